This design comes from an exercise in tuning for small area, a short achievable clock period and few clock cycles per item on the open sky130 flow, not from production work.
In this exercise RTL edits were held to simulation tests only and were not proved equivalent to the original.
The runs stand in the order in which they began. Some may have run side by side, so a run need not build on the results above it, and the first need not be the original design.
Not every run is shown, and edits may drop behaviour that the tests do not exercise.

[flow/design.v]
module rng90_crc_step (
    input  wire [15:0] crc_in,
    input  wire [7:0]  data,
    output wire [15:0] crc_out
);
    reg [15:0] c;
    integer i;
    always @* begin
        c = crc_in;
        for (i = 0; i < 8; i = i + 1) begin
            if (data[i] ^ c[15])
                c = {c[14:0], 1'b0} ^ 16'h8005;
            else
                c = {c[14:0], 1'b0};
        end
    end
    assign crc_out = c;
endmodule
module rng90_framer (
    input  wire        clk,
    input  wire        rst,
    input  wire        cmd_valid,
    output wire        cmd_ready,
    input  wire [7:0]  cmd_opcode,
    input  wire [7:0]  cmd_param1,
    input  wire [15:0] cmd_param2,
    input  wire [7:0]  cmd_len,
    input  wire        din_valid,
    output wire        din_ready,
    input  wire [7:0]  din_data,
    output reg         tx_valid,
    input  wire        tx_ready,
    output reg  [7:0]  tx_data,
    output wire        tx_last
);
    localparam [3:0] S_IDLE  = 4'd0,
                     S_SEL   = 4'd1,
                     S_COUNT = 4'd2,
                     S_OP    = 4'd3,
                     S_P1    = 4'd4,
                     S_P2L   = 4'd5,
                     S_P2H   = 4'd6,
                     S_DATA  = 4'd7,
                     S_CRCL  = 4'd8,
                     S_CRCH  = 4'd9;
    localparam [7:0] SEL_CMD = 8'h03;
    reg [3:0]  state;
    reg [7:0]  opcode;
    reg [7:0]  param1;
    reg [15:0] param2;
    reg [7:0]  len;
    reg [7:0]  remaining;
    reg [15:0] crc;
    wire [15:0] crc_next;
    wire        fire = tx_valid && tx_ready;
    rng90_crc_step u_crc (
        .crc_in (crc),
        .data   (tx_data),
        .crc_out(crc_next)
    );
    assign cmd_ready = (state == S_IDLE);
    assign din_ready = (state == S_DATA) && tx_ready;
    assign tx_last   = (state == S_CRCH);
    always @* begin
        tx_valid = 1'b1;
        tx_data  = 8'h00;
        case (state)
            S_IDLE:  tx_valid = 1'b0;
            S_SEL:   tx_data  = SEL_CMD;
            S_COUNT: tx_data  = len + 8'd7;
            S_OP:    tx_data  = opcode;
            S_P1:    tx_data  = param1;
            S_P2L:   tx_data  = param2[7:0];
            S_P2H:   tx_data  = param2[15:8];
            S_DATA: begin
                tx_valid = din_valid;
                tx_data  = din_data;
            end
            S_CRCL:  tx_data  = crc[7:0];
            S_CRCH:  tx_data  = crc[15:8];
            default: tx_valid = 1'b0;
        endcase
    end
    always @(posedge clk) begin
        if (rst) begin
            state     <= S_IDLE;
            opcode    <= 8'h00;
            param1    <= 8'h00;
            param2    <= 16'h0000;
            len       <= 8'h00;
            remaining <= 8'h00;
            crc       <= 16'h0000;
        end else begin
            case (state)
                S_IDLE: begin
                    if (cmd_valid) begin
                        opcode    <= cmd_opcode;
                        param1    <= cmd_param1;
                        param2    <= cmd_param2;
                        len       <= cmd_len;
                        remaining <= cmd_len;
                        crc       <= 16'h0000;
                        state     <= S_SEL;
                    end
                end
                S_SEL:   if (fire) state <= S_COUNT;
                S_COUNT: if (fire) begin crc <= crc_next; state <= S_OP;  end
                S_OP:    if (fire) begin crc <= crc_next; state <= S_P1;  end
                S_P1:    if (fire) begin crc <= crc_next; state <= S_P2L; end
                S_P2L:   if (fire) begin crc <= crc_next; state <= S_P2H; end
                S_P2H: begin
                    if (fire) begin
                        crc <= crc_next;
                        if (remaining == 8'd0)
                            state <= S_CRCL;
                        else
                            state <= S_DATA;
                    end
                end
                S_DATA: begin
                    if (fire) begin
                        crc       <= crc_next;
                        remaining <= remaining - 8'd1;
                        if (remaining == 8'd1)
                            state <= S_CRCL;
                    end
                end
                S_CRCL:  if (fire) state <= S_CRCH;
                S_CRCH:  if (fire) state <= S_IDLE;
                default: state <= S_IDLE;
            endcase
        end
    end
endmodule
module rng90_validator (
    input  wire       clk,
    input  wire       rst,
    input  wire       rsp_valid,
    output wire       rsp_ready,
    input  wire [5:0] rsp_cap,
    input  wire       rx_valid,
    output wire       rx_ready,
    input  wire [7:0] rx_data,
    output wire       res_valid,
    input  wire       res_ready,
    output reg        res_ok,
    output reg  [7:0] res_count,
    output wire       pl_valid,
    input  wire       pl_ready,
    output wire [7:0] pl_data,
    output wire       pl_last
);
    localparam [2:0] V_IDLE  = 3'd0,
                     V_COUNT = 3'd1,
                     V_REST  = 3'd2,
                     V_CHECK = 3'd3,
                     V_RES   = 3'd4,
                     V_PAY   = 3'd5;
    localparam integer BUF_LEN = 35;
    reg [2:0]  state;
    reg [5:0]  cap;
    reg [7:0]  count;
    reg [5:0]  total;       
    reg [5:0]  idx;
    reg [15:0] crc;
    reg [7:0]  buffer [0:BUF_LEN-1];
    wire [15:0] crc_next;
    wire        rx_fire = rx_valid && rx_ready;
    wire        in_crc = ({2'b00, idx} + 8'd2) < count;
    rng90_crc_step u_crc (
        .crc_in ((state == V_COUNT) ? 16'h0000 : crc),
        .data   (rx_data),
        .crc_out(crc_next)
    );
    wire [5:0] total_from_count =
        (rx_data == 8'd0)                ? 6'd1 :
        (rx_data < {2'b00, cap})         ? rx_data[5:0] :
                                           cap;
    wire [5:0] crc_lo_idx  = count[5:0] - 6'd2;
    wire [5:0] crc_hi_idx  = count[5:0] - 6'd1;
    wire [7:0] crc_lo_byte = buffer[crc_lo_idx];
    wire [7:0] crc_hi_byte = buffer[crc_hi_idx];
    wire       frame_ok = (count >= 8'd3) && (count <= {2'b00, cap}) &&
                          (crc == {crc_hi_byte, crc_lo_byte});
    assign rsp_ready = (state == V_IDLE);
    assign rx_ready  = (state == V_COUNT) || (state == V_REST);
    assign res_valid = (state == V_RES);
    assign pl_valid  = (state == V_PAY);
    assign pl_data   = buffer[idx];
    assign pl_last   = ({2'b00, idx} == count - 8'd3);
    always @(posedge clk) begin
        if (rx_fire)
            buffer[idx] <= rx_data;
    end
    always @(posedge clk) begin
        if (rst) begin
            state     <= V_IDLE;
            cap       <= 6'd0;
            count     <= 8'd0;
            total     <= 6'd0;
            idx       <= 6'd0;
            crc       <= 16'h0000;
            res_ok    <= 1'b0;
            res_count <= 8'd0;
        end else begin
            case (state)
                V_IDLE: begin
                    if (rsp_valid) begin
                        cap   <= rsp_cap;
                        idx   <= 6'd0;
                        state <= V_COUNT;
                    end
                end
                V_COUNT: begin
                    if (rx_fire) begin
                        count <= rx_data;
                        total <= total_from_count;
                        crc   <= crc_next;
                        idx   <= 6'd1;
                        if (total_from_count == 6'd1)
                            state <= V_CHECK;
                        else
                            state <= V_REST;
                    end
                end
                V_REST: begin
                    if (rx_fire) begin
                        if (in_crc)
                            crc <= crc_next;
                        idx <= idx + 6'd1;
                        if (idx + 6'd1 == total)
                            state <= V_CHECK;
                    end
                end
                V_CHECK: begin
                    res_ok    <= frame_ok;
                    res_count <= count;
                    state     <= V_RES;
                end
                V_RES: begin
                    if (res_ready) begin
                        idx <= 6'd1;
                        if (res_ok && count > 8'd3)
                            state <= V_PAY;
                        else
                            state <= V_IDLE;
                    end
                end
                V_PAY: begin
                    if (pl_ready) begin
                        idx <= idx + 6'd1;
                        if (pl_last)
                            state <= V_IDLE;
                    end
                end
                default: state <= V_IDLE;
            endcase
        end
    end
endmodule
module rng90_codec (
    input  wire        clk,
    input  wire        rst,
    input  wire        cmd_valid,
    output wire        cmd_ready,
    input  wire [7:0]  cmd_opcode,
    input  wire [7:0]  cmd_param1,
    input  wire [15:0] cmd_param2,
    input  wire [7:0]  cmd_len,
    input  wire        din_valid,
    output wire        din_ready,
    input  wire [7:0]  din_data,
    output wire        tx_valid,
    input  wire        tx_ready,
    output wire [7:0]  tx_data,
    output wire        tx_last,
    input  wire        rsp_valid,
    output wire        rsp_ready,
    input  wire [5:0]  rsp_cap,
    input  wire        rx_valid,
    output wire        rx_ready,
    input  wire [7:0]  rx_data,
    output wire        res_valid,
    input  wire        res_ready,
    output wire        res_ok,
    output wire [7:0]  res_count,
    output wire        pl_valid,
    input  wire        pl_ready,
    output wire [7:0]  pl_data,
    output wire        pl_last
);
    rng90_framer u_framer (
        .clk       (clk),
        .rst       (rst),
        .cmd_valid (cmd_valid),
        .cmd_ready (cmd_ready),
        .cmd_opcode(cmd_opcode),
        .cmd_param1(cmd_param1),
        .cmd_param2(cmd_param2),
        .cmd_len   (cmd_len),
        .din_valid (din_valid),
        .din_ready (din_ready),
        .din_data  (din_data),
        .tx_valid  (tx_valid),
        .tx_ready  (tx_ready),
        .tx_data   (tx_data),
        .tx_last   (tx_last)
    );
    rng90_validator u_validator (
        .clk      (clk),
        .rst      (rst),
        .rsp_valid(rsp_valid),
        .rsp_ready(rsp_ready),
        .rsp_cap  (rsp_cap),
        .rx_valid (rx_valid),
        .rx_ready (rx_ready),
        .rx_data  (rx_data),
        .res_valid(res_valid),
        .res_ready(res_ready),
        .res_ok   (res_ok),
        .res_count(res_count),
        .pl_valid (pl_valid),
        .pl_ready (pl_ready),
        .pl_data  (pl_data),
        .pl_last  (pl_last)
    );
endmodule
[flow/run.sh]
#!/bin/bash
# synth_recipe.tcl (not shown) runs the flow's synth.tcl, then flattens the netlist and writes it again
# the make line also repeats each setting of config.mk as NAME=value (left out here)
make -C /OpenROAD-flow-scripts/flow DESIGN_CONFIG=/design/flow/config.mk WORK_HOME=/design/flow/orfs CLKGATE_MAP_FILE= SYNTH_SCRIPT=/design/flow/synth_recipe.tcl finish
[flow/config.mk]
export PLATFORM = sky130hd
export DESIGN_NAME = rng90_codec
export DESIGN_NICKNAME = rng90_codec
export VERILOG_FILES = /design/flow/design.v
export SDC_FILE = /design/flow/constraint.sdc
export NUM_CORES = 4
export LEC_CHECK = 0
export CAP_MARGIN = 20
export CORE_MARGIN = 2
export CORE_UTILIZATION = 40
export PLACE_DENSITY = 0.6
export SLEW_MARGIN = 20
[flow/constraint.sdc]
create_clock -name core_clock -period 5.5 [get_ports {clk}]
set_input_delay 1.1000 -clock core_clock [delete_from_list [all_inputs] [get_ports {clk}]]
set_output_delay 1.1000 -clock core_clock [all_outputs]
set_load 0.01 [all_outputs]
==> run notes, run 1 <==
Area after DPL=around 25000 um^2; post-route cell area=between 20000 and 30000 um^2; crit share post-route=0.921; worst min path class=reg2reg; post-synthesis cell area=roughly 23000 um^2; max-slew violation count=0; Multi-input gate area=about 12000 um^2; ANT cells=0; Worst Path Required=4.40 ns; Vias=between 15k and 20k; gr ovfl total=0; Distinct cells, synth=79; Synth Flop Type=edfxtp_1; Critical Path End=pl_data[5]; reg2reg start=u_validator.count[2]$_SDFFE_PP0P_; 1st-iter DRT viols=2297; die area=~60000 um^2; RSZ-0062 raised after global routing=no; Routed Antenna Nets=0; Max-cap violations=0; Slowest cell on crit path=dfxtp_4; Final min period=~5 ns; first-pass GRT wire length=between 100000 and 150000 um; H-tree depth=2; Site Rows=between 80 and 90; Area Overhead vs Synth=15.5%; total track usage=0.248; initial antenna violation count=1; Synth Instances=1845; R2R setup slack=approximately 0.94 ns; FF/Latch Area=about 11000 um^2; Post CTS Setup Buffer Count=0; final worst slack=approximately 0.43 ns; CTS sink count=approximately 410; crit-path cells=buf_4, mux4_2, mux4_2, mux2i_1, o21ai_0, clkdlybuf4s50_1; yosys warns=3; outcome=finished clean; # fillers=roughly 5k; Seq/Total Area, Yosys=0.471; Root Driver=clkbuf_16; CTS tree=built; vias in the first global route=roughly 16k; arrival time worst endpoint=around 4 ns; WS Path Type=reg2out; Synth Net Count=roughly 2k; First-pass DRT Iterations=6; final hold vios=0; FMAX=just under 200 MHz; endpoints failing setup=0; CP dominant cell by count=mux4_2; Initial Util=0.404; Largest stage delay, worst path=0.86 ns; average routed wire per standard cell=27.6 um; Die Span Y=approximately 250 um; Layout Skew=between 0.03 and 0.04 ns; detailed placement HPWL=slightly above 50000 um; routed vias/inst=roughly 6.3; Longest Clk Path Bufs=3; core area=57600 um^2; cell taking the most area after synthesis=edfxtp_1; post-synth top area share=0.361; TritonCTS Buffers=45; Worst Setup Start Kind=register; Placer Congestion=approximately 0.99; share of cells above drive strength 1=0.201; DRC errors left=0; IO Port Bufs=around 100; DRT Wirelength=between 70000 and 80000 um; Nets=a little over 2k; CP endpoint kind=output port; chip width=between 200 and 250 um; largest net degree at the start of global routing=slightly below 80; Clock transition at path regs=approximately 0.060 ns; Post-CTS Hold Buffers=0; I/O pin count=roughly 110; crit-path max FO=35; synth top area cells=edfxtp_1, mux4_2, dfxtp_1; worst-margin pin slew=1.22 ns; slew margin rel.=0.181; Setup TNS=0 ns; syn_area_per_cell=approximately 13 um^2; Synth async-reset ratio=0; #FFs+latches synth=408; clock latency at the later pin of the worst-skew pair=0.60 ns; number of enable flip-flop cells after synthesis=280; Critical R2R Capture=u_validator.res_ok$_SDFFE_PP0P_; post_cts resized=0; pre-CTS worst setup slack=around 1 ns; FF-to-FF path depth=12
==> flip-flops by register name, indices dropped and copies added (netlist names), named ones only <==
signal                 cells
u_framer.crc              16
u_framer.len               8
u_framer.opcode            8
u_framer.param1            8
u_framer.param2           16
u_framer.remaining         8
u_framer.state             4
u_validator.buffer       280
u_validator.cap            6
u_validator.count          8
u_validator.crc           16
u_validator.idx            6
u_validator.res_count      8
u_validator.res_ok         1
u_validator.state          3
u_validator.total          6
==> Yosys cell counts (12+ instances only) <==
library cell    n
buf_1          21
o21ai_0        57
xnor2_1        66
clkbuf_1       75
mux2_2         12
mux4_2        212
inv_1          32
buf_2          33
xor2_1         33
dfxtp_1       128
ha_1           31
edfxtp_1      280
a21oi_1       133
nand3_1        49
mux2i_1        89
nor3_1         29
nand2_1       196
nor2_1        135
==> kinds of logic after synthesis <==
logic type,share of synthesized area
AND/OR/NAND/NOR,0.0978
flip-flops,0.471
multiplexers,0.260
AO/OA/AOI/OAI,0.0766
buffers and inverters,0.0357
XOR/XNOR,0.0422
adder cells (fa/ha/maj),0.0167
==> worst min-delay path by stage <==
stage / startpoint / endpoint / depth (start not counted)
after floorplan: u_framer.param1[5]$_SDFFE_PP0P_ / u_framer.param1[5]$_SDFFE_PP0P_ / 2
after global routing: u_framer.param2[0]$_SDFFE_PP0P_ / u_framer.param2[0]$_SDFFE_PP0P_ / 2
final: u_framer.param2[5]$_SDFFE_PP0P_ / u_framer.param2[5]$_SDFFE_PP0P_ / 2
after CTS: u_framer.param2[13]$_SDFFE_PP0P_ / u_framer.param2[13]$_SDFFE_PP0P_ / 2
after detailed placement: u_framer.param2[13]$_SDFFE_PP0P_ / u_framer.param2[13]$_SDFFE_PP0P_ / 2
after global placement: u_framer.param2[8]$_SDFFE_PP0P_ / u_framer.param2[8]$_SDFFE_PP0P_ / 2
==> per-layer routing <==
layer / wire [um] / GRT usage
met5: 15 / 0
met4: 3000 / 0.0997
met3: 8950 / 0.0734
met2: 34600 / 0.379
met1: 28600 / 0.330
==> layout by cell type, fill, tap and decap left out, types with 32 or more instances in the layout <==
cell and n:
a21oi_1 133, buf_4 68, clkbuf_16 46, clkdlybuf4s50_1 102, dfxtp_1 124, edfxtp_1 280, inv_1 32, mux2i_1 89
mux4_2 212, nand2_1 195, nand3_1 49, nor2_1 132, o21ai_0 57, xnor2_1 65, xor2_1 32
==> critical path: cells and delay by family (launching register included) <==
| kind | cells | cell delay (ns) |
|---|---|---|
| AO/OA/AOI/OAI | 1 | 0.16 |
| buffers and inverters | 2 | 0.92 |
| flip-flops | 1 | 0.86 |
| multiplexers | 3 | 1.41 |
==> metrics by stage <==
step            util  hold WS (ns)  instances
2_1_floorplan      -         0.432       1845
3_3_place_gp   0.439         0.442       2637
3_5_place_dp   0.439         0.448       2638
4_1_cts        0.467         0.456       2720
5_1_grt        0.467         0.476       2721
6_report       0.467         0.457       2721
==> layout make-up <==
cell class / count / share of cell area
well taps: 765 / 0.0356
repair buffers: 177 / 0.0611
clock inverters: 30 / 0.0158
clock buffers: 52 / 0.0437
inverters: 34 / 0.00484
flip-flops and latches: 408 / 0.409
multi-input cells: 1255 / 0.431
Testbench counts, summed over its fixed seeds: cycles 59,503, items 2,080.
Power of run 1 is not shown: the default activity estimate is doubtful for this run.
==> inputs of run 2 (changes only) <==
==> flow/design.v (replaced) <==
module rng90_crc_step (
    input  wire [15:0] crc_in,
    input  wire [7:0]  data,
    output wire [15:0] crc_out
);
    reg [15:0] c;
    integer i;
    always @* begin
        c = crc_in;
        for (i = 0; i < 8; i = i + 1) begin
            if (data[i] ^ c[15])
                c = {c[14:0], 1'b0} ^ 16'h8005;
            else
                c = {c[14:0], 1'b0};
        end
    end
    assign crc_out = c;
endmodule
module rng90_framer (
    input  wire        clk,
    input  wire        rst,
    input  wire        cmd_valid,
    output wire        cmd_ready,
    input  wire [7:0]  cmd_opcode,
    input  wire [7:0]  cmd_param1,
    input  wire [15:0] cmd_param2,
    input  wire [7:0]  cmd_len,
    input  wire        din_valid,
    output wire        din_ready,
    input  wire [7:0]  din_data,
    output wire        tx_valid,
    input  wire        tx_ready,
    output wire [7:0]  tx_data,
    output wire        tx_last
);
    localparam [3:0] N_SEL  = 4'd0,
                     N_CNT  = 4'd1,
                     N_OP   = 4'd2,
                     N_P1   = 4'd3,
                     N_P2L  = 4'd4,
                     N_P2H  = 4'd5,
                     N_DATA = 4'd6,
                     N_CRCL = 4'd7,
                     N_CRCH = 4'd8;
    reg [7:0]  f_op, f_p1, f_len;
    reg [15:0] f_p2;
    reg        f_pend;       
    reg        cmd_rdy;
    reg [7:0]  din_left;     
    reg        din_rdy;
    reg [7:0]  q0, q1;
    reg [1:0]  qn;
    reg [3:0]  ns;
    reg [7:0]  seq_left;
    reg [15:0] crc;          
    reg        tx_v, tx_l, tx_cov;
    reg [7:0]  tx_d;
    assign cmd_ready = cmd_rdy;
    assign din_ready = din_rdy;
    assign tx_valid  = tx_v;
    assign tx_data   = tx_d;
    assign tx_last   = tx_l;
    wire [15:0] crc_full;
    rng90_crc_step u_crc (
        .crc_in (crc),
        .data   (tx_d),
        .crc_out(crc_full)
    );
    wire cmd_fire = cmd_valid && cmd_rdy;
    wire din_fire = din_valid && din_rdy;
    wire tx_fire  = tx_v && tx_ready;
    wire adv      = !tx_v || tx_ready;
    reg        avail;
    reg [7:0]  nb;
    reg        nb_cov, nb_last;
    reg [3:0]  ns_nxt;
    always @* begin
        avail   = 1'b1;
        nb      = 8'h00;
        nb_cov  = 1'b1;
        nb_last = 1'b0;
        ns_nxt  = ns;
        case (ns)
            N_SEL:  begin avail = f_pend; nb = 8'h03; nb_cov = 1'b0; ns_nxt = N_CNT; end
            N_CNT:  begin nb = f_len + 8'd7; ns_nxt = N_OP; end
            N_OP:   begin nb = f_op;        ns_nxt = N_P1; end
            N_P1:   begin nb = f_p1;        ns_nxt = N_P2L; end
            N_P2L:  begin nb = f_p2[7:0];   ns_nxt = N_P2H; end
            N_P2H:  begin nb = f_p2[15:8];  ns_nxt = (seq_left == 8'd0) ? N_CRCL : N_DATA; end
            N_DATA: begin avail = (qn != 2'd0); nb = q0;
                          ns_nxt = (seq_left == 8'd1) ? N_CRCL : N_DATA; end
            N_CRCL: begin nb = crc_full[7:0]; nb_cov = 1'b0; ns_nxt = N_CRCH; end
            default: begin nb = crc[15:8]; nb_cov = 1'b0; nb_last = 1'b1; ns_nxt = N_SEL; end
        endcase
    end
    wire load    = adv && avail;
    wire pop     = load && (ns == N_DATA);
    wire hdr_end = load && (ns == N_P2H);
    wire       f_pend_n   = cmd_fire ? 1'b1 : (hdr_end ? 1'b0 : f_pend);
    wire [7:0] din_left_n = cmd_fire ? cmd_len : (din_fire ? din_left - 8'd1 : din_left);
    wire [1:0] qn_n       = qn + {1'b0, din_fire} - {1'b0, pop};
    always @(posedge clk) begin
        if (cmd_fire) begin
            f_op  <= cmd_opcode;
            f_p1  <= cmd_param1;
            f_p2  <= cmd_param2;
            f_len <= cmd_len;
        end
        if (pop) begin
            if (din_fire && qn == 2'd1) q0 <= din_data;
            else                         q0 <= q1;
            if (din_fire) q1 <= din_data;
        end else if (din_fire) begin
            if (qn == 2'd0) q0 <= din_data;
            else             q1 <= din_data;
        end
        if (load) begin
            tx_d   <= nb;
            tx_l   <= nb_last;
            tx_cov <= nb_cov;
        end
        if (load && ns == N_CNT)
            crc <= 16'h0000;
        else if (tx_fire && tx_cov)
            crc <= crc_full;
        if (load && ns == N_CNT)
            seq_left <= f_len;
        else if (pop)
            seq_left <= seq_left - 8'd1;
    end
    always @(posedge clk) begin
        if (rst) begin
            f_pend   <= 1'b0;
            cmd_rdy  <= 1'b0;
            din_left <= 8'd0;
            din_rdy  <= 1'b0;
            qn       <= 2'd0;
            ns       <= N_SEL;
            tx_v     <= 1'b0;
        end else begin
            f_pend   <= f_pend_n;
            din_left <= din_left_n;
            qn       <= qn_n;
            cmd_rdy  <= !f_pend_n && (din_left_n == 8'd0);
            din_rdy  <= (din_left_n != 8'd0) && (qn_n != 2'd2);
            if (adv) tx_v <= avail;
            if (load) ns <= ns_nxt;
        end
    end
endmodule
module rng90_validator (
    input  wire       clk,
    input  wire       rst,
    input  wire       rsp_valid,
    output wire       rsp_ready,
    input  wire [5:0] rsp_cap,
    input  wire       rx_valid,
    output wire       rx_ready,
    input  wire [7:0] rx_data,
    output wire       res_valid,
    input  wire       res_ready,
    output wire       res_ok,
    output wire [7:0] res_count,
    output wire       pl_valid,
    input  wire       pl_ready,
    output wire [7:0] pl_data,
    output wire       pl_last
);
    localparam integer DEPTH = 32;
    reg        q_v;
    reg  [5:0] q_cap;
    reg        rsp_rdy;
    reg        r_act;        
    reg  [7:0] rc;           
    reg  [5:0] cc;           
    reg        rx_rdy;
    reg        b_v, b_first, b_last, b_cov, b_lo, b_hi, b_pay, b_plast;
    reg  [7:0] b_d;
    reg  [7:0] cnt;
    reg [15:0] crc;
    reg        lo_ok;
    reg  [8:0] mem [0:DEPTH-1];
    reg  [5:0] wptr, cptr, rptr;
    reg        o_v, o_ok, s_v, s_ok;
    reg  [7:0] o_cnt, s_cnt;
    reg        p_v, p_l;
    reg  [7:0] p_d;
    assign rsp_ready = rsp_rdy;
    assign rx_ready  = rx_rdy;
    assign res_valid = o_v;
    assign res_ok    = o_ok;
    assign res_count = o_cnt;
    assign pl_valid  = p_v;
    assign pl_data   = p_d;
    assign pl_last   = p_l;
    wire rsp_fire = rsp_valid && rsp_rdy;
    wire rx_fire  = rx_valid && rx_rdy;
    wire first    = !r_act;
    wire a_last  = first ? ((rx_data[7:1] == 7'd0) || (q_cap == 6'd1))
                         : ((rc == 8'd2) || (cc == 6'd2));
    wire n_cov   = (rc[7:2] != 6'd0);            
    wire a_pay   = !first && n_cov && (cc[5:2] != 4'd0);
    wire       r_act_n = rx_fire ? !a_last : r_act;
    wire       q_v_n   = rsp_fire || (q_v && !(rx_fire && first));
    wire [15:0] crc_next;
    rng90_crc_step u_crc (
        .crc_in (crc),
        .data   (b_d),
        .crc_out(crc_next)
    );
    wire ok     = b_hi && lo_ok && (b_d == crc[15:8]);
    wire push   = b_v && b_last;
    wire wr     = b_v && b_pay;
    wire [5:0] occ    = wptr - rptr;
    wire       a_pay2 = first || ((rc > 8'd4) && (cc > 6'd4));
    wire       nxt_pay = rx_fire ? a_pay2 : a_pay;
    wire [6:0] p_need = {1'b0, occ} + {6'd0, wr} + {6'd0, rx_fire && a_pay} + {6'd0, nxt_pay};
    wire       p_room = (p_need <= DEPTH);
    wire [2:0] r_need = {2'b00, o_v} + {2'b00, s_v} + {2'b00, push} +
                        {2'b00, rx_fire && a_last} + 3'd1;
    wire       r_room = (r_need <= 3'd2);
    wire p_pop = (rptr != cptr) && (!p_v || pl_ready);
    wire o_pop = !o_v || res_ready;
    always @(posedge clk) begin
        if (rsp_fire)
            q_cap <= rsp_cap;
        if (rx_fire) begin
            rc      <= first ? rx_data : rc - 8'd1;
            cc      <= first ? q_cap   : cc - 6'd1;
            b_d     <= rx_data;
            b_first <= first;
            b_last  <= a_last;
            b_cov   <= first || n_cov;
            b_lo    <= !first && (rc == 8'd3);
            b_hi    <= !first && (rc == 8'd2);
            b_pay   <= a_pay;
            b_plast <= (rc == 8'd4);
        end
        if (b_v) begin
            if (b_first) cnt <= b_d;
            if (b_first)
                lo_ok <= 1'b0;
            else if (b_lo)
                lo_ok <= (b_d == crc[7:0]);
        end
        if (wr)
            mem[wptr[4:0]] <= {b_plast, b_d};
        if (p_pop) begin
            p_d <= mem[rptr[4:0]][7:0];
            p_l <= mem[rptr[4:0]][8];
        end
        if (o_pop) begin
            if (s_v) begin
                o_ok  <= s_ok;
                o_cnt <= s_cnt;
            end else begin
                o_ok  <= ok;
                o_cnt <= cnt;
            end
        end
        if (push && (s_v || !o_pop)) begin
            s_ok  <= ok;
            s_cnt <= cnt;
        end
    end
    always @(posedge clk) begin
        if (rst) begin
            q_v     <= 1'b0;
            rsp_rdy <= 1'b0;
            r_act   <= 1'b0;
            rx_rdy  <= 1'b0;
            b_v     <= 1'b0;
            crc     <= 16'h0000;
            wptr    <= 6'd0;
            cptr    <= 6'd0;
            rptr    <= 6'd0;
            o_v     <= 1'b0;
            s_v     <= 1'b0;
            p_v     <= 1'b0;
        end else begin
            q_v     <= q_v_n;
            rsp_rdy <= !q_v_n;
            r_act   <= r_act_n;
            rx_rdy  <= (r_act_n || q_v_n) && p_room && r_room;
            b_v     <= rx_fire;
            if (b_v && b_last)
                crc <= 16'h0000;
            else if (b_v && b_cov)
                crc <= crc_next;
            if (push) begin
                if (ok) cptr <= wptr + {5'd0, wr};
                else    wptr <= cptr;
            end
            if (wr && !(push && !ok))
                wptr <= wptr + 6'd1;
            if (p_pop)
                rptr <= rptr + 6'd1;
            if (p_pop)
                p_v <= 1'b1;
            else if (pl_ready)
                p_v <= 1'b0;
            if (o_pop) begin
                o_v <= s_v || push;
                s_v <= s_v && push;
            end else if (push)
                s_v <= 1'b1;
        end
    end
endmodule
module rng90_codec (
    input  wire        clk,
    input  wire        rst,
    input  wire        cmd_valid,
    output wire        cmd_ready,
    input  wire [7:0]  cmd_opcode,
    input  wire [7:0]  cmd_param1,
    input  wire [15:0] cmd_param2,
    input  wire [7:0]  cmd_len,
    input  wire        din_valid,
    output wire        din_ready,
    input  wire [7:0]  din_data,
    output wire        tx_valid,
    input  wire        tx_ready,
    output wire [7:0]  tx_data,
    output wire        tx_last,
    input  wire        rsp_valid,
    output wire        rsp_ready,
    input  wire [5:0]  rsp_cap,
    input  wire        rx_valid,
    output wire        rx_ready,
    input  wire [7:0]  rx_data,
    output wire        res_valid,
    input  wire        res_ready,
    output wire        res_ok,
    output wire [7:0]  res_count,
    output wire        pl_valid,
    input  wire        pl_ready,
    output wire [7:0]  pl_data,
    output wire        pl_last
);
    rng90_framer u_framer (
        .clk       (clk),
        .rst       (rst),
        .cmd_valid (cmd_valid),
        .cmd_ready (cmd_ready),
        .cmd_opcode(cmd_opcode),
        .cmd_param1(cmd_param1),
        .cmd_param2(cmd_param2),
        .cmd_len   (cmd_len),
        .din_valid (din_valid),
        .din_ready (din_ready),
        .din_data  (din_data),
        .tx_valid  (tx_valid),
        .tx_ready  (tx_ready),
        .tx_data   (tx_data),
        .tx_last   (tx_last)
    );
    rng90_validator u_validator (
        .clk      (clk),
        .rst      (rst),
        .rsp_valid(rsp_valid),
        .rsp_ready(rsp_ready),
        .rsp_cap  (rsp_cap),
        .rx_valid (rx_valid),
        .rx_ready (rx_ready),
        .rx_data  (rx_data),
        .res_valid(res_valid),
        .res_ready(res_ready),
        .res_ok   (res_ok),
        .res_count(res_count),
        .pl_valid (pl_valid),
        .pl_ready (pl_ready),
        .pl_data  (pl_data),
        .pl_last  (pl_last)
    );
endmodule
==> run notes, run 2 <==
DRC errors left=0 (unchanged); max FFs per register=288 (+2.9%); first-pass GRT wire length=72500 um (-34%); yosys warns=3 (unchanged); TritonCTS Buffers=52 (+16%); RSZ-0062 raised after global routing=no; Area Overhead vs Synth=16.8%; FF-to-FF path depth=12 (unchanged); max-slew violation count=0 (unchanged); area share of and/or/nand/nor cells after synthesis=0.0739 (-0.0239); Routed met3 length=2550 um (-71%); clock latency at the later pin of the worst-skew pair=0.58 ns (-0.02 ns); Vias=11.7k (-31%); post-synthesis mux area share=0.115 (-0.145); initial antenna violation count=2 (+1); synth top area cells=edfxtp_1, mux4_2, dfxtp_1; I/O pin count=105 (unchanged); FMAX=273 MHz (+38%); final hold vios=0 (unchanged); CTS sink count=509 (+25%); Worst Path Required=6.01 ns (+1.61 ns); Synth Instances=1374 (-26%); core area=52600 um^2 (-8.7%); arrival time worst endpoint=4.16 ns (+0.19 ns); post_cts resized=0 (unchanged); routed vias/inst=5.27 (-16%); detailed placement HPWL=30400 um (-40%); gr ovfl total=0 (unchanged); Compound-Gate Fraction of Synth Area=0.0421 (-0.0345); Core Util, Final=0.473 (+0.00635); worst-margin pin slew=1.10 ns (-0.120 ns); Nets=1600 (-21%); Synth async-reset ratio=0 (unchanged); number of enable flip-flop cells after synthesis=433 (+55%); hold depth=2 (unchanged); 1st-iter DRT viols=1015 (-56%); IO Port Bufs=104 (unchanged); DRT Wirelength=47400 um (-37%); Longest Clk Path Bufs=3 (unchanged); outcome=finished clean; share of cells above drive strength 1=0.143 (-0.0581); CP endpoint kind=register; cell taking the most area after synthesis=edfxtp_1; CTS tree=built; Placer Congestion=0.794 (-20%); largest family of logic cells by synthesized area=multiplexers; cell with the most instances after synthesis=edfxtp_1; Top Layer Used=met4; Final min period=3.66 ns (-1.41 ns); xor and xnor area share after synthesis=0.0467 (+0.00441); First-pass DRT Iterations=5 (-1); total track usage=0.171 (-0.0764); post-synthesis adder-cell area fraction=0.0219 (+0.00520); crit-path max FO=28 (-20%); Initial Util=0.405 (+0.000949); final std cells w/o fill=2225 (-18%); chip width=235 um (-4.3%); Synth Net Count=1479 (-24%); Seq/Total Area, Yosys=0.682 (+0.211); Routed Antenna Nets=0 (unchanged); Site Rows=84 (-4.5%); Post-CTS Hold Buffers=0 (unchanged); commonest non-fill, non-tap cell in the layout=edfxtp_1; WS Path Type=reg2reg; Die Span Y=235 um (-4.3%); largest net degree at the start of global routing=62 (-19%); Detail Route met2 WL=23100 um (-33%); Max-cap violations=0 (unchanged); Synth Flop Type=edfxtp_1; crit share post-route=0.665 (-0.256); Root Driver=clkbuf_16; average routed wire per standard cell=21.3 um (-23%); Synth top cells by count=edfxtp_1, nor2_1, nand2_1; worst min path class=reg2reg; endpoints failing setup=0 (unchanged); H-tree depth=2 (unchanged); Setup TNS=0 ns (unchanged); slew margin rel.=0.262 (+0.0815); Clock transition at path regs=0.06 ns (about the same); Distinct cells, synth=64 (-19%); vias in the first global route=11.8k (-27%); Post CTS Setup Buffer Count=0 (unchanged); placed insts=2129 (-19%); Worst Setup Start Kind=register; die area=55100 um^2 (-8.4%); syn_area_per_cell=15.5 um^2 (+23%); commonest cells after routing, fill and taps aside=edfxtp_1, nor2_1, nand2_1; #FFs+latches synth=509 (+25%); post-synth top area share=0.611 (+0.249); DRT met1 WL=20800 um (-27%); Layout Skew=0.0139 ns (-0.0240 ns); post-synthesis cell area=21300 um^2 (-8.5%)
[run 2: path summary, 6_finish.rpt]
path                                                      end                    startpoint  slack, ns
worst max-delay path            u_validator.rx_rdy$_SDFF_PP0_  u_validator.r_act$_SDFF_PP0_       1.84
worst min-delay path            u_framer.crc[12]$_SDFFE_PP0P_  u_framer.crc[4]$_SDFFE_PP0P_       0.45
worst max register to register  u_validator.rx_rdy$_SDFF_PP0_  u_validator.r_act$_SDFF_PP0_       1.84
worst min register to register  u_framer.crc[12]$_SDFFE_PP0P_  u_framer.crc[4]$_SDFFE_PP0P_       0.45
[run 2: cell families after synthesis]
group	count (synthesis)
AO/OA/AOI/OAI	139
buffers and inverters	98
AND/OR/NAND/NOR	353
flip-flops	509
XOR/XNOR	110
multiplexers	130
adder cells (fa/ha/maj)	35
[run 2: metal layers]
metal  track usage  vias up
li1              -     5442
met1         0.238     5910
met2         0.280      307
met3        0.0302       60
met4        0.0433        0
met5             0        -
[run 2: critical path, cell delays in order, from the launching register on]
cell      delay (ns)
dfxtp_1         0.94
inv_2           0.28
nor3_1          0.35
o21ai_0         0.16
fa_1            0.50
inv_1           0.04
ha_1            0.22
fa_1            0.42
o21ai_0         0.18
nand2_1         0.07
o22ai_1         0.11
mux2i_1         0.11
a211oi_1        0.20
[run 2: layout make-up]
class                   instances  area, um^2
fillers                      4531       27700
multi-input cells             767        6380
inverters                      40         150
clock buffers                  70        1430
clock inverters                24         313
repair buffers                125        1190
diodes                          2        5.00
flip-flops and latches        509       14500
well taps                     688         861
[run 2: metrics by stage]
| step | setup WS (ns) | area, um^2 | hold slack, ns |
|---|---|---|---|
| final | 1.84 | 24900 | 0.454 |
| after global routing | 1.41 | 24900 | 0.470 |
| after CTS | 1.87 | 24900 | 0.453 |
| after detailed placement | 1.41 | 23100 | 0.440 |
| after global placement | 1.50 | 23100 | 0.426 |
| after floorplan | 1.50 | 21300 | 0.422 |
Testbench counts for the RTL of run 2, summed over its fixed seeds: cycles 39,623, items 2,080.
Power of run 2 is not shown: the default activity estimate is doubtful for this run.
==> inputs of run 3 (changes only) <==
--- a/flow/design.v
+++ b/flow/design.v
@@ -33,118 +33,107 @@
     output wire [7:0]  tx_data,
     output wire        tx_last
 );
-    localparam [3:0] N_SEL  = 4'd0,
-                     N_CNT  = 4'd1,
-                     N_OP   = 4'd2,
-                     N_P1   = 4'd3,
-                     N_P2L  = 4'd4,
-                     N_P2H  = 4'd5,
-                     N_DATA = 4'd6,
-                     N_CRCL = 4'd7,
-                     N_CRCH = 4'd8;
-    reg [7:0]  f_op, f_p1, f_len;
-    reg [15:0] f_p2;
-    reg        f_pend;       
-    reg        cmd_rdy;
-    reg [7:0]  din_left;     
-    reg        din_rdy;
-    reg [7:0]  q0, q1;
-    reg [1:0]  qn;
-    reg [3:0]  ns;
-    reg [7:0]  seq_left;
+    localparam [3:0] P_SEL  = 4'd0,
+                     P_CNT  = 4'd1,
+                     P_OP   = 4'd2,
+                     P_P1   = 4'd3,
+                     P_P2L  = 4'd4,
+                     P_P2H  = 4'd5,
+                     P_DATA = 4'd6,
+                     P_CRCL = 4'd7,
+                     P_CRCH = 4'd8;
+    reg [3:0]  ps;
+    reg [7:0]  left;         
+    reg        cmd_rdy, din_rdy;
     reg [15:0] crc;          
     reg        tx_v, tx_l, tx_cov;
     reg [7:0]  tx_d;
+    reg        sk_v, sk_l, sk_cov;
+    reg [7:0]  sk_d;
     assign cmd_ready = cmd_rdy;
     assign din_ready = din_rdy;
     assign tx_valid  = tx_v;
     assign tx_data   = tx_d;
     assign tx_last   = tx_l;
-    wire [15:0] crc_full;
+    wire [15:0] crc_full;    
     rng90_crc_step u_crc (
         .crc_in (crc),
         .data   (tx_d),
         .crc_out(crc_full)
     );
-    wire cmd_fire = cmd_valid && cmd_rdy;
-    wire din_fire = din_valid && din_rdy;
-    wire tx_fire  = tx_v && tx_ready;
-    wire adv      = !tx_v || tx_ready;
-    reg        avail;
-    reg [7:0]  nb;
-    reg        nb_cov, nb_last;
-    reg [3:0]  ns_nxt;
+    wire [15:0] crc_now = (tx_v && tx_cov) ? crc_full : crc;
+    wire pop = tx_v && tx_ready;
+    reg        push;
+    reg [7:0]  pd;
+    reg        p_cov, p_last;
+    reg [3:0]  ps_n;
     always @* begin
-        avail   = 1'b1;
-        nb      = 8'h00;
-        nb_cov  = 1'b1;
-        nb_last = 1'b0;
-        ns_nxt  = ns;
-        case (ns)
-            N_SEL:  begin avail = f_pend; nb = 8'h03; nb_cov = 1'b0; ns_nxt = N_CNT; end
-            N_CNT:  begin nb = f_len + 8'd7; ns_nxt = N_OP; end
-            N_OP:   begin nb = f_op;        ns_nxt = N_P1; end
-            N_P1:   begin nb = f_p1;        ns_nxt = N_P2L; end
-            N_P2L:  begin nb = f_p2[7:0];   ns_nxt = N_P2H; end
-            N_P2H:  begin nb = f_p2[15:8];  ns_nxt = (seq_left == 8'd0) ? N_CRCL : N_DATA; end
-            N_DATA: begin avail = (qn != 2'd0); nb = q0;
-                          ns_nxt = (seq_left == 8'd1) ? N_CRCL : N_DATA; end
-            N_CRCL: begin nb = crc_full[7:0]; nb_cov = 1'b0; ns_nxt = N_CRCH; end
-            default: begin nb = crc[15:8]; nb_cov = 1'b0; nb_last = 1'b1; ns_nxt = N_SEL; end
+        push   = 1'b0;
+        pd     = 8'h00;
+        p_cov  = 1'b1;
+        p_last = 1'b0;
+        ps_n   = ps;
+        case (ps)
+            P_SEL:  begin push = cmd_valid; pd = 8'h03; p_cov = 1'b0; end
+            P_CNT:  begin push = 1'b1;      pd = left + 8'd7; end
+            P_OP:   begin push = cmd_valid; pd = cmd_opcode; end
+            P_P1:   begin push = cmd_valid; pd = cmd_param1; end
+            P_P2L:  begin push = cmd_valid; pd = cmd_param2[7:0]; end
+            P_P2H:  begin push = cmd_valid && cmd_rdy; pd = cmd_param2[15:8]; end
+            P_DATA: begin push = din_valid && din_rdy; pd = din_data; end
+            P_CRCL: begin push = !(sk_v && sk_cov); pd = crc_now[7:0];  p_cov = 1'b0; end
+            default: begin push = 1'b1; pd = crc_now[15:8]; p_cov = 1'b0; p_last = 1'b1; end
         endcase
+        push = push && !sk_v;
+        if (push) begin
+            case (ps)
+                P_SEL:  ps_n = P_CNT;
+                P_CNT:  ps_n = P_OP;
+                P_OP:   ps_n = P_P1;
+                P_P1:   ps_n = P_P2L;
+                P_P2L:  ps_n = P_P2H;
+                P_P2H:  ps_n = (left == 8'd0) ? P_CRCL : P_DATA;
+                P_DATA: ps_n = (left == 8'd1) ? P_CRCL : P_DATA;
+                P_CRCL: ps_n = P_CRCH;
+                default: ps_n = P_SEL;
+            endcase
+        end
     end
-    wire load    = adv && avail;
-    wire pop     = load && (ns == N_DATA);
-    wire hdr_end = load && (ns == N_P2H);
-    wire       f_pend_n   = cmd_fire ? 1'b1 : (hdr_end ? 1'b0 : f_pend);
-    wire [7:0] din_left_n = cmd_fire ? cmd_len : (din_fire ? din_left - 8'd1 : din_left);
-    wire [1:0] qn_n       = qn + {1'b0, din_fire} - {1'b0, pop};
+    wire head_free = !tx_v || pop;
+    wire sk_v_n    = head_free ? (sk_v && push) : (sk_v || push);
     always @(posedge clk) begin
-        if (cmd_fire) begin
-            f_op  <= cmd_opcode;
-            f_p1  <= cmd_param1;
-            f_p2  <= cmd_param2;
-            f_len <= cmd_len;
-        end
-        if (pop) begin
-            if (din_fire && qn == 2'd1) q0 <= din_data;
-            else                         q0 <= q1;
-            if (din_fire) q1 <= din_data;
-        end else if (din_fire) begin
-            if (qn == 2'd0) q0 <= din_data;
-            else             q1 <= din_data;
+        if (head_free) begin
+            tx_d   <= sk_v ? sk_d   : pd;
+            tx_l   <= sk_v ? sk_l   : p_last;
+            tx_cov <= sk_v ? sk_cov : p_cov;
         end
-        if (load) begin
-            tx_d   <= nb;
-            tx_l   <= nb_last;
-            tx_cov <= nb_cov;
+        if (push && !(head_free && !sk_v)) begin
+            sk_d   <= pd;
+            sk_l   <= p_last;
+            sk_cov <= p_cov;
         end
-        if (load && ns == N_CNT)
-            crc <= 16'h0000;
-        else if (tx_fire && tx_cov)
-            crc <= crc_full;
-        if (load && ns == N_CNT)
-            seq_left <= f_len;
-        else if (pop)
-            seq_left <= seq_left - 8'd1;
+        if (push && ps == P_SEL)
+            left <= cmd_len;
+        else if (push && ps == P_DATA)
+            left <= left - 8'd1;
     end
     always @(posedge clk) begin
         if (rst) begin
-            f_pend   <= 1'b0;
-            cmd_rdy  <= 1'b0;
-            din_left <= 8'd0;
-            din_rdy  <= 1'b0;
-            qn       <= 2'd0;
-            ns       <= N_SEL;
-            tx_v     <= 1'b0;
+            ps      <= P_SEL;
+            cmd_rdy <= 1'b0;
+            din_rdy <= 1'b0;
+            crc     <= 16'h0000;
+            tx_v    <= 1'b0;
+            sk_v    <= 1'b0;
         end else begin
-            f_pend   <= f_pend_n;
-            din_left <= din_left_n;
-            qn       <= qn_n;
-            cmd_rdy  <= !f_pend_n && (din_left_n == 8'd0);
-            din_rdy  <= (din_left_n != 8'd0) && (qn_n != 2'd2);
-            if (adv) tx_v <= avail;
-            if (load) ns <= ns_nxt;
+            ps      <= ps_n;
+            cmd_rdy <= (ps_n == P_P2H) && !sk_v_n;
+            din_rdy <= (ps_n == P_DATA) && !sk_v_n;
+            if (pop)
+                crc <= tx_l ? 16'h0000 : crc_now;
+            if (head_free)
+                tx_v <= sk_v || push;
+            sk_v    <= sk_v_n;
         end
     end
 endmodule
--- a/flow/config.mk
+++ b/flow/config.mk
@@ -5,8 +5,10 @@
 export SDC_FILE = /design/flow/constraint.sdc
 export NUM_CORES = 4
 export LEC_CHECK = 0
+export ABC_CLOCK_PERIOD_IN_PS = 2300
 export CAP_MARGIN = 20
 export CORE_MARGIN = 2
 export CORE_UTILIZATION = 40
 export PLACE_DENSITY = 0.6
+export SETUP_SLACK_MARGIN = 3.2
 export SLEW_MARGIN = 20
==> run notes, run 3 <==
delay-heaviest family, CP=simple AND/OR/NAND/NOR gates; detailed placement HPWL=28200 um (-7.1%); Critical R2R Capture=u_validator.rx_rdy$_SDFF_PP0_; outcome=finished clean; Synth async-reset ratio=0 (unchanged); Die Span Y=225 um (-4.0%); Multi-input gate area=7150 um^2 (+12%); Synth Net Count=1397 (-5.5%); final worst slack=2.04 ns (+0.197 ns); commonest non-fill, non-tap cell in the layout=edfxtp_1; Area Overhead vs Synth=25.0%; #FFs+latches synth=453 (-11%); crit share post-route=0.629 (-0.0358); R2R setup slack=2.04 ns (+0.20 ns); yosys warns=3 (unchanged); worst min path class=reg2reg; endpoints failing setup=0 (unchanged); cell with the most instances after synthesis=edfxtp_1; clock latency at the later pin of the worst-skew pair=0.59 ns (about the same); Final min period=3.46 ns (-0.197 ns); routed vias/inst=5.48 (+4.0%); WS Path Type=reg2reg; hold depth=0 (-2); Site Rows=81 (-3.6%); number of enable flip-flop cells after synthesis=387 (-11%); Largest stage delay, worst path=0.60 ns (-0.34 ns); total track usage=0.187 (+0.0156); average routed wire per standard cell=22.3 um (+4.9%); Synth top cells by count=edfxtp_1, nor2_1, nand2_1; Initial Util=0.403 (-0.00210); reg2reg start=u_validator.rc[4]$_DFFE_PP_; worst path bufs/invs=1 (-1); vias in the first global route=11.5k (-2.7%); gr ovfl total=0 (unchanged); final hold vios=0 (unchanged); IO Port Bufs=104 (unchanged); hold endpoint=u_validator.s_cnt[5]$_DFFE_PP_; CTS tree=built; 1st-iter DRT viols=1043 (+2.8%); pre-CTS worst setup slack=1.12 ns (-0.294 ns); FF-to-FF path depth=14 (+2); post-synthesis cell area=19600 um^2 (-7.9%); largest net degree at the start of global routing=50 (-19%); CP endpoint kind=register; Max-cap violations=0 (unchanged); Distinct cells, synth=68 (+6.3%); Layout Skew=0.0318 ns (+0.0179 ns); chip width=225 um (-4.0%); worst-margin pin slew=0.794 ns (-0.309 ns); FF/Latch Area=13000 um^2 (-11%); die area=50800 um^2 (-7.8%); Placer Congestion=0.834 (+5.1%); FMAX=289 MHz (+5.7%); synth top area cells=edfxtp_1, mux4_2, dfxtp_1; max-slew violation count=0 (unchanged); Root Driver=clkbuf_16; arrival time worst endpoint=3.97 ns (-0.19 ns); Synth Instances=1295 (-5.7%); Nets=1574 (-1.6%); CTS sink count=453 (-11%); post-synth top area share=0.593 (-0.0180); # fillers=4038 (-11%); Worst Setup Start Kind=register; syn_area_per_cell=15.1 um^2 (-2.3%); first-pass GRT wire length=71000 um (-2.1%); First-pass DRT Iterations=5 (unchanged); Clock transition at path regs=0.06 ns (about the same); TritonCTS Buffers=47 (-9.6%); hold path start=u_validator.cnt[5]$_DFFE_PP_; DRC errors left=0 (unchanged); H-tree depth=2 (unchanged); Routed Antenna Nets=0 (unchanged); initial antenna violation count=0 (-2); crit-path max FO=3 (-89%); Post-CTS Hold Buffers=0 (unchanged); slew margin rel.=0.471 (+0.209); commonest cells after routing, fill and taps aside=edfxtp_1, nor2_1, mux4_2; share of cells above drive strength 1=0.298 (+0.155); crit-path cells=or4_4, nor3_4, nor3_2, a22oi_2, fa_1, inv_2, ha_4, fa_1, nor2_1, and3_1, a21oi_2, o22ai_2, nor3_2, nor3b_1; I/O pin count=105 (unchanged); Seq/Total Area, Yosys=0.660 (-0.0221); Vias=11.7k (-0.40%); core area=48600 um^2 (-7.4%); Synth Flop Type=edfxtp_1; Setup TNS=0 ns (unchanged); RSZ-0062 raised after global routing=yes; cell taking the most area after synthesis=edfxtp_1; Worst Path Required=6.01 ns (about the same); DRT Wirelength=47600 um (+0.49%); Slowest cell on crit path=or4_4; Longest Clk Path Bufs=3 (unchanged); max FFs per register=288 (unchanged); ANT cells=0 (-2)
[run 3: changes by cell type after synthesis, sizes merged, moves of 5 or more]
cell / delta
nor2: -7
o21ai: +5
a22oi: +16
edfxtp: -46
dfxtp: -10
inv: -12
nor3: -9
clkbuf: +14
nand2: -12
xor2: -11
a211oi: -13
[run 3: final cells by class]
cell class / count / share of cell area
Multi-Input combinational cell: 745 / 0.292
Tap cell: 622 / 0.0318
Clock buffer: 55 / 0.0505
Inverter: 29 / 0.00490
Sequential cell: 453 / 0.529
Timing Repair Buffer: 196 / 0.0789
Clock inverter: 31 / 0.0127
[run 3: worst max-delay path by stage]
stage / from / end / slack (ns) / cells past startpoint
after floorplan: rx_valid / u_validator.rx_rdy$_SDFF_PP0_ / 1.67 / 14
after global placement: rx_valid / u_validator.rx_rdy$_SDFF_PP0_ / 1.12 / 14
after detailed placement: rx_valid / u_validator.rx_rdy$_SDFF_PP0_ / 1.12 / 15
after CTS: u_validator.rc[5]$_DFFE_PP_ / u_validator.rx_rdy$_SDFF_PP0_ / 2.07 / 13
after global routing: u_validator.rc[4]$_DFFE_PP_ / u_validator.rx_rdy$_SDFF_PP0_ / 1.84 / 15
final: u_validator.rc[4]$_DFFE_PP_ / u_validator.rx_rdy$_SDFF_PP0_ / 2.04 / 14
[run 3: kinds of logic (layout without fill, tap and decap cells)]
family	Yosys count	after routing	share of synthesized area
buffers and inverters	97	311	0.0191
adders and majority gates	32	32	0.0218
AOI/OAI and AO/OA	150	150	0.0493
xor gates and xnor gates	98	98	0.0464
muxes	129	129	0.125
and+or+nand+nor	336	336	0.0787
DFF	453	453	0.660
[run 3: timing repair]
action                                  4_1_cts  5_1_grt
gates resized for setup                     229      112
endpoints found under the setup margin      407      331
setup buffers                                43       23
cloned                                        4        0
pin swaps                                    31       45
hold endpoints to repair                      0        0
[run 3: stage by stage]
stage               cell area [um^2]  instances  hold slack (ns)  utilization
finish                         24500       2131            0.453        0.504
global route                   24500       2131            0.472        0.504
CTS                            23800       2106            0.452        0.489
detailed placement             21400       1973            0.436        0.440
global placement               21400       1973            0.433        0.440
floorplan                      19700       1295            0.422            -
[run 3: layer usage]
layer / vias to the layer above / part of all wire / GRT usage
met2: 336 / 0.48 / 0.298
met3: 65 / 0.057 / 0.0321
li1: 5285 / - / -
met1: 5986 / 0.44 / 0.265
met4: 0 / 0.021 / 0.0498
met5: - / 0 / 0
Testbench counts for the RTL of run 3, summed over its fixed seeds: cycles 39,607, items 2,080.
Power of run 3 is not shown: the default activity estimate is doubtful for this run.
==> inputs of run 4 (changes only) <==
--- a/flow/design.v
+++ b/flow/design.v
@@ -163,7 +163,7 @@
     reg  [7:0] rc;           
     reg  [5:0] cc;           
     reg        rx_rdy;
-    reg        b_v, b_first, b_last, b_cov, b_lo, b_hi, b_pay, b_plast;
+    reg        b_v, b_first;
     reg  [7:0] b_d;
     reg  [7:0] cnt;
     reg [15:0] crc;
@@ -191,6 +191,13 @@
     wire a_pay   = !first && n_cov && (cc[5:2] != 4'd0);
     wire       r_act_n = rx_fire ? !a_last : r_act;
     wire       q_v_n   = rsp_fire || (q_v && !(rx_fire && first));
+    wire b_last  = (rc == 8'd1) || (cc == 6'd1) || (b_first && rc == 8'd0);
+    wire b_cov   = b_first || (rc[7:2] != 6'd0) || (rc == 8'd3);
+    wire b_lo    = !b_first && (rc == 8'd2);
+    wire b_hi    = !b_first && (rc == 8'd1);
+    wire b_plast = !b_first && (rc == 8'd3);
+    wire b_pay   = !b_first && ((rc[7:2] != 6'd0) || (rc == 8'd3)) &&
+                   ((cc[5:2] != 4'd0) || (cc == 6'd3));
     wire [15:0] crc_next;
     rng90_crc_step u_crc (
         .crc_in (crc),
@@ -200,16 +207,25 @@
     wire ok     = b_hi && lo_ok && (b_d == crc[15:8]);
     wire push   = b_v && b_last;
     wire wr     = b_v && b_pay;
+    wire commit = push && ok;
+    wire p_pop  = ((rptr != cptr) || (commit && (wptr != cptr))) && (!p_v || pl_ready);
+    wire o_pop = !o_v || res_ready;
     wire [5:0] occ    = wptr - rptr;
+    wire       occ29  = (occ[5] == 1'b0) && (occ[4:0] <= 5'd29);
+    wire       occ30  = (occ == 6'd30);
+    wire       occ31  = (occ == 6'd31);
     wire       a_pay2 = first || ((rc > 8'd4) && (cc > 6'd4));
     wire       nxt_pay = rx_fire ? a_pay2 : a_pay;
-    wire [6:0] p_need = {1'b0, occ} + {6'd0, wr} + {6'd0, rx_fire && a_pay} + {6'd0, nxt_pay};
-    wire       p_room = (p_need <= DEPTH);
+    wire       fp     = rx_fire && a_pay;
+    wire [2:0] p_add  = {2'b00, wr} + {2'b00, fp} + {2'b00, nxt_pay};
+    wire [2:0] p_sub  = {2'b00, p_pop};
+    wire       p_room = occ29 ||
+                        (occ30 && (p_add <= 3'd2 + p_sub)) ||
+                        (occ31 && (p_add <= 3'd1 + p_sub)) ||
+                        (p_add <= p_sub);
     wire [2:0] r_need = {2'b00, o_v} + {2'b00, s_v} + {2'b00, push} +
                         {2'b00, rx_fire && a_last} + 3'd1;
     wire       r_room = (r_need <= 3'd2);
-    wire p_pop = (rptr != cptr) && (!p_v || pl_ready);
-    wire o_pop = !o_v || res_ready;
     always @(posedge clk) begin
         if (rsp_fire)
             q_cap <= rsp_cap;
@@ -218,12 +234,6 @@
             cc      <= first ? q_cap   : cc - 6'd1;
             b_d     <= rx_data;
             b_first <= first;
-            b_last  <= a_last;
-            b_cov   <= first || n_cov;
-            b_lo    <= !first && (rc == 8'd3);
-            b_hi    <= !first && (rc == 8'd2);
-            b_pay   <= a_pay;
-            b_plast <= (rc == 8'd4);
         end
         if (b_v) begin
             if (b_first) cnt <= b_d;
--- a/flow/config.mk
+++ b/flow/config.mk
@@ -5,10 +5,10 @@
 export SDC_FILE = /design/flow/constraint.sdc
 export NUM_CORES = 4
 export LEC_CHECK = 0
-export ABC_CLOCK_PERIOD_IN_PS = 2300
+export ABC_CLOCK_PERIOD_IN_PS = 2500
 export CAP_MARGIN = 20
 export CORE_MARGIN = 2
 export CORE_UTILIZATION = 40
 export PLACE_DENSITY = 0.6
-export SETUP_SLACK_MARGIN = 3.2
+export SETUP_SLACK_MARGIN = 3.0
 export SLEW_MARGIN = 20
==> run notes, run 4 <==
CTS sink count=447 (-1.3%); Routed Antenna Nets=0 (unchanged); Synth Flop Type=edfxtp_1; FMAX=280 MHz (-2.9%); Initial Util=0.404 (+0.00127); endpoints failing setup=0 (unchanged); average routed wire per standard cell=20.8 um (-6.8%); Longest Clk Path Bufs=3 (unchanged); IO Port Bufs=104 (unchanged); Post-CTS Hold Buffers=0 (unchanged); DRT Wirelength=45500 um (-4.4%); worst min path class=reg2reg; chip width=226 um (+0.26%); Synth Instances=1317 (+1.7%); number of enable flip-flop cells after synthesis=381 (-1.6%); I/O pin count=105 (unchanged); First-pass DRT Iterations=5 (unchanged); cell with the most instances after synthesis=edfxtp_1; clock latency at the later pin of the worst-skew pair=0.59 ns (about the same); Worst Setup Start Kind=register; initial antenna violation count=0 (unchanged); Root Driver=clkbuf_16; DRC errors left=0 (unchanged); crit share post-route=0.649 (+0.0191); final hold vios=0 (unchanged); WS Path Type=reg2reg; max FFs per register=288 (unchanged); worst-margin pin slew=1.02 ns (+0.226 ns); total track usage=0.178 (-0.00851); post-synthesis cell area=19700 um^2 (+0.52%); Synth top cells by count=edfxtp_1, nor2_1, nand2_1; Synth Net Count=1425 (+2.0%); core area=48700 um^2 (+0.21%); ANT cells=0 (unchanged); share of cells above drive strength 1=0.245 (-0.0533); crit-path max FO=11 (+8); Setup TNS=0 ns (unchanged); cell taking the most area after synthesis=edfxtp_1; Die Span Y=226 um (+0.26%); Site Rows=81 (unchanged); vias in the first global route=11.7k (+1.6%); Layout Skew=0.0197 ns (-0.0120 ns); CTS tree=built; RSZ-0062 raised after global routing=yes; gr ovfl total=0 (unchanged); Synth async-reset ratio=0 (unchanged); max-slew violation count=0 (unchanged); Nets=1592 (+1.1%); Placer Congestion=0.808 (-3.1%); Area Overhead vs Synth=24.2%; CP endpoint kind=register; syn_area_per_cell=15.0 um^2 (-1.2%); die area=51100 um^2 (+0.51%); TritonCTS Buffers=47 (unchanged); commonest cells after routing, fill and taps aside=edfxtp_1, nor2_1, nand2_1; 1st-iter DRT viols=940 (-9.9%); outcome=finished clean; H-tree depth=2 (unchanged); Seq/Total Area, Yosys=0.647 (-0.0126); Worst Path Required=5.95 ns (-0.06 ns); slew margin rel.=0.319 (-0.152); synth top area cells=edfxtp_1, mux4_2, dfxtp_1; yosys warns=3 (unchanged); arrival time worst endpoint=4.02 ns (+0.05 ns); Final min period=3.57 ns (+0.105 ns); Clock transition at path regs=0.06 ns (about the same); commonest non-fill, non-tap cell in the layout=edfxtp_1; largest net degree at the start of global routing=65 (+30%); first-pass GRT wire length=68700 um (-3.2%); routed vias/inst=5.27 (-3.7%); #FFs+latches synth=447 (-1.3%); Max-cap violations=0 (unchanged); detailed placement HPWL=27900 um (-1.0%); post-synth top area share=0.580 (-0.0122); Distinct cells, synth=70 (+2.9%); Vias=11.5k (-1.2%)
run 4: cell types whose count changed after synthesis, sizes merged, moves of 7 or more:
cell and delta:
nor3 +7, a211oi +7, xor2 +9, clkbuf -10, buf +7, nand3 +7
a22oi -8
run 4: timing repair:
item	CTS	global route
endpoints found under the setup margin	408	326
gates resized for setup	146	72
pin swaps	26	32
cloned	1	3
setup buffers	31	22
run 4: path summary, 6_finish.rpt:
kind | start | end | slack [ns] | cells after the start
worst max-delay path | u_validator.rc[4]$_DFFE_PP_ | u_validator.rx_rdy$_SDFF_PP0_ | 1.93 | 15
worst max register to register | u_validator.rc[4]$_DFFE_PP_ | u_validator.rx_rdy$_SDFF_PP0_ | 1.93 | 15
worst min register to register | u_validator.cnt[7]$_DFFE_PP_ | u_validator.s_cnt[7]$_DFFE_PP_ | 0.45 | 0
worst min-delay path | u_validator.cnt[7]$_DFFE_PP_ | u_validator.s_cnt[7]$_DFFE_PP_ | 0.45 | 0
run 4: logic make-up (layout without fill, tap and decap cells):
family                     count (synthesis)  in the layout  synth area share
DFF                                      447            447             0.647
xor gates and xnor gates                 105            105            0.0497
AOI/OAI and AO/OA                        147            147            0.0483
muxes                                    133            133             0.126
and+or+nand+nor                          347            347            0.0824
buffers and inverters                    100            306            0.0204
adders and majority gates                 38             38            0.0255
run 4: stage by stage:
step | area (um^2) | std cells | worst slack (ns) | hold slack, ns | util
after floorplan | 19800 | 1317 | 1.71 | 0.422 | -
after global placement | 21600 | 2042 | 1.27 | 0.434 | 0.442
after detailed placement | 21600 | 2042 | 1.15 | 0.440 | 0.442
after CTS | 23900 | 2162 | 1.86 | 0.455 | 0.490
after global routing | 24500 | 2187 | 1.76 | 0.465 | 0.502
final | 24500 | 2187 | 1.93 | 0.452 | 0.502
run 4: per-layer routing:
layer,global-route usage,part of all wire,vias up,routed length (um)
met5,0,0,-,0
met4,0.0489,0.024,0,1100
met3,0.0444,0.057,69,2610
met2,0.285,0.47,279,21600
met1,0.243,0.44,5845,20200
li1,-,-,5343,-
run 4: layout make-up:
| class | count | area [um^2] |
|---|---|---|
| inverter | 35 | 131 |
| tap | 664 | 831 |
| multi-input combinational | 770 | 7230 |
| sequential | 447 | 12800 |
| timing repair buffer | 183 | 2020 |
| fill | 4095 | 24300 |
| clock inverter | 31 | 287 |
| clock buffer | 57 | 1210 |
run 4: critical path: stages, from the launching register on:
cell and delay (ns):
edfxtp_1 0.40, or4_4 0.56, nor3_4 0.22, a2111oi_4 0.10, buf_4 0.16, buf_6 0.15, inv_2 0.06, fa_2 0.49
ha_4 0.19, nor3b_2 0.17, nor2_1 0.08, o31ai_2 0.26, nand4_1 0.11, or3_1 0.32, nand3b_1 0.11, a221oi_2 0.06
Testbench counts for the RTL of run 4, summed over its fixed seeds: cycles 38,851, items 2,080.
Power of run 4 is not shown: the default activity estimate is doubtful for this run.
==> inputs of run 5 (changes only) <==
--- a/flow/config.mk
+++ b/flow/config.mk
@@ -5,10 +5,8 @@
 export SDC_FILE = /design/flow/constraint.sdc
 export NUM_CORES = 4
 export LEC_CHECK = 0
-export ABC_CLOCK_PERIOD_IN_PS = 2500
 export CAP_MARGIN = 20
 export CORE_MARGIN = 2
 export CORE_UTILIZATION = 40
 export PLACE_DENSITY = 0.6
-export SETUP_SLACK_MARGIN = 3.0
 export SLEW_MARGIN = 20
==> run notes, run 5 <==
outcome=finished clean; clock latency at the later pin of the worst-skew pair=0.57 ns (-0.02 ns); max-slew violation count=0 (unchanged); Slowest cell on crit path=or4_1; Synth Instances=1317 (unchanged); ANT cells=0 (unchanged); Core Util, Final=0.472 (-0.0307); DRC errors left=0 (unchanged); R2R setup slack=1.52 ns (-0.42 ns); slew margin rel.=0.270 (-0.0485); arrival time worst endpoint=4.41 ns (+0.39 ns); die area=51100 um^2 (unchanged); first-pass GRT wire length=67100 um (-2.5%); worst-margin pin slew=1.09 ns (+0.0753 ns); Seq/Total Area, Yosys=0.647 (unchanged); Site Rows=81 (unchanged); endpoints failing setup=0 (unchanged); Worst Path Required=5.92 ns (-0.03 ns); post-synth top area share=0.580 (unchanged); synth top area cells=edfxtp_1, mux4_2, dfxtp_1; Longest Clk Path Bufs=3 (unchanged); Distinct cells, synth=70 (unchanged); Setup TNS=0 ns (unchanged); Detail Route met2 WL=20200 um (-6.2%); total track usage=0.174 (-0.00440); crit-path max FO=12 (+1); Layout Skew=0.0182 ns (-0.00155 ns); chip width=226 um (unchanged); average routed wire per standard cell=20.4 um (-1.7%); cell taking the most area after synthesis=edfxtp_1; initial antenna violation count=0 (unchanged); Clock transition at path regs=0.06 ns (about the same); gr ovfl total=0 (unchanged); Top Layer Used=met4; I/O pin count=105 (unchanged); #FFs+latches synth=447 (unchanged); RSZ-0062 raised after global routing=no; Routed met3 length=2470 um (-5.5%); IO Port Bufs=104 (unchanged); Initial Util=0.404 (unchanged); routed vias/inst=5.26 (-0.28%); Vias=11.2k (-2.9%); yosys warns=3 (unchanged); share of cells above drive strength 1=0.157 (-0.0879); TritonCTS Buffers=48 (+2.1%); CTS tree=built; hold depth=0 (unchanged); commonest cells after routing, fill and taps aside=edfxtp_1, nor2_1, clkdlybuf4s50_1; Routed Antenna Nets=0 (unchanged); Synth Flop Type=edfxtp_1; FMAX=251 MHz (-10%); syn_area_per_cell=15.0 um^2 (unchanged); worst path bufs/invs=1 (-2); core area=48700 um^2 (unchanged); post-synthesis cell area=19700 um^2 (unchanged); Critical R2R Capture=u_validator.rx_rdy$_SDFF_PP0_; worst min path class=reg2reg; # fillers=4268 (+4.2%); FF-to-FF path depth=14 (-1); hold path start=u_validator.cnt[6]$_DFFE_PP_; Multi-input gate area=6580 um^2 (-9.0%); FF/Latch Area=12800 um^2 (about the same); CP endpoint kind=register; crit-path cells=or4_1, nor3_2, a2111oi_2, buf_4, ha_1, ha_1, fa_1, nor3b_1, nor2_1, o31ai_1, nand4_1, or3_1, nand3b_1, a221oi_1; Synth async-reset ratio=0 (unchanged); cell with the most instances after synthesis=edfxtp_1; Synth Net Count=1425 (unchanged); WS Path Type=reg2reg; hold endpoint=u_validator.s_cnt[6]$_DFFE_PP_; Placer Congestion=0.824 (+2.0%); largest net degree at the start of global routing=73 (+12%); detailed placement HPWL=28200 um (+0.86%); number of enable flip-flop cells after synthesis=381 (unchanged); CTS sink count=447 (unchanged); Final min period=3.98 ns (+0.417 ns); crit share post-route=0.724 (+0.0758); Worst Setup Start Kind=register; reg2reg start=u_validator.rc[3]$_DFFE_PP_; max FFs per register=288 (unchanged); delay-heaviest family, CP=simple AND/OR/NAND/NOR gates; Nets=1536 (-3.5%); Synth top cells by count=edfxtp_1, nor2_1, nand2_1; post_cts resized=0 (-100%); Largest stage delay, worst path=0.63 ns (+0.07 ns); CP dominant cell by count=ha_1; H-tree depth=2 (unchanged); 1st-iter DRT viols=823 (-12%); Root Driver=clkbuf_16; Post-CTS Hold Buffers=0 (unchanged); Die Span Y=226 um (unchanged); Post CTS Setup Buffer Count=0 (-100%); DRT met1 WL=20100 um (-0.60%); First-pass DRT Iterations=5 (unchanged); vias in the first global route=11.1k (-4.7%); DRT Wirelength=43500 um (-4.3%); final hold vios=0 (unchanged); Max-cap violations=0 (unchanged); Area Overhead vs Synth=16.7%; commonest non-fill, non-tap cell in the layout=edfxtp_1
## run 5: cells by family after synthesis
| logic type | count (synthesis) | synth area share |
|---|---|---|
| flops | 447 | 0.647 |
| xor+xnor | 105 | 0.0497 |
| compound gates | 147 | 0.0483 |
| mux | 133 | 0.126 |
| fa+ha+maj | 38 | 0.0255 |
| simple gates | 347 | 0.0824 |
| buf+inv | 100 | 0.0204 |
## run 5: routing by layer
| layer | track usage | vias up |
|---|---|---|
| met5 | 0 | - |
| met2 | 0.273 | 282 |
| met1 | 0.251 | 5641 |
| li1 | - | 5218 |
| met3 | 0.0350 | 58 |
| met4 | 0.0376 | 0 |
## run 5: final cells by class
cell class / instances / area share
clock buffer: 58 / 0.0548
sequential: 447 / 0.555
inverter: 35 / 0.00571
timing repair buffer: 126 / 0.0522
tap: 664 / 0.0361
clock inverter: 29 / 0.00979
multi-input combinational: 770 / 0.286
## run 5: worst reg2reg max path, cell delays in order, from the launching register on
cell and delay, ns:
edfxtp_1 0.49, or4_1 0.63, nor3_2 0.32, a2111oi_2 0.12, buf_4 0.20, ha_1 0.30
ha_1 0.22, fa_1 0.49, nor3b_1 0.18, nor2_1 0.06, o31ai_1 0.22, nand4_1 0.12
or3_1 0.33, nand3b_1 0.10, a221oi_1 0.07
## run 5: how the worst max path moves through the flow
stage / from / to / slack (ns) / depth (start not counted)
CTS: u_validator.rc[3]$_DFFE_PP_ / u_validator.rx_rdy$_SDFF_PP0_ / 1.51 / 14
finish: u_validator.rc[3]$_DFFE_PP_ / u_validator.rx_rdy$_SDFF_PP0_ / 1.52 / 14
global placement: rx_valid / u_validator.rx_rdy$_SDFF_PP0_ / 1.33 / 13
global route: u_validator.b_d[3]$_DFFE_PP_ / u_validator.rx_rdy$_SDFF_PP0_ / 1.09 / 17
detailed placement: rx_valid / u_validator.rx_rdy$_SDFF_PP0_ / 1.27 / 13
floorplan: u_validator.b_d[4]$_DFFE_PP_ / u_validator.rx_rdy$_SDFF_PP0_ / 1.13 / 14
## run 5: metrics by stage
step,setup slack (ns),cells,area (um^2),hold WS [ns]
floorplan,1.13,1317,19700,0.422
detailed placement,1.27,2042,21500,0.437
finish,1.52,2129,23000,0.453
global placement,1.33,2042,21500,0.434
global route,1.09,2129,23000,0.472
CTS,1.51,2129,23000,0.455
Power of run 5 is not shown: the default activity estimate is doubtful for this run.
==> inputs of run 6 (changes only) <==
--- a/flow/design.v
+++ b/flow/design.v
@@ -217,15 +217,15 @@
     wire       a_pay2 = first || ((rc > 8'd4) && (cc > 6'd4));
     wire       nxt_pay = rx_fire ? a_pay2 : a_pay;
     wire       fp     = rx_fire && a_pay;
-    wire [2:0] p_add  = {2'b00, wr} + {2'b00, fp} + {2'b00, nxt_pay};
-    wire [2:0] p_sub  = {2'b00, p_pop};
+    wire       a1     = wr || fp || nxt_pay;
+    wire       a2     = (wr && fp) || (wr && nxt_pay) || (fp && nxt_pay);
+    wire       a3     = wr && fp && nxt_pay;
     wire       p_room = occ29 ||
-                        (occ30 && (p_add <= 3'd2 + p_sub)) ||
-                        (occ31 && (p_add <= 3'd1 + p_sub)) ||
-                        (p_add <= p_sub);
-    wire [2:0] r_need = {2'b00, o_v} + {2'b00, s_v} + {2'b00, push} +
-                        {2'b00, rx_fire && a_last} + 3'd1;
-    wire       r_room = (r_need <= 3'd2);
+                        (occ30 && (!a3 || p_pop)) ||
+                        (occ31 && (!a2 || (p_pop && !a3))) ||
+                        (!a1 || (p_pop && !a2));
+    wire       lk     = rx_fire && a_last;
+    wire       r_room = !s_v && !(o_v && push) && !(o_v && lk) && !(push && lk);
     always @(posedge clk) begin
         if (rsp_fire)
             q_cap <= rsp_cap;
--- a/flow/config.mk
+++ b/flow/config.mk
@@ -5,8 +5,10 @@
 export SDC_FILE = /design/flow/constraint.sdc
 export NUM_CORES = 4
 export LEC_CHECK = 0
+export ABC_CLOCK_PERIOD_IN_PS = 2500
 export CAP_MARGIN = 20
 export CORE_MARGIN = 2
 export CORE_UTILIZATION = 40
 export PLACE_DENSITY = 0.6
+export SETUP_SLACK_MARGIN = 3.0
 export SLEW_MARGIN = 20
==> run notes, run 6 <==
TritonCTS Buffers=47 (-2.1%); gr ovfl total=0 (unchanged); Slowest cell on crit path=edfxtp_1; Worst Path Required=4.40 ns (-1.52 ns); final hold vios=0 (unchanged); FF/Latch Area=12800 um^2 (about the same); DRC errors left=0 (unchanged); worst min path class=reg2reg; reg2reg start=u_validator.rptr[1]$_SDFFE_PP0P_; Synth Net Count=1411 (-0.98%); #FFs+latches synth=447 (unchanged); Longest Clk Path Bufs=3 (unchanged); die area=50900 um^2 (-0.44%); outcome=finished clean; Post-CTS Hold Buffers=0 (unchanged); Multi-input gate area=6990 um^2 (+6.3%); cell with the most instances after synthesis=edfxtp_1; 1st-iter DRT viols=771 (-6.3%); Die Span Y=226 um (-0.22%); CTS sink count=447 (unchanged); cell taking the most area after synthesis=edfxtp_1; ANT cells=0 (unchanged); commonest non-fill, non-tap cell in the layout=edfxtp_1; # fillers=4131 (-3.2%); post-synthesis cell area=19600 um^2 (-0.45%); Clock transition at path regs=0.06 ns (about the same); total track usage=0.177 (+0.00290); Largest stage delay, worst path=0.45 ns (-0.18 ns); slew margin rel.=0.301 (+0.0305); CP Launch Point=u_framer.tx_d[2]$_DFFE_PN_; share of cells above drive strength 1=0.223 (+0.0664); chip width=226 um (-0.22%); Synth Instances=1314 (-0.23%); initial antenna violation count=2 (+2); Vias=11.5k (+2.6%); WS Path Type=reg2out; FMAX=406 MHz (+62%); max-slew violation count=0 (unchanged); Routed Antenna Nets=0 (unchanged); vias in the first global route=11.5k (+3.6%); Site Rows=81 (unchanged); Area Overhead vs Synth=21.4%; Seq/Total Area, Yosys=0.650 (+0.00293); yosys warns=3 (unchanged); delay-heaviest family, CP=flip-flops; max FFs per register=288 (unchanged); post-synth top area share=0.583 (+0.00263); Nets=1563 (+1.8%); synth top area cells=edfxtp_1, mux4_2, dfxtp_1; Placer Congestion=0.834 (+1.2%); DRT Wirelength=44800 um (+2.8%); RSZ-0062 raised after global routing=yes; syn_area_per_cell=14.9 um^2 (-0.22%); crit-path max FO=2 (-10); Max-cap violations=0 (unchanged); endpoints failing setup=0 (unchanged); IO Port Bufs=104 (unchanged); arrival time worst endpoint=1.36 ns (-3.05 ns); commonest cells after routing, fill and taps aside=edfxtp_1, nand2_1, nor2_1; Synth async-reset ratio=0 (unchanged); Initial Util=0.403 (-0.000984); worst-margin pin slew=1.04 ns (-0.0503 ns); Worst Setup Start Kind=register; hold path start=u_validator.cnt[3]$_DFFE_PP_; R2R setup slack=3.09 ns (+1.57 ns); average routed wire per standard cell=21.1 um (+3.0%); CP endpoint kind=output port; Root Driver=clkbuf_16; first-pass GRT wire length=68500 um (+2.2%); crit share post-route=0.448 (-0.277); Layout Skew=0.0165 ns (-0.00173 ns); routed vias/inst=5.40 (+2.7%); crit-path cells=dlygate4sd2_1; largest net degree at the start of global routing=69 (-5.5%); Distinct cells, synth=76 (+8.6%); I/O pin count=105 (unchanged); H-tree depth=2 (unchanged); Synth Flop Type=edfxtp_1; First-pass DRT Iterations=5 (unchanged); Setup TNS=0 ns (unchanged); number of enable flip-flop cells after synthesis=381 (unchanged); clock latency at the later pin of the worst-skew pair=0.59 ns (+0.02 ns); Final min period=2.46 ns (-1.52 ns); core area=48600 um^2 (-0.21%); Synth top cells by count=edfxtp_1, nor2_1, nand2_1; detailed placement HPWL=28500 um (+1.2%); worst path bufs/invs=1 (unchanged); CTS tree=built
## run 6: cell count changes after synthesis, moves of 4 or more
cell / delta
o211ai_1: +7
clkbuf_1: +6
nand2_1: +9
inv_1: -7
xnor2_1: -4
nor3_1: -9
nand2b_1: +6
ha_1: -8
mux2_2: -8
nor3b_1: -5
o21a_1: +4
buf_2: -7
## run 6: cell families (layout without fill, tap and decap cells)
| logic type | after synthesis | after routing | synth area share |
|---|---|---|---|
| adder cells (fa/ha/maj) | 26 | 26 | 0.0170 |
| AO/OA/AOI/OAI | 173 | 173 | 0.0594 |
| AND/OR/NAND/NOR | 348 | 348 | 0.0832 |
| XOR/XNOR | 101 | 101 | 0.0487 |
| flip-flops | 447 | 447 | 0.650 |
| multiplexers | 127 | 127 | 0.123 |
| buffers and inverters | 92 | 282 | 0.0181 |
## run 6: final cells by class
| cell class | count | area share |
|---|---|---|
| Tap cell | 622 | 0.0327 |
| Multi-Input combinational cell | 775 | 0.293 |
| Timing Repair inverter | 1 | 0.000210 |
| Inverter | 28 | 0.00488 |
| Sequential cell | 447 | 0.536 |
| Clock inverter | 29 | 0.0131 |
| Timing Repair Buffer | 166 | 0.0665 |
| Clock buffer | 58 | 0.0528 |
## run 6: path summary, 6_finish.rpt
kind	endpoint	depth (start not counted)
setup reg to reg	u_validator.p_d[5]$_DFFE_PP_	5
hold reg to reg	u_validator.s_cnt[3]$_DFFE_PP_	0
setup / recovery	tx_data[2]	1
hold / removal	u_validator.s_cnt[3]$_DFFE_PP_	0
## run 6: through the flow
stage | hold WS (ns) | util | area (um^2) | setup WS (ns) | std cells
after floorplan | 0.422 | - | 19700 | 2.90 | 1314
after global placement | 0.426 | 0.440 | 21400 | 2.21 | 1997
after detailed placement | 0.437 | 0.440 | 21400 | 2.17 | 1997
after CTS | 0.451 | 0.478 | 23300 | 2.83 | 2091
after global routing | 0.461 | 0.490 | 23800 | 2.96 | 2126
final | 0.451 | 0.490 | 23800 | 3.04 | 2126
## run 6: timing repair
item,4_1_cts,5_1_grt
setup buffers,6,34
resized for setup,117,71
cloned,1,1
setup endpoints to repair,398,318
pin swaps,2,15
## run 6: routing by layer
metal / GRT usage / up-vias / routed length [um]
met5: 0 / - / 0
li1: - / 5370 / -
met1: 0.260 / 5799 / 21300
met3: 0.0253 / 65 / 1770
met4: 0.0526 / 0 / 949
met2: 0.273 / 251 / 20800
Testbench counts for the RTL of run 6, summed over its fixed seeds: cycles 38,851, items 2,080.
Power of run 6 is not shown: the default activity estimate is doubtful for this run.
==> inputs of run 7 (changes only) <==
--- a/flow/config.mk
+++ b/flow/config.mk
@@ -5,10 +5,10 @@
 export SDC_FILE = /design/flow/constraint.sdc
 export NUM_CORES = 4
 export LEC_CHECK = 0
-export ABC_CLOCK_PERIOD_IN_PS = 2500
+export ABC_CLOCK_PERIOD_IN_PS = 2300
 export CAP_MARGIN = 20
 export CORE_MARGIN = 2
 export CORE_UTILIZATION = 40
 export PLACE_DENSITY = 0.6
-export SETUP_SLACK_MARGIN = 3.0
+export SETUP_SLACK_MARGIN = 3.2
 export SLEW_MARGIN = 20
==> run notes, run 7 <==
post-synthesis cell area=19600 um^2 (unchanged); syn_area_per_cell=14.9 um^2 (unchanged); First-pass DRT Iterations=5 (unchanged); initial antenna violation count=0 (-2); Worst Setup Start Kind=input pin; die area=50900 um^2 (unchanged); average routed wire per standard cell=21.9 um (+4.1%); arrival time worst endpoint=2.67 ns (+1.31 ns); outcome=finished clean; FMAX=428 MHz (+5.4%); Area Overhead vs Synth=28.1%; hold path start=u_validator.cnt[5]$_DFFE_PP_; crit-path cells=clkdlybuf4s50_1, mux2_2, a222oi_1, a32oi_1, mux2_2; share of cells above drive strength 1=0.305 (+0.0813); Longest Clk Path Bufs=3 (unchanged); Largest stage delay, worst path=0.43 ns (-0.02 ns); core area=48600 um^2 (unchanged); crit-path max FO=2 (unchanged); Vias=12.0k (+4.1%); final hold slack=0.448 ns (-0.00285 ns); RSZ-0062 raised after global routing=yes; Die Span Y=226 um (unchanged); CTS tree=built; worst min path class=reg2reg; ANT cells=0 (unchanged); Synth async-reset ratio=0 (unchanged); TritonCTS Buffers=48 (+2.1%); DRT Wirelength=47800 um (+6.8%); 1st-iter DRT viols=909 (+18%); worst-margin pin slew=0.747 ns (-0.297 ns); Layout Skew=0.0145 ns (-0.00193 ns); #FFs+latches synth=447 (unchanged); Distinct cells, synth=76 (unchanged); number of enable flip-flop cells after synthesis=381 (unchanged); clock latency at the later pin of the worst-skew pair=0.59 ns (about the same); Core Util, Final=0.517 (+0.0267); max FFs per register=288 (unchanged); Seq/Total Area, Yosys=0.650 (unchanged); DRC errors left=0 (unchanged); Synth Net Count=1411 (unchanged); crit share post-route=0.425 (-0.0230); reg2reg start=u_validator.rptr[2]$_SDFFE_PP0P_; max-slew violation count=0 (unchanged); endpoints failing setup=0 (unchanged); Crit path depth=5 (+4); chip width=226 um (unchanged); slew margin rel.=0.502 (+0.201); Synth top cells by count=edfxtp_1, nor2_1, nand2_1; cell with the most instances after synthesis=edfxtp_1; Site Rows=81 (unchanged); Nets=1619 (+3.6%); total track usage=0.187 (+0.0105); Final min period=2.33 ns (-0.127 ns); gr ovfl total=0 (unchanged); Routed Antenna Nets=0 (unchanged); Worst Path Required=5.84 ns (+1.44 ns); CP dominant cell by count=mux2_2; Clock transition at path regs=0.06 ns (about the same); IO Port Bufs=104 (unchanged); worst path bufs/invs=1 (unchanged); commonest non-fill, non-tap cell in the layout=edfxtp_1; Slowest cell on crit path=a222oi_1; WS Path Type=in2reg; Setup TNS=0 ns (unchanged); CTS sink count=447 (unchanged); FF-to-FF path depth=9 (+4); Synth Instances=1314 (unchanged); vias in the first global route=11.9k (+3.3%); Initial Util=0.403 (unchanged); commonest cells after routing, fill and taps aside=edfxtp_1, nand2_1, nor2_1; Synth Flop Type=edfxtp_1; final hold vios=0 (unchanged); cell taking the most area after synthesis=edfxtp_1; Root Driver=clkbuf_16; Post-CTS Hold Buffers=0 (unchanged); largest net degree at the start of global routing=61 (-12%); first-pass GRT wire length=71600 um (+4.4%); Placer Congestion=0.823 (-1.3%); CP endpoint kind=register; delay-heaviest family, CP=compound AO/OA/AOI/OAI gates; Max-cap violations=0 (unchanged); hold depth=0 (unchanged); synth top area cells=edfxtp_1, mux4_2, dfxtp_1; routed vias/inst=5.48 (+1.5%); H-tree depth=2 (unchanged); CP Launch Point=cmd_param2[10]; detailed placement HPWL=28600 um (+0.32%); post-synth top area share=0.583 (unchanged); yosys warns=3 (unchanged); I/O pin count=105 (unchanged); R2R setup slack=3.21 ns (+0.12 ns)
==> run 7: worst register-to-register path: stages (launching register included) <==
cell      delay [ns]
dfxtp_2         0.39
buf_12          0.19
inv_1           0.11
ha_1            0.37
o21a_1          0.19
o31ai_1         0.11
o21a_1          0.22
o211ai_1        0.11
a211o_1         0.32
a221oi_2        0.22
==> run 7: final cells by class <==
type / instances / area [um^2]
sequential: 447 / 12800
clock buffer: 61 / 1310
multi-input combinational: 776 / 7350
timing repair buffer: 220 / 2330
fill: 3960 / 23500
tap: 622 / 778
inverter: 28 / 116
clock inverter: 26 / 443
timing repair inverter: 1 / 5.00
==> run 7: logic make-up (layout without fill, tap and decap cells) <==
logic type	Yosys count	in the layout	synth area share
flip-flops	447	447	0.650
AND/OR/NAND/NOR	348	349	0.0832
AO/OA/AOI/OAI	173	173	0.0594
adder cells (fa/ha/maj)	26	26	0.0170
buffers and inverters	92	336	0.0181
multiplexers	127	127	0.123
XOR/XNOR	101	101	0.0487
==> run 7: metal layers <==
layer | part of all wire | vias up | track usage
met3 | 0.048 | 67 | 0.0343
met5 | 0 | - | 0
met1 | 0.46 | 6083 | 0.268
met4 | 0.023 | 0 | 0.0540
met2 | 0.47 | 322 | 0.293
li1 | - | 5484 | -
==> run 7: timing repair <==
| action | CTS | global route |
|---|---|---|
| endpoints found under the setup margin | 425 | 312 |
| gates cloned | 6 | 2 |
| pin swaps | 39 | 31 |
| hold endpoints to repair | 0 | 0 |
| setup buffers | 56 | 33 |
| gates resized for setup | 307 | 54 |
==> run 7: path summary, 6_finish.rpt <==
| check | end |
|---|---|
| setup reg to reg | u_validator.rx_rdy$_SDFF_PP0_ |
| setup / recovery | u_framer.tx_d[2]$_DFFE_PN_ |
| hold / removal | u_validator.s_cnt[5]$_DFFE_PP_ |
| hold reg to reg | u_validator.s_cnt[5]$_DFFE_PP_ |
==> run 7: per-stage QoR <==
stage,std cells,area [um^2],setup WS (ns)
after floorplan,1314,19700,2.90
after global placement,1996,21400,2.22
after detailed placement,1996,21400,2.16
after CTS,2145,24400,3.10
after global routing,2181,25100,3.09
final,2181,25100,3.17
Power of run 7 is not shown: the default activity estimate is doubtful for this run.
==> inputs of run 8 (changes only) <==
==> flow/flow/run.sh (new file) <==
#!/bin/bash
# The standard layout, with plain buffers on the ports (instead of the delay
# cells buffer_ports picks by default) and resizing not tied to footprints.
set -euo pipefail
bash standard.sh \
  "BUFFER_PORTS_ARGS=-buffer_cell sky130_fd_sc_hd__buf_2" \
  MATCH_CELL_FOOTPRINT=0 \
  finish > flow_make.log 2>&1
==> flow/standard.sh (new file) <==
#!/bin/bash
# synth_recipe.tcl (not shown) runs the flow's synth.tcl, then flattens the netlist and writes it again
# the make line also repeats each setting of config.mk as NAME=value (left out here)
make -C /OpenROAD-flow-scripts/flow DESIGN_CONFIG=/design/flow/config.mk WORK_HOME=/design/flow/orfs CLKGATE_MAP_FILE= SYNTH_SCRIPT=/design/flow/synth_recipe.tcl "${@:-finish}"
--- a/flow/config.mk
+++ b/flow/config.mk
@@ -5,10 +5,10 @@
 export SDC_FILE = /design/flow/constraint.sdc
 export NUM_CORES = 4
 export LEC_CHECK = 0
-export ABC_CLOCK_PERIOD_IN_PS = 2300
+export ABC_CLOCK_PERIOD_IN_PS = 2500
 export CAP_MARGIN = 20
 export CORE_MARGIN = 2
 export CORE_UTILIZATION = 40
 export PLACE_DENSITY = 0.6
-export SETUP_SLACK_MARGIN = 3.2
+export SETUP_SLACK_MARGIN = 3.0
 export SLEW_MARGIN = 20
removed: flow/run.sh
==> run notes, run 8 <==
outcome=finished clean; Largest stage delay, worst path=0.55 ns (+0.12 ns); max FFs per register=288 (unchanged); Synth Net Count=1411 (unchanged); Post-CTS Hold Buffers=0 (unchanged); syn_area_per_cell=14.9 um^2 (unchanged); First-pass DRT Iterations=5 (unchanged); Root Driver=clkbuf_16; Initial Util=0.403 (unchanged); ANT cells=0 (unchanged); post-synth top area share=0.583 (unchanged); chip width=226 um (unchanged); H-tree depth=2 (unchanged); xor and xnor area share after synthesis=0.0487 (unchanged); commonest cells after routing, fill and taps aside=edfxtp_1, buf_2, nor2_1, nand2_1, mux4_2; Die Span Y=226 um (unchanged); detailed placement HPWL=28700 um (+0.19%); Area after DPL=20900 um^2 (-2.6%); crit share post-route=0.463 (+0.0387); worst-margin pin slew=0.851 ns (+0.104 ns); Longest Clk Path Bufs=3 (unchanged); worst path bufs/invs=1 (unchanged); cell taking the most area after synthesis=edfxtp_1; Vias=11.6k (-2.6%); arrival time worst endpoint=2.99 ns (+0.32 ns); delay-heaviest family, CP=compound AO/OA/AOI/OAI gates; DRT Wirelength=45700 um (-4.5%); I/O pin count=105 (unchanged); largest family of logic cells by synthesized area=multiplexers; Area Overhead vs Synth=18.1%; largest net degree at the start of global routing=67 (+9.8%); DRC errors left=0 (unchanged); final std cells w/o fill=2106 (-3.4%); Seq/Total Area, Yosys=0.650 (unchanged); endpoints failing setup=0 (unchanged); Site Rows=81 (unchanged); commonest non-fill, non-tap cell in the layout=edfxtp_1; synth top area cells=edfxtp_1, mux4_2, dfxtp_1; WS Path Type=reg2reg; core area=48600 um^2 (unchanged); Distinct cells, synth=76 (unchanged); 1st-iter DRT viols=1089 (+20%); IO Port Bufs=104 (unchanged); share of cells above drive strength 1=0.276 (-0.0291); Synth top cells by count=edfxtp_1, nor2_1, nand2_1; TritonCTS Buffers=47 (-2.1%); worst min path class=reg2reg; Setup TNS=0 ns (unchanged); FMAX=392 MHz (-8.4%); CTS tree=built; CTS sink count=447 (unchanged); post-synthesis mux area share=0.123 (unchanged); clock latency at the later pin of the worst-skew pair=0.58 ns (about the same); max-slew violation count=0 (unchanged); yosys warns=3 (unchanged); gr ovfl total=0 (unchanged); RSZ-0062 raised after global routing=yes; Compound-Gate Fraction of Synth Area=0.0594 (unchanged); first-pass GRT wire length=69300 um (-3.2%); Nets=1545 (-4.6%); #FFs+latches synth=447 (unchanged); slew margin rel.=0.429 (-0.0732); Layout Skew=0.0150 ns (+0.000500 ns); CP endpoint kind=register; crit-path max FO=13 (+11); average routed wire per standard cell=21.7 um (-1.1%); routed vias/inst=5.53 (+0.87%); cell with the most instances after synthesis=edfxtp_1; post-synthesis cell area=19600 um^2 (unchanged); post-route cell area=23200 um^2 (-7.7%); vias in the first global route=11.4k (-4.5%); placed insts=1994 (-0.10%); crit-path cells=clkinvlp_4, ha_1, and2_1, a2111oi_0, o211ai_1, a31oi_1, a221oi_2; post-synthesis adder-cell area fraction=0.0170 (unchanged); Final min period=2.55 ns (+0.213 ns); Synth async-reset ratio=0 (unchanged); final hold vios=0 (unchanged); Synth Flop Type=edfxtp_1; die area=50900 um^2 (unchanged); Clock transition at path regs=0.06 ns (about the same); Synth Instances=1314 (unchanged); initial antenna violation count=0 (unchanged); Worst Setup Start Kind=register; Max-cap violations=0 (unchanged); number of enable flip-flop cells after synthesis=381 (unchanged); Placer Congestion=0.858 (+4.3%); Worst Path Required=5.94 ns (+0.10 ns); Routed Antenna Nets=0 (unchanged); total track usage=0.181 (-0.00663); area share of and/or/nand/nor cells after synthesis=0.0832 (unchanged); Slowest cell on crit path=dfxtp_2
## run 8: changes by cell type in the layout (fill, tap and decap cells not counted), sizes merged
cell,previous run,this run
clkdlybuf4s50,66,0
bufinv,11,5
clkbuf,63,58
clkinv,13,18
buf,143,147
bufbuf,4,0
dlygate4sd2,3,0
inv,25,28
clkdlybuf4s15,2,0
clkinvlp,6,5
nand2b,14,13
o211ai,9,10
## run 8: timing repair
item                       in CTS  in global routing
setup endpoints to repair     373                377
gates resized for setup        84                 41
pin swaps                       2                 12
gates cloned                    1                  0
setup buffers                   8                 17
## run 8: kinds of logic (layout without fill, tap and decap cells)
| logic type | count (synthesis) | after routing |
|---|---|---|
| multiplexers | 127 | 127 |
| AO/OA/AOI/OAI | 173 | 174 |
| adder cells (fa/ha/maj) | 26 | 26 |
| buffers and inverters | 92 | 261 |
| AND/OR/NAND/NOR | 348 | 348 |
| XOR/XNOR | 101 | 101 |
| flip-flops | 447 | 447 |
## run 8: cell type report
| cell class | count | area [um^2] |
|---|---|---|
| flip-flops and latches | 447 | 12800 |
| multi-input cells | 776 | 6970 |
| clock buffers | 57 | 1280 |
| well taps | 622 | 778 |
| repair buffers | 148 | 983 |
| clock inverters | 28 | 280 |
| fillers | 4181 | 25500 |
| inverters | 28 | 116 |
## run 8: worst paths after layout
kind	from	endpoint	slack (ns)	depth (start not counted)
max	u_validator.rptr[4]$_SDFFE_PP0P_	u_validator.rx_rdy$_SDFF_PP0_	2.95	7
min	u_validator.cnt[4]$_DFFE_PP_	u_validator.s_cnt[4]$_DFFE_PP_	0.46	0
max reg2reg	u_validator.rptr[4]$_SDFFE_PP0P_	u_validator.rx_rdy$_SDFF_PP0_	2.95	7
min reg2reg	u_validator.cnt[4]$_DFFE_PP_	u_validator.s_cnt[4]$_DFFE_PP_	0.46	0
## run 8: per-stage QoR
stage	hold WS [ns]	setup WS [ns]	util
detailed placement	0.436	2.09	0.429
CTS	0.460	2.84	0.469
floorplan	0.422	2.90	-
finish	0.458	2.95	0.477
global placement	0.440	2.26	0.429
global route	0.478	2.85	0.477
## run 8: per-layer routing
metal | vias to the layer above | GRT usage | routed length (um)
met2 | 413 | 0.276 | 21000
met1 | 5822 | 0.264 | 20300
met3 | 72 | 0.0347 | 3290
met4 | 0 | 0.0513 | 1050
met5 | - | 0 | 0
li1 | 5338 | - | -
Power of run 8 is not shown: the default activity estimate is doubtful for this run.
==> inputs of run 9 (changes only) <==
--- a/flow/design.v
+++ b/flow/design.v
@@ -33,93 +33,77 @@
     output wire [7:0]  tx_data,
     output wire        tx_last
 );
-    localparam [3:0] P_SEL  = 4'd0,
-                     P_CNT  = 4'd1,
-                     P_OP   = 4'd2,
-                     P_P1   = 4'd3,
-                     P_P2L  = 4'd4,
-                     P_P2H  = 4'd5,
-                     P_DATA = 4'd6,
-                     P_CRCL = 4'd7,
-                     P_CRCH = 4'd8;
-    reg [3:0]  ps;
+    localparam integer P_SEL  = 0,
+                       P_CNT  = 1,
+                       P_OP   = 2,
+                       P_P1   = 3,
+                       P_P2L  = 4,
+                       P_P2H  = 5,
+                       P_DATA = 6,
+                       P_CRCL = 7,
+                       P_CRCH = 8;
+    reg [8:0]  ps;
     reg [7:0]  left;         
     reg        cmd_rdy, din_rdy;
     reg [15:0] crc;          
-    reg        tx_v, tx_l, tx_cov;
+    reg        tx_v, tx_l;
     reg [7:0]  tx_d;
-    reg        sk_v, sk_l, sk_cov;
+    reg        sk_v;         
     reg [7:0]  sk_d;
     assign cmd_ready = cmd_rdy;
     assign din_ready = din_rdy;
     assign tx_valid  = tx_v;
     assign tx_data   = tx_d;
     assign tx_last   = tx_l;
-    wire [15:0] crc_full;    
+    wire pop = tx_v && tx_ready;
+    wire [7:0] cnt_b  = left + 8'd7;
+    wire       push_r = (ps[P_SEL] && cmd_valid) || ps[P_CNT] ||
+                        ((ps[P_OP] || ps[P_P1] || ps[P_P2L]) && cmd_valid) ||
+                        (cmd_valid && cmd_rdy) || (din_valid && din_rdy) ||
+                        ps[P_CRCL] || ps[P_CRCH];
+    wire       push   = push_r && !sk_v;
+    wire [7:0] pd     = ({8{ps[P_SEL]}}  & 8'h03) |
+                        ({8{ps[P_CNT]}}  & cnt_b) |
+                        ({8{ps[P_OP]}}   & cmd_opcode) |
+                        ({8{ps[P_P1]}}   & cmd_param1) |
+                        ({8{ps[P_P2L]}}  & cmd_param2[7:0]) |
+                        ({8{ps[P_P2H]}}  & cmd_param2[15:8]) |
+                        ({8{ps[P_DATA]}} & din_data) |
+                        ({8{ps[P_CRCL]}} & crc[7:0]) |
+                        ({8{ps[P_CRCH]}} & crc[15:8]);
+    wire       p_cov  = |ps[P_DATA:P_CNT];
+    wire       p_last = ps[P_CRCH];
+    wire       l_zero = (left == 8'd0);
+    wire       l_one  = (left == 8'd1);
+    wire [8:0] ps_adv = {ps[P_CRCL],
+                         (ps[P_P2H] && l_zero) || (ps[P_DATA] && l_one),
+                         (ps[P_P2H] && !l_zero) || (ps[P_DATA] && !l_one),
+                         ps[P_P2L], ps[P_P1], ps[P_OP], ps[P_CNT], ps[P_SEL],
+                         ps[P_CRCH]};
+    wire [8:0] ps_n   = push ? ps_adv : ps;
+    wire [15:0] crc_next;
     rng90_crc_step u_crc (
         .crc_in (crc),
-        .data   (tx_d),
-        .crc_out(crc_full)
+        .data   (pd),
+        .crc_out(crc_next)
     );
-    wire [15:0] crc_now = (tx_v && tx_cov) ? crc_full : crc;
-    wire pop = tx_v && tx_ready;
-    reg        push;
-    reg [7:0]  pd;
-    reg        p_cov, p_last;
-    reg [3:0]  ps_n;
-    always @* begin
-        push   = 1'b0;
-        pd     = 8'h00;
-        p_cov  = 1'b1;
-        p_last = 1'b0;
-        ps_n   = ps;
-        case (ps)
-            P_SEL:  begin push = cmd_valid; pd = 8'h03; p_cov = 1'b0; end
-            P_CNT:  begin push = 1'b1;      pd = left + 8'd7; end
-            P_OP:   begin push = cmd_valid; pd = cmd_opcode; end
-            P_P1:   begin push = cmd_valid; pd = cmd_param1; end
-            P_P2L:  begin push = cmd_valid; pd = cmd_param2[7:0]; end
-            P_P2H:  begin push = cmd_valid && cmd_rdy; pd = cmd_param2[15:8]; end
-            P_DATA: begin push = din_valid && din_rdy; pd = din_data; end
-            P_CRCL: begin push = !(sk_v && sk_cov); pd = crc_now[7:0];  p_cov = 1'b0; end
-            default: begin push = 1'b1; pd = crc_now[15:8]; p_cov = 1'b0; p_last = 1'b1; end
-        endcase
-        push = push && !sk_v;
-        if (push) begin
-            case (ps)
-                P_SEL:  ps_n = P_CNT;
-                P_CNT:  ps_n = P_OP;
-                P_OP:   ps_n = P_P1;
-                P_P1:   ps_n = P_P2L;
-                P_P2L:  ps_n = P_P2H;
-                P_P2H:  ps_n = (left == 8'd0) ? P_CRCL : P_DATA;
-                P_DATA: ps_n = (left == 8'd1) ? P_CRCL : P_DATA;
-                P_CRCL: ps_n = P_CRCH;
-                default: ps_n = P_SEL;
-            endcase
-        end
-    end
     wire head_free = !tx_v || pop;
     wire sk_v_n    = head_free ? (sk_v && push) : (sk_v || push);
     always @(posedge clk) begin
         if (head_free) begin
-            tx_d   <= sk_v ? sk_d   : pd;
-            tx_l   <= sk_v ? sk_l   : p_last;
-            tx_cov <= sk_v ? sk_cov : p_cov;
+            tx_d <= sk_v ? sk_d : pd;
+            tx_l <= sk_v ? ps[P_SEL] : p_last;
         end
-        if (push && !(head_free && !sk_v)) begin
-            sk_d   <= pd;
-            sk_l   <= p_last;
-            sk_cov <= p_cov;
-        end
-        if (push && ps == P_SEL)
+        if (push && !(head_free && !sk_v))
+            sk_d <= pd;
+        if (push && ps[P_SEL])
             left <= cmd_len;
-        else if (push && ps == P_DATA)
+        else if (push && ps[P_DATA])
             left <= left - 8'd1;
     end
     always @(posedge clk) begin
         if (rst) begin
-            ps      <= P_SEL;
+            ps      <= 9'd1;
             cmd_rdy <= 1'b0;
             din_rdy <= 1'b0;
             crc     <= 16'h0000;
@@ -127,10 +111,12 @@
             sk_v    <= 1'b0;
         end else begin
             ps      <= ps_n;
-            cmd_rdy <= (ps_n == P_P2H) && !sk_v_n;
-            din_rdy <= (ps_n == P_DATA) && !sk_v_n;
-            if (pop)
-                crc <= tx_l ? 16'h0000 : crc_now;
+            cmd_rdy <= ps_n[P_P2H] && !sk_v_n;
+            din_rdy <= ps_n[P_DATA] && !sk_v_n;
+            if (push && ps[P_SEL])
+                crc <= 16'h0000;
+            else if (push && p_cov)
+                crc <= crc_next;
             if (head_free)
                 tx_v <= sk_v || push;
             sk_v    <= sk_v_n;
@@ -163,7 +149,7 @@
     reg  [7:0] rc;           
     reg  [5:0] cc;           
     reg        rx_rdy;
-    reg        b_v, b_first;
+    reg        b_v, b_first, b_last, b_pay;
     reg  [7:0] b_d;
     reg  [7:0] cnt;
     reg [15:0] crc;
@@ -191,13 +177,10 @@
     wire a_pay   = !first && n_cov && (cc[5:2] != 4'd0);
     wire       r_act_n = rx_fire ? !a_last : r_act;
     wire       q_v_n   = rsp_fire || (q_v && !(rx_fire && first));
-    wire b_last  = (rc == 8'd1) || (cc == 6'd1) || (b_first && rc == 8'd0);
     wire b_cov   = b_first || (rc[7:2] != 6'd0) || (rc == 8'd3);
     wire b_lo    = !b_first && (rc == 8'd2);
     wire b_hi    = !b_first && (rc == 8'd1);
     wire b_plast = !b_first && (rc == 8'd3);
-    wire b_pay   = !b_first && ((rc[7:2] != 6'd0) || (rc == 8'd3)) &&
-                   ((cc[5:2] != 4'd0) || (cc == 6'd3));
     wire [15:0] crc_next;
     rng90_crc_step u_crc (
         .crc_in (crc),
@@ -210,10 +193,7 @@
     wire commit = push && ok;
     wire p_pop  = ((rptr != cptr) || (commit && (wptr != cptr))) && (!p_v || pl_ready);
     wire o_pop = !o_v || res_ready;
-    wire [5:0] occ    = wptr - rptr;
-    wire       occ29  = (occ[5] == 1'b0) && (occ[4:0] <= 5'd29);
-    wire       occ30  = (occ == 6'd30);
-    wire       occ31  = (occ == 6'd31);
+    reg        occ29, occ30, occ31;
     wire       a_pay2 = first || ((rc > 8'd4) && (cc > 6'd4));
     wire       nxt_pay = rx_fire ? a_pay2 : a_pay;
     wire       fp     = rx_fire && a_pay;
@@ -226,6 +206,10 @@
                         (!a1 || (p_pop && !a2));
     wire       lk     = rx_fire && a_last;
     wire       r_room = !s_v && !(o_v && push) && !(o_v && lk) && !(push && lk);
+    wire       rewind = push && !ok;
+    wire [5:0] wptr_n = rewind ? cptr : (wptr + {5'd0, wr});
+    wire [5:0] rptr_n = rptr + {5'd0, p_pop};
+    wire [5:0] occ_n  = wptr_n - rptr_n;
     always @(posedge clk) begin
         if (rsp_fire)
             q_cap <= rsp_cap;
@@ -234,6 +218,8 @@
             cc      <= first ? q_cap   : cc - 6'd1;
             b_d     <= rx_data;
             b_first <= first;
+            b_last  <= a_last;
+            b_pay   <= a_pay;
         end
         if (b_v) begin
             if (b_first) cnt <= b_d;
@@ -273,6 +259,9 @@
             wptr    <= 6'd0;
             cptr    <= 6'd0;
             rptr    <= 6'd0;
+            occ29   <= 1'b1;
+            occ30   <= 1'b0;
+            occ31   <= 1'b0;
             o_v     <= 1'b0;
             s_v     <= 1'b0;
             p_v     <= 1'b0;
@@ -286,14 +275,13 @@
                 crc <= 16'h0000;
             else if (b_v && b_cov)
                 crc <= crc_next;
-            if (push) begin
-                if (ok) cptr <= wptr + {5'd0, wr};
-                else    wptr <= cptr;
-            end
-            if (wr && !(push && !ok))
-                wptr <= wptr + 6'd1;
-            if (p_pop)
-                rptr <= rptr + 6'd1;
+            if (commit)
+                cptr <= wptr + {5'd0, wr};
+            wptr  <= wptr_n;
+            rptr  <= rptr_n;
+            occ29 <= !occ_n[5] && (occ_n[4:0] <= 5'd29);
+            occ30 <= (occ_n == 6'd30);
+            occ31 <= (occ_n == 6'd31);
             if (p_pop)
                 p_v <= 1'b1;
             else if (pl_ready)
--- a/flow/config.mk
+++ b/flow/config.mk
@@ -5,10 +5,10 @@
 export SDC_FILE = /design/flow/constraint.sdc
 export NUM_CORES = 4
 export LEC_CHECK = 0
-export ABC_CLOCK_PERIOD_IN_PS = 2500
+export ABC_CLOCK_PERIOD_IN_PS = 2400
 export CAP_MARGIN = 20
 export CORE_MARGIN = 2
 export CORE_UTILIZATION = 40
 export PLACE_DENSITY = 0.6
-export SETUP_SLACK_MARGIN = 3.0
+export SETUP_SLACK_MARGIN = 3.1
 export SLEW_MARGIN = 20
==> run notes, run 9 <==
outcome=finished clean; gr ovfl total=0 (unchanged); TritonCTS Buffers=48 (+2.1%); 1st-iter DRT viols=975 (-10%); Die Span Y=224 um (-0.70%); #FFs+latches synth=454 (+1.6%); detailed placement HPWL=27700 um (-3.3%); FF-to-FF path depth=18 (+11); largest net degree at the start of global routing=73 (+9.0%); initial antenna violation count=0 (unchanged); Worst Setup Start Kind=register; CP endpoint kind=register; arrival time worst endpoint=4.14 ns (+1.15 ns); max FFs per register=288 (unchanged); DRC errors left=0 (unchanged); CTS tree=built; Synth Instances=1217 (-7.4%); Root Driver=clkbuf_16; Seq/Total Area, Yosys=0.666 (+0.0161); reg2reg start=u_validator.b_d[4]$_DFFE_PP_; crit-path max FO=36 (+23); # fillers=3973 (-5.0%); Routed Antenna Nets=0 (unchanged); RSZ-0062 raised after global routing=yes; post-synthesis cell area=19300 um^2 (-1.4%); final hold vios=0 (unchanged); Synth Flop Type=edfxtp_1; worst min path class=reg2reg; Max-cap violations=0 (unchanged); vias in the first global route=11.3k (-1.0%); I/O pin count=105 (unchanged); CP dominant cell by count=ha_4; yosys warns=3 (unchanged); H-tree depth=2 (unchanged); synth top area cells=edfxtp_1, mux4_2, dfxtp_1; cell taking the most area after synthesis=edfxtp_1; average routed wire per standard cell=22.4 um (+3.2%); Synth top cells by count=edfxtp_1, nor2_1, mux4_2; Initial Util=0.405 (+0.00174); crit-path cells=buf_4, xor2_1, nor4_2, nand4_1, o31ai_4, nand2_2, clkinv_4, ha_4, ha_4, inv_4, ha_4, a21o_1, a21oi_4, buf_4, xnor2_1, o2bb2ai_1, o211a_1, and3_1; max-slew violation count=0 (unchanged); Area Overhead vs Synth=20.7%; Nets=1483 (-4.0%); Largest stage delay, worst path=0.35 ns (-0.20 ns); Distinct cells, synth=77 (+1.3%); commonest non-fill, non-tap cell in the layout=edfxtp_1; routed vias/inst=5.46 (-1.3%); Vias=11.2k (-4.2%); worst-margin pin slew=0.916 ns (+0.0649 ns); total track usage=0.184 (+0.00295); hold depth=0 (unchanged); CP Launch Point=u_validator.b_d[4]$_DFFE_PP_; FMAX=272 MHz (-31%); core area=47700 um^2 (-1.9%); Setup TNS=0 ns (unchanged); ANT cells=0 (unchanged); Placer Congestion=0.803 (-6.5%); Final min period=3.68 ns (+1.13 ns); CTS sink count=454 (+1.6%); clock latency at the later pin of the worst-skew pair=0.58 ns (about the same); syn_area_per_cell=15.9 um^2 (+6.4%); die area=50100 um^2 (-1.4%); IO Port Bufs=104 (unchanged); Worst Path Required=5.96 ns (+0.02 ns); share of cells above drive strength 1=0.344 (+0.0687); crit share post-route=0.669 (+0.205); WS Path Type=reg2reg; Clock transition at path regs=0.06 ns (about the same); number of enable flip-flop cells after synthesis=380 (-0.26%); first-pass GRT wire length=69000 um (-0.43%); Critical R2R Capture=u_validator.occ30$_SDFF_PP0_; slew margin rel.=0.387 (-0.0417); Post-CTS Hold Buffers=0 (unchanged); Core Util, Final=0.489 (+0.0124); post-synth top area share=0.590 (+0.00689); R2R setup slack=1.82 ns (-1.13 ns); Slowest cell on crit path=edfxtp_1; DRT Wirelength=45800 um (+0.21%); Synth Net Count=1308 (-7.3%); Layout Skew=0.0250 ns (+0.00998 ns); Longest Clk Path Bufs=3 (unchanged); First-pass DRT Iterations=7 (+2); Critical Path End=u_validator.occ30$_SDFF_PP0_; chip width=224 um (-0.70%); Synth async-reset ratio=0 (unchanged); endpoints failing setup=0 (unchanged); cell with the most instances after synthesis=edfxtp_1; commonest cells after routing, fill and taps aside=edfxtp_1, buf_2, nor2_1; Site Rows=80 (-1.2%)
## run 9: cell types whose count changed after synthesis, sizes merged, moves of 6 or more
cell    before  now
dfxtp       66   74
mux2        19   33
o21ai       25   11
ha          25   19
a222oi       1    8
nor3        13   21
nand2      103   46
buf         17   23
clkbuf      47   32
xnor2       64   57
## run 9: layout make-up
type	count	area (um^2)	share of cell area
Sequential cell	454	12900	0.553
Tap cell	615	769	0.0330
Inverter	24	101	0.00434
Clock inverter	21	174	0.00745
Clock buffer	66	1330	0.0570
Timing Repair Buffer	179	1330	0.0569
Multi-Input combinational cell	685	6730	0.288
## run 9: cell families after synthesis
logic type / synth area share
XOR/XNOR: 0.0473
buffers and inverters: 0.0162
AND/OR/NAND/NOR: 0.0734
multiplexers: 0.135
AO/OA/AOI/OAI: 0.0483
adder cells (fa/ha/maj): 0.0138
flip-flops: 0.666
## run 9: critical path: cells and delay by family, from the launching register on
family                   cells  cell delay, ns
buffers and inverters        4            0.53
XOR/XNOR                     2            0.28
AND/OR/NAND/NOR              4            0.85
adder cells (fa/ha/maj)      3            0.54
flip-flops                   1            0.35
AO/OA/AOI/OAI                5            1.01
## run 9: what timing repair did
item,in CTS,in global routing
gates resized for setup,78,47
endpoints found under the setup margin,226,211
gates cloned,7,0
pin swaps,23,28
setup buffers,35,20
## run 9: worst min-delay path by stage
stage | from | end
2_1_floorplan | u_validator.cnt[0]$_DFFE_PP_ | u_validator.s_cnt[0]$_DFFE_PP_
6_report | u_validator.cnt[4]$_DFFE_PP_ | u_validator.s_cnt[4]$_DFFE_PP_
3_5_place_dp | u_validator.cnt[4]$_DFFE_PP_ | u_validator.s_cnt[4]$_DFFE_PP_
3_3_place_gp | u_validator.cnt[2]$_DFFE_PP_ | u_validator.s_cnt[2]$_DFFE_PP_
5_1_grt | u_validator.cnt[2]$_DFFE_PP_ | u_validator.s_cnt[2]$_DFFE_PP_
4_1_cts | u_validator.cnt[4]$_DFFE_PP_ | u_validator.s_cnt[4]$_DFFE_PP_
## run 9: stage by stage
| stage | worst slack, ns | instances | instance area [um^2] | hold slack, ns |
|---|---|---|---|---|
| 2_1_floorplan | 1.73 | 1217 | 19500 | 0.422 |
| 3_3_place_gp | 1.47 | 1895 | 20700 | 0.443 |
| 3_5_place_dp | 1.33 | 1895 | 20700 | 0.443 |
| 4_1_cts | 1.72 | 2024 | 23000 | 0.457 |
| 5_1_grt | 1.62 | 2044 | 23300 | 0.468 |
| 6_report | 1.82 | 2044 | 23300 | 0.454 |
## run 9: routing by layer
metal	GRT usage	routed length (um)
met3	0.0345	2550
met4	0.0501	1020
met5	0	0
met1	0.262	20800
met2	0.290	21400
Testbench counts for the RTL of run 9, summed over its fixed seeds: cycles 38,851, items 2,080.
Power of run 9 is not shown: the default activity estimate is doubtful for this run.
==> inputs of run 10 (changes only) <==
==> flow/flow/run.sh (replaced) <==
#!/bin/bash
# The standard layout, with plain buffers on the ports (instead of the delay
# cells buffer_ports picks by default), resizing not tied to footprints, and
# a flatter clock tree (larger sink clusters, no dummy loads).
set -euo pipefail
bash standard.sh \
  "BUFFER_PORTS_ARGS=-buffer_cell sky130_fd_sc_hd__buf_2" \
  MATCH_CELL_FOOTPRINT=0 \
  "CTS_ARGS=-sink_clustering_enable -repair_clock_nets -sink_clustering_size 24 -sink_clustering_max_diameter 80 -dont_use_dummy_load" \
  finish > flow_make.log 2>&1
==> run notes, run 10 <==
total track usage=0.176 (-0.00710); largest net degree at the start of global routing=73 (unchanged); max FFs per register=288 (unchanged); Multi-input gate area=6780 um^2 (+0.82%); Longest Clk Path Bufs=3 (unchanged); arrival time worst endpoint=4.13 ns (about the same); crit share post-route=0.659 (-0.0102); cell with the most instances after synthesis=edfxtp_1; Synth Net Count=1308 (unchanged); Critical Path End=u_validator.occ30$_SDFF_PP0_; slew margin rel.=0.322 (-0.0646); R2R setup slack=1.88 ns (+0.06 ns); gr ovfl total=0 (unchanged); Synth async-reset ratio=0 (unchanged); Synth Flop Type=edfxtp_1; Max-cap violations=0 (unchanged); Root Driver=clkbuf_16; share of cells above drive strength 1=0.329 (-0.0156); max-slew violation count=0 (unchanged); chip width=224 um (unchanged); Worst Path Required=6.00 ns (+0.04 ns); core area=47700 um^2 (unchanged); H-tree depth=1 (-1); clock latency at the later pin of the worst-skew pair=0.58 ns (about the same); Seq/Total Area, Yosys=0.666 (unchanged); First-pass DRT Iterations=5 (-2); reg2reg start=u_validator.rc[6]$_DFFE_PP_; Critical R2R Capture=u_validator.occ30$_SDFF_PP0_; Vias=10.9k (-2.6%); DRC errors left=0 (unchanged); synth top area cells=edfxtp_1, mux4_2, dfxtp_1; final hold slack=0.450 ns (-0.00392 ns); FMAX=276 MHz (+1.5%); DRT Wirelength=44200 um (-3.4%); number of enable flip-flop cells after synthesis=380 (unchanged); placed insts=1895 (unchanged); Clock transition at path regs=0.10 ns (+0.04 ns); outcome=finished clean; Distinct cells, synth=77 (unchanged); ANT cells=0 (unchanged); FF/Latch Area=12900 um^2 (about the same); WS Path Type=reg2reg; 1st-iter DRT viols=832 (-15%); commonest non-fill, non-tap cell in the layout=edfxtp_1; detailed placement HPWL=27700 um (unchanged); commonest cells after routing, fill and taps aside=edfxtp_1, buf_2, nor2_1; Final min period=3.62 ns (-0.0559 ns); final std cells w/o fill=1975 (-3.4%); initial antenna violation count=1 (+1); syn_area_per_cell=15.9 um^2 (unchanged); TritonCTS Buffers=25 (-48%); Placer Congestion=0.803 (unchanged); Initial Util=0.405 (unchanged); Area after DPL=20700 um^2 (unchanged); post-synthesis cell area=19300 um^2 (unchanged); endpoints failing setup=0 (unchanged); Site Rows=80 (unchanged); cell taking the most area after synthesis=edfxtp_1; final hold vios=0 (unchanged); Die Span Y=224 um (unchanged); CP Launch Point=u_validator.rc[6]$_DFFE_PP_; CTS sink count=454 (unchanged); CTS tree=built; routed vias/inst=5.50 (+0.85%); Worst Setup Start Kind=register; die area=50100 um^2 (unchanged); Setup TNS=0 ns (unchanged); worst min path class=reg2reg; Synth Instances=1217 (unchanged); Synth top cells by count=edfxtp_1, nor2_1, mux4_2; FF-to-FF path depth=16 (-2); post-synth top area share=0.590 (unchanged); first-pass GRT wire length=67200 um (-2.6%); average routed wire per standard cell=22.4 um (about the same); Routed Antenna Nets=0 (unchanged); yosys warns=3 (unchanged); #FFs+latches synth=454 (unchanged); post-route cell area=22400 um^2 (-4.0%); worst-margin pin slew=1.01 ns (+0.0909 ns); # fillers=4050 (+1.9%); Nets=1453 (-2.0%); Area Overhead vs Synth=15.9%; vias in the first global route=10.9k (-3.3%); RSZ-0062 raised after global routing=yes; crit-path max FO=4 (-89%); I/O pin count=105 (unchanged); IO Port Bufs=104 (unchanged); hold path start=u_validator.crc[6]$_SDFFE_PP0P_; CP endpoint kind=register; Layout Skew=0.0645 ns (+0.0395 ns)
==> run 10: cell types whose count changed in the layout (fill, tap and decap cells not counted), moves of 3 or more <==
cell	before	now
clkbuf_16	55	27
nand3_2	1	4
nand3_1	15	12
clkinvlp_4	6	1
clkbuf_1	14	0
clkinv_2	9	0
buf_4	53	47
buf_6	7	14
clkinv_1	5	1
nor2_4	10	13
==> run 10: cells by family after synthesis <==
family | synth area share
flops | 0.666
simple gates | 0.0734
mux | 0.135
compound gates | 0.0483
xor+xnor | 0.0473
buf+inv | 0.0162
fa+ha+maj | 0.0138
==> run 10: metal layers <==
layer | GRT usage | share of wire
met1 | 0.258 | 0.45
met2 | 0.283 | 0.48
met3 | 0.0262 | 0.056
met4 | 0.0335 | 0.016
met5 | 0 | 0
==> run 10: how the worst min path moves through the flow <==
| stage | endpoint | depth (start not counted) |
|---|---|---|
| detailed placement | u_validator.s_cnt[4]$_DFFE_PP_ | 0 |
| floorplan | u_validator.s_cnt[0]$_DFFE_PP_ | 0 |
| global route | u_validator.s_cnt[2]$_DFFE_PP_ | 0 |
| finish | u_validator.crc[14]$_SDFFE_PP0P_ | 2 |
| CTS | u_validator.crc[14]$_SDFFE_PP0P_ | 2 |
| global placement | u_validator.s_cnt[2]$_DFFE_PP_ | 0 |
==> run 10: metrics by stage <==
stage / utilization / setup WS, ns
2_1_floorplan: - / 1.73
3_3_place_gp: 0.433 / 1.47
3_5_place_dp: 0.433 / 1.33
4_1_cts: 0.460 / 1.73
5_1_grt: 0.469 / 1.72
6_report: 0.469 / 1.88
==> run 10: final cells by class <==
cell class,instances,share of cell area
clock buffer,25,0.0279
multi-input combinational,685,0.303
timing repair buffer,172,0.0547
sequential,454,0.576
tap,615,0.0343
inverter,24,0.00452
==> run 10: critical path, stage by stage (launching register included) <==
cell      delay, ns
edfxtp_1       0.40
or4_4          0.58
nor4_4         0.18
nand4_1        0.24
o31ai_4        0.31
nand2_2        0.11
clkinv_4       0.07
ha_4           0.13
ha_4           0.21
inv_4          0.06
ha_4           0.18
a21o_1         0.17
a21oi_4        0.18
mux2_4         0.32
o21ai_2        0.11
o211a_1        0.20
and3_1         0.16
==> run 10: what timing repair did <==
item                                    in CTS  in global routing
setup buffers                               30                 20
endpoints found under the setup margin     222                219
pin swaps                                   27                 36
cloned                                       4                  0
resized for setup                           73                 62
hold buffers                                 0                  0
Power of run 10 is not shown: the default activity estimate is doubtful for this run.
==> inputs of run 11 (changes only) <==
--- a/flow/design.v
+++ b/flow/design.v
@@ -46,6 +46,7 @@
     reg [7:0]  left;         
     reg        cmd_rdy, din_rdy;
     reg [15:0] crc;          
+    reg        lp_cov;       
     reg        tx_v, tx_l;
     reg [7:0]  tx_d;
     reg        sk_v;         
@@ -56,6 +57,14 @@
     assign tx_data   = tx_d;
     assign tx_last   = tx_l;
     wire pop = tx_v && tx_ready;
+    wire [7:0]  lpb = sk_v ? sk_d : tx_d;
+    wire [15:0] crc_next;
+    rng90_crc_step u_crc (
+        .crc_in (crc),
+        .data   (lpb),
+        .crc_out(crc_next)
+    );
+    wire [15:0] crc_now = lp_cov ? crc_next : crc;
     wire [7:0] cnt_b  = left + 8'd7;
     wire       push_r = (ps[P_SEL] && cmd_valid) || ps[P_CNT] ||
                         ((ps[P_OP] || ps[P_P1] || ps[P_P2L]) && cmd_valid) ||
@@ -69,7 +78,7 @@
                         ({8{ps[P_P2L]}}  & cmd_param2[7:0]) |
                         ({8{ps[P_P2H]}}  & cmd_param2[15:8]) |
                         ({8{ps[P_DATA]}} & din_data) |
-                        ({8{ps[P_CRCL]}} & crc[7:0]) |
+                        ({8{ps[P_CRCL]}} & crc_now[7:0]) |
                         ({8{ps[P_CRCH]}} & crc[15:8]);
     wire       p_cov  = |ps[P_DATA:P_CNT];
     wire       p_last = ps[P_CRCH];
@@ -81,12 +90,6 @@
                          ps[P_P2L], ps[P_P1], ps[P_OP], ps[P_CNT], ps[P_SEL],
                          ps[P_CRCH]};
     wire [8:0] ps_n   = push ? ps_adv : ps;
-    wire [15:0] crc_next;
-    rng90_crc_step u_crc (
-        .crc_in (crc),
-        .data   (pd),
-        .crc_out(crc_next)
-    );
     wire head_free = !tx_v || pop;
     wire sk_v_n    = head_free ? (sk_v && push) : (sk_v || push);
     always @(posedge clk) begin
@@ -107,6 +110,7 @@
             cmd_rdy <= 1'b0;
             din_rdy <= 1'b0;
             crc     <= 16'h0000;
+            lp_cov  <= 1'b0;
             tx_v    <= 1'b0;
             sk_v    <= 1'b0;
         end else begin
@@ -115,8 +119,9 @@
             din_rdy <= ps_n[P_DATA] && !sk_v_n;
             if (push && ps[P_SEL])
                 crc <= 16'h0000;
-            else if (push && p_cov)
+            else if (lp_cov)
                 crc <= crc_next;
+            lp_cov  <= push && p_cov;
             if (head_free)
                 tx_v <= sk_v || push;
             sk_v    <= sk_v_n;
@@ -209,7 +214,23 @@
     wire       rewind = push && !ok;
     wire [5:0] wptr_n = rewind ? cptr : (wptr + {5'd0, wr});
     wire [5:0] rptr_n = rptr + {5'd0, p_pop};
-    wire [5:0] occ_n  = wptr_n - rptr_n;
+    wire [5:0] occ_a  = wptr - rptr + {5'd0, wr};
+    wire [5:0] occ_b  = cptr - rptr;
+    wire       a_le29 = !occ_a[5] && (occ_a[4:0] <= 5'd29);
+    wire       a_30   = (occ_a == 6'd30);
+    wire       a_31   = (occ_a == 6'd31);
+    wire       a_32   = (occ_a == 6'd32);
+    wire       b_le29 = !occ_b[5] && (occ_b[4:0] <= 5'd29);
+    wire       b_30   = (occ_b == 6'd30);
+    wire       b_31   = (occ_b == 6'd31);
+    wire       b_32   = (occ_b == 6'd32);
+    wire       x_le29 = rewind ? b_le29 : a_le29;
+    wire       x_30   = rewind ? b_30   : a_30;
+    wire       x_31   = rewind ? b_31   : a_31;
+    wire       x_32   = rewind ? b_32   : a_32;
+    wire       n_le29 = x_le29 || (p_pop && x_30);
+    wire       n_30   = p_pop ? x_31 : x_30;
+    wire       n_31   = p_pop ? x_32 : x_31;
     always @(posedge clk) begin
         if (rsp_fire)
             q_cap <= rsp_cap;
@@ -279,9 +300,9 @@
                 cptr <= wptr + {5'd0, wr};
             wptr  <= wptr_n;
             rptr  <= rptr_n;
-            occ29 <= !occ_n[5] && (occ_n[4:0] <= 5'd29);
-            occ30 <= (occ_n == 6'd30);
-            occ31 <= (occ_n == 6'd31);
+            occ29 <= n_le29;
+            occ30 <= n_30;
+            occ31 <= n_31;
             if (p_pop)
                 p_v <= 1'b1;
             else if (pl_ready)
==> run notes, run 11 <==
Synth Net Count=1357 (+3.7%); largest net degree at the start of global routing=73 (unchanged); CP endpoint kind=register; Placer Congestion=0.830 (+3.4%); final worst slack=2.58 ns (+0.707 ns); syn_area_per_cell=15.5 um^2 (-2.8%); gr ovfl total=0 (unchanged); Worst Setup Start Kind=register; Worst Path Required=5.96 ns (-0.04 ns); worst min path class=reg2reg; worst-margin pin slew=1.05 ns (+0.0444 ns); RSZ-0062 raised after global routing=yes; final hold vios=0 (unchanged); IO Port Bufs=104 (unchanged); Longest Clk Path Bufs=3 (unchanged); arrival time worst endpoint=3.37 ns (-0.76 ns); crit-path max FO=20 (+16); worst path bufs/invs=4 (+2); die area=50300 um^2 (+0.23%); share of cells above drive strength 1=0.291 (-0.0381); Synth top cells by count=edfxtp_1, nor2_1, mux4_2; CTS sink count=455 (+0.22%); I/O pin count=105 (unchanged); clock latency at the later pin of the worst-skew pair=0.56 ns (-0.02 ns); Synth Flop Type=edfxtp_1; Root Driver=clkbuf_16; routed vias/inst=5.50 (about the same); crit share post-route=0.530 (-0.129); TritonCTS Buffers=25 (unchanged); FMAX=343 MHz (+24%); Area Overhead vs Synth=15.4%; cell with the most instances after synthesis=edfxtp_1; Seq/Total Area, Yosys=0.666 (about the same); Synth async-reset ratio=0 (unchanged); first-pass GRT wire length=65900 um (-1.8%); CP Launch Point=u_validator.rptr[3]$_SDFF_PP0_; Slowest cell on crit path=dfxtp_4; Post-CTS Hold Buffers=0 (unchanged); average routed wire per standard cell=22.2 um (-0.86%); Die Span Y=224 um (+0.12%); Max-cap violations=0 (unchanged); Distinct cells, synth=56 (-27%); detailed placement HPWL=28000 um (+0.95%); WS Path Type=reg2reg; number of enable flip-flop cells after synthesis=380 (unchanged); post-synthesis cell area=19400 um^2 (+0.24%); Final min period=2.92 ns (-0.707 ns); delay-heaviest family, CP=adder cells; Clock transition at path regs=0.09 ns (about the same); endpoints failing setup=0 (unchanged); Core Util, Final=0.469 (-0.000629); cell taking the most area after synthesis=edfxtp_1; Synth Instances=1255 (+3.1%); outcome=finished clean; max FFs per register=288 (unchanged); Nets=1498 (+3.1%); commonest cells after routing, fill and taps aside=edfxtp_1, buf_2, mux4_2; pre-CTS worst setup slack=2.12 ns (+0.791 ns); #FFs+latches synth=455 (+0.22%); Site Rows=80 (unchanged); slew margin rel.=0.298 (-0.0242); H-tree depth=1 (unchanged); chip width=224 um (+0.12%); final std cells w/o fill=2010 (+1.8%); 1st-iter DRT viols=791 (-4.9%); Vias=11.1k (+1.7%); total track usage=0.172 (-0.00431); CTS tree=built; DRC errors left=0 (unchanged); placed insts=1928 (+1.7%); Layout Skew=0.0419 ns (-0.0227 ns); Initial Util=0.406 (+0.000970); Routed Antenna Nets=0 (unchanged); vias in the first global route=10.8k (-0.49%); reg2reg start=u_validator.rptr[3]$_SDFF_PP0_; crit-path cells=inv_1, ha_1, nand4_1, nor2_1, nand2_1, o21ba_4, buf_4, buf_6, buf_12, maj3_1, nor4_1, nor3_2; max-slew violation count=0 (unchanged); hold path start=u_validator.cnt[1]$_DFFE_PP_; Setup TNS=0 ns (unchanged); core area=47700 um^2 (unchanged); Largest stage delay, worst path=0.58 ns (about the same); initial antenna violation count=3 (+2); post-synth top area share=0.588 (-0.00141); synth top area cells=edfxtp_1, mux4_2, dfxtp_1; yosys warns=3 (unchanged); commonest non-fill, non-tap cell in the layout=edfxtp_1; First-pass DRT Iterations=6 (+1); DRT Wirelength=44600 um (+0.90%)
run 11: cell count changes in the layout (fill, tap and decap cells not counted), moves of 7 or more:
cell      previous run  this run
a21oi_1             44        54
a221o_1              0         7
a222oi_1             8         0
a22oi_1             12        20
ha_1                13        27
mux2_2              31        18
nand2_1             42        74
nand3_1             12        19
nor2_1              95        88
nor2_2              24        16
nor2_4              13        21
xnor2_1             51        73
run 11: logic make-up (layout without fill, tap and decap cells):
kind of cell	count (synthesis)	count (layout)	synth area share
other	0	1	0
AOI/OAI and AO/OA	127	127	0.0421
muxes	139	139	0.131
xor gates and xnor gates	104	104	0.0477
adders and majority gates	33	33	0.0218
and+or+nand+nor	309	310	0.0741
buffers and inverters	88	226	0.0174
DFF	455	455	0.666
run 11: worst paths after layout:
kind,cells after the start,endpoint,slack [ns]
hold reg to reg,0,u_validator.s_cnt[1]$_DFFE_PP_,0.46
setup / recovery,12,u_validator.rx_rdy$_SDFF_PP0_,2.58
setup reg to reg,12,u_validator.rx_rdy$_SDFF_PP0_,2.58
hold / removal,0,u_validator.s_cnt[1]$_DFFE_PP_,0.46
run 11: layout make-up:
cell class | instances | area [um^2]
fill | 4076 | 25400
sequential | 455 | 12900
multi-input combinational | 713 | 6700
timing repair buffer | 172 | 1230
tap | 615 | 769
clock buffer | 25 | 626
inverter | 29 | 118
antenna | 1 | 2.50
run 11: what timing repair did:
item | in CTS | in global routing
pin swaps | 19 | 16
gates cloned | 0 | 5
gates resized for setup | 86 | 61
setup buffers | 40 | 11
endpoints found under the setup margin | 338 | 261
hold endpoints to repair | 0 | 0
run 11: layer usage:
| metal | GRT usage | routed length [um] | share of wire |
|---|---|---|---|
| met1 | 0.234 | 19100 | 0.43 |
| met2 | 0.297 | 21900 | 0.49 |
| met3 | 0.0249 | 2900 | 0.065 |
| met4 | 0.0340 | 607 | 0.014 |
| met5 | 0 | 0 | 0 |
run 11: through the flow:
step           instance area [um^2]  hold WS (ns)
6_report                      22400         0.456
2_1_floorplan                 19500         0.422
3_5_place_dp                  20600         0.431
4_1_cts                       21900         0.455
3_3_place_gp                  20600         0.427
5_1_grt                       22400         0.476
Testbench counts for the RTL of run 11, summed over its fixed seeds: cycles 38,851, items 2,080.
Power of run 11 is not shown: the default activity estimate is doubtful for this run.
==> inputs of run 12 (changes only) <==
--- a/flow/config.mk
+++ b/flow/config.mk
@@ -8,7 +8,7 @@
 export ABC_CLOCK_PERIOD_IN_PS = 2400
 export CAP_MARGIN = 20
 export CORE_MARGIN = 2
-export CORE_UTILIZATION = 40
-export PLACE_DENSITY = 0.6
+export CORE_UTILIZATION = 55
+export PLACE_DENSITY = 0.72
 export SETUP_SLACK_MARGIN = 3.1
 export SLEW_MARGIN = 20
==> run notes, run 12 <==
slew margin rel.=0.284 (-0.0140); CTS tree=built; Synth top cells by count=edfxtp_1, nor2_1, mux4_2; Layout Skew=0.0559 ns (+0.0141 ns); max-slew violation count=0 (unchanged); post-synth top area share=0.588 (unchanged); clock latency at the later pin of the worst-skew pair=0.55 ns (about the same); routed vias/inst=6.04 (+9.8%); post-synthesis adder-cell area fraction=0.0218 (unchanged); Synth Net Count=1357 (unchanged); Synth Flop Type=edfxtp_1; Clock transition at path regs=0.10 ns (about the same); Post-CTS Hold Buffers=0 (unchanged); 1st-iter DRT viols=1048 (+32%); max FFs per register=288 (unchanged); Critical R2R Capture=u_validator.rptr[4]$_SDFF_PP0_; first-pass GRT wire length=64600 um (-2.0%); detailed placement HPWL=26600 um (-4.8%); ANT cells=0 (-1); die area=36800 um^2 (-27%); final hold slack=0.451 ns (-0.00512 ns); largest family of logic cells by synthesized area=multiplexers; syn_area_per_cell=15.5 um^2 (unchanged); crit-path cells=or4_4, or4_4, or4_4, nor3_4, o21ba_4, ha_4, ha_4, nand3_2, xnor2_1, nor2_1; yosys warns=3 (unchanged); cell with the most instances after synthesis=edfxtp_1; outcome=finished clean; I/O pin count=105 (unchanged); endpoints failing setup=0 (unchanged); Compound-Gate Fraction of Synth Area=0.0421 (unchanged); RSZ-0062 raised after global routing=yes; Worst Path Required=5.92 ns (-0.04 ns); arrival time worst endpoint=3.39 ns (+0.02 ns); Site Rows=68 (-15%); crit-path max FO=2 (-90%); Slowest cell on crit path=or4_4; vias in the first global route=11.0k (+1.2%); First-pass DRT Iterations=5 (-1); Setup TNS=0 ns (unchanged); post-synthesis cell area=19400 um^2 (unchanged); Final min period=2.96 ns (+0.0479 ns); reg2reg start=u_validator.rc[3]$_DFFE_PP_; crit share post-route=0.539 (+0.00871); CP Launch Point=u_validator.rc[3]$_DFFE_PP_; post-synthesis mux area share=0.131 (unchanged); IO Port Bufs=104 (unchanged); R2R setup slack=2.54 ns (-0.05 ns); Synth Instances=1255 (unchanged); area share of and/or/nand/nor cells after synthesis=0.0741 (unchanged); Area Overhead vs Synth=13.0%; cell taking the most area after synthesis=edfxtp_1; DRT Wirelength=43100 um (-3.4%); Initial Util=0.560 (+0.154); WS Path Type=reg2reg; Vias=11.1k (+0.73%); initial antenna violation count=1 (-2); gr ovfl total=0 (unchanged); Seq/Total Area, Yosys=0.666 (unchanged); share of cells above drive strength 1=0.283 (-0.00759); largest net degree at the start of global routing=75 (+2.7%); CP dominant cell by count=or4_4; chip width=192 um (-14%); Worst Setup Start Kind=register; Routed Antenna Nets=0 (unchanged); average routed wire per standard cell=23.4 um (+5.3%); Root Driver=clkbuf_16; synth top area cells=edfxtp_1, mux4_2, dfxtp_1; Distinct cells, synth=56 (unchanged); FF-to-FF path depth=10 (-2); commonest cells after routing, fill and taps aside=edfxtp_1, buf_2, mux4_2; worst min path class=reg2reg; core area=34600 um^2 (-27%); Longest Clk Path Bufs=3 (unchanged); #FFs+latches synth=455 (unchanged); CP endpoint kind=register; total track usage=0.236 (+0.0635); Max-cap violations=0 (unchanged); Nets=1493 (-0.33%); TritonCTS Buffers=23 (-8.0%); number of enable flip-flop cells after synthesis=380 (unchanged); Placer Congestion=0.854 (+2.9%); Die Span Y=192 um (-14%); xor and xnor area share after synthesis=0.0477 (unchanged); Synth async-reset ratio=0 (unchanged); CTS sink count=455 (unchanged); commonest non-fill, non-tap cell in the layout=edfxtp_1; Critical Path End=u_validator.rptr[4]$_SDFF_PP0_; H-tree depth=1 (unchanged); DRC errors left=0 (unchanged); final worst slack=2.54 ns (-0.0479 ns); pre-CTS worst setup slack=2.19 ns (+0.0683 ns); FMAX=337 MHz (-1.6%); Largest stage delay, worst path=0.55 ns (-0.03 ns); worst-margin pin slew=1.07 ns (+0.0207 ns); final hold vios=0 (unchanged)
==> run 12: cells by family after synthesis <==
logic type / count (synthesis)
flops: 455
simple gates: 309
mux: 139
compound gates: 127
xor+xnor: 104
buf+inv: 88
fa+ha+maj: 33
==> run 12: worst min path at each step <==
stage	from	to	cells after the start
after floorplan	u_validator.cnt[0]$_DFFE_PP_	u_validator.s_cnt[0]$_DFFE_PP_	0
after global placement	u_validator.cnt[5]$_DFFE_PP_	u_validator.s_cnt[5]$_DFFE_PP_	0
after detailed placement	u_validator.cnt[2]$_DFFE_PP_	u_validator.s_cnt[2]$_DFFE_PP_	0
after CTS	u_validator.cnt[5]$_DFFE_PP_	u_validator.s_cnt[5]$_DFFE_PP_	0
after global routing	u_validator.cnt[2]$_DFFE_PP_	u_validator.s_cnt[2]$_DFFE_PP_	0
final	u_validator.cnt[2]$_DFFE_PP_	u_validator.s_cnt[2]$_DFFE_PP_	0
==> run 12: worst max-delay path: cells and delay by family, from the launching register on <==
| kind | cells | cell delay [ns] |
|---|---|---|
| flops | 1 | 0.40 |
| fa+ha+maj | 2 | 0.32 |
| compound gates | 1 | 0.21 |
| simple gates | 6 | 1.76 |
| xor+xnor | 1 | 0.17 |
==> run 12: through the flow <==
stage / instances / instance area, um^2 / utilization
2_1_floorplan: 1255 / 19500 / -
3_3_place_gp: 1770 / 20500 / 0.591
5_1_grt: 1844 / 21900 / 0.633
3_5_place_dp: 1770 / 20500 / 0.591
6_report: 1844 / 21900 / 0.633
4_1_cts: 1828 / 21500 / 0.620
==> run 12: metal layers <==
metal / vias up / GRT usage / part of all wire
met5: - / 0 / 0
met2: 369 / 0.389 / 0.49
met4: 0 / 0.0595 / 0.025
met3: 77 / 0.0228 / 0.060
met1: 5663 / 0.342 / 0.42
li1: 5025 / - / -
==> run 12: timing repair <==
item,4_1_cts,5_1_grt
pin swaps,13,21
gates resized for setup,48,75
endpoints found under the setup margin,187,277
setup buffers,35,15
gates cloned,0,1
==> run 12: area by class of cell <==
type                            count  area, um^2
Multi-Input combinational cell    713        6560
Clock buffer                       23         576
Fill cell                        2504       12700
Sequential cell                   455       12900
Tap cell                          455         569
Timing Repair Buffer              169        1150
Inverter                           29         124
Power of run 12 is not shown: the default activity estimate is doubtful for this run.
==> inputs of run 13 (changes only) <==
--- a/flow/design.v
+++ b/flow/design.v
@@ -154,7 +154,7 @@
     reg  [7:0] rc;           
     reg  [5:0] cc;           
     reg        rx_rdy;
-    reg        b_v, b_first, b_last, b_pay;
+    reg        b_v, b_first, b_last, b_pay, b_hi, b_hm;
     reg  [7:0] b_d;
     reg  [7:0] cnt;
     reg [15:0] crc;
@@ -184,7 +184,6 @@
     wire       q_v_n   = rsp_fire || (q_v && !(rx_fire && first));
     wire b_cov   = b_first || (rc[7:2] != 6'd0) || (rc == 8'd3);
     wire b_lo    = !b_first && (rc == 8'd2);
-    wire b_hi    = !b_first && (rc == 8'd1);
     wire b_plast = !b_first && (rc == 8'd3);
     wire [15:0] crc_next;
     rng90_crc_step u_crc (
@@ -192,11 +191,15 @@
         .data   (b_d),
         .crc_out(crc_next)
     );
-    wire ok     = b_hi && lo_ok && (b_d == crc[15:8]);
+    wire ok     = b_hi && lo_ok && b_hm;
     wire push   = b_v && b_last;
     wire wr     = b_v && b_pay;
     wire commit = push && ok;
-    wire p_pop  = ((rptr != cptr) || (commit && (wptr != cptr))) && (!p_v || pl_ready);
+    reg  cav;                
+    wire p_pop  = (cav || (commit && (wptr != cptr))) && (!p_v || pl_ready);
+    wire [5:0] rptr_1 = rptr + 6'd1;
+    wire cav_n  = commit ? (p_pop ? (rptr_1 != wptr) : (rptr != wptr))
+                         : (p_pop ? (rptr_1 != cptr) : cav);
     wire o_pop = !o_v || res_ready;
     reg        occ29, occ30, occ31;
     wire       a_pay2 = first || ((rc > 8'd4) && (cc > 6'd4));
@@ -213,7 +216,7 @@
     wire       r_room = !s_v && !(o_v && push) && !(o_v && lk) && !(push && lk);
     wire       rewind = push && !ok;
     wire [5:0] wptr_n = rewind ? cptr : (wptr + {5'd0, wr});
-    wire [5:0] rptr_n = rptr + {5'd0, p_pop};
+    wire [5:0] rptr_n = p_pop ? rptr_1 : rptr;
     wire [5:0] occ_a  = wptr - rptr + {5'd0, wr};
     wire [5:0] occ_b  = cptr - rptr;
     wire       a_le29 = !occ_a[5] && (occ_a[4:0] <= 5'd29);
@@ -241,6 +244,8 @@
             b_first <= first;
             b_last  <= a_last;
             b_pay   <= a_pay;
+            b_hi    <= !first && (rc == 8'd2);
+            b_hm    <= (rx_data == crc[15:8]);
         end
         if (b_v) begin
             if (b_first) cnt <= b_d;
@@ -281,6 +286,7 @@
             cptr    <= 6'd0;
             rptr    <= 6'd0;
             occ29   <= 1'b1;
+            cav     <= 1'b0;
             occ30   <= 1'b0;
             occ31   <= 1'b0;
             o_v     <= 1'b0;
@@ -300,6 +306,7 @@
                 cptr <= wptr + {5'd0, wr};
             wptr  <= wptr_n;
             rptr  <= rptr_n;
+            cav   <= cav_n;
             occ29 <= n_le29;
             occ30 <= n_30;
             occ31 <= n_31;
==> run notes, run 13 <==
outcome=finished clean; Seq/Total Area, Yosys=0.654 (-0.0119); Initial Util=0.559 (-0.00141); CTS tree=built; max FFs per register=288 (unchanged); Placer Congestion=0.882 (+3.3%); commonest non-fill, non-tap cell in the layout=edfxtp_1; WS Path Type=reg2reg; H-tree depth=1 (unchanged); slew margin rel.=0.311 (+0.0269); Worst Path Required=5.81 ns (-0.11 ns); CP endpoint kind=register; Synth top cells by count=edfxtp_1, nor2_1, mux4_2; Site Rows=69 (+1.5%); Root Driver=clkbuf_16; Synth Net Count=1420 (+4.6%); Final min period=2.60 ns (-0.368 ns); Distinct cells, synth=66 (+18%); #FFs+latches synth=458 (+0.66%); Vias=11.8k (+5.6%); crit share post-route=0.472 (-0.0669); CP dominant cell by count=xnor2_1; initial antenna violation count=0 (-1); Nets=1551 (+3.9%); # fillers=2596 (+3.7%); final hold vios=0 (unchanged); DRC errors left=0 (unchanged); yosys warns=3 (unchanged); gr ovfl total=0 (unchanged); post-synthesis cell area=19900 um^2 (+2.5%); core area=35600 um^2 (+2.7%); arrival time worst endpoint=2.90 ns (-0.49 ns); largest net degree at the start of global routing=52 (-31%); total track usage=0.236 (+0.000343); Area Overhead vs Synth=13.1%; clock latency at the later pin of the worst-skew pair=0.56 ns (about the same); worst-margin pin slew=1.03 ns (-0.0403 ns); IO Port Bufs=104 (unchanged); Clock transition at path regs=0.09 ns (about the same); cell with the most instances after synthesis=edfxtp_1; Max-cap violations=0 (unchanged); endpoints failing setup=0 (unchanged); crit-path max FO=5 (+3); chip width=194 um (+1.2%); post-synth top area share=0.577 (-0.0111); Synth async-reset ratio=0 (unchanged); 1st-iter DRT viols=1248 (+19%); detailed placement HPWL=28100 um (+5.6%); crit-path cells=buf_8, buf_4, mux2i_1, xnor2_1, xnor2_1, xnor3_2, xnor2_2, a211oi_1, nand4b_4, mux2_4; Slowest cell on crit path=dfxtp_4; RSZ-0062 raised after global routing=yes; average routed wire per standard cell=23.8 um (+1.6%); commonest cells after routing, fill and taps aside=edfxtp_1, nor2_1, buf_2; routed vias/inst=6.16 (+2.0%); Longest Clk Path Bufs=3 (unchanged); Routed Antenna Nets=0 (unchanged); FMAX=385 MHz (+14%); I/O pin count=105 (unchanged); cell taking the most area after synthesis=edfxtp_1; vias in the first global route=11.5k (+4.6%); syn_area_per_cell=15.1 um^2 (-2.6%); worst min path class=reg2reg; share of cells above drive strength 1=0.286 (+0.00347); CTS sink count=458 (+0.66%); Worst Setup Start Kind=register; First-pass DRT Iterations=5 (unchanged); TritonCTS Buffers=24 (+4.3%); Synth Flop Type=edfxtp_1; max-slew violation count=0 (unchanged); Synth Instances=1320 (+5.2%); synth top area cells=edfxtp_1, mux4_2, dfxtp_1; Setup TNS=0 ns (unchanged); ANT cells=0 (unchanged); die area=37700 um^2 (+2.4%); number of enable flip-flop cells after synthesis=382 (+0.53%); Largest stage delay, worst path=0.39 ns (-0.16 ns); DRT Wirelength=45400 um (+5.3%); first-pass GRT wire length=68300 um (+5.7%); Die Span Y=194 um (+1.2%); Layout Skew=0.0506 ns (-0.00530 ns)
## run 13: changes by cell type in the layout (fill, tap and decap cells not counted), moves of 5 or more
cell,before,now
dfxtp_1,69,62
nor2_2,28,16
nand2_1,75,86
mux2i_1,26,19
xor2_1,19,24
buf_4,39,52
a211oi_1,13,23
dfxtp_2,1,8
nor2_1,89,105
ha_1,27,22
buf_6,18,8
## run 13: cells by family (layout without fill, tap and decap cells)
logic type | Yosys count | count (layout) | synth area share
AND/OR/NAND/NOR | 318 | 318 | 0.0722
AO/OA/AOI/OAI | 163 | 165 | 0.0547
adder cells (fa/ha/maj) | 30 | 30 | 0.0195
multiplexers | 133 | 133 | 0.125
buffers and inverters | 102 | 229 | 0.0215
flip-flops | 458 | 458 | 0.654
XOR/XNOR | 116 | 116 | 0.0530
## run 13: through the flow
stage | area (um^2) | worst slack [ns] | hold slack, ns | util | std cells
3_3_place_gp | 20900 | 2.33 | 0.433 | 0.588 | 1833
5_1_grt | 22500 | 2.83 | 0.422 | 0.632 | 1910
6_report | 22500 | 2.90 | 0.426 | 0.632 | 1910
4_1_cts | 22100 | 2.94 | 0.419 | 0.621 | 1899
3_5_place_dp | 20900 | 2.29 | 0.430 | 0.588 | 1833
2_1_floorplan | 20000 | 3.04 | 0.422 | - | 1320
## run 13: cell type report
type	count	area [um^2]	area share
well taps	461	577	0.0257
multi-input cells	762	6990	0.311
flip-flops and latches	458	13000	0.579
clock buffers	24	601	0.0267
repair inverters	1	5.00	0.000223
repair buffers	171	1150	0.0510
inverters	33	139	0.00618
## run 13: timing repair
item	4_1_cts	5_1_grt
setup buffers	40	9
endpoints found under the setup margin	221	233
gates cloned	2	2
hold buffers	0	0
pin swaps	28	16
gates resized for setup	66	61
## run 13: worst paths after layout
check                                    start                             end  slack [ns]  cells past startpoint
hold reg to reg   u_validator.cnt[7]$_DFFE_PP_  u_validator.s_cnt[7]$_DFFE_PP_        0.43                      0
hold / removal    u_validator.cnt[7]$_DFFE_PP_  u_validator.s_cnt[7]$_DFFE_PP_        0.43                      0
setup reg to reg      u_framer.sk_v$_SDFF_PP0_      u_framer.tx_d[0]$_DFFE_PN_        2.90                     10
setup / recovery      u_framer.sk_v$_SDFF_PP0_      u_framer.tx_d[0]$_DFFE_PN_        2.90                     10
## run 13: per-layer routing
metal  GRT usage  vias up  wire, um
li1            -     5249         -
met1       0.355     5967     19400
met2       0.374      487     21900
met3      0.0284       55      3220
met4      0.0527        0       783
met5           0        -         0
## run 13: worst max-delay path, delay by kind of cell, from the launching register on
| family | cells | cell delay (ns) |
|---|---|---|
| flip-flops | 1 | 0.39 |
| buffers and inverters | 2 | 0.25 |
| XOR/XNOR | 4 | 0.92 |
| multiplexers | 2 | 0.47 |
| AND/OR/NAND/NOR | 1 | 0.22 |
| AO/OA/AOI/OAI | 1 | 0.10 |
Testbench counts for the RTL of run 13, summed over its fixed seeds: cycles 38,851, items 2,080.
Power of run 13 is not shown: the default activity estimate is doubtful for this run.
==> inputs of run 14 (changes only) <==
==> flow/config.mk (replaced) <==
export PLATFORM = sky130hd
export DESIGN_NAME = rng90_codec
export DESIGN_NICKNAME = rng90_codec
export VERILOG_FILES = /design/flow/design.v
export SDC_FILE = /design/flow/constraint.sdc
export NUM_CORES = 4
export LEC_CHECK = 0
export ABC_CLOCK_PERIOD_IN_PS = 2300
export CAP_MARGIN = 20
export CORE_MARGIN = 2
export CORE_UTILIZATION = 65
export PLACE_DENSITY = 0.8
export SETUP_SLACK_MARGIN = 3.2
export SLEW_MARGIN = 20
==> run notes, run 14 <==
Max-cap violations=0 (unchanged); worst min path class=reg2reg; Final min period=2.71 ns (+0.119 ns); DRT Wirelength=47500 um (+4.6%); Root Driver=clkbuf_16; crit share post-route=0.494 (+0.0216); crit-path max FO=4 (-1); Initial Util=0.655 (+0.0961); DRC errors left=0 (unchanged); R2R setup slack=2.79 ns (-0.12 ns); outcome=finished clean; largest net degree at the start of global routing=46 (-12%); Vias=12.2k (+3.8%); CP Launch Point=u_framer.sk_v$_SDFF_PP0_; reg2reg start=u_framer.sk_v$_SDFF_PP0_; cell taking the most area after synthesis=edfxtp_1; average routed wire per standard cell=25.8 um (+8.6%); #FFs+latches synth=458 (unchanged); worst-margin pin slew=0.993 ns (-0.0387 ns); Critical R2R Capture=u_framer.tx_d[1]$_DFFE_PN_; cell with the most instances after synthesis=edfxtp_1; Longest Clk Path Bufs=3 (unchanged); commonest cells after routing, fill and taps aside=edfxtp_1, buf_2, nor2_1; arrival time worst endpoint=3.00 ns (+0.10 ns); RSZ-0062 raised after global routing=yes; Synth top cells by count=edfxtp_1, nor2_1, mux4_2; Worst Setup Start Kind=register; CTS tree=built; die area=32000 um^2 (-15%); First-pass DRT Iterations=5 (unchanged); Post-CTS Hold Buffers=0 (unchanged); CP endpoint kind=register; TritonCTS Buffers=23 (-4.2%); routed vias/inst=6.64 (+7.8%); Seq/Total Area, Yosys=0.654 (unchanged); post-synthesis cell area=19900 um^2 (unchanged); Die Span Y=179 um (-7.8%); final hold vios=0 (unchanged); Site Rows=64 (-7.2%); Synth Instances=1320 (unchanged); total track usage=0.297 (+0.0608); initial antenna violation count=0 (unchanged); post-synth top area share=0.577 (unchanged); yosys warns=3 (unchanged); Setup TNS=0 ns (unchanged); Routed Antenna Nets=0 (unchanged); max FFs per register=288 (unchanged); clock latency at the later pin of the worst-skew pair=0.58 ns (+0.02 ns); endpoints failing setup=0 (unchanged); syn_area_per_cell=15.1 um^2 (unchanged); synth top area cells=edfxtp_1, mux4_2, dfxtp_1; FF/Latch Area=13000 um^2 (about the same); Critical Path End=u_framer.tx_d[1]$_DFFE_PN_; slew margin rel.=0.337 (+0.0258); FMAX=368 MHz (-4.4%); Synth Flop Type=edfxtp_1; gr ovfl total=0 (unchanged); Clock transition at path regs=0.10 ns (about the same); # fillers=1724 (-34%); first-pass GRT wire length=70000 um (+2.5%); chip width=179 um (-7.8%); WS Path Type=reg2reg; Largest stage delay, worst path=0.45 ns (+0.06 ns); Area Overhead vs Synth=13.4%; Nets=1546 (-0.32%); CP dominant cell by count=xnor2_2; core area=30300 um^2 (-15%); 1st-iter DRT viols=1411 (+13%); number of enable flip-flop cells after synthesis=382 (unchanged); ANT cells=0 (unchanged); Placer Congestion=0.845 (-4.3%); crit-path cells=buf_6, mux2i_4, xnor2_2, xnor2_2, xnor3_2, xnor2_1, mux2i_1, o21ai_1, mux2_2; Slowest cell on crit path=xnor3_2; vias in the first global route=11.7k (+1.9%); Distinct cells, synth=66 (unchanged); Synth async-reset ratio=0 (unchanged); Worst Path Required=5.78 ns (-0.03 ns); Synth Net Count=1420 (unchanged); commonest non-fill, non-tap cell in the layout=edfxtp_1; IO Port Bufs=104 (unchanged); H-tree depth=1 (unchanged); CTS sink count=458 (unchanged); FF-to-FF path depth=9 (-1); I/O pin count=105 (unchanged); Layout Skew=0.0882 ns (+0.0376 ns); Multi-input gate area=7140 um^2 (+2.3%); detailed placement HPWL=28200 um (+0.12%); share of cells above drive strength 1=0.305 (+0.0183); max-slew violation count=0 (unchanged)
==> run 14: kinds of logic after synthesis <==
family | count (synthesis) | synth area share
buffers and inverters | 102 | 0.0215
AO/OA/AOI/OAI | 163 | 0.0547
XOR/XNOR | 116 | 0.0530
multiplexers | 133 | 0.125
AND/OR/NAND/NOR | 318 | 0.0722
adder cells (fa/ha/maj) | 30 | 0.0195
flip-flops | 458 | 0.654
==> run 14: through the flow <==
| stage | area [um^2] | cells | utilization | worst slack, ns | hold WS, ns |
|---|---|---|---|---|---|
| 6_report | 22500 | 1840 | 0.742 | 2.79 | 0.452 |
| 5_1_grt | 22500 | 1840 | 0.742 | 2.71 | 0.480 |
| 4_1_cts | 22200 | 1827 | 0.730 | 2.84 | 0.461 |
| 3_5_place_dp | 20800 | 1766 | 0.687 | 2.04 | 0.440 |
| 3_3_place_gp | 20800 | 1765 | 0.686 | 2.17 | 0.440 |
| 2_1_floorplan | 20100 | 1320 | - | 3.04 | 0.422 |
==> run 14: worst max-delay path: cells and delay by family, from the launching register on <==
kind / cells / cell delay (ns)
buf+inv: 1 / 0.15
flops: 1 / 0.41
xor+xnor: 4 / 0.99
compound gates: 1 / 0.14
mux: 3 / 0.74
==> run 14: what timing repair did <==
item | 4_1_cts | 5_1_grt
endpoints found under the hold margin | 0 | 0
endpoints found under the setup margin | 342 | 139
cloned | 3 | 0
setup buffers | 35 | 13
pin swaps | 22 | 29
gates resized for setup | 114 | 55
==> run 14: layout make-up <==
cell class,count,area share
clock buffers,23,0.0255
inverters,33,0.00616
multi-input cells,762,0.317
flip-flops and latches,458,0.579
well taps,396,0.0220
repair buffers,167,0.0503
repair inverters,1,0.000222
==> run 14: per-layer routing <==
| metal | GRT usage | wire (um) | share of wire | up-vias |
|---|---|---|---|---|
| met2 | 0.469 | 22800 | 0.48 | 741 |
| li1 | - | - | - | 5239 |
| met5 | 0 | 0 | 0 | - |
| met4 | 0.0799 | 1530 | 0.032 | 0 |
| met3 | 0.0437 | 4470 | 0.094 | 113 |
| met1 | 0.440 | 18700 | 0.39 | 6116 |
==> run 14: worst min-delay path by stage <==
stage                                       from                              to  slack (ns)  cells after the start
floorplan           u_validator.cnt[0]$_DFFE_PP_  u_validator.s_cnt[0]$_DFFE_PP_        0.42                      0
global route        u_validator.cnt[0]$_DFFE_PP_  u_validator.s_cnt[0]$_DFFE_PP_        0.48                      0
global placement    u_validator.cnt[0]$_DFFE_PP_  u_validator.s_cnt[0]$_DFFE_PP_        0.44                      0
finish              u_validator.cnt[2]$_DFFE_PP_  u_validator.s_cnt[2]$_DFFE_PP_        0.45                      0
detailed placement  u_validator.cnt[2]$_DFFE_PP_  u_validator.s_cnt[2]$_DFFE_PP_        0.44                      0
CTS                 u_validator.cnt[2]$_DFFE_PP_  u_validator.s_cnt[2]$_DFFE_PP_        0.46                      0
Power of run 14 is not shown: the default activity estimate is doubtful for this run.
==> inputs of run 15 (changes only) <==
--- a/flow/design.v
+++ b/flow/design.v
@@ -46,10 +46,9 @@
     reg [7:0]  left;         
     reg        cmd_rdy, din_rdy;
     reg [15:0] crc;          
-    reg        lp_cov;       
-    reg        tx_v, tx_l;
+    reg        tx_v, tx_l, tx_cov;
     reg [7:0]  tx_d;
-    reg        sk_v;         
+    reg        sk_v, sk_cov;  
     reg [7:0]  sk_d;
     assign cmd_ready = cmd_rdy;
     assign din_ready = din_rdy;
@@ -57,14 +56,13 @@
     assign tx_data   = tx_d;
     assign tx_last   = tx_l;
     wire pop = tx_v && tx_ready;
-    wire [7:0]  lpb = sk_v ? sk_d : tx_d;
-    wire [15:0] crc_next;
+    wire [15:0] crc_full;    
     rng90_crc_step u_crc (
         .crc_in (crc),
-        .data   (lpb),
-        .crc_out(crc_next)
+        .data   (tx_d),
+        .crc_out(crc_full)
     );
-    wire [15:0] crc_now = lp_cov ? crc_next : crc;
+    wire [15:0] crc_now = (tx_v && tx_cov) ? crc_full : crc;
     wire [7:0] cnt_b  = left + 8'd7;
     wire       push_r = (ps[P_SEL] && cmd_valid) || ps[P_CNT] ||
                         ((ps[P_OP] || ps[P_P1] || ps[P_P2L]) && cmd_valid) ||
@@ -79,7 +77,7 @@
                         ({8{ps[P_P2H]}}  & cmd_param2[15:8]) |
                         ({8{ps[P_DATA]}} & din_data) |
                         ({8{ps[P_CRCL]}} & crc_now[7:0]) |
-                        ({8{ps[P_CRCH]}} & crc[15:8]);
+                        ({8{ps[P_CRCH]}} & crc_now[15:8]);
     wire       p_cov  = |ps[P_DATA:P_CNT];
     wire       p_last = ps[P_CRCH];
     wire       l_zero = (left == 8'd0);
@@ -95,10 +93,13 @@
     always @(posedge clk) begin
         if (head_free) begin
             tx_d <= sk_v ? sk_d : pd;
-            tx_l <= sk_v ? ps[P_SEL] : p_last;
+            tx_l   <= sk_v ? ps[P_SEL] : p_last;
+            tx_cov <= sk_v ? sk_cov : p_cov;
+        end
+        if (push && !(head_free && !sk_v)) begin
+            sk_d   <= pd;
+            sk_cov <= p_cov;
         end
-        if (push && !(head_free && !sk_v))
-            sk_d <= pd;
         if (push && ps[P_SEL])
             left <= cmd_len;
         else if (push && ps[P_DATA])
@@ -110,18 +111,14 @@
             cmd_rdy <= 1'b0;
             din_rdy <= 1'b0;
             crc     <= 16'h0000;
-            lp_cov  <= 1'b0;
             tx_v    <= 1'b0;
             sk_v    <= 1'b0;
         end else begin
             ps      <= ps_n;
             cmd_rdy <= ps_n[P_P2H] && !sk_v_n;
             din_rdy <= ps_n[P_DATA] && !sk_v_n;
-            if (push && ps[P_SEL])
-                crc <= 16'h0000;
-            else if (lp_cov)
-                crc <= crc_next;
-            lp_cov  <= push && p_cov;
+            if (pop)
+                crc <= tx_l ? 16'h0000 : crc_now;
             if (head_free)
                 tx_v <= sk_v || push;
             sk_v    <= sk_v_n;
@@ -217,20 +214,17 @@
     wire       rewind = push && !ok;
     wire [5:0] wptr_n = rewind ? cptr : (wptr + {5'd0, wr});
     wire [5:0] rptr_n = p_pop ? rptr_1 : rptr;
-    wire [5:0] occ_a  = wptr - rptr + {5'd0, wr};
-    wire [5:0] occ_b  = cptr - rptr;
-    wire       a_le29 = !occ_a[5] && (occ_a[4:0] <= 5'd29);
-    wire       a_30   = (occ_a == 6'd30);
-    wire       a_31   = (occ_a == 6'd31);
-    wire       a_32   = (occ_a == 6'd32);
-    wire       b_le29 = !occ_b[5] && (occ_b[4:0] <= 5'd29);
-    wire       b_30   = (occ_b == 6'd30);
-    wire       b_31   = (occ_b == 6'd31);
-    wire       b_32   = (occ_b == 6'd32);
-    wire       x_le29 = rewind ? b_le29 : a_le29;
-    wire       x_30   = rewind ? b_30   : a_30;
-    wire       x_31   = rewind ? b_31   : a_31;
-    wire       x_32   = rewind ? b_32   : a_32;
+    reg  [5:0] occ;
+    wire [5:0] occ_n  = rewind ? (cptr - rptr_n) : (occ + {5'd0, wr} - {5'd0, p_pop});
+    wire       o_le28 = !occ[5] && (occ[4:0] <= 5'd28);
+    wire       o_29   = (occ == 6'd29);
+    wire       o_30   = (occ == 6'd30);
+    wire       o_31   = (occ == 6'd31);
+    wire       o_32   = (occ == 6'd32);
+    wire       x_le29 = o_le28 || (o_29 && !wr);
+    wire       x_30   = wr ? o_29 : o_30;
+    wire       x_31   = wr ? o_30 : o_31;
+    wire       x_32   = wr ? o_31 : o_32;
     wire       n_le29 = x_le29 || (p_pop && x_30);
     wire       n_30   = p_pop ? x_31 : x_30;
     wire       n_31   = p_pop ? x_32 : x_31;
@@ -287,6 +281,7 @@
             rptr    <= 6'd0;
             occ29   <= 1'b1;
             cav     <= 1'b0;
+            occ     <= 6'd0;
             occ30   <= 1'b0;
             occ31   <= 1'b0;
             o_v     <= 1'b0;
@@ -307,6 +302,7 @@
             wptr  <= wptr_n;
             rptr  <= rptr_n;
             cav   <= cav_n;
+            occ   <= occ_n;
             occ29 <= n_le29;
             occ30 <= n_30;
             occ31 <= n_31;
==> flow/config.mk (replaced) <==
export PLATFORM = sky130hd
export DESIGN_NAME = rng90_codec
export DESIGN_NICKNAME = rng90_codec
export VERILOG_FILES = /design/flow/design.v
export SDC_FILE = /design/flow/constraint.sdc
export NUM_CORES = 4
export LEC_CHECK = 0
export ABC_CLOCK_PERIOD_IN_PS = 2400
export CAP_MARGIN = 20
export CORE_MARGIN = 2
export CORE_UTILIZATION = 55
export PLACE_DENSITY = 0.72
export SETUP_SLACK_MARGIN = 3.1
export SLEW_MARGIN = 20
==> run notes, run 15 <==
Initial Util=0.555 (-0.100); largest family of logic cells by synthesized area=multiplexers; Distinct cells, synth=59 (-11%); cell taking the most area after synthesis=edfxtp_1; largest net degree at the start of global routing=67 (+46%); share of cells above drive strength 1=0.239 (-0.0653); H-tree depth=1 (unchanged); FMAX=351 MHz (-4.7%); I/O pin count=105 (unchanged); endpoints failing setup=0 (unchanged); commonest non-fill, non-tap cell in the layout=edfxtp_1; Synth Flop Type=edfxtp_1; area share of and/or/nand/nor cells after synthesis=0.0716 (-0.000672); RSZ-0062 raised after global routing=yes; vias in the first global route=12.3k (+4.8%); Placer Congestion=0.866 (+2.5%); synth top area cells=edfxtp_1, dfxtp_1, mux2i_1; final hold vios=0 (unchanged); Longest Clk Path Bufs=3 (unchanged); crit share post-route=0.518 (+0.0242); routed vias/inst=6.17 (-7.1%); Worst Setup Start Kind=register; DRC errors left=0 (unchanged); ANT cells=0 (unchanged); detailed placement HPWL=27900 um (-0.76%); #FFs+latches synth=465 (+1.5%); max-slew violation count=0 (unchanged); Synth top cells by count=edfxtp_1, nor2_1, nand2_1; number of enable flip-flop cells after synthesis=384 (+0.52%); outcome=finished clean; FF-to-FF path depth=16 (+7); Nets=1657 (+7.2%); post-synthesis mux area share=0.0965 (-0.0286); DRT Wirelength=45000 um (-5.2%); WS Path Type=reg2reg; CTS tree=built; yosys warns=3 (unchanged); Synth Net Count=1538 (+8.3%); Area after DPL=21300 um^2 (+2.2%); total track usage=0.234 (-0.0631); initial antenna violation count=0 (unchanged); post-synthesis cell area=20200 um^2 (+1.5%); commonest cells after routing, fill and taps aside=edfxtp_1, nor2_1, buf_2; first-pass GRT wire length=69400 um (-0.95%); Routed Antenna Nets=0 (unchanged); Synth Instances=1437 (+8.9%); Die Span Y=195 um (+9.3%); Clock transition at path regs=0.09 ns (about the same); hold depth=0 (unchanged); FF/Latch Area=13200 um^2 (+1.2%); average routed wire per standard cell=22.3 um (-14%); Layout Skew=0.0554 ns (-0.0328 ns); CTS sink count=465 (+1.5%); max FFs per register=288 (unchanged); Worst Path Required=5.89 ns (+0.11 ns); Synth async-reset ratio=0 (unchanged); post-synthesis adder-cell area fraction=0.0194 (-0.000158); post-synth top area share=0.572 (-0.00537); post-route cell area=22800 um^2 (+1.2%); Seq/Total Area, Yosys=0.652 (-0.00151); Vias=12.5k (+2.1%); Multi-input gate area=7210 um^2 (+0.95%); Site Rows=70 (+9.4%); Root Driver=clkbuf_16; gr ovfl total=0 (unchanged); clock latency at the later pin of the worst-skew pair=0.57 ns (about the same); # fillers=2651 (+54%); chip width=195 um (+9.3%); Compound-Gate Fraction of Synth Area=0.0860 (+0.0314); core area=36300 um^2 (+20%); crit-path max FO=7 (+3); arrival time worst endpoint=3.24 ns (+0.24 ns); die area=38200 um^2 (+19%); First-pass DRT Iterations=5 (unchanged); xor and xnor area share after synthesis=0.0545 (+0.00147); Area Overhead vs Synth=13.1%; syn_area_per_cell=14.0 um^2 (-6.8%); Core Util, Final=0.627 (-0.115); IO Port Bufs=104 (unchanged); 1st-iter DRT viols=1113 (-21%); slew margin rel.=0.352 (+0.0150); worst-margin pin slew=0.969 ns (-0.0247 ns); worst min path class=reg2reg; Final min period=2.85 ns (+0.133 ns); Setup TNS=0 ns (unchanged); TritonCTS Buffers=24 (+4.3%); cell with the most instances after synthesis=edfxtp_1; CP endpoint kind=register; Max-cap violations=0 (unchanged)
## run 15: cell count changes after synthesis, sizes merged, moves of 8 or more
cell,previous run,this run
o22ai,2,18
clkbuf,40,56
a222oi,0,8
nor2,130,140
a21o,2,12
buf,29,18
mux2,19,27
a21oi,55,70
o221ai,0,36
mux2i,24,83
mux4,90,36
## run 15: per-layer routing
metal | track usage | wire length, um | up-vias
met3 | 0.0314 | 3300 | 60
met4 | 0.0495 | 850 | 0
met1 | 0.330 | 18900 | 6230
met5 | 0 | 0 | -
met2 | 0.391 | 22000 | 508
li1 | - | - | 5669
## run 15: final cells by class
type	instances	share of cell area
repair buffers	166	0.0470
flip-flops and latches	465	0.579
inverters	28	0.00527
clock buffers	24	0.0264
well taps	468	0.0257
multi-input cells	871	0.316
## run 15: kinds of logic (layout without fill, tap and decap cells)
group / after synthesis / after routing
flops: 465 / 465
compound gates: 249 / 249
mux: 146 / 146
fa+ha+maj: 30 / 30
xor+xnor: 118 / 118
buf+inv: 102 / 218
simple gates: 327 / 328
## run 15: what timing repair did
| action | in CTS | in global routing |
|---|---|---|
| hold buffers | 0 | 0 |
| setup buffers | 31 | 13 |
| pin swaps | 20 | 16 |
| endpoints found under the setup margin | 321 | 232 |
| cloned | 1 | 0 |
| resized for setup | 72 | 53 |
## run 15: worst paths after layout
path / start / to / slack, ns
min: u_validator.cnt[0]$_DFFE_PP_ / u_validator.s_cnt[0]$_DFFE_PP_ / 0.46
min reg2reg: u_validator.cnt[0]$_DFFE_PP_ / u_validator.s_cnt[0]$_DFFE_PP_ / 0.46
max: u_validator.cptr[1]$_SDFFE_PP0P_ / u_validator.occ[4]$_SDFF_PP0_ / 2.65
max reg2reg: u_validator.cptr[1]$_SDFFE_PP0P_ / u_validator.occ[4]$_SDFF_PP0_ / 2.65
## run 15: worst max-delay path: stages, from the launching register on
cell      delay [ns]
dfxtp_4         0.36
xor2_2          0.20
nor4_4          0.06
buf_4           0.16
a221oi_4        0.26
buf_12          0.17
xor2_2          0.16
ha_2            0.19
inv_2           0.04
fa_2            0.34
a21oi_2         0.14
nor2_1          0.05
nor2_1          0.11
xor2_1          0.17
nor2_1          0.07
a21oi_1         0.15
nor2_1          0.06
## run 15: metrics by stage
step / cells / setup slack, ns / hold slack [ns]
global placement: 1952 / 1.68 / 0.430
detailed placement: 1952 / 1.60 / 0.437
global route: 2022 / 2.45 / 0.468
floorplan: 1437 / 2.23 / 0.422
finish: 2022 / 2.65 / 0.458
CTS: 2008 / 2.66 / 0.459
Testbench counts for the RTL of run 15, summed over its fixed seeds: cycles 38,863, items 2,080.
Power of run 15 is not shown: the default activity estimate is doubtful for this run.
==> inputs of run 16 (changes only) <==
--- a/flow/config.mk
+++ b/flow/config.mk
@@ -10,5 +10,5 @@
 export CORE_MARGIN = 2
 export CORE_UTILIZATION = 55
 export PLACE_DENSITY = 0.72
-export SETUP_SLACK_MARGIN = 3.1
+export SETUP_SLACK_MARGIN = 3.25
 export SLEW_MARGIN = 20
==> run notes, run 16 <==
outcome=finished clean; detailed placement HPWL=28200 um (+0.92%); die area=38200 um^2 (unchanged); Distinct cells, synth=59 (unchanged); Initial Util=0.555 (unchanged); H-tree depth=1 (unchanged); Synth Net Count=1538 (unchanged); Critical R2R Capture=u_validator.occ[5]$_SDFF_PP0_; Synth top cells by count=edfxtp_1, nor2_1, nand2_1; share of cells above drive strength 1=0.257 (+0.0175); max FFs per register=288 (unchanged); syn_area_per_cell=14.0 um^2 (unchanged); vias in the first global route=12.4k (+0.76%); Longest Clk Path Bufs=3 (unchanged); met3 usage=0.0264 (-0.00501); FF-to-FF path depth=12 (-4); reg2reg start=u_validator.cptr[0]$_SDFFE_PP0P_; RSZ-0062 raised after global routing=yes; Die Span Y=195 um (unchanged); Routed Antenna Nets=0 (unchanged); cell taking the most area after synthesis=edfxtp_1; DRT Wirelength=46100 um (+2.5%); #FFs+latches synth=465 (unchanged); core area=36300 um^2 (unchanged); cell with the most instances after synthesis=edfxtp_1; delay-heaviest family, CP=compound AO/OA/AOI/OAI gates; crit-path cells=xor2_4, nor3_2, a221oi_4, buf_12, mux2i_4, ha_4, a21o_1, a21oi_2, o21bai_1, a21oi_1, xnor3_1, o21a_1; Root Driver=clkbuf_16; clock latency at the later pin of the worst-skew pair=0.57 ns (about the same); post-synth top area share=0.572 (unchanged); max-slew violation count=0 (unchanged); number of enable flip-flop cells after synthesis=384 (unchanged); final hold vios=0 (unchanged); gr ovfl total=0 (unchanged); total track usage=0.240 (+0.00595); 1st-iter DRT viols=1134 (+1.9%); Synth Flop Type=edfxtp_1; post-synthesis cell area=20200 um^2 (unchanged); TritonCTS Buffers=23 (-4.2%); Area Overhead vs Synth=14.9%; slew margin rel.=0.369 (+0.0171); chip width=195 um (unchanged); GR Util met1=0.333 (+0.00341); average routed wire per standard cell=22.8 um (+2.4%); CTS tree=built; M2 GR Usage=0.406 (+0.0151); CTS sink count=465 (unchanged); Synth async-reset ratio=0 (unchanged); worst-margin pin slew=0.942 ns (-0.0262 ns); Site Rows=70 (unchanged); R2R setup slack=2.66 ns (about the same); Largest stage delay, worst path=0.41 ns (+0.05 ns); Worst Setup Start Kind=register; initial antenna violation count=0 (unchanged); crit-path max FO=8 (+1); Clock transition at path regs=0.10 ns (about the same); I/O pin count=105 (unchanged); yosys warns=3 (unchanged); FMAX=352 MHz (+0.15%); hold depth=0 (unchanged); DRC errors left=0 (unchanged); CP endpoint kind=register; Post-CTS Hold Buffers=0 (unchanged); commonest non-fill, non-tap cell in the layout=edfxtp_1; Synth Instances=1437 (unchanged); IO Port Bufs=104 (unchanged); final hold slack=0.455 ns (-0.00282 ns); # fillers=2661 (+0.38%); Layout Skew=0.0571 ns (+0.00173 ns); Seq/Total Area, Yosys=0.652 (unchanged); worst path bufs/invs=1 (-2); commonest cells after routing, fill and taps aside=edfxtp_1, nor2_1, buf_2; Slowest cell on crit path=dfxtp_2; largest net degree at the start of global routing=67 (unchanged); Vias=12.4k (-0.43%); endpoints failing setup=0 (unchanged); Final min period=2.84 ns (-0.00418 ns); first-pass GRT wire length=70600 um (+1.7%); Placer Congestion=0.877 (+1.3%); arrival time worst endpoint=3.28 ns (+0.04 ns); Core Util, Final=0.637 (+0.0101); hold path start=u_validator.cnt[1]$_DFFE_PP_; busiest grt layer=met2; Nets=1660 (+0.18%); hold endpoint=u_validator.s_cnt[1]$_DFFE_PP_; WS Path Type=reg2reg; synth top area cells=edfxtp_1, dfxtp_1, mux2i_1; routed vias/inst=6.13 (-0.57%); Worst Path Required=5.94 ns (+0.05 ns); worst min path class=reg2reg; First-pass DRT Iterations=5 (unchanged); ANT cells=0 (unchanged); crit share post-route=0.517 (-0.000760); Max-cap violations=0 (unchanged); Setup TNS=0 ns (unchanged)
==> run 16: cell counts after synthesis <==
Identical to the previous run, type by type.
==> run 16: cell type report <==
cell class	count	area (um^2)	share of cell area
Clock buffer	23	576	0.0249
Inverter	28	124	0.00535
Multi-Input combinational cell	871	7450	0.322
Sequential cell	465	13200	0.570
Tap cell	468	586	0.0253
Timing Repair Buffer	169	1210	0.0522
Timing Repair inverter	1	5.00	0.000216
==> run 16: cell families after synthesis <==
logic type                 after synthesis  share of synthesized area
muxes                                  146                     0.0965
AOI/OAI and AO/OA                      249                     0.0860
adders and majority gates               30                     0.0194
xor gates and xnor gates               118                     0.0545
and+or+nand+nor                        327                     0.0716
DFF                                    465                      0.652
buffers and inverters                  102                     0.0196
==> run 16: how the worst max path moves through the flow <==
stage                                                start  slack (ns)                            end  depth (start not counted)
final                     u_validator.cptr[0]$_SDFFE_PP0P_        2.66  u_validator.occ[5]$_SDFF_PP0_                         12
after global routing      u_validator.cptr[2]$_SDFFE_PP0P_        2.52  u_validator.occ[5]$_SDFF_PP0_                         12
after CTS                   u_validator.wptr[4]$_SDFF_PP0_        2.69  u_validator.occ[4]$_SDFF_PP0_                         15
after detailed placement                          pl_ready        1.62  u_validator.occ[5]$_SDFF_PP0_                         10
after global placement                            pl_ready        1.67  u_validator.occ[5]$_SDFF_PP0_                         10
after floorplan                                   pl_ready        2.23  u_validator.occ[4]$_SDFF_PP0_                         14
==> run 16: routing by layer <==
| metal | vias up | share of wire | wire length [um] |
|---|---|---|---|
| li1 | 5670 | - | - |
| met1 | 6185 | 0.43 | 19600 |
| met2 | 495 | 0.49 | 22500 |
| met3 | 64 | 0.063 | 2920 |
| met4 | 0 | 0.023 | 1080 |
| met5 | - | 0 | 0 |
==> run 16: what timing repair did <==
item                                    4_1_cts  5_1_grt
setup buffers                                31       17
pin swaps                                    26       22
gates cloned                                  2        1
hold endpoints to repair                      0        0
gates resized for setup                     119       56
endpoints found under the setup margin      378      126
==> run 16: worst reg2reg max path, cell delays in order (launching register included) <==
cell and delay (ns):
dfxtp_2 0.41, xor2_4 0.20, nor3_2 0.09, a221oi_4 0.30, buf_12 0.18, mux2i_4 0.30, ha_4 0.24, a21o_1 0.17
a21oi_2 0.17, o21bai_1 0.09, a21oi_1 0.17, xnor3_1 0.23, o21a_1 0.17
==> run 16: per-stage QoR <==
step / instances / setup WS (ns) / area [um^2]
after floorplan: 1437 / 2.23 / 20400
after global placement: 1951 / 1.67 / 21300
after detailed placement: 1951 / 1.62 / 21300
after CTS: 2007 / 2.69 / 22700
after global routing: 2025 / 2.52 / 23200
final: 2025 / 2.66 / 23200
Power of run 16 is not shown: the default activity estimate is doubtful for this run.
==> inputs of run 17 (changes only) <==
--- a/flow/design.v
+++ b/flow/design.v
@@ -77,7 +77,7 @@
                         ({8{ps[P_P2H]}}  & cmd_param2[15:8]) |
                         ({8{ps[P_DATA]}} & din_data) |
                         ({8{ps[P_CRCL]}} & crc_now[7:0]) |
-                        ({8{ps[P_CRCH]}} & crc_now[15:8]);
+                        ({8{ps[P_CRCH]}} & crc[15:8]);
     wire       p_cov  = |ps[P_DATA:P_CNT];
     wire       p_last = ps[P_CRCH];
     wire       l_zero = (left == 8'd0);
@@ -193,7 +193,8 @@
     wire wr     = b_v && b_pay;
     wire commit = push && ok;
     reg  cav;                
-    wire p_pop  = (cav || (commit && (wptr != cptr))) && (!p_v || pl_ready);
+    reg  unc;                
+    wire p_pop  = (cav || (commit && unc)) && (!p_v || pl_ready);
     wire [5:0] rptr_1 = rptr + 6'd1;
     wire cav_n  = commit ? (p_pop ? (rptr_1 != wptr) : (rptr != wptr))
                          : (p_pop ? (rptr_1 != cptr) : cav);
@@ -215,7 +216,11 @@
     wire [5:0] wptr_n = rewind ? cptr : (wptr + {5'd0, wr});
     wire [5:0] rptr_n = p_pop ? rptr_1 : rptr;
     reg  [5:0] occ;
-    wire [5:0] occ_n  = rewind ? (cptr - rptr_n) : (occ + {5'd0, wr} - {5'd0, p_pop});
+    wire [5:0] occ_w   = occ + {5'd0, wr};
+    wire [5:0] occ_wm1 = occ + {5'd0, wr} - 6'd1;
+    wire [5:0] occ_c   = cptr - rptr;
+    wire [5:0] occ_cm1 = cptr - rptr - 6'd1;
+    wire [5:0] occ_n   = rewind ? (p_pop ? occ_cm1 : occ_c) : (p_pop ? occ_wm1 : occ_w);
     wire       o_le28 = !occ[5] && (occ[4:0] <= 5'd28);
     wire       o_29   = (occ == 6'd29);
     wire       o_30   = (occ == 6'd30);
@@ -281,6 +286,7 @@
             rptr    <= 6'd0;
             occ29   <= 1'b1;
             cav     <= 1'b0;
+            unc     <= 1'b0;
             occ     <= 6'd0;
             occ30   <= 1'b0;
             occ31   <= 1'b0;
@@ -302,6 +308,7 @@
             wptr  <= wptr_n;
             rptr  <= rptr_n;
             cav   <= cav_n;
+            unc   <= !push && (unc || wr);
             occ   <= occ_n;
             occ29 <= n_le29;
             occ30 <= n_30;
--- a/flow/config.mk
+++ b/flow/config.mk
@@ -10,5 +10,5 @@
 export CORE_MARGIN = 2
 export CORE_UTILIZATION = 55
 export PLACE_DENSITY = 0.72
-export SETUP_SLACK_MARGIN = 3.25
+export SETUP_SLACK_MARGIN = 3.1
 export SLEW_MARGIN = 20
==> run notes, run 17 <==
outcome=finished clean; Distinct cells, synth=71 (+20%); crit-path max FO=8 (unchanged); Max-cap violations=0 (unchanged); H-tree depth=1 (unchanged); Core Util, Final=0.615 (-0.0219); die area=38200 um^2 (about the same); Slowest cell on crit path=edfxtp_1; routed vias/inst=6.17 (+0.70%); TritonCTS Buffers=26 (+13%); ANT cells=0 (unchanged); First-pass DRT Iterations=5 (unchanged); post-synthesis cell area=20200 um^2 (about the same); # fillers=2628 (-1.2%); largest net degree at the start of global routing=61 (-9.0%); Synth top cells by count=edfxtp_1, nor2_1, nand2_1; clock latency at the later pin of the worst-skew pair=0.56 ns (about the same); max-slew violation count=0 (unchanged); Compound-Gate Fraction of Synth Area=0.0646 (-0.0214); Die Span Y=195 um (about the same); FMAX=412 MHz (+17%); post-synthesis mux area share=0.116 (+0.0198); hold depth=0 (unchanged); Post-CTS Hold Buffers=0 (unchanged); cell with the most instances after synthesis=edfxtp_1; post-synthesis adder-cell area fraction=0.0140 (-0.00533); arrival time worst endpoint=2.84 ns (-0.44 ns); cell taking the most area after synthesis=edfxtp_1; FF-to-FF path depth=10 (-2); commonest cells after routing, fill and taps aside=edfxtp_1, nor2_1, buf_2; Seq/Total Area, Yosys=0.654 (+0.00116); total track usage=0.240 (+0.000309); Multi-input gate area=6830 um^2 (-8.4%); Site Rows=70 (unchanged); Largest stage delay, worst path=0.42 ns (about the same); 1st-iter DRT viols=1157 (+2.0%); Synth async-reset ratio=0 (unchanged); Worst Path Required=5.91 ns (-0.03 ns); Nets=1550 (-6.6%); RSZ-0062 raised after global routing=yes; Final min period=2.43 ns (-0.416 ns); Synth Flop Type=edfxtp_1; detailed placement HPWL=29000 um (+2.9%); commonest non-fill, non-tap cell in the layout=edfxtp_1; max FFs per register=288 (unchanged); Setup TNS=0 ns (unchanged); R2R setup slack=3.07 ns (+0.42 ns); largest family of logic cells by synthesized area=multiplexers; first-pass GRT wire length=69200 um (-1.9%); number of enable flip-flop cells after synthesis=384 (unchanged); syn_area_per_cell=15.0 um^2 (+6.8%); Area Overhead vs Synth=11.0%; Critical R2R Capture=u_validator.occ[5]$_SDFF_PP0_; DRT Wirelength=46400 um (+0.60%); CTS sink count=466 (+0.22%); endpoints failing setup=0 (unchanged); gr ovfl total=0 (unchanged); yosys warns=3 (unchanged); core area=36300 um^2 (unchanged); vias in the first global route=11.5k (-6.6%); Clock transition at path regs=0.10 ns (about the same); Layout Skew=0.0387 ns (-0.0184 ns); CTS tree=built; final worst slack=3.07 ns (+0.416 ns); Initial Util=0.554 (about the same); average routed wire per standard cell=24.1 um (+5.9%); Synth Instances=1345 (-6.4%); crit share post-route=0.441 (-0.0756); worst min path class=reg2reg; final hold vios=0 (unchanged); slew margin rel.=0.237 (-0.132); crit-path cells=nand2_4, inv_4, ha_1, ha_4, xor2_1, or3_4, a2111oi_2, xnor2_1, o21ai_1, a21oi_1; Root Driver=clkbuf_16; DRC errors left=0 (unchanged); Worst Setup Start Kind=register; chip width=195 um (about the same); Routed Antenna Nets=0 (unchanged); Synth Net Count=1438 (-6.5%); area share of and/or/nand/nor cells after synthesis=0.0774 (+0.00579); IO Port Bufs=104 (unchanged); WS Path Type=reg2reg; hold endpoint=u_validator.s_cnt[7]$_DFFE_PP_; Placer Congestion=0.858 (-2.2%); CP endpoint kind=register; share of cells above drive strength 1=0.240 (-0.0170); Vias=11.9k (-4.4%); FF/Latch Area=13200 um^2 (-0.10%); xor and xnor area share after synthesis=0.0547 (+0.000200); #FFs+latches synth=466 (+0.22%); reg2reg start=u_validator.b_pay$_DFFE_PP_; synth top area cells=edfxtp_1, mux4_2, dfxtp_1; Longest Clk Path Bufs=3 (unchanged); worst-margin pin slew=1.14 ns (+0.198 ns); pre-CTS worst setup slack=2.40 ns (+0.776 ns); post-synth top area share=0.572 (about the same); initial antenna violation count=0 (unchanged); I/O pin count=105 (unchanged); hold path start=u_validator.cnt[7]$_DFFE_PP_
run 17: cell types whose count changed after synthesis, sizes merged, moves of 12 or more:
cell / change
mux2i: -75
o22ai: -18
mux4: +54
o221ai: -34
a22oi: +12
a21oi: -20
run 17: area by class of cell:
cell class              instances  share of cell area
well taps                     468              0.0262
inverters                      29             0.00543
multi-input cells             783               0.305
repair buffers                151              0.0441
clock buffers                  26              0.0291
flip-flops and latches        466               0.590
run 17: per-layer routing:
layer / vias up / track usage / routed length (um)
li1: 5364 / - / -
met1: 5967 / 0.335 / 18900
met2: 472 / 0.403 / 23100
met3: 68 / 0.0313 / 3300
met4: 0 / 0.0630 / 1110
met5: - / 0 / 0
run 17: timing repair:
action                     4_1_cts  5_1_grt
setup endpoints to repair      251       95
pin swaps                        1        6
gates resized for setup         20       19
hold endpoints to repair         0        0
cloned                           0        0
setup buffers                    9       19
run 17: worst max path at each step:
stage | from | cells after the start | endpoint
2_1_floorplan | tx_ready | 2 | u_framer.sk_cov$_DFFE_PP_
4_1_cts | u_validator.b_pay$_DFFE_PP_ | 10 | u_validator.occ[5]$_SDFF_PP0_
3_3_place_gp | u_validator.rptr[0]$_SDFFE_PP0P_ | 5 | u_validator.p_d[2]$_DFFE_PP_
3_5_place_dp | u_validator.rptr[1]$_SDFFE_PP0P_ | 7 | u_validator.occ[5]$_SDFF_PP0_
6_report | u_validator.b_pay$_DFFE_PP_ | 10 | u_validator.occ[5]$_SDFF_PP0_
5_1_grt | u_validator.b_pay$_DFFE_PP_ | 10 | u_validator.occ[5]$_SDFF_PP0_
run 17: worst max-delay path, delay by kind of cell, from the launching register on:
kind | cells | cell delay (ns)
buf+inv | 1 | 0.07
flops | 1 | 0.42
compound gates | 3 | 0.56
fa+ha+maj | 2 | 0.43
xor+xnor | 2 | 0.31
simple gates | 2 | 0.50
run 17: stage by stage:
| stage | std cells | instance area, um^2 | hold WS (ns) |
|---|---|---|---|
| after floorplan | 1345 | 20200 | 0.422 |
| after global placement | 1868 | 21200 | 0.432 |
| after detailed placement | 1869 | 21200 | 0.442 |
| after CTS | 1904 | 22100 | 0.458 |
| after global routing | 1923 | 22400 | 0.475 |
| final | 1923 | 22400 | 0.452 |
run 17: cell families after synthesis:
logic type / count (synthesis)
buffers and inverters: 96
xor gates and xnor gates: 111
DFF: 466
and+or+nand+nor: 341
muxes: 119
adders and majority gates: 22
AOI/OAI and AO/OA: 190
Testbench counts for the RTL of run 17, summed over its fixed seeds: cycles 38,863, items 2,080.
Power of run 17 is not shown: the default activity estimate is doubtful for this run.
==> inputs of run 18 (changes only) <==
--- a/flow/config.mk
+++ b/flow/config.mk
@@ -5,10 +5,10 @@
 export SDC_FILE = /design/flow/constraint.sdc
 export NUM_CORES = 4
 export LEC_CHECK = 0
-export ABC_CLOCK_PERIOD_IN_PS = 2400
+export ABC_CLOCK_PERIOD_IN_PS = 2000
 export CAP_MARGIN = 20
 export CORE_MARGIN = 2
 export CORE_UTILIZATION = 55
 export PLACE_DENSITY = 0.72
-export SETUP_SLACK_MARGIN = 3.1
+export SETUP_SLACK_MARGIN = 3.25
 export SLEW_MARGIN = 20
==> run notes, run 18 <==
Distinct cells, synth=71 (unchanged); Area after DPL=21300 um^2 (+0.29%); 1st-iter DRT viols=1260 (+8.9%); total track usage=0.239 (-0.000626); Core Util, Final=0.625 (+0.00998); Worst Setup Start Kind=register; arrival time worst endpoint=1.26 ns (-1.58 ns); Root Driver=clkbuf_16; Clock transition at path regs=0.10 ns (about the same); hold depth=2 (+2); Longest Clk Path Bufs=3 (unchanged); cell taking the most area after synthesis=edfxtp_1; vias in the first global route=11.6k (+0.37%); Routed Antenna Nets=0 (unchanged); Initial Util=0.554 (unchanged); # fillers=2583 (-1.7%); Setup TNS=0 ns (unchanged); Worst Path Required=4.40 ns (-1.51 ns); Nets=1555 (+0.32%); Critical R2R Capture=u_framer.tx_d[1]$_DFFE_PN_; commonest non-fill, non-tap cell in the layout=edfxtp_1; TritonCTS Buffers=24 (-7.7%); CP Launch Point=u_framer.tx_d[5]$_DFFE_PN_; Area Overhead vs Synth=12.8%; post-route cell area=22700 um^2 (+1.6%); DRT Wirelength=45900 um (-1.0%); RSZ-0062 raised after global routing=yes; worst min path class=reg2reg; die area=38200 um^2 (unchanged); largest net degree at the start of global routing=62 (+1.6%); chip width=195 um (unchanged); post-synth top area share=0.572 (unchanged); Vias=11.9k (+0.45%); cell with the most instances after synthesis=edfxtp_1; Final min period=2.36 ns (-0.0687 ns); Seq/Total Area, Yosys=0.654 (unchanged); yosys warns=3 (unchanged); crit share post-route=0.429 (-0.0125); average routed wire per standard cell=23.8 um (-1.3%); final hold vios=0 (unchanged); crit-path max FO=2 (-6); clock latency at the later pin of the worst-skew pair=0.57 ns (about the same); Synth Net Count=1438 (unchanged); Synth Flop Type=edfxtp_1; gr ovfl total=0 (unchanged); WS Path Type=reg2out; synth top area cells=edfxtp_1, mux4_2, dfxtp_1; endpoints failing setup=0 (unchanged); max-slew violation count=0 (unchanged); Synth async-reset ratio=0 (unchanged); hold endpoint=u_validator.wptr[0]$_SDFF_PP0_; Synth Instances=1345 (unchanged); core area=36300 um^2 (unchanged); max FFs per register=288 (unchanged); Die Span Y=195 um (unchanged); initial antenna violation count=0 (unchanged); IO Port Bufs=104 (unchanged); worst-margin pin slew=1.03 ns (-0.108 ns); I/O pin count=105 (unchanged); Synth top cells by count=edfxtp_1, nor2_1, nand2_1; post-synthesis cell area=20200 um^2 (unchanged); First-pass DRT Iterations=5 (unchanged); syn_area_per_cell=15.0 um^2 (unchanged); Site Rows=70 (unchanged); FF-to-FF path depth=7 (-3); outcome=finished clean; FMAX=424 MHz (+2.9%); slew margin rel.=0.308 (+0.0715); routed vias/inst=6.18 (+0.19%); #FFs+latches synth=466 (unchanged); R2R setup slack=3.15 ns (+0.08 ns); reg2reg start=u_framer.tx_d[5]$_DFFE_PN_; detailed placement HPWL=28600 um (-1.5%); ANT cells=0 (unchanged); CTS sink count=466 (unchanged); CTS tree=built; hold path start=u_validator.cptr[0]$_SDFFE_PP0P_; Post-CTS Hold Buffers=0 (unchanged); share of cells above drive strength 1=0.268 (+0.0279); Layout Skew=0.0432 ns (+0.00449 ns); Placer Congestion=0.899 (+4.8%); CP endpoint kind=output port; H-tree depth=1 (unchanged); DRC errors left=0 (unchanged); first-pass GRT wire length=69200 um (-0.12%); Max-cap violations=0 (unchanged); number of enable flip-flop cells after synthesis=384 (unchanged); commonest cells after routing, fill and taps aside=edfxtp_1, nor2_1, buf_2
## run 18: cell counts after synthesis
Identical to the previous run, type by type.
## run 18: critical path, stage by stage, from the launching register on
cell,delay (ns)
edfxtp_1,0.43
buf_4,0.16
buf_2,0.13
## run 18: cell families (layout without fill, tap and decap cells)
| group | Yosys count | in the layout | synth area share |
|---|---|---|---|
| buffers and inverters | 96 | 211 | 0.0194 |
| adders and majority gates | 22 | 22 | 0.0140 |
| DFF | 466 | 466 | 0.654 |
| AOI/OAI and AO/OA | 190 | 190 | 0.0646 |
| muxes | 119 | 119 | 0.116 |
| and+or+nand+nor | 341 | 341 | 0.0774 |
| xor gates and xnor gates | 111 | 111 | 0.0547 |
## run 18: cell type report
cell class	instances	area, um^2	area share
multi-input combinational	783	7070	0.311
inverter	29	129	0.00567
timing repair buffer	158	1150	0.0507
tap	468	586	0.0258
clock buffer	24	601	0.0264
sequential	466	13200	0.580
## run 18: worst max path at each step
stage	end	cells past startpoint	slack (ns)
global route	u_framer.tx_d[1]$_DFFE_PN_	7	3.08
CTS	pl_data[6]	1	3.15
detailed placement	u_validator.p_d[6]$_DFFE_PP_	5	2.29
floorplan	u_framer.sk_cov$_DFFE_PP_	2	3.10
finish	tx_data[5]	2	3.14
global placement	u_validator.p_d[5]$_DFFE_PP_	5	2.38
## run 18: repair_timing
action | 4_1_cts | 5_1_grt
setup buffers | 26 | 9
resized for setup | 52 | 49
endpoints found under the setup margin | 345 | 120
hold endpoints to repair | 0 | 0
cloned | 0 | 1
pin swaps | 13 | 11
## run 18: per-layer routing
layer,GRT usage,vias to the layer above,part of all wire
met1,0.333,6010,0.41
met4,0.0517,0,0.019
li1,-,5381,-
met5,0,-,0
met3,0.0233,64,0.062
met2,0.414,469,0.51
## run 18: metrics by stage
step | setup WS [ns] | std cells | hold slack, ns
after floorplan | 3.10 | 1345 | 0.422
after global placement | 2.38 | 1866 | 0.433
after detailed placement | 2.29 | 1868 | 0.435
after CTS | 3.15 | 1918 | 0.438
after global routing | 3.08 | 1928 | 0.462
final | 3.14 | 1928 | 0.439
Power of run 18 is not shown: the default activity estimate is doubtful for this run.
==> inputs of run 19 (changes only) <==
--- a/flow/config.mk
+++ b/flow/config.mk
@@ -5,6 +5,7 @@
 export SDC_FILE = /design/flow/constraint.sdc
 export NUM_CORES = 4
 export LEC_CHECK = 0
+export ABC_AREA = 1
 export ABC_CLOCK_PERIOD_IN_PS = 2000
 export CAP_MARGIN = 20
 export CORE_MARGIN = 2
==> run notes, run 19 <==
Synth Instances=1900 (+41%); max FFs per register=288 (unchanged); Site Rows=70 (unchanged); final hold vios=0 (unchanged); largest net degree at the start of global routing=75 (+21%); Max-cap violations=0 (unchanged); hold depth=0 (-2); yosys warns=3 (unchanged); Synth async-reset ratio=0 (unchanged); Clock transition at path regs=0.10 ns (about the same); commonest non-fill, non-tap cell in the layout=edfxtp_1; first-pass GRT wire length=77900 um (+13%); hold path start=u_validator.cnt[5]$_DFFE_PP_; CTS sink count=466 (unchanged); Layout Skew=0.0755 ns (+0.0323 ns); reg2reg start=u_validator.b_pay$_DFFE_PP_; clock latency at the later pin of the worst-skew pair=0.59 ns (+0.02 ns); TritonCTS Buffers=25 (+4.2%); DRC errors left=0 (unchanged); routed vias/inst=6.04 (-2.3%); FMAX=417 MHz (-1.7%); number of enable flip-flop cells after synthesis=384 (unchanged); R2R setup slack=3.11 ns (-0.04 ns); Seq/Total Area, Yosys=0.649 (-0.00459); crit share post-route=0.436 (+0.00739); 1st-iter DRT viols=1327 (+5.3%); slew margin rel.=0.390 (+0.0818); chip width=196 um (+0.35%); Final min period=2.40 ns (+0.0407 ns); share of cells above drive strength 1=0.175 (-0.0929); DRT Wirelength=52500 um (+14%); Critical R2R Capture=u_validator.mem[30][6]$_DFFE_PP_; Worst Setup Start Kind=register; Vias=14.9k (+25%); worst-margin pin slew=0.912 ns (-0.121 ns); Synth Flop Type=edfxtp_1; Placer Congestion=0.907 (+0.86%); post-synth top area share=0.568 (-0.00402); cell with the most instances after synthesis=edfxtp_1; cell taking the most area after synthesis=edfxtp_1; Longest Clk Path Bufs=3 (unchanged); WS Path Type=reg2out; Area Overhead vs Synth=13.5%; FF-to-FF path depth=5 (-2); Worst Path Required=4.40 ns (about the same); CTS tree=built; H-tree depth=1 (unchanged); endpoints failing setup=0 (unchanged); initial antenna violation count=0 (unchanged); max-slew violation count=0 (unchanged); CP endpoint kind=output port; post-synthesis cell area=20300 um^2 (+0.71%); outcome=finished clean; detailed placement HPWL=30900 um (+8.3%); commonest cells after routing, fill and taps aside=edfxtp_1, nor2_1, nand2_1; total track usage=0.260 (+0.0209); ANT cells=0 (unchanged); Routed Antenna Nets=0 (unchanged); Initial Util=0.557 (+0.00258); #FFs+latches synth=466 (unchanged); Distinct cells, synth=47 (-34%); crit-path max FO=4 (+2); vias in the first global route=14.3k (+23%); I/O pin count=105 (unchanged); synth top area cells=edfxtp_1, dfxtp_1, o21ai_0; Multi-input gate area=6850 um^2 (-3.1%); average routed wire per standard cell=21.2 um (-11%); worst min path class=reg2reg; Synth Net Count=1993 (+39%); IO Port Bufs=104 (unchanged); die area=38500 um^2 (+0.70%); syn_area_per_cell=10.7 um^2 (-29%); Die Span Y=196 um (+0.35%); RSZ-0062 raised after global routing=yes; Setup TNS=0 ns (unchanged); Root Driver=clkbuf_16; hold endpoint=u_validator.s_cnt[5]$_DFFE_PP_; # fillers=2870 (+11%); arrival time worst endpoint=1.30 ns (+0.04 ns); FF/Latch Area=13200 um^2 (about the same); Nets=2102 (+35%); First-pass DRT Iterations=6 (+1); Synth top cells by count=edfxtp_1, nor2_1, nand2_1; gr ovfl total=0 (unchanged); core area=36400 um^2 (+0.24%)
==> run 19: cell count changes after synthesis, moves of 25 or more <==
| cell | previous run | this run |
|---|---|---|
| a22oi_1 | 32 | 2 |
| xnor2_1 | 76 | 19 |
| nand2_1 | 94 | 257 |
| o221ai_1 | 2 | 54 |
| o21ai_0 | 13 | 229 |
| mux4_2 | 90 | 0 |
| inv_1 | 24 | 111 |
| nand3_1 | 24 | 73 |
| clkbuf_1 | 52 | 83 |
| nor2_1 | 132 | 299 |
| xor2_1 | 23 | 48 |
==> run 19: worst max-delay path, stage by stage (launching register included) <==
cell and delay [ns]:
edfxtp_1 0.49, buf_6 0.16, buf_6 0.11
==> run 19: cells by family after synthesis <==
family,Yosys count,share of synthesized area
flip-flops,466,0.649
AND/OR/NAND/NOR,689,0.139
buffers and inverters,217,0.0407
AO/OA/AOI/OAI,438,0.127
XOR/XNOR,68,0.0297
adder cells (fa/ha/maj),22,0.0139
==> run 19: worst max path at each step <==
| stage | start | slack [ns] | to | depth (start not counted) |
|---|---|---|---|---|
| finish | u_framer.tx_d[1]$_DFFE_PN_ | 3.10 | tx_data[1] | 2 |
| global placement | u_validator.rptr[0]$_SDFFE_PP0P_ | 2.12 | u_validator.cav$_SDFFE_PP0P_ | 9 |
| detailed placement | u_validator.rptr[0]$_SDFFE_PP0P_ | 2.15 | u_validator.cav$_SDFFE_PP0P_ | 9 |
| floorplan | rx_valid | 3.05 | u_validator.rx_rdy$_SDFF_PP0_ | 8 |
| global route | u_framer.tx_d[1]$_DFFE_PN_ | 3.00 | u_framer.tx_d[0]$_DFFE_PN_ | 22 |
| CTS | u_validator.rptr[1]$_SDFFE_PP0P_ | 3.12 | u_validator.cav$_SDFFE_PP0P_ | 9 |
==> run 19: layer usage <==
metal  routed length, um  track usage
met1               20600        0.345
met2               26000        0.440
met3                4520       0.0468
met4                1390       0.0797
met5                   0            0
==> run 19: layout make-up <==
type / count / area share
timing repair inverter: 3 / 0.000652
tap: 468 / 0.0254
inverter: 123 / 0.0216
clock buffer: 25 / 0.0272
timing repair buffer: 173 / 0.0554
sequential: 466 / 0.573
multi-input combinational: 1217 / 0.297
==> run 19: what timing repair did <==
| item | in CTS | in global routing |
|---|---|---|
| endpoints found under the setup margin | 346 | 226 |
| pin swaps | 4 | 43 |
| setup buffers | 14 | 32 |
| hold buffers | 0 | 0 |
| gates cloned | 4 | 4 |
| resized for setup | 88 | 104 |
==> run 19: through the flow <==
step / hold WS [ns] / worst slack (ns) / cells / utilization / cell area, um^2
finish: 0.461 / 3.10 / 2475 / 0.632 / 23000
global route: 0.487 / 3.00 / 2475 / 0.632 / 23000
CTS: 0.465 / 3.12 / 2439 / 0.612 / 22300
detailed placement: 0.444 / 2.15 / 2396 / 0.582 / 21200
global placement: 0.438 / 2.12 / 2396 / 0.582 / 21200
floorplan: 0.427 / 3.05 / 1900 / - / 20300
Power of run 19 is not shown: the default activity estimate is doubtful for this run.
==> inputs of run 20 (changes only) <==
--- a/flow/flow/run.sh
+++ b/flow/flow/run.sh
@@ -6,5 +6,5 @@
 bash standard.sh \
   "BUFFER_PORTS_ARGS=-buffer_cell sky130_fd_sc_hd__buf_2" \
   MATCH_CELL_FOOTPRINT=0 \
-  "CTS_ARGS=-sink_clustering_enable -repair_clock_nets -sink_clustering_size 24 -sink_clustering_max_diameter 80 -dont_use_dummy_load" \
+  "CTS_ARGS=-sink_clustering_enable -repair_clock_nets -sink_clustering_size 30 -sink_clustering_max_diameter 100 -dont_use_dummy_load" \
   finish > flow_make.log 2>&1
--- a/flow/config.mk
+++ b/flow/config.mk
@@ -5,11 +5,10 @@
 export SDC_FILE = /design/flow/constraint.sdc
 export NUM_CORES = 4
 export LEC_CHECK = 0
-export ABC_AREA = 1
 export ABC_CLOCK_PERIOD_IN_PS = 2000
 export CAP_MARGIN = 20
 export CORE_MARGIN = 2
 export CORE_UTILIZATION = 55
 export PLACE_DENSITY = 0.72
-export SETUP_SLACK_MARGIN = 3.25
+export SETUP_SLACK_MARGIN = 3.3
 export SLEW_MARGIN = 20
==> run notes, run 20 <==
Root Driver=clkbuf_16; post-synth top area share=0.572 (+0.00402); die area=38200 um^2 (-0.69%); vias in the first global route=11.7k (-18%); commonest non-fill, non-tap cell in the layout=edfxtp_1; Slowest cell on crit path=edfxtp_1; yosys warns=3 (unchanged); first-pass GRT wire length=68300 um (-12%); hold path start=u_validator.cnt[1]$_DFFE_PP_; cell with the most instances after synthesis=edfxtp_1; syn_area_per_cell=15.0 um^2 (+40%); Distinct cells, synth=71 (+51%); slew margin rel.=0.296 (-0.0940); worst path bufs/invs=1 (-1); Site Rows=70 (unchanged); H-tree depth=1 (unchanged); crit-path max FO=2 (-2); Setup TNS=0 ns (unchanged); FF-to-FF path depth=4 (-1); Seq/Total Area, Yosys=0.654 (+0.00459); Worst Path Required=4.40 ns (about the same); initial antenna violation count=0 (unchanged); TritonCTS Buffers=19 (-24%); clock latency at the later pin of the worst-skew pair=0.55 ns (-0.04 ns); worst min path class=reg2reg; DRT met1 WL=18900 um (-8.4%); final hold slack=0.466 ns (+0.00493 ns); largest family of logic cells by synthesized area=multiplexers; Initial Util=0.554 (-0.00258); Worst Setup Start Kind=register; Routed met3 length=2840 um (-37%); #FFs+latches synth=466 (unchanged); detailed placement HPWL=28000 um (-9.5%); Nets=1555 (-26%); First-pass DRT Iterations=7 (+1); reg2reg start=u_validator.b_v$_SDFF_PP0_; I/O pin count=105 (unchanged); crit share post-route=0.420 (-0.0162); Max-cap violations=0 (unchanged); Layout Skew=0.0377 ns (-0.0378 ns); DRT Wirelength=46000 um (-13%); delay-heaviest family, CP=flip-flops; hold endpoint=u_validator.s_cnt[1]$_DFFE_PP_; Critical R2R Capture=u_validator.mem[28][7]$_DFFE_PP_; largest net degree at the start of global routing=39 (-48%); routed vias/inst=6.22 (+3.0%); total track usage=0.235 (-0.0252); WS Path Type=reg2out; outcome=finished clean; Largest stage delay, worst path=0.50 ns (about the same); gr ovfl total=0 (unchanged); Clock transition at path regs=0.11 ns (about the same); 1st-iter DRT viols=1159 (-13%); endpoints failing setup=0 (unchanged); R2R setup slack=3.23 ns (+0.12 ns); CP endpoint kind=output port; Compound-Gate Fraction of Synth Area=0.0646 (-0.0627); hold depth=0 (unchanged); Core Util, Final=0.627 (-0.00577); Synth top cells by count=edfxtp_1, nor2_1, nand2_1; Final min period=2.31 ns (-0.0891 ns); Synth Net Count=1438 (-28%); commonest cells after routing, fill and taps aside=edfxtp_1, buf_2, nor2_1; number of enable flip-flop cells after synthesis=384 (unchanged); Longest Clk Path Bufs=3 (unchanged); cell taking the most area after synthesis=edfxtp_1; IO Port Bufs=104 (unchanged); post-route cell area=22800 um^2 (-1.2%); Placer Congestion=0.871 (-3.9%); Synth Instances=1345 (-29%); Area after DPL=21300 um^2 (+0.40%); post-synthesis mux area share=0.116 (+0.116); CTS sink count=466 (unchanged); RSZ-0062 raised after global routing=yes; crit-path cells=buf_2; Synth Flop Type=edfxtp_1; Area Overhead vs Synth=13.0%; max-slew violation count=0 (unchanged); chip width=195 um (-0.35%); Detail Route met2 WL=23300 um (-10%); CTS tree=built; DRC errors left=0 (unchanged); average routed wire per standard cell=23.8 um (+12%); arrival time worst endpoint=1.21 ns (-0.09 ns); synth top area cells=edfxtp_1, mux4_2, dfxtp_1; core area=36300 um^2 (-0.24%); worst-margin pin slew=1.05 ns (+0.139 ns); share of cells above drive strength 1=0.290 (+0.115); final hold vios=0 (unchanged); ANT cells=0 (unchanged); FMAX=433 MHz (+3.9%); Vias=12.0k (-20%); area share of and/or/nand/nor cells after synthesis=0.0774 (-0.0620); Post-CTS Hold Buffers=0 (unchanged); Top Layer Used=met4; post-synthesis cell area=20200 um^2 (-0.70%); Synth async-reset ratio=0 (unchanged); xor and xnor area share after synthesis=0.0547 (+0.0250); Die Span Y=195 um (-0.35%); max FFs per register=288 (unchanged); post-synthesis adder-cell area fraction=0.0140 (+0.0000986); Routed Antenna Nets=0 (unchanged)
[run 20: cell count changes after synthesis, sizes merged, moves of 50 or more]
cell	before	now
o21ai	233	24
nand2	266	95
nor2	299	132
mux4	0	90
inv	115	28
xnor2	19	82
o221ai	54	2
nand3	74	24
[run 20: metal layers]
metal,up-vias,track usage
met3,69,0.0231
met2,447,0.404
met1,6105,0.330
met4,0,0.0503
met5,-,0
li1,5377,-
[run 20: worst max path at each step]
stage / startpoint / endpoint / cells after the start
finish: u_framer.tx_d[0]$_DFFE_PN_ / tx_data[0] / 1
global route: u_framer.tx_d[0]$_DFFE_PN_ / tx_data[0] / 1
CTS: u_validator.rptr[4]$_SDFFE_PP0P_ / u_validator.occ[5]$_SDFF_PP0_ / 8
detailed placement: u_validator.rptr[1]$_SDFFE_PP0P_ / u_validator.occ[5]$_SDFF_PP0_ / 7
global placement: u_validator.rptr[1]$_SDFFE_PP0P_ / u_validator.occ[5]$_SDFF_PP0_ / 7
floorplan: pl_ready / u_validator.occ[5]$_SDFF_PP0_ / 7
[run 20: repair_timing]
action | CTS | global route
resized for setup | 69 | 57
pin swaps | 4 | 21
cloned | 1 | 5
endpoints found under the setup margin | 410 | 137
setup buffers | 17 | 22
[run 20: through the flow]
stage | setup slack, ns | std cells
2_1_floorplan | 3.15 | 1345
3_3_place_gp | 2.43 | 1864
3_5_place_dp | 2.38 | 1864
4_1_cts | 3.11 | 1901
5_1_grt | 3.14 | 1928
6_report | 3.19 | 1928
[run 20: kinds of logic (layout without fill, tap and decap cells)]
kind of cell	after synthesis	after routing
DFF	466	466
and+or+nand+nor	341	341
muxes	119	119
xor gates and xnor gates	111	111
adders and majority gates	22	22
AOI/OAI and AO/OA	190	190
buffers and inverters	96	211
[run 20: worst register-to-register path, stage by stage (launching register included)]
cell	delay (ns)
dfxtp_4	0.42
nand2_4	0.09
buf_4	0.15
or3_1	0.56
nor2_2	0.69
[run 20: area by class of cell]
| type | count | area (um^2) |
|---|---|---|
| inverter | 29 | 140 |
| timing repair inverter | 1 | 5.00 |
| multi-input combinational | 783 | 7200 |
| fill | 2566 | 13600 |
| clock buffer | 19 | 475 |
| tap | 468 | 586 |
| sequential | 466 | 13200 |
| timing repair buffer | 162 | 1170 |
Power of run 20 is not shown: the default activity estimate is doubtful for this run.
==> inputs of run 21 (changes only) <==
--- a/flow/flow/run.sh
+++ b/flow/flow/run.sh
@@ -6,5 +6,5 @@
 bash standard.sh \
   "BUFFER_PORTS_ARGS=-buffer_cell sky130_fd_sc_hd__buf_2" \
   MATCH_CELL_FOOTPRINT=0 \
-  "CTS_ARGS=-sink_clustering_enable -repair_clock_nets -sink_clustering_size 30 -sink_clustering_max_diameter 100 -dont_use_dummy_load" \
+  "CTS_ARGS=-sink_clustering_enable -repair_clock_nets -sink_clustering_size 24 -sink_clustering_max_diameter 80 -dont_use_dummy_load" \
   finish > flow_make.log 2>&1
==> run notes, run 21 <==
CTS tree=built; Initial Util=0.554 (unchanged); Synth Instances=1345 (unchanged); core area=36300 um^2 (unchanged); DRT Wirelength=45700 um (-0.57%); FF/Latch Area=13200 um^2 (about the same); clock latency at the later pin of the worst-skew pair=0.57 ns (+0.02 ns); commonest cells after routing, fill and taps aside=edfxtp_1, buf_2, nor2_1; IO Port Bufs=104 (unchanged); Placer Congestion=0.871 (unchanged); syn_area_per_cell=15.0 um^2 (unchanged); first-pass GRT wire length=68200 um (-0.21%); crit-path cells=buf_2; average routed wire per standard cell=23.7 um (-0.41%); Longest Clk Path Bufs=3 (unchanged); Vias=11.9k (-1.0%); Worst Path Required=4.40 ns (about the same); synth top area cells=edfxtp_1, mux4_2, dfxtp_1; number of enable flip-flop cells after synthesis=384 (unchanged); ANT cells=0 (unchanged); share of cells above drive strength 1=0.286 (-0.00421); cell with the most instances after synthesis=edfxtp_1; Nets=1552 (-0.19%); die area=38200 um^2 (unchanged); Slowest cell on crit path=edfxtp_1; post-synthesis cell area=20200 um^2 (unchanged); Worst Setup Start Kind=register; initial antenna violation count=0 (unchanged); max-slew violation count=0 (unchanged); Max-cap violations=0 (unchanged); Core Util, Final=0.627 (about the same); Synth top cells by count=edfxtp_1, nor2_1, nand2_1; cell taking the most area after synthesis=edfxtp_1; R2R setup slack=3.22 ns (about the same); Synth Flop Type=edfxtp_1; Largest stage delay, worst path=0.49 ns (about the same); routed vias/inst=6.17 (-0.88%); arrival time worst endpoint=1.21 ns (about the same); detailed placement HPWL=28000 um (unchanged); TritonCTS Buffers=24 (+5); post-synth top area share=0.572 (unchanged); outcome=finished clean; M2 GR Usage=0.400 (-0.00437); yosys warns=3 (unchanged); endpoints failing setup=0 (unchanged); Routed Antenna Nets=0 (unchanged); crit-path max FO=2 (unchanged); # fillers=2563 (-0.12%); Area Overhead vs Synth=13.0% (about the same); FMAX=433 MHz (about the same); Setup TNS=0 ns (unchanged); vias in the first global route=11.8k (+0.53%); Final min period=2.31 ns (-0.00105 ns); final hold vios=0 (unchanged); busiest grt layer=met2; WS Path Type=reg2out; Die Span Y=195 um (unchanged); DRC errors left=0 (unchanged); Clock transition at path regs=0.09 ns (-0.02 ns); worst min path class=reg2reg; Site Rows=70 (unchanged); chip width=195 um (unchanged); #FFs+latches synth=466 (unchanged); final worst slack=3.19 ns (+0.00105 ns); max FFs per register=288 (unchanged); Seq/Total Area, Yosys=0.654 (unchanged); total track usage=0.234 (-0.000721); gr ovfl total=0 (unchanged); GR Util met1=0.328 (-0.00217); Synth async-reset ratio=0 (unchanged); H-tree depth=1 (unchanged); Root Driver=clkbuf_16; Multi-input gate area=7190 um^2 (-0.10%); Layout Skew=0.0639 ns (+0.0263 ns); Synth Net Count=1438 (unchanged); First-pass DRT Iterations=5 (-2); CP endpoint kind=output port; met3 usage=0.0266 (+0.00345); crit share post-route=0.420 (about the same); delay-heaviest family, CP=flip-flops; worst-margin pin slew=1.03 ns (-0.0200 ns); commonest non-fill, non-tap cell in the layout=edfxtp_1; 1st-iter DRT viols=1031 (-11%); slew margin rel.=0.309 (+0.0134); Distinct cells, synth=71 (unchanged); pre-CTS worst setup slack=2.38 ns (unchanged); CTS sink count=466 (unchanged); RSZ-0062 raised after global routing=yes; worst path bufs/invs=1 (unchanged); I/O pin count=105 (unchanged); largest net degree at the start of global routing=39 (unchanged)
## run 21: final cells by class
cell class,instances,share of cell area
timing repair buffer,154,0.0465
timing repair inverter,1,0.000220
tap,468,0.0257
sequential,466,0.580
clock buffer,24,0.0264
inverter,29,0.00604
multi-input combinational,783,0.316
## run 21: worst paths after layout
| kind | startpoint | end | cells past startpoint |
|---|---|---|---|
| setup / recovery | u_framer.tx_d[0]$_DFFE_PN_ | tx_data[0] | 1 |
| setup reg to reg | u_validator.rptr[4]$_SDFFE_PP0P_ | u_validator.occ[5]$_SDFF_PP0_ | 8 |
| hold / removal | u_validator.cnt[6]$_DFFE_PP_ | u_validator.s_cnt[6]$_DFFE_PP_ | 0 |
| hold reg to reg | u_validator.cnt[6]$_DFFE_PP_ | u_validator.s_cnt[6]$_DFFE_PP_ | 0 |
## run 21: cells by family (layout without fill, tap and decap cells)
group | Yosys count | in the layout | share of synthesized area
compound gates | 190 | 190 | 0.0646
buf+inv | 96 | 208 | 0.0194
fa+ha+maj | 22 | 22 | 0.0140
flops | 466 | 466 | 0.654
xor+xnor | 111 | 111 | 0.0547
simple gates | 341 | 341 | 0.0774
mux | 119 | 119 | 0.116
## run 21: metrics by stage
step	instance area, um^2	hold slack [ns]	cells
2_1_floorplan	20400	0.422	1345
3_3_place_gp	21300	0.438	1864
3_5_place_dp	21300	0.440	1864
4_1_cts	22300	0.456	1904
5_1_grt	22800	0.472	1925
6_report	22800	0.459	1925
## run 21: timing repair
action                                  in CTS  in global routing
hold buffers                                 0                  0
pin swaps                                    2                 21
setup buffers                               16                 17
hold endpoints to repair                     0                  0
cloned                                       0                  4
endpoints found under the setup margin     403                165
resized for setup                           56                 64
## run 21: layer usage
metal	wire length, um	part of all wire
met1	18900	0.41
met2	23300	0.51
met3	2640	0.058
met4	844	0.018
met5	0	0
Power of run 21 is not shown: the default activity estimate is doubtful for this run.
==> inputs of run 22 (changes only) <==
--- a/flow/flow/run.sh
+++ b/flow/flow/run.sh
@@ -6,5 +6,5 @@
 bash standard.sh \
   "BUFFER_PORTS_ARGS=-buffer_cell sky130_fd_sc_hd__buf_2" \
   MATCH_CELL_FOOTPRINT=0 \
-  "CTS_ARGS=-sink_clustering_enable -repair_clock_nets -sink_clustering_size 24 -sink_clustering_max_diameter 80 -dont_use_dummy_load" \
+  "CTS_ARGS=-sink_clustering_enable -repair_clock_nets -sink_clustering_size 30 -sink_clustering_max_diameter 100 -dont_use_dummy_load" \
   finish > flow_make.log 2>&1
--- a/flow/config.mk
+++ b/flow/config.mk
@@ -5,10 +5,10 @@
 export SDC_FILE = /design/flow/constraint.sdc
 export NUM_CORES = 4
 export LEC_CHECK = 0
-export ABC_CLOCK_PERIOD_IN_PS = 2000
+export ABC_CLOCK_PERIOD_IN_PS = 1800
 export CAP_MARGIN = 20
 export CORE_MARGIN = 2
 export CORE_UTILIZATION = 55
 export PLACE_DENSITY = 0.72
-export SETUP_SLACK_MARGIN = 3.3
+export SETUP_SLACK_MARGIN = 3.35
 export SLEW_MARGIN = 20
==> run notes, run 22 <==
outcome=finished clean; number of enable flip-flop cells after synthesis=384 (unchanged); Vias=12.3k (+3.3%); Synth top cells by count=edfxtp_1, nor2_1, nand2_1; DRC errors left=0 (unchanged); H-tree depth=1 (unchanged); Layout Skew=0.0388 ns (-0.0252 ns); Nets=1583 (+2.0%); synth top area cells=edfxtp_1, mux4_2, dfxtp_1; Area Overhead vs Synth=15.8%; detailed placement HPWL=28500 um (+1.8%); Slowest cell on crit path=edfxtp_1; Synth async-reset ratio=0 (unchanged); share of cells above drive strength 1=0.318 (+0.0324); cell with the most instances after synthesis=edfxtp_1; First-pass DRT Iterations=5 (unchanged); average routed wire per standard cell=23.9 um (+0.89%); # fillers=2525 (-1.5%); Root Driver=clkbuf_16; routed vias/inst=6.27 (+1.7%); Max-cap violations=0 (unchanged); Worst Path Required=4.40 ns (about the same); max-slew violation count=0 (unchanged); Die Span Y=195 um (unchanged); CTS sink count=466 (unchanged); final hold vios=0 (unchanged); Seq/Total Area, Yosys=0.654 (unchanged); first-pass GRT wire length=69600 um (+2.1%); Longest Clk Path Bufs=3 (unchanged); CP endpoint kind=output port; 1st-iter DRT viols=1336 (+30%); pre-CTS worst setup slack=2.56 ns (+0.173 ns); post-synthesis cell area=20200 um^2 (unchanged); IO Port Bufs=104 (unchanged); max FFs per register=288 (unchanged); worst min path class=reg2reg; clock latency at the later pin of the worst-skew pair=0.55 ns (-0.02 ns); TritonCTS Buffers=19 (-21%); I/O pin count=105 (unchanged); ANT cells=0 (unchanged); yosys warns=3 (unchanged); crit share post-route=0.419 (-0.000645); Distinct cells, synth=71 (unchanged); Largest stage delay, worst path=0.40 ns (-0.09 ns); Worst Setup Start Kind=register; Synth Instances=1345 (unchanged); Setup TNS=0 ns (unchanged); Clock transition at path regs=0.12 ns (+0.03 ns); Synth Flop Type=edfxtp_1; commonest non-fill, non-tap cell in the layout=edfxtp_1; largest net degree at the start of global routing=40 (+2.6%); worst-margin pin slew=0.992 ns (-0.0397 ns); core area=36300 um^2 (unchanged); initial antenna violation count=0 (unchanged); total track usage=0.240 (+0.00585); Site Rows=70 (unchanged); post-synth top area share=0.572 (unchanged); DRT Wirelength=46800 um (+2.5%); FMAX=434 MHz (+0.15%); commonest cells after routing, fill and taps aside=edfxtp_1, buf_2, nor2_1; Initial Util=0.554 (unchanged); Placer Congestion=0.839 (-3.6%); crit-path max FO=2 (unchanged); crit-path cells=buf_4, buf_2; Synth Net Count=1438 (unchanged); WS Path Type=reg2out; endpoints failing setup=0 (unchanged); cell taking the most area after synthesis=edfxtp_1; RSZ-0062 raised after global routing=yes; die area=38200 um^2 (unchanged); final worst slack=3.19 ns (+0.00355 ns); Final min period=2.31 ns (-0.00355 ns); Routed Antenna Nets=0 (unchanged); chip width=195 um (unchanged); CTS tree=built; syn_area_per_cell=15.0 um^2 (unchanged); vias in the first global route=11.9k (+0.79%); #FFs+latches synth=466 (unchanged); gr ovfl total=0 (unchanged); arrival time worst endpoint=1.21 ns (about the same); Post-CTS Hold Buffers=0 (unchanged); slew margin rel.=0.336 (+0.0266)
==> run 22: cell counts after synthesis <==
Identical to the previous run, type by type.
==> run 22: path summary, 6_finish.rpt <==
kind | endpoint | cells after the start | slack (ns) | start
max reg2reg | u_validator.p_d[4]$_DFFE_PP_ | 7 | 3.23 | u_validator.rptr[0]$_SDFFE_PP0P_
min | u_validator.s_cnt[2]$_DFFE_PP_ | 0 | 0.46 | u_validator.cnt[2]$_DFFE_PP_
max | tx_data[4] | 2 | 3.19 | u_framer.tx_d[4]$_DFFE_PN_
min reg2reg | u_validator.s_cnt[2]$_DFFE_PP_ | 0 | 0.46 | u_validator.cnt[2]$_DFFE_PP_
==> run 22: cell type report <==
class	count	area (um^2)	area share
multi-input cells	784	7460	0.319
clock buffers	19	475	0.0204
repair inverters	1	5.00	0.000214
repair buffers	189	1470	0.0632
inverters	29	136	0.00584
flip-flops and latches	466	13200	0.566
well taps	468	586	0.0251
==> run 22: what timing repair did <==
action	CTS	global route
setup buffers	40	25
gates cloned	3	5
resized for setup	117	62
endpoints found under the hold margin	0	0
setup endpoints to repair	418	292
pin swaps	22	34
==> run 22: metal layers <==
| layer | share of wire | track usage | routed length (um) | vias to the layer above |
|---|---|---|---|---|
| li1 | - | - | - | 5428 |
| met3 | 0.079 | 0.0373 | 3710 | 62 |
| met2 | 0.49 | 0.392 | 22800 | 471 |
| met4 | 0.020 | 0.0495 | 937 | 0 |
| met5 | 0 | 0 | 0 | - |
| met1 | 0.41 | 0.347 | 19400 | 6305 |
==> run 22: worst max-delay path: cells and delay by family, from the launching register on <==
kind     cells  cell delay [ns]
flops        1             0.40
buf+inv      2             0.27
==> run 22: cells by family after synthesis <==
family	count (synthesis)	share of synthesized area
AO/OA/AOI/OAI	190	0.0646
XOR/XNOR	111	0.0547
adder cells (fa/ha/maj)	22	0.0140
buffers and inverters	96	0.0194
AND/OR/NAND/NOR	341	0.0774
flip-flops	466	0.654
multiplexers	119	0.116
==> run 22: stage by stage <==
stage	cells	hold slack [ns]	instance area [um^2]	util
floorplan	1345	0.422	20400	-
global placement	1863	0.432	21300	0.587
detailed placement	1864	0.434	21400	0.588
CTS	1926	0.461	22700	0.624
global route	1956	0.468	23300	0.642
finish	1956	0.461	23300	0.642
Power of run 22 is not shown: the default activity estimate is doubtful for this run.
==> inputs of run 23 (changes only) <==
--- a/flow/design.v
+++ b/flow/design.v
@@ -46,7 +46,7 @@
     reg [7:0]  left;         
     reg        cmd_rdy, din_rdy;
     reg [15:0] crc;          
-    reg        tx_v, tx_l, tx_cov;
+    reg        tx_v, tx_l;
     reg [7:0]  tx_d;
     reg        sk_v, sk_cov;  
     reg [7:0]  sk_d;
@@ -56,13 +56,6 @@
     assign tx_data   = tx_d;
     assign tx_last   = tx_l;
     wire pop = tx_v && tx_ready;
-    wire [15:0] crc_full;    
-    rng90_crc_step u_crc (
-        .crc_in (crc),
-        .data   (tx_d),
-        .crc_out(crc_full)
-    );
-    wire [15:0] crc_now = (tx_v && tx_cov) ? crc_full : crc;
     wire [7:0] cnt_b  = left + 8'd7;
     wire       push_r = (ps[P_SEL] && cmd_valid) || ps[P_CNT] ||
                         ((ps[P_OP] || ps[P_P1] || ps[P_P2L]) && cmd_valid) ||
@@ -76,7 +69,7 @@
                         ({8{ps[P_P2L]}}  & cmd_param2[7:0]) |
                         ({8{ps[P_P2H]}}  & cmd_param2[15:8]) |
                         ({8{ps[P_DATA]}} & din_data) |
-                        ({8{ps[P_CRCL]}} & crc_now[7:0]) |
+                        ({8{ps[P_CRCL]}} & crc[7:0]) |
                         ({8{ps[P_CRCH]}} & crc[15:8]);
     wire       p_cov  = |ps[P_DATA:P_CNT];
     wire       p_last = ps[P_CRCH];
@@ -89,12 +82,21 @@
                          ps[P_CRCH]};
     wire [8:0] ps_n   = push ? ps_adv : ps;
     wire head_free = !tx_v || pop;
+    wire       tx_load  = head_free && (sk_v || push);
+    wire [7:0] tx_src   = sk_v ? sk_d : pd;
+    wire       src_last = sk_v ? ps[P_SEL] : p_last;
+    wire       src_cov  = sk_v ? sk_cov : p_cov;
+    wire [15:0] crc_next;
+    rng90_crc_step u_crc (
+        .crc_in (crc),
+        .data   (tx_src),
+        .crc_out(crc_next)
+    );
     wire sk_v_n    = head_free ? (sk_v && push) : (sk_v || push);
     always @(posedge clk) begin
         if (head_free) begin
-            tx_d <= sk_v ? sk_d : pd;
-            tx_l   <= sk_v ? ps[P_SEL] : p_last;
-            tx_cov <= sk_v ? sk_cov : p_cov;
+            tx_d <= tx_src;
+            tx_l <= src_last;
         end
         if (push && !(head_free && !sk_v)) begin
             sk_d   <= pd;
@@ -117,8 +119,10 @@
             ps      <= ps_n;
             cmd_rdy <= ps_n[P_P2H] && !sk_v_n;
             din_rdy <= ps_n[P_DATA] && !sk_v_n;
-            if (pop)
-                crc <= tx_l ? 16'h0000 : crc_now;
+            if (tx_load && src_last)
+                crc <= 16'h0000;
+            else if (tx_load && src_cov)
+                crc <= crc_next;
             if (head_free)
                 tx_v <= sk_v || push;
             sk_v    <= sk_v_n;
--- a/flow/flow/run.sh
+++ b/flow/flow/run.sh
@@ -6,5 +6,5 @@
 bash standard.sh \
   "BUFFER_PORTS_ARGS=-buffer_cell sky130_fd_sc_hd__buf_2" \
   MATCH_CELL_FOOTPRINT=0 \
-  "CTS_ARGS=-sink_clustering_enable -repair_clock_nets -sink_clustering_size 30 -sink_clustering_max_diameter 100 -dont_use_dummy_load" \
+  "CTS_ARGS=-sink_clustering_enable -repair_clock_nets -sink_clustering_size 24 -sink_clustering_max_diameter 80 -dont_use_dummy_load" \
   finish > flow_make.log 2>&1
==> flow/config.mk (replaced) <==
export PLATFORM = sky130hd
export DESIGN_NAME = rng90_codec
export DESIGN_NICKNAME = rng90_codec
export VERILOG_FILES = /design/flow/design.v
export SDC_FILE = /design/flow/constraint.sdc
export NUM_CORES = 4
export LEC_CHECK = 0
export ABC_CLOCK_PERIOD_IN_PS = 2000
export CAP_MARGIN = 20
export CORE_MARGIN = 2
export CORE_UTILIZATION = 55
export PLACE_DENSITY = 0.72
export SETUP_SLACK_MARGIN = 3.3
export SLEW_MARGIN = 20
==> run notes, run 23 <==
outcome=finished clean; Longest Clk Path Bufs=3 (unchanged); synth top area cells=edfxtp_1, mux4_2, dfxtp_1; commonest cells after routing, fill and taps aside=edfxtp_1, buf_2, nor2_1; die area=38100 um^2 (-0.27%); IO Port Bufs=104 (unchanged); Initial Util=0.554 (about the same); Area after DPL=21100 um^2 (-0.99%); Synth Instances=1372 (+2.0%); GR Util met1=0.332 (-0.0148); max-slew violation count=0 (unchanged); Slowest cell on crit path=o41a_1; Setup TNS=0 ns (unchanged); CTS tree=built; share of cells above drive strength 1=0.331 (+0.0126); largest net degree at the start of global routing=44 (+10%); routed vias/inst=6.12 (-2.3%); Synth Net Count=1465 (+1.9%); crit-path cells=buf_6, a222oi_1, nand3_1, o41a_1, xnor2_2, xor3_2, xnor3_2, buf_6, a211oi_2; TritonCTS Buffers=25 (+6); worst path bufs/invs=2 (unchanged); Synth top cells by count=edfxtp_1, nor2_1, nand2_1; CP endpoint kind=register; Site Rows=70 (unchanged); crit share post-route=0.551 (+0.132); clock latency at the later pin of the worst-skew pair=0.56 ns (about the same); Area Overhead vs Synth=17.3%; worst min path class=reg2reg; core area=36300 um^2 (-0.24%); Final min period=3.03 ns (+0.727 ns); vias in the first global route=12.1k (+2.0%); R2R setup slack=2.51 ns (-0.72 ns); arrival time worst endpoint=3.49 ns (+2.28 ns); #FFs+latches synth=465 (-0.21%); 1st-iter DRT viols=1076 (-19%); First-pass DRT Iterations=5 (unchanged); first-pass GRT wire length=69700 um (+0.11%); cell taking the most area after synthesis=edfxtp_1; worst-margin pin slew=0.973 ns (-0.0183 ns); I/O pin count=105 (unchanged); average routed wire per standard cell=23.0 um (-3.8%); WS Path Type=in2reg; endpoints failing setup=0 (unchanged); delay-heaviest family, CP=XOR/XNOR gates; Layout Skew=0.0428 ns (+0.00399 ns); Synth async-reset ratio=0 (unchanged); Seq/Total Area, Yosys=0.654 (about the same); post-synthesis cell area=20100 um^2 (-0.27%); Die Span Y=195 um (-0.13%); detailed placement HPWL=27500 um (-3.4%); FMAX=330 MHz (-24%); syn_area_per_cell=14.6 um^2 (-2.2%); DRC errors left=0 (unchanged); post-route cell area=23600 um^2 (+1.0%); slew margin rel.=0.349 (+0.0127); commonest non-fill, non-tap cell in the layout=edfxtp_1; H-tree depth=1 (unchanged); Distinct cells, synth=82 (+15%); busiest grt layer=met2; RSZ-0062 raised after global routing=yes; yosys warns=3 (unchanged); DRT Wirelength=46300 um (-1.3%); initial antenna violation count=0 (unchanged); Vias=12.3k (+0.25%); Post-CTS Hold Buffers=0 (unchanged); ANT cells=0 (unchanged); number of enable flip-flop cells after synthesis=383 (-0.26%); # fillers=2536 (+0.44%); Clock transition at path regs=0.09 ns (-0.03 ns); crit-path max FO=3 (+1); post-synth top area share=0.572 (about the same); CP dominant cell by count=buf_6; Worst Path Required=5.96 ns (+1.56 ns); Worst Setup Start Kind=input pin; max FFs per register=288 (unchanged); CTS sink count=465 (-0.21%); final hold vios=0 (unchanged); met3 usage=0.0263 (-0.0111); Nets=1635 (+3.3%); Root Driver=clkbuf_16; total track usage=0.237 (-0.00284); cell with the most instances after synthesis=edfxtp_1; chip width=195 um (-0.13%); Max-cap violations=0 (unchanged); Routed Antenna Nets=0 (unchanged); Largest stage delay, worst path=0.47 ns (+0.07 ns); gr ovfl total=0 (unchanged); Placer Congestion=0.904 (+7.7%); Synth Flop Type=edfxtp_1; M2 GR Usage=0.407 (+0.0149)
==> run 23: changes by cell type after synthesis, moves of 6 or more <==
cell	change
a21oi_1	+21
a22oi_1	-17
o21ai_0	+17
buf_1	+11
inv_1	+11
nand2_1	+11
o21ai_1	-11
buf_2	-10
and2_1	-7
mux2_2	-7
a222oi_1	+6
xnor2_2	-6
==> run 23: per-stage QoR <==
| stage | util | std cells | worst slack (ns) | hold slack (ns) |
|---|---|---|---|---|
| 5_1_grt | 0.650 | 2008 | 2.47 | 0.471 |
| 2_1_floorplan | - | 1372 | 2.25 | 0.422 |
| 4_1_cts | 0.632 | 1973 | 2.62 | 0.457 |
| 3_3_place_gp | 0.583 | 1887 | 1.88 | 0.433 |
| 6_report | 0.650 | 2008 | 2.47 | 0.456 |
| 3_5_place_dp | 0.583 | 1887 | 1.82 | 0.439 |
==> run 23: repair_timing <==
item                                    in CTS  in global routing
endpoints found under the setup margin     378                158
resized for setup                          138                 72
setup buffers                               51                 33
gates cloned                                10                  2
pin swaps                                   38                 44
==> run 23: cell type report <==
type / instances / area, um^2 / area share
tap: 468 / 586 / 0.0248
timing repair buffer: 211 / 1730 / 0.0735
inverter: 39 / 176 / 0.00748
sequential: 465 / 13200 / 0.559
timing repair inverter: 2 / 13.8 / 0.000584
clock buffer: 25 / 626 / 0.0265
multi-input combinational: 798 / 7260 / 0.308
==> run 23: cell families after synthesis <==
kind of cell	after synthesis	share of synthesized area
AOI/OAI and AO/OA	188	0.0606
xor gates and xnor gates	104	0.0476
adders and majority gates	23	0.0146
buffers and inverters	110	0.0250
DFF	465	0.654
muxes	112	0.113
and+or+nand+nor	370	0.0856
==> run 23: worst reg2reg max path: stages (launching register included) <==
cell      delay, ns
dfxtp_1        0.49
a222oi_1       0.45
nand3_1        0.17
o41a_1         0.47
xnor2_2        0.17
xor3_2         0.41
xnor3_2        0.43
buf_6          0.15
a211oi_2       0.20
==> run 23: final timing paths <==
path,start,end,cells after the start
max,cmd_param1[5],u_framer.crc[1]$_SDFFE_PP0P_,9
min,u_validator.cnt[5]$_DFFE_PP_,u_validator.s_cnt[5]$_DFFE_PP_,0
max reg2reg,u_framer.ps[8]$_SDFFE_PP0P_,u_framer.crc[1]$_SDFFE_PP0P_,8
min reg2reg,u_validator.cnt[5]$_DFFE_PP_,u_validator.s_cnt[5]$_DFFE_PP_,0
==> run 23: per-layer routing <==
metal,part of all wire,wire [um]
met4,0.023,1070
met3,0.058,2680
met1,0.42,19300
met5,0,0
met2,0.50,23200
Testbench counts for the RTL of run 23, summed over its fixed seeds: cycles 38,863, items 2,080.
Power of run 23 is not shown: the default activity estimate is doubtful for this run.
==> inputs of run 24 (changes only) <==
--- a/flow/flow/run.sh
+++ b/flow/flow/run.sh
@@ -6,5 +6,5 @@
 bash standard.sh \
   "BUFFER_PORTS_ARGS=-buffer_cell sky130_fd_sc_hd__buf_2" \
   MATCH_CELL_FOOTPRINT=0 \
-  "CTS_ARGS=-sink_clustering_enable -repair_clock_nets -sink_clustering_size 24 -sink_clustering_max_diameter 80 -dont_use_dummy_load" \
+  "CTS_ARGS=-sink_clustering_enable -repair_clock_nets -sink_clustering_size 30 -sink_clustering_max_diameter 100 -dont_use_dummy_load" \
   finish > flow_make.log 2>&1
==> run notes, run 24 <==
Distinct cells, synth=82 (unchanged); max FFs per register=288 (unchanged); Area Overhead vs Synth=16.3%; DRC errors left=0 (unchanged); Max-cap violations=0 (unchanged); initial antenna violation count=0 (unchanged); Synth Instances=1372 (unchanged); yosys warns=3 (unchanged); first-pass GRT wire length=69100 um (-0.83%); Nets=1613 (-1.3%); crit-path cells=buf_6, a222oi_1, nand3_1, o41a_1, xnor2_2, xor3_2, xnor3_2, buf_6, a211oi_2; CP endpoint kind=register; Site Rows=70 (unchanged); Crit path depth=9 (unchanged); outcome=finished clean; Routed Antenna Nets=0 (unchanged); commonest cells after routing, fill and taps aside=edfxtp_1, buf_2, nor2_1; arrival time worst endpoint=3.41 ns (-0.08 ns); Longest Clk Path Bufs=3 (unchanged); max-slew violation count=0 (unchanged); Root Driver=clkbuf_16; delay-heaviest family, CP=XOR/XNOR gates; hold depth=0 (unchanged); clock latency at the later pin of the worst-skew pair=0.55 ns (about the same); RSZ-0062 raised after global routing=yes; Compound-Gate Fraction of Synth Area=0.0606 (unchanged); xor and xnor area share after synthesis=0.0476 (unchanged); routed vias/inst=6.14 (+0.32%); post-synthesis mux area share=0.113 (unchanged); endpoints failing setup=0 (unchanged); crit-path max FO=3 (unchanged); Initial Util=0.554 (unchanged); worst min path class=reg2reg; DRT Wirelength=46200 um (about the same); ANT cells=0 (unchanged); Placer Congestion=0.904 (unchanged); #FFs+latches synth=465 (unchanged); Die Span Y=195 um (unchanged); die area=38100 um^2 (unchanged); worst-margin pin slew=0.906 ns (-0.0674 ns); area share of and/or/nand/nor cells after synthesis=0.0856 (unchanged); total track usage=0.237 (-0.000580); share of cells above drive strength 1=0.325 (-0.00575); 1st-iter DRT viols=1204 (+12%); Clock transition at path regs=0.12 ns (+0.03 ns); CTS tree=built; largest net degree at the start of global routing=44 (unchanged); post-synth top area share=0.572 (unchanged); TritonCTS Buffers=19 (-24%); IO Port Bufs=104 (unchanged); Slowest cell on crit path=o41a_1; First-pass DRT Iterations=8 (+3); Final min period=2.97 ns (-0.0649 ns); Post-CTS Hold Buffers=0 (unchanged); final hold vios=0 (unchanged); synth top area cells=edfxtp_1, mux4_2, dfxtp_1; CP dominant cell by count=buf_6; cell with the most instances after synthesis=edfxtp_1; cell taking the most area after synthesis=edfxtp_1; I/O pin count=105 (unchanged); Layout Skew=0.0356 ns (-0.00719 ns); Worst Setup Start Kind=input pin; Synth Net Count=1465 (unchanged); post-synthesis adder-cell area fraction=0.0146 (unchanged); WS Path Type=in2reg; number of enable flip-flop cells after synthesis=383 (unchanged); core area=36300 um^2 (unchanged); FF-to-FF path depth=8 (unchanged); worst path bufs/invs=2 (unchanged); crit share post-route=0.540 (-0.0118); Seq/Total Area, Yosys=0.654 (unchanged); post-synthesis cell area=20100 um^2 (unchanged); Largest stage delay, worst path=0.45 ns (-0.02 ns); largest family of logic cells by synthesized area=multiplexers; vias in the first global route=11.9k (-1.6%); CTS sink count=465 (unchanged); Setup TNS=0 ns (unchanged); Synth Flop Type=edfxtp_1; Vias=12.2k (-0.78%); gr ovfl total=0 (unchanged); Worst Path Required=5.95 ns (about the same); H-tree depth=1 (unchanged); detailed placement HPWL=27500 um (unchanged); syn_area_per_cell=14.6 um^2 (unchanged); commonest non-fill, non-tap cell in the layout=edfxtp_1; chip width=195 um (unchanged); Synth async-reset ratio=0 (unchanged); slew margin rel.=0.394 (+0.0451); FMAX=337 MHz (+2.2%); Synth top cells by count=edfxtp_1, nor2_1, nand2_1; average routed wire per standard cell=23.3 um (+1.0%)
## run 24: layout make-up
cell class | instances | area [um^2]
Fill cell | 2567 | 12900
Inverter | 39 | 176
Multi-Input combinational cell | 797 | 7300
Tap cell | 468 | 586
Timing Repair Buffer | 196 | 1630
Sequential cell | 465 | 13200
Clock buffer | 19 | 475
Timing Repair inverter | 2 | 13.8
## run 24: kinds of logic after synthesis
logic type | after synthesis
xor gates and xnor gates | 104
adders and majority gates | 23
and+or+nand+nor | 370
muxes | 112
AOI/OAI and AO/OA | 188
DFF | 465
buffers and inverters | 110
## run 24: per-layer routing
layer | global-route usage | vias to the layer above | share of wire
li1 | - | 5496 | -
met1 | 0.327 | 6225 | 0.41
met2 | 0.406 | 422 | 0.51
met3 | 0.0316 | 58 | 0.067
met4 | 0.0529 | 0 | 0.019
met5 | 0 | - | 0
## run 24: per-stage QoR
| step | std cells | hold slack, ns | setup slack (ns) | area (um^2) | util |
|---|---|---|---|---|---|
| floorplan | 1372 | 0.422 | 2.25 | 20400 | - |
| global placement | 1887 | 0.433 | 1.88 | 21100 | 0.583 |
| detailed placement | 1887 | 0.439 | 1.82 | 21100 | 0.583 |
| CTS | 1959 | 0.466 | 2.61 | 22700 | 0.625 |
| global route | 1986 | 0.477 | 2.47 | 23400 | 0.644 |
| finish | 1986 | 0.462 | 2.53 | 23400 | 0.644 |
## run 24: path summary, 6_finish.rpt
kind / startpoint / end / slack, ns
setup reg to reg: u_framer.left[4]$_DFFE_PP_ / u_framer.crc[1]$_SDFFE_PP0P_ / 2.62
hold reg to reg: u_validator.cnt[5]$_DFFE_PP_ / u_validator.s_cnt[5]$_DFFE_PP_ / 0.46
setup / recovery: cmd_param1[5] / u_framer.crc[1]$_SDFFE_PP0P_ / 2.53
hold / removal: u_validator.cnt[5]$_DFFE_PP_ / u_validator.s_cnt[5]$_DFFE_PP_ / 0.46
## run 24: what timing repair did
item,4_1_cts,5_1_grt
setup endpoints to repair,376,238
setup buffers,42,24
gates resized for setup,130,99
gates cloned,11,3
pin swaps,43,45
Power of run 24 is not shown: the default activity estimate is doubtful for this run.
==> inputs of run 25 (changes only) <==
==> flow/design.v: back to that of run 17 <==
--- a/flow/flow/run.sh
+++ b/flow/flow/run.sh
@@ -6,5 +6,5 @@
 bash standard.sh \
   "BUFFER_PORTS_ARGS=-buffer_cell sky130_fd_sc_hd__buf_2" \
   MATCH_CELL_FOOTPRINT=0 \
-  "CTS_ARGS=-sink_clustering_enable -repair_clock_nets -sink_clustering_size 30 -sink_clustering_max_diameter 100 -dont_use_dummy_load" \
+  "CTS_ARGS=-sink_clustering_enable -repair_clock_nets -sink_clustering_size 27 -sink_clustering_max_diameter 90 -dont_use_dummy_load" \
   finish > flow_make.log 2>&1
--- a/flow/config.mk
+++ b/flow/config.mk
@@ -5,7 +5,7 @@
 export SDC_FILE = /design/flow/constraint.sdc
 export NUM_CORES = 4
 export LEC_CHECK = 0
-export ABC_CLOCK_PERIOD_IN_PS = 2000
+export ABC_CLOCK_PERIOD_IN_PS = 2200
 export CAP_MARGIN = 20
 export CORE_MARGIN = 2
 export CORE_UTILIZATION = 55
==> run notes, run 25 <==
Max-cap violations=0 (unchanged); syn_area_per_cell=15.0 um^2 (+2.3%); first-pass GRT wire length=68400 um (-1.1%); Die Span Y=195 um (+0.13%); chip width=195 um (+0.13%); Worst Setup Start Kind=register; FF/Latch Area=13200 um^2 (about the same); Synth Instances=1345 (-2.0%); slew margin rel.=0.313 (-0.0807); post-synthesis cell area=20200 um^2 (+0.27%); Synth Flop Type=edfxtp_1; DRC errors left=0 (unchanged); H-tree depth=1 (unchanged); cell with the most instances after synthesis=edfxtp_1; endpoints failing setup=0 (unchanged); CP endpoint kind=register; yosys warns=3 (unchanged); max FFs per register=288 (unchanged); IO Port Bufs=104 (unchanged); final hold vios=0 (unchanged); RSZ-0062 raised after global routing=yes; crit-path max FO=9 (+6); DRT Wirelength=45900 um (-0.66%); vias in the first global route=11.7k (-1.6%); Distinct cells, synth=71 (-13%); clock latency at the later pin of the worst-skew pair=0.55 ns (about the same); commonest non-fill, non-tap cell in the layout=edfxtp_1; Area after DPL=21300 um^2 (+0.72%); hold endpoint=u_validator.s_cnt[1]$_DFFE_PP_; Slowest cell on crit path=nor2_2; Area Overhead vs Synth=13.3%; Multi-input gate area=7220 um^2 (-1.0%); Largest stage delay, worst path=0.73 ns (+0.28 ns); FF-to-FF path depth=4 (-4); largest net degree at the start of global routing=39 (-11%); FMAX=433 MHz (+29%); Synth top cells by count=edfxtp_1, nor2_1, nand2_1; total track usage=0.235 (-0.00175); Seq/Total Area, Yosys=0.654 (about the same); initial antenna violation count=0 (unchanged); final hold slack=0.462 ns (+0.000466 ns); delay-heaviest family, CP=simple AND/OR/NAND/NOR gates; hold path start=u_validator.cnt[1]$_DFFE_PP_; commonest cells after routing, fill and taps aside=edfxtp_1, buf_2, nor2_1; max-slew violation count=0 (unchanged); Clock transition at path regs=0.10 ns (-0.02 ns); I/O pin count=105 (unchanged); worst-margin pin slew=1.03 ns (+0.120 ns); TritonCTS Buffers=21 (+2); R2R setup slack=3.19 ns (+0.57 ns); worst path bufs/invs=1 (-1); Setup TNS=0 ns (unchanged); gr ovfl total=0 (unchanged); ANT cells=0 (unchanged); crit share post-route=0.419 (-0.120); Nets=1552 (-3.8%); average routed wire per standard cell=23.9 um (+2.5%); Layout Skew=0.0406 ns (+0.00500 ns); Initial Util=0.554 (about the same); reg2reg start=u_validator.b_v$_SDFF_PP0_; Synth Net Count=1438 (-1.8%); share of cells above drive strength 1=0.290 (-0.0351); Root Driver=clkbuf_16; arrival time worst endpoint=2.47 ns (-0.94 ns); synth top area cells=edfxtp_1, mux4_2, dfxtp_1; Synth async-reset ratio=0 (unchanged); worst min path class=reg2reg; crit-path cells=nand2_4, buf_4, or3_1, nor2_2; #FFs+latches synth=466 (+0.22%); routed vias/inst=6.19 (+0.83%); die area=38200 um^2 (+0.27%); hold depth=0 (unchanged); Final min period=2.31 ns (-0.661 ns); number of enable flip-flop cells after synthesis=384 (+0.26%); post-synth top area share=0.572 (about the same); Routed Antenna Nets=0 (unchanged); WS Path Type=reg2reg; # fillers=2562 (-0.19%); Worst Path Required=5.66 ns (-0.29 ns); Critical R2R Capture=u_validator.mem[28][7]$_DFFE_PP_; Longest Clk Path Bufs=3 (unchanged); CTS tree=built; outcome=finished clean; Vias=11.9k (-2.3%); detailed placement HPWL=28000 um (+1.7%); post-route cell area=22800 um^2 (-2.3%); core area=36300 um^2 (+0.24%); CTS sink count=466 (+0.22%); cell taking the most area after synthesis=edfxtp_1; 1st-iter DRT viols=996 (-17%); Placer Congestion=0.871 (-3.6%); Site Rows=70 (unchanged); First-pass DRT Iterations=7 (-1); Post-CTS Hold Buffers=0 (unchanged)
[run 25: how the worst max path moves through the flow]
| stage | end | slack (ns) | cells past startpoint | from |
|---|---|---|---|---|
| 6_report | u_validator.mem[28][7]$_DFFE_PP_ | 3.19 | 4 | u_validator.b_v$_SDFF_PP0_ |
| 5_1_grt | tx_data[0] | 3.14 | 1 | u_framer.tx_d[0]$_DFFE_PN_ |
| 4_1_cts | u_validator.occ[5]$_SDFF_PP0_ | 3.16 | 8 | u_validator.rptr[4]$_SDFFE_PP0P_ |
| 3_5_place_dp | u_validator.occ[5]$_SDFF_PP0_ | 2.38 | 7 | u_validator.rptr[1]$_SDFFE_PP0P_ |
| 3_3_place_gp | u_validator.occ[5]$_SDFF_PP0_ | 2.43 | 7 | u_validator.rptr[1]$_SDFFE_PP0P_ |
| 2_1_floorplan | u_validator.occ[5]$_SDFF_PP0_ | 3.15 | 7 | pl_ready |
[run 25: stage by stage]
step,worst slack (ns),util,std cells
after floorplan,3.15,-,1345
after global placement,2.43,0.586,1864
after detailed placement,2.38,0.586,1864
after CTS,3.16,0.614,1905
after global routing,3.14,0.628,1925
final,3.19,0.628,1925
[run 25: cell type report]
type,instances,share of cell area
clock buffer,21,0.0230
multi-input combinational,783,0.316
tap,468,0.0256
sequential,466,0.578
timing repair buffer,157,0.0509
inverter,29,0.00592
timing repair inverter,1,0.000219
[run 25: timing repair]
item                                    CTS  global route
cloned                                    1             5
endpoints found under the setup margin  410           134
gates resized for setup                  72            60
setup buffers                            19            15
pin swaps                                 3            22
[run 25: logic make-up (layout without fill, tap and decap cells)]
logic type,count (synthesis),count (layout),share of synthesized area
flops,466,466,0.654
simple gates,341,341,0.0774
compound gates,190,190,0.0646
mux,119,119,0.116
xor+xnor,111,111,0.0547
buf+inv,96,208,0.0194
fa+ha+maj,22,22,0.0140
[run 25: metal layers]
metal,up-vias,wire length [um],global-route usage
met3,61,2640,0.0230
li1,5361,-,-
met5,-,0,0
met1,6062,19000,0.330
met4,0,921,0.0509
met2,440,23300,0.404
[run 25: worst reg2reg max path, cell delays in order (launching register included)]
cell     delay (ns)
dfxtp_4        0.42
nand2_4        0.08
buf_4          0.15
or3_1          0.55
nor2_2         0.73
Testbench counts for the RTL of run 25, summed over its fixed seeds: cycles 38,863, items 2,080.
Power of run 25 is not shown: the default activity estimate is doubtful for this run.
==> inputs of run 26 (changes only) <==
--- a/flow/design.v
+++ b/flow/design.v
@@ -43,6 +43,8 @@
                        P_CRCL = 7,
                        P_CRCH = 8;
     reg [8:0]  ps;
+    reg [7:0]  f_op, f_p1;   
+    reg [15:0] f_p2;
     reg [7:0]  left;         
     reg        cmd_rdy, din_rdy;
     reg [15:0] crc;          
@@ -64,17 +66,17 @@
     );
     wire [15:0] crc_now = (tx_v && tx_cov) ? crc_full : crc;
     wire [7:0] cnt_b  = left + 8'd7;
-    wire       push_r = (ps[P_SEL] && cmd_valid) || ps[P_CNT] ||
-                        ((ps[P_OP] || ps[P_P1] || ps[P_P2L]) && cmd_valid) ||
-                        (cmd_valid && cmd_rdy) || (din_valid && din_rdy) ||
+    wire       cmd_fire = cmd_valid && cmd_rdy;
+    wire       push_r = cmd_fire || (din_valid && din_rdy) ||
+                        ps[P_CNT] || ps[P_OP] || ps[P_P1] || ps[P_P2L] || ps[P_P2H] ||
                         ps[P_CRCL] || ps[P_CRCH];
     wire       push   = push_r && !sk_v;
     wire [7:0] pd     = ({8{ps[P_SEL]}}  & 8'h03) |
                         ({8{ps[P_CNT]}}  & cnt_b) |
-                        ({8{ps[P_OP]}}   & cmd_opcode) |
-                        ({8{ps[P_P1]}}   & cmd_param1) |
-                        ({8{ps[P_P2L]}}  & cmd_param2[7:0]) |
-                        ({8{ps[P_P2H]}}  & cmd_param2[15:8]) |
+                        ({8{ps[P_OP]}}   & f_op) |
+                        ({8{ps[P_P1]}}   & f_p1) |
+                        ({8{ps[P_P2L]}}  & f_p2[7:0]) |
+                        ({8{ps[P_P2H]}}  & f_p2[15:8]) |
                         ({8{ps[P_DATA]}} & din_data) |
                         ({8{ps[P_CRCL]}} & crc_now[7:0]) |
                         ({8{ps[P_CRCH]}} & crc[15:8]);
@@ -100,6 +102,11 @@
             sk_d   <= pd;
             sk_cov <= p_cov;
         end
+        if (cmd_fire) begin
+            f_op <= cmd_opcode;
+            f_p1 <= cmd_param1;
+            f_p2 <= cmd_param2;
+        end
         if (push && ps[P_SEL])
             left <= cmd_len;
         else if (push && ps[P_DATA])
@@ -115,7 +122,7 @@
             sk_v    <= 1'b0;
         end else begin
             ps      <= ps_n;
-            cmd_rdy <= ps_n[P_P2H] && !sk_v_n;
+            cmd_rdy <= ps_n[P_SEL] && !sk_v_n;
             din_rdy <= ps_n[P_DATA] && !sk_v_n;
             if (pop)
                 crc <= tx_l ? 16'h0000 : crc_now;
--- a/flow/flow/run.sh
+++ b/flow/flow/run.sh
@@ -6,5 +6,5 @@
 bash standard.sh \
   "BUFFER_PORTS_ARGS=-buffer_cell sky130_fd_sc_hd__buf_2" \
   MATCH_CELL_FOOTPRINT=0 \
-  "CTS_ARGS=-sink_clustering_enable -repair_clock_nets -sink_clustering_size 27 -sink_clustering_max_diameter 90 -dont_use_dummy_load" \
+  "CTS_ARGS=-sink_clustering_enable -repair_clock_nets -sink_clustering_size 24 -sink_clustering_max_diameter 80 -dont_use_dummy_load" \
   finish > flow_make.log 2>&1
--- a/flow/config.mk
+++ b/flow/config.mk
@@ -5,7 +5,7 @@
 export SDC_FILE = /design/flow/constraint.sdc
 export NUM_CORES = 4
 export LEC_CHECK = 0
-export ABC_CLOCK_PERIOD_IN_PS = 2200
+export ABC_CLOCK_PERIOD_IN_PS = 2000
 export CAP_MARGIN = 20
 export CORE_MARGIN = 2
 export CORE_UTILIZATION = 55
==> run notes, run 26 <==
CP endpoint kind=output port; Layout Skew=0.0389 ns (-0.00169 ns); Post-CTS Hold Buffers=0 (unchanged); average routed wire per standard cell=24.1 um (+1.1%); commonest non-fill, non-tap cell in the layout=edfxtp_1; number of enable flip-flop cells after synthesis=416 (+8.3%); worst min path class=reg2reg; final hold vios=0 (unchanged); Worst Setup Start Kind=register; crit share post-route=0.431 (+0.0114); hold depth=2 (+2); 1st-iter DRT viols=1200 (+20%); yosys warns=3 (unchanged); Synth Instances=1390 (+3.3%); routed vias/inst=6.17 (-0.45%); Die Span Y=200 um (+2.3%); core area=37800 um^2 (+3.9%); Routed Antenna Nets=0 (unchanged); die area=40000 um^2 (+4.6%); delay-heaviest family, CP=flip-flops; slew margin rel.=0.345 (+0.0320); Nets=1611 (+3.8%); share of cells above drive strength 1=0.289 (-0.000718); Vias=12.5k (+4.8%); Root Driver=clkbuf_16; endpoints failing setup=0 (unchanged); worst path bufs/invs=1 (unchanged); largest net degree at the start of global routing=48 (+23%); initial antenna violation count=1 (+1); IO Port Bufs=104 (unchanged); CTS tree=built; FF-to-FF path depth=4 (unchanged); First-pass DRT Iterations=5 (-2); crit-path cells=buf_2; detailed placement HPWL=29600 um (+5.8%); total track usage=0.242 (+0.00746); # fillers=2666 (+4.1%); DRC errors left=0 (unchanged); RSZ-0062 raised after global routing=yes; TritonCTS Buffers=26 (+24%); Max-cap violations=0 (unchanged); I/O pin count=105 (unchanged); Synth top cells by count=edfxtp_1, nor2_1, nand2_1; max FFs per register=288 (unchanged); Synth async-reset ratio=0 (unchanged); cell with the most instances after synthesis=edfxtp_1; gr ovfl total=0 (unchanged); synth top area cells=edfxtp_1, mux4_2, dfxtp_1; R2R setup slack=3.18 ns (about the same); Placer Congestion=0.859 (-1.4%); Distinct cells, synth=72 (+1.4%); FMAX=422 MHz (-2.6%); CTS sink count=498 (+6.9%); commonest cells after routing, fill and taps aside=edfxtp_1, nor2_1, buf_2; Seq/Total Area, Yosys=0.670 (+0.0161); outcome=finished clean; Worst Path Required=4.40 ns (-1.26 ns); worst-margin pin slew=0.978 ns (-0.0477 ns); Critical R2R Capture=u_validator.mem[29][6]$_DFFE_PP_; clock latency at the later pin of the worst-skew pair=0.58 ns (+0.03 ns); ANT cells=0 (unchanged); max-slew violation count=0 (unchanged); #FFs+latches synth=498 (+6.9%); syn_area_per_cell=15.2 um^2 (+1.3%); hold path start=u_validator.occ29$_SDFF_PP1_; WS Path Type=reg2out; Initial Util=0.559 (+0.00451); FF/Latch Area=14200 um^2 (+7.4%); Clock transition at path regs=0.09 ns (about the same); Longest Clk Path Bufs=3 (unchanged); Multi-input gate area=7210 um^2 (-0.23%); Largest stage delay, worst path=0.50 ns (-0.23 ns); post-synth top area share=0.592 (+0.0198); Site Rows=71 (+1.4%); Area Overhead vs Synth=14.4%; Final min period=2.37 ns (+0.0625 ns); Setup TNS=0 ns (unchanged); arrival time worst endpoint=1.27 ns (-1.20 ns); post-synthesis cell area=21100 um^2 (+4.7%); Slowest cell on crit path=edfxtp_1; H-tree depth=1 (unchanged); crit-path max FO=1 (-8); DRT Wirelength=48900 um (+6.5%); chip width=200 um (+2.3%); reg2reg start=u_validator.b_v$_SDFF_PP0_; Synth Flop Type=edfxtp_1; vias in the first global route=11.8k (+1.1%); hold endpoint=u_validator.rx_rdy$_SDFF_PP0_; Synth Net Count=1483 (+3.1%); cell taking the most area after synthesis=edfxtp_1; first-pass GRT wire length=71800 um (+5.0%)
-- run 26: cell types whose count changed after synthesis, sizes merged, moves of 5 or more --
cell / previous run / this run
edfxtp: 384 / 416
clkbuf: 52 / 45
a21oi: 50 / 58
a2111oi: 6 / 1
nor2: 132 / 139
buf: 15 / 21
-- run 26: metrics by stage --
step                      instances  worst slack, ns  hold WS, ns  utilization  cell area, um^2
after global routing           2027             3.09        0.466        0.640            24200
after global placement         1952             2.38        0.431        0.589            22300
after floorplan                1390             2.90        0.415            -            21300
final                          2027             3.13        0.438        0.640            24200
after CTS                      2008             3.09        0.442        0.624            23600
after detailed placement       1953             2.34        0.431        0.590            22300
-- run 26: repair_timing --
action	in CTS	in global routing
pin swaps	5	17
setup buffers	22	13
endpoints found under the setup margin	379	295
hold endpoints to repair	0	0
gates cloned	7	6
resized for setup	83	84
-- run 26: cell type report --
type | instances | share of cell area
inverters | 30 | 0.00601
clock buffers | 26 | 0.0269
repair inverters | 1 | 0.000207
flip-flops and latches | 498 | 0.587
well taps | 511 | 0.0265
multi-input cells | 797 | 0.298
repair buffers | 164 | 0.0549
-- run 26: cells by family (layout without fill, tap and decap cells) --
group / count (synthesis) / count (layout) / share of synthesized area
buf+inv: 96 / 221 / 0.0182
simple gates: 356 / 357 / 0.0772
xor+xnor: 111 / 111 / 0.0508
flops: 498 / 498 / 0.670
mux: 116 / 116 / 0.110
fa+ha+maj: 22 / 22 / 0.0134
compound gates: 191 / 191 / 0.0609
-- run 26: worst max path at each step --
| stage | cells after the start | from | endpoint |
|---|---|---|---|
| after detailed placement | 5 | u_validator.rptr[0]$_SDFFE_PP0P_ | u_validator.p_d[3]$_DFFE_PP_ |
| final | 1 | u_validator.p_d[0]$_DFFE_PP_ | pl_data[0] |
| after global routing | 4 | u_validator.b_v$_SDFF_PP0_ | u_validator.mem[21][8]$_DFFE_PP_ |
| after global placement | 5 | u_validator.rptr[0]$_SDFFE_PP0P_ | u_validator.p_d[5]$_DFFE_PP_ |
| after CTS | 10 | u_validator.b_v$_SDFF_PP0_ | u_validator.occ[5]$_SDFF_PP0_ |
| after floorplan | 7 | rx_valid | u_validator.rx_rdy$_SDFF_PP0_ |
-- run 26: metal layers --
layer,wire [um],part of all wire,vias up,global-route usage
li1,-,-,5569,-
met1,20200,0.41,6379,0.356
met2,24100,0.49,493,0.396
met3,3770,0.077,56,0.0313
met4,836,0.017,2,0.0475
met5,13,0.00027,-,0
Testbench counts for the RTL of run 26, summed over its fixed seeds: cycles 38,871, items 2,080.
Power of run 26 is not shown: the default activity estimate is doubtful for this run.
==> inputs of run 27 (changes only) <==
--- a/flow/design.v
+++ b/flow/design.v
@@ -158,7 +158,7 @@
     reg  [7:0] rc;           
     reg  [5:0] cc;           
     reg        rx_rdy;
-    reg        b_v, b_first, b_last, b_pay, b_hi, b_hm;
+    reg        b_v, b_first, b_last, b_wr, b_hi, b_hm;
     reg  [7:0] b_d;
     reg  [7:0] cnt;
     reg [15:0] crc;
@@ -197,7 +197,7 @@
     );
     wire ok     = b_hi && lo_ok && b_hm;
     wire push   = b_v && b_last;
-    wire wr     = b_v && b_pay;
+    wire wr     = b_wr;      
     wire commit = push && ok;
     reg  cav;                
     reg  unc;                
@@ -249,7 +249,6 @@
             b_d     <= rx_data;
             b_first <= first;
             b_last  <= a_last;
-            b_pay   <= a_pay;
             b_hi    <= !first && (rc == 8'd2);
             b_hm    <= (rx_data == crc[15:8]);
         end
@@ -287,6 +286,7 @@
             r_act   <= 1'b0;
             rx_rdy  <= 1'b0;
             b_v     <= 1'b0;
+            b_wr    <= 1'b0;
             crc     <= 16'h0000;
             wptr    <= 6'd0;
             cptr    <= 6'd0;
@@ -306,6 +306,7 @@
             r_act   <= r_act_n;
             rx_rdy  <= (r_act_n || q_v_n) && p_room && r_room;
             b_v     <= rx_fire;
+            b_wr    <= rx_fire && a_pay;
             if (b_v && b_last)
                 crc <= 16'h0000;
             else if (b_v && b_cov)
==> run notes, run 27 <==
DRC errors left=0 (unchanged); Die Span Y=200 um (+0.27%); FMAX=429 MHz (+1.6%); TritonCTS Buffers=25 (-3.8%); vias in the first global route=12.3k (+4.3%); outcome=finished clean; Placer Congestion=0.879 (+2.4%); max-slew violation count=0 (unchanged); IO Port Bufs=104 (unchanged); FF/Latch Area=14200 um^2 (-0.19%); Root Driver=clkbuf_16; Longest Clk Path Bufs=3 (unchanged); post-synthesis adder-cell area fraction=0.0138 (+0.000400); CTS sink count=498 (unchanged); worst-margin pin slew=1.09 ns (+0.110 ns); Multi-input gate area=7230 um^2 (+0.31%); 1st-iter DRT viols=1201 (+0.083%); Area after DPL=22400 um^2 (+0.74%); final hold slack=0.445 ns (+0.00719 ns); final std cells w/o fill=2038 (+0.54%); placed insts=1967 (+0.72%); Nets=1621 (+0.62%); post-route cell area=24100 um^2 (-0.31%); CP endpoint kind=output port; Synth Flop Type=edfxtp_1; syn_area_per_cell=15.1 um^2 (-0.39%); cell taking the most area after synthesis=edfxtp_1; routed vias/inst=6.16 (-0.10%); Max-cap violations=0 (unchanged); #FFs+latches synth=498 (unchanged); DRT Wirelength=48700 um (-0.48%); worst min path class=reg2reg; Synth Net Count=1496 (+0.88%); Setup TNS=0 ns (unchanged); initial antenna violation count=1 (unchanged); arrival time worst endpoint=1.23 ns (-0.04 ns); Seq/Total Area, Yosys=0.666 (-0.00407); RSZ-0062 raised after global routing=yes; commonest cells after routing, fill and taps aside=edfxtp_1, nor2_1, buf_2; number of enable flip-flop cells after synthesis=415 (-0.24%); largest net degree at the start of global routing=76 (+58%); die area=40200 um^2 (+0.53%); I/O pin count=105 (unchanged); post-synth top area share=0.587 (-0.00459); Synth async-reset ratio=0 (unchanged); slew margin rel.=0.272 (-0.0729); Initial Util=0.561 (+0.00170); Layout Skew=0.0284 ns (-0.0104 ns); xor and xnor area share after synthesis=0.0510 (+0.000199); yosys warns=3 (unchanged); Final min period=2.33 ns (-0.0380 ns); worst path bufs/invs=1 (unchanged); Worst Path Required=4.40 ns (about the same); core area=37800 um^2 (+0.24%); max FFs per register=288 (unchanged); final hold vios=0 (unchanged); gr ovfl total=0 (unchanged); Distinct cells, synth=80 (+11%); Slowest cell on crit path=edfxtp_1; synth top area cells=edfxtp_1, mux4_2, dfxtp_1; crit share post-route=0.424 (-0.00691); crit-path max FO=2 (+1); area share of and/or/nand/nor cells after synthesis=0.0729 (-0.00431); cell with the most instances after synthesis=edfxtp_1; Clock transition at path regs=0.10 ns (about the same); Largest stage delay, worst path=0.49 ns (about the same); Area Overhead vs Synth=13.5%; Post-CTS Hold Buffers=0 (unchanged); Routed Antenna Nets=0 (unchanged); endpoints failing setup=0 (unchanged); WS Path Type=reg2out; H-tree depth=1 (unchanged); Vias=12.6k (+0.44%); largest family of logic cells by synthesized area=multiplexers; share of cells above drive strength 1=0.282 (-0.00648); Compound-Gate Fraction of Synth Area=0.0644 (+0.00345); CTS tree=built; detailed placement HPWL=30300 um (+2.2%); Worst Setup Start Kind=register; crit-path cells=buf_2; total track usage=0.238 (-0.00417); first-pass GRT wire length=73800 um (+2.8%); clock latency at the later pin of the worst-skew pair=0.56 ns (-0.02 ns); post-synthesis cell area=21200 um^2 (+0.54%); delay-heaviest family, CP=flip-flops; First-pass DRT Iterations=5 (unchanged); Synth top cells by count=edfxtp_1, nor2_1, mux4_2; average routed wire per standard cell=23.9 um (-1.0%); post-synthesis mux area share=0.113 (+0.00283); # fillers=2756 (+3.4%); chip width=200 um (+0.27%); Site Rows=71 (unchanged); Synth Instances=1403 (+0.94%); commonest non-fill, non-tap cell in the layout=edfxtp_1
==> run 27: cell count changes in the layout (fill, tap and decap cells not counted), sizes merged, moves of 5 or more <==
cell   delta
xnor2     -5
nand2    -13
inv       +6
mux2i     +5
buf       +8
o31ai     -5
==> run 27: final timing paths <==
check / startpoint / end / slack, ns / cells after the start
setup / recovery: u_framer.tx_d[3]$_DFFE_PN_ / tx_data[3] / 3.17 / 1
hold / removal: u_validator.cnt[4]$_DFFE_PP_ / u_validator.s_cnt[4]$_DFFE_PP_ / 0.45 / 0
setup reg to reg: u_framer.tx_d[2]$_DFFE_PN_ / u_framer.tx_d[1]$_DFFE_PN_ / 3.24 / 7
hold reg to reg: u_validator.cnt[4]$_DFFE_PP_ / u_validator.s_cnt[4]$_DFFE_PP_ / 0.45 / 0
==> run 27: what timing repair did <==
item                                    CTS  global route
setup buffers                            29             8
gates resized for setup                  83            54
endpoints found under the setup margin  330           179
pin swaps                                21            17
gates cloned                              3             5
==> run 27: per-stage QoR <==
step / util / setup slack, ns
floorplan: - / 2.95
global placement: 0.592 / 2.34
detailed placement: 0.593 / 2.25
CTS: 0.627 / 3.15
global route: 0.636 / 3.11
finish: 0.636 / 3.17
==> run 27: logic make-up (layout without fill, tap and decap cells) <==
logic type | Yosys count | in the layout
xor gates and xnor gates | 109 | 109
buffers and inverters | 108 | 230
and+or+nand+nor | 340 | 341
DFF | 498 | 498
muxes | 122 | 122
AOI/OAI and AO/OA | 203 | 203
other | 0 | 1
adders and majority gates | 23 | 23
==> run 27: final cells by class <==
type,count,area share
Clock buffer,25,0.0260
Multi-Input combinational cell,798,0.300
Timing Repair inverter,1,0.000208
Timing Repair Buffer,169,0.0531
Antenna cell,1,0.000104
Sequential cell,498,0.588
Tap cell,511,0.0266
Inverter,35,0.00608
==> run 27: per-layer routing <==
metal,routed length (um),GRT usage
met1,20300,0.342
met2,24000,0.397
met3,3210,0.0269
met4,1120,0.0563
met5,0,0
Testbench counts for the RTL of run 27, summed over its fixed seeds: cycles 38,871, items 2,080.
Power of run 27 is not shown: the default activity estimate is doubtful for this run.
==> inputs of run 28 (changes only) <==
--- a/flow/design.v
+++ b/flow/design.v
@@ -158,7 +158,7 @@
     reg  [7:0] rc;           
     reg  [5:0] cc;           
     reg        rx_rdy;
-    reg        b_v, b_first, b_last, b_wr, b_hi, b_hm;
+    reg        b_v, b_first, b_last, b_pay, b_hi, b_hm;
     reg  [7:0] b_d;
     reg  [7:0] cnt;
     reg [15:0] crc;
@@ -197,7 +197,7 @@
     );
     wire ok     = b_hi && lo_ok && b_hm;
     wire push   = b_v && b_last;
-    wire wr     = b_wr;      
+    wire wr     = b_v && b_pay;
     wire commit = push && ok;
     reg  cav;                
     reg  unc;                
@@ -249,6 +249,7 @@
             b_d     <= rx_data;
             b_first <= first;
             b_last  <= a_last;
+            b_pay   <= a_pay;
             b_hi    <= !first && (rc == 8'd2);
             b_hm    <= (rx_data == crc[15:8]);
         end
@@ -286,7 +287,6 @@
             r_act   <= 1'b0;
             rx_rdy  <= 1'b0;
             b_v     <= 1'b0;
-            b_wr    <= 1'b0;
             crc     <= 16'h0000;
             wptr    <= 6'd0;
             cptr    <= 6'd0;
@@ -306,7 +306,6 @@
             r_act   <= r_act_n;
             rx_rdy  <= (r_act_n || q_v_n) && p_room && r_room;
             b_v     <= rx_fire;
-            b_wr    <= rx_fire && a_pay;
             if (b_v && b_last)
                 crc <= 16'h0000;
             else if (b_v && b_cov)
--- a/flow/config.mk
+++ b/flow/config.mk
@@ -8,7 +8,7 @@
 export ABC_CLOCK_PERIOD_IN_PS = 2000
 export CAP_MARGIN = 20
 export CORE_MARGIN = 2
-export CORE_UTILIZATION = 55
-export PLACE_DENSITY = 0.72
+export CORE_UTILIZATION = 60
+export PLACE_DENSITY = 0.76
 export SETUP_SLACK_MARGIN = 3.3
 export SLEW_MARGIN = 20
==> run notes, run 28 <==
share of cells above drive strength 1=0.302 (+0.0201); commonest non-fill, non-tap cell in the layout=edfxtp_1; Synth Flop Type=edfxtp_1; IO Port Bufs=104 (unchanged); Root Driver=clkbuf_16; commonest cells after routing, fill and taps aside=edfxtp_1, buf_2, nor2_1; Routed Antenna Nets=0 (unchanged); core area=34600 um^2 (-8.5%); final hold vios=0 (unchanged); Multi-input gate area=7320 um^2 (+1.3%); Top Layer Used=met4; Synth async-reset ratio=0 (unchanged); Site Rows=68 (-4.2%); routed vias/inst=6.39 (+3.7%); post-synthesis cell area=21100 um^2 (-0.54%); Distinct cells, synth=72 (-10%); placed insts=1896 (-3.6%); Largest stage delay, worst path=0.47 ns (-0.02 ns); worst path bufs/invs=1 (unchanged); synth top area cells=edfxtp_1, mux4_2, dfxtp_1; outcome=finished clean; Max-cap violations=0 (unchanged); Synth Instances=1390 (-0.93%); crit share post-route=0.417 (-0.00701); Layout Skew=0.0299 ns (+0.00150 ns); worst-margin pin slew=0.959 ns (-0.128 ns); FF/Latch Area=14200 um^2 (+0.11%); Core Util, Final=0.697 (+0.0612); #FFs+latches synth=498 (unchanged); Final min period=2.29 ns (-0.0386 ns); max FFs per register=288 (unchanged); average routed wire per standard cell=25.1 um (+5.0%); post-route cell area=24200 um^2 (+0.30%); Initial Util=0.609 (+0.0488); DRT Wirelength=49600 um (+2.0%); initial antenna violation count=0 (-1); final std cells w/o fill=1979 (-2.9%); First-pass DRT Iterations=6 (+1); yosys warns=3 (unchanged); cell with the most instances after synthesis=edfxtp_1; Area Overhead vs Synth=14.4%; gr ovfl total=0 (unchanged); Seq/Total Area, Yosys=0.670 (+0.00407); Detail Route met2 WL=25000 um (+4.3%); Worst Setup Start Kind=register; die area=36700 um^2 (-8.7%); cell taking the most area after synthesis=edfxtp_1; largest net degree at the start of global routing=47 (-38%); Clock transition at path regs=0.08 ns (-0.02 ns); detailed placement HPWL=29900 um (-1.3%); # fillers=2174 (-21%); Slowest cell on crit path=edfxtp_1; Setup TNS=0 ns (unchanged); post-synth top area share=0.592 (+0.00459); CTS sink count=498 (unchanged); CTS tree=built; total track usage=0.267 (+0.0293); DRT met1 WL=19600 um (-3.6%); crit-path max FO=3 (+1); worst min path class=reg2reg; vias in the first global route=12.3k (-0.49%); 1st-iter DRT viols=1409 (+17%); endpoints failing setup=0 (unchanged); arrival time worst endpoint=1.19 ns (-0.04 ns); TritonCTS Buffers=26 (+4.0%); WS Path Type=reg2out; ANT cells=0 (-1); Routed met3 length=3840 um (+20%); Synth top cells by count=edfxtp_1, nor2_1, nand2_1; delay-heaviest family, CP=flip-flops; Longest Clk Path Bufs=3 (unchanged); RSZ-0062 raised after global routing=yes; Nets=1619 (-0.12%); Placer Congestion=0.881 (+0.22%); Vias=12.6k (+0.67%); Area after DPL=22200 um^2 (-1.1%); H-tree depth=1 (unchanged); I/O pin count=105 (unchanged); crit-path cells=buf_2; Worst Path Required=4.40 ns (about the same); slew margin rel.=0.358 (+0.0853); FMAX=436 MHz (+1.7%); CP endpoint kind=output port; number of enable flip-flop cells after synthesis=416 (+0.24%); max-slew violation count=0 (unchanged); DRC errors left=0 (unchanged); Synth Net Count=1483 (-0.87%); first-pass GRT wire length=73100 um (-0.91%); clock latency at the later pin of the worst-skew pair=0.56 ns (about the same); Die Span Y=192 um (-4.4%); chip width=192 um (-4.4%); syn_area_per_cell=15.2 um^2 (+0.39%)
## run 28: changes by cell type in the layout (fill, tap and decap cells not counted), moves of 5 or more
cell / before / now
nor2_1: 113 / 100
dfxtp_2: 8 / 3
nor2_2: 18 / 32
o31ai_1: 0 / 5
a21oi_2: 9 / 15
o21ai_1: 9 / 4
xnor2_1: 60 / 65
nand2_1: 77 / 86
mux2i_1: 10 / 5
a211oi_1: 22 / 15
## run 28: path summary, 6_finish.rpt
path                                               startpoint                       endpoint  slack [ns]  depth (start not counted)
worst max-delay path                  u_framer.tx_l$_DFFE_PN_                        tx_last        3.21                          1
worst max register to register  u_framer.crc[13]$_SDFFE_PP0P_     u_framer.tx_d[1]$_DFFE_PN_        3.22                          6
worst min register to register   u_validator.occ29$_SDFF_PP1_  u_validator.rx_rdy$_SDFF_PP0_        0.43                          2
worst min-delay path             u_validator.occ29$_SDFF_PP1_  u_validator.rx_rdy$_SDFF_PP0_        0.43                          2
## run 28: worst register-to-register path: stages, from the launching register on
cell     delay (ns)
dfxtp_1        0.47
xnor2_2        0.16
xnor2_2        0.27
xnor3_2        0.53
nor3_1         0.20
o31ai_2        0.12
mux2_4         0.26
## run 28: cells by family after synthesis
logic type,synth area share
flip-flops,0.670
adder cells (fa/ha/maj),0.0134
AND/OR/NAND/NOR,0.0772
buffers and inverters,0.0182
AO/OA/AOI/OAI,0.0609
XOR/XNOR,0.0508
multiplexers,0.110
## run 28: area by class of cell
type,count,share of cell area
clock buffer,26,0.0269
inverter,30,0.00575
multi-input combinational,800,0.303
sequential,498,0.587
tap,455,0.0236
timing repair buffer,169,0.0538
timing repair inverter,1,0.000207
## run 28: what timing repair did
action                                  in CTS  in global routing
gates cloned                                 6                  4
endpoints found under the setup margin     411                146
hold buffers                                 0                  0
gates resized for setup                    105                 73
pin swaps                                   14                 24
setup buffers                               29                 18
## run 28: through the flow
stage | worst slack, ns | hold WS [ns]
2_1_floorplan | 2.90 | 0.415
3_3_place_gp | 2.49 | 0.428
3_5_place_dp | 2.43 | 0.426
4_1_cts | 3.18 | 0.437
5_1_grt | 3.18 | 0.455
6_report | 3.21 | 0.435
## run 28: layer usage
metal / vias to the layer above / track usage
met5: - / 0
met4: 0 / 0.0686
met3: 69 / 0.0336
met2: 627 / 0.448
met1: 6364 / 0.376
li1: 5578 / -
Testbench counts for the RTL of run 28, summed over its fixed seeds: cycles 38,871, items 2,080.
Power of run 28 is not shown: the default activity estimate is doubtful for this run.
==> inputs of run 29 (changes only) <==
--- a/flow/design.v
+++ b/flow/design.v
@@ -158,7 +158,7 @@
     reg  [7:0] rc;           
     reg  [5:0] cc;           
     reg        rx_rdy;
-    reg        b_v, b_first, b_last, b_pay, b_hi, b_hm;
+    reg        b_v, b_first, b_last, b_wr, b_hi, b_hm;
     reg  [7:0] b_d;
     reg  [7:0] cnt;
     reg [15:0] crc;
@@ -197,7 +197,7 @@
     );
     wire ok     = b_hi && lo_ok && b_hm;
     wire push   = b_v && b_last;
-    wire wr     = b_v && b_pay;
+    wire wr     = b_wr;      
     wire commit = push && ok;
     reg  cav;                
     reg  unc;                
@@ -249,7 +249,6 @@
             b_d     <= rx_data;
             b_first <= first;
             b_last  <= a_last;
-            b_pay   <= a_pay;
             b_hi    <= !first && (rc == 8'd2);
             b_hm    <= (rx_data == crc[15:8]);
         end
@@ -287,6 +286,7 @@
             r_act   <= 1'b0;
             rx_rdy  <= 1'b0;
             b_v     <= 1'b0;
+            b_wr    <= 1'b0;
             crc     <= 16'h0000;
             wptr    <= 6'd0;
             cptr    <= 6'd0;
@@ -306,6 +306,7 @@
             r_act   <= r_act_n;
             rx_rdy  <= (r_act_n || q_v_n) && p_room && r_room;
             b_v     <= rx_fire;
+            b_wr    <= rx_fire && a_pay;
             if (b_v && b_last)
                 crc <= 16'h0000;
             else if (b_v && b_cov)
==> run notes, run 29 <==
outcome=finished clean; Vias=12.5k (-0.71%); synth top area cells=edfxtp_1, mux4_2, dfxtp_1; FF-to-FF path depth=7 (+1); 1st-iter DRT viols=1235 (-12%); slew margin rel.=0.325 (-0.0324); initial antenna violation count=0 (unchanged); max FFs per register=288 (unchanged); DRC errors left=0 (unchanged); average routed wire per standard cell=24.3 um (-3.2%); Routed met3 length=3520 um (-8.3%); post-route cell area=24100 um^2 (about the same); delay-heaviest family, CP=flip-flops; Root Driver=clkbuf_16; commonest non-fill, non-tap cell in the layout=edfxtp_1; Slowest cell on crit path=edfxtp_1; Synth Instances=1403 (+0.94%); Die Span Y=192 um (+0.26%); Routed Antenna Nets=0 (unchanged); Max-cap violations=0 (unchanged); Detail Route met2 WL=24600 um (-1.7%); Seq/Total Area, Yosys=0.666 (-0.00407); FMAX=435 MHz (-0.27%); detailed placement HPWL=29400 um (-1.6%); Post-CTS Hold Buffers=0 (unchanged); crit share post-route=0.418 (+0.00112); worst min path class=reg2reg; hold path start=u_validator.cnt[1]$_DFFE_PP_; endpoints failing setup=0 (unchanged); TritonCTS Buffers=26 (unchanged); first-pass GRT wire length=70400 um (-3.7%); ANT cells=0 (unchanged); R2R setup slack=3.23 ns (about the same); clock latency at the later pin of the worst-skew pair=0.57 ns (about the same); Longest Clk Path Bufs=3 (unchanged); gr ovfl total=0 (unchanged); final worst slack=3.20 ns (-0.00616 ns); Initial Util=0.611 (+0.00179); Critical R2R Capture=u_framer.tx_d[0]$_DFFE_PN_; max-slew violation count=0 (unchanged); die area=36900 um^2 (+0.53%); cell with the most instances after synthesis=edfxtp_1; Synth top cells by count=edfxtp_1, nor2_1, mux4_2; crit-path cells=buf_2; yosys warns=3 (unchanged); DRT Wirelength=48300 um (-2.7%); reg2reg start=u_framer.tx_d[2]$_DFFE_PN_; WS Path Type=reg2out; CP endpoint kind=output port; routed vias/inst=6.31 (-1.2%); worst-margin pin slew=1.01 ns (+0.0484 ns); hold endpoint=u_validator.s_cnt[1]$_DFFE_PP_; arrival time worst endpoint=1.20 ns (about the same); CTS tree=built; Area Overhead vs Synth=13.8%; commonest cells after routing, fill and taps aside=edfxtp_1, nor2_1, buf_2; hold depth=0 (-2); Synth Net Count=1496 (+0.88%); cell taking the most area after synthesis=edfxtp_1; chip width=192 um (+0.26%); largest net degree at the start of global routing=77 (+64%); H-tree depth=1 (unchanged); post-synthesis cell area=21200 um^2 (+0.54%); Largest stage delay, worst path=0.47 ns (about the same); Worst Setup Start Kind=register; Worst Path Required=4.40 ns (about the same); syn_area_per_cell=15.1 um^2 (-0.39%); Setup TNS=0 ns (unchanged); post-synth top area share=0.587 (-0.00459); #FFs+latches synth=498 (unchanged); Final min period=2.30 ns (+0.00616 ns); I/O pin count=105 (unchanged); RSZ-0062 raised after global routing=yes; # fillers=2217 (+2.0%); Site Rows=68 (unchanged); Top Layer Used=met4; Synth async-reset ratio=0 (unchanged); CTS sink count=498 (unchanged); pre-CTS worst setup slack=2.32 ns (-0.112 ns); DRT met1 WL=19000 um (-2.8%); vias in the first global route=12.1k (-1.2%); share of cells above drive strength 1=0.287 (-0.0155); worst path bufs/invs=1 (unchanged); Layout Skew=0.0313 ns (+0.00132 ns); final hold vios=0 (unchanged); crit-path max FO=1 (-2); Placer Congestion=0.859 (-2.6%); Nets=1628 (+0.56%); number of enable flip-flop cells after synthesis=415 (-0.24%); Synth Flop Type=edfxtp_1; core area=34700 um^2 (+0.25%); First-pass DRT Iterations=5 (-1); total track usage=0.254 (-0.0138); Area after DPL=22300 um^2 (+0.54%); Distinct cells, synth=80 (+11%); Clock transition at path regs=0.09 ns (about the same); IO Port Bufs=104 (unchanged)
## run 29: cell types whose count changed after synthesis, sizes merged, moves of 4 or more
cell    change
nand2      -13
clkbuf      +8
inv         +6
mux2i       +5
o31ai       -5
xnor2       -5
a22oi       +4
o21ai       +4
xor2        +4
## run 29: worst max-delay path by stage
| stage | startpoint | to | slack [ns] | cells after the start |
|---|---|---|---|---|
| after floorplan | u_validator.rptr[3]$_SDFFE_PP0P_ | u_validator.occ[4]$_SDFF_PP0_ | 2.95 | 8 |
| after global placement | cmd_valid | u_framer.left[2]$_DFFE_PP_ | 2.32 | 6 |
| after detailed placement | cmd_valid | u_framer.left[2]$_DFFE_PP_ | 2.32 | 6 |
| after CTS | u_validator.rptr[1]$_SDFFE_PP0P_ | u_validator.cav$_SDFFE_PP0P_ | 3.17 | 7 |
| after global routing | u_validator.rptr[1]$_SDFFE_PP0P_ | u_validator.cav$_SDFFE_PP0P_ | 3.12 | 7 |
| final | u_validator.p_d[7]$_DFFE_PP_ | pl_data[7] | 3.20 | 1 |
## run 29: per-layer routing
| metal | vias to the layer above | global-route usage |
|---|---|---|
| met1 | 6308 | 0.360 |
| li1 | 5605 | - |
| met5 | - | 0 |
| met4 | 0 | 0.0590 |
| met2 | 556 | 0.420 |
| met3 | 79 | 0.0395 |
## run 29: cells by family after synthesis
| group | count (synthesis) | synth area share |
|---|---|---|
| AND/OR/NAND/NOR | 340 | 0.0729 |
| XOR/XNOR | 109 | 0.0510 |
| buffers and inverters | 108 | 0.0197 |
| multiplexers | 122 | 0.113 |
| AO/OA/AOI/OAI | 203 | 0.0644 |
| flip-flops | 498 | 0.666 |
| adder cells (fa/ha/maj) | 23 | 0.0138 |
## run 29: per-stage QoR
step | hold WS (ns) | util | instances
after CTS | 0.457 | 0.679 | 1960
after global routing | 0.464 | 0.696 | 1988
after detailed placement | 0.435 | 0.642 | 1905
after floorplan | 0.422 | - | 1403
final | 0.460 | 0.696 | 1988
after global placement | 0.433 | 0.642 | 1905
## run 29: final cells by class
type,count,area [um^2],area share
sequential,498,14200,0.586
clock buffer,26,651,0.0269
tap,455,569,0.0236
timing repair buffer,176,1390,0.0575
inverter,35,143,0.00591
multi-input combinational,797,7230,0.300
timing repair inverter,1,5.00,0.000207
## run 29: repair_timing
action,CTS,global route
setup buffers,27,20
endpoints found under the setup margin,352,188
endpoints found under the hold margin,0,0
cloned,2,8
resized for setup,75,67
pin swaps,17,22
Testbench counts for the RTL of run 29, summed over its fixed seeds: cycles 38,871, items 2,080.
Power of run 29 is not shown: the default activity estimate is doubtful for this run.
==> inputs of run 30 (changes only) <==
--- a/flow/flow/run.sh
+++ b/flow/flow/run.sh
@@ -6,5 +6,5 @@
 bash standard.sh \
   "BUFFER_PORTS_ARGS=-buffer_cell sky130_fd_sc_hd__buf_2" \
   MATCH_CELL_FOOTPRINT=0 \
-  "CTS_ARGS=-sink_clustering_enable -repair_clock_nets -sink_clustering_size 24 -sink_clustering_max_diameter 80 -dont_use_dummy_load" \
+  "CTS_ARGS=-sink_clustering_enable -repair_clock_nets -sink_clustering_size 27 -sink_clustering_max_diameter 90 -dont_use_dummy_load" \
   finish > flow_make.log 2>&1
--- a/flow/config.mk
+++ b/flow/config.mk
@@ -8,7 +8,7 @@
 export ABC_CLOCK_PERIOD_IN_PS = 2000
 export CAP_MARGIN = 20
 export CORE_MARGIN = 2
-export CORE_UTILIZATION = 60
-export PLACE_DENSITY = 0.76
-export SETUP_SLACK_MARGIN = 3.3
+export CORE_UTILIZATION = 55
+export PLACE_DENSITY = 0.72
+export SETUP_SLACK_MARGIN = 3.35
 export SLEW_MARGIN = 20
==> run notes, run 30 <==
outcome=finished clean; Initial Util=0.561 (-0.0506); GR Util met1=0.340 (-0.0194); IO Port Bufs=104 (unchanged); Critical Path End=u_framer.tx_d[1]$_DFFE_PN_; commonest non-fill, non-tap cell in the layout=edfxtp_1; CP dominant cell by count=xnor2_4; worst-margin pin slew=1.01 ns (+0.000871 ns); Critical R2R Capture=u_framer.tx_d[1]$_DFFE_PN_; met3 usage=0.0266 (-0.0128); busiest grt layer=met2; number of enable flip-flop cells after synthesis=415 (unchanged); crit share post-route=0.417 (-0.00138); largest net degree at the start of global routing=43 (-44%); chip width=200 um (+4.4%); reg2reg start=u_framer.tx_d[3]$_DFFE_PN_; Synth Flop Type=edfxtp_1; Longest Clk Path Bufs=3 (unchanged); #FFs+latches synth=498 (unchanged); WS Path Type=reg2reg; Max-cap violations=0 (unchanged); Synth Instances=1403 (unchanged); total track usage=0.246 (-0.00787); Setup TNS=0 ns (unchanged); first-pass GRT wire length=75400 um (+7.1%); crit-path cells=buf_6, xnor2_4, xnor2_4, xnor3_2, o21ai_2, nand4_1, mux2_4; worst min path class=reg2reg; FF-to-FF path depth=7 (unchanged); Routed Antenna Nets=0 (unchanged); cell with the most instances after synthesis=edfxtp_1; First-pass DRT Iterations=7 (+2); detailed placement HPWL=30500 um (+3.7%); I/O pin count=105 (unchanged); yosys warns=3 (unchanged); Synth async-reset ratio=0 (unchanged); Worst Path Required=5.82 ns (+1.42 ns); ANT cells=0 (unchanged); final hold vios=0 (unchanged); slew margin rel.=0.325 (-0.000583); cell taking the most area after synthesis=edfxtp_1; die area=40200 um^2 (+8.9%); routed vias/inst=6.20 (-1.8%); Worst Setup Start Kind=register; CTS sink count=498 (unchanged); Synth top cells by count=edfxtp_1, nor2_1, mux4_2; TritonCTS Buffers=22 (-15%); CP Launch Point=u_framer.tx_d[3]$_DFFE_PN_; gr ovfl total=0 (unchanged); DRT Wirelength=51200 um (+6.1%); Layout Skew=0.0395 ns (+0.00824 ns); R2R setup slack=3.21 ns (-0.02 ns); Root Driver=clkbuf_16; syn_area_per_cell=15.1 um^2 (unchanged); share of cells above drive strength 1=0.302 (+0.0151); CTS tree=built; commonest cells after routing, fill and taps aside=edfxtp_1, nor2_1, buf_2; post-synth top area share=0.587 (unchanged); Seq/Total Area, Yosys=0.666 (unchanged); initial antenna violation count=0 (unchanged); Area Overhead vs Synth=15.8%; post-synthesis cell area=21200 um^2 (unchanged); vias in the first global route=12.5k (+2.9%); Distinct cells, synth=80 (unchanged); Nets=1654 (+1.6%); Core Util, Final=0.649 (-0.0463); CP endpoint kind=register; crit-path max FO=4 (+3); Placer Congestion=0.856 (-0.34%); Largest stage delay, worst path=0.48 ns (about the same); M2 GR Usage=0.424 (+0.00460); Post-CTS Hold Buffers=0 (unchanged); Slowest cell on crit path=xnor3_2; max-slew violation count=0 (unchanged); Final min period=2.29 ns (-0.00757 ns); 1st-iter DRT viols=1412 (+14%); Die Span Y=200 um (+4.4%); arrival time worst endpoint=2.61 ns (+1.41 ns); synth top area cells=edfxtp_1, mux4_2, dfxtp_1; Synth Net Count=1496 (unchanged); Site Rows=71 (+4.4%); DRC errors left=0 (unchanged); Clock transition at path regs=0.10 ns (about the same); clock latency at the later pin of the worst-skew pair=0.55 ns (-0.02 ns); max FFs per register=288 (unchanged); Vias=12.8k (+2.3%); core area=37800 um^2 (+9.0%); H-tree depth=1 (unchanged); average routed wire per standard cell=24.7 um (+1.9%); RSZ-0062 raised after global routing=yes; FMAX=436 MHz (+0.33%); endpoints failing setup=0 (unchanged)
## run 30: logic make-up (layout without fill, tap and decap cells)
| family | after synthesis | in the layout | share of synthesized area |
|---|---|---|---|
| compound gates | 203 | 203 | 0.0644 |
| simple gates | 340 | 340 | 0.0729 |
| buf+inv | 108 | 264 | 0.0197 |
| mux | 122 | 122 | 0.113 |
| flops | 498 | 498 | 0.666 |
| fa+ha+maj | 23 | 23 | 0.0138 |
| xor+xnor | 109 | 109 | 0.0510 |
## run 30: metal layers
metal | up-vias | share of wire | wire [um]
met5 | - | 0 | 0
met1 | 6547 | 0.40 | 20500
met4 | 0 | 0.021 | 1100
met3 | 70 | 0.068 | 3500
li1 | 5665 | - | -
met2 | 549 | 0.51 | 26100
## run 30: worst min path at each step
stage                                       from                              to  slack (ns)  cells after the start
finish              u_validator.cnt[7]$_DFFE_PP_  u_validator.s_cnt[7]$_DFFE_PP_        0.44                      0
global route        u_validator.cnt[7]$_DFFE_PP_  u_validator.s_cnt[7]$_DFFE_PP_        0.47                      0
CTS                 u_validator.cnt[7]$_DFFE_PP_  u_validator.s_cnt[7]$_DFFE_PP_        0.46                      0
detailed placement  u_validator.cnt[0]$_DFFE_PP_  u_validator.s_cnt[0]$_DFFE_PP_        0.44                      0
global placement    u_validator.cnt[3]$_DFFE_PP_  u_validator.s_cnt[3]$_DFFE_PP_        0.43                      0
floorplan           u_validator.cnt[0]$_DFFE_PP_  u_validator.s_cnt[0]$_DFFE_PP_        0.42                      0
## run 30: cell type report
| class | instances | area (um^2) |
|---|---|---|
| Tap cell | 511 | 639 |
| Multi-Input combinational cell | 797 | 7310 |
| Inverter | 35 | 144 |
| Clock buffer | 22 | 551 |
| Sequential cell | 498 | 14200 |
| Fill cell | 2649 | 13300 |
| Timing Repair inverter | 1 | 7.51 |
| Timing Repair Buffer | 206 | 1760 |
## run 30: worst max-delay path: cells and delay by family, from the launching register on
family                 cells  cell delay [ns]
AO/OA/AOI/OAI              1             0.14
multiplexers               1             0.31
flip-flops                 1             0.41
XOR/XNOR                   3             0.85
buffers and inverters      1             0.15
AND/OR/NAND/NOR            1             0.19
## run 30: stage by stage
stage	cells	setup WS (ns)	hold WS (ns)	instance area, um^2
3_3_place_gp	1964	2.28	0.426	22400
4_1_cts	2035	3.14	0.459	23900
3_5_place_dp	1965	2.20	0.444	22500
5_1_grt	2070	3.14	0.465	24600
6_report	2070	3.21	0.440	24600
2_1_floorplan	1403	2.97	0.422	21500
## run 30: repair_timing
action / 4_1_cts / 5_1_grt
setup endpoints to repair: 326 / 214
setup buffers: 41 / 30
cloned: 7 / 5
gates resized for setup: 94 / 71
pin swaps: 20 / 29
Power of run 30 is not shown: the default activity estimate is doubtful for this run.
==> inputs of run 31 (changes only) <==
--- a/flow/design.v
+++ b/flow/design.v
@@ -50,8 +50,7 @@
     reg [15:0] crc;          
     reg        tx_v, tx_l, tx_cov;
     reg [7:0]  tx_d;
-    reg        sk_v, sk_cov;  
-    reg [7:0]  sk_d;
+    reg        sk_v, sk_sel;  
     assign cmd_ready = cmd_rdy;
     assign din_ready = din_rdy;
     assign tx_valid  = tx_v;
@@ -67,10 +66,11 @@
     wire [15:0] crc_now = (tx_v && tx_cov) ? crc_full : crc;
     wire [7:0] cnt_b  = left + 8'd7;
     wire       cmd_fire = cmd_valid && cmd_rdy;
-    wire       push_r = cmd_fire || (din_valid && din_rdy) ||
-                        ps[P_CNT] || ps[P_OP] || ps[P_P1] || ps[P_P2L] || ps[P_P2H] ||
-                        ps[P_CRCL] || ps[P_CRCH];
-    wire       push   = push_r && !sk_v;
+    wire       din_fire = din_valid && din_rdy;
+    wire       reg_src  = ps[P_CNT] || ps[P_OP] || ps[P_P1] || ps[P_P2L] || ps[P_P2H] ||
+                          ps[P_CRCL] || ps[P_CRCH];
+    wire       head_free = !tx_v || pop;
+    wire       push   = (cmd_fire || din_fire || (reg_src && head_free)) && !sk_v;
     wire [7:0] pd     = ({8{ps[P_SEL]}}  & 8'h03) |
                         ({8{ps[P_CNT]}}  & cnt_b) |
                         ({8{ps[P_OP]}}   & f_op) |
@@ -90,23 +90,21 @@
                          ps[P_P2L], ps[P_P1], ps[P_OP], ps[P_CNT], ps[P_SEL],
                          ps[P_CRCH]};
     wire [8:0] ps_n   = push ? ps_adv : ps;
-    wire head_free = !tx_v || pop;
-    wire sk_v_n    = head_free ? (sk_v && push) : (sk_v || push);
+    wire sk_v_n    = !head_free && (sk_v || push);
     always @(posedge clk) begin
         if (head_free) begin
-            tx_d <= sk_v ? sk_d : pd;
-            tx_l   <= sk_v ? ps[P_SEL] : p_last;
-            tx_cov <= sk_v ? sk_cov : p_cov;
-        end
-        if (push && !(head_free && !sk_v)) begin
-            sk_d   <= pd;
-            sk_cov <= p_cov;
+            tx_d   <= sk_v ? (sk_sel ? 8'h03 : f_op) : pd;
+            tx_l   <= !sk_v && p_last;
+            tx_cov <= sk_v ? !sk_sel : p_cov;
         end
+        if (push && !head_free)
+            sk_sel <= ps[P_SEL];
         if (cmd_fire) begin
             f_op <= cmd_opcode;
             f_p1 <= cmd_param1;
             f_p2 <= cmd_param2;
-        end
+        end else if (din_fire && !head_free)
+            f_op <= din_data;
         if (push && ps[P_SEL])
             left <= cmd_len;
         else if (push && ps[P_DATA])
--- a/flow/flow/run.sh
+++ b/flow/flow/run.sh
@@ -6,5 +6,5 @@
 bash standard.sh \
   "BUFFER_PORTS_ARGS=-buffer_cell sky130_fd_sc_hd__buf_2" \
   MATCH_CELL_FOOTPRINT=0 \
-  "CTS_ARGS=-sink_clustering_enable -repair_clock_nets -sink_clustering_size 27 -sink_clustering_max_diameter 90 -dont_use_dummy_load" \
+  "CTS_ARGS=-sink_clustering_enable -repair_clock_nets -sink_clustering_size 24 -sink_clustering_max_diameter 80 -dont_use_dummy_load" \
   finish > flow_make.log 2>&1
--- a/flow/config.mk
+++ b/flow/config.mk
@@ -8,7 +8,7 @@
 export ABC_CLOCK_PERIOD_IN_PS = 2000
 export CAP_MARGIN = 20
 export CORE_MARGIN = 2
-export CORE_UTILIZATION = 55
-export PLACE_DENSITY = 0.72
-export SETUP_SLACK_MARGIN = 3.35
+export CORE_UTILIZATION = 60
+export PLACE_DENSITY = 0.76
+export SETUP_SLACK_MARGIN = 3.3
 export SLEW_MARGIN = 20
==> run notes, run 31 <==
detailed placement HPWL=29400 um (-3.4%); Site Rows=68 (-4.2%); Post-CTS Hold Buffers=0 (unchanged); initial antenna violation count=1 (+1); Detail Route met2 WL=24300 um (-7.1%); Crit path depth=1 (-6); Layout Skew=0.0401 ns (+0.000606 ns); Longest Clk Path Bufs=3 (unchanged); Largest stage delay, worst path=0.48 ns (about the same); IO Port Bufs=104 (unchanged); Placer Congestion=0.897 (+4.8%); clock latency at the later pin of the worst-skew pair=0.57 ns (+0.02 ns); crit share post-route=0.423 (+0.00615); Worst Setup Start Kind=register; commonest non-fill, non-tap cell in the layout=edfxtp_1; Vias=12.5k (-2.3%); R2R setup slack=3.24 ns (+0.03 ns); total track usage=0.268 (+0.0219); Synth async-reset ratio=0 (unchanged); ANT cells=0 (unchanged); Nets=1608 (-2.8%); I/O pin count=105 (unchanged); First-pass DRT Iterations=7 (unchanged); Worst Path Required=4.40 ns (-1.42 ns); endpoints failing setup=0 (unchanged); H-tree depth=1 (unchanged); gr ovfl total=0 (unchanged); FF-to-FF path depth=7 (unchanged); CP endpoint kind=output port; average routed wire per standard cell=24.8 um (+0.37%); Synth Instances=1383 (-1.4%); worst min path class=reg2reg; arrival time worst endpoint=1.23 ns (-1.38 ns); die area=36300 um^2 (-9.5%); Synth Flop Type=edfxtp_1; crit-path cells=buf_2; yosys warns=3 (unchanged); DRC errors left=0 (unchanged); Routed Antenna Nets=0 (unchanged); cell with the most instances after synthesis=edfxtp_1; syn_area_per_cell=15.1 um^2 (about the same); largest family of logic cells by synthesized area=multiplexers; post-synthesis mux area share=0.112 (-0.000130); Distinct cells, synth=73 (-8.8%); TritonCTS Buffers=25 (+14%); Root Driver=clkbuf_16; reg2reg start=u_validator.rptr[0]$_SDFFE_PP0P_; # fillers=2265 (-14%); Synth top cells by count=edfxtp_1, nor2_1, nand2_1; Final min period=2.33 ns (+0.0338 ns); max-slew violation count=0 (unchanged); CTS tree=built; delay-heaviest family, CP=flip-flops; post-synthesis adder-cell area fraction=0.0140 (+0.000211); DRT Wirelength=48800 um (-4.6%); Setup TNS=0 ns (unchanged); vias in the first global route=12.4k (-1.0%); DRT met1 WL=19900 um (-2.6%); outcome=finished clean; hold depth=0 (unchanged); worst-margin pin slew=0.937 ns (-0.0716 ns); Seq/Total Area, Yosys=0.664 (-0.00129); xor and xnor area share after synthesis=0.0521 (+0.00108); max FFs per register=288 (unchanged); Slowest cell on crit path=edfxtp_1; hold endpoint=u_validator.s_cnt[4]$_DFFE_PP_; area share of and/or/nand/nor cells after synthesis=0.0768 (+0.00387); #FFs+latches synth=490 (-1.6%); routed vias/inst=6.37 (+2.8%); first-pass GRT wire length=72900 um (-3.3%); cell taking the most area after synthesis=edfxtp_1; Top Layer Used=met4; Routed met3 length=3380 um (-3.4%); worst path bufs/invs=1 (unchanged); WS Path Type=reg2out; number of enable flip-flop cells after synthesis=407 (-1.9%); Clock transition at path regs=0.09 ns (about the same); CTS sink count=490 (-1.6%); Max-cap violations=0 (unchanged); commonest cells after routing, fill and taps aside=edfxtp_1, nor2_1, buf_2; Initial Util=0.606 (+0.0458); post-synthesis cell area=20900 um^2 (-1.5%); FMAX=430 MHz (-1.5%); Area Overhead vs Synth=14.1%; post-synth top area share=0.585 (-0.00249); share of cells above drive strength 1=0.293 (-0.00932); chip width=191 um (-4.9%); hold path start=u_validator.cnt[4]$_DFFE_PP_; Critical R2R Capture=u_validator.p_d[5]$_DFFE_PP_; Synth Net Count=1476 (-1.3%); synth top area cells=edfxtp_1, mux4_2, dfxtp_1; Die Span Y=191 um (-4.9%); 1st-iter DRT viols=1480 (+4.8%); slew margin rel.=0.373 (+0.0484); largest net degree at the start of global routing=52 (+21%); Compound-Gate Fraction of Synth Area=0.0613 (-0.00308); final hold vios=0 (unchanged); core area=34500 um^2 (-8.9%); RSZ-0062 raised after global routing=yes; crit-path max FO=1 (-3)
==> run 31: cell types whose count changed after synthesis, moves of 6 or more <==
cell	change
a211oi_1	-10
a211oi_2	+7
buf_1	-7
clkbuf_1	-8
edfxtp_1	-8
inv_1	-6
nand2_1	+16
nor2_1	-7
o21ai_0	+11
o21ai_1	-10
xnor2_1	+8
==> run 31: layer usage <==
layer,track usage,vias up
li1,-,5527
met1,0.384,6359
met2,0.444,550
met3,0.0322,99
met4,0.0656,0
met5,0,-
==> run 31: cells by family (layout without fill, tap and decap cells) <==
family	count (synthesis)	in the layout
AND/OR/NAND/NOR	352	353
multiplexers	120	120
XOR/XNOR	117	117
AO/OA/AOI/OAI	186	188
adder cells (fa/ha/maj)	23	23
flip-flops	490	490
buffers and inverters	95	222
==> run 31: stage by stage <==
step                utilization  setup WS, ns  cells  instance area, um^2  hold WS (ns)
finish                    0.692          3.17   1968                23800         0.453
global route              0.692          3.15   1968                23800         0.463
global placement          0.637          2.48   1889                22000         0.427
CTS                       0.679          3.17   1952                23400         0.453
floorplan                     -          3.09   1383                21100         0.422
detailed placement        0.638          2.43   1890                22000         0.431
==> run 31: cell type report <==
type	count	area, um^2	area share
sequential	490	13900	0.584
multi-input combinational	801	7240	0.303
timing repair buffer	167	1350	0.0567
clock buffer	25	626	0.0262
tap	455	569	0.0239
inverter	29	136	0.00572
timing repair inverter	1	5.00	0.000210
==> run 31: how the worst max path moves through the flow <==
stage	start	endpoint
floorplan	rx_valid	u_validator.rx_rdy$_SDFF_PP0_
global placement	u_validator.rptr[1]$_SDFFE_PP0P_	u_validator.occ[5]$_SDFF_PP0_
detailed placement	u_validator.rptr[1]$_SDFFE_PP0P_	u_validator.occ[5]$_SDFF_PP0_
CTS	u_validator.p_d[2]$_DFFE_PP_	pl_data[2]
global route	u_validator.rptr[4]$_SDFFE_PP0P_	u_validator.occ[5]$_SDFF_PP0_
finish	u_validator.p_d[2]$_DFFE_PP_	pl_data[2]
==> run 31: timing repair <==
item	CTS	global route
hold endpoints to repair	0	0
cloned	7	3
setup endpoints to repair	322	260
setup buffers	30	13
resized for setup	90	66
pin swaps	17	17
Testbench counts for the RTL of run 31, summed over its fixed seeds: cycles 38,871, items 2,080.
Power of run 31 is not shown: the default activity estimate is doubtful for this run.
==> inputs of run 32 (changes only) <==
--- a/flow/config.mk
+++ b/flow/config.mk
@@ -8,7 +8,7 @@
 export ABC_CLOCK_PERIOD_IN_PS = 2000
 export CAP_MARGIN = 20
 export CORE_MARGIN = 2
-export CORE_UTILIZATION = 60
-export PLACE_DENSITY = 0.76
+export CORE_UTILIZATION = 55
+export PLACE_DENSITY = 0.72
 export SETUP_SLACK_MARGIN = 3.3
 export SLEW_MARGIN = 20
==> run notes, run 32 <==
Routed Antenna Nets=0 (unchanged); worst-margin pin slew=0.992 ns (+0.0548 ns); Synth Net Count=1476 (unchanged); max-slew violation count=0 (unchanged); worst path bufs/invs=1 (unchanged); Worst Path Required=4.40 ns (about the same); WS Path Type=reg2out; cell with the most instances after synthesis=edfxtp_1; number of enable flip-flop cells after synthesis=407 (unchanged); Nets=1623 (+0.93%); Longest Clk Path Bufs=3 (unchanged); I/O pin count=105 (unchanged); core area=37600 um^2 (+9.1%); Initial Util=0.556 (-0.0503); Synth Flop Type=edfxtp_1; Layout Skew=0.0648 ns (+0.0247 ns); Synth top cells by count=edfxtp_1, nor2_1, nand2_1; crit-path cells=buf_2; cell taking the most area after synthesis=edfxtp_1; die area=39600 um^2 (+8.9%); Seq/Total Area, Yosys=0.664 (unchanged); crit share post-route=0.435 (+0.0127); Die Span Y=199 um (+4.4%); post-synthesis cell area=20900 um^2 (unchanged); Area Overhead vs Synth=15.7%; synth top area cells=edfxtp_1, mux4_2, dfxtp_1; Multi-input gate area=7360 um^2 (+1.7%); arrival time worst endpoint=1.30 ns (+0.07 ns); Placer Congestion=0.857 (-4.4%); delay-heaviest family, CP=flip-flops; IO Port Bufs=104 (unchanged); CTS tree=built; Site Rows=71 (+4.4%); H-tree depth=1 (unchanged); Worst Setup Start Kind=register; post-synth top area share=0.585 (unchanged); largest net degree at the start of global routing=67 (+29%); gr ovfl total=0 (unchanged); Synth async-reset ratio=0 (unchanged); commonest cells after routing, fill and taps aside=edfxtp_1, buf_2, nor2_1; CP endpoint kind=output port; # fillers=2585 (+14%); slew margin rel.=0.336 (-0.0367); CTS sink count=490 (unchanged); first-pass GRT wire length=72000 um (-1.3%); final hold vios=0 (unchanged); vias in the first global route=12.3k (-0.89%); commonest non-fill, non-tap cell in the layout=edfxtp_1; max FFs per register=288 (unchanged); 1st-iter DRT viols=1174 (-21%); chip width=199 um (+4.4%); TritonCTS Buffers=25 (unchanged); Vias=12.5k (-0.49%); ANT cells=0 (unchanged); #FFs+latches synth=490 (unchanged); worst min path class=reg2reg; detailed placement HPWL=29600 um (+0.38%); Max-cap violations=0 (unchanged); Clock transition at path regs=0.09 ns (about the same); syn_area_per_cell=15.1 um^2 (unchanged); First-pass DRT Iterations=5 (-2); Root Driver=clkbuf_16; clock latency at the later pin of the worst-skew pair=0.60 ns (+0.03 ns); DRT Wirelength=49500 um (+1.2%); FMAX=418 MHz (-2.9%); endpoints failing setup=0 (unchanged); DRC errors left=0 (unchanged); Final min period=2.40 ns (+0.0699 ns); Slowest cell on crit path=edfxtp_1; average routed wire per standard cell=24.3 um (-2.3%); Largest stage delay, worst path=0.51 ns (+0.03 ns); outcome=finished clean; FF/Latch Area=13900 um^2 (about the same); yosys warns=3 (unchanged); crit-path max FO=1 (unchanged); Post-CTS Hold Buffers=0 (unchanged); total track usage=0.245 (-0.0225); Setup TNS=0 ns (unchanged); routed vias/inst=6.12 (-4.0%); share of cells above drive strength 1=0.312 (+0.0187); Synth Instances=1383 (unchanged); Distinct cells, synth=73 (unchanged); initial antenna violation count=0 (-1); RSZ-0062 raised after global routing=yes
## run 32: cell counts after synthesis
No cell type changed its count.
## run 32: per-layer routing
metal	share of wire	track usage	vias to the layer above
met5	0	0	-
met4	0.027	0.0713	0
met2	0.51	0.419	463
li1	-	-	5547
met1	0.41	0.332	6388
met3	0.060	0.0334	76
## run 32: cell families after synthesis
group | share of synthesized area
buffers and inverters | 0.0190
AOI/OAI and AO/OA | 0.0613
adders and majority gates | 0.0140
and+or+nand+nor | 0.0768
xor gates and xnor gates | 0.0521
DFF | 0.664
muxes | 0.112
## run 32: path summary, 6_finish.rpt
check / start / end / slack [ns] / cells after the start
setup reg to reg: u_validator.rc[7]$_DFFE_PP_ / u_validator.mem[8][8]$_DFFE_PP_ / 3.25 / 6
hold / removal: u_validator.cnt[4]$_DFFE_PP_ / u_validator.s_cnt[4]$_DFFE_PP_ / 0.45 / 0
hold reg to reg: u_validator.cnt[4]$_DFFE_PP_ / u_validator.s_cnt[4]$_DFFE_PP_ / 0.45 / 0
setup / recovery: u_validator.p_d[1]$_DFFE_PP_ / pl_data[1] / 3.10 / 1
## run 32: layout make-up
type                       instances  share of cell area
timing repair inverter             1            0.000207
inverter                          29             0.00585
tap                              511              0.0264
timing repair buffer             183              0.0611
sequential                       490               0.576
clock buffer                      25              0.0259
multi-input combinational        800               0.304
## run 32: what timing repair did
action,CTS,global route
pin swaps,12,50
endpoints found under the hold margin,0,0
gates cloned,5,6
setup buffers,34,21
resized for setup,90,90
setup endpoints to repair,370,241
## run 32: stage by stage
stage | cells | utilization | setup slack [ns] | area, um^2 | hold slack [ns]
after floorplan | 1383 | - | 3.09 | 21100 | 0.422
after global placement | 1944 | 0.586 | 2.37 | 22000 | 0.426
after detailed placement | 1948 | 0.588 | 2.40 | 22100 | 0.432
after CTS | 2012 | 0.624 | 3.09 | 23400 | 0.458
after global routing | 2039 | 0.644 | 3.10 | 24200 | 0.472
final | 2039 | 0.644 | 3.10 | 24200 | 0.454
Power of run 32 is not shown: the default activity estimate is doubtful for this run.
==> inputs of run 33 (changes only) <==
--- a/flow/config.mk
+++ b/flow/config.mk
@@ -8,7 +8,7 @@
 export ABC_CLOCK_PERIOD_IN_PS = 2000
 export CAP_MARGIN = 20
 export CORE_MARGIN = 2
-export CORE_UTILIZATION = 55
-export PLACE_DENSITY = 0.72
-export SETUP_SLACK_MARGIN = 3.3
+export CORE_UTILIZATION = 60
+export PLACE_DENSITY = 0.76
+export SETUP_SLACK_MARGIN = 3.25
 export SLEW_MARGIN = 20
==> run notes, run 33 <==
Max-cap violations=0 (unchanged); Area Overhead vs Synth=12.6%; Die Span Y=191 um (-4.2%); first-pass GRT wire length=71400 um (-0.79%); Synth Net Count=1476 (unchanged); arrival time worst endpoint=1.21 ns (-0.09 ns); outcome=finished clean; max-slew violation count=0 (unchanged); WS Path Type=reg2out; FMAX=433 MHz (+3.7%); Largest stage delay, worst path=0.48 ns (-0.03 ns); yosys warns=3 (unchanged); Layout Skew=0.0613 ns (-0.00352 ns); worst-margin pin slew=0.966 ns (-0.0255 ns); TritonCTS Buffers=26 (+4.0%); DRC errors left=0 (unchanged); cell taking the most area after synthesis=edfxtp_1; largest net degree at the start of global routing=53 (-21%); CTS tree=built; max FFs per register=288 (unchanged); Slowest cell on crit path=edfxtp_1; vias in the first global route=12.3k (+0.70%); Setup TNS=0 ns (unchanged); Worst Setup Start Kind=register; First-pass DRT Iterations=5 (unchanged); post-synthesis cell area=20900 um^2 (unchanged); hold depth=0 (unchanged); commonest cells after routing, fill and taps aside=edfxtp_1, buf_2, nor2_1; crit-path cells=buf_2; Initial Util=0.606 (+0.0503); I/O pin count=105 (unchanged); Crit path depth=1 (unchanged); crit-path max FO=2 (+1); FF-to-FF path depth=6 (unchanged); delay-heaviest family, CP=flip-flops; initial antenna violation count=1 (+1); number of enable flip-flop cells after synthesis=407 (unchanged); Synth Instances=1383 (unchanged); Nets=1600 (-1.4%); worst path bufs/invs=1 (unchanged); 1st-iter DRT viols=1203 (+2.5%); detailed placement HPWL=29100 um (-1.5%); syn_area_per_cell=15.1 um^2 (unchanged); Placer Congestion=0.862 (+0.50%); worst min path class=reg2reg; share of cells above drive strength 1=0.284 (-0.0278); Longest Clk Path Bufs=3 (unchanged); core area=34500 um^2 (-8.3%); #FFs+latches synth=490 (unchanged); Final min period=2.31 ns (-0.0859 ns); final hold vios=0 (unchanged); slew margin rel.=0.353 (+0.0171); H-tree depth=1 (unchanged); Root Driver=clkbuf_16; total track usage=0.261 (+0.0159); CTS sink count=490 (unchanged); gr ovfl total=0 (unchanged); Site Rows=68 (-4.2%); # fillers=2288 (-11%); Post-CTS Hold Buffers=0 (unchanged); Distinct cells, synth=73 (unchanged); synth top area cells=edfxtp_1, mux4_2, dfxtp_1; Seq/Total Area, Yosys=0.664 (unchanged); average routed wire per standard cell=24.3 um (about the same); crit share post-route=0.420 (-0.0156); clock latency at the later pin of the worst-skew pair=0.58 ns (-0.02 ns); Synth top cells by count=edfxtp_1, nor2_1, nand2_1; Vias=12.5k (-0.064%); DRT Wirelength=47500 um (-3.9%); RSZ-0062 raised after global routing=yes; routed vias/inst=6.36 (+4.0%); Routed Antenna Nets=0 (unchanged); chip width=191 um (-4.2%); post-synth top area share=0.585 (unchanged); Synth async-reset ratio=0 (unchanged); Worst Path Required=4.40 ns (about the same); CP endpoint kind=output port; Clock transition at path regs=0.10 ns (about the same); cell with the most instances after synthesis=edfxtp_1; endpoints failing setup=0 (unchanged); Synth Flop Type=edfxtp_1; die area=36300 um^2 (-8.2%); commonest non-fill, non-tap cell in the layout=edfxtp_1; IO Port Bufs=104 (unchanged); ANT cells=0 (unchanged)
==> run 33: cell counts after synthesis <==
Identical to the previous run, type by type.
==> run 33: cells by family (layout without fill, tap and decap cells) <==
group,after synthesis,count (layout),share of synthesized area
DFF,490,490,0.664
and+or+nand+nor,352,352,0.0768
AOI/OAI and AO/OA,186,187,0.0613
muxes,120,120,0.112
xor gates and xnor gates,117,117,0.0521
buffers and inverters,95,216,0.0190
adders and majority gates,23,23,0.0140
==> run 33: repair_timing <==
item,CTS,global route
cloned,1,2
setup buffers,31,11
setup endpoints to repair,327,136
gates resized for setup,53,67
pin swaps,6,18
==> run 33: per-stage QoR <==
stage	std cells	cell area [um^2]	hold WS [ns]	util	setup slack [ns]
after floorplan	1383	21100	0.422	-	3.09
after global placement	1888	21900	0.424	0.637	2.46
after detailed placement	1889	22000	0.432	0.637	2.42
after CTS	1947	23100	0.442	0.670	3.19
after global routing	1960	23500	0.463	0.683	3.14
final	1960	23500	0.438	0.683	3.19
==> run 33: per-layer routing <==
layer,vias up,part of all wire,global-route usage
li1,5495,-,-
met1,6317,0.40,0.362
met2,566,0.50,0.434
met3,88,0.074,0.0383
met4,0,0.027,0.0805
met5,-,0,0
==> run 33: worst paths after layout <==
kind	start	to	slack, ns
max	u_framer.tx_d[6]$_DFFE_PN_	tx_data[6]	3.19
min	u_validator.cnt[2]$_DFFE_PP_	u_validator.s_cnt[2]$_DFFE_PP_	0.44
min reg2reg	u_validator.cnt[2]$_DFFE_PP_	u_validator.s_cnt[2]$_DFFE_PP_	0.44
max reg2reg	u_validator.rptr[0]$_SDFFE_PP0P_	u_validator.p_d[7]$_DFFE_PP_	3.24
==> run 33: area by class of cell <==
cell class	count	area, um^2	share of cell area
repair buffers	160	1140	0.0485
well taps	455	569	0.0242
multi-input cells	799	7120	0.302
repair inverters	1	5.00	0.000213
inverters	29	141	0.00601
flip-flops and latches	490	13900	0.591
clock buffers	26	651	0.0276
Power of run 33 is not shown: the default activity estimate is doubtful for this run.
==> inputs of run 34 (changes only) <==
==> flow/config.mk (replaced) <==
export PLATFORM = sky130hd
export DESIGN_NAME = rng90_codec
export DESIGN_NICKNAME = rng90_codec
export VERILOG_FILES = /design/flow/design.v
export SDC_FILE = /design/flow/constraint.sdc
export NUM_CORES = 4
export LEC_CHECK = 0
export ABC_CLOCK_PERIOD_IN_PS = 2200
export CAP_MARGIN = 20
export CORE_MARGIN = 2
export CORE_UTILIZATION = 60
export PLACE_DENSITY = 0.76
export SETUP_SLACK_MARGIN = 3.3
export SLEW_MARGIN = 20
==> run notes, run 34 <==
outcome=finished clean; worst min path class=reg2reg; final hold vios=0 (unchanged); synth top area cells=edfxtp_1, mux4_2, dfxtp_1; post-route cell area=23800 um^2 (+1.3%); commonest non-fill, non-tap cell in the layout=edfxtp_1; Area Overhead vs Synth=14.1%; die area=36300 um^2 (unchanged); post-synthesis cell area=20900 um^2 (unchanged); RSZ-0062 raised after global routing=yes; number of enable flip-flop cells after synthesis=407 (unchanged); Root Driver=clkbuf_16; yosys warns=3 (unchanged); Initial Util=0.606 (unchanged); crit-path cells=buf_2; Synth top cells by count=edfxtp_1, nor2_1, nand2_1; placed insts=1890 (+0.053%); syn_area_per_cell=15.1 um^2 (unchanged); Area after DPL=22000 um^2 (+0.11%); hold endpoint=u_validator.s_cnt[4]$_DFFE_PP_; total track usage=0.268 (+0.00659); final std cells w/o fill=1968 (+0.41%); Setup TNS=0 ns (unchanged); I/O pin count=105 (unchanged); vias in the first global route=12.4k (+0.19%); CTS tree=built; hold path start=u_validator.cnt[4]$_DFFE_PP_; WS Path Type=reg2out; Synth Flop Type=edfxtp_1; initial antenna violation count=1 (unchanged); Clock transition at path regs=0.09 ns (about the same); Largest stage delay, worst path=0.48 ns (about the same); max-slew violation count=0 (unchanged); share of cells above drive strength 1=0.293 (+0.00907); R2R setup slack=3.24 ns (about the same); slew margin rel.=0.373 (+0.0196); Nets=1608 (+0.50%); CTS sink count=490 (unchanged); CP endpoint kind=output port; DRC errors left=0 (unchanged); #FFs+latches synth=490 (unchanged); TritonCTS Buffers=25 (-3.8%); chip width=191 um (unchanged); Synth Net Count=1476 (unchanged); post-synth top area share=0.585 (unchanged); Critical R2R Capture=u_validator.p_d[5]$_DFFE_PP_; Multi-input gate area=7240 um^2 (+1.7%); Longest Clk Path Bufs=3 (unchanged); final worst slack=3.17 ns (-0.0160 ns); commonest cells after routing, fill and taps aside=edfxtp_1, nor2_1, buf_2; clock latency at the later pin of the worst-skew pair=0.57 ns (about the same); Layout Skew=0.0401 ns (-0.0212 ns); ANT cells=0 (unchanged); Synth async-reset ratio=0 (unchanged); detailed placement HPWL=29400 um (+1.1%); FF/Latch Area=13900 um^2 (about the same); FMAX=430 MHz (-0.69%); reg2reg start=u_validator.rptr[0]$_SDFFE_PP0P_; Worst Setup Start Kind=register; Die Span Y=191 um (unchanged); endpoints failing setup=0 (unchanged); Post-CTS Hold Buffers=0 (unchanged); arrival time worst endpoint=1.23 ns (+0.02 ns); routed vias/inst=6.37 (+0.14%); Slowest cell on crit path=edfxtp_1; hold depth=0 (unchanged); Routed Antenna Nets=0 (unchanged); Synth Instances=1383 (unchanged); Placer Congestion=0.897 (+4.1%); average routed wire per standard cell=24.8 um (+2.3%); H-tree depth=1 (unchanged); First-pass DRT Iterations=7 (+2); crit-path max FO=1 (-1); first-pass GRT wire length=72900 um (+2.1%); IO Port Bufs=104 (unchanged); core area=34500 um^2 (unchanged); Seq/Total Area, Yosys=0.664 (unchanged); DRT Wirelength=48800 um (+2.8%); FF-to-FF path depth=7 (+1); Distinct cells, synth=73 (unchanged); max FFs per register=288 (unchanged); largest net degree at the start of global routing=52 (-1.9%); Site Rows=68 (unchanged); gr ovfl total=0 (unchanged); # fillers=2265 (-1.0%); delay-heaviest family, CP=flip-flops; crit share post-route=0.423 (+0.00291); Final min period=2.33 ns (+0.0160 ns); Max-cap violations=0 (unchanged); CP Launch Point=u_validator.p_d[2]$_DFFE_PP_; cell taking the most area after synthesis=edfxtp_1; cell with the most instances after synthesis=edfxtp_1; 1st-iter DRT viols=1480 (+23%); pre-CTS worst setup slack=2.43 ns (+0.00862 ns); Worst Path Required=4.40 ns (about the same); worst path bufs/invs=1 (unchanged); Vias=12.5k (+0.55%); worst-margin pin slew=0.937 ns (-0.0293 ns)
[run 34: how the worst max path moves through the flow]
stage,to,cells past startpoint
finish,pl_data[2],1
floorplan,u_validator.rx_rdy$_SDFF_PP0_,5
global route,u_validator.occ[5]$_SDFF_PP0_,8
global placement,u_validator.occ[5]$_SDFF_PP0_,9
detailed placement,u_validator.occ[5]$_SDFF_PP0_,9
CTS,pl_data[2],1
[run 34: what timing repair did]
action,4_1_cts,5_1_grt
resized for setup,90,66
pin swaps,17,17
cloned,7,3
endpoints found under the hold margin,0,0
endpoints found under the setup margin,322,260
setup buffers,30,13
[run 34: cells by family after synthesis]
group / synth area share
AO/OA/AOI/OAI: 0.0613
XOR/XNOR: 0.0521
AND/OR/NAND/NOR: 0.0768
multiplexers: 0.112
buffers and inverters: 0.0190
flip-flops: 0.664
adder cells (fa/ha/maj): 0.0140
[run 34: through the flow]
| step | hold WS [ns] | utilization |
|---|---|---|
| finish | 0.453 | 0.692 |
| global route | 0.463 | 0.692 |
| CTS | 0.453 | 0.679 |
| detailed placement | 0.431 | 0.638 |
| global placement | 0.427 | 0.637 |
| floorplan | 0.422 | - |
[run 34: layer usage]
metal	GRT usage	vias up	part of all wire	routed length, um
met4	0.0656	0	0.026	1270
met3	0.0322	99	0.069	3380
li1	-	5527	-	-
met1	0.384	6359	0.41	19900
met2	0.444	550	0.50	24300
met5	0	-	0	0
[run 34: cell type report]
| cell class | count | share of cell area |
|---|---|---|
| flip-flops and latches | 490 | 0.584 |
| multi-input cells | 801 | 0.303 |
| repair buffers | 167 | 0.0567 |
| clock buffers | 25 | 0.0262 |
| well taps | 455 | 0.0239 |
| inverters | 29 | 0.00572 |
| repair inverters | 1 | 0.000210 |
Power of run 34 is not shown: the default activity estimate is doubtful for this run.
==> inputs of run 35 (changes only) <==
--- a/flow/config.mk
+++ b/flow/config.mk
@@ -5,10 +5,10 @@
 export SDC_FILE = /design/flow/constraint.sdc
 export NUM_CORES = 4
 export LEC_CHECK = 0
-export ABC_CLOCK_PERIOD_IN_PS = 2200
+export ABC_CLOCK_PERIOD_IN_PS = 2000
 export CAP_MARGIN = 20
 export CORE_MARGIN = 2
 export CORE_UTILIZATION = 60
 export PLACE_DENSITY = 0.76
-export SETUP_SLACK_MARGIN = 3.3
+export SETUP_SLACK_MARGIN = 3.2
 export SLEW_MARGIN = 20
==> run notes, run 35 <==
First-pass DRT Iterations=5 (-2); total track usage=0.260 (-0.00808); # fillers=2370 (+4.6%); Longest Clk Path Bufs=3 (unchanged); post-synth top area share=0.585 (unchanged); gr ovfl total=0 (unchanged); slew margin rel.=0.296 (-0.0772); Root Driver=clkbuf_16; clock latency at the later pin of the worst-skew pair=0.57 ns (about the same); synth top area cells=edfxtp_1, mux4_2, dfxtp_1; Routed Antenna Nets=0 (unchanged); DRC errors left=0 (unchanged); crit-path max FO=2 (+1); R2R setup slack=3.23 ns (about the same); cell with the most instances after synthesis=edfxtp_1; core area=34500 um^2 (unchanged); share of cells above drive strength 1=0.266 (-0.0265); delay-heaviest family, CP=flip-flops; die area=36300 um^2 (unchanged); post-synthesis cell area=20900 um^2 (unchanged); Critical R2R Capture=u_validator.p_d[1]$_DFFE_PP_; GR Util met1=0.361 (-0.0232); met3 usage=0.0350 (+0.00276); Nets=1597 (-0.68%); M2 GR Usage=0.436 (-0.00727); WS Path Type=reg2out; Area after DPL=21900 um^2 (-0.28%); outcome=finished clean; Initial Util=0.606 (unchanged); cell taking the most area after synthesis=edfxtp_1; routed vias/inst=6.30 (-1.1%); initial antenna violation count=0 (-1); I/O pin count=105 (unchanged); Setup TNS=0 ns (unchanged); Core Util, Final=0.676 (-0.0162); FF-to-FF path depth=5 (-2); Synth Instances=1383 (unchanged); RSZ-0062 raised after global routing=yes; H-tree depth=1 (unchanged); endpoints failing setup=0 (unchanged); max-slew violation count=0 (unchanged); max FFs per register=288 (unchanged); Synth Flop Type=edfxtp_1; Synth Net Count=1476 (unchanged); Synth async-reset ratio=0 (unchanged); 1st-iter DRT viols=1391 (-6.0%); Final min period=2.35 ns (+0.0245 ns); CTS sink count=490 (unchanged); syn_area_per_cell=15.1 um^2 (unchanged); Seq/Total Area, Yosys=0.664 (unchanged); IO Port Bufs=104 (unchanged); Post-CTS Hold Buffers=0 (unchanged); worst min path class=reg2reg; Distinct cells, synth=73 (unchanged); placed insts=1888 (-0.11%); CTS tree=built; #FFs+latches synth=490 (unchanged); worst-margin pin slew=1.06 ns (+0.119 ns); Placer Congestion=0.845 (-5.8%); final std cells w/o fill=1957 (-0.56%); DRT Wirelength=47100 um (-3.5%); Synth top cells by count=edfxtp_1, nor2_1, nand2_1; FMAX=426 MHz (-1.0%); Clock transition at path regs=0.09 ns (about the same); Area Overhead vs Synth=11.4%; arrival time worst endpoint=1.25 ns (+0.02 ns); crit-path cells=buf_2; Max-cap violations=0 (unchanged); Die Span Y=191 um (unchanged); hold endpoint=u_validator.s_cnt[2]$_DFFE_PP_; commonest cells after routing, fill and taps aside=edfxtp_1, nor2_1, buf_2; vias in the first global route=12.1k (-2.1%); Site Rows=68 (unchanged); hold path start=u_validator.cnt[2]$_DFFE_PP_; Worst Setup Start Kind=register; Vias=12.3k (-1.7%); Slowest cell on crit path=edfxtp_1; reg2reg start=u_validator.rptr[0]$_SDFFE_PP0P_; CP endpoint kind=output port; post-route cell area=23300 um^2 (-2.3%); ANT cells=0 (unchanged); worst path bufs/invs=1 (unchanged); final hold vios=0 (unchanged); detailed placement HPWL=29100 um (-1.1%); hold depth=0 (unchanged); average routed wire per standard cell=24.1 um (-3.0%); first-pass GRT wire length=70700 um (-3.1%); largest net degree at the start of global routing=67 (+29%); Layout Skew=0.0450 ns (+0.00492 ns); crit share post-route=0.427 (+0.00445); Largest stage delay, worst path=0.50 ns (+0.02 ns); Worst Path Required=4.40 ns (about the same); busiest grt layer=met2; TritonCTS Buffers=25 (unchanged); commonest non-fill, non-tap cell in the layout=edfxtp_1; number of enable flip-flop cells after synthesis=407 (unchanged); chip width=191 um (unchanged); yosys warns=3 (unchanged)
run 35: metrics by stage:
| step | worst slack [ns] | hold WS, ns |
|---|---|---|
| 4_1_cts | 3.16 | 0.456 |
| 6_report | 3.15 | 0.454 |
| 2_1_floorplan | 3.09 | 0.422 |
| 5_1_grt | 3.13 | 0.469 |
| 3_5_place_dp | 2.33 | 0.433 |
| 3_3_place_gp | 2.40 | 0.425 |
run 35: cell families after synthesis:
kind of cell,share of synthesized area
buffers and inverters,0.0190
xor gates and xnor gates,0.0521
muxes,0.112
DFF,0.664
and+or+nand+nor,0.0768
adders and majority gates,0.0140
AOI/OAI and AO/OA,0.0613
run 35: what timing repair did:
action                                  4_1_cts  5_1_grt
pin swaps                                     4        9
cloned                                        1        3
setup buffers                                21       18
endpoints found under the hold margin         0        0
endpoints found under the setup margin      283      142
resized for setup                            37       42
run 35: per-layer routing:
layer	part of all wire	vias to the layer above
met4	0.028	0
met5	0	-
met1	0.39	6211
li1	-	5487
met3	0.076	86
met2	0.50	541
run 35: layout make-up:
| type | instances | area [um^2] | area share |
|---|---|---|---|
| Timing Repair inverter | 1 | 5.00 | 0.000215 |
| Multi-Input combinational cell | 801 | 7000 | 0.301 |
| Inverter | 29 | 134 | 0.00575 |
| Clock buffer | 25 | 626 | 0.0269 |
| Sequential cell | 490 | 13900 | 0.597 |
| Tap cell | 455 | 569 | 0.0244 |
| Timing Repair Buffer | 156 | 1050 | 0.0451 |
run 35: how the worst max path moves through the flow:
stage                                                 from                             to  slack [ns]  depth (start not counted)
after floorplan                                   rx_valid  u_validator.rx_rdy$_SDFF_PP0_        3.09                          5
after global placement    u_validator.rptr[1]$_SDFFE_PP0P_  u_validator.occ[5]$_SDFF_PP0_        2.40                          9
after detailed placement  u_validator.rptr[1]$_SDFFE_PP0P_  u_validator.occ[5]$_SDFF_PP0_        2.33                          9
after CTS                 u_validator.rptr[1]$_SDFFE_PP0P_  u_validator.occ[5]$_SDFF_PP0_        3.16                          9
after global routing      u_validator.rptr[0]$_SDFFE_PP0P_  u_validator.occ[5]$_SDFF_PP0_        3.13                          9
final                           u_framer.tx_d[4]$_DFFE_PN_                     tx_data[4]        3.15                          1
run 35: worst register-to-register path: cells and delay by family, from the launching register on:
kind | cells | cell delay [ns]
AND/OR/NAND/NOR | 2 | 0.16
buffers and inverters | 1 | 0.31
flip-flops | 1 | 0.43
multiplexers | 2 | 1.15
Power of run 35 is not shown: the default activity estimate is doubtful for this run.

==> what the ideal ports hide <==
How much do the figures lean on ideal ports? The routed layouts below were timed once more, with nothing changed but the port constraints.
Step 1 sets driving cells, clkbuf_16 on the clock port and buf_2 on the other inputs (assumed; they add their load-dependent delay and slew).
Step 2 adds t to the input delays and takes it off the output delays; t is the mean of the earliest and latest rising clock arrival at the registers after step 1. Input paths then give back, and output paths get back, about the clock's delay inside the block.
Slacks: ideal ports / drivers / drivers and shift; pairs: ideal ports / drivers.
| run | t, ns | setup WS [ns] | worst hold slack (ns) |
|---|---|---|---|
| run 1 | 0.648 | 0.435 / 0.371 / 0.945 | 0.457 / 0.457 / 0.457 |
| run 2 | 0.633 | 1.841 / 1.841 / 1.389 | 0.454 / 0.454 / 0.454 |
| run 3 | 0.628 | 2.038 / 2.038 / 1.620 | 0.453 / 0.453 / 0.453 |
| run 4 | 0.633 | 1.933 / 1.933 / 1.364 | 0.452 / 0.452 / 0.452 |
| run 5 | 0.619 | 1.516 / 1.516 / 1.250 | 0.453 / 0.453 / 0.453 |
| run 6 | 0.633 | 3.038 / 2.983 / 2.453 | 0.451 / 0.451 / 0.451 |
| run 7 | 0.639 | 3.165 / 3.147 / 2.553 | 0.448 / 0.448 / 0.448 |
| run 8 | 0.625 | 2.952 / 2.952 / 2.450 | 0.458 / 0.458 / 0.458 |
| run 9 | 0.627 | 1.822 / 1.822 / 1.822 | 0.454 / 0.454 / 0.454 |
| run 10 | 0.598 | 1.878 / 1.878 / 1.878 | 0.450 / 0.450 / 0.450 |
| run 11 | 0.599 | 2.585 / 2.585 / 2.267 | 0.456 / 0.456 / 0.456 |
| run 12 | 0.578 | 2.537 / 2.537 / 2.443 | 0.451 / 0.451 / 0.451 |
| run 13 | 0.582 | 2.905 / 2.905 / 2.752 | 0.426 / 0.426 / 0.426 |
| run 14 | 0.585 | 2.786 / 2.786 / 2.786 | 0.452 / 0.452 / 0.452 |
| run 15 | 0.596 | 2.653 / 2.653 / 2.109 | 0.458 / 0.458 / 0.458 |
| run 16 | 0.597 | 2.657 / 2.657 / 2.094 | 0.455 / 0.455 / 0.455 |
| run 17 | 0.597 | 3.073 / 3.064 / 2.648 | 0.452 / 0.452 / 0.452 |
| run 18 | 0.603 | 3.141 / 3.083 / 2.726 | 0.439 / 0.439 / 0.439 |
| run 19 | 0.603 | 3.101 / 3.047 / 2.802 | 0.461 / 0.461 / 0.461 |
| run 20 | 0.592 | 3.190 / 3.133 / 2.789 | 0.466 / 0.466 / 0.466 |
| run 21 | 0.591 | 3.191 / 3.137 / 2.704 | 0.459 / 0.459 / 0.459 |
| run 22 | 0.586 | 3.195 / 3.138 / 2.815 | 0.461 / 0.461 / 0.461 |
| run 23 | 0.591 | 2.467 / 2.483 / 1.892 | 0.456 / 0.456 / 0.456 |
| run 24 | 0.583 | 2.532 / 2.547 / 1.965 | 0.462 / 0.462 / 0.462 |
| run 25 | 0.585 | 3.193 / 3.143 / 2.794 | 0.462 / 0.462 / 0.462 |
| run 26 | 0.613 | 3.131 / 3.073 / 2.823 | 0.438 / 0.438 / 0.438 |
| run 27 | 0.603 | 3.169 / 3.115 / 2.766 | 0.445 / 0.445 / 0.445 |
| run 28 | 0.599 | 3.207 / 3.153 / 2.763 | 0.435 / 0.435 / 0.435 |
| run 29 | 0.616 | 3.201 / 3.144 / 2.800 | 0.460 / 0.460 / 0.460 |
| run 30 | 0.591 | 3.209 / 3.162 / 2.871 | 0.440 / 0.440 / 0.440 |
| run 31 | 0.604 | 3.175 / 3.117 / 2.802 | 0.453 / 0.453 / 0.453 |
| run 32 | 0.623 | 3.105 / 3.047 / 2.778 | 0.454 / 0.454 / 0.454 |
| run 33 | 0.605 | 3.191 / 3.137 / 2.692 | 0.438 / 0.438 / 0.438 |
| run 34 | 0.604 | 3.175 / 3.117 / 2.802 | 0.453 / 0.453 / 0.453 |
| run 35 | 0.603 | 3.150 / 3.097 / 2.747 | 0.454 / 0.454 / 0.454 |
After both steps every run listed still meets setup and hold. For run 7, which loses most, drivers alone change the setup slack by -0.018 ns; drivers and shift together by -0.612 ns.
